What follows belongs to an exercise in optimizing a design on an open flow for a short achievable clock period; a production flow would make more cautious choices.
Where RTL was checked, it was by simulation tests only, not by an equivalence proof against the original.
Runs are listed by start time; runs that overlapped did not see each other's results, and the first one shown may already differ from the original design.
Not every run is shown, and edits may drop behaviour that the tests do not exercise.
The RTL of runs 8, 11 to 19, 25 and 26 was laid out without a check of its function.
No activity file was given, so power comes from the tool's default toggle rates.

==> design/flow/design.v <==
module twms_decode (
  input  logic        valid,
  input  logic [1:0]  port,        
  input  logic [31:0] w,           
  output logic        mal,         
  output logic        rng,         
  output logic        fstat,       
  output logic [1:0]  xstart,      
  output logic [1:0]  xstat,
  output logic [1:0]  bufwr,
  output logic [1:0]  bufrd,
  output logic        evpost,
  output logic        evclr,
  output logic        evpend,
  output logic [4:0]  emblk,       
  output logic [4:0]  emunblk,
  output logic        emcda,
  output logic        emsleep,
  output logic [1:0][2:0] subev,   
  output logic [1:0][2:0] irqraise,
  output logic [1:0]  irqen,
  output logic [1:0]  irqstat,
  output logic        wake
);
  logic host, env, sev;
  assign host = valid && (port == 2'd0);
  assign env  = valid && (port == 2'd1);
  assign sev  = valid && (port == 2'd2);
  logic [15:0] opd;
  always_comb
    for (int i = 0; i < 16; i++) opd[i] = (w[31:28] == 4'(i));
  logic z7_0, z23_8, z21_8, z25_24, z27_8, z7_5, z4_3, z2_0, z7_3, z27_24, z23_22;
  assign z7_0   = (w[7:0] == 8'b0);
  assign z7_5   = (w[7:5] == 3'b0);
  assign z7_3   = (w[7:3] == 5'b0);
  assign z4_3   = (w[4:3] == 2'b0);
  assign z2_0   = (w[2:0] == 3'b0);
  assign z23_8  = (w[23:8] == 16'b0);
  assign z21_8  = (w[21:8] == 14'b0);
  assign z23_22 = (w[23:22] == 2'b0);
  assign z25_24 = (w[25:24] == 2'b0);
  assign z27_24 = (w[27:24] == 4'b0);
  assign z27_8  = z27_24 && z23_8;
  logic [1:0] bus;                    
  assign bus = {!w[27] && w[26], !w[27] && !w[26]};
  logic cnt_ok, lvl_ok;
  assign cnt_ok = (w[9:7] != 3'd0) && (w[9:7] <= 3'd4);
  assign lvl_ok = (w[2:0] <= 3'd4);
  logic [4:0] lvl;
  always_comb
    for (int l = 0; l < 5; l++) lvl[l] = (w[2:0] == 3'(l));
  logic [2:0] sk, ik;
  assign sk[0] = (w[25:24] == 2'd0) && z7_0;
  assign sk[1] = (w[25:24] == 2'd1);
  assign sk[2] = (w[25:24] == 2'd2) && z7_0;
  assign ik[0] = (w[23:22] == 2'd0) && z7_0;
  assign ik[1] = (w[23:22] == 2'd1);
  assign ik[2] = (w[23:22] == 2'd2) && z7_0;
  logic wf_xstart, wf_xstat, wf_bufwr, wf_bufrd, wf_evpc, wf_evpend, wf_emlv, wf_em0,
        wf_subev, wf_irqraise, wf_irqen, wf_irqstat, wf_fstat, wf_wake;
  assign wf_xstart   = host && opd[1] && (w[6:5] == 2'b0);
  assign wf_xstat    = host && opd[2] && z25_24 && z23_8 && z7_0;
  assign wf_bufwr    = host && opd[3] && z23_8;
  assign wf_bufrd    = host && opd[4] && z25_24 && z23_8 && z7_0;
  assign wf_evpc     = host && (opd[5] || opd[6]) && z27_8 && z7_5;
  assign wf_evpend   = host && opd[7] && z27_8 && z7_0;
  assign wf_emlv     = host && (opd[8] || opd[9]) && z27_8 && z7_3;
  assign wf_em0      = host && (opd[10] || opd[11]) && z27_8 && z7_0;
  assign wf_subev    = sev && opd[12] && z23_8 && (sk != 3'b0);
  assign wf_irqraise = env && opd[13] && z25_24 && z21_8 && (ik != 3'b0);
  assign wf_irqen    = host && opd[13] && (w[25:24] == 2'd1) && z23_8 && z7_3;
  assign wf_irqstat  = host && opd[13] && (w[25:24] == 2'd2) && z23_8 && z7_0;
  assign wf_fstat    = host && opd[14] && z27_24 && z23_8 && z7_0;
  assign wf_wake     = env && opd[14] && (w[27:24] == 4'd1) && z23_8 && z7_0;
  logic wf_bus, wf_any, in_rng;
  assign wf_bus = wf_xstart || wf_xstat || wf_bufwr || wf_bufrd || wf_subev ||
                  wf_irqraise || wf_irqen || wf_irqstat;
  assign wf_any = wf_bus || wf_evpc || wf_evpend || wf_emlv || wf_em0 || wf_fstat || wf_wake;
  assign in_rng = !((wf_bus && w[27]) || (wf_xstart && !cnt_ok) || (wf_emlv && !lvl_ok));
  assign mal = !wf_any;
  assign rng = !in_rng;
  assign fstat    = wf_fstat;
  assign xstart   = {2{wf_xstart && cnt_ok}} & bus;
  assign xstat    = {2{wf_xstat}} & bus;
  assign bufwr    = {2{wf_bufwr}} & bus;
  assign bufrd    = {2{wf_bufrd}} & bus;
  assign evpost   = wf_evpc && opd[5];
  assign evclr    = wf_evpc && opd[6];
  assign evpend   = wf_evpend;
  assign emblk    = {5{wf_emlv && opd[8]}} & lvl;
  assign emunblk  = {5{wf_emlv && opd[9]}} & lvl;
  assign emcda    = wf_em0 && opd[10];
  assign emsleep  = wf_em0 && opd[11];
  assign subev[0]    = {3{wf_subev && bus[0]}} & sk;
  assign subev[1]    = {3{wf_subev && bus[1]}} & sk;
  assign irqraise[0] = {3{wf_irqraise && bus[0]}} & ik;
  assign irqraise[1] = {3{wf_irqraise && bus[1]}} & ik;
  assign irqen    = {2{wf_irqen}} & bus;
  assign irqstat  = {2{wf_irqstat}} & bus;
  assign wake     = wf_wake;
endmodule
module twms (
  input  logic        clk,
  input  logic        rst,           
  input  logic        cmd_valid,
  input  logic [1:0]  cmd_port,      
  input  logic [31:0] cmd_word,
  output logic        rsp_valid,
  output logic        rsp_ok,
  output logic [31:0] rsp_data,
  output logic [1:0]  bo0_cnt,       
  output logic [10:0] bo0_act0,
  output logic [10:0] bo0_act1,
  output logic [1:0]  bo1_cnt,       
  output logic [10:0] bo1_act0,
  output logic [10:0] bo1_act1,
  output logic        sleep_valid,   
  output logic [2:0]  sleep_level,
  output logic        pwr_asleep,    
  output logic [2:0]  pwr_level,
  output logic        halt,          
  output logic [2:0]  fcode,
  output logic [7:0]  finfo
);
  localparam logic [10:0] BA_START = 11'h000, BA_STOP = 11'h100, BA_TX = 11'h400;
  logic [1:0][2:0]  st_q;
  logic [1:0]       avail_q;
  logic [1:0]       mode_q;
  logic [1:0][6:0]  paddr_q;
  logic [1:0][7:0]  raddr_q;
  logic [1:0][2:0]  rem_q;
  logic [1:0][31:0] buf_q;
  logic [1:0][31:0] evoh_q;      
  logic [1:0][2:0]  if_q;
  logic [1:0][2:0]  ien_q;
  logic [1:0][7:0]  rxdata_q;
  logic [31:0]      ev_q;
  logic [4:0][2:0]  vote_q;
  logic [1:0]       x_xs;        
  logic [1:0]       x_bw;        
  logic [1:0][2:0]  x_hv;        
  logic             x_dlv;       
  logic [1:0][2:0]  x_irq;       
  logic [1:0][2:0]  x_clr;       
  logic [1:0]       x_ien;       
  logic             x_evpost, x_evclr;
  logic [4:0]       x_vinc, x_vdec;
  logic             f_mode;
  logic [6:0]       f_paddr;
  logic [7:0]       f_raddr;
  logic [2:0]       f_cnt;
  logic [31:0]      f_evoh;
  logic [3:0]       f_lane;
  logic [7:0]       f_byte;
  logic [2:0]       f_ien;
  logic             rsp_valid_q, rsp_ok_q;
  logic [31:0]      rsp_data_q;
  logic [1:0][1:0]  bo_cnt_q;
  logic [1:0][10:0] bo_a0_q, bo_a1_q;
  logic             slp_valid_q;
  logic [2:0]       slp_level_q;
  logic             asleep_q;
  logic [2:0]       plevel_q;
  logic             halt_q;
  logic [2:0]       fcode_q;
  logic [7:0]       finfo_q;
  assign rsp_valid   = rsp_valid_q;
  assign rsp_ok      = rsp_ok_q;
  assign rsp_data    = rsp_data_q;
  assign bo0_cnt     = bo_cnt_q[0];
  assign bo0_act0    = bo_a0_q[0];
  assign bo0_act1    = bo_a1_q[0];
  assign bo1_cnt     = bo_cnt_q[1];
  assign bo1_act0    = bo_a0_q[1];
  assign bo1_act1    = bo_a1_q[1];
  assign sleep_valid = slp_valid_q;
  assign sleep_level = slp_level_q;
  assign pwr_asleep  = asleep_q;
  assign pwr_level   = plevel_q;
  assign halt        = halt_q;
  assign fcode       = fcode_q;
  assign finfo       = finfo_q;
  logic [1:0][2:0]  st_n;
  logic [1:0]       avail_n;
  logic [1:0]       mode_n;
  logic [1:0][6:0]  paddr_n;
  logic [1:0][7:0]  raddr_n;
  logic [1:0][2:0]  rem_n;
  logic [1:0][31:0] buf_n;
  logic [1:0][31:0] evoh_n;
  logic [1:0][2:0]  if_n;
  logic [1:0][2:0]  ien_n;
  logic [1:0][7:0]  rxdata_n;
  logic [31:0]      ev_n;
  logic [4:0][2:0]  vote_n;
  logic [1:0][2:0] rm_q;
  always_comb begin
    for (int b = 0; b < 2; b++) begin
      rm_q[b] = rem_q[b] - 3'd1;
      st_n[b]     = st_q[b];
      avail_n[b]  = avail_q[b];
      mode_n[b]   = mode_q[b];
      paddr_n[b]  = paddr_q[b];
      raddr_n[b]  = raddr_q[b];
      rem_n[b]    = rem_q[b];
      evoh_n[b]   = evoh_q[b];
      if (x_xs[b]) begin
        st_n[b]    = 3'd1;
        avail_n[b] = 1'b0;
        mode_n[b]  = f_mode;
        paddr_n[b] = f_paddr;
        raddr_n[b] = f_raddr;
        rem_n[b]   = f_cnt;
        evoh_n[b]  = f_evoh;
      end
      if (x_hv[b][0]) begin
        case (st_q[b])
          3'd1:    st_n[b] = mode_q[b] ? 3'd2 : 3'd4;
          3'd2:    st_n[b] = 3'd3;
          3'd3:    st_n[b] = 3'd5;
          default: st_n[b] = (rm_q[b] == 3'd0) ? 3'd6 : 3'd4;
        endcase
        if (st_q[b] == 3'd4) rem_n[b] = rm_q[b];
      end
      if (x_hv[b][1]) begin
        st_n[b]  = (rm_q[b] == 3'd0) ? 3'd6 : 3'd5;
        rem_n[b] = rm_q[b];
      end
      if (x_hv[b][2]) begin
        st_n[b]    = 3'd0;
        avail_n[b] = 1'b1;
      end
      for (int j = 0; j < 4; j++) begin
        buf_n[b][8*j +: 8] = buf_q[b][8*j +: 8];
        if (x_bw[b] && f_lane[j])
          buf_n[b][8*j +: 8] = f_byte;
        if (x_hv[b][1] && (rm_q[b][1:0] == 2'(j)))
          buf_n[b][8*j +: 8] = x_dlv ? rxdata_q[b] : f_byte;
      end
      if_n[b] = (if_q[b] | x_irq[b]) & ~x_clr[b];
      ien_n[b] = x_ien[b] ? f_ien : ien_q[b];
      rxdata_n[b] = x_irq[b][1] ? f_byte : rxdata_q[b];
    end
    ev_n = ev_q;
    if (x_evpost) ev_n = ev_n | f_evoh;
    if (x_evclr)  ev_n = ev_n & ~f_evoh;
    if (x_hv[0][2]) ev_n = ev_n | evoh_q[0];
    if (x_hv[1][2]) ev_n = ev_n | evoh_q[1];
    for (int l = 0; l < 5; l++)
      vote_n[l] = x_vinc[l] ? vote_q[l] + 3'd1 : x_vdec[l] ? vote_q[l] - 3'd1 : vote_q[l];
  end
  logic [4:0]       vfull, vzero;
  logic [2:0]       cda;
  logic [1:0][2:0]  hf;           
  logic [1:0][2:0][2:0] hcode;
  logic [1:0][2:0][7:0] hinfo;
  logic [1:0][2:0][1:0] hcnt;     
  logic [1:0][10:0] ack_a0, ack_a1, rx_a0;
  logic [1:0]       dlv_on;       
  logic [2:0]       dlv_kind;
  logic             dlv_fatal;
  logic [2:0]       dlv_fcode;
  logic [7:0]       dlv_finfo;
  logic [1:0][1:0]  dlv_cnt;
  logic [1:0][10:0] dlv_a0, dlv_a1;
  logic [1:0][1:0][2:0] pend_x;
  logic [1:0][2:0]  pend;
  logic [1:0][2:0]  rm_n;
  always_comb begin
    for (int l = 0; l < 5; l++) begin
      vfull[l] = (vote_n[l] == 3'd5);
      vzero[l] = (vote_n[l] == 3'd0);
    end
    cda = 3'd4;
    for (int l = 3; l >= 0; l--)
      if (!vzero[l]) cda = 3'(l);
    for (int b = 0; b < 2; b++) begin
      rm_n[b] = rem_n[b] - 3'd1;
      hf[b][0] = !(st_n[b] == 3'd1 || st_n[b] == 3'd2 || st_n[b] == 3'd3 || st_n[b] == 3'd4);
      hf[b][1] = !(st_n[b] == 3'd3 || st_n[b] == 3'd5);
      hf[b][2] = !(st_n[b] == 3'd6) || vzero[2];
      for (int k = 0; k < 3; k++) begin
        if (k == 2 && st_n[b] == 3'd6) begin
          hcode[b][k] = 3'd2;
          hinfo[b][k] = 8'd2;
        end else begin
          hcode[b][k] = 3'd1;
          hinfo[b][k] = {2'b0, 1'(b), st_n[b], 2'(k)};
        end
      end
      hcnt[b][0] = 2'd0;
      ack_a0[b]  = BA_TX | {3'b0, buf_n[b][8*rm_n[b][1:0] +: 8]};
      ack_a1[b]  = BA_STOP;
      case (st_n[b])
        3'd1: begin
          hcnt[b][0] = 2'd1;
          ack_a0[b]  = BA_TX | {3'b0, raddr_n[b]};
        end
        3'd2: begin
          hcnt[b][0] = 2'd2;
          ack_a0[b]  = BA_START;
          ack_a1[b]  = BA_TX | {3'b0, paddr_n[b], 1'b1};
        end
        3'd4: hcnt[b][0] = (rm_n[b] == 3'd0) ? 2'd2 : 2'd1;
        default: ;
      endcase
      hcnt[b][1] = 2'd0;
      if (st_n[b] == 3'd3 || st_n[b] == 3'd5) hcnt[b][1] = (rm_n[b] == 3'd0) ? 2'd2 : 2'd1;
      hcnt[b][2] = 2'd0;
      rx_a0[b] = (rm_n[b] == 3'd0) ? 11'h300 : 11'h200;    
      pend[b] = if_n[b] & ien_n[b];
    end
    dlv_on[0] = !halt_q && (pend[0] != 3'b0);
    dlv_on[1] = !halt_q && (pend[0] == 3'b0) && (pend[1] != 3'b0);
    dlv_kind = 3'b000;
    dlv_fatal = 1'b0;
    dlv_fcode = 3'd0;
    dlv_finfo = 8'd0;
    for (int b = 0; b < 2; b++) begin
      pend_x[b][0] = {pend[b][2] & !pend[b][1] & !pend[b][0], pend[b][1] & !pend[b][0], pend[b][0]};
      dlv_cnt[b] = 2'd0;
      dlv_a0[b]  = pend[b][0] ? ack_a0[b] : rx_a0[b];
      dlv_a1[b]  = pend[b][0] ? ack_a1[b] : BA_STOP;
      for (int k = 0; k < 3; k++)
        if (pend_x[b][0][k]) dlv_cnt[b] = dlv_on[b] ? hcnt[b][k] : 2'd0;
    end
    for (int b = 0; b < 2; b++)
      if (dlv_on[b]) begin
        dlv_kind = pend_x[b][0];
        for (int k = 0; k < 3; k++)
          if (pend_x[b][0][k]) begin
            dlv_fatal = hf[b][k];
            dlv_fcode = hcode[b][k];
            dlv_finfo = hinfo[b][k];
          end
      end
  end
  logic            v, nv;           
  logic            d_mal, d_rng, d_fstat, d_evpost, d_evclr, d_evpend, d_emcda, d_emsleep, d_wake;
  logic [1:0]      d_xstart, d_xstat, d_bufwr, d_bufrd, d_irqen, d_irqstat;
  logic [4:0]      d_emblk, d_emunblk;
  logic [1:0][2:0] d_subev, d_irqraise;
  assign v  = cmd_valid && !rst;
  assign nv = !cmd_valid && !rst;
  twms_decode u_decode (
    .valid    (v),
    .port     (cmd_port),
    .w        (cmd_word),
    .mal      (d_mal),
    .rng      (d_rng),
    .fstat    (d_fstat),
    .xstart   (d_xstart),
    .xstat    (d_xstat),
    .bufwr    (d_bufwr),
    .bufrd    (d_bufrd),
    .evpost   (d_evpost),
    .evclr    (d_evclr),
    .evpend   (d_evpend),
    .emblk    (d_emblk),
    .emunblk  (d_emunblk),
    .emcda    (d_emcda),
    .emsleep  (d_emsleep),
    .subev    (d_subev),
    .irqraise (d_irqraise),
    .irqen    (d_irqen),
    .irqstat  (d_irqstat),
    .wake     (d_wake)
  );
  logic             h;
  logic [1:0]       e_xs, e_bw, e_sub;
  logic [1:0][2:0]  e_hv;
  logic             c1, c2, c3, c4, c5, fat_cmd, fatal, ok;
  logic [31:0]      rd;
  logic [2:0]       fc;
  logic [7:0]       fi;
  logic             sleep_x, wake_x, sub_any;
  logic             rsp_ok_d;
  logic [31:0]      rsp_data_d;
  logic [1:0][1:0]  bo_cnt_d;
  logic [1:0][10:0] bo_a0_d, bo_a1_d;
  always_comb begin
    h = halt_q;
    for (int b = 0; b < 2; b++) begin
      e_xs[b]  = d_xstart[b] && !h && avail_n[b] && !vfull[2];
      e_bw[b]  = d_bufwr[b] && !h && avail_n[b];
      e_sub[b] = (d_subev[b] != 3'b0) && !h;
      for (int k = 0; k < 3; k++)
        e_hv[b][k] = (d_subev[b][k] && !h && !hf[b][k]) ||
                     (nv && dlv_on[b] && dlv_kind[k] && !hf[b][k]);
    end
    c4 = v && h && !d_fstat;
    c1 = v && !h && d_mal;
    c2 = v && !h && !d_mal && d_rng;
    c3 = !h && (((d_xstart | d_bufwr) & ~avail_n) != 2'b0);
    fat_cmd = !h && ((((d_xstart & avail_n) != 2'b0) && vfull[2]) ||
                     ((d_emblk & vfull) != 5'b0) ||
                     ((d_emunblk & vzero) != 5'b0) ||
                     ((d_subev[0] & hf[0]) != 3'b0) ||
                     ((d_subev[1] & hf[1]) != 3'b0));
    c5 = fat_cmd;
    fatal = fat_cmd || (nv && dlv_fatal);
    rd = 32'b0;
    for (int b = 0; b < 2; b++) begin
      if (d_xstat[b])   rd[7:0]  = rd[7:0] | {mode_n[b], rem_n[b], st_n[b], avail_n[b]};
      if (d_bufrd[b])   rd       = rd | buf_n[b];
      if (d_irqstat[b]) rd[15:0] = rd[15:0] | {rxdata_n[b], 2'b0, ien_n[b], if_n[b]};
    end
    if (d_evpend)              rd       = rd | ev_n;
    if (d_emcda || d_emsleep)  rd[2:0]  = rd[2:0] | cda;
    if (h)                     rd       = 32'b0;
    if (d_fstat)               rd[15:0] = {finfo_q, 4'b0, fcode_q, h};
    ok = v && !c4 && !d_mal && !d_rng && !c3 && !c5;
    rsp_ok_d = ok;
    rsp_data_d = rd;
    rsp_data_d[0] = c1 || c3 || c5 || rd[0];
    rsp_data_d[1] = c2 || c3 || rd[1];
    rsp_data_d[2] = c4 || c5 || rd[2];
    for (int b = 0; b < 2; b++) begin
      bo_cnt_d[b] = 2'd0;
      for (int k = 0; k < 3; k++)
        if (d_subev[b][k] && !h) bo_cnt_d[b] = hcnt[b][k];
      if (nv)      bo_cnt_d[b] = dlv_cnt[b];
      if (e_xs[b]) bo_cnt_d[b] = 2'd2;
      if (!cmd_valid) begin
        bo_a0_d[b] = dlv_a0[b];
        bo_a1_d[b] = dlv_a1[b];
      end else if (cmd_word[31:28] == 4'h1) begin
        bo_a0_d[b] = BA_START;
        bo_a1_d[b] = BA_TX | {3'b0, cmd_word[24:18], 1'b0};
      end else begin
        bo_a0_d[b] = cmd_word[24] ? rx_a0[b] : ack_a0[b];
        bo_a1_d[b] = cmd_word[24] ? BA_STOP : ack_a1[b];
      end
    end
    fc = 3'd0;
    fi = 8'd0;
    if (nv && dlv_fatal) begin
      fc = dlv_fcode;
      fi = dlv_finfo;
    end
    if (!h && ((d_xstart & avail_n) != 2'b0) && vfull[2]) begin
      fc = fc | 3'd3;
      fi = fi | 8'd2;
    end
    for (int l = 0; l < 5; l++) begin
      if (!h && d_emblk[l] && vfull[l]) begin
        fc = fc | 3'd3;
        fi = fi | 8'(l);
      end
      if (!h && d_emunblk[l] && vzero[l]) begin
        fc = fc | 3'd2;
        fi = fi | 8'(l);
      end
    end
    for (int b = 0; b < 2; b++)
      for (int k = 0; k < 3; k++)
        if (!h && d_subev[b][k] && hf[b][k]) begin
          fc = fc | hcode[b][k];
          fi = fi | hinfo[b][k];
        end
    sleep_x = d_emsleep && !h;
    wake_x  = d_wake && !h;
    sub_any = (e_sub != 2'b0) || (nv && (dlv_on != 2'b0));
  end
  always_ff @(posedge clk) begin
    rsp_valid_q <= v;
    rsp_ok_q    <= rsp_ok_d;
    rsp_data_q  <= rsp_data_d;
    bo_cnt_q    <= bo_cnt_d;
    bo_a0_q     <= bo_a0_d;
    bo_a1_q     <= bo_a1_d;
    slp_valid_q <= sleep_x;
    slp_level_q <= cda;
    if (rst) begin
      halt_q   <= 1'b0;
      fcode_q  <= 3'd0;
      finfo_q  <= 8'd0;
      asleep_q <= 1'b0;
      plevel_q <= 3'd0;
    end else begin
      halt_q   <= h || fatal;
      fcode_q  <= h ? fcode_q : fc;
      finfo_q  <= h ? finfo_q : fi;
      asleep_q <= sleep_x || (asleep_q && !sub_any && !wake_x);
      if (sleep_x) plevel_q <= cda;
    end
    x_xs     <= e_xs;
    x_bw     <= e_bw;
    x_hv     <= e_hv;
    x_dlv    <= !cmd_valid;
    for (int b = 0; b < 2; b++) begin
      x_irq[b] <= d_irqraise[b] & {3{!h}};
      x_clr[b] <= {3{nv && dlv_on[b]}} & dlv_kind;
    end
    x_ien    <= d_irqen & {2{!h}};
    x_evpost <= d_evpost && !h;
    x_evclr  <= d_evclr && !h;
    for (int l = 0; l < 5; l++) begin
      x_vinc[l] <= (d_emblk[l] && !h && !vfull[l]) || (l == 2 && e_xs != 2'b0);
      x_vdec[l] <= (d_emunblk[l] && !h && !vzero[l]) ||
                   (l == 2 && (e_hv[0][2] || e_hv[1][2]));
    end
    f_mode   <= cmd_word[25];
    f_paddr  <= cmd_word[24:18];
    f_raddr  <= cmd_word[17:10];
    f_cnt    <= cmd_word[9:7];
    for (int i = 0; i < 32; i++) f_evoh[i] <= (cmd_word[4:0] == 5'(i));
    for (int i = 0; i < 4; i++)  f_lane[i] <= (cmd_word[25:24] == 2'(i));
    f_byte   <= cmd_word[7:0];
    f_ien    <= cmd_word[2:0];
    if (rst) begin
      st_q     <= '0;
      avail_q  <= '1;
      mode_q   <= '0;
      paddr_q  <= '0;
      raddr_q  <= '0;
      rem_q    <= '0;
      buf_q    <= '0;
      evoh_q   <= {2{32'd1}};
      if_q     <= '0;
      ien_q    <= '1;
      rxdata_q <= '0;
      ev_q     <= '0;
      vote_q   <= '0;
    end else begin
      st_q     <= st_n;
      avail_q  <= avail_n;
      mode_q   <= mode_n;
      paddr_q  <= paddr_n;
      raddr_q  <= raddr_n;
      rem_q    <= rem_n;
      buf_q    <= buf_n;
      evoh_q   <= evoh_n;
      if_q     <= if_n;
      ien_q    <= ien_n;
      rxdata_q <= rxdata_n;
      ev_q     <= ev_n;
      vote_q   <= vote_n;
    end
  end
endmodule
==> design/flow/run.sh <==
#!/bin/bash
# synth_recipe.tcl (not shown) runs the flow's synth.tcl, then flattens the netlist and writes it again
# the make line also repeats each setting of config.mk as NAME=value (left out here)
make -C /OpenROAD-flow-scripts/flow DESIGN_CONFIG=/design/flow/config.mk WORK_HOME=/design/flow/orfs CLKGATE_MAP_FILE= SYNTH_SCRIPT=/design/flow/synth_recipe.tcl finish
==> design/flow/config.mk <==
export PLATFORM = sky130hd
export DESIGN_NAME = twms
export DESIGN_NICKNAME = twms
export VERILOG_FILES = /design/flow/design.v
export SDC_FILE = /design/flow/constraint.sdc
export NUM_CORES = 4
export LEC_CHECK = 0
export CAP_MARGIN = 20
export CORE_MARGIN = 2
export CORE_UTILIZATION = 40
export PLACE_DENSITY = 0.6
export SLEW_MARGIN = 20
==> design/flow/constraint.sdc <==
create_clock -name core_clock -period 10.0 [get_ports {clk}]
set_input_delay 2.0000 -clock core_clock [delete_from_list [all_inputs] [get_ports {clk}]]
set_output_delay 2.0000 -clock core_clock [all_outputs]
set_load 0.01 [all_outputs]
==> impl_metrics.yaml, run 1 <==
outcome:
  status: "finished clean"
setup_path:
  crit_buf_inv: 1
  critical_path_arrival_ns: 5.55
  critPathTopFamily: "simple AND/OR/NAND/NOR gates"
  endpoint_kind: "register"
  slowest_delay_ns: 0.68
  criticalPathCategory: "input pin to register"
  crit_chain: "clkdlybuf4s50_1 > or3_1 > nor3_2 > nand3_1 > or3_1 > nand2_1 > a211o_1 > nor3_1 > a21oi_1"
  crit_top_cell: "or3_1"
  crit_required_ns: 10.52
  crit_path_max_fanout: 16
  cpMaxStageDelayCell: "clkdlybuf4s50_1"
  startpoint_type: "input pin"
clock_network:
  clock_sinks: 445
  cts_setup_buffers: 0
  htreeDepth: 2
  clock-root-buffer: "clkbuf_16"
  cts_buffers: 50
  clk_path_buf_depth: 3
  clk-insertion-delay-late_ns: 0.61
  path_clk_slew_ns: 0.06
  postCtsResizedCells: 0
  cts_tree: "built"
  ctsHoldBuffers: 0
power_and_ir_drop:
  ir_drop_mv: 0.125
  p_leak_nw: 7.82
  powerDensity_nw_per_um2: 164
timing:
  max_freq_mhz: 199
  fin_crit_sh_pct: 50.3
  period_needed_ns: 5.03
  rsz0062_at_grt: "false"
  finClkSkew_ns: 0.0199
  finalHoldViolCount: 0
  fin_hold_ws_ns: 0.469
  setup_viol: 0
  fin_setup_tns_ns: 0
  slew_headroom_pct: 29.1
  slew_violations: 0
  worst-slew-pin-transition_ns: 1.06
floorplanning:
  initial_core_util_pct: 40.6
  rows: 80
  ios: 139
  die_h_um: 224
  core_um2: 47800
  die_w_um: 224
  die-area_um2: 50400
layout:
  seqCellArea_um2: 8920
  drive_above_1_share_pct: 7.67
  n_antenna_cell: 0
  layout.nets: 2317
  fillers: 4601
  syn_to_final_growth_pct: 17.4
  multiInputGateArea_um2: 9880
  design_area_um2: 22800
drt:
  routed_wl_um: 73300
  vias: 17600
  viasPerCell: 6.05
  drcViolationCount: 0
  ant_nets: 0
  drt-pass1-iter-count: 5
  wl_per_cell_um: 25.2
  drt_iter0_markers: 2013
logic_synthesis:
  yosys_warnings: 2
  avgSynthCellArea_um2: 8.95
  yosysUniqueCellTypes: 100
  synthTopCellsByArea: "dfxtp_1 46%, nor2_1 8.4%, mux2i_1 6.7%, o221ai_1 3.0%, a21oi_1 2.5%"
  yosysMostFrequentCell: "dfxtp_1"
  synth_top_cell_by_area: "dfxtp_1"
  synthCells: 2172
  synth_top_area_share_pct: 45.8
  synthTopCellsByCount: "445 x dfxtp_1, 436 x nor2_1, 131 x mux2i_1, 114 x nand2_1, 98 x a21oi_1"
  syn_area_um2: 19400
  synth_edf_count: 0
  ys_seq_area_share_pct: 45.8
  async_flop_share_pct: 0
  ys_seq_elements: 445
  ys.flop_type: "dfxtp_1"
global_route:
  track_usage_pct: 28.7
  grt_pass1_vias: 16900
  grt_max_degree: 93
  antenna_found_initial: 0
  grt_overflow: 0
  grt_pass1_wl_um: 109000
place:
  portBuffers: 133
  dp_hpwl_um: 53600
  placed_cell_area_um2: 21200
  gp_congestion: 0.991
hold_path:
  worstHoldPathType: "register to register"
run:
  cap_violations: 0
==> cells in the final DEF, fill, tap and decap left out, drive strengths merged, types with 7 or more instances in the layout <==
cell type      Yosys  layout
a211oi            12      12
a21o               7       7
a21oi             99      99
a221oi            38      38
a22oi              9       9
a31oi             16      16
and2              10      10
and3              10      10
buf               37      18
clkbuf            86      63
clkdlybuf4s50      0     132
clkinv             1      20
dfxtp            445     445
ha                24      24
inv               40      44
mux2i            132     132
mux4              16      16
nand2            115     115
nand2b            76      76
nand3             43      43
nand3b             9       9
nand4             20      20
nor2             437     437
nor2b             19      19
nor3              66      66
nor4              27      27
o21a              19      19
o21ai             56      56
o21bai             9       9
o221ai            68      68
o22ai             64      64
o31ai             10      10
or2               17      17
or3               14      14
xnor2              9       9
xor2               7       7
==> sequential cells by signal, summed over array words and instances (netlist names), 5 cells and up <==
signal and cells:
finfo_q 6, rsp_data_q 32, vote_q 15, x_vinc 5, bo_a1_q 20, raddr_q 16, f_paddr 7, rem_q 6
f_evoh 32, rxdata_q 16, x_vdec 5, ien_q 6, evoh_q 64, paddr_q 14, f_raddr 8, st_q 6
buf_q 64, x_clr 6, ev_q 32, x_hv 6, bo_a0_q 22, f_byte 5, if_q 6, x_irq 6
==> report_power, final <==
group | internal, mW | switching [mW]
clock | 1.07 | 0.780
sequential | 1.78 | 0.0173
combinational | 0.0332 | 0.0714
total | 2.88 | 0.869
==> stage by stage <==
stage,utilization (%),worst slack [ns],std cells,total power [mW]
floorplan,-,6.00,2176,1.88
global placement,44.3,4.43,2818,1.94
detailed placement,44.3,4.39,2818,1.94
CTS,47.7,5.02,2909,3.77
global route,47.7,4.83,2910,3.86
finish,47.7,4.97,2910,3.75
==> layer usage <==
| layer | vias to the layer above | part of all wire [%] | GRT usage, % |
|---|---|---|---|
| met1 | 8604 | 44 | 39.7 |
| li1 | 8019 | - | - |
| met2 | 823 | 44 | 43.8 |
| met3 | 154 | 7.4 | 5.26 |
| met4 | 0 | 4.4 | 12.2 |
| met5 | - | 0 | 0 |
==> area by class of cell <==
| cell class | instances | area share (%) |
|---|---|---|
| inverter | 41 | 0.675 |
| clock inverter | 29 | 1.24 |
| timing repair buffer | 151 | 6.43 |
| tap | 615 | 3.37 |
| clock buffer | 62 | 5.91 |
| multi-input combinational | 1567 | 43.3 |
| sequential | 445 | 39.1 |
==> kinds of logic after synthesis <==
logic type / share of synthesized area, %
and+or+nand+nor: 22.1
AOI/OAI and AO/OA: 17.5
DFF: 45.8
buffers and inverters: 3.43
muxes: 8.85
adders and majority gates: 1.55
xor gates and xnor gates: 0.721
other: 0.0193
==> worst register-to-register path, stage by stage (launching register included) <==
cell     delay (ns)
dfxtp_1        0.77
nand2_1        0.23
nor2_1         0.30
a21oi_1        0.20
nor3_1         0.64
and3_1         0.82
nand2_1        0.40
o21ai_0        0.30
==> final timing paths <==
path | startpoint | to | slack (ns) | cells past startpoint
setup / recovery | cmd_word[2] | rsp_data_q[2] | 4.97 | 9
hold / removal | asleep_q | asleep_q | 0.47 | 2
hold reg to reg | asleep_q | asleep_q | 0.47 | 2
setup reg to reg | x_hv[1] | bo_a1_q[1] | 6.24 | 7
==> inputs of run 2 (changes only) <==
--- a/design/flow/config.mk
+++ b/design/flow/config.mk
@@ -9,4 +9,5 @@
 export CORE_MARGIN = 2
 export CORE_UTILIZATION = 40
 export PLACE_DENSITY = 0.6
+export SETUP_SLACK_MARGIN = 5
 export SLEW_MARGIN = 20
==> run 2 against run 1 <==
Largest power group unchanged. Register-to-register slack barely moved. Via count is 0.11% lower. Flip-flop and latch count unchanged. Still clean on timing, DRC and antenna. Area after synthesis is the same. Cell count unchanged. Total power hardly changed.
==> impl_metrics.yaml, run 2 <==
setup_path:
  critical_path_arrival_ns: 5.48
  startpoint_type: "input pin"
  r2r-end: "bo_a1_q[1]"
  crit_path_max_fanout: 15
  endpoint_kind: "register"
  r2r_start: "x_hv[1]"
  crit_required_ns: 10.50
  reg2reg_depth: 7
  criticalPathCategory: "input pin to register"
  r2r_setup_slack_ns: 6.23
logic_synthesis:
  yosysUniqueCellTypes: 100
  ys_seq_area_share_pct: 45.8
  ys_seq_elements: 445
  synthTopCellsByArea: "dfxtp_1 46%, nor2_1 8.4%, mux2i_1 6.7%, o221ai_1 3.0%, a21oi_1 2.5%"
  ys.flop_type: "dfxtp_1"
  synth_top_area_share_pct: 45.8
  synth_top_cell_by_area: "dfxtp_1"
  async_flop_share_pct: 0
  synthCells: 2172
  yosys_warnings: 2
  synth_edf_count: 0
  synthTopCellsByCount: "445 x dfxtp_1, 436 x nor2_1, 131 x mux2i_1, 114 x nand2_1, 98 x a21oi_1"
  avgSynthCellArea_um2: 8.95
  syn_area_um2: 19400
  yosysMostFrequentCell: "dfxtp_1"
clock_network:
  cts_tree: "built"
  clock_sinks: 445
  cts_setup_buffers: 0
  ctsHoldBuffers: 0
  postCtsResizedCells: 0
  clk-insertion-delay-late_ns: 0.61
  clock-root-buffer: "clkbuf_16"
  clk_path_buf_depth: 3
  path_clk_slew_ns: 0.06
  htreeDepth: 2
  cts_buffers: 50
drt:
  ant_nets: 0
  viasPerCell: 6.04
  drt-pass1-iter-count: 6
  vias: 17600
  routed_wl_um: 73200
  wl_per_cell_um: 25.2
  drt_iter0_markers: 1951
  drcViolationCount: 0
hold_path:
  worstHoldEndpoint: "asleep_q"
  worstHoldStart: "asleep_q"
  whs_path_depth: 2
  worstHoldPathType: "register to register"
timing:
  rsz0062_at_grt: "true"
  fin_crit_sh_pct: 49.9
  slew_violations: 0
  finalHoldViolCount: 0
  setup_viol: 0
  fin_setup_tns_ns: 0
  period_needed_ns: 4.99
  worst-slew-pin-transition_ns: 1.05
  worst_slack_ns: 5.01
  max_freq_mhz: 201
  fin_hold_ws_ns: 0.469
  finClkSkew_ns: 0.0217
  slew_headroom_pct: 28.6
floorplanning:
  die-area_um2: 50400
  die_h_um: 224
  core_um2: 47800
  die_w_um: 224
  rows: 80
  initial_core_util_pct: 40.6
  ios: 139
power_and_ir_drop:
  clockPowerShare_pct: 49.2
  switchingPower_mw: 0.872
  p_sw_share_pct: 23.2
  power.share.combinational_pct: 2.8
  p_int_mw: 2.88
  power_mw: 3.75
  powerDensity_nw_per_um2: 164
  p_leak_nw: 7.82
  ir_drop_mv: 0.125
  seqPwrFrac_pct: 48.0
layout:
  reg.largest.list: "buf_q x64, evoh_q x64"
  final_cell_mix: "443 x dfxtp_1, 436 x nor2_1, 132 x clkdlybuf4s50_1"
  fin_cells: 2910
  design_area_um2: 22800
  drive_above_1_share_pct: 7.84
  fin_util_pct: 47.7
  layout.nets: 2317
  n_antenna_cell: 0
  syn_to_final_growth_pct: 17.5
  final_common_cell: "dfxtp_1"
place:
  dp_cells: 2818
  gp_congestion: 0.991
  placed_cell_area_um2: 21200
  portBuffers: 133
  post-place-ws_ns: 4.39
  dp_hpwl_um: 53600
global_route:
  grt_max_degree: 93
  grt_pass1_vias: 16900
  antenna_found_initial: 0
  track_usage_pct: 28.7
  grt_overflow: 0
  grt_pass1_wl_um: 109000
run:
  cap_violations: 0
outcome:
  status: "finished clean"
## run 2: worst max-delay path by stage
stage | from | to | slack, ns | depth (start not counted)
6_report | cmd_valid | finfo_q[1] | 5.01 | 8
3_5_place_dp | cmd_word[2] | rsp_data_q[2] | 4.39 | 9
3_3_place_gp | cmd_word[3] | rsp_data_q[0] | 4.43 | 10
4_1_cts | cmd_word[2] | rsp_data_q[2] | 5.02 | 9
2_1_floorplan | rst | halt_q | 6.00 | 9
5_1_grt | cmd_valid | rsp_data_q[1] | 4.92 | 9
## run 2: area by class of cell
type	instances	area [um^2]
well taps	615	769
fillers	4605	25000
inverters	41	154
multi-input cells	1567	9900
flip-flops and latches	445	8920
clock inverters	29	284
clock buffers	62	1350
repair buffers	151	1470
## run 2: cells by family after synthesis
family	count (synthesis)	synth area share, %
simple gates	897	22.1
compound gates	474	17.5
flops	445	45.8
buf+inv	164	3.43
mux	151	8.85
fa+ha+maj	24	1.55
xor+xnor	16	0.721
other cells	1	0.0193
## run 2: layer usage
metal | GRT usage, % | up-vias | share of wire, %
met3 | 5.26 | 151 | 7.9
met2 | 43.8 | 831 | 44
li1 | - | 8025 | -
met5 | 0 | - | 0
met4 | 12.2 | 0 | 4.4
met1 | 39.7 | 8573 | 44
## run 2: worst max-delay path: stages
cell and delay (ns):
clkdlybuf4s50_1 0.85, nor4b_4 0.54, nand3_1 0.33, nor4_1 0.91, a22o_1 0.26, a21oi_1 0.12
and3_1 0.24, o32ai_1 0.22
## run 2: power groups by stage
stage / sequential [mW] / combinational, mW / clock [mW]
global placement: 1.84 / 0.103 / 0
finish: 1.80 / 0.105 / 1.85
global route: 1.80 / 0.111 / 1.95
detailed placement: 1.84 / 0.103 / 0
CTS: 1.80 / 0.103 / 1.87
floorplan: 1.83 / 0.0556 / 0
==> inputs of run 3 (changes only) <==
==> design/flow/flow/run.sh (new file) <==
#!/bin/bash
# Layout flow: the standard ORFS flow, with timing repair aimed at a setup
# slack margin well above what the 10 ns clock asks for, so that the resizer
# keeps working on the critical paths (the SDC is unchanged), and a last
# max-slew/max-cap repair after global routing (flow/post_grt.tcl).
# make's output goes to standard_flow.log; each ORFS step logs under orfs/logs/.
set -euo pipefail
MARGIN=${MARGIN:-7.0}
bash standard.sh SETUP_SLACK_MARGIN=$MARGIN TNS_END_PERCENT=100 \
  POST_GLOBAL_ROUTE_TCL=$PWD/flow/post_grt.tcl finish > standard_flow.log 2>&1
==> design/flow/flow/post_grt.tcl (new file) <==
# After global routing's timing repair: repair max slew and capacitance
# again, with margin, since repair_timing can leave drivers at the limit.
# Same sequence as global_route.tcl uses after its own repair_design.
repair_design -slew_margin 30 -cap_margin 30
global_route -start_incremental
detailed_placement
global_route -end_incremental
estimate_parasitics -global_routing
write_guides $::env(RESULTS_DIR)/route.guide
==> design/flow/standard.sh (new file) <==
#!/bin/bash
# synth_recipe.tcl (not shown) runs the flow's synth.tcl, then flattens the netlist and writes it again
# the make line also repeats each setting of config.mk as NAME=value (left out here)
make -C /OpenROAD-flow-scripts/flow DESIGN_CONFIG=/design/flow/config.mk WORK_HOME=/design/flow/orfs CLKGATE_MAP_FILE= SYNTH_SCRIPT=/design/flow/synth_recipe.tcl "${@:-finish}"
--- a/design/flow/config.mk
+++ b/design/flow/config.mk
@@ -9,5 +9,4 @@
 export CORE_MARGIN = 2
 export CORE_UTILIZATION = 40
 export PLACE_DENSITY = 0.6
-export SETUP_SLACK_MARGIN = 5
 export SLEW_MARGIN = 20
removed: design/flow/run.sh
==> run 3 against run 2 <==
Global-route usage rose by 2.4 points. Flip-flop and latch count did not move. Via count is 4.2% higher. Register-to-register slack improved by 0.24 ns. Cell count is 3.8% higher. Area after synthesis did not move. Worst hold slack worse by 0.014 ns. Utilization up 6.2 points. Largest cell class unchanged. Highest routed layer unchanged.
==> impl_metrics.yaml, run 3 <==
logic_synthesis:
  synthTopCellsByArea: "dfxtp_1 46%, nor2_1 8.4%, mux2i_1 6.7%, o221ai_1 3.0%, a21oi_1 2.5%"
  synth_edf_count: 0
  ys.flop_type: "dfxtp_1"
  ys_seq_area_share_pct: 45.8
  yosys_warnings: 2
  synthTopCellsByCount: "445 x dfxtp_1, 436 x nor2_1, 131 x mux2i_1, 114 x nand2_1, 98 x a21oi_1"
  avgSynthCellArea_um2: 8.95
  synth_top_cell_by_area: "dfxtp_1"
  syn_area_um2: 19400
  synthCells: 2172
  synth_top_area_share_pct: 45.8
  async_flop_share_pct: 0
  yosysMostFrequentCell: "dfxtp_1"
  ys_seq_elements: 445
  yosysUniqueCellTypes: 100
floorplanning:
  ios: 139
  rows: 80
  die-area_um2: 50400
  initial_core_util_pct: 40.6
  die_w_um: 224
  die_h_um: 224
  core_um2: 47800
hold_path:
  worstHoldPathType: "register to register"
  worstHoldEndpoint: "if_q[5]"
  worstHoldStart: "x_clr[5]"
  whs_path_depth: 1
setup_path:
  r2r_setup_slack_ns: 6.47
  endpoint_kind: "register"
  r2r-end: "finfo_q[4]"
  critical_path_arrival_ns: 4.41
  cp-startpoint: "cmd_word[14]"
  reg2reg_depth: 8
  crit_required_ns: 10.53
  crit_path_max_fanout: 4
  criticalPathCategory: "input pin to register"
  r2r_start: "f_ien[0]"
  startpoint_type: "input pin"
place:
  gp_congestion: 0.970
  portBuffers: 133
  dp_cells: 2818
  dp_hpwl_um: 54600
global_route:
  antenna_found_initial: 0
  grt_overflow: 0
  grt_max_degree: 93
  grt_pass1_wl_um: 117000
  track_usage_pct: 31.0
  grt_pass1_vias: 17700
layout:
  multiInputGateArea_um2: 11300
  n_antenna_cell: 0
  fin_cells: 3022
  layout.nets: 2431
  fillers: 4370
  fin_util_pct: 53.9
  final_common_cell: "nor2_1"
  final_cell_mix: "378 x nor2_1, 375 x dfxtp_1, 131 x mux2i_1"
  drive_above_1_share_pct: 28.2
  syn_to_final_growth_pct: 32.7
  seqCellArea_um2: 9050
  reg.largest.list: "buf_q x64, evoh_q x64"
timing:
  finClkSkew_ns: 0.0148
  worst-slew-pin-transition_ns: 0.921
  slew_violations: 0
  setup_viol: 0
  fin_hold_ws_ns: 0.456
  finalHoldViolCount: 0
  period_needed_ns: 3.88
  slew_headroom_pct: 38.4
  max_freq_mhz: 258
  fin_setup_tns_ns: 0
  fin_crit_sh_pct: 38.8
clock_network:
  cts_tree: "built"
  ctsHoldBuffers: 0
  cts_setup_buffers: 86
  htreeDepth: 2
  clock_sinks: 445
  cts_buffers: 50
  clk-insertion-delay-late_ns: 0.62
  path_clk_slew_ns: 0.06
  clk_path_buf_depth: 3
  postCtsResizedCells: 917
  clock-root-buffer: "clkbuf_16"
drt:
  wl_per_cell_um: 26.3
  drt-pass1-iter-count: 5
  viasPerCell: 6.06
  routed_wl_um: 79500
  wl_met2_um: 35200
  drt_iter0_markers: 1906
  met3_length_um: 6500
  drcViolationCount: 0
  dr.max_layer_used: "met4"
  wl_met1_um: 33500
  ant_nets: 0
  vias: 18300
power_and_ir_drop:
  p_leak_nw: 9.40
  ir_drop_mv: 0.116
  powerDensity_nw_per_um2: 152
  switchingPower_mw: 0.902
  seqPwrFrac_pct: 45.9
  clockPowerShare_pct: 50.5
  p_int_mw: 3.01
  p_sw_share_pct: 23.0
  power.share.combinational_pct: 3.6
run:
  cap_violations: 0
outcome:
  status: "finished clean"
run 3: layout make-up:
type,count,share of cell area (%)
Inverter,41,0.602
Sequential cell,445,35.1
Multi-Input combinational cell,1567,43.8
Clock buffer,68,5.51
Timing Repair Buffer,265,10.7
Clock inverter,21,1.29
Tap cell,615,2.98
run 3: routing by layer:
layer | global-route usage (%) | vias up
met5 | 0 | -
met4 | 15.6 | 0
met3 | 6.14 | 201
met2 | 48.0 | 885
met1 | 41.2 | 8966
li1 | - | 8259
run 3: cell families after synthesis:
| family | Yosys count | share of synthesized area [%] |
|---|---|---|
| xor gates and xnor gates | 16 | 0.721 |
| and+or+nand+nor | 897 | 22.1 |
| AOI/OAI and AO/OA | 474 | 17.5 |
| adders and majority gates | 24 | 1.55 |
| other | 1 | 0.0193 |
| muxes | 151 | 8.85 |
| buffers and inverters | 164 | 3.43 |
| DFF | 445 | 45.8 |
run 3: worst max path at each step:
| stage | endpoint | slack, ns | depth (start not counted) |
|---|---|---|---|
| after floorplan | halt_q | 6.09 | 9 |
| after global placement | rsp_data_q[2] | 4.42 | 10 |
| after detailed placement | rsp_data_q[2] | 4.40 | 10 |
| after CTS | halt_q | 6.17 | 12 |
| final | halt_q | 6.12 | 12 |
run 3: critical path, cell delays in order:
cell and delay (ns):
buf_6 0.10, nor4_4 0.26, buf_4 0.20, buf_6 0.12
nand4_4 0.13, buf_12 0.17, or4_4 0.48, buf_4 0.16
o21ai_0 0.17, a21boi_0 0.18, and4b_1 0.26, a31oi_1 0.18
run 3: power by group through the flow:
stage / clock network, mW / registers [mW] / logic, mW
floorplan: 0 / 1.83 / 0.0583
global placement: 0 / 1.84 / 0.106
detailed placement: 0 / 1.84 / 0.105
CTS: 1.99 / 1.80 / 0.134
finish: 1.97 / 1.80 / 0.141
run 3: metrics by stage:
stage	power (mW)	worst slack [ns]	area (um^2)
finish	3.91	6.12	25800
CTS	3.92	6.17	25200
detailed placement	1.94	4.40	21300
global placement	1.95	4.42	21300
floorplan	1.89	6.09	19600
==> inputs of run 4 (changes only) <==
--- a/design/flow/design.v
+++ b/design/flow/design.v
@@ -161,12 +161,19 @@
   logic [2:0]       slp_level_q;
   logic             asleep_q;
   logic [2:0]       plevel_q;
-  logic             halt_q;
-  logic [2:0]       fcode_q;
-  logic [7:0]       finfo_q;
+  logic             hp_q, fat_q;
+  logic [2:0]       fcp_q, fcn_q;
+  logic [7:0]       fip_q, fin_q;
+  logic             halt_cur;
+  logic [2:0]       fcode_cur;
+  logic [7:0]       finfo_cur;
+  assign halt_cur  = hp_q | fat_q;
+  assign fcode_cur = fcp_q | fcn_q;
+  assign finfo_cur = fip_q | fin_q;
   assign rsp_valid   = rsp_valid_q;
-  assign rsp_ok      = rsp_ok_q;
-  assign rsp_data    = rsp_data_q;
+  assign rsp_ok      = rsp_ok_q && !fat_q;        
+  assign rsp_data    = {rsp_data_q[31:3], rsp_data_q[2] | fat_q, rsp_data_q[1],
+                        rsp_data_q[0] | fat_q};   
   assign bo0_cnt     = bo_cnt_q[0];
   assign bo0_act0    = bo_a0_q[0];
   assign bo0_act1    = bo_a1_q[0];
@@ -177,9 +184,9 @@
   assign sleep_level = slp_level_q;
   assign pwr_asleep  = asleep_q;
   assign pwr_level   = plevel_q;
-  assign halt        = halt_q;
-  assign fcode       = fcode_q;
-  assign finfo       = finfo_q;
+  assign halt        = halt_cur;
+  assign fcode       = fcode_cur;
+  assign finfo       = finfo_cur;
   logic [1:0][2:0]  st_n;
   logic [1:0]       avail_n;
   logic [1:0]       mode_n;
@@ -310,8 +317,8 @@
       rx_a0[b] = (rm_n[b] == 3'd0) ? 11'h300 : 11'h200;    
       pend[b] = if_n[b] & ien_n[b];
     end
-    dlv_on[0] = !halt_q && (pend[0] != 3'b0);
-    dlv_on[1] = !halt_q && (pend[0] == 3'b0) && (pend[1] != 3'b0);
+    dlv_on[0] = !halt_cur && (pend[0] != 3'b0);
+    dlv_on[1] = !halt_cur && (pend[0] == 3'b0) && (pend[1] != 3'b0);
     dlv_kind = 3'b000;
     dlv_fatal = 1'b0;
     dlv_fcode = 3'd0;
@@ -379,7 +386,7 @@
   logic [1:0][1:0]  bo_cnt_d;
   logic [1:0][10:0] bo_a0_d, bo_a1_d;
   always_comb begin
-    h = halt_q;
+    h = halt_cur;
     for (int b = 0; b < 2; b++) begin
       e_xs[b]  = d_xstart[b] && !h && avail_n[b] && !vfull[2];
       e_bw[b]  = d_bufwr[b] && !h && avail_n[b];
@@ -408,13 +415,13 @@
     if (d_evpend)              rd       = rd | ev_n;
     if (d_emcda || d_emsleep)  rd[2:0]  = rd[2:0] | cda;
     if (h)                     rd       = 32'b0;
-    if (d_fstat)               rd[15:0] = {finfo_q, 4'b0, fcode_q, h};
-    ok = v && !c4 && !d_mal && !d_rng && !c3 && !c5;
+    if (d_fstat)               rd[15:0] = {finfo_cur, 4'b0, fcode_cur, h};
+    ok = v && !c4 && !d_mal && !d_rng && !c3;
     rsp_ok_d = ok;
     rsp_data_d = rd;
-    rsp_data_d[0] = c1 || c3 || c5 || rd[0];
+    rsp_data_d[0] = c1 || c3 || rd[0];
     rsp_data_d[1] = c2 || c3 || rd[1];
-    rsp_data_d[2] = c4 || c5 || rd[2];
+    rsp_data_d[2] = c4 || rd[2];
     for (int b = 0; b < 2; b++) begin
       bo_cnt_d[b] = 2'd0;
       for (int k = 0; k < 3; k++)
@@ -472,15 +479,21 @@
     slp_valid_q <= sleep_x;
     slp_level_q <= cda;
     if (rst) begin
-      halt_q   <= 1'b0;
-      fcode_q  <= 3'd0;
-      finfo_q  <= 8'd0;
+      hp_q     <= 1'b0;
+      fat_q    <= 1'b0;
+      fcp_q    <= 3'd0;
+      fcn_q    <= 3'd0;
+      fip_q    <= 8'd0;
+      fin_q    <= 8'd0;
       asleep_q <= 1'b0;
       plevel_q <= 3'd0;
     end else begin
-      halt_q   <= h || fatal;
-      fcode_q  <= h ? fcode_q : fc;
-      finfo_q  <= h ? finfo_q : fi;
+      hp_q     <= h;
+      fat_q    <= fatal;
+      fcp_q    <= fcode_cur;
+      fcn_q    <= fc;           
+      fip_q    <= finfo_cur;
+      fin_q    <= fi;
       asleep_q <= sleep_x || (asleep_q && !sub_any && !wake_x);
       if (sleep_x) plevel_q <= cda;
     end
==> design/flow/flow/run.sh (replaced) <==
#!/bin/bash
# Layout flow: the standard ORFS flow, with timing repair aimed at a setup
# slack margin well above what the 10 ns clock asks for, so that the resizer
# keeps working on the critical paths (the SDC is unchanged), and a last
# max-slew/max-cap repair after global routing (flow/post_grt.tcl). Port
# buffers are buf_4 (ORFS would pick a delay cell, clkdlybuf4s50_1).
# make's output goes to standard_flow.log; each ORFS step logs under orfs/logs/.
set -euo pipefail
MARGIN=${MARGIN:-7.0}
bash standard.sh SETUP_SLACK_MARGIN=$MARGIN TNS_END_PERCENT=100 \
  "BUFFER_PORTS_ARGS=-buffer_cell sky130_fd_sc_hd__buf_4" \
  POST_GLOBAL_ROUTE_TCL=$PWD/flow/post_grt.tcl finish > standard_flow.log 2>&1
==> run 4 against run 3 <==
Count of clock-buffer cells in the layout rose by 7. Utilization shrank 1.6 points. Register-to-register slack improved by 0.04 ns. Global-route usage is 2.3 points lower. Sequential power is essentially flat. Largest power group unchanged. Area after synthesis barely moved. Critical path depth shrank 4. Clock skew up 0.032 ns.
==> impl_metrics.yaml, run 4 <==
outcome:
  status: "finished clean"
drt:
  drcViolationCount: 0
  drt-pass1-iter-count: 5
  drt_iter0_markers: 1619
  ant_nets: 0
  vias: 17500
  routed_wl_um: 73600
  wl_per_cell_um: 24.9
  viasPerCell: 5.92
timing:
  slew_headroom_pct: 31.4
  finalHoldViolCount: 0
  worst-slew-pin-transition_ns: 1.02
  slew_violations: 0
  setup_viol: 0
  max_freq_mhz: 272
  period_needed_ns: 3.67
  worst_slack_ns: 6.33
  fin_setup_tns_ns: 0
  finClkSkew_ns: 0.0469
  fin_crit_sh_pct: 36.7
hold_path:
  whs_path_depth: 1
  worstHoldPathType: "register to register"
  worstHoldEndpoint: "evoh_q[0]"
  worstHoldStart: "evoh_q[0]"
place:
  gp_congestion: 0.965
  dp_hpwl_um: 51000
  post-place-ws_ns: 4.99
  portBuffers: 133
run:
  cap_violations: 0
global_route:
  grt_max_degree: 105
  grt_pass1_wl_um: 109000
  grt_pass1_vias: 17000
  track_usage_pct: 28.7
  grt_overflow: 0
  antenna_found_initial: 2
logic_synthesis:
  synthTopCellsByArea: "dfxtp_1 47%, nor2_1 8.7%, mux2i_1 6.6%, o221ai_1 3.1%, nand2b_1 3.1%"
  synthCells: 2166
  ys_seq_area_share_pct: 46.8
  yosys_warnings: 2
  synthTopCellsByCount: "454 x dfxtp_1, 449 x nor2_1, 128 x mux2i_1, 95 x a21oi_1, 95 x nand2b_1"
  synth_edf_count: 0
  async_flop_share_pct: 0
  yosysUniqueCellTypes: 82
  yosysMostFrequentCell: "dfxtp_1"
  syn_area_um2: 19400
  avgSynthCellArea_um2: 8.96
  synth_top_area_share_pct: 46.8
  ys_seq_elements: 454
  ys.flop_type: "dfxtp_1"
  synth_top_cell_by_area: "dfxtp_1"
layout:
  multiInputGateArea_um2: 10700
  syn_to_final_growth_pct: 28.9
  final_common_cell: "nor2_1"
  seqCellArea_um2: 9250
  reg.largest.list: "buf_q x64, evoh_q x64"
  layout.nets: 2362
  drive_above_1_share_pct: 27.4
  final_cell_mix: "417 x nor2_1, 351 x dfxtp_1, 128 x mux2i_1"
  fillers: 4329
floorplanning:
  die_w_um: 224
  rows: 80
  core_um2: 47800
  die_h_um: 224
  die-area_um2: 50300
  ios: 139
  initial_core_util_pct: 40.6
clock_network:
  cts_tree: "built"
  clk-insertion-delay-late_ns: 0.63
  postCtsResizedCells: 402
  cts_buffers: 51
  clk_path_buf_depth: 3
  clock_sinks: 454
  cts_setup_buffers: 60
  ctsHoldBuffers: 0
  clock-root-buffer: "clkbuf_16"
  path_clk_slew_ns: 0.06
  htreeDepth: 2
setup_path:
  startpoint_type: "input pin"
  crit_buf_inv: 1
  slowest_delay_ns: 0.58
  endpoint_kind: "register"
  critical_path_arrival_ns: 4.16
  r2r-end: "fat_q"
  crit_top_cell: "or4_4"
  crit_path_max_fanout: 7
  reg2reg_depth: 10
  critPathTopFamily: "simple AND/OR/NAND/NOR gates"
  r2r_start: "rem_q[3]"
  criticalPathCategory: "input pin to register"
  cp-startpoint: "cmd_word[0]"
  r2r_setup_slack_ns: 6.51
  crit_chain: "buf_12 > or4_4 > nor3_4 > nand3_4 > or4_4 > nand4b_1 > or3_1 > a32oi_1"
  crit_required_ns: 10.49
  cpMaxStageDelayCell: "or4_4"
power_and_ir_drop:
  p_leak_nw: 8.89
  powerDensity_nw_per_um2: 154
  ir_drop_mv: 0.123
-- run 4: changes by cell type in the layout (fill, tap and decap cells not counted), moves of 12 or more --
cell      delta
o21ai_0     -20
nand2b_1    +18
o21ai_1     +16
dfxtp_2     +40
o211ai_1    +13
nor2_4      -16
dfxtp_1     -24
buf_2       -47
buf_6       +24
nand4_1     -12
nand2_1     -22
nor2_1      +39
buf_4       +12
-- run 4: per-stage QoR --
step	utilization (%)	hold WS, ns	power (mW)	instances	instance area (um^2)
4_1_cts	51.3	0.473	3.87	2940	24500
3_5_place_dp	43.6	0.460	1.97	2780	20900
3_3_place_gp	43.6	0.457	1.97	2780	20900
2_1_floorplan	-	0.413	1.92	2170	19800
6_report	52.3	0.469	3.85	2956	25000
-- run 4: final cells by class --
type / count / area share (%)
inverter: 46 / 0.705
antenna: 1 / 0.0100
tap: 615 / 3.08
clock buffer: 75 / 5.78
timing repair buffer: 229 / 9.74
clock inverter: 17 / 0.965
sequential: 454 / 37.0
multi-input combinational: 1519 / 42.7
-- run 4: logic make-up (layout without fill, tap and decap cells) --
family | Yosys count | in the layout | synth area share, %
compound gates | 442 | 442 | 16.0
flops | 454 | 454 | 46.8
other cells | 1 | 6 | 0.0193
fa+ha+maj | 24 | 24 | 1.55
xor+xnor | 11 | 11 | 0.496
mux | 148 | 148 | 8.70
simple gates | 886 | 889 | 21.8
buf+inv | 200 | 367 | 4.67
-- run 4: layer usage --
metal	vias to the layer above	GRT usage, %	part of all wire, %
met5	-	0	0
li1	7987	-	-
met1	8607	38.8	43
met2	769	45.9	45
met3	143	5.63	8.0
met4	0	9.51	3.6
-- run 4: worst max path at each step --
stage / to / slack [ns] / depth (start not counted)
global placement: rsp_data_q[12] / 5.00 / 8
finish: rsp_data_q[0] / 6.33 / 8
floorplan: rsp_data_q[0] / 6.05 / 9
detailed placement: rsp_data_q[0] / 4.99 / 9
CTS: rsp_data_q[0] / 6.36 / 8
-- run 4: power by group --
group | switching [mW] | total [mW] | leakage (nW) | internal (mW)
Clock | 0.782 | 1.89 | 0.821 | 1.11
Sequential | 0.0162 | 1.83 | 3.72 | 1.82
Combinational | 0.0813 | 0.126 | 4.35 | 0.0444
Total | 0.879 | 3.85 | 8.89 | 2.97
==> inputs of run 5 (changes only) <==
--- a/design/flow/flow/run.sh
+++ b/design/flow/flow/run.sh
@@ -4,9 +4,13 @@
 # keeps working on the critical paths (the SDC is unchanged), and a last
 # max-slew/max-cap repair after global routing (flow/post_grt.tcl). Port
 # buffers are buf_4 (ORFS would pick a delay cell, clkdlybuf4s50_1).
+# The platform's don't-use cells are extended with the slow high-stack gates
+# (flow/dont_use.txt), for synthesis and for the resizer alike.
 # make's output goes to standard_flow.log; each ORFS step logs under orfs/logs/.
 set -euo pipefail
 MARGIN=${MARGIN:-7.0}
+DONT_USE=$(tr '\n' ' ' < flow/dont_use.txt)
 bash standard.sh SETUP_SLACK_MARGIN=$MARGIN TNS_END_PERCENT=100 \
+  "DONT_USE_CELLS=$DONT_USE" \
   "BUFFER_PORTS_ARGS=-buffer_cell sky130_fd_sc_hd__buf_4" \
   POST_GLOBAL_ROUTE_TCL=$PWD/flow/post_grt.tcl finish > standard_flow.log 2>&1
==> design/flow/flow/dont_use.txt (new file) <==
sky130_fd_sc_hd__probe_p_8
sky130_fd_sc_hd__probec_p_8
sky130_fd_sc_hd__lpflow_bleeder_1
sky130_fd_sc_hd__lpflow_clkbufkapwr_1
sky130_fd_sc_hd__lpflow_clkbufkapwr_16
sky130_fd_sc_hd__lpflow_clkbufkapwr_2
sky130_fd_sc_hd__lpflow_clkbufkapwr_4
sky130_fd_sc_hd__lpflow_clkbufkapwr_8
sky130_fd_sc_hd__lpflow_clkinvkapwr_1
sky130_fd_sc_hd__lpflow_clkinvkapwr_16
sky130_fd_sc_hd__lpflow_clkinvkapwr_2
sky130_fd_sc_hd__lpflow_clkinvkapwr_4
sky130_fd_sc_hd__lpflow_clkinvkapwr_8
sky130_fd_sc_hd__lpflow_decapkapwr_12
sky130_fd_sc_hd__lpflow_decapkapwr_3
sky130_fd_sc_hd__lpflow_decapkapwr_4
sky130_fd_sc_hd__lpflow_decapkapwr_6
sky130_fd_sc_hd__lpflow_decapkapwr_8
sky130_fd_sc_hd__lpflow_inputiso0n_1
sky130_fd_sc_hd__lpflow_inputiso0p_1
sky130_fd_sc_hd__lpflow_inputiso1n_1
sky130_fd_sc_hd__lpflow_inputiso1p_1
sky130_fd_sc_hd__lpflow_inputisolatch_1
sky130_fd_sc_hd__lpflow_isobufsrc_1
sky130_fd_sc_hd__lpflow_isobufsrc_16
sky130_fd_sc_hd__lpflow_isobufsrc_2
sky130_fd_sc_hd__lpflow_isobufsrc_4
sky130_fd_sc_hd__lpflow_isobufsrc_8
sky130_fd_sc_hd__lpflow_isobufsrckapwr_16
sky130_fd_sc_hd__lpflow_lsbuf_lh_hl_isowell_tap_1
sky130_fd_sc_hd__lpflow_lsbuf_lh_hl_isowell_tap_2
sky130_fd_sc_hd__lpflow_lsbuf_lh_hl_isowell_tap_4
sky130_fd_sc_hd__lpflow_lsbuf_lh_isowell_4
sky130_fd_sc_hd__lpflow_lsbuf_lh_isowell_tap_1
sky130_fd_sc_hd__lpflow_lsbuf_lh_isowell_tap_2
sky130_fd_sc_hd__lpflow_lsbuf_lh_isowell_tap_4
sky130_fd_sc_hd__or4_*
sky130_fd_sc_hd__nor4_*
sky130_fd_sc_hd__or4b_*
sky130_fd_sc_hd__nor4b_*
sky130_fd_sc_hd__or4bb_*
sky130_fd_sc_hd__nor4bb_*
sky130_fd_sc_hd__or3_*
sky130_fd_sc_hd__nor3_*
sky130_fd_sc_hd__or3b_*
sky130_fd_sc_hd__nor3b_*
sky130_fd_sc_hd__o41ai_*
sky130_fd_sc_hd__a41oi_*
sky130_fd_sc_hd__o41a_*
sky130_fd_sc_hd__a41o_*
sky130_fd_sc_hd__o311ai_*
sky130_fd_sc_hd__o2111ai_*
sky130_fd_sc_hd__a2111oi_*
sky130_fd_sc_hd__o2111a_*
sky130_fd_sc_hd__a2111o_*
sky130_fd_sc_hd__o311a_*
==> run 5 against run 4 <==
Wire length rose by 0.14%. Fmax rose by 3.1%. Non-clock buffer count rose by 34. Clock power rose by 7%. Still clean. Utilization rose by 1.1 points. Total power rose by 3.2%.
==> impl_metrics.yaml, run 5 <==
clock_network:
  path_clk_slew_ns: 0.07
  clock_sinks: 454
  cts_buffers: 49
  htreeDepth: 2
  clock-root-buffer: "clkbuf_16"
  clk-insertion-delay-late_ns: 0.63
  clk_path_buf_depth: 3
  cts_tree: "built"
  postCtsResizedCells: 455
  ctsHoldBuffers: 0
  cts_setup_buffers: 78
logic_synthesis:
  synthTopCellsByArea: "dfxtp_1 46%, nor2_1 8.4%, mux2i_1 5.4%, a21oi_1 2.8%, o21ai_0 2.1%"
  avgSynthCellArea_um2: 9.01
  syn_area_um2: 19700
  ys.flop_type: "dfxtp_1"
  async_flop_share_pct: 0
  synth_top_area_share_pct: 46.1
  synthTopCellsByCount: "454 x dfxtp_1, 442 x nor2_1, 111 x a21oi_1, 107 x mux2i_1, 100 x nand2_1"
  yosys_warnings: 2
  ys_seq_elements: 454
  yosysUniqueCellTypes: 80
  synth_edf_count: 0
  synth_top_cell_by_area: "dfxtp_1"
  synthCells: 2188
  yosysMostFrequentCell: "dfxtp_1"
  ys_seq_area_share_pct: 46.1
global_route:
  antenna_found_initial: 1
  grt_pass1_vias: 16800
  grt_max_degree: 107
  grt_overflow: 0
  track_usage_pct: 28.2
  grt_pass1_wl_um: 108000
place:
  dp_hpwl_um: 50300
  gp_congestion: 0.949
  portBuffers: 133
layout:
  drive_above_1_share_pct: 30.8
  n_antenna_cell: 0
  syn_to_final_growth_pct: 31.9
  final_cell_mix: "380 x nor2_1, 357 x dfxtp_1, 148 x buf_6"
  layout.nets: 2418
  reg.largest.list: "buf_q x64, evoh_q x64"
  final_common_cell: "nor2_1"
  fillers: 4385
setup_path:
  cp-startpoint: "hp_q"
  crit_required_ns: 8.00
  r2r_start: "rem_q[0]"
  crit_path_max_fanout: 2
  endpoint_kind: "primary output"
  critical_path_arrival_ns: 1.56
  criticalPathCategory: "register to primary output"
  startpoint_type: "register"
timing:
  slew_violations: 0
  setup_viol: 0
  fin_setup_tns_ns: 0
  finalHoldViolCount: 0
  worst-slew-pin-transition_ns: 0.963
  finClkSkew_ns: 0.0361
  period_needed_ns: 3.56
  fin_crit_sh_pct: 35.6
  max_freq_mhz: 281
  fin_hold_ws_ns: 0.479
  slew_headroom_pct: 35.4
run:
  cap_violations: 0
floorplanning:
  core_um2: 48700
  die_w_um: 226
  die-area_um2: 51100
  die_h_um: 226
  initial_core_util_pct: 40.4
  ios: 139
  rows: 81
drt:
  vias: 17800
  drcViolationCount: 0
  viasPerCell: 5.80
  routed_wl_um: 73700
  wl_per_cell_um: 24.1
  drt_iter0_markers: 1714
  ant_nets: 0
  drt-pass1-iter-count: 5
power_and_ir_drop:
  p_leak_nw: 9.55
  ir_drop_mv: 0.122
  powerDensity_nw_per_um2: 153
hold_path:
  worstHoldStart: "plevel_q[1]"
  worstHoldPathType: "register to register"
outcome:
  status: "finished clean"
-- run 5: worst paths after layout --
kind	end	depth (start not counted)	slack [ns]
min reg2reg	plevel_q[1]	2	0.48
min	plevel_q[1]	2	0.48
max	halt	5	6.44
max reg2reg	fin_q[2]	10	6.89
-- run 5: report_power, final --
| part | switching (mW) | internal (mW) |
|---|---|---|
| registers | 0.0171 | 1.82 |
| clock network | 0.811 | 1.21 |
| logic | 0.0745 | 0.0427 |
| total | 0.903 | 3.07 |
-- run 5: layout make-up --
cell class,count,area (um^2),area share (%)
repair buffers,263,2910,11.2
well taps,664,831,3.19
clock inverters,28,442,1.70
flip-flops and latches,454,9240,35.5
clock buffers,64,1370,5.28
inverters,46,186,0.717
multi-input cells,1543,11000,42.4
-- run 5: stage by stage --
stage                     util [%]  cells  instance area (um^2)  setup slack [ns]  power [mW]
after floorplan                  -   2192                 20000              6.39        1.92
after global placement        43.3   2854                 21100              5.22        1.97
after detailed placement      43.3   2854                 21100              5.08        1.97
after CTS                     52.0   3034                 25300              6.43        3.99
final                         53.3   3062                 26000              6.44        3.97
-- run 5: metal layers --
layer	vias up	share of wire, %	global-route usage, %
met5	-	0.018	0
met4	2	4.6	11.7
met3	198	7.6	4.79
met2	799	46	45.8
met1	8682	42	36.9
li1	8075	-	-
-- run 5: kinds of logic after synthesis --
| kind of cell | Yosys count | synth area share [%] |
|---|---|---|
| AOI/OAI and AO/OA | 489 | 17.3 |
| xor gates and xnor gates | 12 | 0.533 |
| adders and majority gates | 24 | 1.52 |
| buffers and inverters | 196 | 4.82 |
| DFF | 454 | 46.1 |
| muxes | 146 | 8.77 |
| other | 1 | 0.0190 |
| and+or+nand+nor | 866 | 20.9 |
-- run 5: worst max-delay path, stage by stage, from the launching register on --
cell        delay, ns
dfxtp_2          0.33
nor2_4           0.13
buf_12           0.14
clkinvlp_4       0.10
buf_12           0.14
buf_6            0.11
==> inputs of run 6 (changes only) <==
--- a/design/flow/flow/dont_use.txt
+++ b/design/flow/flow/dont_use.txt
@@ -54,3 +54,32 @@
 sky130_fd_sc_hd__o2111a_*
 sky130_fd_sc_hd__a2111o_*
 sky130_fd_sc_hd__o311a_*
+sky130_fd_sc_hd__a311oi_*
+sky130_fd_sc_hd__a311o_*
+sky130_fd_sc_hd__o32ai_*
+sky130_fd_sc_hd__o32a_*
+sky130_fd_sc_hd__a32oi_*
+sky130_fd_sc_hd__a32o_*
+sky130_fd_sc_hd__o221ai_*
+sky130_fd_sc_hd__o221a_*
+sky130_fd_sc_hd__a221oi_*
+sky130_fd_sc_hd__a221o_*
+sky130_fd_sc_hd__o211ai_*
+sky130_fd_sc_hd__o211a_*
+sky130_fd_sc_hd__a211oi_*
+sky130_fd_sc_hd__a211o_*
+sky130_fd_sc_hd__o31ai_*
+sky130_fd_sc_hd__o31a_*
+sky130_fd_sc_hd__a31oi_*
+sky130_fd_sc_hd__a31o_*
+sky130_fd_sc_hd__o22a_*
+sky130_fd_sc_hd__a22o_*
+sky130_fd_sc_hd__a2bb2o_*
+sky130_fd_sc_hd__o2bb2a_*
+sky130_fd_sc_hd__a2bb2oi_*
+sky130_fd_sc_hd__o2bb2ai_*
+sky130_fd_sc_hd__and4_*
+sky130_fd_sc_hd__and4b_*
+sky130_fd_sc_hd__and4bb_*
+sky130_fd_sc_hd__nand4b_*
+sky130_fd_sc_hd__nand4bb_*
==> run 6 against run 5 <==
Still clean on timing, DRC and antenna. First-iteration DRC count rose by 13%. Area after synthesis barely moved. Count of clock-buffer cells in the layout rose by 3. Cell count rose by 2.3%. Register-to-register slack improved by 0.08 ns. Total power fell by 5.2%. Wire length rose by 0.16%. Global-route usage rose by 0.32 points. Clock skew fell by 0.012 ns. Die area barely moved. Worst hold slack improved by 0.0071 ns. Via count rose by 0.69%. Critical path type unchanged. Highest routed layer unchanged.
==> impl_metrics.yaml, run 6 <==
outcome:
  status: "finished clean"
hold_path:
  worstHoldPathType: "register to register"
  whs_path_depth: 2
  worstHoldStart: "raddr_q[1]"
  worstHoldEndpoint: "raddr_q[1]"
clock_network:
  clock-root-buffer: "clkbuf_16"
  clk_path_buf_depth: 3
  htreeDepth: 2
  cts_tree: "built"
  ctsHoldBuffers: 0
  postCtsResizedCells: 462
  cts_setup_buffers: 83
  path_clk_slew_ns: 0.06
  clock_sinks: 454
  cts_buffers: 49
  clk-insertion-delay-late_ns: 0.61
timing:
  fin_crit_sh_pct: 33.9
  worst-slew-pin-transition_ns: 1.05
  fin_setup_tns_ns: 0
  period_needed_ns: 3.39
  finClkSkew_ns: 0.0243
  slew_headroom_pct: 29.9
  setup_viol: 0
  finalHoldViolCount: 0
  max_freq_mhz: 295
  slew_violations: 0
  worst_slack_ns: 6.61
setup_path:
  crit_required_ns: 8.00
  critPathTopFamily: "flip-flops"
  crit_chain: "or2_2 > buf_6"
  r2r_setup_slack_ns: 6.97
  reg2reg_depth: 10
  cpMaxStageDelayCell: "dfxtp_2"
  r2r_start: "x_xs[1]"
  crit_path_max_fanout: 1
  crit_buf_inv: 1
  endpoint_kind: "primary output"
  slowest_delay_ns: 0.36
  critical_path_arrival_ns: 1.39
  startpoint_type: "register"
  r2r-end: "fin_q[4]"
  criticalPathCategory: "register to primary output"
layout:
  fillers: 4362
  syn_to_final_growth_pct: 31.8
  layout.nets: 2495
  reg.largest.list: "buf_q x64, evoh_q x64"
  n_antenna_cell: 0
  drive_above_1_share_pct: 29.9
  final_cell_mix: "413 x nor2_1, 349 x dfxtp_1, 144 x buf_6"
  final_common_cell: "nor2_1"
drt:
  routed_wl_um: 73900
  wl_per_cell_um: 23.6
  vias: 17900
  drt-pass1-iter-count: 7
  drt_iter0_markers: 1933
  ant_nets: 0
  viasPerCell: 5.71
  drcViolationCount: 0
logic_synthesis:
  synth_edf_count: 0
  syn_area_um2: 19700
  yosys_warnings: 2
  yosysUniqueCellTypes: 53
  synth_top_area_share_pct: 46.2
  synth_xor_area_share_pct: 0.578
  synth_comb_area_leader: "simple AND/OR/NAND/NOR gates"
  async_flop_share_pct: 0
  synthAdderAreaFrac_pct: 1.52
  ys.flop_type: "dfxtp_1"
  yosys.area_share.simple_pct: 21.8
  ys_seq_elements: 454
  synth_top_cell_by_area: "dfxtp_1"
  synthMuxAreaShare_pct: 9.20
  ys_seq_area_share_pct: 46.2
  synthTopCellsByCount: "478 x nor2_1, 454 x dfxtp_1, 145 x nand2_1, 125 x o22ai_1, 120 x mux2i_1"
  synthCells: 2258
  yosysMostFrequentCell: "nor2_1"
  synth_compound_area_share_pct: 15.8
  avgSynthCellArea_um2: 8.72
  synthTopCellsByArea: "dfxtp_1 46%, nor2_1 9.1%, mux2i_1 6.1%, o22ai_1 4.0%, o21bai_1 3.2%"
power_and_ir_drop:
  ir_drop_mv: 0.123
  powerDensity_nw_per_um2: 145
  p_leak_nw: 9.94
floorplanning:
  rows: 81
  die-area_um2: 51000
  die_h_um: 226
  ios: 139
  initial_core_util_pct: 40.4
  die_w_um: 226
  core_um2: 48700
place:
  portBuffers: 133
  post-place-ws_ns: 4.94
  gp_congestion: 0.935
  dp_hpwl_um: 49800
global_route:
  antenna_found_initial: 1
  grt_overflow: 0
  grt_pass1_wl_um: 109000
  track_usage_pct: 28.5
  grt_max_degree: 104
  grt_pass1_vias: 17100
run:
  cap_violations: 0
run 6: cell count changes after synthesis, moves of 37 or more:
cell      previous run  this run
o21bai_1             7        84
o22ai_1             49       125
nand2_1            100       145
a21o_1               8        50
a21oi_1            111        71
a222oi_1             0        39
o22a_1              37         0
run 6: cell families after synthesis:
kind of cell | count (synthesis)
AOI/OAI and AO/OA | 460
xor gates and xnor gates | 13
adders and majority gates | 24
buffers and inverters | 210
DFF | 454
muxes | 158
other | 1
and+or+nand+nor | 938
run 6: cell type report:
cell class | instances | area (um^2) | area share, %
repair buffers | 261 | 2870 | 11.1
flip-flops and latches | 454 | 9250 | 35.6
inverters | 66 | 253 | 0.974
clock buffers | 67 | 1340 | 5.18
multi-input cells | 1602 | 11200 | 43.0
clock inverters | 18 | 255 | 0.983
well taps | 664 | 831 | 3.20
run 6: how the worst max path moves through the flow:
stage	startpoint	endpoint	slack, ns	cells past startpoint
2_1_floorplan	cmd_word[24]	fat_q	6.42	11
3_3_place_gp	cmd_word[3]	rsp_data_q[1]	5.05	10
3_5_place_dp	cmd_word[3]	rsp_data_q[2]	4.94	10
4_1_cts	fat_q	halt	6.60	4
6_report	rsp_data_q[0]	rsp_data[0]	6.61	2
run 6: through the flow:
| step | instances | cell area [um^2] | power [mW] | utilization, % | hold slack (ns) |
|---|---|---|---|---|---|
| finish | 3132 | 26000 | 3.77 | 53.2 | 0.486 |
| CTS | 3108 | 25200 | 3.79 | 51.7 | 0.492 |
| detailed placement | 2928 | 21100 | 1.97 | 43.3 | 0.475 |
| global placement | 2928 | 21100 | 1.97 | 43.3 | 0.459 |
| floorplan | 2262 | 20000 | 1.92 | - | 0.429 |
run 6: worst register-to-register path, stage by stage, from the launching register on:
cell	delay, ns
dfxtp_4	0.55
buf_12	0.31
o21bai_1	0.13
nand3_1	0.13
and3_1	0.34
and3_1	0.33
a21oi_1	0.11
a222oi_1	0.42
o21ai_2	0.22
nand3_1	0.16
nand3_2	0.16
run 6: report_power, final:
part | internal (mW) | switching (mW)
clock | 1.05 | 0.764
sequential | 1.82 | 0.0170
combinational | 0.0439 | 0.0784
run 6: metal layers:
metal | track usage, % | up-vias | share of wire (%)
met4 | 11.2 | 2 | 4.2
met3 | 4.76 | 189 | 7.7
met2 | 44.7 | 880 | 45
li1 | - | 8182 | -
met1 | 38.9 | 8625 | 43
met5 | 0 | - | 0.011
==> inputs of run 7 (changes only) <==
--- a/design/flow/config.mk
+++ b/design/flow/config.mk
@@ -7,6 +7,6 @@
 export LEC_CHECK = 0
 export CAP_MARGIN = 20
 export CORE_MARGIN = 2
-export CORE_UTILIZATION = 40
-export PLACE_DENSITY = 0.6
+export CORE_UTILIZATION = 60
+export PLACE_DENSITY = 0.75
 export SLEW_MARGIN = 20
==> run 7 against run 6 <==
Worst setup slack worse by 0.16 ns. Area after synthesis unchanged. Clock power is 5% lower. Highest routed layer is now met4.
==> impl_metrics.yaml, run 7 <==
outcome:
  status: "finished clean"
setup_path:
  r2r_start: "f_ien[1]"
  r2r-end: "fin_q[1]"
  crit_required_ns: 10.43
  slowest_delay_ns: 0.27
  critPathTopFamily: "simple AND/OR/NAND/NOR gates"
  reg2reg_depth: 9
  crit_buf_inv: 4
  crit_top_cell: "nand4_1"
  crit_path_max_fanout: 7
  endpoint_kind: "register"
  cpMaxStageDelayCell: "and3_4"
  r2r_setup_slack_ns: 6.89
  critical_path_arrival_ns: 3.98
  criticalPathCategory: "input pin to register"
  crit_chain: "buf_8 > nor2_4 > nand4_1 > nor2_4 > buf_6 > buf_6 > buf_12 > and3_4 > nand3_1 > and3b_2 > nand4_1 > nand4_1 > a21boi_2"
  startpoint_type: "input pin"
layout:
  fillers: 2181
  multiInputGateArea_um2: 10800
  design_area_um2: 25100
  layout.nets: 2490
  final_cell_mix: "419 x nor2_1, 371 x dfxtp_1, 138 x nand2_1"
  final_common_cell: "nor2_1"
  drive_above_1_share_pct: 27.0
  fin_cells: 2905
  seqCellArea_um2: 9220
  syn_to_final_growth_pct: 27.6
  fin_util_pct: 77.4
  reg.largest.list: "buf_q x64, evoh_q x64"
  n_antenna_cell: 0
place:
  placed_cell_area_um2: 20800
  dp_cells: 2706
  gp_congestion: 0.987
  dp_hpwl_um: 45900
  portBuffers: 133
logic_synthesis:
  synth_edf_count: 0
  synth_top_area_share_pct: 46.2
  yosys_warnings: 2
  yosysMostFrequentCell: "nor2_1"
  synthTopCellsByCount: "478 x nor2_1, 454 x dfxtp_1, 145 x nand2_1, 125 x o22ai_1, 120 x mux2i_1"
  synthTopCellsByArea: "dfxtp_1 46%, nor2_1 9.1%, mux2i_1 6.1%, o22ai_1 4.0%, o21bai_1 3.2%"
  async_flop_share_pct: 0
  synth_top_cell_by_area: "dfxtp_1"
  avgSynthCellArea_um2: 8.72
  ys_seq_elements: 454
  yosysUniqueCellTypes: 53
  ys_seq_area_share_pct: 46.2
  syn_area_um2: 19700
  synthCells: 2258
  ys.flop_type: "dfxtp_1"
run:
  cap_violations: 0
clock_network:
  postCtsResizedCells: 340
  cts_setup_buffers: 72
  clk_path_buf_depth: 3
  cts_tree: "built"
  htreeDepth: 2
  cts_buffers: 46
  path_clk_slew_ns: 0.06
  clk-insertion-delay-late_ns: 0.56
  clock-root-buffer: "clkbuf_16"
  clock_sinks: 454
  ctsHoldBuffers: 0
timing:
  period_needed_ns: 3.55
  slew_headroom_pct: 34.3
  worst-slew-pin-transition_ns: 0.985
  finClkSkew_ns: 0.0162
  setup_viol: 0
  max_freq_mhz: 282
  finalHoldViolCount: 0
  fin_setup_tns_ns: 0
  slew_violations: 0
  fin_crit_sh_pct: 35.5
global_route:
  grt_overflow: 0
  grt_pass1_vias: 17600
  track_usage_pct: 41.1
  grt_max_degree: 88
  antenna_found_initial: 1
  grt_pass1_wl_um: 105000
floorplanning:
  die_w_um: 185
  rows: 66
  ios: 139
  die_h_um: 185
  die-area_um2: 34300
  initial_core_util_pct: 60.7
  core_um2: 32500
drt:
  vias: 18500
  drcViolationCount: 0
  viasPerCell: 6.38
  wl_per_cell_um: 25.1
  drt-pass1-iter-count: 10
  routed_wl_um: 73000
  ant_nets: 0
  drt_iter0_markers: 2395
hold_path:
  whs_path_depth: 2
  worstHoldStart: "paddr_q[4]"
  worstHoldEndpoint: "paddr_q[4]"
  worstHoldPathType: "register to register"
power_and_ir_drop:
  p_leak_nw: 9.78
  power_mw: 3.68
  powerDensity_nw_per_um2: 146
  ir_drop_mv: 0.152
## run 7: worst min-delay path, delay by kind of cell (launching register included)
family        cells  cell delay (ns)
mux               1             0.07
flops             1             0.31
simple gates      1             0.08
## run 7: cell type report
class,count,share of cell area (%)
multi-input cells,1602,42.9
flip-flops and latches,454,36.7
repair buffers,259,11.2
clock buffers,71,5.48
well taps,442,2.20
inverters,66,1.01
clock inverters,11,0.543
## run 7: where the power goes
part           switching, mW  internal (mW)  total, mW
logic                 0.0785         0.0460      0.125
registers             0.0176           1.82       1.83
clock network          0.721           1.00       1.72
total                  0.818           2.86       3.68
## run 7: cells by family (layout without fill, tap and decap cells)
kind of cell / count (synthesis) / in the layout / synth area share (%)
buf+inv: 210 / 407 / 4.99
compound gates: 460 / 460 / 15.8
other cells: 1 / 5 / 0.0190
simple gates: 938 / 942 / 21.8
xor+xnor: 13 / 13 / 0.578
mux: 158 / 158 / 9.20
flops: 454 / 454 / 46.2
fa+ha+maj: 24 / 24 / 1.52
## run 7: per-layer routing
layer | routed length [um] | vias up | GRT usage, %
met1 | 27500 | 8819 | 52.8
met3 | 8730 | 309 | 9.69
met2 | 32300 | 1248 | 64.7
met4 | 4510 | 0 | 20.7
li1 | - | 8170 | -
met5 | 0 | - | 0
## run 7: worst max-delay path by stage
stage | startpoint | end | slack (ns) | cells past startpoint
2_1_floorplan | cmd_word[24] | fat_q | 6.42 | 11
3_3_place_gp | rst | rsp_data_q[2] | 5.11 | 9
3_5_place_dp | cmd_word[3] | rsp_data_q[0] | 5.02 | 10
4_1_cts | fat_q | halt | 6.46 | 5
6_report | cmd_word[18] | rsp_data_q[0] | 6.45 | 13
## run 7: per-stage QoR
step,worst slack (ns),hold WS (ns)
floorplan,6.42,0.429
global placement,5.11,0.457
detailed placement,5.02,0.462
CTS,6.46,0.489
finish,6.45,0.491
==> inputs of run 8 (changes only) <==
--- a/design/flow/design.v
+++ b/design/flow/design.v
@@ -377,7 +377,11 @@
   logic [1:0]       e_xs, e_bw, e_sub;
   logic [1:0][2:0]  e_hv;
   logic             c1, c2, c3, c4, c5, fat_cmd, fatal, ok;
-  logic [31:0]      rd;
+  logic [31:0]      rd, rd_src, rd_buf;
+  logic             rd_base, rd_bus, rd_top, rd_xstat, rd_bufrd, rd_evpend, rd_irq,
+                    rd_cda, rd_fstat, rd_ok_hi, rd_ok_mid, rd_ok_lo, rd_ok_cda;
+  logic [7:0]       rd_xs;
+  logic [15:0]      rd_irqv;
   logic [2:0]       fc;
   logic [7:0]       fi;
   logic             sleep_x, wake_x, sub_any;
@@ -406,16 +410,35 @@
                      ((d_subev[1] & hf[1]) != 3'b0));
     c5 = fat_cmd;
     fatal = fat_cmd || (nv && dlv_fatal);
-    rd = 32'b0;
-    for (int b = 0; b < 2; b++) begin
-      if (d_xstat[b])   rd[7:0]  = rd[7:0] | {mode_n[b], rem_n[b], st_n[b], avail_n[b]};
-      if (d_bufrd[b])   rd       = rd | buf_n[b];
-      if (d_irqstat[b]) rd[15:0] = rd[15:0] | {rxdata_n[b], 2'b0, ien_n[b], if_n[b]};
-    end
-    if (d_evpend)              rd       = rd | ev_n;
-    if (d_emcda || d_emsleep)  rd[2:0]  = rd[2:0] | cda;
-    if (h)                     rd       = 32'b0;
-    if (d_fstat)               rd[15:0] = {finfo_cur, 4'b0, fcode_cur, h};
+    rd_base = v && (cmd_port == 2'd0) && (cmd_word[23:0] == 24'b0);
+    rd_bus  = !cmd_word[27] && (cmd_word[25:24] == 2'd0);
+    rd_top  = (cmd_word[27:24] == 4'd0);
+    rd_xstat  = (cmd_word[31:28] == 4'h2) && rd_bus;
+    rd_bufrd  = (cmd_word[31:28] == 4'h4) && rd_bus;
+    rd_evpend = (cmd_word[31:28] == 4'h7) && rd_top;
+    rd_irq    = (cmd_word[31:28] == 4'hD) && !cmd_word[27] && (cmd_word[25:24] == 2'd2);
+    rd_cda    = ((cmd_word[31:28] == 4'hA) || (cmd_word[31:28] == 4'hB)) && rd_top;
+    rd_fstat  = (cmd_word[31:28] == 4'hE) && rd_top;
+    rd_ok_hi  = rd_base && !h && (rd_bufrd || rd_evpend);
+    rd_ok_mid = rd_base && ((!h && (rd_bufrd || rd_evpend || rd_irq)) || rd_fstat);
+    rd_ok_lo  = rd_base && ((!h && (rd_bufrd || rd_evpend || rd_irq || rd_xstat)) || rd_fstat);
+    rd_ok_cda = rd_base && !h && rd_cda;
+    rd_xs   = (cmd_word[26] ? {mode_n[1], rem_n[1], st_n[1], avail_n[1]}
+                            : {mode_n[0], rem_n[0], st_n[0], avail_n[0]});
+    rd_buf  = cmd_word[26] ? buf_n[1] : buf_n[0];
+    rd_irqv = cmd_word[26] ? {rxdata_n[1], 2'b0, ien_n[1], if_n[1]}
+                           : {rxdata_n[0], 2'b0, ien_n[0], if_n[0]};
+    case ({cmd_word[31], cmd_word[29], cmd_word[28]})
+      3'b010:  rd_src = {24'b0, rd_xs};
+      3'b000:  rd_src = rd_buf;
+      3'b011:  rd_src = ev_n;
+      3'b101:  rd_src = {16'b0, rd_irqv};
+      default: rd_src = {16'b0, finfo_cur, 4'b0, fcode_cur, h};
+    endcase
+    rd[31:16] = rd_src[31:16] & {16{rd_ok_hi}};
+    rd[15:8]  = rd_src[15:8]  & {8{rd_ok_mid}};
+    rd[7:0]   = rd_src[7:0]   & {8{rd_ok_lo}};
+    rd[2:0]   = rd[2:0] | (cda & {3{rd_ok_cda}});
     ok = v && !c4 && !d_mal && !d_rng && !c3;
     rsp_ok_d = ok;
     rsp_data_d = rd;
--- a/design/flow/config.mk
+++ b/design/flow/config.mk
@@ -7,6 +7,6 @@
 export LEC_CHECK = 0
 export CAP_MARGIN = 20
 export CORE_MARGIN = 2
-export CORE_UTILIZATION = 60
-export PLACE_DENSITY = 0.75
+export CORE_UTILIZATION = 40
+export PLACE_DENSITY = 0.6
 export SLEW_MARGIN = 20
==> run 8 against run 7 <==
Clock skew rose by 0.0017 ns. Largest power group is now clock. Worst hold slack got worse by 0.0027 ns. Clock power grew about 10%. Critical endpoint is now halt. Non-clock buffer count decreased by 32.
==> impl_metrics.yaml, run 8 <==
drt:
  routed_wl_um: 73500
  drcViolationCount: 0
  drt_iter0_markers: 1876
  drt-pass1-iter-count: 9
  ant_nets: 0
  vias: 18100
  viasPerCell: 5.70
  wl_per_cell_um: 23.1
layout:
  design_area_um2: 25500
  drive_above_1_share_pct: 26.7
  final_common_cell: "nor2_1"
  fin_util_pct: 50.9
  n_antenna_cell: 0
  final_cell_mix: "392 x nor2_1, 357 x dfxtp_1, 179 x nand2_1"
  fin_cells: 3180
  layout.nets: 2529
  syn_to_final_growth_pct: 25.8
  reg.largest.list: "buf_q x64, evoh_q x64"
setup_path:
  critical_path_arrival_ns: 1.34
  reg2reg_depth: 9
  cp-startpoint: "fat_q"
  r2r_start: "x_xs[1]"
  cp-endpoint: "halt"
  crit_required_ns: 8.00
  criticalPathCategory: "register to primary output"
  endpoint_kind: "primary output"
  crit_path_max_fanout: 4
  startpoint_type: "register"
  r2r_setup_slack_ns: 6.95
  r2r-end: "fin_q[2]"
timing:
  period_needed_ns: 3.34
  worst-slew-pin-transition_ns: 1.01
  slew_headroom_pct: 32.3
  fin_setup_tns_ns: 0
  setup_viol: 0
  finClkSkew_ns: 0.0180
  slew_violations: 0
  finalHoldViolCount: 0
  fin_crit_sh_pct: 33.4
  max_freq_mhz: 299
global_route:
  track_usage_pct: 27.0
  grt_util_met2_pct: 43.7
  grt_pass1_vias: 17400
  grt_max_degree: 106
  gr-usage-met1_pct: 35.7
  grt_overflow: 0
  grt_pass1_wl_um: 108000
  antenna_found_initial: 1
  grt.busiest_layer: "met2"
  grtUsageMet3_pct: 4.54
logic_synthesis:
  yosysMostFrequentCell: "dfxtp_1"
  synth_top_area_share_pct: 44.9
  synthTopCellsByCount: "454 x dfxtp_1, 440 x nor2_1, 186 x nand2_1, 145 x mux2i_1, 117 x a21oi_1"
  avgSynthCellArea_um2: 8.67
  synth_top_cell_by_area: "dfxtp_1"
  synthCells: 2337
  synthTopCellsByArea: "dfxtp_1 45%, nor2_1 8.2%, mux2i_1 7.2%, nand2_1 3.4%, a21oi_1 2.9%"
  yosysUniqueCellTypes: 59
  ys_seq_area_share_pct: 44.9
  async_flop_share_pct: 0
  synth_edf_count: 0
  yosys_warnings: 2
  ys_seq_elements: 454
  syn_area_um2: 20300
  ys.flop_type: "dfxtp_1"
place:
  placed_cell_area_um2: 21700
  gp_congestion: 0.948
  dp_hpwl_um: 49300
  dp_cells: 3003
  portBuffers: 133
floorplanning:
  die-area_um2: 52500
  core_um2: 50100
  die_w_um: 229
  ios: 139
  initial_core_util_pct: 40.5
  die_h_um: 229
  rows: 82
clock_network:
  cts_buffers: 49
  clock_sinks: 454
  cts_setup_buffers: 49
  clk-insertion-delay-late_ns: 0.61
  postCtsResizedCells: 358
  clk_path_buf_depth: 3
  cts_tree: "built"
  clock-root-buffer: "clkbuf_16"
  htreeDepth: 2
  path_clk_slew_ns: 0.06
  ctsHoldBuffers: 0
power_and_ir_drop:
  ir_drop_mv: 0.100
  powerDensity_nw_per_um2: 152
  power_mw: 3.88
  p_leak_nw: 10.0
outcome:
  status: "finished clean"
run:
  cap_violations: 0
hold_path:
  worstHoldPathType: "register to register"
## run 8: changes by cell type in the layout (fill, tap and decap cells not counted), sizes merged, moves of 12 or more
cell / previous run / this run
a21o: 50 / 38
a21oi: 76 / 123
and2: 30 / 46
buf: 252 / 222
mux2: 22 / 37
mux2i: 121 / 145
nand2: 145 / 187
nand2b: 29 / 49
nand3: 81 / 58
nor2: 483 / 441
o21ai: 63 / 93
o21bai: 85 / 71
o22ai: 125 / 84
## run 8: critical path, cell delays in order, from the launching register on
cell      delay, ns
dfxtp_4        0.37
nor2_4         0.09
buf_6          0.13
clkinv_8       0.05
buf_6          0.11
## run 8: area by class of cell
cell class	instances	area (um^2)
repair buffers	227	2370
inverters	60	243
flip-flops and latches	454	9250
well taps	672	841
clock buffers	73	1440
clock inverters	18	255
fillers	4714	24600
multi-input cells	1676	11100
## run 8: through the flow
stage / setup slack [ns] / hold slack (ns)
after floorplan: 6.31 / 0.432
after global placement: 5.36 / 0.445
after detailed placement: 5.29 / 0.452
after CTS: 6.62 / 0.482
final: 6.66 / 0.489
## run 8: worst min path at each step
stage	start	to	slack [ns]	cells past startpoint
2_1_floorplan	fip_q[4]	fip_q[4]	0.43	2
4_1_cts	evoh_q[0]	evoh_q[0]	0.48	2
3_5_place_dp	fip_q[5]	fip_q[5]	0.45	2
6_report	paddr_q[4]	paddr_q[4]	0.49	2
3_3_place_gp	fip_q[5]	fip_q[5]	0.45	2
## run 8: kinds of logic (layout without fill, tap and decap cells)
| family | Yosys count | after routing | share of synthesized area, % |
|---|---|---|---|
| simple gates | 951 | 953 | 21.6 |
| buf+inv | 213 | 378 | 4.76 |
| other cells | 1 | 5 | 0.0185 |
| flops | 454 | 454 | 44.9 |
| xor+xnor | 13 | 13 | 0.562 |
| mux | 198 | 198 | 11.0 |
| fa+ha+maj | 24 | 24 | 1.48 |
| compound gates | 483 | 483 | 15.7 |
## run 8: report_power, final
group	switching (mW)	internal (mW)	total, mW	leakage [nW]
sequential	0.0165	1.82	1.83	3.72
clock	0.772	1.13	1.90	0.830
combinational	0.0983	0.0538	0.152	5.48
total	0.887	3.00	3.88	10.0
## run 8: routing by layer
metal	up-vias	routed length (um)
li1	8329	-
met1	8783	31300
met2	849	33800
met5	-	16
met3	177	5550
met4	2	2930
==> inputs of run 9 (changes only) <==
--- a/design/flow/design.v
+++ b/design/flow/design.v
@@ -153,27 +153,27 @@
   logic [3:0]       f_lane;
   logic [7:0]       f_byte;
   logic [2:0]       f_ien;
-  logic             rsp_valid_q, rsp_ok_q;
-  logic [31:0]      rsp_data_q;
+  logic             rsp_valid_q, rsp_okn_q;
+  logic [31:0]      rsp_data_q;    
   logic [1:0][1:0]  bo_cnt_q;
   logic [1:0][10:0] bo_a0_q, bo_a1_q;
   logic             slp_valid_q;
   logic [2:0]       slp_level_q;
   logic             asleep_q;
   logic [2:0]       plevel_q;
-  logic             hp_q, fat_q;
-  logic [2:0]       fcp_q, fcn_q;
-  logic [7:0]       fip_q, fin_q;
+  logic             hpn_q, fatn_q, fat_q;
+  logic [2:0]       fcpn_q, fcnn_q;
+  logic [7:0]       fipn_q, finn_q;
   logic             halt_cur;
   logic [2:0]       fcode_cur;
   logic [7:0]       finfo_cur;
-  assign halt_cur  = hp_q | fat_q;
-  assign fcode_cur = fcp_q | fcn_q;
-  assign finfo_cur = fip_q | fin_q;
+  assign halt_cur  = ~(hpn_q & fatn_q);
+  assign fcode_cur = ~(fcpn_q & fcnn_q);
+  assign finfo_cur = ~(fipn_q & finn_q);
   assign rsp_valid   = rsp_valid_q;
-  assign rsp_ok      = rsp_ok_q && !fat_q;        
-  assign rsp_data    = {rsp_data_q[31:3], rsp_data_q[2] | fat_q, rsp_data_q[1],
-                        rsp_data_q[0] | fat_q};   
+  assign rsp_ok      = ~(rsp_okn_q | fat_q);        
+  assign rsp_data    = {rsp_data_q[31:3], ~(rsp_data_q[2] & fatn_q), rsp_data_q[1],
+                        ~(rsp_data_q[0] & fatn_q)};   
   assign bo0_cnt     = bo_cnt_q[0];
   assign bo0_act0    = bo_a0_q[0];
   assign bo0_act1    = bo_a1_q[0];
@@ -494,29 +494,31 @@
   end
   always_ff @(posedge clk) begin
     rsp_valid_q <= v;
-    rsp_ok_q    <= rsp_ok_d;
-    rsp_data_q  <= rsp_data_d;
+    rsp_okn_q   <= !rsp_ok_d;
+    rsp_data_q  <= {rsp_data_d[31:3], !rsp_data_d[2], rsp_data_d[1], !rsp_data_d[0]};
     bo_cnt_q    <= bo_cnt_d;
     bo_a0_q     <= bo_a0_d;
     bo_a1_q     <= bo_a1_d;
     slp_valid_q <= sleep_x;
     slp_level_q <= cda;
     if (rst) begin
-      hp_q     <= 1'b0;
+      hpn_q    <= 1'b1;
+      fatn_q   <= 1'b1;
       fat_q    <= 1'b0;
-      fcp_q    <= 3'd0;
-      fcn_q    <= 3'd0;
-      fip_q    <= 8'd0;
-      fin_q    <= 8'd0;
+      fcpn_q   <= 3'b111;
+      fcnn_q   <= 3'b111;
+      fipn_q   <= 8'hff;
+      finn_q   <= 8'hff;
       asleep_q <= 1'b0;
       plevel_q <= 3'd0;
     end else begin
-      hp_q     <= h;
+      hpn_q    <= !h;
+      fatn_q   <= !fatal;
       fat_q    <= fatal;
-      fcp_q    <= fcode_cur;
-      fcn_q    <= fc;           
-      fip_q    <= finfo_cur;
-      fin_q    <= fi;
+      fcpn_q   <= ~fcode_cur;
+      fcnn_q   <= ~fc;          
+      fipn_q   <= ~finfo_cur;
+      finn_q   <= ~fi;
       asleep_q <= sleep_x || (asleep_q && !sub_any && !wake_x);
       if (sleep_x) plevel_q <= cda;
     end
==> run 9 against run 8 <==
Flip-flop and latch count up 1. First-iteration DRC count shrank 10%. Via count fell by 2.7%. Sequential power is essentially flat. Synthesized cell count shrank 1.6%. Area after synthesis is 0.95% lower. Count of clock-buffer cells in the layout down 6. Cell count shrank 0.97%. Critical path depth up 7. Clock power is essentially flat. Fmax up 3.3%. Non-clock buffer count decreased by 2. Critical path type is now input pin to register. Largest cell class unchanged.
==> impl_metrics.yaml, run 9 <==
outcome:
  status: "finished clean"
layout:
  layout.nets: 2499
  fin_cells: 3149
  multiInputGateArea_um2: 11100
  reg.largest.list: "buf_q x64, evoh_q x64"
  final_common_cell: "nor2_1"
  fillers: 4658
  final_cell_mix: "424 x nor2_1, 351 x dfxtp_1, 154 x mux2i_1"
  n_antenna_cell: 0
  seqCellArea_um2: 9280
  syn_to_final_growth_pct: 27.2
  drive_above_1_share_pct: 26.6
clock_network:
  clock-root-buffer: "clkbuf_16"
  postCtsResizedCells: 334
  cts_tree: "built"
  clk_path_buf_depth: 3
  cts_setup_buffers: 53
  path_clk_slew_ns: 0.06
  cts_buffers: 50
  clk-insertion-delay-late_ns: 0.59
  htreeDepth: 2
  clock_sinks: 455
  ctsHoldBuffers: 0
place:
  portBuffers: 133
  gp_congestion: 0.933
  dp_hpwl_um: 48500
  post-place-ws_ns: 5.59
  dp_cells: 2976
setup_path:
  slowest_delay_ns: 0.25
  critPathTopFamily: "simple AND/OR/NAND/NOR gates"
  criticalPathCategory: "input pin to register"
  endpoint_kind: "register"
  crit_chain: "buf_6 > nor2_4 > nand4_1 > nor2_4 > buf_12 > buf_12 > nand4_1 > nor2_4 > a21oi_1 > a21boi_2 > and3b_1"
  startpoint_type: "input pin"
  crit_path_max_fanout: 8
  crit_top_cell: "nor2_4"
  cpMaxStageDelayCell: "nor2_4"
  crit_buf_inv: 3
  crit_required_ns: 10.47
  critical_path_arrival_ns: 3.71
timing:
  fin_crit_sh_pct: 32.4
  fin_setup_tns_ns: 0
  finClkSkew_ns: 0.0208
  slew_violations: 0
  max_freq_mhz: 309
  setup_viol: 0
  slew_headroom_pct: 44.2
  fin_hold_ws_ns: 0.492
  finalHoldViolCount: 0
  worst-slew-pin-transition_ns: 0.836
  worst_slack_ns: 6.76
  period_needed_ns: 3.24
global_route:
  grt_pass1_vias: 17200
  track_usage_pct: 26.2
  grt_overflow: 0
  antenna_found_initial: 0
  grt_max_degree: 99
  grt_pass1_wl_um: 106000
floorplanning:
  initial_core_util_pct: 40.2
  ios: 139
  die_h_um: 228
  rows: 82
  die-area_um2: 52000
  die_w_um: 228
  core_um2: 49900
hold_path:
  worstHoldPathType: "register to register"
logic_synthesis:
  async_flop_share_pct: 0
  synth_top_area_share_pct: 45.4
  ys_seq_elements: 455
  yosys_warnings: 2
  yosysMostFrequentCell: "nor2_1"
  avgSynthCellArea_um2: 8.72
  ys_seq_area_share_pct: 45.4
  synth_edf_count: 0
  synth_top_cell_by_area: "dfxtp_1"
  synthTopCellsByArea: "dfxtp_1 45%, nor2_1 9.0%, mux2i_1 7.8%, nand2_1 3.1%, o21bai_1 2.5%"
  ys.flop_type: "dfxtp_1"
  syn_area_um2: 20100
  synthTopCellsByCount: "480 x nor2_1, 455 x dfxtp_1, 167 x nand2_1, 157 x mux2i_1, 100 x a21oi_1"
  synthCells: 2300
  yosysUniqueCellTypes: 46
drt:
  vias: 17700
  drcViolationCount: 0
  wl_per_cell_um: 22.5
  viasPerCell: 5.61
  drt-pass1-iter-count: 6
  ant_nets: 0
  routed_wl_um: 70700
  drt_iter0_markers: 1687
power_and_ir_drop:
  powerDensity_nw_per_um2: 152
  power_mw: 3.87
  ir_drop_mv: 0.127
  p_leak_nw: 9.93
run:
  cap_violations: 0
==> run 9: cells by family (layout without fill, tap and decap cells) <==
family,after synthesis,count (layout),share of synthesized area (%)
AOI/OAI and AO/OA,466,466,15.4
other,1,5,0.0187
adders and majority gates,24,24,1.50
DFF,455,455,45.4
and+or+nand+nor,946,948,21.5
buffers and inverters,192,363,4.30
xor gates and xnor gates,13,13,0.567
muxes,203,203,11.3
==> run 9: cell type report <==
class / count / area share (%)
Tap cell: 672 / 3.29
Clock inverter: 24 / 0.932
Inverter: 47 / 0.711
Sequential cell: 455 / 36.4
Timing Repair Buffer: 225 / 9.72
Clock buffer: 67 / 5.55
Multi-Input combinational cell: 1659 / 43.4
==> run 9: per-stage QoR <==
step	area, um^2	utilization (%)
CTS	24900	49.9
floorplan	20500	-
global placement	21600	43.3
detailed placement	21600	43.3
finish	25500	51.2
==> run 9: tightest hold or removal path, delay by kind of cell (launching register included) <==
family	cells	cell delay [ns]
flip-flops	1	0.33
AND/OR/NAND/NOR	2	0.13
==> run 9: power by group <==
part	leakage [nW]	internal (mW)	switching (mW)
combinational	5.39	0.0628	0.100
clock	0.825	1.10	0.771
sequential	3.72	1.82	0.0163
==> run 9: path summary, 6_finish.rpt <==
| check | end | startpoint | slack (ns) | cells after the start |
|---|---|---|---|---|
| worst max-delay path | finn_q[2] | cmd_word[10] | 6.76 | 11 |
| worst min-delay path | fcpn_q[0] | fcpn_q[0] | 0.49 | 2 |
| worst max register to register | finn_q[2] | rem_q[3] | 6.94 | 11 |
| worst min register to register | fcpn_q[0] | fcpn_q[0] | 0.49 | 2 |
==> run 9: layer usage <==
metal | global-route usage, % | share of wire [%] | wire length, um
met1 | 36.1 | 44 | 31400
met2 | 42.0 | 46 | 32300
met3 | 4.31 | 7.0 | 4980
met4 | 8.09 | 2.9 | 2070
met5 | 0 | 0 | 0
==> inputs of run 10 (changes only) <==
--- a/design/flow/flow/run.sh
+++ b/design/flow/flow/run.sh
@@ -8,7 +8,7 @@
 # (flow/dont_use.txt), for synthesis and for the resizer alike.
 # make's output goes to standard_flow.log; each ORFS step logs under orfs/logs/.
 set -euo pipefail
-MARGIN=${MARGIN:-7.0}
+MARGIN=${MARGIN:-7.4}
 DONT_USE=$(tr '\n' ' ' < flow/dont_use.txt)
 bash standard.sh SETUP_SLACK_MARGIN=$MARGIN TNS_END_PERCENT=100 \
   "DONT_USE_CELLS=$DONT_USE" \
==> run 10 against run 9 <==
Still clean on timing, DRC and antenna. Flip-flop and latch count did not move. Critical path depth rose by 3. Total power rose by 0.96%. Non-clock buffer count rose by 38. Critical endpoint is now fcnn_q[0]. Highest routed layer unchanged.
==> impl_metrics.yaml, run 10 <==
outcome:
  status: "finished clean"
layout:
  drive_above_1_share_pct: 29.9
  reg.largest.list: "buf_q x64, evoh_q x64"
  n_antenna_cell: 0
  fin_util_pct: 52.8
  final_common_cell: "nor2_1"
  layout.nets: 2536
  fin_cells: 3186
  syn_to_final_growth_pct: 31.2
  final_cell_mix: "407 x nor2_1, 342 x dfxtp_1, 154 x mux2i_1"
clock_network:
  clk-insertion-delay-late_ns: 0.61
  cts_tree: "built"
  htreeDepth: 2
  clock-root-buffer: "clkbuf_16"
  cts_buffers: 49
  postCtsResizedCells: 430
  clk_path_buf_depth: 3
  clock_sinks: 455
  ctsHoldBuffers: 0
  path_clk_slew_ns: 0.06
  cts_setup_buffers: 84
logic_synthesis:
  synth_edf_count: 0
  yosys_warnings: 2
  async_flop_share_pct: 0
  synthTopCellsByArea: "dfxtp_1 45%, nor2_1 9.0%, mux2i_1 7.8%, nand2_1 3.1%, o21bai_1 2.5%"
  avgSynthCellArea_um2: 8.72
  ys_seq_elements: 455
  synth_top_area_share_pct: 45.4
  syn_area_um2: 20100
  ys_seq_area_share_pct: 45.4
  synth_top_cell_by_area: "dfxtp_1"
  synthTopCellsByCount: "480 x nor2_1, 455 x dfxtp_1, 167 x nand2_1, 157 x mux2i_1, 100 x a21oi_1"
  yosysUniqueCellTypes: 46
  yosysMostFrequentCell: "nor2_1"
  synthCells: 2300
  ys.flop_type: "dfxtp_1"
setup_path:
  crit_required_ns: 10.49
  r2r_start: "x_hv[3]"
  r2r-end: "finn_q[3]"
  reg2reg_depth: 7
  r2r_setup_slack_ns: 6.96
  startpoint_type: "input pin"
  crit_path_max_fanout: 4
  criticalPathCategory: "input pin to register"
  endpoint_kind: "register"
  critical_path_arrival_ns: 3.76
  cp-startpoint: "rst"
place:
  post-place-ws_ns: 5.13
  portBuffers: 133
  dp_hpwl_um: 47900
  gp_congestion: 0.926
  dp_cells: 2974
hold_path:
  worstHoldPathType: "register to register"
  worstHoldStart: "evoh_q[32]"
  worstHoldEndpoint: "evoh_q[32]"
  whs_path_depth: 2
drt:
  viasPerCell: 5.69
  routed_wl_um: 73300
  ant_nets: 0
  drt-pass1-iter-count: 8
  wl_per_cell_um: 23.0
  drcViolationCount: 0
  vias: 18100
  drt_iter0_markers: 2010
power_and_ir_drop:
  p_sw_share_pct: 23.6
  powerDensity_nw_per_um2: 148
  power.share.combinational_pct: 4.5
  clockPowerShare_pct: 48.4
  seqPwrFrac_pct: 47.1
  ir_drop_mv: 0.116
  p_int_mw: 2.98
  switchingPower_mw: 0.920
  p_leak_nw: 10.2
global_route:
  grt_overflow: 0
  grt_pass1_vias: 17700
  grt_max_degree: 120
  antenna_found_initial: 0
  track_usage_pct: 27.0
  grt_pass1_wl_um: 108000
floorplanning:
  die_w_um: 228
  die_h_um: 228
  rows: 82
  initial_core_util_pct: 40.2
  die-area_um2: 52000
  core_um2: 49900
  ios: 139
timing:
  slew_headroom_pct: 37.6
  worst_slack_ns: 6.73
  finClkSkew_ns: 0.0160
  worst-slew-pin-transition_ns: 0.936
  setup_viol: 0
  fin_hold_ws_ns: 0.490
  slew_violations: 0
  finalHoldViolCount: 0
  fin_setup_tns_ns: 0
  max_freq_mhz: 305
  fin_crit_sh_pct: 32.7
  period_needed_ns: 3.27
run:
  cap_violations: 0
-- run 10: area by class of cell --
type | instances | area [um^2]
clock buffers | 65 | 1400
inverters | 47 | 189
repair buffers | 263 | 2960
multi-input cells | 1659 | 11400
fillers | 4516 | 23500
flip-flops and latches | 455 | 9280
clock inverters | 25 | 268
well taps | 672 | 841
-- run 10: worst max path at each step --
stage	endpoint	slack (ns)	depth (start not counted)
2_1_floorplan	rsp_data_q[1]	6.51	10
6_report	fcnn_q[0]	6.73	14
3_3_place_gp	rsp_data_q[1]	5.23	11
4_1_cts	halt	6.71	3
3_5_place_dp	rsp_data_q[31]	5.13	9
-- run 10: kinds of logic after synthesis --
kind of cell / Yosys count / synth area share (%)
AO/OA/AOI/OAI: 466 / 15.4
XOR/XNOR: 13 / 0.567
adder cells (fa/ha/maj): 24 / 1.50
buffers and inverters: 192 / 4.30
flip-flops: 455 / 45.4
multiplexers: 203 / 11.3
other: 1 / 0.0187
AND/OR/NAND/NOR: 946 / 21.5
-- run 10: metal layers --
layer	GRT usage [%]	vias up	part of all wire [%]
li1	-	8323	-
met1	36.6	8824	43
met2	43.6	814	46
met3	3.78	172	7.0
met4	10.1	0	3.6
met5	0	-	0
-- run 10: critical path, cell delays in order --
cell	delay [ns]
clkbuf_16	0.13
buf_16	0.13
nor2b_4	0.13
nand2b_1	0.09
buf_4	0.14
buf_6	0.11
nor2_4	0.07
nand4_1	0.23
nor2_4	0.22
o21ai_4	0.08
buf_4	0.14
a21o_1	0.16
nand4_1	0.08
nor2_1	0.04
-- run 10: through the flow --
| step | power (mW) | area (um^2) |
|---|---|---|
| final | 3.90 | 26300 |
| after CTS | 3.91 | 25700 |
| after detailed placement | 2.00 | 21700 |
| after global placement | 2.00 | 21700 |
| after floorplan | 1.96 | 20900 |
-- run 10: power by group through the flow --
stage	Clock (mW)	Combinational, mW	Sequential [mW]
2_1_floorplan	0	0.0938	1.87
3_3_place_gp	0	0.122	1.88
3_5_place_dp	0	0.122	1.88
4_1_cts	1.91	0.170	1.84
6_report	1.89	0.178	1.84
==> inputs of run 11 (changes only) <==
--- a/design/flow/design.v
+++ b/design/flow/design.v
@@ -377,6 +377,7 @@
   logic [1:0]       e_xs, e_bw, e_sub;
   logic [1:0][2:0]  e_hv;
   logic             c1, c2, c3, c4, c5, fat_cmd, fatal, ok;
+  logic             ck_xs, ck_em, ck_sub, sp_xs, sp_blk, sp_unb, sp_sub, f_xs, f_blk, f_unb, f_sub;
   logic [31:0]      rd, rd_src, rd_buf;
   logic             rd_base, rd_bus, rd_top, rd_xstat, rd_bufrd, rd_evpend, rd_irq,
                     rd_cda, rd_fstat, rd_ok_hi, rd_ok_mid, rd_ok_lo, rd_ok_cda;
@@ -403,11 +404,22 @@
     c1 = v && !h && d_mal;
     c2 = v && !h && !d_mal && d_rng;
     c3 = !h && (((d_xstart | d_bufwr) & ~avail_n) != 2'b0);
-    fat_cmd = !h && ((((d_xstart & avail_n) != 2'b0) && vfull[2]) ||
-                     ((d_emblk & vfull) != 5'b0) ||
-                     ((d_emunblk & vzero) != 5'b0) ||
-                     ((d_subev[0] & hf[0]) != 3'b0) ||
-                     ((d_subev[1] & hf[1]) != 3'b0));
+    ck_xs  = v && (cmd_port == 2'd0) && (cmd_word[6:5] == 2'b0) && !cmd_word[27] &&
+             (cmd_word[9:7] != 3'd0) && (cmd_word[9:7] <= 3'd4);
+    ck_em  = v && (cmd_port == 2'd0) && (cmd_word[27:3] == 25'b0);
+    ck_sub = v && (cmd_port == 2'd2) && (cmd_word[23:8] == 16'b0) && !cmd_word[27] &&
+             ((cmd_word[25:24] == 2'd1) ||
+              (((cmd_word[25:24] == 2'd0) || (cmd_word[25:24] == 2'd2)) && (cmd_word[7:0] == 8'b0)));
+    sp_xs  = (cmd_word[31:28] == 4'h1) && avail_n[cmd_word[26]] && vfull[2];
+    sp_blk = (cmd_word[31:28] == 4'h8) && (cmd_word[2:0] <= 3'd4) && vfull[cmd_word[2:0]];
+    sp_unb = (cmd_word[31:28] == 4'h9) && (cmd_word[2:0] <= 3'd4) && vzero[cmd_word[2:0]];
+    sp_sub = (cmd_word[31:28] == 4'hC) && (cmd_word[25:24] != 2'd3) &&
+             hf[cmd_word[26]][cmd_word[25:24]];
+    f_xs   = !h && ck_xs && sp_xs;
+    f_blk  = !h && ck_em && sp_blk;
+    f_unb  = !h && ck_em && sp_unb;
+    f_sub  = !h && ck_sub && sp_sub;
+    fat_cmd = f_xs || f_blk || f_unb || f_sub;
     c5 = fat_cmd;
     fatal = fat_cmd || (nv && dlv_fatal);
     rd_base = v && (cmd_port == 2'd0) && (cmd_word[23:0] == 24'b0);
@@ -468,26 +480,22 @@
       fc = dlv_fcode;
       fi = dlv_finfo;
     end
-    if (!h && ((d_xstart & avail_n) != 2'b0) && vfull[2]) begin
+    if (f_xs) begin
       fc = fc | 3'd3;
       fi = fi | 8'd2;
     end
-    for (int l = 0; l < 5; l++) begin
-      if (!h && d_emblk[l] && vfull[l]) begin
-        fc = fc | 3'd3;
-        fi = fi | 8'(l);
-      end
-      if (!h && d_emunblk[l] && vzero[l]) begin
-        fc = fc | 3'd2;
-        fi = fi | 8'(l);
-      end
+    if (f_blk) begin
+      fc = fc | 3'd3;
+      fi = fi | {5'b0, cmd_word[2:0]};
+    end
+    if (f_unb) begin
+      fc = fc | 3'd2;
+      fi = fi | {5'b0, cmd_word[2:0]};
+    end
+    if (f_sub) begin
+      fc = fc | hcode[cmd_word[26]][cmd_word[25:24]];
+      fi = fi | hinfo[cmd_word[26]][cmd_word[25:24]];
     end
-    for (int b = 0; b < 2; b++)
-      for (int k = 0; k < 3; k++)
-        if (!h && d_subev[b][k] && hf[b][k]) begin
-          fc = fc | hcode[b][k];
-          fi = fi | hinfo[b][k];
-        end
     sleep_x = d_emsleep && !h;
     wake_x  = d_wake && !h;
     sub_any = (e_sub != 2'b0) || (nv && (dlv_on != 2'b0));
--- a/design/flow/flow/run.sh
+++ b/design/flow/flow/run.sh
@@ -8,7 +8,7 @@
 # (flow/dont_use.txt), for synthesis and for the resizer alike.
 # make's output goes to standard_flow.log; each ORFS step logs under orfs/logs/.
 set -euo pipefail
-MARGIN=${MARGIN:-7.4}
+MARGIN=${MARGIN:-7.0}
 DONT_USE=$(tr '\n' ' ' < flow/dont_use.txt)
 bash standard.sh SETUP_SLACK_MARGIN=$MARGIN TNS_END_PERCENT=100 \
   "DONT_USE_CELLS=$DONT_USE" \
==> run 11 against run 10 <==
Still clean on timing, DRC and antenna. Die area grew 2.9%. Utilization shrank 1.5 points. Cell count grew 3.5%. Worst hold slack lost 0.0092 ns. Register-to-register slack lost 0.26 ns. Combinational power grew 24%. Clock power is essentially flat. Area after synthesis grew 3.0%. Global-route usage shrank 0.38 points. Total power grew 1.5%. Non-clock buffer count shrank 8. Critical path type unchanged. Largest cell class unchanged.
==> impl_metrics.yaml, run 11 <==
global_route:
  antenna_found_initial: 1
  track_usage_pct: 26.6
  grt_overflow: 0
  grt_pass1_wl_um: 110000
  grt_max_degree: 107
  grt_pass1_vias: 18100
logic_synthesis:
  synth_compound_area_share_pct: 15.8
  synthTopCellsByArea: "dfxtp_1 44%, nor2_1 9.0%, mux2i_1 7.8%, nand2_1 4.0%, a21oi_1 3.0%"
  syn_area_um2: 20700
  ys_seq_elements: 457
  yosysUniqueCellTypes: 46
  avgSynthCellArea_um2: 8.55
  yosys.area_share.simple_pct: 21.4
  synthTopCellsByCount: "495 x nor2_1, 457 x dfxtp_1, 219 x nand2_1, 161 x mux2i_1, 124 x a21oi_1"
  yosys_warnings: 2
  synth_edf_count: 0
  synthMuxAreaShare_pct: 10.9
  yosysMostFrequentCell: "nor2_1"
  synth_xor_area_share_pct: 0.594
  async_flop_share_pct: 0
  synth_top_area_share_pct: 44.3
  ys_seq_area_share_pct: 44.3
  synth_top_cell_by_area: "dfxtp_1"
  ys.flop_type: "dfxtp_1"
  synth_comb_area_leader: "simple AND/OR/NAND/NOR gates"
  synthCells: 2415
  synthAdderAreaFrac_pct: 2.70
setup_path:
  critPathTopFamily: "adder cells"
  r2r_setup_slack_ns: 6.70
  crit_required_ns: 10.55
  criticalPathCategory: "input pin to register"
  critical_path_arrival_ns: 4.01
  startpoint_type: "input pin"
  crit_buf_inv: 5
  endpoint_kind: "register"
  crit_path_max_fanout: 4
  crit_chain: "buf_12 > ha_4 > fa_2 > inv_2 > a222oi_1 > buf_4 > buf_4 > buf_6 > nor2_2 > nor2_2 > and3_1"
  slowest_delay_ns: 0.57
  cpMaxStageDelayCell: "fa_2"
clock_network:
  clock_sinks: 457
  clk-insertion-delay-late_ns: 0.61
  cts_setup_buffers: 59
  clock-root-buffer: "clkbuf_16"
  clk_path_buf_depth: 3
  postCtsResizedCells: 379
  htreeDepth: 2
  cts_buffers: 50
  path_clk_slew_ns: 0.07
  ctsHoldBuffers: 0
  cts_tree: "built"
drt:
  viasPerCell: 5.64
  routed_wl_um: 73100
  drcViolationCount: 0
  ant_nets: 0
  drt_iter0_markers: 1765
  vias: 18600
  drt-pass1-iter-count: 9
  wl_per_cell_um: 22.2
place:
  dp_hpwl_um: 50400
  gp_congestion: 0.907
  portBuffers: 134
  post-place-ws_ns: 5.39
power_and_ir_drop:
  ir_drop_mv: 0.112
  p_leak_nw: 10.4
  powerDensity_nw_per_um2: 151
floorplanning:
  die_h_um: 231
  rows: 83
  core_um2: 51200
  ios: 139
  die_w_um: 231
  die-area_um2: 53500
  initial_core_util_pct: 40.4
timing:
  slew_violations: 0
  period_needed_ns: 3.47
  fin_hold_ws_ns: 0.480
  setup_viol: 0
  slew_headroom_pct: 31.8
  finClkSkew_ns: 0.0201
  finalHoldViolCount: 0
  worst_slack_ns: 6.53
  max_freq_mhz: 289
  fin_setup_tns_ns: 0
  fin_crit_sh_pct: 34.7
  worst-slew-pin-transition_ns: 1.02
run:
  cap_violations: 0
layout:
  fin_util_pct: 51.3
  seqCellArea_um2: 9300
  fillers: 4701
  syn_to_final_growth_pct: 27.2
  layout.nets: 2658
  final_common_cell: "nor2_1"
  multiInputGateArea_um2: 11500
  final_cell_mix: "460 x nor2_1, 349 x dfxtp_1, 198 x nand2_1"
  reg.largest.list: "buf_q x64, evoh_q x64"
  drive_above_1_share_pct: 25.6
hold_path:
  worstHoldPathType: "register to register"
outcome:
  status: "finished clean"
[run 11: changes by cell type in the layout (fill, tap and decap cells not counted), moves of 13 or more]
cell     change
a22oi_1     -13
nand2_1     +56
o21ai_1     -17
o21ai_0     +30
nor2_4      -27
nor2_2      -17
and3_1      +15
and2_1      +26
ha_1        +18
nor2_1      +53
nor2b_1     -25
a21oi_1     +26
[run 11: power by group]
part / leakage, nW / total, mW / internal [mW] / switching [mW]
sequential: 3.73 / 1.84 / 1.83 / 0.0149
clock: 0.838 / 1.90 / 1.10 / 0.802
combinational: 5.85 / 0.220 / 0.0882 / 0.132
[run 11: worst paths after layout]
path	depth (start not counted)	endpoint	start
setup / recovery	11	fatn_q	cmd_word[24]
hold / removal	2	avail_q[0]	avail_q[0]
setup reg to reg	15	fatn_q	rem_q[1]
hold reg to reg	2	avail_q[0]	avail_q[0]
[run 11: tightest hold or removal path, delay by kind of cell (launching register included)]
kind / cells / cell delay [ns]
DFF: 1 / 0.30
AOI/OAI and AO/OA: 1 / 0.08
and+or+nand+nor: 1 / 0.07
[run 11: kinds of logic after synthesis]
| family | Yosys count |
|---|---|
| simple gates | 995 |
| mux | 201 |
| flops | 457 |
| other cells | 1 |
| xor+xnor | 14 |
| compound gates | 496 |
| buf+inv | 207 |
| fa+ha+maj | 44 |
[run 11: metrics by stage]
step / power [mW] / instances / instance area (um^2)
floorplan: 1.98 / 2418 / 21000
global placement: 2.04 / 3094 / 22100
detailed placement: 2.04 / 3094 / 22100
CTS: 3.97 / 3251 / 25600
finish: 3.96 / 3299 / 26300
[run 11: layer usage]
metal	wire length [um]	global-route usage (%)	share of wire [%]
met3	4930	4.04	6.7
met1	31900	35.9	44
met2	33200	42.3	45
met5	0	0	0
met4	3110	11.0	4.3
[run 11: layout make-up]
| class | instances | area share (%) |
|---|---|---|
| sequential | 457 | 35.4 |
| clock inverter | 28 | 1.13 |
| tap | 680 | 3.24 |
| clock buffer | 65 | 5.32 |
| inverter | 57 | 0.895 |
| multi-input combinational | 1756 | 43.7 |
| timing repair buffer | 255 | 10.3 |
| antenna | 1 | 0.00952 |
==> inputs of run 12 (changes only) <==
--- a/design/flow/design.v
+++ b/design/flow/design.v
@@ -161,15 +161,15 @@
   logic [2:0]       slp_level_q;
   logic             asleep_q;
   logic [2:0]       plevel_q;
-  logic             hpn_q, fatn_q, fat_q;
-  logic [2:0]       fcpn_q, fcnn_q;
-  logic [7:0]       fipn_q, finn_q;
+  logic             hpn_q, fatn_q, hp_q, fat_q;
+  logic [2:0]       fcpn_q, fcnn_q, fcp_q, fcn_q;
+  logic [7:0]       fipn_q, finn_q, fip_q, fin_q;
   logic             halt_cur;
   logic [2:0]       fcode_cur;
   logic [7:0]       finfo_cur;
-  assign halt_cur  = ~(hpn_q & fatn_q);
-  assign fcode_cur = ~(fcpn_q & fcnn_q);
-  assign finfo_cur = ~(fipn_q & finn_q);
+  assign halt_cur  = hp_q | fat_q;
+  assign fcode_cur = fcp_q | fcn_q;
+  assign finfo_cur = fip_q | fin_q;
   assign rsp_valid   = rsp_valid_q;
   assign rsp_ok      = ~(rsp_okn_q | fat_q);        
   assign rsp_data    = {rsp_data_q[31:3], ~(rsp_data_q[2] & fatn_q), rsp_data_q[1],
@@ -184,9 +184,9 @@
   assign sleep_level = slp_level_q;
   assign pwr_asleep  = asleep_q;
   assign pwr_level   = plevel_q;
-  assign halt        = halt_cur;
-  assign fcode       = fcode_cur;
-  assign finfo       = finfo_cur;
+  assign halt        = ~(hpn_q & fatn_q);
+  assign fcode       = ~(fcpn_q & fcnn_q);
+  assign finfo       = ~(fipn_q & finn_q);
   logic [1:0][2:0]  st_n;
   logic [1:0]       avail_n;
   logic [1:0]       mode_n;
@@ -377,6 +377,9 @@
   logic [1:0]       e_xs, e_bw, e_sub;
   logic [1:0][2:0]  e_hv;
   logic             c1, c2, c3, c4, c5, fat_cmd, fatal, ok;
+  logic             sb_hf;
+  logic [2:0]       sb_hc;
+  logic [7:0]       sb_hi;
   logic             ck_xs, ck_em, ck_sub, sp_xs, sp_blk, sp_unb, sp_sub, f_xs, f_blk, f_unb, f_sub;
   logic [31:0]      rd, rd_src, rd_buf;
   logic             rd_base, rd_bus, rd_top, rd_xstat, rd_bufrd, rd_evpend, rd_irq,
@@ -413,8 +416,17 @@
     sp_xs  = (cmd_word[31:28] == 4'h1) && avail_n[cmd_word[26]] && vfull[2];
     sp_blk = (cmd_word[31:28] == 4'h8) && (cmd_word[2:0] <= 3'd4) && vfull[cmd_word[2:0]];
     sp_unb = (cmd_word[31:28] == 4'h9) && (cmd_word[2:0] <= 3'd4) && vzero[cmd_word[2:0]];
-    sp_sub = (cmd_word[31:28] == 4'hC) && (cmd_word[25:24] != 2'd3) &&
-             hf[cmd_word[26]][cmd_word[25:24]];
+    sb_hf = 1'b0;
+    sb_hc = 3'd0;
+    sb_hi = 8'd0;
+    for (int b = 0; b < 2; b++)
+      for (int k = 0; k < 3; k++)
+        if (cmd_word[26] == 1'(b) && cmd_word[25:24] == 2'(k)) begin
+          sb_hf = hf[b][k];
+          sb_hc = hcode[b][k];
+          sb_hi = hinfo[b][k];
+        end
+    sp_sub = (cmd_word[31:28] == 4'hC) && sb_hf;
     f_xs   = !h && ck_xs && sp_xs;
     f_blk  = !h && ck_em && sp_blk;
     f_unb  = !h && ck_em && sp_unb;
@@ -493,8 +505,8 @@
       fi = fi | {5'b0, cmd_word[2:0]};
     end
     if (f_sub) begin
-      fc = fc | hcode[cmd_word[26]][cmd_word[25:24]];
-      fi = fi | hinfo[cmd_word[26]][cmd_word[25:24]];
+      fc = fc | sb_hc;
+      fi = fi | sb_hi;
     end
     sleep_x = d_emsleep && !h;
     wake_x  = d_wake && !h;
@@ -512,21 +524,31 @@
     if (rst) begin
       hpn_q    <= 1'b1;
       fatn_q   <= 1'b1;
+      hp_q     <= 1'b0;
       fat_q    <= 1'b0;
       fcpn_q   <= 3'b111;
       fcnn_q   <= 3'b111;
+      fcp_q    <= 3'b000;
+      fcn_q    <= 3'b000;
       fipn_q   <= 8'hff;
       finn_q   <= 8'hff;
+      fip_q    <= 8'h00;
+      fin_q    <= 8'h00;
       asleep_q <= 1'b0;
       plevel_q <= 3'd0;
     end else begin
       hpn_q    <= !h;
       fatn_q   <= !fatal;
+      hp_q     <= h;
       fat_q    <= fatal;
       fcpn_q   <= ~fcode_cur;
       fcnn_q   <= ~fc;          
+      fcp_q    <= fcode_cur;
+      fcn_q    <= fc;
       fipn_q   <= ~finfo_cur;
       finn_q   <= ~fi;
+      fip_q    <= finfo_cur;
+      fin_q    <= fi;
       asleep_q <= sleep_x || (asleep_q && !sub_any && !wake_x);
       if (sleep_x) plevel_q <= cda;
     end
==> run 12 against run 11 <==
Still clean on timing, DRC and antenna. Die area rose by 0.78%. Clock power barely moved. Sequential share of layout area rose by 2.0 points. Register-to-register slack improved by 0.29 ns. Design area fell by 1.9%. Sequential power rose by 3%. Via count fell by 0.76%. Synthesized cell count fell by 0.37%. Critical path type unchanged. Largest power group unchanged. Non-clock buffer count fell by 53.
==> impl_metrics.yaml, run 12 <==
logic_synthesis:
  ys_seq_area_share_pct: 45.4
  synth_edf_count: 0
  synthCells: 2406
  synthTopCellsByCount: "472 x dfxtp_1, 455 x nor2_1, 221 x nand2_1, 146 x mux2i_1, 107 x a21oi_1"
  yosysMostFrequentCell: "dfxtp_1"
  syn_area_um2: 20800
  async_flop_share_pct: 0
  synth_top_cell_by_area: "dfxtp_1"
  ys.flop_type: "dfxtp_1"
  synth_top_area_share_pct: 45.4
  yosys_warnings: 2
  avgSynthCellArea_um2: 8.65
  yosysUniqueCellTypes: 43
  synthTopCellsByArea: "dfxtp_1 45%, nor2_1 8.2%, mux2i_1 7.0%, nand2_1 4.0%, o22ai_1 2.7%"
  ys_seq_elements: 472
timing:
  period_needed_ns: 3.33
  worst_slack_ns: 6.67
  finalHoldViolCount: 0
  slew_violations: 0
  max_freq_mhz: 301
  fin_setup_tns_ns: 0
  slew_headroom_pct: 36.1
  fin_crit_sh_pct: 33.3
  finClkSkew_ns: 0.0202
  worst-slew-pin-transition_ns: 0.956
  setup_viol: 0
layout:
  fillers: 4868
  final_cell_mix: "416 x nor2_1, 369 x dfxtp_1, 203 x nand2_1"
  syn_to_final_growth_pct: 23.7
  design_area_um2: 25800
  drive_above_1_share_pct: 23.0
  final_common_cell: "nor2_1"
  n_antenna_cell: 0
  layout.nets: 2579
  reg.largest.list: "buf_q x64, evoh_q x64"
drt:
  routed_wl_um: 75100
  ant_nets: 0
  drt-pass1-iter-count: 6
  wl_per_cell_um: 23.2
  drcViolationCount: 0
  vias: 18500
  drt_iter0_markers: 2202
  viasPerCell: 5.70
setup_path:
  critPathTopFamily: "simple AND/OR/NAND/NOR gates"
  r2r_start: "x_xs[0]"
  slowest_delay_ns: 0.30
  critical_path_arrival_ns: 3.82
  crit_required_ns: 10.50
  crit_chain: "buf_8 > nor2_4 > nand4_1 > nor2_4 > nand4_1 > or2_4 > a21oi_2 > a22oi_2 > o21bai_4 > o21a_1"
  cpMaxStageDelayCell: "or2_4"
  crit_path_max_fanout: 6
  startpoint_type: "input pin"
  endpoint_kind: "register"
  crit_buf_inv: 1
  cp-startpoint: "cmd_word[20]"
  criticalPathCategory: "input pin to register"
global_route:
  antenna_found_initial: 3
  grt_pass1_vias: 17400
  grt_overflow: 0
  grt_max_degree: 109
  track_usage_pct: 27.1
  grt_pass1_wl_um: 110000
outcome:
  status: "finished clean"
clock_network:
  postCtsResizedCells: 321
  cts_tree: "built"
  path_clk_slew_ns: 0.06
  cts_setup_buffers: 34
  htreeDepth: 2
  ctsHoldBuffers: 0
  clock_sinks: 472
  clk_path_buf_depth: 3
  cts_buffers: 51
  clk-insertion-delay-late_ns: 0.61
  clock-root-buffer: "clkbuf_16"
hold_path:
  worstHoldPathType: "register to register"
  worstHoldStart: "evoh_q[32]"
place:
  portBuffers: 133
  post-place-ws_ns: 5.11
  dp_hpwl_um: 52400
  gp_congestion: 0.961
  placed_cell_area_um2: 22300
power_and_ir_drop:
  powerDensity_nw_per_um2: 155
  ir_drop_mv: 0.126
  power_mw: 3.99
  p_leak_nw: 10.3
floorplanning:
  ios: 139
  die_h_um: 232
  rows: 83
  die_w_um: 232
  core_um2: 51400
  initial_core_util_pct: 40.5
  die-area_um2: 53900
run:
  cap_violations: 0
-- run 12: tightest hold or removal path: cells and delay by family (launching register included) --
| family | cells | cell delay [ns] |
|---|---|---|
| mux | 1 | 0.07 |
| flops | 1 | 0.33 |
| simple gates | 1 | 0.06 |
-- run 12: final cells by class --
type	count	area (um^2)	area share, %
Timing Repair Buffer	202	2250	8.72
Inverter	66	256	0.995
Tap cell	680	851	3.30
Clock buffer	79	1540	5.98
Sequential cell	472	9630	37.4
Multi-Input combinational cell	1723	11100	43.0
Clock inverter	14	173	0.670
-- run 12: routing by layer --
metal / track usage [%] / up-vias / part of all wire, % / wire (um)
met3: 3.92 / 146 / 7.6 / 5690
met1: 37.3 / 8908 / 43 / 32600
li1: - / 8531 / - / -
met2: 43.4 / 866 / 46 / 34400
met4: 9.25 / 4 / 3.3 / 2460
met5: 0 / - / 0.031 / 23
-- run 12: worst paths after layout --
check / endpoint / slack (ns) / cells after the start
worst max-delay path: finn_q[3] / 6.67 / 10
worst min-delay path: evoh_q[32] / 0.49 / 2
worst max register to register: rsp_data_q[0] / 6.99 / 8
worst min register to register: evoh_q[32] / 0.49 / 2
-- run 12: logic make-up after synthesis --
kind of cell	share of synthesized area, %
other	0.0180
adders and majority gates	1.56
AOI/OAI and AO/OA	15.5
DFF	45.4
and+or+nand+nor	21.5
buffers and inverters	4.58
muxes	10.9
xor gates and xnor gates	0.547
-- run 12: power breakdown --
group	switching (mW)	total (mW)	internal (mW)
clock	0.797	1.91	1.11
sequential	0.0161	1.90	1.89
combinational	0.109	0.176	0.0668
total	0.922	3.99	3.07
-- run 12: through the flow --
stage / hold WS, ns / instances / util, %
6_report: 0.490 / 3236 / 50.1
3_3_place_gp: 0.460 / 3083 / 43.3
4_1_cts: 0.488 / 3217 / 49.4
3_5_place_dp: 0.475 / 3083 / 43.3
2_1_floorplan: 0.446 / 2410 / -
==> inputs of run 13 (changes only) <==
--- a/design/flow/design.v
+++ b/design/flow/design.v
@@ -377,6 +377,9 @@
   logic [1:0]       e_xs, e_bw, e_sub;
   logic [1:0][2:0]  e_hv;
   logic             c1, c2, c3, c4, c5, fat_cmd, fatal, ok;
+  logic [15:0]      g_op;
+  logic             g_host, g_env, g_sev, g_z7_0, g_z7_5, g_z7_3, g_z238, g_z218, g_z2524,
+                    g_z2724, g_b, g_cnt, g_lvl, g_sk, g_ik, g_wf, g_go, g_fstat, g_busy;
   logic             sb_hf;
   logic [2:0]       sb_hc;
   logic [7:0]       sb_hi;
@@ -403,10 +406,54 @@
         e_hv[b][k] = (d_subev[b][k] && !h && !hf[b][k]) ||
                      (nv && dlv_on[b] && dlv_kind[k] && !hf[b][k]);
     end
-    c4 = v && h && !d_fstat;
-    c1 = v && !h && d_mal;
-    c2 = v && !h && !d_mal && d_rng;
-    c3 = !h && (((d_xstart | d_bufwr) & ~avail_n) != 2'b0);
+    for (int i = 0; i < 16; i++) g_op[i] = (cmd_word[31:28] == 4'(i));
+    g_host = v && (cmd_port == 2'd0);
+    g_env  = v && (cmd_port == 2'd1);
+    g_sev  = v && (cmd_port == 2'd2);
+    g_z7_0 = (cmd_word[7:0] == 8'b0);
+    g_z7_5 = (cmd_word[7:5] == 3'b0);
+    g_z7_3 = (cmd_word[7:3] == 5'b0);
+    g_z238 = (cmd_word[23:8] == 16'b0);
+    g_z218 = (cmd_word[21:8] == 14'b0);
+    g_z2524 = (cmd_word[25:24] == 2'b0);
+    g_z2724 = (cmd_word[27:24] == 4'b0);
+    g_b   = !cmd_word[27];
+    g_cnt = (cmd_word[9:7] != 3'd0) && (cmd_word[9:7] <= 3'd4);
+    g_lvl = (cmd_word[2:0] <= 3'd4);
+    g_sk  = (cmd_word[25:24] == 2'd1) ||
+            (((cmd_word[25:24] == 2'd0) || (cmd_word[25:24] == 2'd2)) && g_z7_0);
+    g_ik  = (cmd_word[23:22] == 2'd1) ||
+            (((cmd_word[23:22] == 2'd0) || (cmd_word[23:22] == 2'd2)) && g_z7_0);
+    g_wf = (g_host && g_op[1] && (cmd_word[6:5] == 2'b0)) ||
+           (g_host && g_z238 &&
+            (g_op[3] ||
+             (g_z7_0 && (((g_op[2] || g_op[4]) && g_z2524) ||
+                         ((g_op[7] || g_op[10] || g_op[11] || g_op[14]) && g_z2724) ||
+                         (g_op[13] && (cmd_word[25:24] == 2'd2)))) ||
+             (g_z7_5 && (g_op[5] || g_op[6]) && g_z2724) ||
+             (g_z7_3 && (((g_op[8] || g_op[9]) && g_z2724) ||
+                         (g_op[13] && (cmd_word[25:24] == 2'd1)))))) ||
+           (g_env && ((g_op[13] && g_z2524 && g_z218 && g_ik) ||
+                      (g_op[14] && (cmd_word[27:24] == 4'd1) && g_z238 && g_z7_0))) ||
+           (g_sev && g_op[12] && g_z238 && g_sk);
+    g_go = (g_host && g_op[1] && (cmd_word[6:5] == 2'b0) && g_b && g_cnt) ||
+           (g_host && g_z238 &&
+            ((g_op[3] && g_b) ||
+             (g_z7_0 && (((g_op[2] || g_op[4]) && g_z2524 && g_b) ||
+                         ((g_op[7] || g_op[10] || g_op[11] || g_op[14]) && g_z2724) ||
+                         (g_op[13] && (cmd_word[25:24] == 2'd2) && g_b))) ||
+             (g_z7_5 && (g_op[5] || g_op[6]) && g_z2724) ||
+             (g_z7_3 && (((g_op[8] || g_op[9]) && g_z2724 && g_lvl) ||
+                         (g_op[13] && (cmd_word[25:24] == 2'd1) && g_b))))) ||
+           (g_env && ((g_op[13] && g_z2524 && g_z218 && g_ik && g_b) ||
+                      (g_op[14] && (cmd_word[27:24] == 4'd1) && g_z238 && g_z7_0))) ||
+           (g_sev && g_op[12] && g_z238 && g_sk && g_b);
+    g_fstat = g_host && g_op[14] && g_z2724 && g_z238 && g_z7_0;
+    g_busy  = (g_op[1] || g_op[3]) && !avail_n[cmd_word[26]];
+    c4 = v && h && !g_fstat;
+    c1 = v && !h && !g_wf;
+    c2 = !h && g_wf && !g_go;
+    c3 = !h && g_go && g_busy;
     ck_xs  = v && (cmd_port == 2'd0) && (cmd_word[6:5] == 2'b0) && !cmd_word[27] &&
              (cmd_word[9:7] != 3'd0) && (cmd_word[9:7] <= 3'd4);
     ck_em  = v && (cmd_port == 2'd0) && (cmd_word[27:3] == 25'b0);
@@ -463,7 +510,7 @@
     rd[15:8]  = rd_src[15:8]  & {8{rd_ok_mid}};
     rd[7:0]   = rd_src[7:0]   & {8{rd_ok_lo}};
     rd[2:0]   = rd[2:0] | (cda & {3{rd_ok_cda}});
-    ok = v && !c4 && !d_mal && !d_rng && !c3;
+    ok = g_fstat || (!h && g_go && !g_busy);
     rsp_ok_d = ok;
     rsp_data_d = rd;
     rsp_data_d[0] = c1 || c3 || rd[0];
==> run 13 against run 12 <==
Sequential power barely moved. First-iteration DRC count fell by 8.1%. Global-route usage fell by 0.52 points. Critical path type unchanged. Highest routed layer is now met4. Die area rose by 0.32%. Largest power group unchanged. Fmax rose by 2.7%. Design area rose by 2.0%.
==> impl_metrics.yaml, run 13 <==
outcome:
  status: "finished clean"
floorplanning:
  initial_core_util_pct: 40.6
  die-area_um2: 54100
  rows: 83
  die_w_um: 233
  die_h_um: 233
  core_um2: 51500
  ios: 139
run:
  cap_violations: 0
clock_network:
  path_clk_slew_ns: 0.06
  clk-insertion-delay-late_ns: 0.63
  htreeDepth: 2
  cts_buffers: 51
  postCtsResizedCells: 335
  cts_setup_buffers: 54
  ctsHoldBuffers: 0
  cts_tree: "built"
  clock-root-buffer: "clkbuf_16"
  clk_path_buf_depth: 3
  clock_sinks: 472
drt:
  viasPerCell: 5.73
  routed_wl_um: 74200
  drt-pass1-iter-count: 8
  vias: 18500
  drt_iter0_markers: 2023
  wl_per_cell_um: 23.0
  drcViolationCount: 0
  ant_nets: 0
setup_path:
  crit_chain: "buf_8 > nor2_4 > buf_12 > and3b_2 > buf_6 > nand2_4 > mux2i_4 > a222oi_1 > o22ai_1 > buf_4 > o21ai_2 > o21ai_1 > a21oi_1"
  reg2reg_depth: 10
  r2r_start: "x_xs[0]"
  r2r_setup_slack_ns: 7.04
  criticalPathCategory: "input pin to register"
  endpoint_kind: "register"
  startpoint_type: "input pin"
  slowest_delay_ns: 0.35
  crit_required_ns: 10.54
  cp-startpoint: "cmd_word[6]"
  cpMaxStageDelayCell: "a222oi_1"
  r2r-end: "finn_q[3]"
  critical_path_arrival_ns: 3.78
  crit_path_max_fanout: 4
power_and_ir_drop:
  powerDensity_nw_per_um2: 152
  p_leak_nw: 10.2
  ir_drop_mv: 0.138
global_route:
  track_usage_pct: 26.6
  grt_pass1_vias: 17700
  antenna_found_initial: 0
  grt_max_degree: 94
  grt_overflow: 0
  grt_pass1_wl_um: 110000
layout:
  n_antenna_cell: 0
  fin_util_pct: 51.0
  final_cell_mix: "407 x nor2_1, 369 x dfxtp_1, 164 x mux2i_1"
  drive_above_1_share_pct: 27.2
  multiInputGateArea_um2: 11500
  syn_to_final_growth_pct: 25.8
  fillers: 4783
  reg.largest.list: "buf_q x64, evoh_q x64"
  seqCellArea_um2: 9600
  final_common_cell: "nor2_1"
  layout.nets: 2572
timing:
  slew_headroom_pct: 29.7
  period_needed_ns: 3.24
  fin_setup_tns_ns: 0
  finClkSkew_ns: 0.0320
  worst-slew-pin-transition_ns: 1.05
  max_freq_mhz: 309
  slew_violations: 0
  fin_crit_sh_pct: 32.4
  finalHoldViolCount: 0
  setup_viol: 0
logic_synthesis:
  ys.flop_type: "dfxtp_1"
  ys_seq_area_share_pct: 45.2
  synthCells: 2372
  synthTopCellsByArea: "dfxtp_1 45%, nor2_1 8.1%, mux2i_1 7.9%, nand2_1 3.1%, o22ai_1 2.7%"
  synth_top_cell_by_area: "dfxtp_1"
  ys_seq_elements: 472
  yosys_warnings: 2
  avgSynthCellArea_um2: 8.81
  synth_top_area_share_pct: 45.2
  synthTopCellsByCount: "472 x dfxtp_1, 453 x nor2_1, 173 x nand2_1, 165 x mux2i_1, 106 x a21oi_1"
  yosysUniqueCellTypes: 61
  synth_edf_count: 0
  syn_area_um2: 20900
  yosysMostFrequentCell: "dfxtp_1"
  async_flop_share_pct: 0
hold_path:
  worstHoldStart: "evoh_q[0]"
  worstHoldEndpoint: "evoh_q[0]"
  worstHoldPathType: "register to register"
  whs_path_depth: 2
place:
  dp_hpwl_um: 50700
  gp_congestion: 0.942
  portBuffers: 133
==> run 13: cell families after synthesis <==
kind of cell / count (synthesis) / synth area share (%)
simple gates: 949 / 21.1
compound gates: 500 / 15.9
flops: 472 / 45.2
mux: 207 / 11.1
buf+inv: 203 / 4.49
fa+ha+maj: 26 / 1.56
xor+xnor: 14 / 0.587
other cells: 1 / 0.0180
==> run 13: critical path, delay by kind of cell <==
family,cells,cell delay (ns)
buffers and inverters,4,0.51
muxes,1,0.07
and+or+nand+nor,3,0.39
AOI/OAI and AO/OA,5,0.81
==> run 13: power by group <==
group | internal, mW | switching (mW) | leakage [nW]
Clock | 1.12 | 0.806 | 0.853
Sequential | 1.89 | 0.0171 | 3.85
Combinational | 0.0616 | 0.107 | 5.54
Total | 3.07 | 0.931 | 10.2
==> run 13: worst max-delay path by stage <==
stage,to,slack (ns)
after CTS,finfo[1],6.78
after detailed placement,rsp_data_q[6],5.33
after floorplan,fcnn_q[1],6.37
final,rsp_data_q[0],6.76
after global placement,rsp_data_q[6],5.21
==> run 13: cell type report <==
| cell class | count | share of cell area [%] |
|---|---|---|
| Inverter | 55 | 0.866 |
| Multi-Input combinational cell | 1703 | 43.7 |
| Clock inverter | 20 | 0.862 |
| Tap cell | 680 | 3.24 |
| Sequential cell | 472 | 36.5 |
| Timing Repair Buffer | 225 | 9.08 |
| Clock buffer | 75 | 5.69 |
| Timing Repair inverter | 1 | 0.0190 |
==> run 13: layer usage <==
| metal | vias up | wire length (um) | GRT usage (%) |
|---|---|---|---|
| met5 | - | 0 | 0 |
| met4 | 0 | 2410 | 8.46 |
| met3 | 150 | 5580 | 3.92 |
| met2 | 826 | 34200 | 43.0 |
| met1 | 9031 | 31900 | 36.4 |
| li1 | 8494 | - | - |
==> run 13: stage by stage <==
step           worst slack, ns  power [mW]  area, um^2  hold WS [ns]  std cells
4_1_cts                   6.78        4.03       25700         0.483       3207
3_3_place_gp              5.21        2.07       22400         0.462       3053
3_5_place_dp              5.33        2.07       22400         0.468       3053
6_report                  6.76        4.00       26300         0.480       3231
2_1_floorplan             6.37        2.02       21300         0.446       2376
==> inputs of run 14 (changes only) <==
--- a/design/flow/design.v
+++ b/design/flow/design.v
@@ -44,8 +44,8 @@
   logic [1:0] bus;                    
   assign bus = {!w[27] && w[26], !w[27] && !w[26]};
   logic cnt_ok, lvl_ok;
-  assign cnt_ok = (w[9:7] != 3'd0) && (w[9:7] <= 3'd4);
-  assign lvl_ok = (w[2:0] <= 3'd4);
+  assign cnt_ok = (!w[9] && (w[8] || w[7])) || (w[9] && !w[8] && !w[7]);
+  assign lvl_ok = !w[2] || (!w[1] && !w[0]);
   logic [4:0] lvl;
   always_comb
     for (int l = 0; l < 5; l++) lvl[l] = (w[2:0] == 3'(l));
@@ -380,7 +380,7 @@
   logic [15:0]      g_op;
   logic             g_host, g_env, g_sev, g_z7_0, g_z7_5, g_z7_3, g_z238, g_z218, g_z2524,
                     g_z2724, g_b, g_cnt, g_lvl, g_sk, g_ik, g_wf, g_go, g_fstat, g_busy;
-  logic             sb_hf;
+  logic             sb_hf, lv_full, lv_zero;
   logic [2:0]       sb_hc;
   logic [7:0]       sb_hi;
   logic             ck_xs, ck_em, ck_sub, sp_xs, sp_blk, sp_unb, sp_sub, f_xs, f_blk, f_unb, f_sub;
@@ -418,8 +418,8 @@
     g_z2524 = (cmd_word[25:24] == 2'b0);
     g_z2724 = (cmd_word[27:24] == 4'b0);
     g_b   = !cmd_word[27];
-    g_cnt = (cmd_word[9:7] != 3'd0) && (cmd_word[9:7] <= 3'd4);
-    g_lvl = (cmd_word[2:0] <= 3'd4);
+    g_cnt = ((!cmd_word[9] && (cmd_word[8] || cmd_word[7])) || (cmd_word[9] && !cmd_word[8] && !cmd_word[7]));
+    g_lvl = (!cmd_word[2] || (!cmd_word[1] && !cmd_word[0]));
     g_sk  = (cmd_word[25:24] == 2'd1) ||
             (((cmd_word[25:24] == 2'd0) || (cmd_word[25:24] == 2'd2)) && g_z7_0);
     g_ik  = (cmd_word[23:22] == 2'd1) ||
@@ -455,14 +455,21 @@
     c2 = !h && g_wf && !g_go;
     c3 = !h && g_go && g_busy;
     ck_xs  = v && (cmd_port == 2'd0) && (cmd_word[6:5] == 2'b0) && !cmd_word[27] &&
-             (cmd_word[9:7] != 3'd0) && (cmd_word[9:7] <= 3'd4);
+             ((!cmd_word[9] && (cmd_word[8] || cmd_word[7])) || (cmd_word[9] && !cmd_word[8] && !cmd_word[7]));
     ck_em  = v && (cmd_port == 2'd0) && (cmd_word[27:3] == 25'b0);
     ck_sub = v && (cmd_port == 2'd2) && (cmd_word[23:8] == 16'b0) && !cmd_word[27] &&
              ((cmd_word[25:24] == 2'd1) ||
               (((cmd_word[25:24] == 2'd0) || (cmd_word[25:24] == 2'd2)) && (cmd_word[7:0] == 8'b0)));
     sp_xs  = (cmd_word[31:28] == 4'h1) && avail_n[cmd_word[26]] && vfull[2];
-    sp_blk = (cmd_word[31:28] == 4'h8) && (cmd_word[2:0] <= 3'd4) && vfull[cmd_word[2:0]];
-    sp_unb = (cmd_word[31:28] == 4'h9) && (cmd_word[2:0] <= 3'd4) && vzero[cmd_word[2:0]];
+    lv_full = 1'b0;
+    lv_zero = 1'b0;
+    for (int l = 0; l < 5; l++)
+      if (cmd_word[2:0] == 3'(l)) begin
+        lv_full = vfull[l];
+        lv_zero = vzero[l];
+      end
+    sp_blk = (cmd_word[31:28] == 4'h8) && (!cmd_word[2] || (!cmd_word[1] && !cmd_word[0])) && lv_full;
+    sp_unb = (cmd_word[31:28] == 4'h9) && (!cmd_word[2] || (!cmd_word[1] && !cmd_word[0])) && lv_zero;
     sb_hf = 1'b0;
     sb_hc = 3'd0;
     sb_hi = 8'd0;
==> run 14 against run 13 <==
Still clean. Clock power fell by 3%. Via count fell by 4.6%. Synthesized cell count fell by 1.7%. First-iteration DRC count fell by 18%. Largest cell class unchanged. Highest routed layer unchanged.
==> impl_metrics.yaml, run 14 <==
layout:
  reg.largest.list: "buf_q x64, evoh_q x64"
  final_common_cell: "nor2_1"
  final_cell_mix: "456 x nor2_1, 361 x dfxtp_1, 168 x nand2_1"
  layout.nets: 2511
  syn_to_final_growth_pct: 24.4
  n_antenna_cell: 0
  drive_above_1_share_pct: 24.9
power_and_ir_drop:
  power_mw: 3.93
  powerDensity_nw_per_um2: 155
  ir_drop_mv: 0.123
  p_leak_nw: 9.83
timing:
  period_needed_ns: 3.35
  slew_headroom_pct: 43.2
  worst-slew-pin-transition_ns: 0.852
  fin_setup_tns_ns: 0
  setup_viol: 0
  finalHoldViolCount: 0
  fin_hold_ws_ns: 0.464
  finClkSkew_ns: 0.0187
  fin_crit_sh_pct: 33.5
  slew_violations: 0
  max_freq_mhz: 298
drt:
  drcViolationCount: 0
  drt-pass1-iter-count: 6
  ant_nets: 0
  viasPerCell: 5.58
  vias: 17600
  wl_per_cell_um: 22.2
  routed_wl_um: 70200
  drt_iter0_markers: 1662
place:
  gp_congestion: 0.939
  portBuffers: 133
  dp_hpwl_um: 48800
setup_path:
  crit_path_max_fanout: 4
  startpoint_type: "input pin"
  cpMaxStageDelayCell: "a222oi_1"
  slowest_delay_ns: 0.55
  crit_buf_inv: 2
  critPathTopFamily: "simple AND/OR/NAND/NOR gates"
  criticalPathCategory: "input pin to register"
  endpoint_kind: "register"
  crit_required_ns: 10.53
  critical_path_arrival_ns: 3.88
  crit_chain: "buf_6 > nor2_4 > nand4_1 > nor2_4 > buf_6 > and3_4 > nand4_1 > a222oi_1 > a21oi_1 > o21ai_1"
logic_synthesis:
  avgSynthCellArea_um2: 8.75
  yosysUniqueCellTypes: 52
  synthTopCellsByCount: "488 x nor2_1, 472 x dfxtp_1, 190 x nand2_1, 168 x mux2i_1, 97 x o22ai_1"
  yosysMostFrequentCell: "nor2_1"
  synthCells: 2332
  synth_top_area_share_pct: 46.3
  synth_top_cell_by_area: "dfxtp_1"
  ys_seq_elements: 472
  yosys_warnings: 2
  ys.flop_type: "dfxtp_1"
  synth_edf_count: 0
  ys_seq_area_share_pct: 46.3
  syn_area_um2: 20400
  synthTopCellsByArea: "dfxtp_1 46%, nor2_1 9.0%, mux2i_1 8.2%, nand2_1 3.5%, o22ai_1 3.0%"
  async_flop_share_pct: 0
floorplanning:
  rows: 82
  die_w_um: 230
  die_h_um: 230
  ios: 139
  die-area_um2: 52900
  initial_core_util_pct: 40.6
  core_um2: 50300
clock_network:
  cts_tree: "built"
  clock_sinks: 472
  clock-root-buffer: "clkbuf_16"
  cts_buffers: 50
  path_clk_slew_ns: 0.06
  clk-insertion-delay-late_ns: 0.60
  postCtsResizedCells: 307
  htreeDepth: 2
  clk_path_buf_depth: 3
  ctsHoldBuffers: 0
  cts_setup_buffers: 52
global_route:
  antenna_found_initial: 0
  grt_pass1_wl_um: 105000
  grt_overflow: 0
  grt_max_degree: 101
  grt_pass1_vias: 17200
  track_usage_pct: 25.8
run:
  cap_violations: 0
outcome:
  status: "finished clean"
hold_path:
  worstHoldPathType: "register to register"
## run 14: cell count changes after synthesis, sizes merged, moves of 12 or more
cell   previous run  this run
nor2            456       489
nand3            62        40
a22oi            23         7
nand2           174       190
a21oi           110        98
## run 14: layer usage
metal | track usage (%) | vias to the layer above | part of all wire [%]
met5 | 0 | - | 0
met2 | 41.2 | 703 | 46
met4 | 9.48 | 0 | 3.3
met3 | 4.23 | 130 | 7.0
met1 | 35.2 | 8560 | 44
li1 | - | 8250 | -
## run 14: final timing paths
path / from / to / slack [ns] / depth (start not counted)
setup / recovery: cmd_word[17] / rsp_data_q[1] / 6.65 / 10
hold / removal: avail_q[0] / avail_q[0] / 0.46 / 2
setup reg to reg: f_ien[1] / finn_q[0] / 6.77 / 8
hold reg to reg: avail_q[0] / avail_q[0] / 0.46 / 2
## run 14: worst reg2reg max path: stages (launching register included)
cell,delay (ns)
dfxtp_1,0.76
mux2i_1,0.37
or2_2,0.39
and2_1,0.21
a21oi_2,0.23
nand3_1,0.32
o22ai_4,0.40
nand2_1,0.20
and3_4,0.24
## run 14: final cells by class
class	count	area, um^2
Sequential cell	472	9620
Clock inverter	17	186
Clock buffer	77	1480
Timing Repair Buffer	210	2240
Multi-Input combinational cell	1669	10800
Tap cell	672	841
Inverter	47	184
Fill cell	4652	24900
## run 14: report_power, final
group	total, mW	internal, mW	switching (mW)
clock network	1.87	1.10	0.774
registers	1.91	1.89	0.0174
logic	0.147	0.0549	0.0920
## run 14: cell families after synthesis
group           count (synthesis)  synth area share (%)
simple gates                  944                  20.7
compound gates                480                  15.4
flops                         472                  46.3
mux                           203                  11.1
buf+inv                       196                  4.48
fa+ha+maj                      24                  1.47
xor+xnor                       12                 0.515
other cells                     1                0.0184
## run 14: metrics by stage
step	setup WS (ns)	cell area, um^2	instances	utilization, %
6_report	6.65	25400	3164	50.5
4_1_cts	6.76	25000	3152	49.8
3_5_place_dp	5.45	21900	3002	43.6
3_3_place_gp	5.57	21900	3002	43.6
2_1_floorplan	6.28	20800	2336	-
==> inputs of run 15 (changes only) <==
==> design/flow/design.v: back to that of run 13 <==
==> design/flow/flow/run.sh (replaced) <==
#!/bin/bash
# Layout flow: the standard ORFS flow, with timing repair aimed at a setup
# slack margin well above what the 10 ns clock asks for, so that the resizer
# keeps working on the critical paths (the SDC is unchanged), and a last
# max-slew/max-cap repair after global routing (flow/post_grt.tcl), and a
# first timing repair right after detailed placement (flow/post_dp.tcl). Port
# buffers are buf_4 (ORFS would pick a delay cell, clkdlybuf4s50_1).
# The platform's don't-use cells are extended with the slow high-stack gates
# (flow/dont_use.txt), for synthesis and for the resizer alike.
# make's output goes to standard_flow.log; each ORFS step logs under orfs/logs/.
set -euo pipefail
MARGIN=${MARGIN:-7.0}
DONT_USE=$(tr '\n' ' ' < flow/dont_use.txt)
bash standard.sh SETUP_SLACK_MARGIN=$MARGIN TNS_END_PERCENT=100 \
  "DONT_USE_CELLS=$DONT_USE" \
  "BUFFER_PORTS_ARGS=-buffer_cell sky130_fd_sc_hd__buf_4" \
  POST_DETAIL_PLACE_TCL=$PWD/flow/post_dp.tcl \
  POST_GLOBAL_ROUTE_TCL=$PWD/flow/post_grt.tcl finish > standard_flow.log 2>&1
==> design/flow/flow/post_dp.tcl (new file) <==
# After detailed placement: a first timing repair with placement parasitics,
# at the same setup margin as the later repairs (ORFS runs none here), then
# legalize again.
set_dont_use $::env(DONT_USE_CELLS)
estimate_parasitics -placement
repair_timing -setup_margin $::env(SETUP_SLACK_MARGIN) -repair_tns 100
detailed_placement
optimize_mirroring
estimate_parasitics -placement
==> run 15 against run 14 <==
The flow now stops in detailed placement (3_5_place_dp). Synthesized cell count is 1.7% higher. Area after synthesis up 2.3%.
==> impl_metrics.yaml, run 15 <==
place:
  post-place-ws_ns: 5.33
  dp_hpwl_um: 50700
  dp_cells: 3053
  gp_congestion: 0.942
  portBuffers: 133
  placed_cell_area_um2: 22400
logic_synthesis:
  synthCells: 2372
  synthTopCellsByCount: "472 x dfxtp_1, 453 x nor2_1, 173 x nand2_1, 165 x mux2i_1, 106 x a21oi_1"
  ys_seq_area_share_pct: 45.2
  avgSynthCellArea_um2: 8.81
  yosysUniqueCellTypes: 61
  synth_edf_count: 0
  ys_seq_elements: 472
  synth_top_cell_by_area: "dfxtp_1"
  ys.flop_type: "dfxtp_1"
  synth_top_area_share_pct: 45.2
  syn_area_um2: 20900
  yosys_warnings: 2
  synthTopCellsByArea: "dfxtp_1 45%, nor2_1 8.1%, mux2i_1 7.9%, nand2_1 3.1%, o22ai_1 2.7%"
  async_flop_share_pct: 0
  yosysMostFrequentCell: "dfxtp_1"
floorplanning:
  die_h_um: 233
  die_w_um: 233
  initial_core_util_pct: 40.6
  rows: 83
  ios: 139
outcome:
  error_line: "Error: detail_place.tcl, 42 can't read \"::env(SETUP_SLACK_MARGIN)\": no such variable"
  stop_stage: "detailed placement (3_5_place_dp)"
  status: "stopped before the end"
==> run 15: through the flow <==
step | cell area [um^2] | worst slack [ns] | total power [mW]
2_1_floorplan | 21300 | 6.37 | 2.02
3_3_place_gp | 22400 | 5.21 | 2.07
==> run 15: worst max-delay path by stage <==
stage,cells after the start,slack (ns),endpoint
3_3_place_gp,8,5.21,rsp_data_q[6]
2_1_floorplan,11,6.37,fcnn_q[1]
==> run 15: kinds of logic after synthesis <==
family,count (synthesis),synth area share (%)
flip-flops,472,45.2
AO/OA/AOI/OAI,500,15.9
AND/OR/NAND/NOR,949,21.1
XOR/XNOR,14,0.587
other,1,0.0180
multiplexers,207,11.1
adder cells (fa/ha/maj),26,1.56
buffers and inverters,203,4.49
==> run 15: power groups by stage <==
stage          sequential [mW]  clock, mW  combinational (mW)
2_1_floorplan             1.94          0              0.0823
3_3_place_gp              1.95          0               0.126
==> inputs of run 16 (changes only) <==
--- a/design/flow/design.v
+++ b/design/flow/design.v
@@ -156,192 +156,135 @@
   logic             rsp_valid_q, rsp_okn_q;
   logic [31:0]      rsp_data_q;    
   logic [1:0][1:0]  bo_cnt_q;
-  logic [1:0][10:0] bo_a0_q, bo_a1_q;
+  logic [1:0][10:0] bo_a0_q;
+  logic [1:0][9:0]  bo_a1_q;      
   logic             slp_valid_q;
   logic [2:0]       slp_level_q;
   logic             asleep_q;
   logic [2:0]       plevel_q;
   logic             hpn_q, fatn_q, hp_q, fat_q;
-  logic [2:0]       fcpn_q, fcnn_q, fcp_q, fcn_q;
-  logic [7:0]       fipn_q, finn_q, fip_q, fin_q;
+  logic [1:0]       fcpn_q, fcnn_q, fcp_q, fcn_q;
+  logic [5:0]       fipn_q, finn_q, fip_q, fin_q;
   logic             halt_cur;
   logic [2:0]       fcode_cur;
   logic [7:0]       finfo_cur;
   assign halt_cur  = hp_q | fat_q;
-  assign fcode_cur = fcp_q | fcn_q;
-  assign finfo_cur = fip_q | fin_q;
+  assign fcode_cur = {1'b0, fcp_q | fcn_q};
+  assign finfo_cur = {2'b0, fip_q | fin_q};
   assign rsp_valid   = rsp_valid_q;
   assign rsp_ok      = ~(rsp_okn_q | fat_q);        
   assign rsp_data    = {rsp_data_q[31:3], ~(rsp_data_q[2] & fatn_q), rsp_data_q[1],
                         ~(rsp_data_q[0] & fatn_q)};   
   assign bo0_cnt     = bo_cnt_q[0];
   assign bo0_act0    = bo_a0_q[0];
-  assign bo0_act1    = bo_a1_q[0];
+  assign bo0_act1    = {bo_a1_q[0][9], 1'b0, bo_a1_q[0][8:0]};
   assign bo1_cnt     = bo_cnt_q[1];
   assign bo1_act0    = bo_a0_q[1];
-  assign bo1_act1    = bo_a1_q[1];
+  assign bo1_act1    = {bo_a1_q[1][9], 1'b0, bo_a1_q[1][8:0]};
   assign sleep_valid = slp_valid_q;
   assign sleep_level = slp_level_q;
   assign pwr_asleep  = asleep_q;
   assign pwr_level   = plevel_q;
   assign halt        = ~(hpn_q & fatn_q);
-  assign fcode       = ~(fcpn_q & fcnn_q);
-  assign finfo       = ~(fipn_q & finn_q);
-  logic [1:0][2:0]  st_n;
-  logic [1:0]       avail_n;
-  logic [1:0]       mode_n;
-  logic [1:0][6:0]  paddr_n;
-  logic [1:0][7:0]  raddr_n;
-  logic [1:0][2:0]  rem_n;
+  assign fcode       = {1'b0, ~(fcpn_q & fcnn_q)};
+  assign finfo       = {2'b0, ~(fipn_q & finn_q)};
+  logic [1:0][2:0] st_n;
+  logic [1:0] avail_n;
+  logic [1:0] mode_n;
+  logic [1:0][6:0] paddr_n;
+  logic [1:0][7:0] raddr_n;
+  logic [1:0][2:0] rem_n;
   logic [1:0][31:0] buf_n;
   logic [1:0][31:0] evoh_n;
-  logic [1:0][2:0]  if_n;
-  logic [1:0][2:0]  ien_n;
-  logic [1:0][7:0]  rxdata_n;
-  logic [31:0]      ev_n;
-  logic [4:0][2:0]  vote_n;
-  logic [1:0][2:0] rm_q;
-  always_comb begin
-    for (int b = 0; b < 2; b++) begin
-      rm_q[b] = rem_q[b] - 3'd1;
-      st_n[b]     = st_q[b];
-      avail_n[b]  = avail_q[b];
-      mode_n[b]   = mode_q[b];
-      paddr_n[b]  = paddr_q[b];
-      raddr_n[b]  = raddr_q[b];
-      rem_n[b]    = rem_q[b];
-      evoh_n[b]   = evoh_q[b];
-      if (x_xs[b]) begin
-        st_n[b]    = 3'd1;
-        avail_n[b] = 1'b0;
-        mode_n[b]  = f_mode;
-        paddr_n[b] = f_paddr;
-        raddr_n[b] = f_raddr;
-        rem_n[b]   = f_cnt;
-        evoh_n[b]  = f_evoh;
-      end
-      if (x_hv[b][0]) begin
-        case (st_q[b])
-          3'd1:    st_n[b] = mode_q[b] ? 3'd2 : 3'd4;
-          3'd2:    st_n[b] = 3'd3;
-          3'd3:    st_n[b] = 3'd5;
-          default: st_n[b] = (rm_q[b] == 3'd0) ? 3'd6 : 3'd4;
-        endcase
-        if (st_q[b] == 3'd4) rem_n[b] = rm_q[b];
-      end
-      if (x_hv[b][1]) begin
-        st_n[b]  = (rm_q[b] == 3'd0) ? 3'd6 : 3'd5;
-        rem_n[b] = rm_q[b];
-      end
-      if (x_hv[b][2]) begin
-        st_n[b]    = 3'd0;
-        avail_n[b] = 1'b1;
-      end
-      for (int j = 0; j < 4; j++) begin
-        buf_n[b][8*j +: 8] = buf_q[b][8*j +: 8];
-        if (x_bw[b] && f_lane[j])
-          buf_n[b][8*j +: 8] = f_byte;
-        if (x_hv[b][1] && (rm_q[b][1:0] == 2'(j)))
-          buf_n[b][8*j +: 8] = x_dlv ? rxdata_q[b] : f_byte;
-      end
-      if_n[b] = (if_q[b] | x_irq[b]) & ~x_clr[b];
-      ien_n[b] = x_ien[b] ? f_ien : ien_q[b];
-      rxdata_n[b] = x_irq[b][1] ? f_byte : rxdata_q[b];
-    end
-    ev_n = ev_q;
-    if (x_evpost) ev_n = ev_n | f_evoh;
-    if (x_evclr)  ev_n = ev_n & ~f_evoh;
-    if (x_hv[0][2]) ev_n = ev_n | evoh_q[0];
-    if (x_hv[1][2]) ev_n = ev_n | evoh_q[1];
-    for (int l = 0; l < 5; l++)
-      vote_n[l] = x_vinc[l] ? vote_q[l] + 3'd1 : x_vdec[l] ? vote_q[l] - 3'd1 : vote_q[l];
-  end
-  logic [4:0]       vfull, vzero;
-  logic [2:0]       cda;
-  logic [1:0][2:0]  hf;           
+  logic [1:0][2:0] if_n;
+  logic [1:0][2:0] ien_n;
+  logic [1:0][7:0] rxdata_n;
+  logic [31:0] ev_n;
+  logic [4:0][2:0] vote_n;
+  logic [4:0] vfull;
+  logic [4:0] vzero;
+  logic [2:0] cda;
+  logic [1:0][2:0] hf;
   logic [1:0][2:0][2:0] hcode;
   logic [1:0][2:0][7:0] hinfo;
-  logic [1:0][2:0][1:0] hcnt;     
-  logic [1:0][10:0] ack_a0, ack_a1, rx_a0;
-  logic [1:0]       dlv_on;       
-  logic [2:0]       dlv_kind;
-  logic             dlv_fatal;
-  logic [2:0]       dlv_fcode;
-  logic [7:0]       dlv_finfo;
-  logic [1:0][1:0]  dlv_cnt;
-  logic [1:0][10:0] dlv_a0, dlv_a1;
-  logic [1:0][1:0][2:0] pend_x;
-  logic [1:0][2:0]  pend;
-  logic [1:0][2:0]  rm_n;
-  always_comb begin
-    for (int l = 0; l < 5; l++) begin
-      vfull[l] = (vote_n[l] == 3'd5);
-      vzero[l] = (vote_n[l] == 3'd0);
-    end
-    cda = 3'd4;
-    for (int l = 3; l >= 0; l--)
-      if (!vzero[l]) cda = 3'(l);
-    for (int b = 0; b < 2; b++) begin
-      rm_n[b] = rem_n[b] - 3'd1;
-      hf[b][0] = !(st_n[b] == 3'd1 || st_n[b] == 3'd2 || st_n[b] == 3'd3 || st_n[b] == 3'd4);
-      hf[b][1] = !(st_n[b] == 3'd3 || st_n[b] == 3'd5);
-      hf[b][2] = !(st_n[b] == 3'd6) || vzero[2];
-      for (int k = 0; k < 3; k++) begin
-        if (k == 2 && st_n[b] == 3'd6) begin
-          hcode[b][k] = 3'd2;
-          hinfo[b][k] = 8'd2;
-        end else begin
-          hcode[b][k] = 3'd1;
-          hinfo[b][k] = {2'b0, 1'(b), st_n[b], 2'(k)};
-        end
-      end
-      hcnt[b][0] = 2'd0;
-      ack_a0[b]  = BA_TX | {3'b0, buf_n[b][8*rm_n[b][1:0] +: 8]};
-      ack_a1[b]  = BA_STOP;
-      case (st_n[b])
-        3'd1: begin
-          hcnt[b][0] = 2'd1;
-          ack_a0[b]  = BA_TX | {3'b0, raddr_n[b]};
-        end
-        3'd2: begin
-          hcnt[b][0] = 2'd2;
-          ack_a0[b]  = BA_START;
-          ack_a1[b]  = BA_TX | {3'b0, paddr_n[b], 1'b1};
-        end
-        3'd4: hcnt[b][0] = (rm_n[b] == 3'd0) ? 2'd2 : 2'd1;
-        default: ;
-      endcase
-      hcnt[b][1] = 2'd0;
-      if (st_n[b] == 3'd3 || st_n[b] == 3'd5) hcnt[b][1] = (rm_n[b] == 3'd0) ? 2'd2 : 2'd1;
-      hcnt[b][2] = 2'd0;
-      rx_a0[b] = (rm_n[b] == 3'd0) ? 11'h300 : 11'h200;    
-      pend[b] = if_n[b] & ien_n[b];
-    end
-    dlv_on[0] = !halt_cur && (pend[0] != 3'b0);
-    dlv_on[1] = !halt_cur && (pend[0] == 3'b0) && (pend[1] != 3'b0);
-    dlv_kind = 3'b000;
-    dlv_fatal = 1'b0;
-    dlv_fcode = 3'd0;
-    dlv_finfo = 8'd0;
-    for (int b = 0; b < 2; b++) begin
-      pend_x[b][0] = {pend[b][2] & !pend[b][1] & !pend[b][0], pend[b][1] & !pend[b][0], pend[b][0]};
-      dlv_cnt[b] = 2'd0;
-      dlv_a0[b]  = pend[b][0] ? ack_a0[b] : rx_a0[b];
-      dlv_a1[b]  = pend[b][0] ? ack_a1[b] : BA_STOP;
-      for (int k = 0; k < 3; k++)
-        if (pend_x[b][0][k]) dlv_cnt[b] = dlv_on[b] ? hcnt[b][k] : 2'd0;
-    end
-    for (int b = 0; b < 2; b++)
-      if (dlv_on[b]) begin
-        dlv_kind = pend_x[b][0];
-        for (int k = 0; k < 3; k++)
-          if (pend_x[b][0][k]) begin
-            dlv_fatal = hf[b][k];
-            dlv_fcode = hcode[b][k];
-            dlv_finfo = hinfo[b][k];
-          end
-      end
-  end
+  logic [1:0][2:0][1:0] hcnt;
+  logic [1:0][10:0] ack_a0;
+  logic [1:0][10:0] ack_a1;
+  logic [1:0][10:0] rx_a0;
+  logic [1:0] dlv_on;
+  logic [2:0] dlv_kind;
+  logic  dlv_fatal;
+  logic [2:0] dlv_fcode;
+  logic [7:0] dlv_finfo;
+  logic [1:0][1:0] dlv_cnt;
+  logic [1:0][10:0] dlv_a0;
+  logic [1:0][10:0] dlv_a1;
+  twms_state u_state (
+    .st_q(st_q),
+    .avail_q(avail_q),
+    .mode_q(mode_q),
+    .paddr_q(paddr_q),
+    .raddr_q(raddr_q),
+    .rem_q(rem_q),
+    .buf_q(buf_q),
+    .evoh_q(evoh_q),
+    .if_q(if_q),
+    .ien_q(ien_q),
+    .rxdata_q(rxdata_q),
+    .ev_q(ev_q),
+    .vote_q(vote_q),
+    .x_xs(x_xs),
+    .x_bw(x_bw),
+    .x_hv(x_hv),
+    .x_dlv(x_dlv),
+    .x_irq(x_irq),
+    .x_clr(x_clr),
+    .x_ien(x_ien),
+    .x_evpost(x_evpost),
+    .x_evclr(x_evclr),
+    .x_vinc(x_vinc),
+    .x_vdec(x_vdec),
+    .f_mode(f_mode),
+    .f_paddr(f_paddr),
+    .f_raddr(f_raddr),
+    .f_cnt(f_cnt),
+    .f_evoh(f_evoh),
+    .f_lane(f_lane),
+    .f_byte(f_byte),
+    .f_ien(f_ien),
+    .halt_cur(halt_cur),
+    .st_n(st_n),
+    .avail_n(avail_n),
+    .mode_n(mode_n),
+    .paddr_n(paddr_n),
+    .raddr_n(raddr_n),
+    .rem_n(rem_n),
+    .buf_n(buf_n),
+    .evoh_n(evoh_n),
+    .if_n(if_n),
+    .ien_n(ien_n),
+    .rxdata_n(rxdata_n),
+    .ev_n(ev_n),
+    .vote_n(vote_n),
+    .vfull(vfull),
+    .vzero(vzero),
+    .cda(cda),
+    .hf(hf),
+    .hcode(hcode),
+    .hinfo(hinfo),
+    .hcnt(hcnt),
+    .ack_a0(ack_a0),
+    .ack_a1(ack_a1),
+    .rx_a0(rx_a0),
+    .dlv_on(dlv_on),
+    .dlv_kind(dlv_kind),
+    .dlv_fatal(dlv_fatal),
+    .dlv_fcode(dlv_fcode),
+    .dlv_finfo(dlv_finfo),
+    .dlv_cnt(dlv_cnt),
+    .dlv_a0(dlv_a0),
+    .dlv_a1(dlv_a1)
+  );
   logic            v, nv;           
   logic            d_mal, d_rng, d_fstat, d_evpost, d_evclr, d_evpend, d_emcda, d_emsleep, d_wake;
   logic [1:0]      d_xstart, d_xstat, d_bufwr, d_bufrd, d_irqen, d_irqstat;
@@ -565,7 +508,7 @@
     rsp_data_q  <= {rsp_data_d[31:3], !rsp_data_d[2], rsp_data_d[1], !rsp_data_d[0]};
     bo_cnt_q    <= bo_cnt_d;
     bo_a0_q     <= bo_a0_d;
-    bo_a1_q     <= bo_a1_d;
+    for (int b = 0; b < 2; b++) bo_a1_q[b] <= {bo_a1_d[b][10], bo_a1_d[b][8:0]};
     slp_valid_q <= sleep_x;
     slp_level_q <= cda;
     if (rst) begin
@@ -573,14 +516,14 @@
       fatn_q   <= 1'b1;
       hp_q     <= 1'b0;
       fat_q    <= 1'b0;
-      fcpn_q   <= 3'b111;
-      fcnn_q   <= 3'b111;
-      fcp_q    <= 3'b000;
-      fcn_q    <= 3'b000;
-      fipn_q   <= 8'hff;
-      finn_q   <= 8'hff;
-      fip_q    <= 8'h00;
-      fin_q    <= 8'h00;
+      fcpn_q   <= 2'b11;
+      fcnn_q   <= 2'b11;
+      fcp_q    <= 2'b00;
+      fcn_q    <= 2'b00;
+      fipn_q   <= 6'h3f;
+      finn_q   <= 6'h3f;
+      fip_q    <= 6'h00;
+      fin_q    <= 6'h00;
       asleep_q <= 1'b0;
       plevel_q <= 3'd0;
     end else begin
@@ -588,14 +531,14 @@
       fatn_q   <= !fatal;
       hp_q     <= h;
       fat_q    <= fatal;
-      fcpn_q   <= ~fcode_cur;
-      fcnn_q   <= ~fc;          
-      fcp_q    <= fcode_cur;
-      fcn_q    <= fc;
-      fipn_q   <= ~finfo_cur;
-      finn_q   <= ~fi;
-      fip_q    <= finfo_cur;
-      fin_q    <= fi;
+      fcpn_q   <= ~fcode_cur[1:0];
+      fcnn_q   <= ~fc[1:0];     
+      fcp_q    <= fcode_cur[1:0];
+      fcn_q    <= fc[1:0];
+      fipn_q   <= ~finfo_cur[5:0];
+      finn_q   <= ~fi[5:0];
+      fip_q    <= finfo_cur[5:0];
+      fin_q    <= fi[5:0];
       asleep_q <= sleep_x || (asleep_q && !sub_any && !wake_x);
       if (sleep_x) plevel_q <= cda;
     end
@@ -654,3 +597,199 @@
     end
   end
 endmodule
+module twms_state (
+  input  logic [1:0][2:0] st_q,
+  input  logic [1:0] avail_q,
+  input  logic [1:0] mode_q,
+  input  logic [1:0][6:0] paddr_q,
+  input  logic [1:0][7:0] raddr_q,
+  input  logic [1:0][2:0] rem_q,
+  input  logic [1:0][31:0] buf_q,
+  input  logic [1:0][31:0] evoh_q,
+  input  logic [1:0][2:0] if_q,
+  input  logic [1:0][2:0] ien_q,
+  input  logic [1:0][7:0] rxdata_q,
+  input  logic [31:0] ev_q,
+  input  logic [4:0][2:0] vote_q,
+  input  logic [1:0] x_xs,
+  input  logic [1:0] x_bw,
+  input  logic [1:0][2:0] x_hv,
+  input  logic  x_dlv,
+  input  logic [1:0][2:0] x_irq,
+  input  logic [1:0][2:0] x_clr,
+  input  logic [1:0] x_ien,
+  input  logic  x_evpost,
+  input  logic  x_evclr,
+  input  logic [4:0] x_vinc,
+  input  logic [4:0] x_vdec,
+  input  logic  f_mode,
+  input  logic [6:0] f_paddr,
+  input  logic [7:0] f_raddr,
+  input  logic [2:0] f_cnt,
+  input  logic [31:0] f_evoh,
+  input  logic [3:0] f_lane,
+  input  logic [7:0] f_byte,
+  input  logic [2:0] f_ien,
+  input  logic  halt_cur,
+  output logic [1:0][2:0] st_n,
+  output logic [1:0] avail_n,
+  output logic [1:0] mode_n,
+  output logic [1:0][6:0] paddr_n,
+  output logic [1:0][7:0] raddr_n,
+  output logic [1:0][2:0] rem_n,
+  output logic [1:0][31:0] buf_n,
+  output logic [1:0][31:0] evoh_n,
+  output logic [1:0][2:0] if_n,
+  output logic [1:0][2:0] ien_n,
+  output logic [1:0][7:0] rxdata_n,
+  output logic [31:0] ev_n,
+  output logic [4:0][2:0] vote_n,
+  output logic [4:0] vfull,
+  output logic [4:0] vzero,
+  output logic [2:0] cda,
+  output logic [1:0][2:0] hf,
+  output logic [1:0][2:0][2:0] hcode,
+  output logic [1:0][2:0][7:0] hinfo,
+  output logic [1:0][2:0][1:0] hcnt,
+  output logic [1:0][10:0] ack_a0,
+  output logic [1:0][10:0] ack_a1,
+  output logic [1:0][10:0] rx_a0,
+  output logic [1:0] dlv_on,
+  output logic [2:0] dlv_kind,
+  output logic  dlv_fatal,
+  output logic [2:0] dlv_fcode,
+  output logic [7:0] dlv_finfo,
+  output logic [1:0][1:0] dlv_cnt,
+  output logic [1:0][10:0] dlv_a0,
+  output logic [1:0][10:0] dlv_a1
+);
+  localparam logic [10:0] BA_START = 11'h000, BA_STOP = 11'h100, BA_TX = 11'h400;
+  logic [1:0][2:0] rm_q;
+  logic [1:0][1:0][2:0] pend_x;
+  logic [1:0][2:0] pend;
+  logic [1:0][2:0] rm_n;
+  always_comb begin
+    for (int b = 0; b < 2; b++) begin
+      rm_q[b] = rem_q[b] - 3'd1;
+      st_n[b]     = st_q[b];
+      avail_n[b]  = avail_q[b];
+      mode_n[b]   = mode_q[b];
+      paddr_n[b]  = paddr_q[b];
+      raddr_n[b]  = raddr_q[b];
+      rem_n[b]    = rem_q[b];
+      evoh_n[b]   = evoh_q[b];
+      if (x_xs[b]) begin
+        st_n[b]    = 3'd1;
+        avail_n[b] = 1'b0;
+        mode_n[b]  = f_mode;
+        paddr_n[b] = f_paddr;
+        raddr_n[b] = f_raddr;
+        rem_n[b]   = f_cnt;
+        evoh_n[b]  = f_evoh;
+      end
+      if (x_hv[b][0]) begin
+        case (st_q[b])
+          3'd1:    st_n[b] = mode_q[b] ? 3'd2 : 3'd4;
+          3'd2:    st_n[b] = 3'd3;
+          3'd3:    st_n[b] = 3'd5;
+          default: st_n[b] = (rm_q[b] == 3'd0) ? 3'd6 : 3'd4;
+        endcase
+        if (st_q[b] == 3'd4) rem_n[b] = rm_q[b];
+      end
+      if (x_hv[b][1]) begin
+        st_n[b]  = (rm_q[b] == 3'd0) ? 3'd6 : 3'd5;
+        rem_n[b] = rm_q[b];
+      end
+      if (x_hv[b][2]) begin
+        st_n[b]    = 3'd0;
+        avail_n[b] = 1'b1;
+      end
+      for (int j = 0; j < 4; j++) begin
+        buf_n[b][8*j +: 8] = buf_q[b][8*j +: 8];
+        if (x_bw[b] && f_lane[j])
+          buf_n[b][8*j +: 8] = f_byte;
+        if (x_hv[b][1] && (rm_q[b][1:0] == 2'(j)))
+          buf_n[b][8*j +: 8] = x_dlv ? rxdata_q[b] : f_byte;
+      end
+      if_n[b] = (if_q[b] | x_irq[b]) & ~x_clr[b];
+      ien_n[b] = x_ien[b] ? f_ien : ien_q[b];
+      rxdata_n[b] = x_irq[b][1] ? f_byte : rxdata_q[b];
+    end
+    ev_n = ev_q;
+    if (x_evpost) ev_n = ev_n | f_evoh;
+    if (x_evclr)  ev_n = ev_n & ~f_evoh;
+    if (x_hv[0][2]) ev_n = ev_n | evoh_q[0];
+    if (x_hv[1][2]) ev_n = ev_n | evoh_q[1];
+    for (int l = 0; l < 5; l++)
+      vote_n[l] = x_vinc[l] ? vote_q[l] + 3'd1 : x_vdec[l] ? vote_q[l] - 3'd1 : vote_q[l];
+  end
+  always_comb begin
+    for (int l = 0; l < 5; l++) begin
+      vfull[l] = (vote_n[l] == 3'd5);
+      vzero[l] = (vote_n[l] == 3'd0);
+    end
+    cda = 3'd4;
+    for (int l = 3; l >= 0; l--)
+      if (!vzero[l]) cda = 3'(l);
+    for (int b = 0; b < 2; b++) begin
+      rm_n[b] = rem_n[b] - 3'd1;
+      hf[b][0] = !(st_n[b] == 3'd1 || st_n[b] == 3'd2 || st_n[b] == 3'd3 || st_n[b] == 3'd4);
+      hf[b][1] = !(st_n[b] == 3'd3 || st_n[b] == 3'd5);
+      hf[b][2] = !(st_n[b] == 3'd6) || vzero[2];
+      for (int k = 0; k < 3; k++) begin
+        if (k == 2 && st_n[b] == 3'd6) begin
+          hcode[b][k] = 3'd2;
+          hinfo[b][k] = 8'd2;
+        end else begin
+          hcode[b][k] = 3'd1;
+          hinfo[b][k] = {2'b0, 1'(b), st_n[b], 2'(k)};
+        end
+      end
+      hcnt[b][0] = 2'd0;
+      ack_a0[b]  = BA_TX | {3'b0, buf_n[b][8*rm_n[b][1:0] +: 8]};
+      ack_a1[b]  = BA_STOP;
+      case (st_n[b])
+        3'd1: begin
+          hcnt[b][0] = 2'd1;
+          ack_a0[b]  = BA_TX | {3'b0, raddr_n[b]};
+        end
+        3'd2: begin
+          hcnt[b][0] = 2'd2;
+          ack_a0[b]  = BA_START;
+          ack_a1[b]  = BA_TX | {3'b0, paddr_n[b], 1'b1};
+        end
+        3'd4: hcnt[b][0] = (rm_n[b] == 3'd0) ? 2'd2 : 2'd1;
+        default: ;
+      endcase
+      hcnt[b][1] = 2'd0;
+      if (st_n[b] == 3'd3 || st_n[b] == 3'd5) hcnt[b][1] = (rm_n[b] == 3'd0) ? 2'd2 : 2'd1;
+      hcnt[b][2] = 2'd0;
+      rx_a0[b] = (rm_n[b] == 3'd0) ? 11'h300 : 11'h200;    
+      pend[b] = if_n[b] & ien_n[b];
+    end
+    dlv_on[0] = !halt_cur && (pend[0] != 3'b0);
+    dlv_on[1] = !halt_cur && (pend[0] == 3'b0) && (pend[1] != 3'b0);
+    dlv_kind = 3'b000;
+    dlv_fatal = 1'b0;
+    dlv_fcode = 3'd0;
+    dlv_finfo = 8'd0;
+    for (int b = 0; b < 2; b++) begin
+      pend_x[b][0] = {pend[b][2] & !pend[b][1] & !pend[b][0], pend[b][1] & !pend[b][0], pend[b][0]};
+      dlv_cnt[b] = 2'd0;
+      dlv_a0[b]  = pend[b][0] ? ack_a0[b] : rx_a0[b];
+      dlv_a1[b]  = pend[b][0] ? ack_a1[b] : BA_STOP;
+      for (int k = 0; k < 3; k++)
+        if (pend_x[b][0][k]) dlv_cnt[b] = dlv_on[b] ? hcnt[b][k] : 2'd0;
+    end
+    for (int b = 0; b < 2; b++)
+      if (dlv_on[b]) begin
+        dlv_kind = pend_x[b][0];
+        for (int k = 0; k < 3; k++)
+          if (pend_x[b][0][k]) begin
+            dlv_fatal = hf[b][k];
+            dlv_fcode = hcode[b][k];
+            dlv_finfo = hinfo[b][k];
+          end
+      end
+  end
+endmodule
==> design/flow/flow/run.sh (replaced) <==
#!/bin/bash
# Layout flow: the standard ORFS flow, with timing repair aimed at a setup
# slack margin well above what the 10 ns clock asks for, so that the resizer
# keeps working on the critical paths (the SDC is unchanged), and a last
# max-slew/max-cap repair after global routing (flow/post_grt.tcl). Port
# buffers are buf_4 (ORFS would pick a delay cell, clkdlybuf4s50_1).
# The platform's don't-use cells are extended with the slow high-stack gates
# (flow/dont_use.txt), for synthesis and for the resizer alike.
# make's output goes to standard_flow.log; each ORFS step logs under orfs/logs/.
set -euo pipefail
MARGIN=${MARGIN:-7.0}
DONT_USE=$(tr '\n' ' ' < flow/dont_use.txt)
bash standard.sh SETUP_SLACK_MARGIN=$MARGIN TNS_END_PERCENT=100 \
  "DONT_USE_CELLS=$DONT_USE" \
  "BUFFER_PORTS_ARGS=-buffer_cell sky130_fd_sc_hd__buf_4" \
  POST_GLOBAL_ROUTE_TCL=$PWD/flow/post_grt.tcl finish > standard_flow.log 2>&1
--- a/design/flow/config.mk
+++ b/design/flow/config.mk
@@ -10,3 +10,5 @@
 export CORE_UTILIZATION = 40
 export PLACE_DENSITY = 0.6
 export SLEW_MARGIN = 20
+export SYNTH_HIERARCHICAL = 1
+export SYNTH_MINIMUM_KEEP_SIZE = 0
removed: design/flow/flow/post_dp.tcl
==> run 16 against run 15 <==
Synthesized cell count increased by 21%. Now clean on timing, DRC and antenna. Area after synthesis increased by 15%.
==> impl_metrics.yaml, run 16 <==
outcome:
  status: "finished clean"
setup_path:
  crit_path_max_fanout: 4
  cp-startpoint: "rem_q[0]"
  critical_path_arrival_ns: 3.92
  r2r_setup_slack_ns: 6.60
  endpoint_kind: "register"
  criticalPathCategory: "register to register"
  r2r_start: "rem_q[0]"
  startpoint_type: "register"
  crit_required_ns: 10.51
logic_synthesis:
  syn_area_um2: 24100
  avgSynthCellArea_um2: 8.37
  synthCells: 2875
  yosys_warnings: 9
clock_network:
  cts_tree: "built"
  cts_setup_buffers: 70
  clock-root-buffer: "clkbuf_16"
  htreeDepth: 2
  ctsHoldBuffers: 0
  cts_buffers: 50
  path_clk_slew_ns: 0.06
  clk_path_buf_depth: 3
  postCtsResizedCells: 410
  clock_sinks: 472
  clk-insertion-delay-late_ns: 0.64
timing:
  period_needed_ns: 3.40
  max_freq_mhz: 294
  fin_setup_tns_ns: 0
  setup_viol: 0
  fin_crit_sh_pct: 34.0
  worst_slack_ns: 6.60
  finalHoldViolCount: 0
  slew_headroom_pct: 43.5
  worst-slew-pin-transition_ns: 0.848
  slew_violations: 0
  finClkSkew_ns: 0.0478
floorplanning:
  die_w_um: 249
  die-area_um2: 62100
  core_um2: 59200
  initial_core_util_pct: 40.6
  die_h_um: 249
  rows: 89
  ios: 139
power_and_ir_drop:
  powerDensity_nw_per_um2: 141
  p_leak_nw: 13.0
  ir_drop_mv: 0.128
  power_mw: 4.24
place:
  dp_hpwl_um: 56100
  post-place-ws_ns: 5.26
  portBuffers: 133
  gp_congestion: 0.942
  placed_cell_area_um2: 25100
global_route:
  grt_pass1_wl_um: 127000
  grt_overflow: 0
  antenna_found_initial: 0
  grt_pass1_vias: 20300
  track_usage_pct: 26.8
  grt_max_degree: 92
layout:
  design_area_um2: 30100
  drive_above_1_share_pct: 31.0
  final_cell_mix: "354 x dfxtp_1, 282 x nor2_1, 260 x nor2b_1"
  layout.nets: 3068
  reg.largest.list: "buf_q x64, evoh_q x64"
  final_common_cell: "dfxtp_1"
  syn_to_final_growth_pct: 25.3
drt:
  routed_wl_um: 87100
  viasPerCell: 5.51
  drcViolationCount: 0
  drt_iter0_markers: 1921
  drt-pass1-iter-count: 5
  ant_nets: 0
  vias: 21100
  wl_per_cell_um: 22.8
hold_path:
  worstHoldStart: "asleep_q"
  worstHoldPathType: "register to register"
run:
  cap_violations: 0
[run 16: cell type report]
type                    count  area [um^2]
fillers                  5453        29100
inverters                 214          826
repair buffers            273         3180
diodes                      1         2.50
well taps                 773          967
multi-input cells        1994        13700
clock inverters            25          404
flip-flops and latches    472         9630
clock buffers              69         1450
[run 16: path summary, 6_finish.rpt]
check                                end  cells past startpoint
worst max-delay path            fin_q[2]                     14
worst min-delay path            asleep_q                      2
worst max register to register  fin_q[2]                     14
worst min register to register  asleep_q                      2
[run 16: layer usage]
layer	track usage [%]	wire, um	vias up
met5	0	0	-
met2	42.8	39000	859
met1	35.6	37800	10300
met4	11.3	4030	0
li1	-	-	9689
met3	4.67	6290	202
[run 16: through the flow]
stage | utilization (%) | std cells | hold slack, ns
after detailed placement | 42.4 | 3593 | 0.468
after CTS | 49.6 | 3778 | 0.479
final | 50.9 | 3821 | 0.491
after floorplan | - | 2930 | 0.478
after global placement | 42.4 | 3593 | 0.459
[run 16: worst max-delay path, cell delays in order (launching register included)]
cell,delay (ns)
dfxtp_4,0.37
inv_4,0.04
ha_4,0.17
xnor2_4,0.13
a21o_1,0.18
a222oi_1,0.33
buf_4,0.21
and3_4,0.20
a21oi_4,0.05
mux2_4,0.27
mux4_2,0.52
and2_4,0.19
and3_4,0.18
a222oi_1,0.36
inv_1,0.07
[run 16: report_power, final]
part           internal (mW)  switching (mW)
Clock                   1.23           0.832
Sequential              1.90          0.0181
Combinational          0.111           0.151
Total                   3.24            1.00
==> inputs of run 17 (changes only) <==
==> design/flow/design.v: back to that of run 13 <==
==> design/flow/flow/run.sh (replaced) <==
#!/bin/bash
# Layout flow: the standard ORFS flow, with timing repair aimed at a setup
# slack margin well above what the 10 ns clock asks for, so that the resizer
# keeps working on the critical paths (the SDC is unchanged), and a last
# max-slew/max-cap repair after global routing (flow/post_grt.tcl), and a
# first timing repair right after detailed placement (flow/post_dp.tcl). Port
# buffers are buf_4 (ORFS would pick a delay cell, clkdlybuf4s50_1).
# The platform's don't-use cells are extended with the slow high-stack gates
# (flow/dont_use.txt), for synthesis and for the resizer alike.
# make's output goes to standard_flow.log; each ORFS step logs under orfs/logs/.
set -euo pipefail
MARGIN=${MARGIN:-7.0}
DONT_USE=$(tr '\n' ' ' < flow/dont_use.txt)
bash standard.sh SETUP_SLACK_MARGIN=$MARGIN TNS_END_PERCENT=100 \
  "DONT_USE_CELLS=$DONT_USE" \
  "BUFFER_PORTS_ARGS=-buffer_cell sky130_fd_sc_hd__buf_4" \
  POST_DETAIL_PLACE_TCL=$PWD/flow/post_dp.tcl \
  POST_GLOBAL_ROUTE_TCL=$PWD/flow/post_grt.tcl finish > standard_flow.log 2>&1
==> design/flow/flow/post_dp.tcl (new file) <==
# After detailed placement: a first timing repair with placement parasitics,
# at the same setup margin as the later repairs (ORFS runs none here), then
# legalize again.
set_dont_use $::env(DONT_USE_CELLS)
estimate_parasitics -placement
repair_timing -setup_margin 7.0 -repair_tns 100
detailed_placement
optimize_mirroring
estimate_parasitics -placement
--- a/design/flow/config.mk
+++ b/design/flow/config.mk
@@ -10,5 +10,3 @@
 export CORE_UTILIZATION = 40
 export PLACE_DENSITY = 0.6
 export SLEW_MARGIN = 20
-export SYNTH_HIERARCHICAL = 1
-export SYNTH_MINIMUM_KEEP_SIZE = 0
==> run 17 against run 16 <==
Still clean on timing, DRC and antenna. Design area shrank 10%. Non-clock buffer count is 20 lower. Sequential share of layout area rose by 3.6 points. Flip-flop and latch count stayed put. Largest power group unchanged.
==> impl_metrics.yaml, run 17 <==
outcome:
  status: "finished clean"
logic_synthesis:
  synth_edf_count: 0
  yosys_warnings: 2
  synthTopCellsByArea: "dfxtp_1 45%, nor2_1 8.1%, mux2i_1 7.9%, nand2_1 3.1%, o22ai_1 2.7%"
  yosysMostFrequentCell: "dfxtp_1"
  synth_top_cell_by_area: "dfxtp_1"
  syn_area_um2: 20900
  ys.flop_type: "dfxtp_1"
  synth_top_area_share_pct: 45.2
  synthCells: 2372
  ys_seq_elements: 472
  synthTopCellsByCount: "472 x dfxtp_1, 453 x nor2_1, 173 x nand2_1, 165 x mux2i_1, 106 x a21oi_1"
  ys_seq_area_share_pct: 45.2
  yosysUniqueCellTypes: 61
  async_flop_share_pct: 0
  avgSynthCellArea_um2: 8.81
power_and_ir_drop:
  powerDensity_nw_per_um2: 149
  p_leak_nw: 10.6
  ir_drop_mv: 0.140
clock_network:
  cts_buffers: 51
  clock-root-buffer: "clkbuf_16"
  clock_sinks: 472
  ctsHoldBuffers: 0
  htreeDepth: 2
  clk_path_buf_depth: 3
  cts_setup_buffers: 20
  clk-insertion-delay-late_ns: 0.63
  postCtsResizedCells: 238
  cts_tree: "built"
  path_clk_slew_ns: 0.06
timing:
  slew_headroom_pct: 31.6
  fin_crit_sh_pct: 32.6
  finalHoldViolCount: 0
  worst_slack_ns: 6.74
  period_needed_ns: 3.26
  max_freq_mhz: 307
  finClkSkew_ns: 0.0281
  fin_setup_tns_ns: 0
  setup_viol: 0
  worst-slew-pin-transition_ns: 1.02
  slew_violations: 0
global_route:
  grt_max_degree: 48
  grt_pass1_wl_um: 113000
  grt_overflow: 0
  antenna_found_initial: 1
  track_usage_pct: 27.7
  grt_pass1_vias: 18200
layout:
  drive_above_1_share_pct: 29.1
  seqCellArea_um2: 9600
  final_common_cell: "nor2_1"
  final_cell_mix: "396 x nor2_1, 368 x dfxtp_1, 164 x mux2i_1"
  syn_to_final_growth_pct: 29.5
  fillers: 4652
  layout.nets: 2602
  multiInputGateArea_um2: 11700
  reg.largest.list: "buf_q x64, evoh_q x64"
  n_antenna_cell: 0
floorplanning:
  die-area_um2: 54100
  initial_core_util_pct: 40.6
  die_h_um: 233
  die_w_um: 233
  rows: 83
  ios: 139
  core_um2: 51500
drt:
  vias: 18700
  ant_nets: 0
  drt-pass1-iter-count: 6
  wl_per_cell_um: 23.3
  drcViolationCount: 0
  viasPerCell: 5.73
  drt_iter0_markers: 1955
  routed_wl_um: 76000
setup_path:
  crit_buf_inv: 2
  crit_required_ns: 10.51
  slowest_delay_ns: 0.31
  crit_top_cell: "and3_4"
  crit_chain: "buf_8 > nor2_4 > buf_12 > and3b_2 > nand3_2 > a21oi_4 > and2_4 > and3_4 > nand3_4 > nand2b_4 > and3_4"
  critPathTopFamily: "simple AND/OR/NAND/NOR gates"
  startpoint_type: "input pin"
  critical_path_arrival_ns: 3.77
  criticalPathCategory: "input pin to register"
  cpMaxStageDelayCell: "and3b_2"
  endpoint_kind: "register"
  crit_path_max_fanout: 6
place:
  post-place-ws_ns: 5.33
  portBuffers: 133
  dp_hpwl_um: 55400
  gp_congestion: 0.942
hold_path:
  worstHoldPathType: "register to register"
run:
  cap_violations: 0
run 17: path summary, 6_finish.rpt:
kind                                  start    endpoint  slack, ns  cells past startpoint
worst min-delay path             evoh_q[32]  evoh_q[32]       0.48                      2
worst max register to register     rem_q[0]   finn_q[2]       6.92                     11
worst max-delay path            cmd_word[5]   fcnn_q[1]       6.74                     11
worst min register to register   evoh_q[32]  evoh_q[32]       0.48                      2
run 17: metrics by stage:
step / std cells / hold slack [ns] / total power, mW / cell area [um^2] / util [%]
4_1_cts: 3252 / 0.483 / 4.06 / 26700 / 51.9
3_3_place_gp: 3053 / 0.462 / 2.07 / 22400 / 43.4
3_5_place_dp: 3053 / 0.468 / 2.07 / 22400 / 43.4
2_1_floorplan: 2376 / 0.446 / 2.02 / 21300 / -
6_report: 3261 / 0.480 / 4.03 / 27000 / 52.5
run 17: tightest hold or removal path, stage by stage (launching register included):
cell      delay, ns
dfxtp_1        0.32
mux2i_1        0.07
nand2b_1       0.06
run 17: cell type report:
class | count | area share (%)
Tap cell | 680 | 3.15
Inverter | 55 | 0.870
Clock buffer | 75 | 5.53
Timing Repair Buffer | 253 | 10.8
Clock inverter | 20 | 0.837
Sequential cell | 472 | 35.5
Multi-Input combinational cell | 1705 | 43.3
Timing Repair inverter | 1 | 0.0185
run 17: report_power, final:
group	leakage, nW	switching, mW	internal (mW)
sequential	3.85	0.0173	1.89
clock	0.853	0.809	1.12
combinational	5.85	0.118	0.0785
run 17: cell families (layout without fill, tap and decap cells):
group | count (synthesis) | count (layout) | share of synthesized area [%]
buffers and inverters | 203 | 404 | 4.49
DFF | 472 | 472 | 45.2
other | 1 | 5 | 0.0180
AOI/OAI and AO/OA | 500 | 501 | 15.9
and+or+nand+nor | 949 | 952 | 21.1
adders and majority gates | 26 | 26 | 1.56
xor gates and xnor gates | 14 | 14 | 0.587
muxes | 207 | 207 | 11.1
run 17: layer usage:
metal  GRT usage [%]  part of all wire (%)  vias to the layer above
met5               0                 0.016                        -
met4            11.3                   4.3                        2
met3            4.96                   7.9                      179
met2            44.5                    46                      834
met1            36.6                    42                     9123
li1                -                     -                     8550
==> inputs of run 18 (changes only) <==
--- a/design/flow/design.v
+++ b/design/flow/design.v
@@ -135,7 +135,9 @@
   logic [1:0][2:0]  ien_q;
   logic [1:0][7:0]  rxdata_q;
   logic [31:0]      ev_q;
-  logic [4:0][2:0]  vote_q;
+  logic [4:0][4:0]  vt_q;        
+  logic [1:0]       rem1_q, rem2_q;    
+  logic [1:0][3:0]  rl1_q, rl2_q;      
   logic [1:0]       x_xs;        
   logic [1:0]       x_bw;        
   logic [1:0][2:0]  x_hv;        
@@ -149,6 +151,8 @@
   logic [6:0]       f_paddr;
   logic [7:0]       f_raddr;
   logic [2:0]       f_cnt;
+  logic             f_cnt1;      
+  logic [3:0]       f_cl;        
   logic [31:0]      f_evoh;
   logic [3:0]       f_lane;
   logic [7:0]       f_byte;
@@ -156,192 +160,141 @@
   logic             rsp_valid_q, rsp_okn_q;
   logic [31:0]      rsp_data_q;    
   logic [1:0][1:0]  bo_cnt_q;
-  logic [1:0][10:0] bo_a0_q, bo_a1_q;
+  logic [1:0][10:0] bo_a0_q;
+  logic [1:0][9:0]  bo_a1_q;      
   logic             slp_valid_q;
   logic [2:0]       slp_level_q;
   logic             asleep_q;
   logic [2:0]       plevel_q;
   logic             hpn_q, fatn_q, hp_q, fat_q;
-  logic [2:0]       fcpn_q, fcnn_q, fcp_q, fcn_q;
-  logic [7:0]       fipn_q, finn_q, fip_q, fin_q;
+  logic [1:0]       fcpn_q, fcnn_q, fcp_q, fcn_q;
+  logic [5:0]       fipn_q, finn_q, fip_q, fin_q;
   logic             halt_cur;
   logic [2:0]       fcode_cur;
   logic [7:0]       finfo_cur;
   assign halt_cur  = hp_q | fat_q;
-  assign fcode_cur = fcp_q | fcn_q;
-  assign finfo_cur = fip_q | fin_q;
+  assign fcode_cur = {1'b0, fcp_q | fcn_q};
+  assign finfo_cur = {2'b0, fip_q | fin_q};
   assign rsp_valid   = rsp_valid_q;
   assign rsp_ok      = ~(rsp_okn_q | fat_q);        
   assign rsp_data    = {rsp_data_q[31:3], ~(rsp_data_q[2] & fatn_q), rsp_data_q[1],
                         ~(rsp_data_q[0] & fatn_q)};   
   assign bo0_cnt     = bo_cnt_q[0];
   assign bo0_act0    = bo_a0_q[0];
-  assign bo0_act1    = bo_a1_q[0];
+  assign bo0_act1    = {bo_a1_q[0][9], 1'b0, bo_a1_q[0][8:0]};
   assign bo1_cnt     = bo_cnt_q[1];
   assign bo1_act0    = bo_a0_q[1];
-  assign bo1_act1    = bo_a1_q[1];
+  assign bo1_act1    = {bo_a1_q[1][9], 1'b0, bo_a1_q[1][8:0]};
   assign sleep_valid = slp_valid_q;
   assign sleep_level = slp_level_q;
   assign pwr_asleep  = asleep_q;
   assign pwr_level   = plevel_q;
   assign halt        = ~(hpn_q & fatn_q);
-  assign fcode       = ~(fcpn_q & fcnn_q);
-  assign finfo       = ~(fipn_q & finn_q);
-  logic [1:0][2:0]  st_n;
-  logic [1:0]       avail_n;
-  logic [1:0]       mode_n;
-  logic [1:0][6:0]  paddr_n;
-  logic [1:0][7:0]  raddr_n;
-  logic [1:0][2:0]  rem_n;
+  assign fcode       = {1'b0, ~(fcpn_q & fcnn_q)};
+  assign finfo       = {2'b0, ~(fipn_q & finn_q)};
+  logic [1:0][2:0] st_n;
+  logic [1:0] avail_n;
+  logic [1:0] mode_n;
+  logic [1:0][6:0] paddr_n;
+  logic [1:0][7:0] raddr_n;
+  logic [1:0][2:0] rem_n;
   logic [1:0][31:0] buf_n;
   logic [1:0][31:0] evoh_n;
-  logic [1:0][2:0]  if_n;
-  logic [1:0][2:0]  ien_n;
-  logic [1:0][7:0]  rxdata_n;
-  logic [31:0]      ev_n;
-  logic [4:0][2:0]  vote_n;
-  logic [1:0][2:0] rm_q;
-  always_comb begin
-    for (int b = 0; b < 2; b++) begin
-      rm_q[b] = rem_q[b] - 3'd1;
-      st_n[b]     = st_q[b];
-      avail_n[b]  = avail_q[b];
-      mode_n[b]   = mode_q[b];
-      paddr_n[b]  = paddr_q[b];
-      raddr_n[b]  = raddr_q[b];
-      rem_n[b]    = rem_q[b];
-      evoh_n[b]   = evoh_q[b];
-      if (x_xs[b]) begin
-        st_n[b]    = 3'd1;
-        avail_n[b] = 1'b0;
-        mode_n[b]  = f_mode;
-        paddr_n[b] = f_paddr;
-        raddr_n[b] = f_raddr;
-        rem_n[b]   = f_cnt;
-        evoh_n[b]  = f_evoh;
-      end
-      if (x_hv[b][0]) begin
-        case (st_q[b])
-          3'd1:    st_n[b] = mode_q[b] ? 3'd2 : 3'd4;
-          3'd2:    st_n[b] = 3'd3;
-          3'd3:    st_n[b] = 3'd5;
-          default: st_n[b] = (rm_q[b] == 3'd0) ? 3'd6 : 3'd4;
-        endcase
-        if (st_q[b] == 3'd4) rem_n[b] = rm_q[b];
-      end
-      if (x_hv[b][1]) begin
-        st_n[b]  = (rm_q[b] == 3'd0) ? 3'd6 : 3'd5;
-        rem_n[b] = rm_q[b];
-      end
-      if (x_hv[b][2]) begin
-        st_n[b]    = 3'd0;
-        avail_n[b] = 1'b1;
-      end
-      for (int j = 0; j < 4; j++) begin
-        buf_n[b][8*j +: 8] = buf_q[b][8*j +: 8];
-        if (x_bw[b] && f_lane[j])
-          buf_n[b][8*j +: 8] = f_byte;
-        if (x_hv[b][1] && (rm_q[b][1:0] == 2'(j)))
-          buf_n[b][8*j +: 8] = x_dlv ? rxdata_q[b] : f_byte;
-      end
-      if_n[b] = (if_q[b] | x_irq[b]) & ~x_clr[b];
-      ien_n[b] = x_ien[b] ? f_ien : ien_q[b];
-      rxdata_n[b] = x_irq[b][1] ? f_byte : rxdata_q[b];
-    end
-    ev_n = ev_q;
-    if (x_evpost) ev_n = ev_n | f_evoh;
-    if (x_evclr)  ev_n = ev_n & ~f_evoh;
-    if (x_hv[0][2]) ev_n = ev_n | evoh_q[0];
-    if (x_hv[1][2]) ev_n = ev_n | evoh_q[1];
-    for (int l = 0; l < 5; l++)
-      vote_n[l] = x_vinc[l] ? vote_q[l] + 3'd1 : x_vdec[l] ? vote_q[l] - 3'd1 : vote_q[l];
-  end
-  logic [4:0]       vfull, vzero;
-  logic [2:0]       cda;
-  logic [1:0][2:0]  hf;           
+  logic [1:0][2:0] if_n;
+  logic [1:0][2:0] ien_n;
+  logic [1:0][7:0] rxdata_n;
+  logic [31:0] ev_n;
+  logic [4:0][4:0] vt_n;
+  logic [4:0] vfull;
+  logic [4:0] vzero;
+  logic [2:0] cda;
+  logic [1:0][2:0] hf;
   logic [1:0][2:0][2:0] hcode;
   logic [1:0][2:0][7:0] hinfo;
-  logic [1:0][2:0][1:0] hcnt;     
-  logic [1:0][10:0] ack_a0, ack_a1, rx_a0;
-  logic [1:0]       dlv_on;       
-  logic [2:0]       dlv_kind;
-  logic             dlv_fatal;
-  logic [2:0]       dlv_fcode;
-  logic [7:0]       dlv_finfo;
-  logic [1:0][1:0]  dlv_cnt;
-  logic [1:0][10:0] dlv_a0, dlv_a1;
-  logic [1:0][1:0][2:0] pend_x;
-  logic [1:0][2:0]  pend;
-  logic [1:0][2:0]  rm_n;
-  always_comb begin
-    for (int l = 0; l < 5; l++) begin
-      vfull[l] = (vote_n[l] == 3'd5);
-      vzero[l] = (vote_n[l] == 3'd0);
-    end
-    cda = 3'd4;
-    for (int l = 3; l >= 0; l--)
-      if (!vzero[l]) cda = 3'(l);
-    for (int b = 0; b < 2; b++) begin
-      rm_n[b] = rem_n[b] - 3'd1;
-      hf[b][0] = !(st_n[b] == 3'd1 || st_n[b] == 3'd2 || st_n[b] == 3'd3 || st_n[b] == 3'd4);
-      hf[b][1] = !(st_n[b] == 3'd3 || st_n[b] == 3'd5);
-      hf[b][2] = !(st_n[b] == 3'd6) || vzero[2];
-      for (int k = 0; k < 3; k++) begin
-        if (k == 2 && st_n[b] == 3'd6) begin
-          hcode[b][k] = 3'd2;
-          hinfo[b][k] = 8'd2;
-        end else begin
-          hcode[b][k] = 3'd1;
-          hinfo[b][k] = {2'b0, 1'(b), st_n[b], 2'(k)};
-        end
-      end
-      hcnt[b][0] = 2'd0;
-      ack_a0[b]  = BA_TX | {3'b0, buf_n[b][8*rm_n[b][1:0] +: 8]};
-      ack_a1[b]  = BA_STOP;
-      case (st_n[b])
-        3'd1: begin
-          hcnt[b][0] = 2'd1;
-          ack_a0[b]  = BA_TX | {3'b0, raddr_n[b]};
-        end
-        3'd2: begin
-          hcnt[b][0] = 2'd2;
-          ack_a0[b]  = BA_START;
-          ack_a1[b]  = BA_TX | {3'b0, paddr_n[b], 1'b1};
-        end
-        3'd4: hcnt[b][0] = (rm_n[b] == 3'd0) ? 2'd2 : 2'd1;
-        default: ;
-      endcase
-      hcnt[b][1] = 2'd0;
-      if (st_n[b] == 3'd3 || st_n[b] == 3'd5) hcnt[b][1] = (rm_n[b] == 3'd0) ? 2'd2 : 2'd1;
-      hcnt[b][2] = 2'd0;
-      rx_a0[b] = (rm_n[b] == 3'd0) ? 11'h300 : 11'h200;    
-      pend[b] = if_n[b] & ien_n[b];
-    end
-    dlv_on[0] = !halt_cur && (pend[0] != 3'b0);
-    dlv_on[1] = !halt_cur && (pend[0] == 3'b0) && (pend[1] != 3'b0);
-    dlv_kind = 3'b000;
-    dlv_fatal = 1'b0;
-    dlv_fcode = 3'd0;
-    dlv_finfo = 8'd0;
-    for (int b = 0; b < 2; b++) begin
-      pend_x[b][0] = {pend[b][2] & !pend[b][1] & !pend[b][0], pend[b][1] & !pend[b][0], pend[b][0]};
-      dlv_cnt[b] = 2'd0;
-      dlv_a0[b]  = pend[b][0] ? ack_a0[b] : rx_a0[b];
-      dlv_a1[b]  = pend[b][0] ? ack_a1[b] : BA_STOP;
-      for (int k = 0; k < 3; k++)
-        if (pend_x[b][0][k]) dlv_cnt[b] = dlv_on[b] ? hcnt[b][k] : 2'd0;
-    end
-    for (int b = 0; b < 2; b++)
-      if (dlv_on[b]) begin
-        dlv_kind = pend_x[b][0];
-        for (int k = 0; k < 3; k++)
-          if (pend_x[b][0][k]) begin
-            dlv_fatal = hf[b][k];
-            dlv_fcode = hcode[b][k];
-            dlv_finfo = hinfo[b][k];
-          end
-      end
-  end
+  logic [1:0][2:0][1:0] hcnt;
+  logic [1:0][10:0] ack_a0;
+  logic [1:0][10:0] ack_a1;
+  logic [1:0][10:0] rx_a0;
+  logic [1:0] dlv_on;
+  logic [2:0] dlv_kind;
+  logic  dlv_fatal;
+  logic [2:0] dlv_fcode;
+  logic [7:0] dlv_finfo;
+  logic [1:0][1:0] dlv_cnt;
+  logic [1:0][10:0] dlv_a0;
+  logic [1:0][10:0] dlv_a1;
+  twms_state u_state (
+    .st_q(st_q),
+    .avail_q(avail_q),
+    .mode_q(mode_q),
+    .paddr_q(paddr_q),
+    .raddr_q(raddr_q),
+    .rem_q(rem_q),
+    .buf_q(buf_q),
+    .evoh_q(evoh_q),
+    .if_q(if_q),
+    .ien_q(ien_q),
+    .rxdata_q(rxdata_q),
+    .ev_q(ev_q),
+    .vt_q(vt_q),
+    .rem1_q(rem1_q),
+    .rem2_q(rem2_q),
+    .rl1_q(rl1_q),
+    .rl2_q(rl2_q),
+    .f_cnt1(f_cnt1),
+    .f_cl(f_cl),
+    .x_xs(x_xs),
+    .x_bw(x_bw),
+    .x_hv(x_hv),
+    .x_dlv(x_dlv),
+    .x_irq(x_irq),
+    .x_clr(x_clr),
+    .x_ien(x_ien),
+    .x_evpost(x_evpost),
+    .x_evclr(x_evclr),
+    .x_vinc(x_vinc),
+    .x_vdec(x_vdec),
+    .f_mode(f_mode),
+    .f_paddr(f_paddr),
+    .f_raddr(f_raddr),
+    .f_cnt(f_cnt),
+    .f_evoh(f_evoh),
+    .f_lane(f_lane),
+    .f_byte(f_byte),
+    .f_ien(f_ien),
+    .halt_cur(halt_cur),
+    .st_n(st_n),
+    .avail_n(avail_n),
+    .mode_n(mode_n),
+    .paddr_n(paddr_n),
+    .raddr_n(raddr_n),
+    .rem_n(rem_n),
+    .buf_n(buf_n),
+    .evoh_n(evoh_n),
+    .if_n(if_n),
+    .ien_n(ien_n),
+    .rxdata_n(rxdata_n),
+    .ev_n(ev_n),
+    .vt_n(vt_n),
+    .vfull(vfull),
+    .vzero(vzero),
+    .cda(cda),
+    .hf(hf),
+    .hcode(hcode),
+    .hinfo(hinfo),
+    .hcnt(hcnt),
+    .ack_a0(ack_a0),
+    .ack_a1(ack_a1),
+    .rx_a0(rx_a0),
+    .dlv_on(dlv_on),
+    .dlv_kind(dlv_kind),
+    .dlv_fatal(dlv_fatal),
+    .dlv_fcode(dlv_fcode),
+    .dlv_finfo(dlv_finfo),
+    .dlv_cnt(dlv_cnt),
+    .dlv_a0(dlv_a0),
+    .dlv_a1(dlv_a1)
+  );
   logic            v, nv;           
   logic            d_mal, d_rng, d_fstat, d_evpost, d_evclr, d_evpend, d_emcda, d_emsleep, d_wake;
   logic [1:0]      d_xstart, d_xstat, d_bufwr, d_bufrd, d_irqen, d_irqstat;
@@ -565,7 +518,7 @@
     rsp_data_q  <= {rsp_data_d[31:3], !rsp_data_d[2], rsp_data_d[1], !rsp_data_d[0]};
     bo_cnt_q    <= bo_cnt_d;
     bo_a0_q     <= bo_a0_d;
-    bo_a1_q     <= bo_a1_d;
+    for (int b = 0; b < 2; b++) bo_a1_q[b] <= {bo_a1_d[b][10], bo_a1_d[b][8:0]};
     slp_valid_q <= sleep_x;
     slp_level_q <= cda;
     if (rst) begin
@@ -573,14 +526,14 @@
       fatn_q   <= 1'b1;
       hp_q     <= 1'b0;
       fat_q    <= 1'b0;
-      fcpn_q   <= 3'b111;
-      fcnn_q   <= 3'b111;
-      fcp_q    <= 3'b000;
-      fcn_q    <= 3'b000;
-      fipn_q   <= 8'hff;
-      finn_q   <= 8'hff;
-      fip_q    <= 8'h00;
-      fin_q    <= 8'h00;
+      fcpn_q   <= 2'b11;
+      fcnn_q   <= 2'b11;
+      fcp_q    <= 2'b00;
+      fcn_q    <= 2'b00;
+      fipn_q   <= 6'h3f;
+      finn_q   <= 6'h3f;
+      fip_q    <= 6'h00;
+      fin_q    <= 6'h00;
       asleep_q <= 1'b0;
       plevel_q <= 3'd0;
     end else begin
@@ -588,14 +541,14 @@
       fatn_q   <= !fatal;
       hp_q     <= h;
       fat_q    <= fatal;
-      fcpn_q   <= ~fcode_cur;
-      fcnn_q   <= ~fc;          
-      fcp_q    <= fcode_cur;
-      fcn_q    <= fc;
-      fipn_q   <= ~finfo_cur;
-      finn_q   <= ~fi;
-      fip_q    <= finfo_cur;
-      fin_q    <= fi;
+      fcpn_q   <= ~fcode_cur[1:0];
+      fcnn_q   <= ~fc[1:0];     
+      fcp_q    <= fcode_cur[1:0];
+      fcn_q    <= fc[1:0];
+      fipn_q   <= ~finfo_cur[5:0];
+      finn_q   <= ~fi[5:0];
+      fip_q    <= finfo_cur[5:0];
+      fin_q    <= fi[5:0];
       asleep_q <= sleep_x || (asleep_q && !sub_any && !wake_x);
       if (sleep_x) plevel_q <= cda;
     end
@@ -619,6 +572,8 @@
     f_paddr  <= cmd_word[24:18];
     f_raddr  <= cmd_word[17:10];
     f_cnt    <= cmd_word[9:7];
+    f_cnt1   <= (cmd_word[9:7] == 3'd1);
+    for (int i = 0; i < 4; i++) f_cl[i] <= (cmd_word[8:7] == 2'(i + 1));
     for (int i = 0; i < 32; i++) f_evoh[i] <= (cmd_word[4:0] == 5'(i));
     for (int i = 0; i < 4; i++)  f_lane[i] <= (cmd_word[25:24] == 2'(i));
     f_byte   <= cmd_word[7:0];
@@ -636,7 +591,11 @@
       ien_q    <= '1;
       rxdata_q <= '0;
       ev_q     <= '0;
-      vote_q   <= '0;
+      vt_q     <= '0;
+      rem1_q   <= 2'b00;
+      rem2_q   <= 2'b00;
+      rl1_q    <= {2{4'b1000}};
+      rl2_q    <= {2{4'b0100}};
     end else begin
       st_q     <= st_n;
       avail_q  <= avail_n;
@@ -650,7 +609,224 @@
       ien_q    <= ien_n;
       rxdata_q <= rxdata_n;
       ev_q     <= ev_n;
-      vote_q   <= vote_n;
+      vt_q     <= vt_n;
+      for (int b = 0; b < 2; b++) begin
+        rem1_q[b] <= (rem_n[b] == 3'd1);
+        rem2_q[b] <= (rem_n[b] == 3'd2);
+        for (int j = 0; j < 4; j++) begin
+          rl1_q[b][j] <= (rem_n[b][1:0] == 2'(j + 1));
+          rl2_q[b][j] <= (rem_n[b][1:0] == 2'(j + 2));
+        end
+      end
+    end
+  end
+endmodule
+module twms_state (
+  input  logic [1:0][2:0] st_q,
+  input  logic [1:0] avail_q,
+  input  logic [1:0] mode_q,
+  input  logic [1:0][6:0] paddr_q,
+  input  logic [1:0][7:0] raddr_q,
+  input  logic [1:0][2:0] rem_q,
+  input  logic [1:0][31:0] buf_q,
+  input  logic [1:0][31:0] evoh_q,
+  input  logic [1:0][2:0] if_q,
+  input  logic [1:0][2:0] ien_q,
+  input  logic [1:0][7:0] rxdata_q,
+  input  logic [31:0] ev_q,
+  input  logic [4:0][4:0] vt_q,
+  input  logic [1:0] rem1_q,
+  input  logic [1:0] rem2_q,
+  input  logic [1:0][3:0] rl1_q,
+  input  logic [1:0][3:0] rl2_q,
+  input  logic  f_cnt1,
+  input  logic [3:0] f_cl,
+  input  logic [1:0] x_xs,
+  input  logic [1:0] x_bw,
+  input  logic [1:0][2:0] x_hv,
+  input  logic  x_dlv,
+  input  logic [1:0][2:0] x_irq,
+  input  logic [1:0][2:0] x_clr,
+  input  logic [1:0] x_ien,
+  input  logic  x_evpost,
+  input  logic  x_evclr,
+  input  logic [4:0] x_vinc,
+  input  logic [4:0] x_vdec,
+  input  logic  f_mode,
+  input  logic [6:0] f_paddr,
+  input  logic [7:0] f_raddr,
+  input  logic [2:0] f_cnt,
+  input  logic [31:0] f_evoh,
+  input  logic [3:0] f_lane,
+  input  logic [7:0] f_byte,
+  input  logic [2:0] f_ien,
+  input  logic  halt_cur,
+  output logic [1:0][2:0] st_n,
+  output logic [1:0] avail_n,
+  output logic [1:0] mode_n,
+  output logic [1:0][6:0] paddr_n,
+  output logic [1:0][7:0] raddr_n,
+  output logic [1:0][2:0] rem_n,
+  output logic [1:0][31:0] buf_n,
+  output logic [1:0][31:0] evoh_n,
+  output logic [1:0][2:0] if_n,
+  output logic [1:0][2:0] ien_n,
+  output logic [1:0][7:0] rxdata_n,
+  output logic [31:0] ev_n,
+  output logic [4:0][4:0] vt_n,
+  output logic [4:0] vfull,
+  output logic [4:0] vzero,
+  output logic [2:0] cda,
+  output logic [1:0][2:0] hf,
+  output logic [1:0][2:0][2:0] hcode,
+  output logic [1:0][2:0][7:0] hinfo,
+  output logic [1:0][2:0][1:0] hcnt,
+  output logic [1:0][10:0] ack_a0,
+  output logic [1:0][10:0] ack_a1,
+  output logic [1:0][10:0] rx_a0,
+  output logic [1:0] dlv_on,
+  output logic [2:0] dlv_kind,
+  output logic  dlv_fatal,
+  output logic [2:0] dlv_fcode,
+  output logic [7:0] dlv_finfo,
+  output logic [1:0][1:0] dlv_cnt,
+  output logic [1:0][10:0] dlv_a0,
+  output logic [1:0][10:0] dlv_a1
+);
+  localparam logic [10:0] BA_START = 11'h000, BA_STOP = 11'h100, BA_TX = 11'h400;
+  logic [1:0][2:0] rm_q;
+  logic [1:0][1:0][2:0] pend_x;
+  logic [1:0][2:0] pend;
+  logic [1:0] dec_n, rn1;
+  logic [1:0][3:0] rnl;
+  logic [1:0][7:0] lane_n;
+  always_comb begin
+    for (int b = 0; b < 2; b++) begin
+      rm_q[b] = rem_q[b] - 3'd1;
+      st_n[b]     = st_q[b];
+      avail_n[b]  = avail_q[b];
+      mode_n[b]   = mode_q[b];
+      paddr_n[b]  = paddr_q[b];
+      raddr_n[b]  = raddr_q[b];
+      rem_n[b]    = rem_q[b];
+      evoh_n[b]   = evoh_q[b];
+      if (x_xs[b]) begin
+        st_n[b]    = 3'd1;
+        avail_n[b] = 1'b0;
+        mode_n[b]  = f_mode;
+        paddr_n[b] = f_paddr;
+        raddr_n[b] = f_raddr;
+        rem_n[b]   = f_cnt;
+        evoh_n[b]  = f_evoh;
+      end
+      if (x_hv[b][0]) begin
+        case (st_q[b])
+          3'd1:    st_n[b] = mode_q[b] ? 3'd2 : 3'd4;
+          3'd2:    st_n[b] = 3'd3;
+          3'd3:    st_n[b] = 3'd5;
+          default: st_n[b] = rem1_q[b] ? 3'd6 : 3'd4;
+        endcase
+        if (st_q[b] == 3'd4) rem_n[b] = rm_q[b];
+      end
+      if (x_hv[b][1]) begin
+        st_n[b]  = rem1_q[b] ? 3'd6 : 3'd5;
+        rem_n[b] = rm_q[b];
+      end
+      if (x_hv[b][2]) begin
+        st_n[b]    = 3'd0;
+        avail_n[b] = 1'b1;
+      end
+      for (int j = 0; j < 4; j++) begin
+        buf_n[b][8*j +: 8] = buf_q[b][8*j +: 8];
+        if (x_bw[b] && f_lane[j])
+          buf_n[b][8*j +: 8] = f_byte;
+        if (x_hv[b][1] && rl1_q[b][j])
+          buf_n[b][8*j +: 8] = x_dlv ? rxdata_q[b] : f_byte;
+      end
+      if_n[b] = (if_q[b] | x_irq[b]) & ~x_clr[b];
+      ien_n[b] = x_ien[b] ? f_ien : ien_q[b];
+      rxdata_n[b] = x_irq[b][1] ? f_byte : rxdata_q[b];
+    end
+    ev_n = ev_q;
+    if (x_evpost) ev_n = ev_n | f_evoh;
+    if (x_evclr)  ev_n = ev_n & ~f_evoh;
+    if (x_hv[0][2]) ev_n = ev_n | evoh_q[0];
+    if (x_hv[1][2]) ev_n = ev_n | evoh_q[1];
+    for (int l = 0; l < 5; l++)
+      vt_n[l] = x_vinc[l] ? {vt_q[l][3:0], 1'b1} : x_vdec[l] ? {1'b0, vt_q[l][4:1]} : vt_q[l];
+  end
+  always_comb begin
+    for (int l = 0; l < 5; l++) begin
+      vfull[l] = vt_n[l][4];
+      vzero[l] = !vt_n[l][0];
     end
+    cda = 3'd4;
+    for (int l = 3; l >= 0; l--)
+      if (!vzero[l]) cda = 3'(l);
+    for (int b = 0; b < 2; b++) begin
+      dec_n[b] = x_hv[b][1] || (x_hv[b][0] && st_q[b] == 3'd4);
+      rn1[b] = x_xs[b] ? f_cnt1 : dec_n[b] ? rem2_q[b] : rem1_q[b];
+      rnl[b] = x_xs[b] ? f_cl : dec_n[b] ? rl2_q[b] : rl1_q[b];
+      lane_n[b] = 8'b0;
+      for (int j = 0; j < 4; j++)
+        if (rnl[b][j]) lane_n[b] = lane_n[b] | buf_n[b][8*j +: 8];
+      hf[b][0] = !(st_n[b] == 3'd1 || st_n[b] == 3'd2 || st_n[b] == 3'd3 || st_n[b] == 3'd4);
+      hf[b][1] = !(st_n[b] == 3'd3 || st_n[b] == 3'd5);
+      hf[b][2] = !(st_n[b] == 3'd6) || vzero[2];
+      for (int k = 0; k < 3; k++) begin
+        if (k == 2 && st_n[b] == 3'd6) begin
+          hcode[b][k] = 3'd2;
+          hinfo[b][k] = 8'd2;
+        end else begin
+          hcode[b][k] = 3'd1;
+          hinfo[b][k] = {2'b0, 1'(b), st_n[b], 2'(k)};
+        end
+      end
+      hcnt[b][0] = 2'd0;
+      ack_a0[b]  = BA_TX | {3'b0, lane_n[b]};
+      ack_a1[b]  = BA_STOP;
+      case (st_n[b])
+        3'd1: begin
+          hcnt[b][0] = 2'd1;
+          ack_a0[b]  = BA_TX | {3'b0, raddr_n[b]};
+        end
+        3'd2: begin
+          hcnt[b][0] = 2'd2;
+          ack_a0[b]  = BA_START;
+          ack_a1[b]  = BA_TX | {3'b0, paddr_n[b], 1'b1};
+        end
+        3'd4: hcnt[b][0] = rn1[b] ? 2'd2 : 2'd1;
+        default: ;
+      endcase
+      hcnt[b][1] = 2'd0;
+      if (st_n[b] == 3'd3 || st_n[b] == 3'd5) hcnt[b][1] = rn1[b] ? 2'd2 : 2'd1;
+      hcnt[b][2] = 2'd0;
+      rx_a0[b] = rn1[b] ? 11'h300 : 11'h200;    
+      pend[b] = if_n[b] & ien_n[b];
+    end
+    dlv_on[0] = !halt_cur && (pend[0] != 3'b0);
+    dlv_on[1] = !halt_cur && (pend[0] == 3'b0) && (pend[1] != 3'b0);
+    dlv_kind = 3'b000;
+    dlv_fatal = 1'b0;
+    dlv_fcode = 3'd0;
+    dlv_finfo = 8'd0;
+    for (int b = 0; b < 2; b++) begin
+      pend_x[b][0] = {pend[b][2] & !pend[b][1] & !pend[b][0], pend[b][1] & !pend[b][0], pend[b][0]};
+      dlv_cnt[b] = 2'd0;
+      dlv_a0[b]  = pend[b][0] ? ack_a0[b] : rx_a0[b];
+      dlv_a1[b]  = pend[b][0] ? ack_a1[b] : BA_STOP;
+      for (int k = 0; k < 3; k++)
+        if (pend_x[b][0][k]) dlv_cnt[b] = dlv_on[b] ? hcnt[b][k] : 2'd0;
+    end
+    for (int b = 0; b < 2; b++)
+      if (dlv_on[b]) begin
+        dlv_kind = pend_x[b][0];
+        for (int k = 0; k < 3; k++)
+          if (pend_x[b][0][k]) begin
+            dlv_fatal = hf[b][k];
+            dlv_fcode = hcode[b][k];
+            dlv_finfo = hinfo[b][k];
+          end
+      end
   end
 endmodule
==> design/flow/flow/run.sh (replaced) <==
#!/bin/bash
# Layout flow: the standard ORFS flow, with timing repair aimed at a setup
# slack margin well above what the 10 ns clock asks for, so that the resizer
# keeps working on the critical paths (the SDC is unchanged), and a last
# max-slew/max-cap repair after global routing (flow/post_grt.tcl). Port
# buffers are buf_4 (ORFS would pick a delay cell, clkdlybuf4s50_1).
# The platform's don't-use cells are extended with the slow high-stack gates
# (flow/dont_use.txt), for synthesis and for the resizer alike.
# make's output goes to standard_flow.log; each ORFS step logs under orfs/logs/.
set -euo pipefail
MARGIN=${MARGIN:-7.0}
DONT_USE=$(tr '\n' ' ' < flow/dont_use.txt)
bash standard.sh SETUP_SLACK_MARGIN=$MARGIN TNS_END_PERCENT=100 \
  "DONT_USE_CELLS=$DONT_USE" \
  "BUFFER_PORTS_ARGS=-buffer_cell sky130_fd_sc_hd__buf_4" \
  POST_GLOBAL_ROUTE_TCL=$PWD/flow/post_grt.tcl finish > standard_flow.log 2>&1
--- a/design/flow/config.mk
+++ b/design/flow/config.mk
@@ -10,3 +10,5 @@
 export CORE_UTILIZATION = 40
 export PLACE_DENSITY = 0.6
 export SLEW_MARGIN = 20
+export SYNTH_HIERARCHICAL = 1
+export SYNTH_MINIMUM_KEEP_SIZE = 0
removed: design/flow/flow/post_dp.tcl
==> run 18 against run 17 <==
Still clean. Die area is 17% higher. Utilization shrank 2.8 points. Wire length increased by 20%. Sequential power grew 6%. Global-route usage grew 0.15 points. Synthesized cell count increased by 23%. Fmax is 0.60% higher. Flip-flop and latch count is 27 higher. Total power rose by 11%. Sequential share of layout area decreased by 1.8 points. Critical path type unchanged. Largest power group unchanged.
==> impl_metrics.yaml, run 18 <==
timing:
  slew_violations: 0
  fin_setup_tns_ns: 0
  max_freq_mhz: 308
  finClkSkew_ns: 0.0162
  setup_viol: 0
  slew_headroom_pct: 38.7
  period_needed_ns: 3.24
  worst-slew-pin-transition_ns: 0.920
  finalHoldViolCount: 0
  fin_crit_sh_pct: 32.4
outcome:
  status: "finished clean"
power_and_ir_drop:
  ir_drop_mv: 0.142
  p_leak_nw: 12.6
  p_int_mw: 3.44
  seqPwrFrac_pct: 45.0
  clockPowerShare_pct: 49.1
  p_sw_share_pct: 23.3
  switchingPower_mw: 1.05
  power.share.combinational_pct: 5.9
  powerDensity_nw_per_um2: 149
drt:
  drcViolationCount: 0
  drt-pass1-iter-count: 11
  drt_iter0_markers: 2020
  ant_nets: 0
  wl_per_cell_um: 23.7
  viasPerCell: 5.63
  vias: 21700
  routed_wl_um: 91300
place:
  portBuffers: 133
  gp_congestion: 0.997
  dp_cells: 3631
  dp_hpwl_um: 61700
layout:
  reg.largest.list: "buf_q x64, evoh_q x64"
  final_cell_mix: "391 x dfxtp_1, 274 x nor2b_1, 248 x nor2_1"
  seqCellArea_um2: 10100
  fin_cells: 3851
  final_common_cell: "dfxtp_1"
  drive_above_1_share_pct: 27.9
  layout.nets: 3064
  syn_to_final_growth_pct: 22.8
  fillers: 5611
  multiInputGateArea_um2: 13500
logic_synthesis:
  syn_area_um2: 24500
  synthCells: 2911
  avgSynthCellArea_um2: 8.41
  yosys_warnings: 9
clock_network:
  clk_path_buf_depth: 3
  cts_tree: "built"
  cts_buffers: 55
  cts_setup_buffers: 56
  ctsHoldBuffers: 0
  clk-insertion-delay-late_ns: 0.62
  path_clk_slew_ns: 0.06
  postCtsResizedCells: 364
  htreeDepth: 2
  clock-root-buffer: "clkbuf_16"
  clock_sinks: 499
floorplanning:
  ios: 139
  die_w_um: 251
  rows: 90
  die-area_um2: 63200
  initial_core_util_pct: 40.5
  core_um2: 60500
  die_h_um: 251
global_route:
  grt_overflow: 0
  grtUsageMet3_pct: 4.88
  antenna_found_initial: 4
  grt_pass1_vias: 20800
  grt.busiest_layer: "met2"
  gr-usage-met1_pct: 35.6
  track_usage_pct: 27.8
  grt_max_degree: 110
  grt_util_met2_pct: 45.5
  grt_pass1_wl_um: 133000
setup_path:
  crit_path_max_fanout: 6
  crit_chain: "buf_12 > nor2_4 > nand4_4 > o21ai_2 > nand4_1 > nor2_2 > and2_4 > nor2_1 > a21oi_1 > o21ai_1 > a22oi_1 > nor2_1"
  critPathTopFamily: "simple AND/OR/NAND/NOR gates"
  crit_required_ns: 10.49
  slowest_delay_ns: 0.27
  cpMaxStageDelayCell: "nor2_4"
  crit_buf_inv: 1
  crit_top_cell: "nor2_1"
  endpoint_kind: "register"
  critical_path_arrival_ns: 3.73
  criticalPathCategory: "input pin to register"
  startpoint_type: "input pin"
run:
  cap_violations: 0
hold_path:
  worstHoldPathType: "register to register"
## run 18: layer usage
metal	vias to the layer above	share of wire, %
met5	-	0.013
met4	2	5.0
met3	216	7.9
met2	960	46
met1	10500	41
li1	9979	-
## run 18: worst min-delay path, delay by kind of cell, from the launching register on
| family | cells | cell delay [ns] |
|---|---|---|
| AO/OA/AOI/OAI | 1 | 0.05 |
| flip-flops | 1 | 0.32 |
| AND/OR/NAND/NOR | 1 | 0.05 |
## run 18: through the flow
step	power [mW]	utilization [%]	hold WS, ns	setup WS [ns]	cell area [um^2]
floorplan	2.20	-	0.481	6.52	25100
global placement	2.26	42.1	0.445	5.63	25500
finish	4.49	49.7	0.462	6.76	30100
detailed placement	2.26	42.2	0.450	5.62	25500
CTS	4.50	48.3	0.461	6.81	29200
## run 18: power groups by stage
stage / clock (mW) / sequential (mW) / combinational, mW
2_1_floorplan: 0 / 2.06 / 0.136
3_5_place_dp: 0 / 2.06 / 0.195
3_3_place_gp: 0 / 2.06 / 0.193
6_report: 2.21 / 2.02 / 0.266
4_1_cts: 2.24 / 2.02 / 0.244
## run 18: cell type report
type	count	area share (%)
clock inverter	29	1.40
multi-input combinational	2054	45.0
timing repair buffer	265	9.61
inverter	148	1.91
sequential	499	33.7
antenna	1	0.00832
tap	782	3.25
clock buffer	73	5.10
## run 18: worst paths after layout
path          startpoint           to  slack (ns)  cells after the start
max          cmd_word[3]  bo_cnt_q[2]        6.76                     12
min          plevel_q[1]  plevel_q[1]        0.46                      2
max reg2reg      x_xs[0]    finn_q[2]        6.96                     13
min reg2reg  plevel_q[1]  plevel_q[1]        0.46                      2
==> inputs of run 19 (changes only) <==
--- a/design/flow/config.mk
+++ b/design/flow/config.mk
@@ -10,5 +10,3 @@
 export CORE_UTILIZATION = 40
 export PLACE_DENSITY = 0.6
 export SLEW_MARGIN = 20
-export SYNTH_HIERARCHICAL = 1
-export SYNTH_MINIMUM_KEEP_SIZE = 0
==> run 19 against run 18 <==
Wire length fell by 19%. Die area fell by 14%. Sequential share of layout area rose by 5.0 points. Flip-flop and latch count did not move. Cell count fell by 16%. Worst hold slack improved by 0.021 ns. Clock skew rose by 0.012 ns. Critical path depth fell by 1. Design area fell by 13%. Combinational power fell by 36%. Utilization rose by 1.1 points. Via count fell by 15%. Critical path type unchanged. Highest routed layer is now met4.
==> impl_metrics.yaml, run 19 <==
timing:
  finClkSkew_ns: 0.0278
  slew_headroom_pct: 42.5
  period_needed_ns: 3.31
  slew_violations: 0
  max_freq_mhz: 302
  fin_crit_sh_pct: 33.1
  finalHoldViolCount: 0
  worst-slew-pin-transition_ns: 0.863
  fin_setup_tns_ns: 0
  setup_viol: 0
logic_synthesis:
  synth_edf_count: 0
  synth_compound_area_share_pct: 16.2
  ys_seq_elements: 499
  syn_area_um2: 20900
  ys_seq_area_share_pct: 47.7
  yosys.area_share.simple_pct: 20.4
  synth_comb_area_leader: "simple AND/OR/NAND/NOR gates"
  synthCells: 2393
  ys.flop_type: "dfxtp_1"
  synth_top_cell_by_area: "dfxtp_1"
  yosysMostFrequentCell: "dfxtp_1"
  synthTopCellsByCount: "499 x dfxtp_1, 486 x nor2_1, 185 x mux2i_1, 169 x nand2_1, 122 x a21oi_1"
  avgSynthCellArea_um2: 8.74
  yosysUniqueCellTypes: 54
  yosys_warnings: 3
  synthMuxAreaShare_pct: 10.8
  async_flop_share_pct: 0
  synthTopCellsByArea: "dfxtp_1 48%, mux2i_1 8.9%, nor2_1 8.7%, o22ai_1 3.2%, nand2_1 3.0%"
  synth_xor_area_share_pct: 0.0837
  synthAdderAreaFrac_pct: 0.239
  synth_top_area_share_pct: 47.7
floorplanning:
  die_h_um: 233
  die_w_um: 233
  rows: 83
  ios: 139
  die-area_um2: 54200
  initial_core_util_pct: 40.6
  core_um2: 51500
setup_path:
  crit_buf_inv: 2
  slowest_delay_ns: 0.38
  r2r-end: "fin_q[3]"
  crit_top_cell: "nor2_4"
  critPathTopFamily: "simple AND/OR/NAND/NOR gates"
  endpoint_kind: "register"
  startpoint_type: "input pin"
  crit_path_max_fanout: 5
  criticalPathCategory: "input pin to register"
  r2r_start: "x_xs[1]"
  reg2reg_depth: 7
  crit_chain: "buf_6 > nor2_4 > and3b_2 > buf_4 > nand2_4 > nor2_4 > and3_1 > nand2_1 > a222oi_1 > a21oi_1 > o21ai_0"
  cpMaxStageDelayCell: "a222oi_1"
  r2r_setup_slack_ns: 6.84
  crit_required_ns: 10.53
  critical_path_arrival_ns: 3.84
place:
  portBuffers: 133
  dp_hpwl_um: 50600
  dp_cells: 3062
  gp_congestion: 0.941
  placed_cell_area_um2: 22300
power_and_ir_drop:
  switchingPower_mw: 0.972
  ir_drop_mv: 0.119
  clockPowerShare_pct: 49.3
  powerDensity_nw_per_um2: 164
  p_sw_share_pct: 22.6
  seqPwrFrac_pct: 46.8
  power.share.combinational_pct: 3.9
  p_int_mw: 3.34
  p_leak_nw: 10.4
global_route:
  grt.busiest_layer: "met2"
  grt_max_degree: 101
  track_usage_pct: 26.7
  antenna_found_initial: 0
  grt_pass1_wl_um: 108000
  grt_overflow: 0
  grt_pass1_vias: 17100
  grtUsageMet3_pct: 3.93
  grt_util_met2_pct: 43.1
  gr-usage-met1_pct: 35.9
layout:
  fin_cells: 3230
  layout.nets: 2550
  drive_above_1_share_pct: 25.0
  syn_to_final_growth_pct: 25.2
  n_antenna_cell: 0
  design_area_um2: 26200
  reg.largest.list: "buf_q x64, evoh_q x64"
  final_common_cell: "nor2_1"
  final_cell_mix: "439 x nor2_1, 393 x dfxtp_1, 184 x mux2i_1"
clock_network:
  cts_buffers: 52
  cts_setup_buffers: 41
  clock_sinks: 499
  htreeDepth: 2
  clock-root-buffer: "clkbuf_16"
  clk_path_buf_depth: 3
  clk-insertion-delay-late_ns: 0.63
  path_clk_slew_ns: 0.06
  cts_tree: "built"
  postCtsResizedCells: 305
  ctsHoldBuffers: 0
run:
  cap_violations: 0
drt:
  vias: 18300
  drcViolationCount: 0
  routed_wl_um: 74000
  wl_per_cell_um: 22.9
  ant_nets: 0
  drt_iter0_markers: 1842
  drt-pass1-iter-count: 6
  viasPerCell: 5.67
hold_path:
  worstHoldStart: "evoh_q[32]"
  whs_path_depth: 2
  worstHoldEndpoint: "evoh_q[32]"
  worstHoldPathType: "register to register"
outcome:
  status: "finished clean"
run 19: cell count changes in the layout (fill, tap and decap cells not counted), sizes merged, moves of 64 or more:
cell and delta:
nor2b -227, nor2 +178, inv -100, mux2i +64, mux2 -114, a22oi -70, o21bai +70
run 19: worst register-to-register path, cell delays in order, from the launching register on:
cell and delay (ns):
dfxtp_4 0.49, or2_1 0.35, a222oi_1 0.61, nand3_1 0.44
mux2i_1 0.45, o21ai_0 0.28, and2_1 0.27, a21o_1 0.18
run 19: per-stage QoR:
stage | worst slack, ns | util (%) | power (mW) | hold WS [ns]
2_1_floorplan | 6.41 | - | 2.13 | 0.445
3_3_place_gp | 5.52 | 43.4 | 2.19 | 0.461
3_5_place_dp | 5.55 | 43.4 | 2.19 | 0.470
4_1_cts | 6.78 | 49.8 | 4.32 | 0.484
6_report | 6.69 | 50.9 | 4.31 | 0.482
run 19: per-layer routing:
metal / share of wire [%] / vias up
met5: 0 / -
met4: 3.8 / 0
met3: 7.4 / 161
met2: 46 / 796
met1: 43 / 8889
li1: - / 8473
run 19: power groups by stage:
stage,registers (mW),logic (mW),clock network (mW)
floorplan,2.05,0.0845,0
global placement,2.06,0.127,0
detailed placement,2.06,0.127,0
CTS,2.02,0.155,2.15
finish,2.02,0.169,2.12
run 19: kinds of logic after synthesis:
logic type,after synthesis
AND/OR/NAND/NOR,941
AO/OA/AOI/OAI,523
flip-flops,499
multiplexers,221
buffers and inverters,202
adder cells (fa/ha/maj),4
XOR/XNOR,2
other,1
run 19: how the worst max path moves through the flow:
stage	startpoint	endpoint	cells past startpoint
CTS	finn_q[5]	finfo[5]	2
global placement	cmd_word[26]	rsp_data_q[1]	11
detailed placement	cmd_word[26]	rsp_data_q[1]	11
floorplan	cmd_word[1]	rsp_data_q[1]	11
finish	cmd_word[5]	rsp_data_q[1]	11
run 19: final cells by class:
class	instances	area [um^2]
clock inverters	24	342
well taps	680	851
inverters	43	174
flip-flops and latches	499	10100
fillers	4762	25300
multi-input cells	1697	10800
repair buffers	216	2350
clock buffers	71	1560
==> inputs of run 20 (changes only) <==
--- a/design/flow/design.v
+++ b/design/flow/design.v
@@ -470,11 +470,9 @@
     rsp_data_d[1] = c2 || c3 || rd[1];
     rsp_data_d[2] = c4 || rd[2];
     for (int b = 0; b < 2; b++) begin
-      bo_cnt_d[b] = 2'd0;
+      bo_cnt_d[b] = {e_xs[b], 1'b0} | (dlv_cnt[b] & {2{nv}});
       for (int k = 0; k < 3; k++)
-        if (d_subev[b][k] && !h) bo_cnt_d[b] = hcnt[b][k];
-      if (nv)      bo_cnt_d[b] = dlv_cnt[b];
-      if (e_xs[b]) bo_cnt_d[b] = 2'd2;
+        bo_cnt_d[b] = bo_cnt_d[b] | (hcnt[b][k] & {2{d_subev[b][k] && !h}});
       if (!cmd_valid) begin
         bo_a0_d[b] = dlv_a0[b];
         bo_a1_d[b] = dlv_a1[b];
--- a/design/flow/config.mk
+++ b/design/flow/config.mk
@@ -10,3 +10,5 @@
 export CORE_UTILIZATION = 40
 export PLACE_DENSITY = 0.6
 export SLEW_MARGIN = 20
+export SYNTH_HIERARCHICAL = 1
+export SYNTH_MINIMUM_KEEP_SIZE = 800
==> run 20 against run 19 <==
Non-clock buffer count up 29. Count of clock-buffer cells in the layout rose by 7. Sequential share of layout area decreased by 4.3 points. Still clean. Cell count grew 15%. Fmax is 3.2% higher. Critical path type is now register to primary output. Sequential power barely moved. Clock power about the same. Worst setup slack improved by 0.10 ns. Critical endpoint is now rsp_data[2]. Combinational power is 38% higher.
==> impl_metrics.yaml, run 20 <==
timing:
  slew_headroom_pct: 43.5
  worst-slew-pin-transition_ns: 0.848
  finClkSkew_ns: 0.0249
  setup_viol: 0
  period_needed_ns: 3.21
  fin_setup_tns_ns: 0
  fin_crit_sh_pct: 32.1
  slew_violations: 0
  max_freq_mhz: 312
  finalHoldViolCount: 0
  worst_slack_ns: 6.79
layout:
  reg.largest.list: "buf_q x64, evoh_q x64"
  fin_cells: 3729
  final_cell_mix: "390 x dfxtp_1, 334 x nor2_1, 273 x nor2b_1"
  layout.nets: 2955
  final_common_cell: "dfxtp_1"
  drive_above_1_share_pct: 28.0
  syn_to_final_growth_pct: 22.3
setup_path:
  r2r_setup_slack_ns: 7.07
  criticalPathCategory: "register to primary output"
  critical_path_arrival_ns: 1.21
  r2r_start: "f_ien[0]"
  reg2reg_depth: 12
  r2r-end: "finn_q[1]"
  startpoint_type: "register"
  crit_path_max_fanout: 1
  endpoint_kind: "primary output"
  crit_required_ns: 8.00
drt:
  routed_wl_um: 83800
  drt-pass1-iter-count: 6
  drt_iter0_markers: 1857
  drcViolationCount: 0
  vias: 20300
  viasPerCell: 5.44
  ant_nets: 0
  wl_per_cell_um: 22.5
floorplanning:
  die_h_um: 249
  core_um2: 59200
  initial_core_util_pct: 40.7
  die_w_um: 249
  die-area_um2: 62200
  ios: 139
  rows: 89
global_route:
  grt_pass1_wl_um: 122000
  grt_max_degree: 97
  track_usage_pct: 25.5
  antenna_found_initial: 3
  grt_pass1_vias: 19600
  grt_overflow: 0
power_and_ir_drop:
  p_leak_nw: 12.4
  ir_drop_mv: 0.156
  powerDensity_nw_per_um2: 149
clock_network:
  ctsHoldBuffers: 0
  clk-insertion-delay-late_ns: 0.64
  htreeDepth: 2
  clk_path_buf_depth: 3
  cts_setup_buffers: 36
  path_clk_slew_ns: 0.06
  cts_buffers: 55
  cts_tree: "built"
  clock-root-buffer: "clkbuf_16"
  postCtsResizedCells: 318
  clock_sinks: 499
hold_path:
  worstHoldEndpoint: "plevel_q[0]"
  worstHoldPathType: "register to register"
  worstHoldStart: "plevel_q[0]"
  whs_path_depth: 2
place:
  post-place-ws_ns: 5.40
  portBuffers: 133
  dp_hpwl_um: 55600
  gp_congestion: 0.979
  dp_cells: 3527
logic_synthesis:
  yosys_warnings: 9
  synthCells: 2807
  avgSynthCellArea_um2: 8.58
  syn_area_um2: 24100
run:
  cap_violations: 0
outcome:
  status: "finished clean"
==> run 20: cell count changes in the layout (fill, tap and decap cells not counted), moves of 35 or more <==
cell / before / now
nor2b_1: 50 / 273
or2_2: 19 / 55
a21o_1: 41 / 6
conb_1: 5 / 58
mux2i_1: 184 / 133
inv_1: 36 / 125
a22oi_1: 15 / 53
nor2_1: 439 / 334
o21bai_1: 72 / 8
mux2_2: 34 / 133
==> run 20: final cells by class <==
type / count / area (um^2)
Inverter: 137 / 552
Tap cell: 773 / 967
Timing Repair Buffer: 245 / 2850
Antenna cell: 1 / 2.50
Fill cell: 5534 / 29800
Sequential cell: 499 / 10200
Clock inverter: 20 / 290
Multi-Input combinational cell: 1976 / 13100
Clock buffer: 78 / 1590
==> run 20: worst max-delay path by stage <==
stage | startpoint | endpoint | slack (ns) | cells after the start
floorplan | cmd_word[1] | plevel_q[0] | 6.51 | 10
global placement | cmd_word[28] | rsp_data_q[0] | 5.47 | 9
detailed placement | cmd_word[28] | rsp_data_q[1] | 5.40 | 9
CTS | rsp_data_q[2] | rsp_data[2] | 6.77 | 2
finish | rsp_data_q[2] | rsp_data[2] | 6.79 | 2
==> run 20: metrics by stage <==
step	cell area [um^2]	hold slack (ns)	util, %	total power, mW
2_1_floorplan	24500	0.478	-	2.19
3_5_place_dp	25000	0.495	42.2	2.24
4_1_cts	28400	0.513	47.9	4.38
6_report	29500	0.510	49.7	4.38
3_3_place_gp	25000	0.495	42.2	2.24
==> run 20: worst max-delay path, cell delays in order (launching register included) <==
cell	delay (ns)
dfxtp_2	0.37
nand2_2	0.08
buf_6	0.12
==> run 20: metal layers <==
layer / global-route usage [%] / up-vias / share of wire, %
met4: 10.5 / 2 / 4.9
li1: - / 9482 / -
met3: 3.45 / 195 / 6.4
met2: 41.9 / 759 / 46
met1: 33.7 / 9863 / 43
met5: 0 / - / 0.020
==> run 20: report_power, final <==
group          internal, mW  total (mW)  leakage (nW)  switching (mW)
Clock                  1.24        2.11         0.929           0.873
Sequential             2.01        2.03          4.07          0.0225
Combinational        0.0957       0.233          7.38           0.137
==> inputs of run 21 (changes only) <==
--- a/design/flow/config.mk
+++ b/design/flow/config.mk
@@ -11,4 +11,4 @@
 export PLACE_DENSITY = 0.6
 export SLEW_MARGIN = 20
 export SYNTH_HIERARCHICAL = 1
-export SYNTH_MINIMUM_KEEP_SIZE = 800
+export SYNTH_MINIMUM_KEEP_SIZE = 0
==> run 21 against run 20 <==
Non-clock buffer count grew 3. Register-to-register slack worse by 0.03 ns. Area after synthesis increased by 0.97%. Largest cell class unchanged. Highest routed layer unchanged. Largest power group unchanged. Worst setup slack gained 0.045 ns.
==> impl_metrics.yaml, run 21 <==
timing:
  slew_violations: 0
  max_freq_mhz: 316
  fin_hold_ws_ns: 0.474
  worst-slew-pin-transition_ns: 1.00
  slew_headroom_pct: 33.2
  fin_setup_tns_ns: 0
  setup_viol: 0
  finClkSkew_ns: 0.0310
  period_needed_ns: 3.16
  finalHoldViolCount: 0
  fin_crit_sh_pct: 31.6
clock_network:
  cts_setup_buffers: 58
  path_clk_slew_ns: 0.06
  clock-root-buffer: "clkbuf_16"
  clock_sinks: 499
  cts_buffers: 55
  cts_tree: "built"
  htreeDepth: 2
  postCtsResizedCells: 326
  clk-insertion-delay-late_ns: 0.63
  ctsHoldBuffers: 0
  clk_path_buf_depth: 3
logic_synthesis:
  syn_area_um2: 24300
  avgSynthCellArea_um2: 8.31
  synthCells: 2927
  yosys_warnings: 9
setup_path:
  r2r-end: "bo_a0_q[5]"
  crit_required_ns: 8.00
  path_depth: 2
  slowest_delay_ns: 0.37
  crit_chain: "nand2_2 > buf_6"
  critical_path_arrival_ns: 1.16
  cpMaxStageDelayCell: "dfxtp_2"
  crit_path_max_fanout: 1
  r2r_setup_slack_ns: 7.04
  startpoint_type: "register"
  endpoint_kind: "primary output"
  critPathTopFamily: "flip-flops"
  reg2reg_depth: 10
  r2r_start: "x_hv[1]"
  crit_buf_inv: 1
  criticalPathCategory: "register to primary output"
hold_path:
  worstHoldPathType: "register to register"
  whs_path_depth: 2
  worstHoldEndpoint: "plevel_q[1]"
  worstHoldStart: "plevel_q[1]"
power_and_ir_drop:
  power_mw: 4.48
  powerDensity_nw_per_um2: 151
  ir_drop_mv: 0.131
  p_leak_nw: 12.3
floorplanning:
  die-area_um2: 62800
  rows: 90
  initial_core_util_pct: 40.4
  die_w_um: 251
  core_um2: 60200
  die_h_um: 251
  ios: 139
drt:
  ant_nets: 0
  drcViolationCount: 0
  wl_per_cell_um: 23.1
  routed_wl_um: 88700
  drt_iter0_markers: 1887
  vias: 21300
  viasPerCell: 5.54
  drt-pass1-iter-count: 9
place:
  dp_cells: 3633
  dp_hpwl_um: 59700
  portBuffers: 133
  gp_congestion: 1.01
layout:
  seqCellArea_um2: 10200
  n_antenna_cell: 0
  drive_above_1_share_pct: 26.3
  multiInputGateArea_um2: 13200
  syn_to_final_growth_pct: 22.2
  final_common_cell: "dfxtp_1"
  final_cell_mix: "386 x dfxtp_1, 283 x nor2_1, 277 x nor2b_1"
  layout.nets: 3056
  reg.largest.list: "buf_q x64, evoh_q x64"
  fin_cells: 3841
  fillers: 5568
global_route:
  grt_pass1_vias: 20500
  track_usage_pct: 27.0
  grt_max_degree: 105
  grt_overflow: 0
  grt_pass1_wl_um: 129000
  antenna_found_initial: 2
outcome:
  status: "finished clean"
run:
  cap_violations: 0
==> run 21: layout make-up <==
class	instances	share of cell area (%)
multi-input cells	2067	44.5
flip-flops and latches	499	34.2
repair buffers	248	9.47
clock buffers	75	5.32
well taps	782	3.29
inverters	144	1.89
clock inverters	26	1.34
==> run 21: power by group <==
group | internal (mW) | total [mW] | leakage (nW) | switching [mW]
combinational | 0.110 | 0.269 | 7.21 | 0.160
clock | 1.32 | 2.19 | 0.968 | 0.875
sequential | 2.01 | 2.02 | 4.08 | 0.0150
==> run 21: per-layer routing <==
layer / global-route usage (%) / routed length (um)
met5: 0 / 17
met4: 11.7 / 3960
met3: 4.26 / 5560
met2: 44.7 / 41400
met1: 34.8 / 37800
==> run 21: worst max-delay path by stage <==
stage | startpoint | to | slack [ns]
final | rsp_data_q[2] | rsp_data[2] | 6.84
after floorplan | cmd_word[25] | fin_q[0] | 6.61
after global placement | cmd_word[24] | rsp_data_q[24] | 5.29
after detailed placement | cmd_word[24] | rsp_data_q[16] | 5.22
after CTS | rsp_okn_q | rsp_ok | 6.78
==> run 21: per-stage QoR <==
| stage | utilization (%) | setup slack [ns] | instance area, um^2 |
|---|---|---|---|
| 2_1_floorplan | - | 6.61 | 24900 |
| 3_3_place_gp | 41.9 | 5.29 | 25200 |
| 3_5_place_dp | 41.9 | 5.22 | 25200 |
| 4_1_cts | 48.0 | 6.78 | 28900 |
| 6_report | 49.3 | 6.84 | 29700 |
==> run 21: worst reg2reg max path: stages, from the launching register on <==
cell and delay [ns]:
dfxtp_2 0.55, nand2_1 0.16, mux2i_2 0.26, a222oi_1 0.91
o21ai_0 0.24, nand4_1 0.24, nand2_1 0.12, nand2_1 0.09
mux2i_1 0.07, nor2_1 0.11, mux2_2 0.15
==> inputs of run 22 (changes only) <==
--- a/design/flow/config.mk
+++ b/design/flow/config.mk
@@ -8,7 +8,7 @@
 export CAP_MARGIN = 20
 export CORE_MARGIN = 2
 export CORE_UTILIZATION = 40
-export PLACE_DENSITY = 0.6
+export PLACE_DENSITY = 0.75
 export SLEW_MARGIN = 20
 export SYNTH_HIERARCHICAL = 1
 export SYNTH_MINIMUM_KEEP_SIZE = 0
==> run 22 against run 21 <==
Worst hold slack better by 0.0087 ns. Sequential power hardly changed. Still clean. Clock skew increased by 0.0047 ns.
==> impl_metrics.yaml, run 22 <==
outcome:
  status: "finished clean"
drt:
  viasPerCell: 5.65
  drcViolationCount: 0
  ant_nets: 0
  vias: 21700
  routed_wl_um: 81900
  wl_per_cell_um: 21.3
  drt_iter0_markers: 2746
  drt-pass1-iter-count: 9
timing:
  setup_viol: 0
  finalHoldViolCount: 0
  fin_crit_sh_pct: 31.6
  period_needed_ns: 3.16
  worst_slack_ns: 6.84
  slew_headroom_pct: 39.4
  finClkSkew_ns: 0.0357
  fin_setup_tns_ns: 0
  max_freq_mhz: 317
  slew_violations: 0
  worst-slew-pin-transition_ns: 0.909
place:
  portBuffers: 133
  placed_cell_area_um2: 25200
  gp_congestion: 0.966
  dp_hpwl_um: 53100
  post-place-ws_ns: 5.01
floorplanning:
  die_w_um: 251
  ios: 139
  die_h_um: 251
  die-area_um2: 62800
  core_um2: 60200
  initial_core_util_pct: 40.4
  rows: 90
clock_network:
  clock_sinks: 499
  clk_path_buf_depth: 3
  cts_tree: "built"
  ctsHoldBuffers: 0
  path_clk_slew_ns: 0.06
  cts_setup_buffers: 45
  htreeDepth: 2
  postCtsResizedCells: 331
  cts_buffers: 53
  clock-root-buffer: "clkbuf_16"
  clk-insertion-delay-late_ns: 0.62
layout:
  n_antenna_cell: 0
  final_common_cell: "dfxtp_1"
  drive_above_1_share_pct: 26.4
  reg.largest.list: "buf_q x64, evoh_q x64"
  design_area_um2: 29800
  layout.nets: 3067
  syn_to_final_growth_pct: 22.5
  fin_util_pct: 49.5
  final_cell_mix: "395 x dfxtp_1, 279 x nor2b_1, 278 x nor2_1"
global_route:
  grt_pass1_vias: 20100
  grt_pass1_wl_um: 120000
  grt_max_degree: 104
  track_usage_pct: 24.7
  grt_overflow: 0
  antenna_found_initial: 2
hold_path:
  worstHoldPathType: "register to register"
  whs_path_depth: 2
setup_path:
  path_depth: 2
  crit_chain: "nor2_2 > buf_4"
  critPathTopFamily: "flip-flops"
  slowest_delay_ns: 0.33
  startpoint_type: "register"
  criticalPathCategory: "register to primary output"
  crit_buf_inv: 1
  endpoint_kind: "primary output"
  critical_path_arrival_ns: 1.16
  crit_path_max_fanout: 1
  crit_required_ns: 8.00
  reg2reg_depth: 15
  cpMaxStageDelayCell: "dfxtp_2"
power_and_ir_drop:
  switchingPower_mw: 1.02
  p_sw_share_pct: 23.0
  powerDensity_nw_per_um2: 148
  p_leak_nw: 12.3
  clockPowerShare_pct: 48.1
  seqPwrFrac_pct: 45.7
  p_int_mw: 3.40
  ir_drop_mv: 0.128
  power.share.combinational_pct: 6.2
logic_synthesis:
  avgSynthCellArea_um2: 8.31
  syn_area_um2: 24300
  synthCells: 2927
  yosys_warnings: 9
run:
  cap_violations: 0
[run 22: cell count changes in the layout (fill, tap and decap cells not counted), sizes merged]
cell,change
bufinv,+1
bufbuf,-1
inv,+1
buf,+12
and2,-1
clkbuf,-3
[run 22: per-layer routing]
layer / vias to the layer above / share of wire (%) / global-route usage (%)
met4: 4 / 5.3 / 10.8
met5: - / 0.042 / 0
met1: 10300 / 40 / 32.4
li1: 9971 / - / -
met2: 1225 / 44 / 39.5
met3: 267 / 10 / 4.59
[run 22: final timing paths]
check,from,endpoint,slack [ns]
min,plevel_q[0],plevel_q[0],0.48
max reg2reg,st_q[2],fin_q[0],6.96
max,rsp_okn_q,rsp_ok,6.84
min reg2reg,plevel_q[0],plevel_q[0],0.48
[run 22: layout make-up]
| cell class | instances | area [um^2] |
|---|---|---|
| fill | 5397 | 30400 |
| inverter | 144 | 562 |
| sequential | 499 | 10100 |
| tap | 782 | 978 |
| clock buffer | 69 | 1490 |
| timing repair buffer | 262 | 2990 |
| clock inverter | 28 | 400 |
| multi-input combinational | 2066 | 13200 |
[run 22: tightest hold or removal path: stages, from the launching register on]
cell     delay, ns
dfxtp_2       0.32
nand2_1       0.07
a21oi_2       0.05
[run 22: stage by stage]
stage,hold slack (ns),instances,power [mW]
floorplan,0.481,2982,2.20
global placement,0.446,3633,2.25
detailed placement,0.458,3633,2.25
CTS,0.473,3786,4.40
finish,0.483,3850,4.42
[run 22: power by group through the flow]
stage / clock network, mW / registers (mW) / logic (mW)
floorplan: 0 / 2.06 / 0.136
detailed placement: 0 / 2.06 / 0.187
finish: 2.12 / 2.02 / 0.275
CTS: 2.14 / 2.02 / 0.235
global placement: 0 / 2.06 / 0.186
==> inputs of run 23 (changes only) <==
--- a/design/flow/flow/run.sh
+++ b/design/flow/flow/run.sh
@@ -8,7 +8,7 @@
 # (flow/dont_use.txt), for synthesis and for the resizer alike.
 # make's output goes to standard_flow.log; each ORFS step logs under orfs/logs/.
 set -euo pipefail
-MARGIN=${MARGIN:-7.0}
+MARGIN=${MARGIN:-7.25}
 DONT_USE=$(tr '\n' ' ' < flow/dont_use.txt)
 bash standard.sh SETUP_SLACK_MARGIN=$MARGIN TNS_END_PERCENT=100 \
   "DONT_USE_CELLS=$DONT_USE" \
--- a/design/flow/config.mk
+++ b/design/flow/config.mk
@@ -8,7 +8,7 @@
 export CAP_MARGIN = 20
 export CORE_MARGIN = 2
 export CORE_UTILIZATION = 40
-export PLACE_DENSITY = 0.75
+export PLACE_DENSITY = 0.6
 export SLEW_MARGIN = 20
 export SYNTH_HIERARCHICAL = 1
 export SYNTH_MINIMUM_KEEP_SIZE = 0
==> run 23 against run 22 <==
Non-clock buffer count up 50. Largest power group unchanged. Flip-flop and latch count unchanged. Critical path type unchanged. Area after synthesis unchanged. Clock power about the same. First-iteration DRC count down 32%. Wire length up 12%. Via count up 0.15%. Cell count up 1.4%. Sequential share of layout area down 1.5 points.
==> impl_metrics.yaml, run 23 <==
outcome:
  status: "finished clean"
layout:
  layout.nets: 3121
  final_common_cell: "dfxtp_1"
  fillers: 5563
  syn_to_final_growth_pct: 28.0
  design_area_um2: 31100
  fin_cells: 3904
  drive_above_1_share_pct: 31.0
  n_antenna_cell: 0
  fin_util_pct: 51.7
  reg.largest.list: "buf_q x64, evoh_q x64"
  final_cell_mix: "392 x dfxtp_1, 276 x nor2b_1, 248 x nor2_1"
place:
  portBuffers: 133
  dp_cells: 3633
  post-place-ws_ns: 5.04
  dp_hpwl_um: 59300
  gp_congestion: 0.957
  placed_cell_area_um2: 25300
floorplanning:
  rows: 90
  die_h_um: 251
  die_w_um: 251
  initial_core_util_pct: 40.4
  core_um2: 60200
  ios: 139
  die-area_um2: 62800
timing:
  finalHoldViolCount: 0
  slew_violations: 0
  fin_setup_tns_ns: 0
  worst_slack_ns: 6.83
  period_needed_ns: 3.17
  max_freq_mhz: 315
  worst-slew-pin-transition_ns: 0.848
  fin_hold_ws_ns: 0.487
  fin_crit_sh_pct: 31.7
  finClkSkew_ns: 0.0252
  slew_headroom_pct: 43.5
  setup_viol: 0
setup_path:
  endpoint_kind: "primary output"
  slowest_delay_ns: 0.33
  criticalPathCategory: "register to primary output"
  r2r_setup_slack_ns: 6.97
  critPathTopFamily: "flip-flops"
  path_depth: 2
  crit_buf_inv: 1
  critical_path_arrival_ns: 1.17
  crit_required_ns: 8.00
  startpoint_type: "register"
  crit_path_max_fanout: 1
  reg2reg_depth: 14
  cpMaxStageDelayCell: "dfxtp_2"
  crit_chain: "nor2_2 > buf_4"
clock_network:
  clk_path_buf_depth: 3
  htreeDepth: 2
  cts_tree: "built"
  clock_sinks: 499
  postCtsResizedCells: 503
  cts_buffers: 54
  path_clk_slew_ns: 0.06
  cts_setup_buffers: 88
  clk-insertion-delay-late_ns: 0.63
  clock-root-buffer: "clkbuf_16"
  ctsHoldBuffers: 0
run:
  cap_violations: 0
power_and_ir_drop:
  powerDensity_nw_per_um2: 144
  power_mw: 4.47
  ir_drop_mv: 0.134
  p_leak_nw: 12.8
drt:
  drcViolationCount: 0
  drt-pass1-iter-count: 10
  wl_per_cell_um: 23.4
  ant_nets: 0
  vias: 21800
  routed_wl_um: 91400
  drt_iter0_markers: 1861
  viasPerCell: 5.58
global_route:
  grt_pass1_wl_um: 133000
  antenna_found_initial: 1
  grt_overflow: 0
  grt_max_degree: 112
  grt_pass1_vias: 21000
  track_usage_pct: 28.0
logic_synthesis:
  avgSynthCellArea_um2: 8.31
  synthCells: 2927
  yosys_warnings: 9
  syn_area_um2: 24300
hold_path:
  whs_path_depth: 2
  worstHoldPathType: "register to register"
==> run 23: final timing paths <==
kind                from     endpoint
max            rsp_okn_q       rsp_ok
max reg2reg      st_q[1]     fin_q[2]
min reg2reg  plevel_q[1]  plevel_q[1]
min          plevel_q[1]  plevel_q[1]
==> run 23: tightest hold or removal path, stage by stage (launching register included) <==
cell and delay [ns]:
dfxtp_2 0.32, nand2_1 0.08, a21oi_2 0.05
==> run 23: per-layer routing <==
layer / wire, um / GRT usage (%) / vias to the layer above / share of wire [%]
li1: - / - / 10100 / -
met1: 37900 / 36.1 / 10600 / 41
met2: 42700 / 46.0 / 931 / 47
met3: 6510 / 4.25 / 227 / 7.1
met4: 4400 / 12.8 / 2 / 4.8
met5: 14 / 0 / - / 0.015
==> run 23: cell type report <==
type | count | area [um^2] | share of cell area, %
multi-input combinational | 2069 | 13900 | 44.5
sequential | 499 | 10100 | 32.6
timing repair buffer | 312 | 3670 | 11.8
clock buffer | 73 | 1560 | 5.02
tap | 782 | 978 | 3.14
inverter | 144 | 563 | 1.81
clock inverter | 25 | 343 | 1.10
==> run 23: power by group <==
part	internal [mW]	switching [mW]	total (mW)	leakage, nW
clock network	1.28	0.867	2.14	0.933
registers	2.01	0.0145	2.02	4.07
logic	0.129	0.172	0.301	7.82
total	3.41	1.05	4.47	12.8
==> inputs of run 24 (changes only) <==
--- a/design/flow/flow/run.sh
+++ b/design/flow/flow/run.sh
@@ -8,7 +8,7 @@
 # (flow/dont_use.txt), for synthesis and for the resizer alike.
 # make's output goes to standard_flow.log; each ORFS step logs under orfs/logs/.
 set -euo pipefail
-MARGIN=${MARGIN:-7.25}
+MARGIN=${MARGIN:-7.0}
 DONT_USE=$(tr '\n' ' ' < flow/dont_use.txt)
 bash standard.sh SETUP_SLACK_MARGIN=$MARGIN TNS_END_PERCENT=100 \
   "DONT_USE_CELLS=$DONT_USE" \
--- a/design/flow/flow/dont_use.txt
+++ b/design/flow/flow/dont_use.txt
@@ -83,3 +83,13 @@
 sky130_fd_sc_hd__and4bb_*
 sky130_fd_sc_hd__nand4b_*
 sky130_fd_sc_hd__nand4bb_*
+sky130_fd_sc_hd__a222oi_1
+sky130_fd_sc_hd__and3b_1
+sky130_fd_sc_hd__and3b_2
+sky130_fd_sc_hd__and3b_4
+sky130_fd_sc_hd__and3_1
+sky130_fd_sc_hd__and3_2
+sky130_fd_sc_hd__and3_4
+sky130_fd_sc_hd__mux4_1
+sky130_fd_sc_hd__mux4_2
+sky130_fd_sc_hd__mux4_4
==> run 24 against run 23 <==
Still clean on timing, DRC and antenna. Die area grew 2.5%. Clock power is essentially flat. Global-route usage shrank 1.6 points. Cell count grew 0.92%. Critical path depth is the same. Flip-flop and latch count is the same. Count of clock-buffer cells in the layout is the same. Synthesized cell count grew 2.7%. First-iteration DRC count shrank 3.9%.
==> impl_metrics.yaml, run 24 <==
outcome:
  status: "finished clean"
place:
  dp_hpwl_um: 59000
  placed_cell_area_um2: 25800
  dp_cells: 3774
  portBuffers: 133
  gp_congestion: 0.961
global_route:
  grt_pass1_vias: 20700
  track_usage_pct: 26.3
  grt_pass1_wl_um: 128000
  antenna_found_initial: 1
  grt_max_degree: 99
  grt_overflow: 0
floorplanning:
  die_h_um: 254
  initial_core_util_pct: 40.4
  die-area_um2: 64400
  core_um2: 61700
  die_w_um: 254
  rows: 91
  ios: 139
clock_network:
  ctsHoldBuffers: 0
  htreeDepth: 2
  clk-insertion-delay-late_ns: 0.63
  postCtsResizedCells: 291
  path_clk_slew_ns: 0.06
  clock_sinks: 499
  cts_tree: "built"
  clock-root-buffer: "clkbuf_16"
  clk_path_buf_depth: 3
  cts_buffers: 53
  cts_setup_buffers: 24
setup_path:
  criticalPathCategory: "register to primary output"
  endpoint_kind: "primary output"
  crit_required_ns: 8.00
  reg2reg_depth: 15
  startpoint_type: "register"
  crit_path_max_fanout: 3
  critical_path_arrival_ns: 1.20
timing:
  setup_viol: 0
  fin_crit_sh_pct: 32.0
  max_freq_mhz: 313
  worst-slew-pin-transition_ns: 0.948
  slew_violations: 0
  finalHoldViolCount: 0
  slew_headroom_pct: 36.8
  fin_setup_tns_ns: 0
  finClkSkew_ns: 0.0217
  period_needed_ns: 3.20
drt:
  routed_wl_um: 86800
  wl_per_cell_um: 22.0
  drt_iter0_markers: 1788
  drt-pass1-iter-count: 8
  viasPerCell: 5.39
  vias: 21200
  drcViolationCount: 0
  ant_nets: 0
power_and_ir_drop:
  clockPowerShare_pct: 48.9
  powerDensity_nw_per_um2: 149
  p_int_mw: 3.39
  p_sw_share_pct: 23.5
  ir_drop_mv: 0.126
  power.share.combinational_pct: 5.4
  switchingPower_mw: 1.04
  power_mw: 4.43
  seqPwrFrac_pct: 45.7
  p_leak_nw: 12.2
layout:
  drive_above_1_share_pct: 25.5
  design_area_um2: 29800
  reg.largest.list: "buf_q x64, evoh_q x64"
  syn_to_final_growth_pct: 19.6
  final_common_cell: "nor2_1"
  fin_cells: 3940
  final_cell_mix: "422 x nor2_1, 385 x dfxtp_1, 281 x nor2b_1"
  fillers: 5861
  layout.nets: 3101
  n_antenna_cell: 0
logic_synthesis:
  synthCells: 3005
  yosys_warnings: 9
  syn_area_um2: 24900
  avgSynthCellArea_um2: 8.30
hold_path:
  whs_path_depth: 2
  worstHoldPathType: "register to register"
run:
  cap_violations: 0
==> run 24: power by group through the flow <==
stage               registers (mW)  logic [mW]  clock network (mW)
floorplan                     2.06       0.142                   0
detailed placement            2.07       0.188                   0
global placement              2.07       0.187                   0
finish                        2.02       0.241                2.17
CTS                           2.02       0.220                2.20
==> run 24: worst max-delay path: stages (launching register included) <==
cell and delay, ns:
dfxtp_4 0.37, nand2_2 0.08, buf_6 0.12
==> run 24: area by class of cell <==
class                   instances  area (um^2)  share of cell area (%)
repair buffers                211         2380                    7.97
well taps                     837         1050                    3.51
flip-flops and latches        499        10200                    34.1
multi-input cells            2189        13900                    46.5
clock buffers                  73         1540                    5.17
inverters                     106          424                    1.42
clock inverters                25          408                    1.37
==> run 24: through the flow <==
step	hold WS [ns]	util [%]	worst slack [ns]
after CTS	0.466	47.0	6.77
after floorplan	0.481	-	6.71
after detailed placement	0.456	41.9	5.37
after global placement	0.448	41.9	5.36
final	0.464	48.3	6.80
==> run 24: path summary, 6_finish.rpt <==
path / startpoint / to / slack, ns
setup reg to reg: x_hv[3] / fcnn_q[0] / 7.12
setup / recovery: fatn_q / rsp_data[2] / 6.80
hold reg to reg: plevel_q[0] / plevel_q[0] / 0.46
hold / removal: plevel_q[0] / plevel_q[0] / 0.46
==> run 24: routing by layer <==
| layer | up-vias | global-route usage [%] | share of wire (%) |
|---|---|---|---|
| met5 | - | 0 | 0 |
| li1 | 9985 | - | - |
| met4 | 0 | 11.1 | 4.3 |
| met3 | 190 | 2.85 | 5.8 |
| met2 | 752 | 42.3 | 45 |
| met1 | 10300 | 35.9 | 44 |
==> inputs of run 25 (changes only) <==
--- a/design/flow/design.v
+++ b/design/flow/design.v
@@ -405,8 +405,18 @@
     g_busy  = (g_op[1] || g_op[3]) && !avail_n[cmd_word[26]];
     c4 = v && h && !g_fstat;
     c1 = v && !h && !g_wf;
-    c2 = !h && g_wf && !g_go;
-    c3 = !h && g_go && g_busy;
+    c2 = !h && ((g_host && g_op[1] && (cmd_word[6:5] == 2'b0) && (!g_b || !g_cnt)) ||
+                (g_host && g_z238 &&
+                 ((g_op[3] && !g_b) ||
+                  (g_z7_0 && (((g_op[2] || g_op[4]) && g_z2524) ||
+                              (g_op[13] && (cmd_word[25:24] == 2'd2))) && !g_b) ||
+                  (g_z7_3 && (((g_op[8] || g_op[9]) && g_z2724 && !g_lvl) ||
+                              (g_op[13] && (cmd_word[25:24] == 2'd1) && !g_b))))) ||
+                (g_env && g_op[13] && g_z2524 && g_z218 && g_ik && !g_b) ||
+                (g_sev && g_op[12] && g_z238 && g_sk && !g_b));
+    c3 = !h && g_b && !avail_n[cmd_word[26]] &&
+          ((g_host && g_op[1] && (cmd_word[6:5] == 2'b0) && g_cnt) ||
+           (g_host && g_op[3] && g_z238));
     ck_xs  = v && (cmd_port == 2'd0) && (cmd_word[6:5] == 2'b0) && !cmd_word[27] &&
              (cmd_word[9:7] != 3'd0) && (cmd_word[9:7] <= 3'd4);
     ck_em  = v && (cmd_port == 2'd0) && (cmd_word[27:3] == 25'b0);
--- a/design/flow/flow/dont_use.txt
+++ b/design/flow/flow/dont_use.txt
@@ -83,13 +83,3 @@
 sky130_fd_sc_hd__and4bb_*
 sky130_fd_sc_hd__nand4b_*
 sky130_fd_sc_hd__nand4bb_*
-sky130_fd_sc_hd__a222oi_1
-sky130_fd_sc_hd__and3b_1
-sky130_fd_sc_hd__and3b_2
-sky130_fd_sc_hd__and3b_4
-sky130_fd_sc_hd__and3_1
-sky130_fd_sc_hd__and3_2
-sky130_fd_sc_hd__and3_4
-sky130_fd_sc_hd__mux4_1
-sky130_fd_sc_hd__mux4_2
-sky130_fd_sc_hd__mux4_4
==> run 25 against run 24 <==
Still clean on timing, DRC and antenna. Wire length increased by 4.9%. First-iteration DRC count increased by 8.6%. Synthesized cell count decreased by 4.2%. Die area down 2.2%. Cell count fell by 3.1%. Area after synthesis decreased by 2.2%. Global-route usage increased by 1.5 points. Largest power group unchanged.
==> impl_metrics.yaml, run 25 <==
outcome:
  status: "finished clean"
run:
  cap_violations: 0
setup_path:
  critical_path_arrival_ns: 1.17
  crit_path_max_fanout: 1
  slowest_delay_ns: 0.33
  startpoint_type: "register"
  crit_required_ns: 8.00
  critPathTopFamily: "flip-flops"
  endpoint_kind: "primary output"
  cpMaxStageDelayCell: "dfxtp_2"
  crit_buf_inv: 1
  crit_chain: "nor2_1 > buf_4"
  criticalPathCategory: "register to primary output"
layout:
  fillers: 5657
  layout.nets: 3032
  final_common_cell: "dfxtp_1"
  syn_to_final_growth_pct: 23.0
  final_cell_mix: "388 x dfxtp_1, 283 x nor2b_1, 247 x nor2_1"
  reg.largest.list: "buf_q x64, evoh_q x64"
  drive_above_1_share_pct: 27.2
clock_network:
  clock-root-buffer: "clkbuf_16"
  ctsHoldBuffers: 0
  cts_buffers: 55
  postCtsResizedCells: 344
  cts_setup_buffers: 57
  path_clk_slew_ns: 0.07
  clk-insertion-delay-late_ns: 0.64
  htreeDepth: 2
  clk_path_buf_depth: 3
  clock_sinks: 499
  cts_tree: "built"
global_route:
  track_usage_pct: 27.8
  grt_pass1_vias: 20900
  grt_overflow: 0
  grt_pass1_wl_um: 132000
  grt_max_degree: 78
  antenna_found_initial: 1
floorplanning:
  die_w_um: 251
  core_um2: 60400
  ios: 139
  rows: 90
  initial_core_util_pct: 40.4
  die-area_um2: 63000
  die_h_um: 251
drt:
  drcViolationCount: 0
  ant_nets: 0
  vias: 21500
  wl_per_cell_um: 23.9
  drt-pass1-iter-count: 8
  drt_iter0_markers: 1942
  viasPerCell: 5.63
  routed_wl_um: 91100
timing:
  finalHoldViolCount: 0
  period_needed_ns: 3.17
  slew_headroom_pct: 27.8
  setup_viol: 0
  fin_crit_sh_pct: 31.7
  finClkSkew_ns: 0.0307
  slew_violations: 0
  worst-slew-pin-transition_ns: 1.08
  fin_setup_tns_ns: 0
  max_freq_mhz: 315
power_and_ir_drop:
  powerDensity_nw_per_um2: 145
  p_leak_nw: 12.5
  ir_drop_mv: 0.142
  power_mw: 4.36
hold_path:
  worstHoldPathType: "register to register"
place:
  portBuffers: 133
  gp_congestion: 0.972
  dp_hpwl_um: 60300
logic_synthesis:
  avgSynthCellArea_um2: 8.47
  syn_area_um2: 24400
  synthCells: 2878
  yosys_warnings: 9
-- run 25: final cells by class --
cell class,instances,area (um^2),area share [%]
well taps,782,978,3.26
multi-input cells,2028,13400,44.5
clock inverters,15,216,0.721
repair buffers,267,3140,10.5
flip-flops and latches,499,10200,33.9
diodes,2,5.00,0.0167
inverters,140,543,1.81
clock buffers,83,1610,5.37
-- run 25: worst paths after layout --
check	from	end	slack [ns]	cells past startpoint
setup / recovery	rsp_okn_q	rsp_ok	6.83	2
hold / removal	plevel_q[0]	plevel_q[0]	0.46	2
setup reg to reg	x_hv[1]	bo_a0_q[2]	7.02	10
hold reg to reg	plevel_q[0]	plevel_q[0]	0.46	2
-- run 25: tightest hold or removal path, stage by stage, from the launching register on --
cell and delay (ns):
dfxtp_2 0.32, nand2_1 0.05, a21oi_1 0.05
-- run 25: through the flow --
stage | hold slack, ns | util [%] | cell area (um^2) | worst slack, ns | cells
final | 0.459 | 49.7 | 30000 | 6.83 | 3816
after CTS | 0.463 | 48.2 | 29100 | 6.78 | 3763
after detailed placement | 0.452 | 42.1 | 25400 | 5.41 | 3593
after global placement | 0.446 | 42.1 | 25400 | 5.43 | 3593
after floorplan | 0.468 | - | 25000 | 6.65 | 2933
-- run 25: routing by layer --
metal | routed length [um] | GRT usage, % | vias to the layer above
met5 | 0 | 0 | -
met4 | 3980 | 12.1 | 0
met3 | 5800 | 4.34 | 198
met2 | 42400 | 45.2 | 904
met1 | 39000 | 36.5 | 10500
li1 | - | - | 9882
-- run 25: report_power, final --
part | internal [mW] | total [mW] | switching, mW
combinational | 0.114 | 0.277 | 0.162
sequential | 2.00 | 2.02 | 0.0157
clock | 1.19 | 2.06 | 0.871
==> inputs of run 26 (changes only) <==
--- a/design/flow/design.v
+++ b/design/flow/design.v
@@ -473,7 +473,19 @@
     rd[15:8]  = rd_src[15:8]  & {8{rd_ok_mid}};
     rd[7:0]   = rd_src[7:0]   & {8{rd_ok_lo}};
     rd[2:0]   = rd[2:0] | (cda & {3{rd_ok_cda}});
-    ok = g_fstat || (!h && g_go && !g_busy);
+    ok = g_fstat || (!h &&
+         ((g_host && g_op[1] && (cmd_word[6:5] == 2'b0) && g_b && g_cnt && avail_n[cmd_word[26]]) ||
+          (g_host && g_z238 &&
+           ((g_op[3] && g_b && avail_n[cmd_word[26]]) ||
+            (g_z7_0 && (((g_op[2] || g_op[4]) && g_z2524 && g_b) ||
+                        ((g_op[7] || g_op[10] || g_op[11] || g_op[14]) && g_z2724) ||
+                        (g_op[13] && (cmd_word[25:24] == 2'd2) && g_b))) ||
+            (g_z7_5 && (g_op[5] || g_op[6]) && g_z2724) ||
+            (g_z7_3 && (((g_op[8] || g_op[9]) && g_z2724 && g_lvl) ||
+                        (g_op[13] && (cmd_word[25:24] == 2'd1) && g_b))))) ||
+          (g_env && ((g_op[13] && g_z2524 && g_z218 && g_ik && g_b) ||
+                     (g_op[14] && (cmd_word[27:24] == 4'd1) && g_z238 && g_z7_0))) ||
+          (g_sev && g_op[12] && g_z238 && g_sk && g_b)));
     rsp_ok_d = ok;
     rsp_data_d = rd;
     rsp_data_d[0] = c1 || c3 || rd[0];
==> run 26 against run 25 <==
Design area about the same. Cell count decreased by 0.58%. Non-clock buffer count shrank 18. Worst setup slack got worse by 0.027 ns. Critical path type unchanged. Largest cell class unchanged. Largest power group unchanged.
==> impl_metrics.yaml, run 26 <==
floorplanning:
  die_w_um: 251
  initial_core_util_pct: 40.4
  rows: 90
  core_um2: 60200
  die_h_um: 251
  die-area_um2: 62800
  ios: 139
setup_path:
  crit_chain: "nor2_4 > buf_6"
  criticalPathCategory: "register to primary output"
  crit_required_ns: 8.00
  r2r_start: "x_hv[1]"
  startpoint_type: "register"
  cp-startpoint: "fat_q"
  crit_buf_inv: 1
  endpoint_kind: "primary output"
  critical_path_arrival_ns: 1.20
  critPathTopFamily: "flip-flops"
  crit_path_max_fanout: 2
  slowest_delay_ns: 0.33
  cpMaxStageDelayCell: "dfxtp_2"
clock_network:
  clock-root-buffer: "clkbuf_16"
  clk_path_buf_depth: 3
  path_clk_slew_ns: 0.06
  htreeDepth: 2
  cts_buffers: 57
  ctsHoldBuffers: 0
  clk-insertion-delay-late_ns: 0.65
  cts_tree: "built"
  cts_setup_buffers: 52
  clock_sinks: 499
  postCtsResizedCells: 338
place:
  portBuffers: 133
  placed_cell_area_um2: 25400
  gp_congestion: 0.956
  dp_hpwl_um: 57100
  dp_cells: 3586
  post-place-ws_ns: 5.31
timing:
  slew_headroom_pct: 37.9
  setup_viol: 0
  fin_crit_sh_pct: 32.0
  fin_setup_tns_ns: 0
  max_freq_mhz: 312
  finalHoldViolCount: 0
  finClkSkew_ns: 0.0193
  worst-slew-pin-transition_ns: 0.931
  worst_slack_ns: 6.80
  slew_violations: 0
  period_needed_ns: 3.20
global_route:
  grt_pass1_vias: 20400
  grt_overflow: 0
  track_usage_pct: 26.3
  grt_pass1_wl_um: 126000
  grt_max_degree: 98
  antenna_found_initial: 2
layout:
  fin_cells: 3794
  layout.nets: 3005
  syn_to_final_growth_pct: 23.5
  drive_above_1_share_pct: 27.3
  reg.largest.list: "buf_q x64, evoh_q x64"
  final_common_cell: "dfxtp_1"
  design_area_um2: 30000
  final_cell_mix: "391 x dfxtp_1, 281 x nor2b_1, 239 x nor2_1"
  n_antenna_cell: 0
  fin_util_pct: 49.8
hold_path:
  worstHoldPathType: "register to register"
  worstHoldStart: "plevel_q[2]"
run:
  cap_violations: 0
logic_synthesis:
  yosys_warnings: 9
  synthCells: 2870
  avgSynthCellArea_um2: 8.47
  syn_area_um2: 24300
power_and_ir_drop:
  powerDensity_nw_per_um2: 154
  ir_drop_mv: 0.138
  p_leak_nw: 12.4
drt:
  drt_iter0_markers: 1838
  drcViolationCount: 0
  wl_per_cell_um: 22.7
  routed_wl_um: 86000
  viasPerCell: 5.59
  vias: 21200
  drt-pass1-iter-count: 7
  ant_nets: 0
outcome:
  status: "finished clean"
run 26: path summary, 6_finish.rpt:
kind / end / slack, ns / cells after the start
max reg2reg: rsp_data_q[0] / 7.07 / 11
min reg2reg: plevel_q[2] / 0.48 / 2
max: rsp_ok / 6.80 / 2
min: plevel_q[2] / 0.48 / 2
run 26: metrics by stage:
stage | hold WS, ns | power [mW]
after CTS | 0.483 | 4.64
after floorplan | 0.458 | 2.20
after detailed placement | 0.468 | 2.26
final | 0.482 | 4.62
after global placement | 0.465 | 2.25
run 26: area by class of cell:
type	count	area (um^2)
Multi-Input combinational cell	2015	13300
Clock inverter	32	512
Inverter	142	546
Sequential cell	499	10100
Timing Repair Buffer	249	2940
Tap cell	782	978
Clock buffer	75	1600
Fill cell	5570	30200
run 26: tightest hold or removal path, stage by stage, from the launching register on:
cell,delay [ns]
dfxtp_2,0.33
nand2_1,0.06
a21oi_1,0.05
run 26: power by group:
group          internal (mW)  switching, mW  leakage, nW  total (mW)
Combinational          0.112          0.153         7.32       0.266
Clock                   1.42          0.909         1.03        2.33
Sequential              2.01         0.0149         4.07        2.02
run 26: routing by layer:
metal | global-route usage, % | up-vias | share of wire (%)
met5 | 0 | - | 0.019
met4 | 11.2 | 2 | 4.9
met3 | 4.46 | 210 | 7.1
met2 | 42.6 | 874 | 46
met1 | 34.7 | 10300 | 42
li1 | - | 9823 | -
==> inputs of run 27 (changes only) <==
--- a/design/flow/design.v
+++ b/design/flow/design.v
@@ -405,18 +405,8 @@
     g_busy  = (g_op[1] || g_op[3]) && !avail_n[cmd_word[26]];
     c4 = v && h && !g_fstat;
     c1 = v && !h && !g_wf;
-    c2 = !h && ((g_host && g_op[1] && (cmd_word[6:5] == 2'b0) && (!g_b || !g_cnt)) ||
-                (g_host && g_z238 &&
-                 ((g_op[3] && !g_b) ||
-                  (g_z7_0 && (((g_op[2] || g_op[4]) && g_z2524) ||
-                              (g_op[13] && (cmd_word[25:24] == 2'd2))) && !g_b) ||
-                  (g_z7_3 && (((g_op[8] || g_op[9]) && g_z2724 && !g_lvl) ||
-                              (g_op[13] && (cmd_word[25:24] == 2'd1) && !g_b))))) ||
-                (g_env && g_op[13] && g_z2524 && g_z218 && g_ik && !g_b) ||
-                (g_sev && g_op[12] && g_z238 && g_sk && !g_b));
-    c3 = !h && g_b && !avail_n[cmd_word[26]] &&
-          ((g_host && g_op[1] && (cmd_word[6:5] == 2'b0) && g_cnt) ||
-           (g_host && g_op[3] && g_z238));
+    c2 = !h && g_wf && !g_go;
+    c3 = !h && g_go && g_busy;
     ck_xs  = v && (cmd_port == 2'd0) && (cmd_word[6:5] == 2'b0) && !cmd_word[27] &&
              (cmd_word[9:7] != 3'd0) && (cmd_word[9:7] <= 3'd4);
     ck_em  = v && (cmd_port == 2'd0) && (cmd_word[27:3] == 25'b0);
@@ -473,19 +463,7 @@
     rd[15:8]  = rd_src[15:8]  & {8{rd_ok_mid}};
     rd[7:0]   = rd_src[7:0]   & {8{rd_ok_lo}};
     rd[2:0]   = rd[2:0] | (cda & {3{rd_ok_cda}});
-    ok = g_fstat || (!h &&
-         ((g_host && g_op[1] && (cmd_word[6:5] == 2'b0) && g_b && g_cnt && avail_n[cmd_word[26]]) ||
-          (g_host && g_z238 &&
-           ((g_op[3] && g_b && avail_n[cmd_word[26]]) ||
-            (g_z7_0 && (((g_op[2] || g_op[4]) && g_z2524 && g_b) ||
-                        ((g_op[7] || g_op[10] || g_op[11] || g_op[14]) && g_z2724) ||
-                        (g_op[13] && (cmd_word[25:24] == 2'd2) && g_b))) ||
-            (g_z7_5 && (g_op[5] || g_op[6]) && g_z2724) ||
-            (g_z7_3 && (((g_op[8] || g_op[9]) && g_z2724 && g_lvl) ||
-                        (g_op[13] && (cmd_word[25:24] == 2'd1) && g_b))))) ||
-          (g_env && ((g_op[13] && g_z2524 && g_z218 && g_ik && g_b) ||
-                     (g_op[14] && (cmd_word[27:24] == 4'd1) && g_z238 && g_z7_0))) ||
-          (g_sev && g_op[12] && g_z238 && g_sk && g_b)));
+    ok = g_fstat || (!h && g_go && !g_busy);
     rsp_ok_d = ok;
     rsp_data_d = rd;
     rsp_data_d[0] = c1 || c3 || rd[0];
--- a/design/flow/config.mk
+++ b/design/flow/config.mk
@@ -7,7 +7,7 @@
 export LEC_CHECK = 0
 export CAP_MARGIN = 20
 export CORE_MARGIN = 2
-export CORE_UTILIZATION = 40
+export CORE_UTILIZATION = 30
 export PLACE_DENSITY = 0.6
 export SLEW_MARGIN = 20
 export SYNTH_HIERARCHICAL = 1
==> run 27 against run 26 <==
Utilization shrank 12 points. Still clean. Clock power shrank 8%. Total power shrank 3.9%. Worst hold slack lost 0.023 ns. First-iteration DRC count grew 6.6%. Non-clock buffer count grew 6. Register-to-register slack lost 0.07 ns. Critical path type unchanged. Flip-flop and latch count is the same. Critical endpoint unchanged. Sequential power is essentially flat. Die area grew 33%.
==> impl_metrics.yaml, run 27 <==
logic_synthesis:
  yosys_warnings: 9
  avgSynthCellArea_um2: 8.31
  syn_area_um2: 24300
  synthCells: 2927
global_route:
  grt_pass1_wl_um: 125000
  grt_max_degree: 207
  track_usage_pct: 19.8
  antenna_found_initial: 0
  grt_overflow: 0
  grt_pass1_vias: 19400
power_and_ir_drop:
  ir_drop_mv: 0.110
  powerDensity_nw_per_um2: 148
  power_mw: 4.44
  p_int_mw: 3.40
  seqPwrFrac_pct: 45.5
  p_sw_share_pct: 23.5
  clockPowerShare_pct: 48.4
  switchingPower_mw: 1.04
  p_leak_nw: 12.2
  power.share.combinational_pct: 6.1
floorplanning:
  rows: 104
  initial_core_util_pct: 30.2
  ios: 139
  die_h_um: 289
  core_um2: 80400
  die_w_um: 289
  die-area_um2: 83400
clock_network:
  clk-insertion-delay-late_ns: 0.62
  clk_path_buf_depth: 3
  ctsHoldBuffers: 0
  clock_sinks: 499
  path_clk_slew_ns: 0.06
  cts_setup_buffers: 53
  clock-root-buffer: "clkbuf_16"
  cts_buffers: 55
  htreeDepth: 2
  postCtsResizedCells: 336
  cts_tree: "built"
setup_path:
  r2r_setup_slack_ns: 7.00
  r2r-end: "fin_q[0]"
  crit_path_max_fanout: 1
  startpoint_type: "register"
  critPathTopFamily: "flip-flops"
  crit_buf_inv: 1
  endpoint_kind: "primary output"
  slowest_delay_ns: 0.34
  crit_required_ns: 8.00
  crit_chain: "nor2_4 > buf_6"
  r2r_start: "f_ien[0]"
  criticalPathCategory: "register to primary output"
  reg2reg_depth: 10
  critical_path_arrival_ns: 1.16
  cpMaxStageDelayCell: "dfxtp_2"
hold_path:
  worstHoldEndpoint: "plevel_q[0]"
  worstHoldStart: "plevel_q[0]"
  whs_path_depth: 2
  worstHoldPathType: "register to register"
timing:
  fin_crit_sh_pct: 31.6
  slew_headroom_pct: 33.7
  setup_viol: 0
  fin_setup_tns_ns: 0
  slew_violations: 0
  finClkSkew_ns: 0.0288
  worst-slew-pin-transition_ns: 0.995
  finalHoldViolCount: 0
  period_needed_ns: 3.16
  max_freq_mhz: 317
drt:
  wl_per_cell_um: 20.8
  drt_iter0_markers: 1959
  drcViolationCount: 0
  drt-pass1-iter-count: 9
  viasPerCell: 5.10
  ant_nets: 0
  routed_wl_um: 85900
  vias: 21000
place:
  gp_congestion: 0.954
  portBuffers: 133
  dp_hpwl_um: 57300
layout:
  layout.nets: 3061
  fin_util_pct: 37.4
  drive_above_1_share_pct: 25.9
  final_common_cell: "dfxtp_1"
  syn_to_final_growth_pct: 23.5
  n_antenna_cell: 0
  final_cell_mix: "392 x dfxtp_1, 279 x nor2_1, 277 x nor2b_1"
  reg.largest.list: "buf_q x64, evoh_q x64"
run:
  cap_violations: 0
outcome:
  status: "finished clean"
## run 27: routing by layer
| metal | routed length (um) | vias up | GRT usage (%) |
|---|---|---|---|
| li1 | - | 9945 | - |
| met1 | 37400 | 10000 | 27.0 |
| met2 | 38200 | 879 | 30.8 |
| met3 | 7270 | 170 | 4.04 |
| met4 | 2940 | 2 | 6.98 |
| met5 | 94 | - | 0.795 |
## run 27: power groups by stage
stage / sequential (mW) / clock [mW] / combinational [mW]
finish: 2.02 / 2.15 / 0.270
CTS: 2.02 / 2.19 / 0.245
detailed placement: 2.06 / 0 / 0.192
global placement: 2.06 / 0 / 0.193
floorplan: 2.06 / 0 / 0.136
## run 27: worst max path at each step
stage / cells past startpoint / start / end / slack [ns]
global placement: 7 / cmd_word[24] / rsp_data_q[18] / 5.33
floorplan: 11 / cmd_word[25] / fin_q[0] / 6.61
CTS: 2 / finn_q[1] / finfo[1] / 6.80
finish: 2 / rsp_okn_q / rsp_ok / 6.84
detailed placement: 7 / cmd_word[24] / rsp_data_q[19] / 5.25
## run 27: worst reg2reg max path, stage by stage, from the launching register on
cell and delay (ns):
dfxtp_1 0.44, mux2_2 0.27, nor2b_2 0.43, inv_1 0.25, and3_1 0.23, a222oi_1 0.33
o22ai_1 0.12, and2_2 0.27, a222oi_1 0.36, buf_4 0.18, inv_1 0.03
## run 27: stage by stage
step                      cells  setup slack, ns  cell area [um^2]  hold WS, ns
after floorplan            2982             6.61             24900        0.481
after global placement     3911             5.33             25600        0.446
after detailed placement   3911             5.25             25600        0.448
after CTS                  4075             6.80             29200        0.461
final                      4122             6.84             30000        0.459
## run 27: area by class of cell
cell class,count,area [um^2]
Timing Repair Buffer,255,2900
Sequential cell,499,10100
Inverter,144,561
Fill cell,8185,50400
Clock buffer,70,1510
Clock inverter,29,397
Multi-Input combinational cell,2065,13200
Tap cell,1060,1330
==> inputs of run 28 (changes only) <==
--- a/design/flow/config.mk
+++ b/design/flow/config.mk
@@ -7,7 +7,8 @@
 export LEC_CHECK = 0
 export CAP_MARGIN = 20
 export CORE_MARGIN = 2
-export CORE_UTILIZATION = 30
+export CORE_UTILIZATION = 40
+export GPL_ROUTABILITY_DRIVEN = 0
 export PLACE_DENSITY = 0.6
 export SLEW_MARGIN = 20
 export SYNTH_HIERARCHICAL = 1
==> run 28 against run 27 <==
Fmax fell by 0.50%. Via count increased by 3.3%. Critical path depth did not move. Utilization up 13 points. Die area fell by 25%. Clock power decreased by 3%. Sequential share of layout area down 0.052 points. Total power decreased by 1.5%. Flip-flop and latch count unchanged. Largest cell class unchanged. Largest power group unchanged.
==> impl_metrics.yaml, run 28 <==
layout:
  final_common_cell: "dfxtp_1"
  drive_above_1_share_pct: 27.4
  syn_to_final_growth_pct: 23.8
  reg.largest.list: "buf_q x64, evoh_q x64"
  final_cell_mix: "392 x dfxtp_1, 279 x nor2b_1, 263 x nor2_1"
  design_area_um2: 30100
  fillers: 5483
  layout.nets: 3091
floorplanning:
  rows: 90
  ios: 139
  die_h_um: 251
  core_um2: 60200
  die_w_um: 251
  initial_core_util_pct: 40.4
  die-area_um2: 62800
setup_path:
  startpoint_type: "register"
  critical_path_arrival_ns: 1.18
  endpoint_kind: "primary output"
  criticalPathCategory: "register to primary output"
  crit_path_max_fanout: 2
  crit_required_ns: 8.00
global_route:
  grt_pass1_vias: 20300
  antenna_found_initial: 1
  grt_max_degree: 187
  grt_overflow: 0
  grt_pass1_wl_um: 124000
  track_usage_pct: 25.6
clock_network:
  cts_tree: "built"
  clock-root-buffer: "clkbuf_16"
  ctsHoldBuffers: 0
  clock_sinks: 499
  postCtsResizedCells: 294
  clk-insertion-delay-late_ns: 0.63
  clk_path_buf_depth: 3
  htreeDepth: 2
  path_clk_slew_ns: 0.06
  cts_setup_buffers: 45
  cts_buffers: 54
timing:
  setup_viol: 0
  fin_crit_sh_pct: 31.8
  fin_hold_ws_ns: 0.470
  fin_setup_tns_ns: 0
  finalHoldViolCount: 0
  period_needed_ns: 3.18
  finClkSkew_ns: 0.0311
  max_freq_mhz: 315
  worst_slack_ns: 6.82
  worst-slew-pin-transition_ns: 0.970
  slew_headroom_pct: 35.3
  slew_violations: 0
place:
  post-place-ws_ns: 4.91
  placed_cell_area_um2: 25200
  dp_hpwl_um: 55800
  portBuffers: 133
drt:
  drt_iter0_markers: 2546
  ant_nets: 0
  wl_per_cell_um: 22.1
  vias: 21700
  viasPerCell: 5.60
  drcViolationCount: 0
  routed_wl_um: 85500
  drt-pass1-iter-count: 12
run:
  cap_violations: 0
power_and_ir_drop:
  ir_drop_mv: 0.139
  p_leak_nw: 12.4
  powerDensity_nw_per_um2: 145
logic_synthesis:
  yosys_warnings: 9
  syn_area_um2: 24300
  avgSynthCellArea_um2: 8.31
  synthCells: 2927
hold_path:
  worstHoldPathType: "register to register"
outcome:
  status: "finished clean"
==> run 28: layer usage <==
layer / vias up / share of wire, % / track usage [%] / wire length, um
li1: 9988 / - / - / -
met1: 10300 / 40 / 32.9 / 34300
met2: 1155 / 45 / 41.5 / 38600
met3: 289 / 9.2 / 4.80 / 7900
met4: 2 / 5.5 / 12.0 / 4700
met5: - / 0.015 / 0 / 13
==> run 28: worst paths after layout <==
check | start | to | slack, ns | cells past startpoint
max reg2reg | st_q[1] | fin_q[2] | 7.00 | 16
min | plevel_q[2] | plevel_q[2] | 0.47 | 2
min reg2reg | plevel_q[2] | plevel_q[2] | 0.47 | 2
max | fat_q | rsp_ok | 6.82 | 2
==> run 28: layout make-up <==
| cell class | instances | area, um^2 | area share (%) |
|---|---|---|---|
| Sequential cell | 499 | 10200 | 33.7 |
| Clock inverter | 26 | 294 | 0.977 |
| Clock buffer | 75 | 1580 | 5.25 |
| Antenna cell | 1 | 2.50 | 0.00831 |
| Inverter | 144 | 563 | 1.87 |
| Multi-Input combinational cell | 2064 | 13300 | 44.2 |
| Tap cell | 782 | 978 | 3.25 |
| Timing Repair Buffer | 287 | 3240 | 10.8 |
==> run 28: power breakdown <==
group          internal (mW)  total, mW  switching [mW]
Combinational          0.114      0.274           0.160
Sequential              2.00       2.02          0.0142
Clock                   1.23       2.08           0.849
==> run 28: through the flow <==
stage / total power [mW] / utilization, % / std cells
3_3_place_gp: 2.25 / 41.9 / 3633
2_1_floorplan: 2.20 / - / 2982
3_5_place_dp: 2.25 / 41.9 / 3633
6_report: 4.38 / 50.0 / 3878
4_1_cts: 4.37 / 47.6 / 3791
==> run 28: critical path, stage by stage (launching register included) <==
cell and delay [ns]:
dfxtp_2 0.32, nor2_2 0.11, buf_4 0.13
==> inputs of run 29 (changes only) <==
--- a/design/flow/flow/dont_use.txt
+++ b/design/flow/flow/dont_use.txt
@@ -54,32 +54,3 @@
 sky130_fd_sc_hd__o2111a_*
 sky130_fd_sc_hd__a2111o_*
 sky130_fd_sc_hd__o311a_*
-sky130_fd_sc_hd__a311oi_*
-sky130_fd_sc_hd__a311o_*
-sky130_fd_sc_hd__o32ai_*
-sky130_fd_sc_hd__o32a_*
-sky130_fd_sc_hd__a32oi_*
-sky130_fd_sc_hd__a32o_*
-sky130_fd_sc_hd__o221ai_*
-sky130_fd_sc_hd__o221a_*
-sky130_fd_sc_hd__a221oi_*
-sky130_fd_sc_hd__a221o_*
-sky130_fd_sc_hd__o211ai_*
-sky130_fd_sc_hd__o211a_*
-sky130_fd_sc_hd__a211oi_*
-sky130_fd_sc_hd__a211o_*
-sky130_fd_sc_hd__o31ai_*
-sky130_fd_sc_hd__o31a_*
-sky130_fd_sc_hd__a31oi_*
-sky130_fd_sc_hd__a31o_*
-sky130_fd_sc_hd__o22a_*
-sky130_fd_sc_hd__a22o_*
-sky130_fd_sc_hd__a2bb2o_*
-sky130_fd_sc_hd__o2bb2a_*
-sky130_fd_sc_hd__a2bb2oi_*
-sky130_fd_sc_hd__o2bb2ai_*
-sky130_fd_sc_hd__and4_*
-sky130_fd_sc_hd__and4b_*
-sky130_fd_sc_hd__and4bb_*
-sky130_fd_sc_hd__nand4b_*
-sky130_fd_sc_hd__nand4bb_*
--- a/design/flow/config.mk
+++ b/design/flow/config.mk
@@ -8,7 +8,6 @@
 export CAP_MARGIN = 20
 export CORE_MARGIN = 2
 export CORE_UTILIZATION = 40
-export GPL_ROUTABILITY_DRIVEN = 0
 export PLACE_DENSITY = 0.6
 export SLEW_MARGIN = 20
 export SYNTH_HIERARCHICAL = 1
==> run 29 against run 28 <==
Register-to-register slack better by 0.02 ns. Design area down 1.7%. Clock power down 2%. Still clean on timing, DRC and antenna. Via count down 3.3%. Critical path depth unchanged. Sequential power about the same. Largest power group unchanged. Utilization down 0.95 points. Global-route usage up 0.57 points. Fmax down 0.20%. Critical endpoint is now halt.
==> impl_metrics.yaml, run 29 <==
floorplanning:
  die-area_um2: 63100
  rows: 90
  core_um2: 60400
  ios: 139
  die_w_um: 251
  initial_core_util_pct: 40.5
  die_h_um: 251
clock_network:
  ctsHoldBuffers: 0
  clock_sinks: 499
  clock-root-buffer: "clkbuf_16"
  postCtsResizedCells: 318
  clk-insertion-delay-late_ns: 0.65
  cts_buffers: 55
  htreeDepth: 2
  path_clk_slew_ns: 0.06
  cts_tree: "built"
  clk_path_buf_depth: 3
  cts_setup_buffers: 43
layout:
  layout.nets: 2914
  final_cell_mix: "389 x dfxtp_1, 280 x nor2b_1, 234 x nor2_1"
  n_antenna_cell: 0
  fillers: 5688
  fin_cells: 3699
  reg.largest.list: "buf_q x64, evoh_q x64"
  syn_to_final_growth_pct: 21.1
  drive_above_1_share_pct: 27.3
  design_area_um2: 29600
  fin_util_pct: 49.0
  final_common_cell: "dfxtp_1"
setup_path:
  cp-endpoint: "halt"
  r2r-end: "finn_q[1]"
  endpoint_kind: "primary output"
  crit_path_max_fanout: 3
  criticalPathCategory: "register to primary output"
  r2r_start: "x_irq[1]"
  startpoint_type: "register"
  critical_path_arrival_ns: 1.18
  crit_required_ns: 8.00
  cp-startpoint: "fatn_q"
  reg2reg_depth: 13
  r2r_setup_slack_ns: 7.02
drt:
  drt-pass1-iter-count: 7
  drcViolationCount: 0
  wl_per_cell_um: 23.3
  drt_iter0_markers: 2052
  viasPerCell: 5.67
  routed_wl_um: 86100
  ant_nets: 0
  vias: 21000
logic_synthesis:
  synthCells: 2782
  yosys_warnings: 9
  avgSynthCellArea_um2: 8.78
  syn_area_um2: 24400
timing:
  setup_viol: 0
  fin_crit_sh_pct: 31.8
  slew_violations: 0
  max_freq_mhz: 314
  slew_headroom_pct: 35.6
  period_needed_ns: 3.18
  fin_setup_tns_ns: 0
  finClkSkew_ns: 0.0419
  fin_hold_ws_ns: 0.460
  finalHoldViolCount: 0
  worst-slew-pin-transition_ns: 0.939
  worst_slack_ns: 6.82
power_and_ir_drop:
  p_leak_nw: 12.3
  clockPowerShare_pct: 47.3
  power_mw: 4.31
  ir_drop_mv: 0.150
  power.share.combinational_pct: 5.9
  p_sw_share_pct: 24.2
  seqPwrFrac_pct: 46.9
  switchingPower_mw: 1.04
  powerDensity_nw_per_um2: 146
  p_int_mw: 3.27
hold_path:
  worstHoldPathType: "register to register"
global_route:
  grt_pass1_vias: 20500
  grt_overflow: 0
  track_usage_pct: 26.2
  grt_pass1_wl_um: 126000
  antenna_found_initial: 2
  grt_max_degree: 102
place:
  dp_hpwl_um: 56600
  placed_cell_area_um2: 25400
  dp_cells: 3506
  post-place-ws_ns: 5.26
  portBuffers: 133
  gp_congestion: 0.974
run:
  cap_violations: 0
outcome:
  status: "finished clean"
==> run 29: layout make-up <==
| cell class | count | area, um^2 | area share [%] |
|---|---|---|---|
| clock buffer | 75 | 1540 | 5.21 |
| clock inverter | 26 | 290 | 0.981 |
| inverter | 137 | 546 | 1.84 |
| multi-input combinational | 1949 | 13400 | 45.3 |
| sequential | 499 | 10100 | 34.3 |
| tap | 782 | 978 | 3.31 |
| timing repair buffer | 231 | 2690 | 9.09 |
==> run 29: power groups by stage <==
stage / logic (mW) / clock network, mW / registers, mW
finish: 0.253 / 2.04 / 2.02
CTS: 0.233 / 2.08 / 2.02
detailed placement: 0.192 / 0 / 2.06
global placement: 0.190 / 0 / 2.06
floorplan: 0.133 / 0 / 2.06
==> run 29: metal layers <==
| metal | up-vias | global-route usage [%] | part of all wire, % |
|---|---|---|---|
| met4 | 2 | 12.1 | 4.9 |
| met1 | 10200 | 34.1 | 42 |
| met5 | - | 0 | 0.013 |
| met3 | 228 | 4.31 | 7.4 |
| li1 | 9686 | - | - |
| met2 | 898 | 42.5 | 46 |
==> run 29: critical path, cell delays in order (launching register included) <==
cell     delay [ns]
dfxtp_4        0.37
nand2_2        0.08
buf_6          0.12
==> run 29: how the worst min path moves through the flow <==
stage	startpoint	to	slack, ns	cells past startpoint
floorplan	plevel_q[0]	plevel_q[0]	0.48	2
global placement	plevel_q[2]	plevel_q[2]	0.45	2
detailed placement	plevel_q[2]	plevel_q[2]	0.45	2
CTS	plevel_q[2]	plevel_q[2]	0.46	2
finish	plevel_q[2]	plevel_q[2]	0.46	2

==> afterwards: timing with drivers on the ports <==
The results above use ideal ports. As a check the final layouts listed here were re-extracted and re-timed, cells and wires unchanged. Step 1 (the two cells are an assumption about what drives the block):
set clk [get_ports {clk}]
set_driving_cell -lib_cell sky130_fd_sc_hd__clkbuf_16 $clk
set_driving_cell -lib_cell sky130_fd_sc_hd__buf_2 [delete_from_list [all_inputs] $clk]
Step 2 times the ports against the registers' clock, not the clock port: input delays grow and output delays shrink by t, the midpoint of the rising clock arrivals with the driver on. a / b / c = ideal ports / drivers / drivers and shift; a / b = the first two.
run	t, ns	slack for setup (ns)	latest minus earliest clock arrival (ns)	worst data-port slew with drivers (ns)	cell pins on the clock port's net
run 1	0.663	4.969 / 4.995 / 4.333	0.021 / 0.021	0.05	1
run 2	0.663	5.015 / 5.051 / 4.388	0.022 / 0.022	0.05	1
run 3	0.673	6.119 / 6.082 / 5.409	0.015 / 0.015	0.34	1
run 4	0.664	6.327 / 6.314 / 5.650	0.049 / 0.050	0.27	1
run 5	0.665	6.439 / 6.382 / 5.865	0.040 / 0.039	0.24	1
run 6	0.662	6.614 / 6.553 / 5.989	0.026 / 0.026	0.21	1
run 7	0.607	6.453 / 6.409 / 5.860	0.016 / 0.016	0.24	1
run 8	0.653	6.656 / 6.601 / 5.968	0.019 / 0.019	0.28	1
run 9	0.637	6.765 / 6.712 / 6.085	0.023 / 0.023	0.24	1
run 10	0.657	6.726 / 6.587 / 5.930	0.016 / 0.016	0.24	1
run 11	0.662	6.535 / 6.516 / 5.854	0.021 / 0.020	0.15	1
run 12	0.661	6.674 / 6.602 / 5.941	0.023 / 0.023	0.26	1
run 13	0.673	6.763 / 6.603 / 5.929	0.033 / 0.033	0.26	1
run 14	0.654	6.646 / 6.587 / 5.933	0.021 / 0.022	0.19	1
run 16	0.672	6.597 / 6.574 / 5.902	0.048 / 0.048	0.23	1
run 17	0.672	6.738 / 6.638 / 5.966	0.033 / 0.033	0.36	1
run 18	0.677	6.757 / 6.744 / 6.067	0.019 / 0.019	0.28	1
run 19	0.673	6.687 / 6.715 / 6.041	0.031 / 0.031	0.22	1
run 20	0.686	6.791 / 6.693 / 6.007	0.028 / 0.029	0.29	1
run 21	0.682	6.836 / 6.773 / 6.182	0.032 / 0.032	0.24	1
run 22	0.660	6.842 / 6.780 / 6.162	0.037 / 0.038	0.25	1
run 23	0.683	6.829 / 6.737 / 6.054	0.027 / 0.028	0.25	1
run 24	0.677	6.803 / 6.742 / 6.205	0.022 / 0.023	0.27	1
run 25	0.684	6.826 / 6.762 / 6.148	0.034 / 0.033	0.25	1
run 26	0.701	6.799 / 6.736 / 6.106	0.021 / 0.020	0.23	1
run 27	0.669	6.840 / 6.779 / 6.155	0.032 / 0.031	0.26	1
run 28	0.675	6.825 / 6.764 / 6.112	0.032 / 0.032	0.26	1
run 29	0.692	6.818 / 6.729 / 6.037	0.042 / 0.042	0.28	1
After both steps every run listed still meets setup and hold. The setup slack of run 13, which loses most, moves by -0.160 ns with the drivers and by -0.834 ns with both steps.
